This is an optimization exercise on Yosys and OpenROAD, whose aim is small area, a short achievable clock period and few clock cycles, not a production implementation. At most, simulation tests tie the RTL to the original design; equivalence was not proved. The runs stand in the order in which they began. Some may have run side by side, so a run need not build on the results above it, and the first need not be the original design. The series may have gaps, and a smaller design here may also do less where the tests do not look. No functional check of the RTL was part of runs 4 to 7, 9, 10, 12, 13, 15 and 16. Power is estimated from default activity; no workload was simulated.

==> flow/run.sh <==
#!/bin/bash
# synth_recipe.tcl (not shown) runs the flow's synth.tcl, then flattens the netlist and writes it again
# the make line also repeats each setting of config.mk as NAME=value (left out here)
make -C /OpenROAD-flow-scripts/flow DESIGN_CONFIG=/design/flow/config.mk WORK_HOME=/design/flow/orfs CLKGATE_MAP_FILE= SYNTH_SCRIPT=/design/flow/synth_recipe.tcl finish
==> flow/constraint.sdc <==
create_clock -name core_clock -period 5.0 [get_ports {clk}]
set_input_delay 1.0000 -clock core_clock [delete_from_list [all_inputs] [get_ports {clk}]]
set_output_delay 1.0000 -clock core_clock [all_outputs]
set_load 0.01 [all_outputs]
==> flow/design.v <==
module godmr_core (
    input  wire        clk,
    input  wire        rst,           
    input  wire        req_valid,
    input  wire        req_write,
    input  wire [1:0]  req_size,      
    input  wire [11:0] req_addr,
    input  wire [31:0] req_wdata,
    output reg         resp_valid,
    output reg         resp_err,
    output reg  [31:0] resp_rdata,
    output wire [15:0] qr_code,       
    input  wire        qr_ok          
);
    localparam [3:0] ERR_OK       = 4'd0;
    localparam [3:0] ERR_LENGTH   = 4'd1;
    localparam [3:0] ERR_CHECKSUM = 4'd2;
    localparam [3:0] ERR_RESERVED = 4'd3;
    localparam [3:0] ERR_ILLEGAL  = 4'd4;
    localparam [7:0] OP_CRC9_INIT    = 8'h01;
    localparam [7:0] OP_CRC9_UPDATE  = 8'h02;
    localparam [7:0] OP_CRC9_FINAL   = 8'h03;
    localparam [7:0] OP_CRC16_INIT   = 8'h11;
    localparam [7:0] OP_CRC16_UPDATE = 8'h12;
    localparam [7:0] OP_CRC16_FINAL  = 8'h13;
    localparam [7:0] OP_CRC32_INIT   = 8'h21;
    localparam [7:0] OP_CRC32_UPDATE = 8'h22;
    localparam [7:0] OP_CRC32_FINAL  = 8'h23;
    localparam [7:0] OP_EMB_EXTRACT  = 8'h31;
    localparam [7:0] OP_EMB_PARSE    = 8'h32;
    localparam [7:0] OP_FRAME_ENCODE = 8'h41;
    localparam [7:0] OP_FRAME_DECODE = 8'h42;
    localparam [1:0] ENG_CRC9  = 2'd0;
    localparam [1:0] ENG_CRC16 = 2'd1;
    localparam [1:0] ENG_CRC32 = 2'd2;
    reg [3:0]   status_err;
    reg [8:0]   crc9;
    reg [15:0]  crc16;
    reg [31:0]  crc32;
    reg [15:0]  sync_hi;
    reg [31:0]  sync_lo;
    reg [15:0]  emb_code;
    reg [7:0]   emb_len;
    reg [3:0]   emb_cc;
    reg [1:0]   emb_lcss;
    reg         emb_valid;
    reg [31:0]  f_sig;
    reg [7:0]   f_seq;
    reg [23:0]  f_src;
    reg [23:0]  f_dst;
    reg [31:0]  f_rpt;
    reg [7:0]   f_flags;
    reg [31:0]  f_stream;
    reg [15:0]  wlen;
    reg [263:0] pbuf;    
    reg [423:0] wbuf;    
    assign qr_code = emb_code;
    wire [423:0] frame_fields = {f_sig, f_seq, f_src, f_dst, f_rpt, f_flags,
                                 f_stream, pbuf};
    wire [1:0]  view_slot = {1'b0, f_flags[0]} + 2'd1;
    wire [31:0] f_view = {16'd0, f_flags[7:4], 2'b00, f_flags[3:2], 3'b000,
                          f_flags[1], 2'b00, view_slot};
    reg        busy;       
    reg [1:0]  eng;        
    reg [7:0]  shift_cnt;  
    reg [7:0]  shift_dat;  
    wire in_bit = shift_dat[7];
    wire [8:0]  crc9_next  = {crc9[7:0], in_bit}   ^ (crc9[8]   ? 9'h059        : 9'h000);
    wire [15:0] crc16_next = {crc16[14:0], in_bit} ^ (crc16[15] ? 16'h1021      : 16'h0000);
    wire [31:0] crc32_next = {crc32[30:0], in_bit} ^ (crc32[31] ? 32'h04C11DB7  : 32'h00000000);
    wire [9:0] word = req_addr[11:2];
    reg mapped, ro, wo;
    always @* begin
        mapped = 1'b1;
        ro     = 1'b0;
        wo     = 1'b0;
        casez (req_addr)
            12'h000:                          wo = 1'b1;        
            12'h004, 12'h010, 12'h014, 12'h018,
            12'h02C, 12'h05C:                 ro = 1'b1;        
            12'h020, 12'h024, 12'h028,
            12'h040, 12'h044, 12'h048, 12'h04C,
            12'h050, 12'h054, 12'h058, 12'h060: ;               
            default: begin
                if (req_addr >= 12'h080 && req_addr <= 12'h0A0)      ;  
                else if (req_addr >= 12'h100 && req_addr <= 12'h134) ;  
                else mapped = 1'b0;
            end
        endcase
    end
    wire bus_error = (req_size != 2'd2) || (req_addr[1:0] != 2'b00) || !mapped ||
                     (req_write && ro) || (!req_write && wo);
    wire [7:0] opc  = req_wdata[31:24];
    wire [7:0] dat  = req_wdata[23:16];
    wire [7:0] cnt  = req_wdata[15:8];
    wire [7:0] rsvd = req_wdata[7:0];
    reg legal;
    always @* begin
        legal = 1'b0;
        if (rsvd == 8'd0) begin
            case (opc)
                OP_CRC9_INIT, OP_CRC16_INIT, OP_CRC16_FINAL, OP_CRC32_INIT,
                OP_CRC32_FINAL, OP_EMB_EXTRACT, OP_EMB_PARSE,
                OP_FRAME_ENCODE, OP_FRAME_DECODE:
                    legal = (dat == 8'd0) && (cnt == 8'd0);
                OP_CRC9_UPDATE:
                    legal = (cnt >= 8'd1) && (cnt <= 8'd8);
                OP_CRC9_FINAL:
                    legal = (dat == 8'd0);
                OP_CRC16_UPDATE, OP_CRC32_UPDATE:
                    legal = (cnt == 8'd0);
                default:
                    legal = 1'b0;
            endcase
        end
    end
    reg [31:0] rdata;
    always @* begin
        rdata = 32'd0;
        if (req_addr >= 12'h080 && req_addr <= 12'h0A0) begin
            case (word - 10'h020)
                10'd0: rdata = pbuf[263:232];
                10'd1: rdata = pbuf[231:200];
                10'd2: rdata = pbuf[199:168];
                10'd3: rdata = pbuf[167:136];
                10'd4: rdata = pbuf[135:104];
                10'd5: rdata = pbuf[103:72];
                10'd6: rdata = pbuf[71:40];
                10'd7: rdata = pbuf[39:8];
                default: rdata = {pbuf[7:0], 24'd0};
            endcase
        end else if (req_addr >= 12'h100 && req_addr <= 12'h134) begin
            case (word - 10'h040)
                10'd0:  rdata = wbuf[423:392];
                10'd1:  rdata = wbuf[391:360];
                10'd2:  rdata = wbuf[359:328];
                10'd3:  rdata = wbuf[327:296];
                10'd4:  rdata = wbuf[295:264];
                10'd5:  rdata = wbuf[263:232];
                10'd6:  rdata = wbuf[231:200];
                10'd7:  rdata = wbuf[199:168];
                10'd8:  rdata = wbuf[167:136];
                10'd9:  rdata = wbuf[135:104];
                10'd10: rdata = wbuf[103:72];
                10'd11: rdata = wbuf[71:40];
                10'd12: rdata = wbuf[39:8];
                default: rdata = {wbuf[7:0], 24'd0};
            endcase
        end else begin
            case (req_addr)
                12'h004: rdata = {28'd0, status_err};
                12'h010: rdata = {23'd0, crc9};
                12'h014: rdata = {16'd0, crc16};
                12'h018: rdata = crc32;
                12'h020: rdata = {16'd0, sync_hi};
                12'h024: rdata = sync_lo;
                12'h028: rdata = {emb_len, 8'd0, emb_code};
                12'h02C: rdata = {23'd0, emb_valid, 2'b00, emb_lcss, emb_cc};
                12'h040: rdata = f_sig;
                12'h044: rdata = {24'd0, f_seq};
                12'h048: rdata = {8'd0, f_src};
                12'h04C: rdata = {8'd0, f_dst};
                12'h050: rdata = f_rpt;
                12'h054: rdata = {24'd0, f_flags};
                12'h058: rdata = f_stream;
                12'h05C: rdata = f_view;
                12'h060: rdata = {16'd0, wlen};
                default: rdata = 32'd0;
            endcase
        end
    end
    integer j;
    always @(posedge clk) begin
        if (rst) begin
            resp_valid <= 1'b0;
            resp_err   <= 1'b0;
            resp_rdata <= 32'd0;
            busy       <= 1'b0;
            eng        <= ENG_CRC9;
            shift_cnt  <= 8'd0;
            shift_dat  <= 8'd0;
            status_err <= ERR_OK;
            crc9       <= 9'd0;
            crc16      <= 16'd0;
            crc32      <= 32'd0;
            sync_hi    <= 16'd0;
            sync_lo    <= 32'd0;
            emb_code   <= 16'd0;
            emb_len    <= 8'd0;
            emb_cc     <= 4'd0;
            emb_lcss   <= 2'd0;
            emb_valid  <= 1'b0;
            f_sig      <= 32'd0;
            f_seq      <= 8'd0;
            f_src      <= 24'd0;
            f_dst      <= 24'd0;
            f_rpt      <= 32'd0;
            f_flags    <= 8'd0;
            f_stream   <= 32'd0;
            wlen       <= 16'd0;
            pbuf       <= 264'd0;
            wbuf       <= 424'd0;
        end else begin
            resp_valid <= 1'b0;
            if (busy) begin
                case (eng)
                    ENG_CRC9:  crc9  <= crc9_next;
                    ENG_CRC16: crc16 <= crc16_next;
                    default:   crc32 <= crc32_next;
                endcase
                shift_dat <= {shift_dat[6:0], 1'b0};
                shift_cnt <= shift_cnt - 8'd1;
                if (shift_cnt == 8'd1) begin
                    busy       <= 1'b0;
                    resp_valid <= 1'b1;
                    resp_err   <= 1'b0;
                end
            end else if (req_valid) begin
                resp_rdata <= rdata;
                resp_err   <= bus_error;
                resp_valid <= 1'b1;
                if (!bus_error && req_write) begin
                    case (req_addr)
                        12'h000: begin
                            if (!legal) begin
                                status_err <= ERR_ILLEGAL;
                            end else begin
                                status_err <= ERR_OK;
                                case (opc)
                                    OP_CRC9_INIT:  crc9  <= 9'd0;
                                    OP_CRC16_INIT: crc16 <= 16'd0;
                                    OP_CRC32_INIT: crc32 <= 32'd0;
                                    OP_CRC9_UPDATE, OP_CRC9_FINAL,
                                    OP_CRC16_UPDATE, OP_CRC16_FINAL,
                                    OP_CRC32_UPDATE, OP_CRC32_FINAL: begin
                                        eng <= (opc[5:4] == 2'd0) ? ENG_CRC9 :
                                               (opc[5:4] == 2'd1) ? ENG_CRC16 : ENG_CRC32;
                                        shift_dat <= dat;
                                        case (opc)
                                            OP_CRC9_UPDATE, OP_CRC9_FINAL:
                                                shift_cnt <= cnt;
                                            OP_CRC16_UPDATE, OP_CRC32_UPDATE:
                                                shift_cnt <= 8'd8;
                                            OP_CRC16_FINAL:
                                                shift_cnt <= 8'd16;
                                            default:
                                                shift_cnt <= 8'd32;
                                        endcase
                                        if (!(opc == OP_CRC9_FINAL && cnt == 8'd0)) begin
                                            busy       <= 1'b1;
                                            resp_valid <= 1'b0;
                                        end
                                    end
                                    OP_EMB_EXTRACT: begin
                                        emb_code <= {sync_hi[15:8], sync_lo[7:0]};
                                        emb_len  <= 8'd16;
                                    end
                                    OP_EMB_PARSE: begin
                                        if (emb_len != 8'd16) begin
                                            status_err <= ERR_LENGTH;
                                            {emb_valid, emb_lcss, emb_cc} <= 7'd0;
                                        end else if (!qr_ok) begin
                                            status_err <= ERR_CHECKSUM;
                                            {emb_valid, emb_lcss, emb_cc} <= 7'd0;
                                        end else if (emb_code[11]) begin
                                            status_err <= ERR_RESERVED;
                                            {emb_valid, emb_lcss, emb_cc} <= 7'd0;
                                        end else begin
                                            emb_cc    <= emb_code[15:12];
                                            emb_lcss  <= emb_code[10:9];
                                            emb_valid <= 1'b1;
                                        end
                                    end
                                    OP_FRAME_ENCODE: begin
                                        wbuf <= frame_fields;
                                        wlen <= 16'd53;
                                    end
                                    OP_FRAME_DECODE: begin
                                        if (wlen != 16'd53)
                                            status_err <= ERR_LENGTH;
                                        else
                                            {f_sig, f_seq, f_src, f_dst, f_rpt, f_flags,
                                             f_stream, pbuf} <= wbuf;
                                    end
                                    default: ;
                                endcase
                            end
                        end
                        12'h020: sync_hi  <= req_wdata[15:0];
                        12'h024: sync_lo  <= req_wdata;
                        12'h028: begin
                            emb_len  <= req_wdata[31:24];
                            emb_code <= req_wdata[15:0];
                        end
                        12'h040: f_sig    <= req_wdata;
                        12'h044: f_seq    <= req_wdata[7:0];
                        12'h048: f_src    <= req_wdata[23:0];
                        12'h04C: f_dst    <= req_wdata[23:0];
                        12'h050: f_rpt    <= req_wdata;
                        12'h054: f_flags  <= req_wdata[7:0];
                        12'h058: f_stream <= req_wdata;
                        12'h060: wlen     <= req_wdata[15:0];
                        default: begin
                            for (j = 0; j < 8; j = j + 1)
                                if (req_addr == 12'h080 + 4 * j)
                                    pbuf[263 - 32 * j -: 32] <= req_wdata;
                            if (req_addr == 12'h0A0)
                                pbuf[7:0] <= req_wdata[31:24];
                            for (j = 0; j < 13; j = j + 1)
                                if (req_addr == 12'h100 + 4 * j)
                                    wbuf[423 - 32 * j -: 32] <= req_wdata;
                            if (req_addr == 12'h134)
                                wbuf[7:0] <= req_wdata[31:24];
                        end
                    endcase
                end
            end
        end
    end
endmodule
==> flow/config.mk <==
export PLATFORM = sky130hd
export DESIGN_NAME = godmr_core
export DESIGN_NICKNAME = godmr_core
export VERILOG_FILES = /design/flow/design.v
export SDC_FILE = /design/flow/constraint.sdc
export NUM_CORES = 4
export LEC_CHECK = 0
export CAP_MARGIN = 20
export CORE_MARGIN = 2
export CORE_UTILIZATION = 40
export PLACE_DENSITY = 0.6
export SLEW_MARGIN = 20
==> results.txt, run 1 <==
total CTS buffers 116; Worst Tran Pin Value 1.29 ns; Worst Path Arrival 5.16 ns; core area 0.122 mm2; P&R area growth vs syn 17.0%; Hold WC Path Type flop to flop; Worst-path clk slew 0.06 ns; chip height 354 um; clk buf depth 3; DIE AREA 0.126 mm2; proportion of layout cells with a drive suffix above 1 0.115; Post-route DRC 0; Setup Viol. Count Final 0; Max Clk Rate 225 MHz; EDFF count, synth 0; initial core utilization 0.403; crit-path max FO 10; Remaining Overflow, GRT 0; CTS Sinks 1056; global-route wire length before repair 367 mm; syn_nets 5956; asr flop ratio synth 0; Post-CTS Setup Inserts 0; status no timing/DRC/antenna violations; num rows 128; io pins 101; port bufs 100; DP Wirelength 178 mm; most common cell in the synthesized netlist dfxtp_1; Max-slew headroom 0.139; Hold Fails Final Rpt 0; CP Launch Type input pin; vias in the first global route 46957; via count 53359; final max-slew violation count 0; synth top area cells dfxtp_1, a211oi_1, a21oi_1; Total GRT Usage 0.407; Netlist cell types 90; Critical Path Sink Type flop; minimum clock period 4.45 ns; Final Util 0.472; Die Wd 354 um; RSZ-0062 raised after global routing false; nets 5866; Max-Cap Viols 0; Leakage Power 0.0182 uW; cts hold-fix bufs 0; top cell type's share of synthesized area 0.430; VDD IR max 0.000278 V; Tcrit/Tclk final 0.890; Cell Area, Synth 0.0491 mm2; antenna-violating nets left 0; kind of critical path input pin to flop; WL final 267 mm; dominant cell type by area after synthesis dfxtp_1; via/cell ratio 7.07; pin count of the biggest net entering global routing 220; initial detailed-routing violation count 9674; Synth Register Bits 1056; Clock Root Buffer clkbuf_16; CTS tree done; Seq/Total Area, Yosys 0.430; clock skew 0.0421 ns; worst-skew pair later-pin latency 0.80 ns; Ys Warns 1; initial antenna violation count 26; Post-Synthesis Cells 5900; Hold WS 0.458 ns; drt pass-1 iters 9; # fillers 11667; WL/cell 35.4 um; top cells by count, synth dfxtp_1, nor2_1, a21oi_1, a211oi_1, clkbuf_1; level count of the clock H-tree 3; main flop type after synthesis dfxtp_1; Setup Total Neg Slack 0 ns; # resized after CTS 0; routability cong. 1.08; Pwr per Cell Area 320 mW/mm2; worst path required time 5.71 ns; Mean Syn Cell Area 8.33 um2
-- placed cells by master, fill, tap and decap left out, types with 16 or more instances in the layout --
master | Yosys | final
inv_1 | 29 | 28
buf_4 | 7 | 274
nand3_1 | 44 | 43
and3_1 | 25 | 24
a22oi_1 | 273 | 273
a221oi_1 | 76 | 76
and2_1 | 35 | 34
clkbuf_16 | 0 | 118
clkinv_2 | 0 | 23
nor4_1 | 21 | 19
nor2_1 | 868 | 864
nand2_1 | 236 | 232
a31oi_1 | 22 | 21
xor2_1 | 22 | 22
clkdlybuf4s50_1 | 0 | 97
buf_12 | 0 | 75
a22o_1 | 136 | 136
o21ai_0 | 105 | 105
nor3_1 | 59 | 35
o22ai_1 | 186 | 186
dfxtp_1 | 1056 | 1056
mux2i_1 | 60 | 60
nor3_2 | 6 | 26
diode_2 | 0 | 16
a21oi_1 | 851 | 849
a211oi_4 | 8 | 19
clkbuf_1 | 506 | 25
a222oi_1 | 44 | 44
a211oi_1 | 780 | 779
clkbuf_8 | 0 | 31
nand4_1 | 46 | 46
-- per-stage QoR --
step | worst slack (ns) | total power (uW) | std cells | cell area (um2)
after CTS | 0.971 | 18300 | 7530 | 57400
after floorplan | 0.963 | 9090 | 5900 | 49100
after global placement | 0.196 | 9510 | 7317 | 53500
after global routing | 0.758 | 18700 | 7533 | 57400
final | 0.552 | 18400 | 7546 | 57500
after detailed placement | 0.186 | 9520 | 7317 | 53500
-- flip-flops by register name, summed over array words and instances, names as in the netlist, 9 cells and up --
register and count:
pbuf 264, f_src 24, crc32 32, sync_hi 16, crc9 9, wbuf 424, emb_code 16, f_stream 32
resp_rdata 32, f_sig 32, f_rpt 32, f_dst 24, sync_lo 32, wlen 16, crc16 16
-- final cells by class --
type | count | area, um2 | share of cell area
antenna | 16 | 40.0 | 0.000697
clock buffer | 174 | 3470 | 0.0604
clock inverter | 39 | 422 | 0.00734
inverter | 29 | 109 | 0.00189
multi-input combinational | 4158 | 25700 | 0.447
sequential | 1056 | 21100 | 0.368
tap | 1625 | 2030 | 0.0354
timing repair buffer | 449 | 4550 | 0.0792
-- critical path, cell delays in order --
cell	delay, ns
clkdlybuf4s50_1	0.39
buf_4	0.17
or4b_1	0.97
buf_4	0.32
nor3_2	0.97
buf_4	0.44
a22oi_1	0.14
nand4_1	0.42
o31ai_1	0.15
a21oi_1	0.16
-- cells by family (layout without fill, tap and decap cells) --
group                    after synthesis  after routing  share of synthesized area
AO/OA/AOI/OAI                       2625           2625                      0.362
AND/OR/NAND/NOR                     1432           1432                      0.130
flip-flops                          1056           1056                      0.430
buffers and inverters                686            691                     0.0562
multiplexers                          72             72                     0.0152
XOR/XNOR                              24             24                    0.00428
adder cells (fa/ha/maj)                5              5                    0.00127
other                                  0             16                          0
-- final timing paths --
check	depth (start not counted)	startpoint	end	slack [ns]
max reg2reg	9	wlen[12]	pbuf[81]	1.59
max	10	req_addr[9]	resp_rdata[5]	0.55
min	2	sync_lo[14]	sync_lo[14]	0.46
min reg2reg	2	sync_lo[14]	sync_lo[14]	0.46
-- per-layer routing --
layer | track usage | part of all wire | up-vias
met5 | 0 | 0.00091 | -
met4 | 0.249 | 0.074 | 28
met3 | 0.160 | 0.15 | 1127
met2 | 0.562 | 0.39 | 4332
met1 | 0.528 | 0.38 | 25657
li1 | - | - | 22215
-- power breakdown --
group	switching (uW)	internal (uW)	total, uW
combinational	721	247	967
clock	3840	5130	8980
sequential	4.97	8420	8420
Testbench counts, summed over its fixed seeds: cycles 57,912.
==> run 2, diff against run 1 <==
==> flow/design.v (replaced) <==
module godmr_core (
    input  wire        clk,
    input  wire        rst,           
    input  wire        req_valid,
    input  wire        req_write,
    input  wire [1:0]  req_size,      
    input  wire [11:0] req_addr,
    input  wire [31:0] req_wdata,
    output reg         resp_valid,
    output reg         resp_err,
    output reg  [31:0] resp_rdata,
    output wire [15:0] qr_code,       
    input  wire        qr_ok          
);
    localparam [7:0] OP_CRC9_INIT    = 8'h01;
    localparam [7:0] OP_CRC9_UPDATE  = 8'h02;
    localparam [7:0] OP_CRC9_FINAL   = 8'h03;
    localparam [7:0] OP_CRC16_INIT   = 8'h11;
    localparam [7:0] OP_CRC16_UPDATE = 8'h12;
    localparam [7:0] OP_CRC16_FINAL  = 8'h13;
    localparam [7:0] OP_CRC32_INIT   = 8'h21;
    localparam [7:0] OP_CRC32_UPDATE = 8'h22;
    localparam [7:0] OP_CRC32_FINAL  = 8'h23;
    localparam [7:0] OP_EMB_EXTRACT  = 8'h31;
    localparam [7:0] OP_EMB_PARSE    = 8'h32;
    localparam [7:0] OP_FRAME_ENCODE = 8'h41;
    localparam [7:0] OP_FRAME_DECODE = 8'h42;
    reg [2:0]   status_err;
    reg [8:0]   crc9;
    reg [15:0]  crc16;
    reg [31:0]  crc32;
    reg [15:0]  sync_hi;
    reg [31:0]  sync_lo;
    reg [15:0]  emb_code;
    reg [7:0]   emb_len;
    reg [3:0]   emb_cc;
    reg [1:0]   emb_lcss;
    reg         emb_valid;
    reg [15:0]  wlen;
    reg [7:0]   b0 [0:52];
    reg [7:0]   b1 [0:52];
    reg [16:0]  wp;      
    reg [16:0]  fp;      
    function integer region;
        input integer k;
        begin
            if (k < 4)       region = 0;
            else if (k < 5)  region = 1;
            else if (k < 8)  region = 2;
            else if (k < 11) region = 3;
            else if (k < 12) region = 4;
            else if (k < 15) region = 5;
            else if (k < 16) region = 6;
            else if (k < 20) region = 7;
            else             region = 8 + (k - 20) / 4;
        end
    endfunction
    function integer flane;
        input integer k;
        begin
            case (k)
                4:  flane = 0;                
                8:  flane = 2;                
                9:  flane = 1;
                10: flane = 0;
                11: flane = 3;                
                12: flane = 2;
                13: flane = 1;
                14: flane = 0;
                default: flane = 3 - (k % 4);
            endcase
        end
    endfunction
    assign qr_code = emb_code;
    reg        busy;
    reg [1:0]  eng;        
    reg [7:0]  rem;        
    wire [9:0] word = req_addr[11:2];
    reg mapped, ro, wo;
    always @* begin
        mapped = 1'b1;
        ro     = 1'b0;
        wo     = 1'b0;
        case (word)
            10'h000:                          wo = 1'b1;
            10'h001, 10'h004, 10'h005, 10'h006,
            10'h00B, 10'h017:                 ro = 1'b1;
            10'h008, 10'h009, 10'h00A,
            10'h010, 10'h011, 10'h012, 10'h013,
            10'h014, 10'h015, 10'h016, 10'h018: ;
            default: begin
                if (word >= 10'h020 && word <= 10'h028)      ;
                else if (word >= 10'h040 && word <= 10'h04D) ;
                else mapped = 1'b0;
            end
        endcase
    end
    wire bus_error = (req_size != 2'd2) || (req_addr[1:0] != 2'b00) || !mapped ||
                     (req_write && ro) || (!req_write && wo);
    wire wr_ok = req_valid && req_write && !bus_error;
    wire [7:0] opc  = req_wdata[31:24];
    wire [7:0] dat  = req_wdata[23:16];
    wire [7:0] cnt  = req_wdata[15:8];
    wire [7:0] rsvd = req_wdata[7:0];
    reg legal;
    always @* begin
        legal = 1'b0;
        if (rsvd == 8'd0) begin
            case (opc)
                OP_CRC9_INIT, OP_CRC16_INIT, OP_CRC16_FINAL, OP_CRC32_INIT,
                OP_CRC32_FINAL, OP_EMB_EXTRACT, OP_EMB_PARSE,
                OP_FRAME_ENCODE, OP_FRAME_DECODE:
                    legal = (dat == 8'd0) && (cnt == 8'd0);
                OP_CRC9_UPDATE:
                    legal = (cnt >= 8'd1) && (cnt <= 8'd8);
                OP_CRC9_FINAL:
                    legal = (dat == 8'd0);
                OP_CRC16_UPDATE, OP_CRC32_UPDATE:
                    legal = (cnt == 8'd0);
                default:
                    legal = 1'b0;
            endcase
        end
    end
    wire is_cmd   = wr_ok && (word == 10'h000);
    wire cmd_ok   = is_cmd && legal;
    wire c_crc9i  = cmd_ok && opc == OP_CRC9_INIT;
    wire c_crc9u  = cmd_ok && opc == OP_CRC9_UPDATE;
    wire c_crc9f  = cmd_ok && opc == OP_CRC9_FINAL;
    wire c_crc16i = cmd_ok && opc == OP_CRC16_INIT;
    wire c_crc16u = cmd_ok && opc == OP_CRC16_UPDATE;
    wire c_crc16f = cmd_ok && opc == OP_CRC16_FINAL;
    wire c_crc32i = cmd_ok && opc == OP_CRC32_INIT;
    wire c_crc32u = cmd_ok && opc == OP_CRC32_UPDATE;
    wire c_crc32f = cmd_ok && opc == OP_CRC32_FINAL;
    wire c_ext    = cmd_ok && opc == OP_EMB_EXTRACT;
    wire c_parse  = cmd_ok && opc == OP_EMB_PARSE;
    wire c_enc    = cmd_ok && opc == OP_FRAME_ENCODE;
    wire c_dec    = cmd_ok && opc == OP_FRAME_DECODE;
    wire dec_ok   = c_dec && (wlen == 16'd53);
    wire [31:0] wd = req_wdata & {32{~rst}};
    function [8:0] crc9_steps;
        input [8:0] c;
        input [7:0] d;
        input [3:0] n;
        integer i;
        reg [8:0] x;
        begin
            x = c;
            crc9_steps = c;
            for (i = 0; i < 8; i = i + 1) begin
                x = {x[7:0], d[7 - i]} ^ (x[8] ? 9'h059 : 9'h000);
                if (n == i + 1) crc9_steps = x;
            end
        end
    endfunction
    function [15:0] crc16_8;
        input [15:0] c;
        input [7:0] d;
        integer i;
        reg [15:0] x;
        begin
            x = c;
            for (i = 0; i < 8; i = i + 1)
                x = {x[14:0], d[7 - i]} ^ (x[15] ? 16'h1021 : 16'h0000);
            crc16_8 = x;
        end
    endfunction
    function [31:0] crc32_8;
        input [31:0] c;
        input [7:0] d;
        integer i;
        reg [31:0] x;
        begin
            x = c;
            for (i = 0; i < 8; i = i + 1)
                x = {x[30:0], d[7 - i]} ^ (x[31] ? 32'h04C11DB7 : 32'h00000000);
            crc32_8 = x;
        end
    endfunction
    wire [7:0] e_dat = busy ? 8'd0 : ((c_crc9u | c_crc16u | c_crc32u) ? dat : 8'd0);
    wire [7:0] e_cnt9 = busy ? rem : cnt;            
    wire [3:0] e_n9  = (e_cnt9 > 8'd8) ? 4'd8 : e_cnt9[3:0];
    wire [8:0]  crc9_nx  = crc9_steps(crc9, e_dat, e_n9);
    wire [15:0] crc16_nx = crc16_8(crc16, e_dat);
    wire [31:0] crc32_nx = crc32_8(crc32, e_dat);
    wire step9  = (busy && eng == 2'd0) || c_crc9u || c_crc9f;
    wire step16 = (busy && eng == 2'd1) || c_crc16u || c_crc16f;
    wire step32 = (busy && eng == 2'd2) || c_crc32u || c_crc32f;
    wire is_f = (word[9:4] == 6'h01);                
    wire is_p = (word[9:4] == 6'h02);                
    wire is_w = (word[9:4] == 6'h04);                
    wire [3:0] wi = word[3:0];
    reg [16:0] wr_f, wr_w;
    always @* begin
        wr_f = 17'd0;
        wr_w = 17'd0;
        if (wr_ok) begin
            if (is_f) begin
                case (wi)
                    4'h0: wr_f[0] = 1'b1;
                    4'h1: wr_f[1] = 1'b1;
                    4'h2: wr_f[2] = 1'b1;
                    4'h3: wr_f[3] = 1'b1;
                    4'h4: wr_f[5:4] = 2'b11;
                    4'h5: wr_f[6] = 1'b1;
                    4'h6: wr_f[7] = 1'b1;
                    default: ;
                endcase
            end
            if (is_p && wi <= 4'd8)
                wr_f[8 + wi] = 1'b1;
            if (is_w) begin
                case (wi)
                    4'h0: wr_w[0] = 1'b1;
                    4'h1: wr_w[2:1] = 2'b11;
                    4'h2: wr_w[4:3] = 2'b11;
                    4'h3: wr_w[6:5] = 2'b11;
                    4'h4: wr_w[7] = 1'b1;
                    default: if (wi <= 4'd13) wr_w[wi + 3] = 1'b1;
                endcase
            end
        end
    end
    wire [16:0] en0 = {17{rst}} | (wr_f & wp) | (wr_w & fp);
    wire [16:0] en1 = {17{rst}} | (wr_f & ~wp) | (wr_w & ~fp);
    genvar k;
    generate
        for (k = 0; k < 53; k = k + 1) begin : g_byte
            localparam integer R  = region(k);
            localparam integer FL = flane(k);
            localparam integer WL = 3 - (k % 4);
            wire [7:0] lane = (FL == WL) ? wd[8*WL +: 8] :
                              (word[6] ? wd[8*WL +: 8] : wd[8*FL +: 8]);
            always @(posedge clk) begin
                if (en0[R]) b0[k] <= lane;
                if (en1[R]) b1[k] <= lane;
            end
        end
    endgenerate
    always @(posedge clk) begin
        if (rst) begin
            wp <= 17'd0;
            fp <= 17'd0;
        end else begin
            fp <= (wr_f & ~wp) | (~wr_f & (dec_ok ? wp : fp));
            wp <= (wr_w & ~fp) | (~wr_w & (c_enc ? fp : wp));
        end
    end
    always @(posedge clk) begin
        if (rst || (wr_ok && word == 10'h008)) sync_hi <= wd[15:0];
        if (rst || (wr_ok && word == 10'h009)) sync_lo <= wd;
        if (rst || (wr_ok && word == 10'h018)) wlen    <= wd[15:0];
        else if (c_enc)                         wlen    <= 16'd53;
        if (rst || (wr_ok && word == 10'h00A)) begin
            emb_len  <= wd[31:24];
            emb_code <= wd[15:0];
        end else if (c_ext) begin
            emb_len  <= 8'd16;
            emb_code <= {sync_hi[15:8], sync_lo[7:0]};
        end
    end
    always @(posedge clk) begin
        if (rst) begin
            resp_valid <= 1'b0;
            resp_err   <= 1'b0;
            busy       <= 1'b0;
            eng        <= 2'd0;
            rem        <= 8'd0;
            status_err <= 3'd0;
            crc9       <= 9'd0;
            crc16      <= 16'd0;
            crc32      <= 32'd0;
            emb_cc     <= 4'd0;
            emb_lcss   <= 2'd0;
            emb_valid  <= 1'b0;
        end else begin
            resp_valid <= 1'b0;
            if (c_crc9i)     crc9  <= 9'd0;
            else if (step9)  crc9  <= crc9_nx;
            if (c_crc16i)    crc16 <= 16'd0;
            else if (step16) crc16 <= crc16_nx;
            if (c_crc32i)    crc32 <= 32'd0;
            else if (step32) crc32 <= crc32_nx;
            if (busy) begin
                rem <= rem - {4'd0, e_n9};
                if (rem <= 8'd8) begin
                    busy       <= 1'b0;
                    resp_valid <= 1'b1;
                    resp_err   <= 1'b0;
                end
            end else if (req_valid) begin
                resp_err   <= bus_error;
                resp_valid <= 1'b1;
                if (c_crc9f && cnt > 8'd8) begin
                    busy <= 1'b1; eng <= 2'd0; rem <= cnt - 8'd8; resp_valid <= 1'b0;
                end
                if (c_crc16f) begin
                    busy <= 1'b1; eng <= 2'd1; rem <= 8'd8; resp_valid <= 1'b0;
                end
                if (c_crc32f) begin
                    busy <= 1'b1; eng <= 2'd2; rem <= 8'd24; resp_valid <= 1'b0;
                end
            end
            if (is_cmd) begin
                if (!legal)
                    status_err <= 3'd4;
                else if (c_dec && !dec_ok)
                    status_err <= 3'd1;
                else if (c_parse && emb_len != 8'd16)
                    status_err <= 3'd1;
                else if (c_parse && !qr_ok)
                    status_err <= 3'd2;
                else if (c_parse && emb_code[11])
                    status_err <= 3'd3;
                else
                    status_err <= 3'd0;
            end
            if (c_parse) begin
                if (emb_len != 8'd16 || !qr_ok || emb_code[11]) begin
                    {emb_valid, emb_lcss, emb_cc} <= 7'd0;
                end else begin
                    emb_cc    <= emb_code[15:12];
                    emb_lcss  <= emb_code[10:9];
                    emb_valid <= 1'b1;
                end
            end
        end
    end
    reg [6:0] ra;
    always @(posedge clk) ra <= word[6:0];
    wire r_s  = ~ra[6] & ~ra[5] & ~ra[4];           
    wire r_f  = ~ra[6] & ~ra[5] &  ra[4];           
    wire r_p  = ~ra[6] &  ra[5];                    
    wire r_w  =  ra[6];                             
    wire [3:0] ri = ra[3:0];
    reg [16:0] rs_f, rs_w;
    always @* begin
        rs_f = 17'd0;
        rs_w = 17'd0;
        if (r_f) begin
            case (ri)
                4'h0: rs_f[0] = 1'b1;
                4'h1: rs_f[1] = 1'b1;
                4'h2: rs_f[2] = 1'b1;
                4'h3: rs_f[3] = 1'b1;
                4'h4: rs_f[5:4] = 2'b11;
                4'h5: rs_f[6] = 1'b1;
                4'h6: rs_f[7] = 1'b1;
                default: ;
            endcase
        end
        if (r_p) rs_f[8 + ri[3:0]] = 1'b1;
        if (r_w) begin
            case (ri)
                4'h0: rs_w[0] = 1'b1;
                4'h1: rs_w[2:1] = 2'b11;
                4'h2: rs_w[4:3] = 2'b11;
                4'h3: rs_w[6:5] = 2'b11;
                4'h4: rs_w[7] = 1'b1;
                default: rs_w[ri + 3] = 1'b1;
            endcase
        end
    end
    wire [16:0] s0  = (rs_f & ~fp) | (rs_w & ~wp);
    wire [16:0] s1  = (rs_f &  fp) | (rs_w &  wp);
    wire [16:0] sf0 = rs_f & ~fp, sf1 = rs_f & fp;
    wire [16:0] sw0 = rs_w & ~wp, sw1 = rs_w & wp;
    wire [7:0] flags = fp[6] ? b1[15] : b0[15];
    wire [1:0] view_slot = {1'b0, flags[0]} + 2'd1;
    wire [31:0] f_view = {16'd0, flags[7:4], 2'b00, flags[3:2], 3'b000,
                          flags[1], 2'b00, view_slot};
    reg [31:0] rd_frame;
    integer q;
    always @* begin
        rd_frame = 32'd0;
        for (q = 0; q < 53; q = q + 1) begin
            if (flane(q) == 3 - (q % 4)) begin
                rd_frame[8*(3 - (q % 4)) +: 8] = rd_frame[8*(3 - (q % 4)) +: 8] |
                    ({8{s0[region(q)]}} & b0[q]) | ({8{s1[region(q)]}} & b1[q]);
            end else begin
                rd_frame[8*flane(q) +: 8] = rd_frame[8*flane(q) +: 8] |
                    ({8{sf0[region(q)]}} & b0[q]) | ({8{sf1[region(q)]}} & b1[q]);
                rd_frame[8*(3 - (q % 4)) +: 8] = rd_frame[8*(3 - (q % 4)) +: 8] |
                    ({8{sw0[region(q)]}} & b0[q]) | ({8{sw1[region(q)]}} & b1[q]);
            end
        end
    end
    reg [31:0] rd_reg;
    always @* begin
        rd_reg = 32'd0;
        if (r_s) begin
            case (ri)
                4'h1: rd_reg = {29'd0, status_err};
                4'h4: rd_reg = {23'd0, crc9};
                4'h5: rd_reg = {16'd0, crc16};
                4'h6: rd_reg = crc32;
                4'h8: rd_reg = {16'd0, sync_hi};
                4'h9: rd_reg = sync_lo;
                4'hA: rd_reg = {emb_len, 8'd0, emb_code};
                4'hB: rd_reg = {23'd0, emb_valid, 2'b00, emb_lcss, emb_cc};
                default: rd_reg = 32'd0;
            endcase
        end
        if (r_f && ri == 4'h7) rd_reg = f_view;
        if (r_f && ri == 4'h8) rd_reg = {16'd0, wlen};
    end
    always @* resp_rdata = rd_frame | rd_reg;
endmodule
==> run 2 against run 1 <==
Against the previous run:
- now fails the layout checks on negative setup slack
- clock-buffer cell count shrank 52
- area after synthesis shrank 7.1%
- synthesized cell count shrank 42%
- clock skew grew 0.029 ns
- sequential power grew 25%
- wire length shrank 38%
- final cell count shrank 30%
- critical endpoint is now resp_rdata[22]
- highest routed layer is now met4
==> results.txt, run 2 <==
Seq/Total Area, Yosys 0.669 (+0.238); initial core utilization 0.405 (+0.00156); CP Launch Type flop; status complete, but fails checks; Netlist cell types 92 (+2.2%); io pins 101 (unchanged); DP Wirelength 110 mm (-38%); Max Clk Rate 200 MHz (-11%); via count 33501 (-37%); Mean Syn Cell Area 13.3 um2 (+60%); area of the multi-input gates 0.0151 mm2 (-41%); dominant cell type by area after synthesis edfxtp_1; Reg area 0.0305 mm2 (+44%); Reg2Reg Depth 10 (+1); P&R area growth vs syn 21.6%; EDFF count, synth 936 (+936); RSZ-0062 raised after global routing true; Max-Cap Viols 0 (unchanged); Post-Synthesis Cells 3421 (-42%); top cells by count, synth edfxtp_1, nand2_1, nor2_1, a22oi_1, clkbuf_1; Die Wd 342 um (-3.6%); synth top area cells edfxtp_1, dfxtp_1, a22oi_1; CTS tree done; Hold WC Path Type flop to flop; Post-route DRC 0 (unchanged); total CTS buffers 108 (-6.9%); Max-slew headroom 0.251 (+0.112); internal power 15600 uW (+13%); antenna-violating nets left 0 (unchanged); core area 0.113 mm2 (-7.4%); most common cell after layout, fill and taps aside edfxtp_1; Pwr per Cell Area 368 mW/mm2 (+15%); design area 0.0555 mm2 (-3.4%); WL final 166 mm (-38%); port bufs 100 (unchanged); proportion of layout cells with a drive suffix above 1 0.185 (+0.0697); kind of critical path flop to primary output; initial detailed-routing violation count 5051 (-48%); clock skew 0.0706 ns (+0.0286 ns); via/cell ratio 6.32 (-11%); Final Util 0.492 (+0.0206); DIE AREA 0.117 mm2 (-7.0%); Tcrit/Tclk final 1.00 (+0.110); Worst-path clk slew 0.06 ns (about the same); Worst Path Arrival 4.00 ns (-1.16 ns); Psw 4780 uW (+4.6%); drt pass-1 iters 12 (+3); CTS Sinks 1057 (+0.095%); Seq pwr share 0.516 (+0.057); final max-slew violation count 0 (unchanged); minimum clock period 5.00 ns (+0.552 ns); Cell Area, Synth 0.0456 mm2 (-7.1%); vias in the first global route 31131 (-34%); Net Sw Frac 0.234 (-0.0146); worst setup path end resp_rdata[22]; WL/cell 31.4 um (-11%); chip height 342 um (-3.6%); global-route wire length before repair 232 mm (-37%); Total GRT Usage 0.275 (-0.131); R2R Path Start busy; # fillers 9650 (-17%); most common cell in the synthesized netlist edfxtp_1; Clock power frac 0.414 (-0.075); critical hold path startpoint emb_cc[2]; top cell type's share of synthesized area 0.616 (+0.185); r2r endpoint crc9[4]; Critical Path Sink Type primary output; pin count of the biggest net entering global routing 73 (-67%); Leakage Power 0.0184 uW (+0.64%); dpl cell area 0.0503 mm2 (-6.0%); Clock Root Buffer clkbuf_16; asr flop ratio synth 0 (unchanged); worst path required time 4.00 ns (-1.71 ns); most frequent cells in the layout edfxtp_1, nand2_1, buf_4; Synth Register Bits 1057 (+0.095%); syn_nets 3484 (-42%); clk buf depth 3 (unchanged); VDD IR max 0.000295 V (+5.8%); level count of the clock H-tree 3 (unchanged); combinational share of power 0.070 (+0.017); layout check faults negative setup slack; initial antenna violation count 1 (-96%); Ys Warns 3 (+2); crit path from ra[1]; fin worst setup slack -0.000428 ns (-0.552 ns); Hold Path Depth 2 (unchanged); nets 3773 (-36%); Regs by FF count b0 x424, b1 x424; Setup Viol. Count Final 1 (+1); Hold Fails Final Rpt 0 (unchanged); main flop type after synthesis edfxtp_1; routability cong. 0.942 (-13%); Worst Tran Pin Value 1.12 ns (-0.168 ns); reg2reg setup slack 1.64 ns (+0.05 ns); Remaining Overflow, GRT 0 (unchanged); crit-path max FO 10 (unchanged); num rows 123 (-3.9%); worst-skew pair later-pin latency 0.74 ns (-0.06 ns)
run 2: cell count changes in the layout (fill, tap and decap cells not counted), sizes merged, moves of 105 or more:
cell and change:
edfxtp +936, dfxtp -935, a211oi -750, a21oi -741
nor2 -662, o22ai -175, a22o -105
run 2: worst min path at each step:
| stage | to | slack [ns] |
|---|---|---|
| 2_1_floorplan | emb_cc[0] | 0.43 |
| 3_3_place_gp | emb_cc[0] | 0.44 |
| 3_5_place_dp | emb_lcss[1] | 0.44 |
| 4_1_cts | emb_cc[2] | 0.45 |
| 5_1_grt | emb_cc[0] | 0.47 |
| 6_report | emb_cc[2] | 0.46 |
run 2: logic make-up after synthesis:
group / count (synthesis) / synth area share
flops: 1057 / 0.669
mux: 145 / 0.0324
simple gates: 855 / 0.0911
compound gates: 914 / 0.151
fa+ha+maj: 12 / 0.00345
buf+inv: 294 / 0.0259
xor+xnor: 144 / 0.0276
run 2: layout make-up:
cell class / instances / area share
Tap cell: 1500 / 0.0338
Sequential cell: 1057 / 0.550
Inverter: 70 / 0.00473
Multi-Input combinational cell: 2070 / 0.272
Clock inverter: 80 / 0.0162
Timing Repair Buffer: 403 / 0.0726
Clock buffer: 122 / 0.0500
Antenna cell: 2 / 0.0000902
run 2: stage by stage:
step,TNS (ns),setup WS [ns],hold WS [ns],std cells,power (uW)
after floorplan,-49.20,-0.769,0.431,3421,11200
after global placement,-0.391,-0.380,0.438,5045,12000
after detailed placement,-0.296,-0.296,0.445,5045,12000
after CTS,-0.497,-0.0945,0.452,5274,20400
after global routing,-0.127,-0.0576,0.474,5302,20900
final,-0.000428,-0.000428,0.456,5304,20400
run 2: routing by layer:
metal,track usage,vias up,share of wire
met4,0.101,0,0.036
met3,0.0496,295,0.11
met1,0.381,16918,0.40
met2,0.434,2066,0.46
met5,0,-,0
li1,-,14222,-
run 2: power groups by stage:
stage               clock network (uW)  logic, uW  registers (uW)
finish                            8450       1420           10500
global route                      8830       1470           10600
CTS                               8490       1370           10500
detailed placement                   0       1350           10700
global placement                     0       1340           10700
floorplan                            0        571           10600
run 2: critical path, cell delays in order, from the launching register on:
cell	delay (ns)
dfxtp_4	0.37
buf_8	0.14
nand2_1	0.21
buf_4	0.26
nor2_1	0.07
buf_4	0.18
a222oi_1	0.55
o2111ai_1	0.28
a221o_1	0.32
a21oi_1	0.20
and3_1	0.21
nand4_1	0.18
dlygate4sd2_1	0.36
run 2: timing repair:
item | in CTS | in global routing
setup buffers | 24 | 24
gates resized for setup | 164 | 74
endpoints found under the setup margin | 32 | 31
pin swaps | 62 | 65
hold buffers | 0 | 0
gates cloned | 3 | 4
Testbench counts for the RTL of run 2, summed over its fixed seeds: cycles 26,424.
==> run 3, diff against run 2 <==
--- a/flow/design.v
+++ b/flow/design.v
@@ -193,4 +193,5 @@
     wire [3:0] wi = word[3:0];
     reg [16:0] wr_f, wr_w;
+    integer j;
     always @* begin
         wr_f = 17'd0;
@@ -209,6 +210,7 @@
                 endcase
             end
-            if (is_p && wi <= 4'd8)
-                wr_f[8 + wi] = 1'b1;
+            if (is_p)
+                for (j = 0; j < 9; j = j + 1)
+                    if (wi == j) wr_f[8 + j] = 1'b1;
             if (is_w) begin
                 case (wi)
@@ -218,5 +220,6 @@
                     4'h3: wr_w[6:5] = 2'b11;
                     4'h4: wr_w[7] = 1'b1;
-                    default: if (wi <= 4'd13) wr_w[wi + 3] = 1'b1;
+                    default: for (j = 5; j < 14; j = j + 1)
+                                 if (wi == j) wr_w[j + 3] = 1'b1;
                 endcase
             end
@@ -328,6 +331,5 @@
         end
     end
-    reg [6:0] ra;
-    always @(posedge clk) ra <= word[6:0];
+    wire [6:0] ra = word[6:0];
     wire r_s  = ~ra[6] & ~ra[5] & ~ra[4];           
     wire r_f  = ~ra[6] & ~ra[5] &  ra[4];           
@@ -336,4 +338,5 @@
     wire [3:0] ri = ra[3:0];
     reg [16:0] rs_f, rs_w;
+    integer m;
     always @* begin
         rs_f = 17'd0;
@@ -351,5 +354,7 @@
             endcase
         end
-        if (r_p) rs_f[8 + ri[3:0]] = 1'b1;
+        if (r_p)
+            for (m = 0; m < 9; m = m + 1)
+                if (ri == m) rs_f[8 + m] = 1'b1;
         if (r_w) begin
             case (ri)
@@ -359,5 +364,6 @@
                 4'h3: rs_w[6:5] = 2'b11;
                 4'h4: rs_w[7] = 1'b1;
-                default: rs_w[ri + 3] = 1'b1;
+                default: for (m = 5; m < 14; m = m + 1)
+                             if (ri == m) rs_w[m + 3] = 1'b1;
             endcase
         end
@@ -406,4 +412,4 @@
         if (r_f && ri == 4'h8) rd_reg = {16'd0, wlen};
     end
-    always @* resp_rdata = rd_frame | rd_reg;
+    always @(posedge clk) resp_rdata <= rd_frame | rd_reg;
 endmodule
==> run 3 against run 2 <==
Against the previous run:
- the run now finishes clean
- final cell count decreased by 2.9%
- hold slack improved by 0.0023 ns
- area after synthesis decreased by 0.85%
- clock skew decreased by 0.013 ns
- design area decreased by 4.4%
- worst setup slack improved by 0.82 ns
- flip-flop and latch count increased by 25
- wire length increased by 3.3%
- critical path type is now input pin to flop
- critical endpoint is now resp_rdata[19]
==> results.txt, run 3 <==
status no timing/DRC/antenna violations; critical path, cell by cell clkdlybuf4s50_1 > nand2b_1 > nor2_1 > and3_1 > buf_4 > a22o_1 > a2111oi_0 > buf_4 > nand4_1; delay-heaviest family, CP simple AND/OR/NAND/NOR gates; WL final 172 mm (+3.3%); CP Launch Type input pin; crit-path most repeated cell buf_4; Worst-path clk slew 0.06 ns (about the same); Clock Root Buffer clkbuf_16; routability cong. 0.962 (+2.2%); Max-slew headroom 0.213 (-0.0386); r2r endpoint rem[6]; dominant cell type by area after synthesis edfxtp_1; Synth Register Bits 1082 (+2.4%); # resized after CTS 0 (-100%); Seq/Total Area, Yosys 0.686 (+0.0168); Worst Path Arrival 4.65 ns (+0.65 ns); Final Util 0.472 (-0.0199); cts hold-fix bufs 0 (unchanged); pin count of the biggest net entering global routing 63 (-14%); via count 32956 (-1.6%); R2R Path Start busy; Tcrit/Tclk final 0.837 (-0.163); clock skew 0.0578 ns (-0.0128 ns); global-route wire length before repair 237 mm (+2.3%); Leakage Power 0.0173 uW (-5.5%); syn_nets 3425 (-1.7%); DIE AREA 0.116 mm2 (-0.84%); vias in the first global route 30462 (-2.1%); antenna-violating nets left 0 (unchanged); Largest stage delay, worst path 0.79 ns (+0.24 ns); final max-slew violation count 0 (unchanged); RSZ-0062 raised after global routing false; Hold Path Sink emb_cc[0]; Max-Cap Viols 0 (unchanged); Remaining Overflow, GRT 0 (unchanged); top cell type's share of synthesized area 0.621 (+0.00528); worst path required time 5.46 ns (+1.46 ns); top cells by count, synth edfxtp_1, nand2_1, a22oi_1, nor2_1, clkbuf_1; chip height 340 um (-0.42%); DR top layer met4; metal3 WL 20.1 mm (+13%); Regs by FF count b0 x424, b1 x424; Netlist cell types 82 (-11%); Post-route DRC 0 (unchanged); minimum clock period 4.19 ns (-0.815 ns); main flop type after synthesis edfxtp_1; Hold WC Path Type flop to flop; level count of the clock H-tree 3 (unchanged); most frequent cells in the layout edfxtp_1, nand2_1, a22oi_1; Ys Warns 3 (unchanged); core area 0.112 mm2 (-0.41%); via/cell ratio 6.40 (+1.3%); proportion of layout cells with a drive suffix above 1 0.129 (-0.0561); Reg2Reg Depth 16 (+6); initial core utilization 0.403 (-0.00179); most common cell after layout, fill and taps aside edfxtp_1; dpl cell area 0.0494 mm2 (-1.8%); WL met1 66.5 mm (+1.0%); Mean Syn Cell Area 13.4 um2 (+0.71%); Layout Cells excl Fill 5151 (-2.9%); total power 20300 uW (-0.65%); port bufs 100 (unchanged); WL/cell 33.4 um (+6.3%); P&R area growth vs syn 17.2%; num rows 123 (unchanged); Post-CTS Setup Inserts 0 (-100%); crit-path max FO 17 (+7); initial detailed-routing violation count 5405 (+7.0%); asr flop ratio synth 0 (unchanged); Cell Area, Synth 0.0453 mm2 (-0.85%); most common cell in the synthesized netlist edfxtp_1; Critical Path Sink Type flop; synth top area cells edfxtp_1, dfxtp_1, a22oi_1; clk buf depth 3 (unchanged); reg2reg setup slack 1.40 ns (-0.24 ns); Hold Fails Final Rpt 0 (unchanged); worst-skew pair later-pin latency 0.72 ns (-0.02 ns); CTS tree done; EDFF count, synth 936 (unchanged); drt pass-1 iters 7 (-5); WP buf/inv 3 (-1); design area 0.0530 mm2 (-4.4%); DP Wirelength 111 mm (+0.20%); Hold Path Depth 2 (unchanged); Inst Count DP 4944 (-2.0%); total CTS buffers 108 (unchanged); Setup Viol. Count Final 0 (-1); CTS Sinks 1082 (+2.4%); Slowest-stage cell, CP a2111oi_0; Max Clk Rate 239 MHz (+19%); Total GRT Usage 0.289 (+0.0132); kind of critical path input pin to flop; Worst Tran Pin Value 1.15 ns (+0.0281 ns); Setup Total Neg Slack 0 ns (+0.000428 ns); Post-Synthesis Cells 3368 (-1.5%); nets 3612 (-4.3%); io pins 101 (unchanged); Die Wd 340 um (-0.42%); critical hold path startpoint emb_cc[0]; initial antenna violation count 7 (+6); VDD IR max 0.000309 V (+4.7%); Pwr per Cell Area 382 mW/mm2 (+4.0%); Detail Route met2 WL 76.7 mm (about the same)
[run 3: final cells by class]
class | count | area, um2
Multi-Input combinational cell | 2007 | 13500
Sequential cell | 1082 | 31000
Timing Repair Buffer | 318 | 2910
Clock inverter | 54 | 567
Inverter | 38 | 143
Antenna cell | 3 | 7.51
Fill cell | 9891 | 59300
Clock buffer | 149 | 3020
Tap cell | 1500 | 1880
[run 3: cell families (layout without fill, tap and decap cells)]
logic type | count (synthesis) | after routing | synth area share
adders and majority gates | 6 | 6 | 0.00182
other | 0 | 3 | 0
and+or+nand+nor | 823 | 823 | 0.0877
xor gates and xnor gates | 141 | 141 | 0.0281
AOI/OAI and AO/OA | 930 | 930 | 0.149
muxes | 107 | 107 | 0.0238
DFF | 1082 | 1082 | 0.686
buffers and inverters | 279 | 559 | 0.0239
[run 3: metrics by stage]
stage | hold slack (ns) | worst slack (ns)
detailed placement | 0.448 | 0.211
global placement | 0.447 | 0.193
floorplan | 0.431 | 0.0347
global route | 0.472 | 0.700
finish | 0.458 | 0.815
CTS | 0.457 | 0.954
[run 3: report_power, final]
part | leakage, uW | total [uW] | internal (uW) | switching [uW]
clock network | 0.00173 | 8210 | 4610 | 3600
registers | 0.0102 | 10800 | 10500 | 239
logic | 0.00540 | 1280 | 356 | 920
[run 3: worst reg2reg max path, cell delays in order (launching register included)]
cell and delay [ns]:
dfxtp_1 0.57, nor3b_1 0.30, nand3b_1 0.28, and2_0 0.32, clkinv_1 0.14, nand2_1 0.19, clkinv_1 0.14, ha_1 0.21
fa_1 0.24, nor2b_1 0.06, o21ai_0 0.21, nand2b_1 0.12, nor3b_1 0.33, nand2b_1 0.12, nor3_1 0.18, a31oi_1 0.05
o21ai_0 0.08
[run 3: worst max-delay path by stage]
stage / startpoint / to / slack (ns) / cells past startpoint
floorplan: req_addr[10] / emb_code[0] / 0.03 / 9
global placement: req_addr[2] / resp_rdata[18] / 0.19 / 11
detailed placement: req_addr[2] / resp_rdata[18] / 0.21 / 11
CTS: req_addr[2] / resp_rdata[22] / 0.95 / 9
global route: req_addr[2] / resp_rdata[19] / 0.70 / 10
finish: req_addr[2] / resp_rdata[19] / 0.81 / 9
[run 3: routing by layer]
metal / global-route usage / vias to the layer above
li1: - / 13703
met1: 0.393 / 16629
met2: 0.442 / 2224
met3: 0.0656 / 400
met4: 0.128 / 0
met5: 0 / -
Testbench counts for the RTL of run 3, summed over its fixed seeds: cycles 26,424.
==> run 4, diff against run 3 <==
--- a/flow/design.v
+++ b/flow/design.v
@@ -287,5 +287,5 @@
             else if (step32) crc32 <= crc32_nx;
             if (busy) begin
-                rem <= rem - {4'd0, e_n9};
+                rem <= rem - 8'd8;
                 if (rem <= 8'd8) begin
                     busy       <= 1'b0;
--- a/flow/config.mk
+++ b/flow/config.mk
@@ -8,5 +8,8 @@
 export CAP_MARGIN = 20
 export CORE_MARGIN = 2
-export CORE_UTILIZATION = 40
-export PLACE_DENSITY = 0.6
+export CORE_UTILIZATION = 55
+export CTS_CLUSTER_DIAMETER = 80
+export CTS_CLUSTER_SIZE = 40
+export PLACE_DENSITY = 0.7
+export SETUP_SLACK_MARGIN = 2.9
 export SLEW_MARGIN = 20
==> run 4 against run 3 <==
Against the previous run:
- the flow now stops in global routing (5_1_grt)
- synthesized cell count down 0.80%
- area after synthesis down 0.28%
==> results.txt, run 4 <==
clk buf depth 3 (unchanged); Cell Area, Synth 0.0451 mm2 (-0.28%); routability cong. 1.01 (+5.4%); EDFF count, synth 936 (unchanged); stage reached global routing (5_1_grt); Remaining Overflow, GRT 135; pre-CTS setup slack 0.136 ns (-0.0757 ns); worst endpoint type register input; Mean Syn Cell Area 13.5 um2 (+0.52%); io pins 101 (unchanged); Total GRT Usage 0.772; Netlist cell types 87 (+6.1%); mux cell area share after synthesis 0.0265 (+0.00276); DP Wirelength 110 mm (-0.38%); Clock Root Buffer clkbuf_16; Ys Warns 3 (unchanged); Err [ERROR GRT-0232] Routing congestion too high. Check the congestion heatmap in the GUI.; initial core utilization 0.552 (+0.149); GR repair worst EP resp_rdata[3]$_DFF_P_/D; pin count of the biggest net entering global routing 52; level count of the clock H-tree 2 (-1); Synth Register Bits 1082 (unchanged); num rows 105 (-15%); asr flop ratio synth 0 (unchanged); Post-Synthesis Cells 3341 (-0.80%); syn_nets 3394 (-0.91%); Die Wd 290 um (-15%); XOR/XNOR Fraction of Synth Area 0.0278 (-0.000253); Adder-Cell Fraction of Synth Area 0.000554 (-0.00127); top cells by count, synth edfxtp_1, a22oi_1, nand2_1, nor2_1, clkbuf_1; total CTS buffers 41 (-62%); post-synthesis compound-gate area fraction 0.147 (-0.00180); initial antenna violation count 38; dominant cell type by area after synthesis edfxtp_1; port bufs 100 (unchanged); most common cell in the synthesized netlist edfxtp_1; Inst Count DP 4480 (-9.4%); simple logic cell fraction of the synthesized area 0.0876 (about the same); Seq/Total Area, Yosys 0.688 (+0.00194); CTS Sinks 1082 (unchanged); largest family of logic cells by synthesized area compound AO/OA/AOI/OAI gates; synth top area cells edfxtp_1, dfxtp_1, a22oi_1; chip height 290 um (-15%); top cell type's share of synthesized area 0.623 (+0.00176); status stopped before the end; main flop type after synthesis edfxtp_1
## run 4: worst min path at each step
stage | endpoint | cells after the start
after floorplan | resp_rdata[26] | 2
after global placement | resp_rdata[2] | 2
after detailed placement | status_err[1] | 2
after CTS | emb_valid | 2
## run 4: metrics by stage
step / cell area (um2) / utilization
floorplan: 46000 / -
global placement: 49300 / 0.604
detailed placement: 49300 / 0.604
CTS: 62400 / 0.764
## run 4: timing repair
item,CTS
setup buffers,492
setup endpoints to repair,1807
gates cloned,109
gates resized for setup,1410
hold buffers,0
pin swaps,350
## run 4: logic make-up after synthesis
group | count (synthesis)
multiplexers | 119
AO/OA/AOI/OAI | 907
adder cells (fa/ha/maj) | 2
AND/OR/NAND/NOR | 825
XOR/XNOR | 140
flip-flops | 1082
buffers and inverters | 266
## run 4: power by group through the flow
stage	clock [uW]	combinational [uW]	sequential [uW]
floorplan	0	504	10900
global placement	0	1200	11000
detailed placement	0	1220	11000
CTS	4790	1860	10800
## run 4: per-layer routing
layer  global-route usage  overflow
met5                0.533         2
met4                0.714        65
met3                0.690         8
met2                0.895        58
met1                0.763         2
==> run 5, diff against run 4 <==
--- a/flow/design.v
+++ b/flow/design.v
@@ -73,7 +73,9 @@
     endfunction
     assign qr_code = emb_code;
-    reg        busy;
+    reg        busy;       
+    reg        hold;       
     reg [1:0]  eng;        
     reg [7:0]  rem;        
+    reg [7:0]  e_dat;      
     wire [9:0] word = req_addr[11:2];
     reg mapped, ro, wo;
@@ -179,13 +181,19 @@
         end
     endfunction
-    wire [7:0] e_dat = busy ? 8'd0 : ((c_crc9u | c_crc16u | c_crc32u) ? dat : 8'd0);
-    wire [7:0] e_cnt9 = busy ? rem : cnt;            
-    wire [3:0] e_n9  = (e_cnt9 > 8'd8) ? 4'd8 : e_cnt9[3:0];
+    wire [3:0] e_n9 = (rem > 8'd8) ? 4'd8 : rem[3:0];
     wire [8:0]  crc9_nx  = crc9_steps(crc9, e_dat, e_n9);
     wire [15:0] crc16_nx = crc16_8(crc16, e_dat);
     wire [31:0] crc32_nx = crc32_8(crc32, e_dat);
-    wire step9  = (busy && eng == 2'd0) || c_crc9u || c_crc9f;
-    wire step16 = (busy && eng == 2'd1) || c_crc16u || c_crc16f;
-    wire step32 = (busy && eng == 2'd2) || c_crc32u || c_crc32f;
+    wire step9  = busy && eng == 2'd0;
+    wire step16 = busy && eng == 2'd1;
+    wire step32 = busy && eng == 2'd2;
+    reg [7:0] c_shifts;
+    always @* begin
+        c_shifts = 8'd0;
+        if (c_crc9u | c_crc9f)   c_shifts = cnt;
+        if (c_crc16u | c_crc32u) c_shifts = 8'd8;
+        if (c_crc16f)            c_shifts = 8'd16;
+        if (c_crc32f)            c_shifts = 8'd32;
+    end
     wire is_f = (word[9:4] == 6'h01);                
     wire is_p = (word[9:4] == 6'h02);                
@@ -269,6 +277,8 @@
             resp_err   <= 1'b0;
             busy       <= 1'b0;
+            hold       <= 1'b0;
             eng        <= 2'd0;
             rem        <= 8'd0;
+            e_dat      <= 8'd0;
             status_err <= 3'd0;
             crc9       <= 9'd0;
@@ -287,21 +297,26 @@
             else if (step32) crc32 <= crc32_nx;
             if (busy) begin
-                rem <= rem - 8'd8;
-                if (rem <= 8'd8) begin
-                    busy       <= 1'b0;
+                rem   <= rem - 8'd8;
+                e_dat <= 8'd0;
+                if (rem <= 8'd8)
+                    busy <= 1'b0;
+                if (hold && rem <= 8'd16) begin
+                    hold       <= 1'b0;
                     resp_valid <= 1'b1;
                     resp_err   <= 1'b0;
                 end
-            end else if (req_valid) begin
+            end
+            if (req_valid) begin
                 resp_err   <= bus_error;
                 resp_valid <= 1'b1;
-                if (c_crc9f && cnt > 8'd8) begin
-                    busy <= 1'b1; eng <= 2'd0; rem <= cnt - 8'd8; resp_valid <= 1'b0;
-                end
-                if (c_crc16f) begin
-                    busy <= 1'b1; eng <= 2'd1; rem <= 8'd8; resp_valid <= 1'b0;
-                end
-                if (c_crc32f) begin
-                    busy <= 1'b1; eng <= 2'd2; rem <= 8'd24; resp_valid <= 1'b0;
+                if (c_shifts != 8'd0) begin
+                    busy  <= 1'b1;
+                    eng   <= opc[5:4];
+                    rem   <= c_shifts;
+                    e_dat <= (c_crc9f | c_crc16f | c_crc32f) ? 8'd0 : dat;
+                    if (c_shifts > 8'd8) begin
+                        hold       <= 1'b1;
+                        resp_valid <= 1'b0;
+                    end
                 end
             end
--- a/flow/config.mk
+++ b/flow/config.mk
@@ -8,8 +8,6 @@
 export CAP_MARGIN = 20
 export CORE_MARGIN = 2
-export CORE_UTILIZATION = 55
-export CTS_CLUSTER_DIAMETER = 80
-export CTS_CLUSTER_SIZE = 40
-export PLACE_DENSITY = 0.7
-export SETUP_SLACK_MARGIN = 2.9
+export CORE_UTILIZATION = 40
+export PLACE_DENSITY = 0.6
+export SETUP_SLACK_MARGIN = 2.6
 export SLEW_MARGIN = 20
==> run 5 against run 4 <==
Against the previous run:
- now clean on timing, DRC and antenna
- area after synthesis increased by 0.66%
- synthesized cell count increased by 1.2%
==> results.txt, run 5 <==
status no timing/DRC/antenna violations; Layout Cells excl Fill 5791; most common cell after layout, fill and taps aside edfxtp_1; VDD IR max 0.000318 V; combinational share of power 0.090; CTS tree done; post-synthesis compound-gate area fraction 0.144 (-0.00367); via count 38612; P&R area growth vs syn 46.4%; initial core utilization 0.404 (-0.148); Pwr per Cell Area 326 mW/mm2; cts hold-fix bufs 0 (unchanged); Worst-path clk slew 0.06 ns; total CTS buffers 111 (+170%); io pins 101 (unchanged); Cell Area, Synth 0.0454 mm2 (+0.66%); simple logic cell fraction of the synthesized area 0.0929 (+0.00537); Critical Path Sink Type flop; R2R Path Start wlen[11]; CP Launch Type input pin; Die Wd 341 um (+17%); Max Clk Rate 331 MHz; Seq/Total Area, Yosys 0.687 (about the same); most common cell in the synthesized netlist edfxtp_1; proportion of layout cells with a drive suffix above 1 0.389; Mean Syn Cell Area 13.4 um2 (-0.50%); Clock Root Buffer clkbuf_16; CTS Sinks 1091 (+0.83%); crit-path most repeated cell or3_4; routability cong. 0.966 (-4.7%); num rows 123 (+17%); vias in the first global route 35364; largest family of logic cells by synthesized area compound AO/OA/AOI/OAI gates; XOR/XNOR Fraction of Synth Area 0.0285 (+0.000698); worst-skew pair later-pin latency 0.75 ns; DIE AREA 0.116 mm2; critical path, cell by cell buf_6 > or3_4 > or3_4 > a21o_1 > nand3_4 > o21ai_4 > or3_4 > o211ai_1 > buf_4 > buf_12 > buf_16; via/cell ratio 6.67; Regs by FF count b0 x424, b1 x424; dominant cell type by area after synthesis edfxtp_1; chip height 341 um (+17%); clock skew 0.0468 ns; Total GRT Usage 0.352; final max-slew violation count 0; Post-Synthesis Cells 3380 (+1.2%); top cells by count, synth edfxtp_1, nand2_1, a22oi_1, nor2_1, clkbuf_1; core area 0.112 mm2; Setup Viol. Count Final 0; drt pass-1 iters 9; port bufs 100 (unchanged); Clock power frac 0.405; level count of the clock H-tree 3 (+1); Hold WS 0.469 ns; DP Wirelength 115 mm (+4.7%); Worst Tran Pin Value 1.19 ns; Hold WC Path Type flop to flop; clk buf depth 3 (unchanged); Largest stage delay, worst path 0.44 ns; Netlist cell types 88 (+1.1%); pre-CTS setup slack 0.355 ns (+0.219 ns); Slowest-stage cell, CP or3_4; mux cell area share after synthesis 0.0210 (-0.00549); antenna-violating nets left 0; Tcrit/Tclk final 0.604; top cell type's share of synthesized area 0.619 (-0.00410); most frequent cells in the layout edfxtp_1, buf_4, nand2_1; area of the multi-input gates 0.0175 mm2; Net Sw Frac 0.245; RSZ-0062 raised after global routing true; Adder-Cell Fraction of Synth Area 0.000551 (-0.00000365); asr flop ratio synth 0 (unchanged); Remaining Overflow, GRT 0; WL/cell 37.3 um; Max-slew headroom 0.209; Max-Cap Viols 0; syn_nets 3433 (+1.1%); Reg area 0.0313 mm2; Inst Count DP 4931 (+10%); Post-route DRC 0; Final Util 0.591; Setup Total Neg Slack 0 ns; pin count of the biggest net entering global routing 76; Leakage Power 0.0232 uW; Hold Fails Final Rpt 0; internal power 16300 uW; Psw 5310 uW; WL final 216 mm; Ys Warns 3 (unchanged); initial detailed-routing violation count 7342; Seq pwr share 0.505; Worst Path Arrival 3.46 ns; global-route wire length before repair 287 mm; crit-path max FO 8; synth top area cells edfxtp_1, dfxtp_1, a22oi_1; nets 4243; Synth Register Bits 1091 (+0.83%); critical hold path startpoint emb_cc[1]; minimum clock period 3.02 ns; crit path from req_addr[10]; kind of critical path input pin to flop; worst path required time 5.44 ns; # fillers 8103; EDFF count, synth 936 (unchanged); main flop type after synthesis edfxtp_1; initial antenna violation count 10; fin worst setup slack 1.98 ns
==> run 5: power groups by stage <==
stage	registers (uW)	logic, uW	clock network (uW)
floorplan	11000	515	0
global placement	11100	1200	0
detailed placement	11100	1210	0
CTS	10900	1720	8660
global route	11000	1940	9080
finish	10900	1950	8760
==> run 5: layout make-up <==
class,count,area share
Sequential cell,1091,0.470
Multi-Input combinational cell,2014,0.263
Timing Repair Buffer,921,0.178
Clock buffer,157,0.0465
Tap cell,1500,0.0282
Clock inverter,55,0.0106
Inverter,47,0.00354
Timing Repair inverter,4,0.000376
Antenna cell,2,0.0000753
==> run 5: layer usage <==
layer | part of all wire | vias to the layer above | GRT usage
li1 | - | 15097 | -
met1 | 0.34 | 18931 | 0.468
met2 | 0.41 | 3670 | 0.498
met3 | 0.15 | 904 | 0.100
met4 | 0.090 | 10 | 0.241
met5 | 0.00031 | - | 0
==> run 5: path summary, 6_finish.rpt <==
kind,endpoint,slack (ns),cells after the start
worst min-delay path,emb_cc[1],0.47,2
worst min register to register,emb_cc[1],0.47,2
worst max-delay path,b1[0][3],1.98,11
worst max register to register,flop,2.12,7
==> run 5: critical path: cells and delay by family <==
kind / cells / cell delay (ns)
buf+inv: 4 / 0.61
compound gates: 3 / 0.50
simple gates: 4 / 1.32
==> run 5: repair_timing <==
action / in CTS / in global routing
setup buffers: 416 / 118
pin swaps: 294 / 221
resized for setup: 1047 / 340
cloned: 94 / 18
endpoints found under the setup margin: 1533 / 1257
==> run 5: cells by family (layout without fill, tap and decap cells) <==
kind of cell | after synthesis | count (layout)
xor gates and xnor gates | 143 | 143
DFF | 1091 | 1091
and+or+nand+nor | 856 | 871
adders and majority gates | 2 | 2
AOI/OAI and AO/OA | 901 | 904
muxes | 94 | 94
buffers and inverters | 293 | 1184
other | 0 | 2
==> run 5: stage by stage <==
stage	total power, uW	instance area [um2]
2_1_floorplan	11500	46900
3_3_place_gp	12300	50300
3_5_place_dp	12300	50300
4_1_cts	21300	63500
5_1_grt	22000	66500
6_report	21600	66500
==> run 6, diff against run 5 <==
--- a/flow/config.mk
+++ b/flow/config.mk
@@ -10,4 +10,4 @@
 export CORE_UTILIZATION = 40
 export PLACE_DENSITY = 0.6
-export SETUP_SLACK_MARGIN = 2.6
+export SETUP_SLACK_MARGIN = 2.3
 export SLEW_MARGIN = 20
==> run 6 against run 5 <==
Against the previous run:
- highest routed layer unchanged
- clock power is 3.5% lower
- synthesized cell count stayed put
- still clean on timing, DRC and antenna
- register-to-register slack better by 0.06 ns
- hold slack worse by 0.0086 ns
- largest cell class unchanged
- die area stayed put
- worst setup slack worse by 0.014 ns
- critical endpoint is now resp_rdata[12]
- clock-buffer cell count is 14 lower
- maximum frequency is 0.45% lower
- largest power group unchanged
==> results.txt, run 6 <==
status no timing/DRC/antenna violations; Layout Cells excl Fill 5616 (-3.0%); io pins 101 (unchanged); syn_nets 3433 (unchanged); pin count of the biggest net entering global routing 65 (-14%); Total GRT Usage 0.323 (-0.0286); initial antenna violation count 21 (+11); most frequent cells in the layout edfxtp_1, buf_4, nand2_1; minimum clock period 3.03 ns (+0.0136 ns); clock skew 0.0473 ns (+0.000525 ns); VDD IR max 0.000308 V (-2.9%); initial detailed-routing violation count 6875 (-6.4%); global-route wire length before repair 264 mm (-8.1%); worst-skew pair later-pin latency 0.75 ns (about the same); Setup Viol. Count Final 0 (unchanged); via/cell ratio 6.67 (about the same); Regs by FF count b0 x424, b1 x424; total CTS buffers 111 (unchanged); Worst Tran Pin Value 0.995 ns (-0.192 ns); num rows 123 (unchanged); Inst Count DP 4923 (-0.16%); Die Wd 341 um (unchanged); Slowest-stage cell, CP or3_1; WL/cell 37.0 um (-0.89%); CTS tree done; proportion of layout cells with a drive suffix above 1 0.333 (-0.0554); vias in the first global route 32783 (-7.3%); core area 0.112 mm2 (unchanged); CP Launch Type input pin; P&R area growth vs syn 39.0%; Post-route DRC 0 (unchanged); combinational share of power 0.085 (-0.005); Leakage Power 0.0219 uW (-5.6%); Seq pwr share 0.515 (+0.010); Psw 5120 uW (-3.5%); chip height 341 um (unchanged); Seq/Total Area, Yosys 0.687 (unchanged); kind of critical path input pin to flop; Post-Synthesis Cells 3380 (unchanged); Synth Register Bits 1091 (unchanged); antenna-violating nets left 0 (unchanged); CTS Sinks 1091 (unchanged); EDFF count, synth 936 (unchanged); crit-path max FO 7 (-1); Ys Warns 3 (unchanged); worst path required time 5.61 ns (+0.17 ns); WL final 208 mm (-3.9%); final max-slew violation count 0 (unchanged); Mean Syn Cell Area 13.4 um2 (unchanged); top cells by count, synth edfxtp_1, nand2_1, a22oi_1, nor2_1, clkbuf_1; Worst Path Arrival 3.64 ns (+0.18 ns); dominant cell type by area after synthesis edfxtp_1; DIE AREA 0.116 mm2 (unchanged); internal power 16100 uW (-1.7%); main flop type after synthesis edfxtp_1; critical path, cell by cell buf_12 > buf_12 > buf_12 > buf_6 > buf_8 > nand4b_1 > buf_4 > nor2_4 > a32o_4 > a222oi_1 > nand4_1 > or3_1; top cell type's share of synthesized area 0.619 (unchanged); Largest stage delay, worst path 0.44 ns (about the same); RSZ-0062 raised after global routing true; port bufs 100 (unchanged); level count of the clock H-tree 3 (unchanged); Clock Root Buffer clkbuf_16; asr flop ratio synth 0 (unchanged); Max-slew headroom 0.336 (+0.127); Setup Total Neg Slack 0 ns (unchanged); via count 37473 (-2.9%); crit-path most repeated cell buf_12; most common cell after layout, fill and taps aside edfxtp_1; initial core utilization 0.404 (unchanged); Net Sw Frac 0.242 (-0.00338); Pwr per Cell Area 335 mW/mm2 (+3.0%); Hold Fails Final Rpt 0 (unchanged); Netlist cell types 88 (unchanged); most common cell in the synthesized netlist edfxtp_1; drt pass-1 iters 6 (-3); Critical Path Sink Type flop; Cell Area, Synth 0.0454 mm2 (unchanged); routability cong. 0.958 (-0.81%); Tcrit/Tclk final 0.607 (+0.00271); Max-Cap Viols 0 (unchanged); cts hold-fix bufs 0 (unchanged); clk buf depth 3 (unchanged); DP Wirelength 114 mm (-0.82%); synth top area cells edfxtp_1, dfxtp_1, a22oi_1; Clock power frac 0.399 (-0.006); Max Clk Rate 330 MHz (-0.45%); total power 21200 uW (-2.2%); Remaining Overflow, GRT 0 (unchanged); Worst-path clk slew 0.07 ns (about the same); Hold WC Path Type flop to flop; nets 4071 (-4.1%)
[run 6: through the flow]
step                      setup WS [ns]  area, um2   util  hold WS, ns
final                              1.97      63100  0.561        0.460
after global routing               1.95      63100  0.561        0.489
after CTS                          2.13      58500  0.520        0.465
after detailed placement          0.446      50100  0.446        0.450
after global placement            0.463      50100  0.445        0.444
after floorplan                   0.667      46900      -        0.429
[run 6: power groups by stage]
| stage | Combinational [uW] | Clock, uW | Sequential [uW] |
|---|---|---|---|
| 6_report | 1810 | 8450 | 10900 |
| 5_1_grt | 1800 | 8790 | 11000 |
| 4_1_cts | 1510 | 8440 | 10900 |
| 3_5_place_dp | 1210 | 0 | 11100 |
| 3_3_place_gp | 1200 | 0 | 11100 |
| 2_1_floorplan | 512 | 0 | 11000 |
[run 6: layout make-up]
| class | count | area (um2) |
|---|---|---|
| Antenna cell | 5 | 12.5 |
| Tap cell | 1500 | 1880 |
| Multi-Input combinational cell | 2018 | 16700 |
| Clock inverter | 63 | 719 |
| Sequential cell | 1091 | 31200 |
| Fill cell | 8612 | 49400 |
| Inverter | 47 | 179 |
| Timing Repair Buffer | 749 | 9460 |
| Clock buffer | 143 | 2930 |
[run 6: layer usage]
| metal | up-vias | GRT usage | part of all wire |
|---|---|---|---|
| li1 | 14722 | - | - |
| met1 | 18568 | 0.436 | 0.35 |
| met2 | 3384 | 0.471 | 0.42 |
| met3 | 785 | 0.0915 | 0.15 |
| met4 | 14 | 0.178 | 0.082 |
| met5 | - | 0 | 0.00037 |
[run 6: path summary, 6_finish.rpt]
check              start        endpoint  slack, ns  cells after the start
min reg2reg         hold            hold       0.46                      2
max          req_addr[4]  resp_rdata[12]       1.97                     12
min                 hold            hold       0.46                      2
max reg2reg         flop  resp_rdata[10]       2.18                      6
[run 6: logic make-up (layout without fill, tap and decap cells)]
| family | after synthesis | in the layout | share of synthesized area |
|---|---|---|---|
| other | 0 | 5 | 0 |
| buffers and inverters | 293 | 1002 | 0.0262 |
| adder cells (fa/ha/maj) | 2 | 2 | 0.000551 |
| XOR/XNOR | 143 | 143 | 0.0285 |
| AO/OA/AOI/OAI | 901 | 905 | 0.144 |
| flip-flops | 1091 | 1091 | 0.687 |
| multiplexers | 94 | 94 | 0.0210 |
| AND/OR/NAND/NOR | 856 | 874 | 0.0930 |
[run 6: worst max-delay path: cells and delay by family]
kind	cells	cell delay [ns]
AND/OR/NAND/NOR	4	1.12
buffers and inverters	6	0.75
AO/OA/AOI/OAI	2	0.77
[run 6: timing repair]
item | in CTS | in global routing
pin swaps | 134 | 224
gates cloned | 55 | 47
setup buffers | 208 | 171
setup endpoints to repair | 1162 | 953
resized for setup | 433 | 504
==> run 7, diff against run 6 <==
--- a/flow/design.v
+++ b/flow/design.v
@@ -100,5 +100,5 @@
     wire bus_error = (req_size != 2'd2) || (req_addr[1:0] != 2'b00) || !mapped ||
                      (req_write && ro) || (!req_write && wo);
-    wire wr_ok = req_valid && req_write && !bus_error;
+    wire wr_ok = req_valid && req_write && (req_size == 2'd2) && (req_addr[1:0] == 2'b00);
     wire [7:0] opc  = req_wdata[31:24];
     wire [7:0] dat  = req_wdata[23:16];
--- a/flow/config.mk
+++ b/flow/config.mk
@@ -10,4 +10,4 @@
 export CORE_UTILIZATION = 40
 export PLACE_DENSITY = 0.6
-export SETUP_SLACK_MARGIN = 2.3
+export SETUP_SLACK_MARGIN = 2.5
 export SLEW_MARGIN = 20
==> run 7 against run 6 <==
Against the previous run:
- still clean on timing, DRC and antenna
- hold slack improved by 0.016 ns
- die area increased by 1.7%
- total power increased by 0.95%
- worst setup slack got worse by 0.094 ns
- final cell count increased by 5.7%
- critical endpoint is now resp_rdata[10]
- largest cell class unchanged
- largest power group unchanged
==> results.txt, run 7 <==
status no timing/DRC/antenna violations; Critical Path Sink Type flop; clk buf depth 3 (unchanged); Net Sw Frac 0.249 (+0.00694); worst path required time 5.59 ns (-0.02 ns); initial core utilization 0.403 (about the same); DP Wirelength 119 mm (+3.9%); combinational share of power 0.092 (+0.007); Max-slew headroom 0.261 (-0.0751); initial detailed-routing violation count 6733 (-2.1%); Max-Cap Viols 0 (unchanged); CTS Sinks 1091 (unchanged); via count 39919 (+6.5%); Mean Syn Cell Area 13.2 um2 (-1.8%); io pins 101 (unchanged); num rows 124 (+0.81%); nets 4372 (+7.4%); syn_nets 3551 (+3.4%); Total GRT Usage 0.358 (+0.0351); internal power 16100 uW (about the same); Worst Path Arrival 3.72 ns (+0.08 ns); Pwr per Cell Area 320 mW/mm2 (-4.5%); cts hold-fix bufs 0 (unchanged); Seq pwr share 0.511 (-0.004); antenna-violating nets left 0 (unchanged); level count of the clock H-tree 3 (unchanged); Ys Warns 3 (unchanged); core area 0.115 mm2 (+1.8%); proportion of layout cells with a drive suffix above 1 0.378 (+0.0444); vias in the first global route 36338 (+11%); global-route wire length before repair 294 mm (+12%); port bufs 100 (unchanged); Max Clk Rate 320 MHz (-3.0%); dominant cell type by area after synthesis edfxtp_1; Setup Total Neg Slack 0 ns (unchanged); EDFF count, synth 936 (unchanged); initial antenna violation count 15 (-29%); final max-slew violation count 0 (unchanged); most common cell after layout, fill and taps aside edfxtp_1; Netlist cell types 86 (-2.3%); kind of critical path input pin to flop; Synth Register Bits 1091 (unchanged); synth top area cells edfxtp_1, dfxtp_1, a22oi_1; Hold WC Path Type flop to flop; Hold Fails Final Rpt 0 (unchanged); clock skew 0.0727 ns (+0.0253 ns); main flop type after synthesis edfxtp_1; RSZ-0062 raised after global routing true; most common cell in the synthesized netlist edfxtp_1; Hold WS 0.476 ns (+0.0164 ns); Seq/Total Area, Yosys 0.676 (-0.0114); WL/cell 37.3 um (+0.99%); crit-path max FO 23 (+16); chip height 344 um (+0.83%); DIE AREA 0.118 mm2 (+1.7%); routability cong. 0.981 (+2.4%); P&R area growth vs syn 44.5%; CP Launch Type input pin; Remaining Overflow, GRT 0 (unchanged); Post-route DRC 0 (unchanged); via/cell ratio 6.73 (+0.82%); minimum clock period 3.13 ns (+0.0939 ns); Worst-path clk slew 0.06 ns (about the same); asr flop ratio synth 0 (unchanged); top cell type's share of synthesized area 0.608 (-0.0102); total CTS buffers 112 (+0.90%); Leakage Power 0.0236 uW (+7.4%); Post-Synthesis Cells 3498 (+3.5%); Layout Cells excl Fill 5934 (+5.7%); CTS tree done; Inst Count DP 5047 (+2.5%); Tcrit/Tclk final 0.625 (+0.0188); Setup Viol. Count Final 0 (unchanged); VDD IR max 0.000328 V (+6.3%); drt pass-1 iters 9 (+3); Regs by FF count b0 x424, b1 x424; Clock power frac 0.397 (-0.002); Psw 5320 uW (+3.8%); Clock Root Buffer clkbuf_16; Die Wd 344 um (+0.83%); pin count of the biggest net entering global routing 71 (+9.2%); top cells by count, synth edfxtp_1, a22oi_1, clkbuf_1, nand2_1, o21ai_0; WL final 222 mm (+6.7%); Worst Tran Pin Value 1.11 ns (+0.114 ns); worst-skew pair later-pin latency 0.75 ns (about the same); most frequent cells in the layout edfxtp_1, buf_4, buf_6; Cell Area, Synth 0.0462 mm2 (+1.7%)
[run 7: changes by cell type after synthesis, moves of 17 or more]
| cell | delta |
|---|---|
| a22o_1 | -31 |
| nand2_1 | -48 |
| a31oi_1 | -20 |
| a221oi_1 | -66 |
| or4_1 | +24 |
| clkbuf_1 | +29 |
| and4_1 | +18 |
| a41oi_1 | +19 |
| nand3_1 | -74 |
| o21ai_0 | +88 |
| nand4_1 | +17 |
| mux2i_1 | +26 |
| nor3_1 | +26 |
| a22oi_1 | +48 |
[run 7: through the flow]
| stage | area [um2] | utilization | total power (uW) | setup slack, ns |
|---|---|---|---|---|
| after floorplan | 48100 | - | 11500 | 0.519 |
| after global placement | 51100 | 0.447 | 12300 | 0.234 |
| after detailed placement | 51100 | 0.447 | 12300 | 0.222 |
| after CTS | 64000 | 0.559 | 21100 | 2.00 |
| after global routing | 66800 | 0.583 | 21700 | 1.90 |
| final | 66800 | 0.583 | 21400 | 1.87 |
[run 7: timing repair]
| item | CTS | global route |
|---|---|---|
| setup buffers | 443 | 122 |
| pin swaps | 255 | 241 |
| gates cloned | 99 | 6 |
| endpoints found under the setup margin | 1177 | 1090 |
| gates resized for setup | 823 | 379 |
[run 7: area by class of cell]
| type | instances | area, um2 |
|---|---|---|
| well taps | 1512 | 1890 |
| repair buffers | 926 | 11400 |
| fillers | 8618 | 47700 |
| diodes | 5 | 12.5 |
| multi-input cells | 2135 | 18300 |
| inverters | 53 | 216 |
| flip-flops and latches | 1091 | 31200 |
| clock inverters | 45 | 415 |
| clock buffers | 167 | 3300 |
[run 7: cells by family after synthesis]
kind of cell / after synthesis / synth area share
adder cells (fa/ha/maj): 2 / 0.000542
buffers and inverters: 315 / 0.0270
XOR/XNOR: 146 / 0.0286
AO/OA/AOI/OAI: 952 / 0.142
AND/OR/NAND/NOR: 866 / 0.0987
multiplexers: 126 / 0.0280
flip-flops: 1091 / 0.676
[run 7: routing by layer]
layer | vias up | track usage | part of all wire
met5 | - | 0.000401 | 0.00056
met4 | 18 | 0.267 | 0.10
met3 | 1035 | 0.105 | 0.14
met2 | 3677 | 0.540 | 0.43
met1 | 19601 | 0.438 | 0.33
li1 | 15588 | - | -
[run 7: worst paths after layout]
check                           slack (ns)   startpoint  cells past startpoint             end
worst min register to register        0.48    emb_valid                      2       emb_valid
worst min-delay path                  0.48    emb_valid                      2       emb_valid
worst max register to register        2.07      wlen[1]                      7            flop
worst max-delay path                  1.87  req_addr[8]                      8  resp_rdata[10]
[run 7: critical path: stages]
cell and delay (ns):
buf_12 0.15, or3b_4 0.36, buf_4 0.19, nor2_1 0.07, buf_4 0.20, a222oi_1 0.64, nand4_1 0.53, or4_1 0.54
[run 7: power by group through the flow]
stage	Clock, uW	Combinational (uW)	Sequential [uW]
finish	8490	1960	10900
global route	8790	1950	11000
floorplan	0	546	11000
detailed placement	0	1250	11100
global placement	0	1240	11100
CTS	8420	1750	10900
==> run 8, diff against run 7 <==
==> flow/design.v (replaced) <==
module godmr_core (
    input  wire        clk,
    input  wire        rst,           
    input  wire        req_valid,
    input  wire        req_write,
    input  wire [1:0]  req_size,      
    input  wire [11:0] req_addr,
    input  wire [31:0] req_wdata,
    output reg         resp_valid,
    output reg         resp_err,
    output reg  [31:0] resp_rdata,
    output wire [15:0] qr_code,       
    input  wire        qr_ok          
);
    reg [2:0]   status_err;
    reg [8:0]   crc9;
    reg [15:0]  crc16;
    reg [31:0]  crc32;
    reg [15:0]  sync_hi;
    reg [31:0]  sync_lo;
    reg [15:0]  emb_code;
    reg [7:0]   emb_len;
    reg [3:0]   emb_cc;
    reg [1:0]   emb_lcss;
    reg         emb_valid;
    reg [15:0]  wlen;
    reg [7:0]   b0 [0:52];
    reg [7:0]   b1 [0:52];
    reg [16:0]  wp;      
    reg [16:0]  fp;      
    function integer region;
        input integer k;
        begin
            if (k < 4)       region = 0;
            else if (k < 5)  region = 1;
            else if (k < 8)  region = 2;
            else if (k < 11) region = 3;
            else if (k < 12) region = 4;
            else if (k < 15) region = 5;
            else if (k < 16) region = 6;
            else if (k < 20) region = 7;
            else             region = 8 + (k - 20) / 4;
        end
    endfunction
    function integer flane;
        input integer k;
        begin
            case (k)
                4:  flane = 0;                
                8:  flane = 2;                
                9:  flane = 1;
                10: flane = 0;
                11: flane = 3;                
                12: flane = 2;
                13: flane = 1;
                14: flane = 0;
                default: flane = 3 - (k % 4);
            endcase
        end
    endfunction
    assign qr_code = emb_code;
    wire [9:0] word = req_addr[11:2];
    wire size_ok = (req_size == 2'd2) && (req_addr[1:0] == 2'b00);
    reg mapped, ro, wo;
    always @* begin
        mapped = 1'b1;
        ro     = 1'b0;
        wo     = 1'b0;
        case (word)
            10'h000:                          wo = 1'b1;
            10'h001, 10'h004, 10'h005, 10'h006,
            10'h00B, 10'h017:                 ro = 1'b1;
            10'h008, 10'h009, 10'h00A,
            10'h010, 10'h011, 10'h012, 10'h013,
            10'h014, 10'h015, 10'h016, 10'h018: ;
            default: begin
                if (word >= 10'h020 && word <= 10'h028)      ;
                else if (word >= 10'h040 && word <= 10'h04D) ;
                else mapped = 1'b0;
            end
        endcase
    end
    wire bus_error = !size_ok || !mapped || (req_write && ro) || (!req_write && wo);
    wire wr_ok = req_valid && req_write && size_ok && (word[9:7] == 3'd0);
    wire is_cmd = wr_ok && (word[6:0] == 7'h00);
    wire [7:0] opc  = req_wdata[31:24];
    wire [7:0] dat  = req_wdata[23:16];
    wire [7:0] cnt  = req_wdata[15:8];
    wire [7:0] rsvd = req_wdata[7:0];
    wire z_rsvd = (rsvd == 8'd0);
    wire z_dat  = (dat == 8'd0);
    wire z_cnt  = (cnt == 8'd0);
    wire cnt_1_8 = (cnt[7:4] == 4'd0) && (cnt[3] ? (cnt[2:0] == 3'd0) : (cnt[2:0] != 3'd0));
    wire cnt_gt8 = (cnt[7:4] != 4'd0) || (cnt[3] && (cnt[2:0] != 3'd0));
    wire o_01 = (opc == 8'h01), o_02 = (opc == 8'h02), o_03 = (opc == 8'h03);
    wire o_11 = (opc == 8'h11), o_12 = (opc == 8'h12), o_13 = (opc == 8'h13);
    wire o_21 = (opc == 8'h21), o_22 = (opc == 8'h22), o_23 = (opc == 8'h23);
    wire o_31 = (opc == 8'h31), o_32 = (opc == 8'h32);
    wire o_41 = (opc == 8'h41), o_42 = (opc == 8'h42);
    wire zz = z_rsvd && z_dat && z_cnt;
    wire l_c9i  = o_01 && zz;
    wire l_c9u  = o_02 && z_rsvd && cnt_1_8;
    wire l_c9f  = o_03 && z_rsvd && z_dat;
    wire l_c16i = o_11 && zz;
    wire l_c16u = o_12 && z_rsvd && z_cnt;
    wire l_c16f = o_13 && zz;
    wire l_c32i = o_21 && zz;
    wire l_c32u = o_22 && z_rsvd && z_cnt;
    wire l_c32f = o_23 && zz;
    wire l_ext  = o_31 && zz;
    wire l_parse = o_32 && zz;
    wire l_enc  = o_41 && zz;
    wire l_dec  = o_42 && zz;
    wire legal  = l_c9i | l_c9u | l_c9f | l_c16i | l_c16u | l_c16f | l_c32i |
                  l_c32u | l_c32f | l_ext | l_parse | l_enc | l_dec;
    wire long_op = is_cmd && ((l_c9f && cnt_gt8) || l_c16f || l_c32f);
    wire w_emb = wr_ok && (word[6:0] == 7'h0A);
    wire c_ext = is_cmd && l_ext;
    always @(posedge clk) begin
        if (rst) begin
            emb_len  <= 8'd0;
            emb_code <= 16'd0;
        end else if (w_emb) begin
            emb_len  <= req_wdata[31:24];
            emb_code <= req_wdata[15:0];
        end else if (c_ext) begin
            emb_len  <= 8'd16;
            emb_code <= {sync_hi[15:8], sync_lo[7:0]};
        end
    end
    wire [6:0] ra = word[6:0];
    wire r_s  = ~ra[6] & ~ra[5] & ~ra[4];           
    wire r_f  = ~ra[6] & ~ra[5] &  ra[4];           
    wire r_p  = ~ra[6] &  ra[5];                    
    wire r_w  =  ra[6];                             
    wire [3:0] ri = ra[3:0];
    reg [16:0] rs_f, rs_w;
    integer m;
    always @* begin
        rs_f = 17'd0;
        rs_w = 17'd0;
        if (r_f) begin
            case (ri)
                4'h0: rs_f[0] = 1'b1;
                4'h1: rs_f[1] = 1'b1;
                4'h2: rs_f[2] = 1'b1;
                4'h3: rs_f[3] = 1'b1;
                4'h4: rs_f[5:4] = 2'b11;
                4'h5: rs_f[6] = 1'b1;
                4'h6: rs_f[7] = 1'b1;
                default: ;
            endcase
        end
        if (r_p)
            for (m = 0; m < 9; m = m + 1)
                if (ri == m) rs_f[8 + m] = 1'b1;
        if (r_w) begin
            case (ri)
                4'h0: rs_w[0] = 1'b1;
                4'h1: rs_w[2:1] = 2'b11;
                4'h2: rs_w[4:3] = 2'b11;
                4'h3: rs_w[6:5] = 2'b11;
                4'h4: rs_w[7] = 1'b1;
                default: for (m = 5; m < 14; m = m + 1)
                             if (ri == m) rs_w[m + 3] = 1'b1;
            endcase
        end
    end
    wire [16:0] s0  = (rs_f & ~fp) | (rs_w & ~wp);
    wire [16:0] s1  = (rs_f &  fp) | (rs_w &  wp);
    wire [16:0] sf0 = rs_f & ~fp, sf1 = rs_f & fp;
    wire [16:0] sw0 = rs_w & ~wp, sw1 = rs_w & wp;
    wire [7:0] flags = fp[6] ? b1[15] : b0[15];
    wire [1:0] view_slot = {1'b0, flags[0]} + 2'd1;
    wire [31:0] f_view = {16'd0, flags[7:4], 2'b00, flags[3:2], 3'b000,
                          flags[1], 2'b00, view_slot};
    reg [31:0] rd_frame;
    integer q;
    always @* begin
        rd_frame = 32'd0;
        for (q = 0; q < 53; q = q + 1) begin
            if (flane(q) == 3 - (q % 4)) begin
                rd_frame[8*(3 - (q % 4)) +: 8] = rd_frame[8*(3 - (q % 4)) +: 8] |
                    ({8{s0[region(q)]}} & b0[q]) | ({8{s1[region(q)]}} & b1[q]);
            end else begin
                rd_frame[8*flane(q) +: 8] = rd_frame[8*flane(q) +: 8] |
                    ({8{sf0[region(q)]}} & b0[q]) | ({8{sf1[region(q)]}} & b1[q]);
                rd_frame[8*(3 - (q % 4)) +: 8] = rd_frame[8*(3 - (q % 4)) +: 8] |
                    ({8{sw0[region(q)]}} & b0[q]) | ({8{sw1[region(q)]}} & b1[q]);
            end
        end
    end
    reg [31:0] rd_reg;
    always @* begin
        rd_reg = 32'd0;
        if (r_s) begin
            case (ri)
                4'h1: rd_reg = {29'd0, status_err};
                4'h4: rd_reg = {23'd0, crc9};
                4'h5: rd_reg = {16'd0, crc16};
                4'h6: rd_reg = crc32;
                4'h8: rd_reg = {16'd0, sync_hi};
                4'h9: rd_reg = sync_lo;
                4'hA: rd_reg = {emb_len, 8'd0, emb_code};
                4'hB: rd_reg = {23'd0, emb_valid, 2'b00, emb_lcss, emb_cc};
                default: rd_reg = 32'd0;
            endcase
        end
        if (r_f && ri == 4'h7) rd_reg = f_view;
        if (r_f && ri == 4'h8) rd_reg = {16'd0, wlen};
    end
    always @(posedge clk) resp_rdata <= rd_frame | rd_reg;
    reg        q_w;           
    reg [6:0]  q_word;
    reg [31:0] q_wd;
    reg        q_cmd;         
    reg        q_ill;         
    reg        q_c9i, q_c9u, q_c9f, q_c16i, q_c16u, q_c16f, q_c32i, q_c32u, q_c32f;
    reg        q_parse, q_enc, q_dec;
    always @(posedge clk) begin
        q_wd    <= req_wdata;
        q_word  <= word[6:0];
        q_w     <= wr_ok && !rst;
        q_cmd   <= is_cmd && !rst;
        q_ill   <= !legal;
        q_c9i   <= is_cmd && l_c9i;
        q_c9u   <= is_cmd && l_c9u;
        q_c9f   <= is_cmd && l_c9f;
        q_c16i  <= is_cmd && l_c16i;
        q_c16u  <= is_cmd && l_c16u;
        q_c16f  <= is_cmd && l_c16f;
        q_c32i  <= is_cmd && l_c32i;
        q_c32u  <= is_cmd && l_c32u;
        q_c32f  <= is_cmd && l_c32f;
        q_parse <= is_cmd && l_parse;
        q_enc   <= is_cmd && l_enc;
        q_dec   <= is_cmd && l_dec;
    end
    wire [7:0] q_dat = q_wd[23:16];
    wire [7:0] q_cnt = q_wd[15:8];
    wire dec_ok = q_dec && (wlen == 16'd53);
    wire [31:0] wd = q_wd & {32{~rst}};
    wire is_f = q_w && (q_word[6:4] == 3'b001);      
    wire is_p = q_w && (q_word[6:4] == 3'b010);      
    wire is_w = q_w && (q_word[6:4] == 3'b100);      
    wire [3:0] wi = q_word[3:0];
    reg [16:0] wr_f, wr_w;
    integer j;
    always @* begin
        wr_f = 17'd0;
        wr_w = 17'd0;
        if (is_f) begin
            case (wi)
                4'h0: wr_f[0] = 1'b1;
                4'h1: wr_f[1] = 1'b1;
                4'h2: wr_f[2] = 1'b1;
                4'h3: wr_f[3] = 1'b1;
                4'h4: wr_f[5:4] = 2'b11;
                4'h5: wr_f[6] = 1'b1;
                4'h6: wr_f[7] = 1'b1;
                default: ;
            endcase
        end
        if (is_p)
            for (j = 0; j < 9; j = j + 1)
                if (wi == j) wr_f[8 + j] = 1'b1;
        if (is_w) begin
            case (wi)
                4'h0: wr_w[0] = 1'b1;
                4'h1: wr_w[2:1] = 2'b11;
                4'h2: wr_w[4:3] = 2'b11;
                4'h3: wr_w[6:5] = 2'b11;
                4'h4: wr_w[7] = 1'b1;
                default: for (j = 5; j < 14; j = j + 1)
                             if (wi == j) wr_w[j + 3] = 1'b1;
            endcase
        end
    end
    wire [16:0] en0 = {17{rst}} | (wr_f & wp) | (wr_w & fp);
    wire [16:0] en1 = {17{rst}} | (wr_f & ~wp) | (wr_w & ~fp);
    genvar k;
    generate
        for (k = 0; k < 53; k = k + 1) begin : g_byte
            localparam integer R  = region(k);
            localparam integer FL = flane(k);
            localparam integer WL = 3 - (k % 4);
            wire [7:0] lane = (FL == WL) ? wd[8*WL +: 8] :
                              (q_word[6] ? wd[8*WL +: 8] : wd[8*FL +: 8]);
            always @(posedge clk) begin
                if (en0[R]) b0[k] <= lane;
                if (en1[R]) b1[k] <= lane;
            end
        end
    endgenerate
    always @(posedge clk) begin
        if (rst) begin
            wp <= 17'd0;
            fp <= 17'd0;
        end else begin
            fp <= (wr_f & ~wp) | (~wr_f & (dec_ok ? wp : fp));
            wp <= (wr_w & ~fp) | (~wr_w & (q_enc ? fp : wp));
        end
    end
    always @(posedge clk) begin
        if (rst || (q_w && q_word == 7'h08)) sync_hi <= wd[15:0];
        if (rst || (q_w && q_word == 7'h09)) sync_lo <= wd;
        if (rst || (q_w && q_word == 7'h18)) wlen    <= wd[15:0];
        else if (q_enc)                       wlen    <= 16'd53;
    end
    function [8:0] crc9_steps;
        input [8:0] c;
        input [7:0] d;
        input [3:0] n;
        integer i;
        reg [8:0] x;
        begin
            x = c;
            crc9_steps = c;
            for (i = 0; i < 8; i = i + 1) begin
                x = {x[7:0], d[7 - i]} ^ (x[8] ? 9'h059 : 9'h000);
                if (n == i + 1) crc9_steps = x;
            end
        end
    endfunction
    function [15:0] crc16_8;
        input [15:0] c;
        input [7:0] d;
        integer i;
        reg [15:0] x;
        begin
            x = c;
            for (i = 0; i < 8; i = i + 1)
                x = {x[14:0], d[7 - i]} ^ (x[15] ? 16'h1021 : 16'h0000);
            crc16_8 = x;
        end
    endfunction
    function [31:0] crc32_8;
        input [31:0] c;
        input [7:0] d;
        integer i;
        reg [31:0] x;
        begin
            x = c;
            for (i = 0; i < 8; i = i + 1)
                x = {x[30:0], d[7 - i]} ^ (x[31] ? 32'h04C11DB7 : 32'h00000000);
            crc32_8 = x;
        end
    endfunction
    reg        busy;       
    reg        hold;       
    reg [1:0]  eng;        
    reg [7:0]  rem;        
    wire [3:0] n_first = q_cnt[7:4] != 4'd0 ? 4'd8 : (q_cnt[3] ? 4'd8 : {1'b0, q_cnt[2:0]});
    wire [3:0] n_busy  = rem[7:4] != 4'd0 ? 4'd8 : (rem[3] ? 4'd8 : {1'b0, rem[2:0]});
    wire [3:0] n9      = busy ? n_busy : n_first;
    wire [8:0]  crc9_nx  = crc9_steps(crc9, q_c9u ? q_dat : 8'd0, n9);
    wire [15:0] crc16_nx = crc16_8(crc16, q_c16u ? q_dat : 8'd0);
    wire [31:0] crc32_nx = crc32_8(crc32, q_c32u ? q_dat : 8'd0);
    wire step9  = (busy && eng == 2'd0) || q_c9u || q_c9f;
    wire step16 = (busy && eng == 2'd1) || q_c16u || q_c16f;
    wire step32 = (busy && eng == 2'd2) || q_c32u || q_c32f;
    wire c9_long = q_c9f && (q_cnt > 8'd8);
    always @(posedge clk) begin
        if (rst) begin
            resp_valid <= 1'b0;
            resp_err   <= 1'b0;
            busy       <= 1'b0;
            hold       <= 1'b0;
            eng        <= 2'd0;
            rem        <= 8'd0;
            status_err <= 3'd0;
            crc9       <= 9'd0;
            crc16      <= 16'd0;
            crc32      <= 32'd0;
            emb_cc     <= 4'd0;
            emb_lcss   <= 2'd0;
            emb_valid  <= 1'b0;
        end else begin
            resp_valid <= req_valid && !long_op;
            if (req_valid) begin
                resp_err <= bus_error;
                hold     <= long_op;
            end
            if (q_c9i)       crc9  <= 9'd0;
            else if (step9)  crc9  <= crc9_nx;
            if (q_c16i)      crc16 <= 16'd0;
            else if (step16) crc16 <= crc16_nx;
            if (q_c32i)      crc32 <= 32'd0;
            else if (step32) crc32 <= crc32_nx;
            if (busy) begin
                rem <= rem - 8'd8;
                if (rem <= 8'd8)
                    busy <= 1'b0;
                if (hold && rem <= 8'd16) begin
                    hold       <= 1'b0;
                    resp_valid <= 1'b1;
                    resp_err   <= 1'b0;
                end
            end
            if (c9_long || q_c16f || q_c32f) begin
                busy <= 1'b1;
                eng  <= q_c9f ? 2'd0 : (q_c16f ? 2'd1 : 2'd2);
                rem  <= q_c9f ? q_cnt - 8'd8 : (q_c16f ? 8'd8 : 8'd24);
                if (c9_long ? (q_cnt <= 8'd16) : q_c16f) begin
                    hold       <= 1'b0;
                    resp_valid <= 1'b1;
                    resp_err   <= 1'b0;
                end
            end
            if (q_cmd) begin
                if (q_ill)
                    status_err <= 3'd4;
                else if (q_dec && !dec_ok)
                    status_err <= 3'd1;
                else if (q_parse && emb_len != 8'd16)
                    status_err <= 3'd1;
                else if (q_parse && !qr_ok)
                    status_err <= 3'd2;
                else if (q_parse && emb_code[11])
                    status_err <= 3'd3;
                else
                    status_err <= 3'd0;
            end
            if (q_parse) begin
                if (emb_len != 8'd16 || !qr_ok || emb_code[11]) begin
                    {emb_valid, emb_lcss, emb_cc} <= 7'd0;
                end else begin
                    emb_cc    <= emb_code[15:12];
                    emb_lcss  <= emb_code[10:9];
                    emb_valid <= 1'b1;
                end
            end
        end
    end
endmodule
--- a/flow/config.mk
+++ b/flow/config.mk
@@ -10,4 +10,4 @@
 export CORE_UTILIZATION = 40
 export PLACE_DENSITY = 0.6
-export SETUP_SLACK_MARGIN = 2.5
+export SETUP_SLACK_MARGIN = 2.6
 export SLEW_MARGIN = 20
==> run 8 against run 7 <==
Against the previous run:
- clock skew decreased by 0.038 ns
- global-route usage is 5.4 points lower
- sequential power about the same
- hold slack worse by 0.019 ns
- synthesized cell count decreased by 3.0%
- design area fell by 12%
- maximum frequency grew 17%
- sequential share of layout area grew 7.5 points
- worst setup slack improved by 0.46 ns
- die area up 0.40%
- utilization is 6.9 points lower
- final cell count shrank 9.3%
- critical endpoint is now resp_rdata[25]
- highest routed layer unchanged
==> results.txt, run 8 <==
status no timing/DRC/antenna violations; Layout Cells excl Fill 5382 (-9.3%); pin count of the biggest net entering global routing 124 (+75%); Tcrit/Tclk final 0.533 (-0.0919); drt pass-1 iters 9 (unchanged); Reg2Reg Depth 7 (unchanged); EDFF count, synth 912 (-2.6%); VDD IR max 0.000268 V (-18%); Seq/Total Area, Yosys 0.688 (+0.0120); proportion of layout cells with a drive suffix above 1 0.267 (-0.111); most common cell after layout, fill and taps aside edfxtp_1; DP Wirelength 114 mm (-3.8%); syn_nets 3449 (-2.9%); dpl cell area 0.0507 mm2 (-0.77%); cts hold-fix bufs 0 (unchanged); Regs by FF count b0 x424, b1 x424; Die Wd 345 um (+0.20%); main flop type after synthesis edfxtp_1; Worst-path clk slew 0.07 ns (about the same); Worst Tran Pin Value 1.17 ns (+0.0609 ns); area of the multi-input gates 0.0157 mm2 (-14%); design area 0.0589 mm2 (-12%); chip height 345 um (+0.20%); WL/cell 34.7 um (-7.0%); Cell Area, Synth 0.0464 mm2 (+0.40%); Post-route DRC 0 (unchanged); worst path required time 5.57 ns (-0.02 ns); Hold WC Path Type input pin to flop; Netlist cell types 88 (+2.3%); num rows 124 (unchanged); port bufs 100 (unchanged); Worst Path Arrival 3.24 ns (-0.48 ns); vias in the first global route 32307 (-11%); nets 3823 (-13%); worst-skew pair later-pin latency 0.74 ns (about the same); CP Launch Type input pin; Remaining Overflow, GRT 0 (unchanged); synth top area cells edfxtp_1, dfxtp_1, a22oi_1; core area 0.115 mm2 (+0.14%); Final Util 0.514 (-0.0694); Total GRT Usage 0.304 (-0.0545); Hold Fails Final Rpt 0 (unchanged); Mean Syn Cell Area 13.7 um2 (+3.5%); Clock Root Buffer clkbuf_16; Max-Cap Viols 0 (unchanged); CTS tree done; io pins 101 (unchanged); RSZ-0062 raised after global routing true; clk buf depth 3 (unchanged); P&R area growth vs syn 27.0%; level count of the clock H-tree 3 (unchanged); Critical Path Sink Type flop; clock skew 0.0344 ns (-0.0382 ns); WL final 187 mm (-16%); Max-slew headroom 0.217 (-0.0441); via/cell ratio 6.48 (-3.7%); initial detailed-routing violation count 5849 (-13%); dominant cell type by area after synthesis edfxtp_1; Post-Synthesis Cells 3393 (-3.0%); most common cell in the synthesized netlist edfxtp_1; antenna-violating nets left 0 (unchanged); most frequent cells in the layout edfxtp_1, buf_4, nand2_1; Max Clk Rate 375 MHz (+17%); kind of critical path input pin to flop; Inst Count DP 4925 (-2.4%); Pwr per Cell Area 364 mW/mm2 (+14%); crit-path max FO 7 (-70%); asr flop ratio synth 0 (unchanged); global-route wire length before repair 254 mm (-14%); DIE AREA 0.119 mm2 (+0.40%); Ys Warns 3 (unchanged); via count 34867 (-13%); minimum clock period 2.67 ns (-0.460 ns); Setup Viol. Count Final 0 (unchanged); top cell type's share of synthesized area 0.590 (-0.0180); routability cong. 0.967 (-1.4%); Synth Register Bits 1137 (+4.2%); initial core utilization 0.405 (+0.00107); Hold Path Depth 1 (-1); top cells by count, synth edfxtp_1, nand2_1, a22oi_1, dfxtp_1, nor2_1; total CTS buffers 113 (+0.89%); initial antenna violation count 8 (-7); Reg area 0.0320 mm2 (+2.4%); final max-slew violation count 0 (unchanged); # fillers 9432 (+9.4%); CTS Sinks 1137 (+4.2%); Hold WS 0.457 ns (-0.0189 ns); Setup Total Neg Slack 0 ns (unchanged); Leakage Power 0.0200 uW (-15%)
-- run 8: changes by cell type in the layout (fill, tap and decap cells not counted), sizes merged, moves of 30 or more --
cell / delta
a222oi: +30
dlygate4sd2: -36
a211oi: +67
o21ai: -98
nand2: +33
buf: -452
a22o: +40
a21oi: -51
a221oi: +63
a22oi: -44
dfxtp: +70
-- run 8: power by group --
part	total, uW	switching (uW)	internal, uW
Sequential	11200	322	10900
Clock	8900	3790	5120
Combinational	1310	904	404
Total	21500	5010	16400
-- run 8: repair_timing --
item / 4_1_cts / 5_1_grt
setup buffers: 151 / 58
gates cloned: 17 / 13
hold endpoints to repair: 0 / 0
resized for setup: 466 / 159
pin swaps: 116 / 102
setup endpoints to repair: 860 / 721
-- run 8: area by class of cell --
| type | instances | area share |
|---|---|---|
| Clock buffer | 155 | 0.0536 |
| Tap cell | 1512 | 0.0321 |
| Clock inverter | 60 | 0.0124 |
| Multi-Input combinational cell | 1988 | 0.266 |
| Inverter | 45 | 0.00327 |
| Timing Repair Buffer | 476 | 0.0888 |
| Timing Repair inverter | 6 | 0.000595 |
| Sequential cell | 1137 | 0.543 |
| Antenna cell | 3 | 0.000127 |
-- run 8: routing by layer --
metal,share of wire,up-vias,global-route usage
li1,-,14241,-
met1,0.37,17556,0.401
met2,0.44,2520,0.458
met3,0.12,544,0.0782
met4,0.071,6,0.167
met5,0.00022,-,0
-- run 8: worst max-delay path, stage by stage --
cell	delay (ns)
buf_12	0.12
buf_12	0.14
nor4bb_4	0.19
buf_4	0.17
buf_6	0.12
a222oi_1	0.74
o21ai_1	0.23
buf_4	0.22
a221oi_2	0.19
nand4_1	0.11
-- run 8: logic make-up (layout without fill, tap and decap cells) --
family	count (synthesis)	in the layout	share of synthesized area
DFF	1137	1137	0.688
other	0	3	0
and+or+nand+nor	813	819	0.0859
muxes	109	109	0.0242
xor gates and xnor gates	139	139	0.0269
AOI/OAI and AO/OA	914	916	0.147
adders and majority gates	5	5	0.00135
buffers and inverters	276	742	0.0268
-- run 8: metrics by stage --
| stage | power, uW | setup slack (ns) |
|---|---|---|
| floorplan | 11800 | 2.01 |
| global placement | 12500 | 0.376 |
| detailed placement | 12500 | 0.321 |
| CTS | 21400 | 2.40 |
| global route | 21900 | 2.35 |
| finish | 21500 | 2.33 |
-- run 8: worst paths after layout --
path	endpoint	slack [ns]	start
max reg2reg	resp_rdata[4]	2.44	flop
min	q_wd[1]	0.46	req_wdata[1]
max	resp_rdata[25]	2.33	req_addr[2]
min reg2reg	resp_rdata[0]	0.46	b1[39][0]
Testbench counts for the RTL of run 8, summed over its fixed seeds: cycles 26,424.
==> run 9, diff against run 8 <==
--- a/flow/design.v
+++ b/flow/design.v
@@ -175,19 +175,23 @@
     wire [31:0] f_view = {16'd0, flags[7:4], 2'b00, flags[3:2], 3'b000,
                           flags[1], 2'b00, view_slot};
-    reg [31:0] rd_frame;
+    reg [31:0] rd_lo, rd_hi;
     integer q;
     always @* begin
-        rd_frame = 32'd0;
-        for (q = 0; q < 53; q = q + 1) begin
+        rd_lo = 32'd0;
+        rd_hi = 32'd0;
+        for (q = 0; q < 20; q = q + 1) begin
             if (flane(q) == 3 - (q % 4)) begin
-                rd_frame[8*(3 - (q % 4)) +: 8] = rd_frame[8*(3 - (q % 4)) +: 8] |
+                rd_lo[8*(3 - (q % 4)) +: 8] = rd_lo[8*(3 - (q % 4)) +: 8] |
                     ({8{s0[region(q)]}} & b0[q]) | ({8{s1[region(q)]}} & b1[q]);
             end else begin
-                rd_frame[8*flane(q) +: 8] = rd_frame[8*flane(q) +: 8] |
+                rd_lo[8*flane(q) +: 8] = rd_lo[8*flane(q) +: 8] |
                     ({8{sf0[region(q)]}} & b0[q]) | ({8{sf1[region(q)]}} & b1[q]);
-                rd_frame[8*(3 - (q % 4)) +: 8] = rd_frame[8*(3 - (q % 4)) +: 8] |
+                rd_lo[8*(3 - (q % 4)) +: 8] = rd_lo[8*(3 - (q % 4)) +: 8] |
                     ({8{sw0[region(q)]}} & b0[q]) | ({8{sw1[region(q)]}} & b1[q]);
             end
         end
+        for (q = 20; q < 53; q = q + 1)
+            rd_hi[8*(3 - (q % 4)) +: 8] = rd_hi[8*(3 - (q % 4)) +: 8] |
+                ({8{s0[region(q)]}} & b0[q]) | ({8{s1[region(q)]}} & b1[q]);
     end
     reg [31:0] rd_reg;
@@ -210,5 +214,10 @@
         if (r_f && ri == 4'h8) rd_reg = {16'd0, wlen};
     end
-    always @(posedge clk) resp_rdata <= rd_frame | rd_reg;
+    reg [31:0] rd_a, rd_b;
+    always @(posedge clk) begin
+        rd_a <= rd_lo | rd_reg;
+        rd_b <= rd_hi;
+    end
+    always @* resp_rdata = rd_a | rd_b;
     reg        q_w;           
     reg [6:0]  q_word;
--- a/flow/config.mk
+++ b/flow/config.mk
@@ -10,4 +10,4 @@
 export CORE_UTILIZATION = 40
 export PLACE_DENSITY = 0.6
-export SETUP_SLACK_MARGIN = 2.6
+export SETUP_SLACK_MARGIN = 2.75
 export SLEW_MARGIN = 20
==> run 9 against run 8 <==
Against the previous run:
- sequential share of layout area down 2.7 points
- wire length rose by 4.7%
- flip-flop and latch count grew 32
- design area is 7.5% higher
- total power grew 3.1%
- critical path depth shrank 3
- via count increased by 9.6%
- critical endpoint is now rd_a[13]
==> results.txt, run 9 <==
status no timing/DRC/antenna violations; Netlist cell types 92 (+4.5%); core area 0.120 mm2 (+4.5%); clk buf depth 3 (unchanged); initial core utilization 0.403 (-0.00192); most common cell in the synthesized netlist edfxtp_1; CTS Sinks 1169 (+2.8%); kind of critical path input pin to flop; WL final 196 mm (+4.7%); total power 22100 uW (+3.1%); WP buf/inv 2 (-3); DP Wirelength 113 mm (-0.92%); pin count of the biggest net entering global routing 80 (-35%); Leakage Power 0.0220 uW (+10%); chip height 351 um (+2.0%); Total GRT Usage 0.304 (+0.000431); Mean Syn Cell Area 13.1 um2 (-4.5%); asr flop ratio synth 0 (unchanged); crit-path max FO 6 (-1); main flop type after synthesis edfxtp_1; clock skew 0.0468 ns (+0.0123 ns); Remaining Overflow, GRT 0 (unchanged); design area 0.0633 mm2 (+7.5%); Pwr per Cell Area 349 mW/mm2 (-4.1%); io pins 101 (unchanged); EDFF count, synth 912 (unchanged); total CTS buffers 119 (+5.3%); CTS tree done; VDD IR max 0.000309 V (+15%); Post-Synthesis Cells 3695 (+8.9%); Worst-path clk slew 0.07 ns (about the same); Setup Viol. Count Final 0 (unchanged); top cell type's share of synthesized area 0.568 (-0.0227); WL/cell 33.1 um (-4.8%); Hold Fails Final Rpt 0 (unchanged); Hold WC Path Type flop to flop; Synth Register Bits 1169 (+2.8%); Worst Tran Pin Value 1.15 ns (-0.0187 ns); level count of the clock H-tree 3 (unchanged); Hold WS 0.457 ns (-0.000298 ns); critical path, cell by cell buf_16 > buf_8 > and4bb_4 > a222oi_1 > a21oi_2 > a2111oi_4 > nand3_1; initial antenna violation count 7 (-1); nets 4253 (+11%); num rows 127 (+2.4%); initial detailed-routing violation count 6719 (+15%); top cells by count, synth edfxtp_1, o21ai_0, dfxtp_1, nand2_1, nor2_1; most frequent cells in the layout edfxtp_1, buf_4, o21ai_0; dominant cell type by area after synthesis edfxtp_1; # fillers 9837 (+4.3%); worst-skew pair later-pin latency 0.75 ns (about the same); delay-heaviest family, CP compound AO/OA/AOI/OAI gates; Max Clk Rate 394 MHz (+5.2%); Critical Path Sink Type flop; Post-route DRC 0 (unchanged); Cell Area, Synth 0.0482 mm2 (+4.0%); Seq/Total Area, Yosys 0.674 (-0.0132); Regs by FF count b0 x424, b1 x424; P&R area growth vs syn 31.3%; synth top area cells edfxtp_1, dfxtp_1, o21ai_0; pre-CTS setup slack 0.477 ns (+0.156 ns); Largest stage delay, worst path 0.87 ns (+0.13 ns); syn_nets 3751 (+8.8%); via count 38222 (+9.6%); Setup Total Neg Slack 0 ns (unchanged); antenna-violating nets left 0 (unchanged); Worst Path Arrival 3.13 ns (-0.11 ns); Ys Warns 3 (unchanged); final max-slew violation count 0 (unchanged); DIE AREA 0.123 mm2 (+4.0%); vias in the first global route 34633 (+7.2%); port bufs 100 (unchanged); drt pass-1 iters 7 (-2); Max-slew headroom 0.232 (+0.0151); routability cong. 0.981 (+1.4%); minimum clock period 2.54 ns (-0.132 ns); most common cell after layout, fill and taps aside edfxtp_1; via/cell ratio 6.46 (-0.27%); RSZ-0062 raised after global routing true; proportion of layout cells with a drive suffix above 1 0.306 (+0.0395); Slowest-stage cell, CP a222oi_1; Max-Cap Viols 0 (unchanged); Tcrit/Tclk final 0.507 (-0.0263); Die Wd 351 um (+2.0%); dpl cell area 0.0522 mm2 (+2.8%); global-route wire length before repair 266 mm (+4.7%); Clock Root Buffer clkbuf_16; CP Launch Type input pin; fin worst setup slack 2.46 ns (+0.132 ns); worst path required time 5.59 ns (+0.02 ns)
-- run 9: cell types whose count changed after synthesis, sizes merged, moves of 17 or more --
cell / before / now
a221oi: 82 / 31
a22oi: 249 / 141
a311oi: 9 / 32
and3: 22 / 43
buf: 110 / 86
clkbuf: 121 / 168
dfxtp: 225 / 257
nand2: 254 / 225
nand3: 74 / 91
nor3: 44 / 83
o21ai: 93 / 286
o22ai: 31 / 54
or2: 4 / 50
-- run 9: worst min-delay path: cells and delay by family (launching register included) --
| kind | cells | cell delay (ns) |
|---|---|---|
| compound gates | 1 | 0.06 |
| flops | 1 | 0.32 |
| simple gates | 1 | 0.06 |
-- run 9: power breakdown --
| group | internal, uW | switching (uW) | total [uW] |
|---|---|---|---|
| Combinational | 602 | 998 | 1600 |
| Clock | 5240 | 3920 | 9160 |
| Sequential | 11100 | 256 | 11400 |
| Total | 16900 | 5170 | 22100 |
-- run 9: cell families after synthesis --
| kind of cell | synth area share |
|---|---|
| adder cells (fa/ha/maj) | 0.00130 |
| multiplexers | 0.0280 |
| flip-flops | 0.674 |
| AO/OA/AOI/OAI | 0.139 |
| buffers and inverters | 0.0260 |
| AND/OR/NAND/NOR | 0.104 |
| XOR/XNOR | 0.0267 |
-- run 9: layout make-up --
type / instances / area [um2] / share of cell area
Multi-Input combinational cell: 2251 / 17600 / 0.277
Timing Repair Buffer: 603 / 6800 / 0.107
Tap cell: 1612 / 2020 / 0.0318
Clock inverter: 64 / 712 / 0.0112
Inverter: 49 / 219 / 0.00346
Timing Repair inverter: 4 / 27.5 / 0.000435
Sequential cell: 1169 / 32700 / 0.516
Antenna cell: 1 / 2.50 / 0.0000395
Clock buffer: 163 / 3290 / 0.0520
-- run 9: path summary, 6_finish.rpt --
| path | depth (start not counted) | slack [ns] | start | end |
|---|---|---|---|---|
| worst min register to register | 2 | 0.46 | b0[23][1] | rd_b[1] |
| worst min-delay path | 2 | 0.46 | b0[23][1] | rd_b[1] |
| worst max register to register | 5 | 2.58 | flop | rd_a[7] |
| worst max-delay path | 7 | 2.46 | req_addr[2] | rd_a[13] |
-- run 9: stage by stage --
step | instances | util
detailed placement | 5275 | 0.435
floorplan | 3695 | -
finish | 5916 | 0.529
global route | 5915 | 0.529
CTS | 5759 | 0.509
global placement | 5274 | 0.435
-- run 9: repair_timing --
item / 4_1_cts / 5_1_grt
cloned: 44 / 12
hold buffers: 0 / 0
pin swaps: 155 / 166
setup buffers: 213 / 144
gates resized for setup: 804 / 247
setup endpoints to repair: 1098 / 831
-- run 9: per-layer routing --
layer | vias to the layer above | GRT usage | wire length, um
met3 | 568 | 0.0714 | 26800
met2 | 3001 | 0.453 | 84500
met1 | 19113 | 0.426 | 73500
met5 | - | 0 | 113
met4 | 16 | 0.129 | 10700
li1 | 15524 | - | -
==> run 10, diff against run 9 <==
--- a/flow/design.v
+++ b/flow/design.v
@@ -60,4 +60,7 @@
     endfunction
     assign qr_code = emb_code;
+    reg        q_w;           
+    reg [6:0]  q_word;
+    reg [31:0] q_wd;
     wire [9:0] word = req_addr[11:2];
     wire size_ok = (req_size == 2'd2) && (req_addr[1:0] == 2'b00);
@@ -130,8 +133,8 @@
     end
     wire [6:0] ra = word[6:0];
-    wire r_s  = ~ra[6] & ~ra[5] & ~ra[4];           
-    wire r_f  = ~ra[6] & ~ra[5] &  ra[4];           
-    wire r_p  = ~ra[6] &  ra[5];                    
-    wire r_w  =  ra[6];                             
+    wire r_s  = req_valid & ~ra[6] & ~ra[5] & ~ra[4];   
+    wire r_f  = req_valid & ~ra[6] & ~ra[5] &  ra[4];   
+    wire r_p  = req_valid & ~ra[6] &  ra[5];            
+    wire r_w  = req_valid &  ra[6];                     
     wire [3:0] ri = ra[3:0];
     reg [16:0] rs_f, rs_w;
@@ -152,7 +155,5 @@
             endcase
         end
-        if (r_p)
-            for (m = 0; m < 9; m = m + 1)
-                if (ri == m) rs_f[8 + m] = 1'b1;
+        if (r_p && ri == 4'h8) rs_f[16] = 1'b1;
         if (r_w) begin
             case (ri)
@@ -162,6 +163,6 @@
                 4'h3: rs_w[6:5] = 2'b11;
                 4'h4: rs_w[7] = 1'b1;
-                default: for (m = 5; m < 14; m = m + 1)
-                             if (ri == m) rs_w[m + 3] = 1'b1;
+                4'hD: rs_w[16] = 1'b1;
+                default: ;
             endcase
         end
@@ -175,23 +176,19 @@
     wire [31:0] f_view = {16'd0, flags[7:4], 2'b00, flags[3:2], 3'b000,
                           flags[1], 2'b00, view_slot};
-    reg [31:0] rd_lo, rd_hi;
+    reg [31:0] rd_frame;
     integer q;
     always @* begin
-        rd_lo = 32'd0;
-        rd_hi = 32'd0;
-        for (q = 0; q < 20; q = q + 1) begin
+        rd_frame = 32'd0;
+        for (q = 0; q < 53; q = q + 1) if (q < 20 || q == 52) begin
             if (flane(q) == 3 - (q % 4)) begin
-                rd_lo[8*(3 - (q % 4)) +: 8] = rd_lo[8*(3 - (q % 4)) +: 8] |
+                rd_frame[8*(3 - (q % 4)) +: 8] = rd_frame[8*(3 - (q % 4)) +: 8] |
                     ({8{s0[region(q)]}} & b0[q]) | ({8{s1[region(q)]}} & b1[q]);
             end else begin
-                rd_lo[8*flane(q) +: 8] = rd_lo[8*flane(q) +: 8] |
+                rd_frame[8*flane(q) +: 8] = rd_frame[8*flane(q) +: 8] |
                     ({8{sf0[region(q)]}} & b0[q]) | ({8{sf1[region(q)]}} & b1[q]);
-                rd_lo[8*(3 - (q % 4)) +: 8] = rd_lo[8*(3 - (q % 4)) +: 8] |
+                rd_frame[8*(3 - (q % 4)) +: 8] = rd_frame[8*(3 - (q % 4)) +: 8] |
                     ({8{sw0[region(q)]}} & b0[q]) | ({8{sw1[region(q)]}} & b1[q]);
             end
         end
-        for (q = 20; q < 53; q = q + 1)
-            rd_hi[8*(3 - (q % 4)) +: 8] = rd_hi[8*(3 - (q % 4)) +: 8] |
-                ({8{s0[region(q)]}} & b0[q]) | ({8{s1[region(q)]}} & b1[q]);
     end
     reg [31:0] rd_reg;
@@ -214,13 +211,74 @@
         if (r_f && ri == 4'h8) rd_reg = {16'd0, wlen};
     end
-    reg [31:0] rd_a, rd_b;
+    always @(posedge clk) resp_rdata <= rd_frame | rd_reg | ({32{rd_rf}} & ring_f) |
+                                        ({32{rd_rw}} & ring_w);
+    reg [31:0] rg0 [0:7];
+    reg [31:0] rg1 [0:7];
+    reg [2:0]  pw;         
+    reg [3:0]  pww;        
+    reg [3:0]  clr;        
+    reg        clr_done;   
+    reg        pend;       
+    reg        hit_pend;   
+    reg [2:0]  p_idx;      
+    reg        p_view;     
+    reg        p_write;    
+    wire rr_f = (word[9:3] == 7'b0000100);                        
+    wire rr_w = (word[9:4] == 6'b000100) && (word[3:0] >= 4'd5) &&
+                (word[3:0] <= 4'd12);                             
+    wire ring_req  = req_valid && size_ok && (rr_f || rr_w);
+    wire hit_now   = ring_req && clr_done &&
+                     (rr_f ? (word[2:0] == pw) : (word[3:0] == pww));
+    wire ring_wait = ring_req && !hit_now;
+    wire svc       = hit_now || hit_pend;
+    wire s_write   = hit_now ? req_write : p_write;
+    wire s_view    = hit_now ? rr_w : p_view;
+    wire [31:0] s_data = hit_now ? req_wdata : q_wd;
+    reg cfp, cwp;
+    wire tgt = s_view ? ~cfp : ~cwp;
+    wire wr_r0 = svc && s_write && !tgt;
+    wire wr_r1 = svc && s_write &&  tgt;
+    wire [31:0] ring_f = cfp ? rg1[7] : rg0[7];
+    wire [31:0] ring_w = cwp ? rg1[7] : rg0[7];
+    wire rd_rf = (hit_now && !req_write && rr_f) || (hit_pend && !p_write && !p_view);
+    wire rd_rw = (hit_now && !req_write && rr_w) || (hit_pend && !p_write &&  p_view);
+    wire [16:0] ring_onehot = {1'b0, 8'b1 << pw, 8'b0};
+    wire [16:0] rwf = (svc && s_write && !s_view) ? ring_onehot : 17'd0;
+    wire [16:0] rww = (svc && s_write &&  s_view) ? ring_onehot : 17'd0;
+    wire zero_in = rst || !clr_done;
+    integer g;
     always @(posedge clk) begin
-        rd_a <= rd_lo | rd_reg;
-        rd_b <= rd_hi;
+        for (g = 1; g < 8; g = g + 1) begin
+            rg0[g] <= rg0[g - 1];
+            rg1[g] <= rg1[g - 1];
+        end
+        rg0[0] <= zero_in ? 32'd0 : (wr_r0 ? s_data : rg0[7]);
+        rg1[0] <= zero_in ? 32'd0 : (wr_r1 ? s_data : rg1[7]);
+    end
+    wire [2:0] pw_nx    = pw + 3'd3;
+    wire       pend_nx  = ring_wait || (pend && !hit_pend);
+    wire [2:0] p_idx_nx = req_valid ? (rr_f ? word[2:0] : (word[2:0] - 3'd5)) : p_idx;
+    always @(posedge clk) begin
+        if (rst) begin
+            pw       <= 3'd0;
+            pww      <= 4'd5;
+            clr      <= 4'd8;
+            clr_done <= 1'b0;
+            pend     <= 1'b0;
+            hit_pend <= 1'b0;
+        end else begin
+            pw       <= pw_nx;
+            pww      <= {1'b0, pw_nx} + 4'd5;
+            if (!clr_done) clr <= clr - 4'd1;
+            clr_done <= (clr <= 4'd1);
+            pend     <= pend_nx;
+            hit_pend <= pend_nx && (clr <= 4'd1) && (p_idx_nx == pw_nx);
+        end
+        if (req_valid) begin
+            p_idx   <= p_idx_nx;
+            p_view  <= rr_w;
+            p_write <= req_write;
+        end
     end
-    always @* resp_rdata = rd_a | rd_b;
-    reg        q_w;           
-    reg [6:0]  q_word;
-    reg [31:0] q_wd;
     reg        q_cmd;         
     reg        q_ill;         
@@ -228,6 +286,8 @@
     reg        q_parse, q_enc, q_dec;
     always @(posedge clk) begin
-        q_wd    <= req_wdata;
-        q_word  <= word[6:0];
+        if (req_valid) begin
+            q_wd    <= req_wdata;
+            q_word  <= word[6:0];
+        end
         q_w     <= wr_ok && !rst;
         q_cmd   <= is_cmd && !rst;
@@ -271,7 +331,5 @@
             endcase
         end
-        if (is_p)
-            for (j = 0; j < 9; j = j + 1)
-                if (wi == j) wr_f[8 + j] = 1'b1;
+        if (is_p && wi == 4'h8) wr_f[16] = 1'b1;
         if (is_w) begin
             case (wi)
@@ -281,9 +339,11 @@
                 4'h3: wr_w[6:5] = 2'b11;
                 4'h4: wr_w[7] = 1'b1;
-                default: for (j = 5; j < 14; j = j + 1)
-                             if (wi == j) wr_w[j + 3] = 1'b1;
+                4'hD: wr_w[16] = 1'b1;
+                default: ;
             endcase
         end
     end
+    wire [16:0] wf_all = wr_f | rwf;
+    wire [16:0] ww_all = wr_w | rww;
     wire [16:0] en0 = {17{rst}} | (wr_f & wp) | (wr_w & fp);
     wire [16:0] en1 = {17{rst}} | (wr_f & ~wp) | (wr_w & ~fp);
@@ -291,4 +351,5 @@
     generate
         for (k = 0; k < 53; k = k + 1) begin : g_byte
+          if (k < 20 || k == 52) begin : g_static
             localparam integer R  = region(k);
             localparam integer FL = flane(k);
@@ -300,6 +361,15 @@
                 if (en1[R]) b1[k] <= lane;
             end
+          end
         end
     endgenerate
+    wire [16:0] fp_nx = (wf_all & ~wp) | (~wf_all & (dec_ok ? wp : fp));
+    wire [16:0] wp_nx = (ww_all & ~fp) | (~ww_all & (q_enc ? fp : wp));
+    wire [7:0]  fpr = fp[15:8];
+    wire [7:0]  wpr = wp[15:8];
+    always @(posedge clk) begin
+        cfp <= !rst && (dec_ok ? wpr[pw_nx] : fpr[pw_nx]);
+        cwp <= !rst && (q_enc  ? fpr[pw_nx] : wpr[pw_nx]);
+    end
     always @(posedge clk) begin
         if (rst) begin
@@ -307,6 +377,6 @@
             fp <= 17'd0;
         end else begin
-            fp <= (wr_f & ~wp) | (~wr_f & (dec_ok ? wp : fp));
-            wp <= (wr_w & ~fp) | (~wr_w & (q_enc ? fp : wp));
+            fp <= fp_nx;
+            wp <= wp_nx;
         end
     end
@@ -386,9 +456,11 @@
             emb_valid  <= 1'b0;
         end else begin
-            resp_valid <= req_valid && !long_op;
+            resp_valid <= (req_valid && !long_op && !ring_wait) || hit_pend;
             if (req_valid) begin
                 resp_err <= bus_error;
                 hold     <= long_op;
             end
+            if (hit_pend)
+                resp_err <= 1'b0;
             if (q_c9i)       crc9  <= 9'd0;
             else if (step9)  crc9  <= crc9_nx;
--- a/flow/config.mk
+++ b/flow/config.mk
@@ -10,4 +10,4 @@
 export CORE_UTILIZATION = 40
 export PLACE_DENSITY = 0.6
-export SETUP_SLACK_MARGIN = 2.75
+export SETUP_SLACK_MARGIN = 2.6
 export SLEW_MARGIN = 20
==> run 10 against run 9 <==
Against the previous run:
- hold slack got worse by 0.15 ns
- synthesized cell count decreased by 5.1%
- register-to-register slack worse by 0.16 ns
- largest power group unchanged
- clock-buffer cell count grew 2
- sequential power fell by 9%
- flip-flop and latch count fell by 11
- final cell count decreased by 8.4%
- maximum frequency down 9.2%
- combinational power shrank 23%
- via count fell by 14%
- worst setup slack worse by 0.26 ns
- global-route usage shrank 1.5 points
==> results.txt, run 10 <==
status no timing/DRC/antenna violations; num rows 120 (-5.5%); routability cong. 1.00 (+2.4%); Post-route DRC 0 (unchanged); CTS Sinks 1158 (-0.94%); Regs by FF count rg0 x256, rg1 x256; most frequent cells in the layout dfxtp_1, edfxtp_1, nand2_1; io pins 101 (unchanged); Reg2Reg Depth 6 (+1); kind of critical path input pin to flop; Total GRT Usage 0.290 (-0.0147); most common cell in the synthesized netlist dfxtp_1; dominant cell type by area after synthesis dfxtp_1; initial core utilization 0.402 (-0.000779); DP Wirelength 107 mm (-5.5%); Reg area 0.0277 mm2 (-15%); most common cell after layout, fill and taps aside dfxtp_1; Mean Syn Cell Area 12.2 um2 (-6.4%); Worst Path Arrival 3.39 ns (+0.26 ns); Hold Path Depth 0 (-2); asr flop ratio synth 0 (unchanged); reg2reg setup slack 2.42 ns (-0.16 ns); Synth Register Bits 1158 (-0.94%); Clock Root Buffer clkbuf_16; via count 32829 (-14%); worst-skew pair later-pin latency 0.75 ns (about the same); Worst-path clk slew 0.06 ns (about the same); crit path from req_addr[3]; Critical Path Sink Type flop; crit-path max FO 5 (-1); Seq/Total Area, Yosys 0.645 (-0.0295); Ys Warns 5 (+2); fin worst setup slack 2.21 ns (-0.257 ns); proportion of layout cells with a drive suffix above 1 0.270 (-0.0358); drt pass-1 iters 8 (+1); Max Clk Rate 358 MHz (-9.2%); CTS tree done; vias in the first global route 30337 (-12%); Layout Cells excl Fill 5417 (-8.4%); antenna-violating nets left 0 (unchanged); top cells by count, synth dfxtp_1, edfxtp_1, nand2_1, mux2i_1, nor2_1; worst path required time 5.59 ns (about the same); Hold WS 0.304 ns (-0.153 ns); Netlist cell types 89 (-3.3%); via/cell ratio 6.06 (-6.2%); CP Launch Type input pin; Max-Cap Viols 0 (unchanged); DIE AREA 0.110 mm2 (-11%); r2r endpoint resp_rdata[7]; port bufs 100 (unchanged); nets 3979 (-6.4%); WL/cell 30.9 um (-6.5%); top cell type's share of synthesized area 0.334 (-0.234); VDD IR max 0.000358 V (+16%); EDFF count, synth 444 (-51%); Remaining Overflow, GRT 0 (unchanged); core area 0.107 mm2 (-11%); clk buf depth 3 (unchanged); Setup Viol. Count Final 0 (unchanged); syn_nets 3574 (-4.7%); Pwr per Cell Area 373 mW/mm2 (+6.7%); # fillers 9014 (-8.4%); global-route wire length before repair 228 mm (-14%); Cell Area, Synth 0.0428 mm2 (-11%); initial antenna violation count 7 (unchanged); pin count of the biggest net entering global routing 97 (+21%); total CTS buffers 114 (-4.2%); WL final 167 mm (-14%); initial detailed-routing violation count 4931 (-27%); RSZ-0062 raised after global routing true; synth top area cells dfxtp_1, edfxtp_1, mux2i_1; Inst Count DP 4933 (-6.5%); worst setup path end resp_rdata[13]; Hold WC Path Type flop to flop; Hold Fails Final Rpt 0 (unchanged); Post-Synthesis Cells 3506 (-5.1%); P&R area growth vs syn 29.5%; pre-CTS setup slack 0.375 ns (-0.102 ns); chip height 331 um (-5.7%); Worst Tran Pin Value 1.28 ns (+0.127 ns); Tcrit/Tclk final 0.559 (+0.0515); Setup Total Neg Slack 0 ns (unchanged); Max-slew headroom 0.146 (-0.0857); clock skew 0.0566 ns (+0.00986 ns); main flop type after synthesis dfxtp_1; minimum clock period 2.79 ns (+0.257 ns); Leakage Power 0.0201 uW (-8.9%); Die Wd 331 um (-5.7%); final max-slew violation count 0 (unchanged); level count of the clock H-tree 3 (unchanged); cts hold-fix bufs 0 (unchanged); area of the multi-input gates 0.0162 mm2 (-7.5%)
==> run 10: cell types whose count changed after synthesis, sizes merged, moves of 26 or more <==
| cell | previous run | this run |
|---|---|---|
| nand4 | 71 | 22 |
| or2 | 50 | 7 |
| edfxtp | 912 | 444 |
| nor3 | 83 | 44 |
| o21ai | 286 | 99 |
| mux2 | 32 | 65 |
| o211ai | 5 | 45 |
| buf | 86 | 60 |
| a222oi | 78 | 30 |
| nand2 | 225 | 333 |
| a211oi | 86 | 57 |
| mux2i | 99 | 237 |
| dfxtp | 257 | 714 |
| a22oi | 141 | 114 |
==> run 10: per-layer routing <==
layer | global-route usage | part of all wire | wire length, um | vias up
met5 | 0 | 0.00013 | 21 | -
met2 | 0.430 | 0.42 | 71000 | 2331
met3 | 0.0756 | 0.12 | 20500 | 593
li1 | - | - | - | 13800
met4 | 0.188 | 0.081 | 13600 | 4
met1 | 0.375 | 0.37 | 62200 | 16101
==> run 10: through the flow <==
step / power (uW) / util / cell area [um2]
after floorplan: 11000 / - / 43800
after global placement: 11600 / 0.436 / 46500
after detailed placement: 11600 / 0.436 / 46500
after CTS: 20600 / 0.505 / 53800
after global routing: 21200 / 0.520 / 55500
final: 20700 / 0.520 / 55500
==> run 10: kinds of logic (layout without fill, tap and decap cells) <==
kind of cell | after synthesis | count (layout) | synth area share
fa+ha+maj | 17 | 17 | 0.00497
buf+inv | 290 | 784 | 0.0278
compound gates | 717 | 724 | 0.121
other cells | 0 | 3 | 0
flops | 1158 | 1158 | 0.645
mux | 306 | 306 | 0.0746
simple gates | 860 | 864 | 0.0943
xor+xnor | 158 | 158 | 0.0323
==> run 10: timing repair <==
item	4_1_cts	5_1_grt
setup endpoints to repair	805	550
setup buffers	150	78
gates cloned	26	11
pin swaps	113	101
resized for setup	592	200
==> run 10: worst min-delay path by stage <==
| stage | from | slack, ns | endpoint |
|---|---|---|---|
| 4_1_cts | rg0[2][22] | 0.32 | rg0[3][22] |
| 5_1_grt | rg0[2][22] | 0.32 | rg0[3][22] |
| 6_report | rg0[0][1] | 0.30 | rg0[1][1] |
| 3_3_place_gp | rg0[5][9] | 0.31 | rg0[6][9] |
| 3_5_place_dp | rg0[0][12] | 0.31 | rg0[1][12] |
| 2_1_floorplan | rg0[0][0] | 0.31 | rg0[1][0] |
==> run 10: final cells by class <==
| cell class | instances | area share |
|---|---|---|
| inverters | 67 | 0.00519 |
| clock buffers | 165 | 0.0622 |
| multi-input cells | 2069 | 0.293 |
| flip-flops and latches | 1158 | 0.500 |
| well taps | 1403 | 0.0316 |
| repair buffers | 501 | 0.0976 |
| clock inverters | 51 | 0.0107 |
| diodes | 3 | 0.000135 |
==> run 10: worst max-delay path, stage by stage <==
cell      delay, ns
buf_12         0.12
buf_8          0.12
ha_4           0.19
and3b_2        0.26
buf_12         0.14
a222oi_1       0.51
o211ai_1       0.32
a221oi_2       0.25
nand3_1        0.09
or3_1          0.37
==> run 10: report_power, final <==
group | switching (uW) | leakage, uW | total [uW] | internal [uW]
clock | 3820 | 0.00198 | 9030 | 5210
combinational | 813 | 0.00801 | 1240 | 431
sequential | 226 | 0.0101 | 10400 | 10200
==> run 11, diff against run 10 <==
--- a/flow/design.v
+++ b/flow/design.v
@@ -211,6 +211,5 @@
         if (r_f && ri == 4'h8) rd_reg = {16'd0, wlen};
     end
-    always @(posedge clk) resp_rdata <= rd_frame | rd_reg | ({32{rd_rf}} & ring_f) |
-                                        ({32{rd_rw}} & ring_w);
+    always @(posedge clk) resp_rdata <= rd_frame | rd_reg | ({32{svc_rd}} & ring_rdata);
     reg [31:0] rg0 [0:7];
     reg [31:0] rg1 [0:7];
@@ -218,10 +217,9 @@
     reg [3:0]  pww;        
     reg [3:0]  clr;        
-    reg        clr_done;   
     reg        pend;       
-    reg        hit_pend;   
     reg [2:0]  p_idx;      
     reg        p_view;     
     reg        p_write;    
+    wire clr_done = (clr == 4'd0);
     wire rr_f = (word[9:3] == 7'b0000100);                        
     wire rr_w = (word[9:4] == 6'b000100) && (word[3:0] >= 4'd5) &&
@@ -231,16 +229,18 @@
                      (rr_f ? (word[2:0] == pw) : (word[3:0] == pww));
     wire ring_wait = ring_req && !hit_now;
+    wire hit_pend  = pend && clr_done && (p_idx == pw);
     wire svc       = hit_now || hit_pend;
     wire s_write   = hit_now ? req_write : p_write;
     wire s_view    = hit_now ? rr_w : p_view;
     wire [31:0] s_data = hit_now ? req_wdata : q_wd;
-    reg cfp, cwp;
+    wire svc_rd    = svc && !s_write;
+    wire [7:0] fpr = fp[15:8];
+    wire [7:0] wpr = wp[15:8];
+    wire cfp = fpr[pw];
+    wire cwp = wpr[pw];
     wire tgt = s_view ? ~cfp : ~cwp;
     wire wr_r0 = svc && s_write && !tgt;
     wire wr_r1 = svc && s_write &&  tgt;
-    wire [31:0] ring_f = cfp ? rg1[7] : rg0[7];
-    wire [31:0] ring_w = cwp ? rg1[7] : rg0[7];
-    wire rd_rf = (hit_now && !req_write && rr_f) || (hit_pend && !p_write && !p_view);
-    wire rd_rw = (hit_now && !req_write && rr_w) || (hit_pend && !p_write &&  p_view);
+    wire [31:0] ring_rdata = (s_view ? cwp : cfp) ? rg1[7] : rg0[7];
     wire [16:0] ring_onehot = {1'b0, 8'b1 << pw, 8'b0};
     wire [16:0] rwf = (svc && s_write && !s_view) ? ring_onehot : 17'd0;
@@ -256,25 +256,20 @@
         rg1[0] <= zero_in ? 32'd0 : (wr_r1 ? s_data : rg1[7]);
     end
-    wire [2:0] pw_nx    = pw + 3'd3;
-    wire       pend_nx  = ring_wait || (pend && !hit_pend);
-    wire [2:0] p_idx_nx = req_valid ? (rr_f ? word[2:0] : (word[2:0] - 3'd5)) : p_idx;
+    wire [2:0] pw_nx = pw + 3'd3;
     always @(posedge clk) begin
         if (rst) begin
-            pw       <= 3'd0;
-            pww      <= 4'd5;
-            clr      <= 4'd8;
-            clr_done <= 1'b0;
-            pend     <= 1'b0;
-            hit_pend <= 1'b0;
+            pw   <= 3'd0;
+            pww  <= 4'd5;
+            clr  <= 4'd8;
+            pend <= 1'b0;
         end else begin
-            pw       <= pw_nx;
-            pww      <= {1'b0, pw_nx} + 4'd5;
+            pw  <= pw_nx;
+            pww <= {1'b0, pw_nx} + 4'd5;
             if (!clr_done) clr <= clr - 4'd1;
-            clr_done <= (clr <= 4'd1);
-            pend     <= pend_nx;
-            hit_pend <= pend_nx && (clr <= 4'd1) && (p_idx_nx == pw_nx);
+            if (ring_wait) pend <= 1'b1;
+            else if (hit_pend) pend <= 1'b0;
         end
         if (req_valid) begin
-            p_idx   <= p_idx_nx;
+            p_idx   <= rr_f ? word[2:0] : (word[2:0] - 3'd5);
             p_view  <= rr_w;
             p_write <= req_write;
@@ -364,12 +359,4 @@
         end
     endgenerate
-    wire [16:0] fp_nx = (wf_all & ~wp) | (~wf_all & (dec_ok ? wp : fp));
-    wire [16:0] wp_nx = (ww_all & ~fp) | (~ww_all & (q_enc ? fp : wp));
-    wire [7:0]  fpr = fp[15:8];
-    wire [7:0]  wpr = wp[15:8];
-    always @(posedge clk) begin
-        cfp <= !rst && (dec_ok ? wpr[pw_nx] : fpr[pw_nx]);
-        cwp <= !rst && (q_enc  ? fpr[pw_nx] : wpr[pw_nx]);
-    end
     always @(posedge clk) begin
         if (rst) begin
@@ -377,6 +364,6 @@
             fp <= 17'd0;
         end else begin
-            fp <= fp_nx;
-            wp <= wp_nx;
+            fp <= (wf_all & ~wp) | (~wf_all & (dec_ok ? wp : fp));
+            wp <= (ww_all & ~fp) | (~ww_all & (q_enc ? fp : wp));
         end
     end
==> run 11 against run 10 <==
Against the previous run:
- global-route usage shrank 3.5 points
- die area down 2.5%
- clock skew up 0.0031 ns
- worst setup slack worse by 0.056 ns
- non-clock buffer count is 165 lower
- total power down 2.5%
- synthesized cell count decreased by 5.8%
- combinational power fell by 4%
- first-iteration DRC count shrank 23%
- highest routed layer unchanged
==> results.txt, run 11 <==
routability cong. 0.932 (-7.2%); Layout Cells excl Fill 5035 (-7.1%); most common cell after layout, fill and taps aside dfxtp_1; minimum clock period 2.85 ns (+0.0564 ns); DR top layer met5; Leakage Power 0.0184 uW (-8.5%); worst path required time 5.60 ns (about the same); Worst Path Arrival 3.45 ns (+0.06 ns); io pins 101 (unchanged); main flop type after synthesis dfxtp_1; Pwr per Cell Area 390 mW/mm2 (+4.7%); proportion of layout cells with a drive suffix above 1 0.223 (-0.0476); final max-slew violation count 0 (unchanged); total CTS buffers 111 (-2.6%); Tcrit/Tclk final 0.570 (+0.0113); clock skew 0.0598 ns (+0.00315 ns); vias in the first global route 27383 (-9.7%); Critical Path Sink Type flop; Ys Warns 5 (unchanged); clk buf depth 3 (unchanged); RSZ-0062 raised after global routing true; level count of the clock H-tree 3 (unchanged); kind of critical path flop to flop; Remaining Overflow, GRT 0 (unchanged); Die Wd 327 um (-1.3%); via count 28858 (-12%); Clock Root Buffer clkbuf_16; Setup Total Neg Slack 0 ns (unchanged); nets 3621 (-9.0%); most frequent cells in the layout dfxtp_1, edfxtp_1, nand2_1; P&R area growth vs syn 23.8%; WL met1 56.7 mm (-8.8%); EDFF count, synth 444 (unchanged); most common cell in the synthesized netlist dfxtp_1; Regs by FF count rg0 x256, rg1 x256; Max Clk Rate 351 MHz (-2.0%); core area 0.103 mm2 (-2.9%); via/cell ratio 5.73 (-5.4%); Hold WC Path Type flop to flop; asr flop ratio synth 0 (unchanged); metal3 WL 12.7 mm (-38%); port bufs 100 (unchanged); num rows 118 (-1.7%); synth top area cells dfxtp_1, edfxtp_1, mux2i_1; Netlist cell types 96 (+7.9%); status no timing/DRC/antenna violations; drt pass-1 iters 10 (+2); CP Launch Type flop; antenna-violating nets left 0 (unchanged); dominant cell type by area after synthesis dfxtp_1; DIE AREA 0.107 mm2 (-2.5%); pre-CTS setup slack 0.533 ns (+0.158 ns); Worst-path clk slew 0.07 ns (about the same); initial core utilization 0.403 (+0.00138); Worst Tran Pin Value 1.16 ns (-0.113 ns); fin worst setup slack 2.15 ns (-0.0564 ns); global-route wire length before repair 198 mm (-13%); WL final 141 mm (-16%); pin count of the biggest net entering global routing 110 (+13%); Cell Area, Synth 0.0417 mm2 (-2.6%); Inst Count DP 4682 (-5.1%); Hold Fails Final Rpt 0 (unchanged); Detail Route met2 WL 64.0 mm (-9.9%); CTS Sinks 1154 (-0.35%); top cell type's share of synthesized area 0.341 (+0.00692); CTS tree done; crit-path max FO 5 (unchanged); initial antenna violation count 4 (-3); top cells by count, synth dfxtp_1, edfxtp_1, nand2_1, mux2i_1, nor2_1; Total GRT Usage 0.255 (-0.0348); chip height 327 um (-1.3%); worst-skew pair later-pin latency 0.74 ns (about the same); syn_nets 3372 (-5.7%); VDD IR max 0.000323 V (-9.8%); initial detailed-routing violation count 3804 (-23%); Max-slew headroom 0.213 (+0.0664); Max-Cap Viols 0 (unchanged); Post-route DRC 0 (unchanged); Mean Syn Cell Area 12.6 um2 (+3.4%); WL/cell 28.0 um (-9.5%); Synth Register Bits 1154 (-0.35%); DP Wirelength 89.7 mm (-16%); Seq/Total Area, Yosys 0.660 (+0.0152); Setup Viol. Count Final 0 (unchanged); reg2reg setup slack 2.15 ns (-0.27 ns); Final Util 0.499 (-0.0213); # fillers 8856 (-1.8%); Post-Synthesis Cells 3304 (-5.8%)
## run 11: cell types whose count changed after synthesis, moves of 16 or more
| cell | change |
|---|---|
| a211oi_1 | +17 |
| a21oi_1 | +18 |
| a221oi_1 | +16 |
| a22oi_1 | -55 |
| and3_1 | +16 |
| clkbuf_1 | -17 |
| nand2_1 | -56 |
| nand3_1 | -28 |
| nor2_1 | -23 |
| o21ai_1 | +24 |
## run 11: path summary, 6_finish.rpt
path / from / endpoint / cells past startpoint
worst min-delay path: rg0[0][1] / rg0[1][1] / 0
worst max register to register: clr[1] / resp_rdata[14] / 12
worst max-delay path: clr[1] / resp_rdata[14] / 12
worst min register to register: rg0[0][1] / rg0[1][1] / 0
## run 11: final cells by class
class | instances | area (um2) | share of cell area
Clock buffer | 162 | 3430 | 0.0663
Inverter | 56 | 230 | 0.00446
Antenna cell | 3 | 7.51 | 0.000145
Multi-Input combinational cell | 1894 | 14700 | 0.284
Clock inverter | 50 | 437 | 0.00845
Sequential cell | 1154 | 27600 | 0.535
Timing Repair Buffer | 336 | 3540 | 0.0686
Tap cell | 1380 | 1730 | 0.0334
## run 11: metrics by stage
stage	instance area, um2	hold slack (ns)	power [uW]
6_report	51700	0.294	20200
5_1_grt	51700	0.303	20700
4_1_cts	50900	0.302	20100
3_5_place_dp	44900	0.312	11500
3_3_place_gp	44800	0.310	11500
2_1_floorplan	42300	0.310	11000
## run 11: what timing repair did
action	4_1_cts	5_1_grt
setup buffers	86	29
gates cloned	20	3
hold buffers	0	0
resized for setup	431	117
pin swaps	49	36
endpoints found under the setup margin	599	393
## run 11: cells by family (layout without fill, tap and decap cells)
family          after synthesis  in the layout  synth area share
mux                         317            318            0.0795
simple gates                731            734            0.0832
fa+ha+maj                    17             17           0.00510
other cells                   0              3                 0
compound gates              668            670             0.112
xor+xnor                    155            155            0.0330
flops                      1154           1154             0.660
buf+inv                     262            604            0.0268
## run 11: critical path, stage by stage, from the launching register on
cell and delay, ns:
dfxtp_2 0.32, inv_2 0.07, ha_4 0.13, or3b_4 0.42, nor4_4 0.24, a31oi_4 0.14, a41oi_4 0.28, mux2i_4 0.30
buf_12 0.17, buf_16 0.15, buf_12 0.15, mux2i_4 0.29, o21ai_1 0.08
## run 11: report_power, final
group / switching, uW / internal, uW
sequential: 186 / 10100
combinational: 778 / 412
clock: 3740 / 4910
## run 11: metal layers
metal,global-route usage,vias to the layer above
met5,0,-
met4,0.116,2
met3,0.0535,309
met2,0.402,1439
met1,0.337,14415
li1,-,12693
Testbench counts for the RTL of run 11, summed over its fixed seeds: cycles 27,148.
==> run 12, diff against run 11 <==
--- a/flow/design.v
+++ b/flow/design.v
@@ -211,5 +211,6 @@
         if (r_f && ri == 4'h8) rd_reg = {16'd0, wlen};
     end
-    always @(posedge clk) resp_rdata <= rd_frame | rd_reg | ({32{svc_rd}} & ring_rdata);
+    always @(posedge clk) resp_rdata <= rd_frame | rd_reg | ({32{rd_rf}} & ring_f) |
+                                        ({32{rd_rw}} & ring_w);
     reg [31:0] rg0 [0:7];
     reg [31:0] rg1 [0:7];
@@ -217,9 +218,10 @@
     reg [3:0]  pww;        
     reg [3:0]  clr;        
+    reg        clr_done;   
     reg        pend;       
+    reg        hit_pend;   
     reg [2:0]  p_idx;      
     reg        p_view;     
     reg        p_write;    
-    wire clr_done = (clr == 4'd0);
     wire rr_f = (word[9:3] == 7'b0000100);                        
     wire rr_w = (word[9:4] == 6'b000100) && (word[3:0] >= 4'd5) &&
@@ -229,47 +231,57 @@
                      (rr_f ? (word[2:0] == pw) : (word[3:0] == pww));
     wire ring_wait = ring_req && !hit_now;
-    wire hit_pend  = pend && clr_done && (p_idx == pw);
     wire svc       = hit_now || hit_pend;
     wire s_write   = hit_now ? req_write : p_write;
     wire s_view    = hit_now ? rr_w : p_view;
-    wire [31:0] s_data = hit_now ? req_wdata : q_wd;
-    wire svc_rd    = svc && !s_write;
-    wire [7:0] fpr = fp[15:8];
-    wire [7:0] wpr = wp[15:8];
-    wire cfp = fpr[pw];
-    wire cwp = wpr[pw];
+    reg cfp, cwp;
     wire tgt = s_view ? ~cfp : ~cwp;
-    wire wr_r0 = svc && s_write && !tgt;
-    wire wr_r1 = svc && s_write &&  tgt;
-    wire [31:0] ring_rdata = (s_view ? cwp : cfp) ? rg1[7] : rg0[7];
+    wire [31:0] ring_f = cfp ? rg1[7] : rg0[7];
+    wire [31:0] ring_w = cwp ? rg1[7] : rg0[7];
+    wire rd_rf = (hit_now && !req_write && rr_f) || (hit_pend && !p_write && !p_view);
+    wire rd_rw = (hit_now && !req_write && rr_w) || (hit_pend && !p_write &&  p_view);
     wire [16:0] ring_onehot = {1'b0, 8'b1 << pw, 8'b0};
     wire [16:0] rwf = (svc && s_write && !s_view) ? ring_onehot : 17'd0;
     wire [16:0] rww = (svc && s_write &&  s_view) ? ring_onehot : 17'd0;
+    reg w_go, w_b1;
+    always @(posedge clk) begin
+        w_go <= !rst && svc && s_write;
+        w_b1 <= tgt;
+    end
     wire zero_in = rst || !clr_done;
+    wire [31:0] wdz = q_wd & {32{~zero_in}};
+    wire we0 = zero_in || (w_go && !w_b1);
+    wire we1 = zero_in || (w_go &&  w_b1);
     integer g;
     always @(posedge clk) begin
-        for (g = 1; g < 8; g = g + 1) begin
+        rg0[0] <= rg0[7];
+        rg1[0] <= rg1[7];
+        rg0[1] <= we0 ? wdz : rg0[0];
+        rg1[1] <= we1 ? wdz : rg1[0];
+        for (g = 2; g < 8; g = g + 1) begin
             rg0[g] <= rg0[g - 1];
             rg1[g] <= rg1[g - 1];
         end
-        rg0[0] <= zero_in ? 32'd0 : (wr_r0 ? s_data : rg0[7]);
-        rg1[0] <= zero_in ? 32'd0 : (wr_r1 ? s_data : rg1[7]);
     end
-    wire [2:0] pw_nx = pw + 3'd3;
+    wire [2:0] pw_nx    = pw + 3'd3;
+    wire       pend_nx  = ring_wait || (pend && !hit_pend);
+    wire [2:0] p_idx_nx = req_valid ? (rr_f ? word[2:0] : (word[2:0] - 3'd5)) : p_idx;
     always @(posedge clk) begin
         if (rst) begin
-            pw   <= 3'd0;
-            pww  <= 4'd5;
-            clr  <= 4'd8;
-            pend <= 1'b0;
+            pw       <= 3'd0;
+            pww      <= 4'd5;
+            clr      <= 4'd8;
+            clr_done <= 1'b0;
+            pend     <= 1'b0;
+            hit_pend <= 1'b0;
         end else begin
-            pw  <= pw_nx;
-            pww <= {1'b0, pw_nx} + 4'd5;
+            pw       <= pw_nx;
+            pww      <= {1'b0, pw_nx} + 4'd5;
             if (!clr_done) clr <= clr - 4'd1;
-            if (ring_wait) pend <= 1'b1;
-            else if (hit_pend) pend <= 1'b0;
+            clr_done <= (clr <= 4'd1);
+            pend     <= pend_nx;
+            hit_pend <= pend_nx && (clr <= 4'd1) && (p_idx_nx == pw_nx);
         end
         if (req_valid) begin
-            p_idx   <= rr_f ? word[2:0] : (word[2:0] - 3'd5);
+            p_idx   <= p_idx_nx;
             p_view  <= rr_w;
             p_write <= req_write;
@@ -359,4 +371,12 @@
         end
     endgenerate
+    wire [16:0] fp_nx = (wf_all & ~wp) | (~wf_all & (dec_ok ? wp : fp));
+    wire [16:0] wp_nx = (ww_all & ~fp) | (~ww_all & (q_enc ? fp : wp));
+    wire [7:0]  fpr = fp[15:8];
+    wire [7:0]  wpr = wp[15:8];
+    always @(posedge clk) begin
+        cfp <= !rst && (dec_ok ? wpr[pw_nx] : fpr[pw_nx]);
+        cwp <= !rst && (q_enc  ? fpr[pw_nx] : wpr[pw_nx]);
+    end
     always @(posedge clk) begin
         if (rst) begin
@@ -364,6 +384,6 @@
             fp <= 17'd0;
         end else begin
-            fp <= (wf_all & ~wp) | (~wf_all & (dec_ok ? wp : fp));
-            wp <= (ww_all & ~fp) | (~ww_all & (q_enc ? fp : wp));
+            fp <= fp_nx;
+            wp <= wp_nx;
         end
     end
==> run 12 against run 11 <==
Against the previous run:
- die area hardly changed
- critical path depth decreased by 2
- wire length up 2.7%
- register-to-register slack gained 0.23 ns
- via count is 3.7% higher
- clock skew down 0.014 ns
- first-iteration DRC count grew 2.7%
- sequential share of layout area fell by 1.1 points
- critical endpoint is now resp_rdata[8]
- largest power group unchanged
==> results.txt, run 12 <==
Total GRT Usage 0.263 (+0.00764); proportion of layout cells with a drive suffix above 1 0.248 (+0.0253); Setup Total Neg Slack 0 ns (unchanged); drt pass-1 iters 9 (-1); Pwr per Cell Area 382 mW/mm2 (-2.2%); Worst-path clk slew 0.07 ns (about the same); worst-skew pair later-pin latency 0.72 ns (-0.02 ns); Post-route DRC 0 (unchanged); top cell type's share of synthesized area 0.343 (+0.00286); WL final 145 mm (+2.7%); port bufs 100 (unchanged); minimum clock period 2.86 ns (+0.00909 ns); Leakage Power 0.0185 uW (+0.45%); Regs by FF count rg0 x256, rg1 x256; Ys Warns 5 (unchanged); core area 0.103 mm2 (unchanged); pin count of the biggest net entering global routing 125 (+14%); worst path required time 5.59 ns (about the same); VDD IR max 0.000350 V (+8.4%); most common cell after layout, fill and taps aside dfxtp_1; main flop type after synthesis dfxtp_1; P&R area growth vs syn 27.0%; Hold Fails Final Rpt 0 (unchanged); Post-Synthesis Cells 3365 (+1.8%); antenna-violating nets left 0 (unchanged); Critical Path Sink Type flop; CP Launch Type input pin; level count of the clock H-tree 3 (unchanged); initial detailed-routing violation count 3906 (+2.7%); total CTS buffers 114 (+2.7%); Final Util 0.512 (+0.0130); Mean Syn Cell Area 12.4 um2 (-1.8%); initial core utilization 0.403 (about the same); Cell Area, Synth 0.0417 mm2 (about the same); initial antenna violation count 5 (+1); via/cell ratio 5.81 (+1.4%); Die Wd 327 um (about the same); Clock Root Buffer clkbuf_16; Seq/Total Area, Yosys 0.663 (+0.00284); Synth Register Bits 1160 (+0.52%); io pins 101 (unchanged); Tcrit/Tclk final 0.572 (+0.00182); EDFF count, synth 444 (unchanged); Setup Viol. Count Final 0 (unchanged); status no timing/DRC/antenna violations; Hold WS 0.317 ns (+0.0230 ns); synth top area cells dfxtp_1, edfxtp_1, mux2i_1; WL/cell 28.1 um (+0.37%); asr flop ratio synth 0 (unchanged); most common cell in the synthesized netlist dfxtp_1; crit-path max FO 5 (unchanged); final max-slew violation count 0 (unchanged); kind of critical path input pin to flop; routability cong. 0.993 (+6.5%); Max-slew headroom 0.304 (+0.0914); num rows 118 (unchanged); global-route wire length before repair 204 mm (+3.5%); clock skew 0.0459 ns (-0.0139 ns); chip height 327 um (about the same); RSZ-0062 raised after global routing true; Worst Path Arrival 3.45 ns (about the same); Max-Cap Viols 0 (unchanged); cts hold-fix bufs 0 (unchanged); CTS tree done; DP Wirelength 95.6 mm (+6.5%); Max Clk Rate 350 MHz (-0.32%); clk buf depth 3 (unchanged); via count 29937 (+3.7%); fin worst setup slack 2.14 ns (-0.00909 ns); dominant cell type by area after synthesis dfxtp_1; Remaining Overflow, GRT 0 (unchanged); nets 3736 (+3.2%); Hold WC Path Type flop to flop; most frequent cells in the layout dfxtp_1, edfxtp_1, nand2_1; vias in the first global route 28435 (+3.8%); Worst Tran Pin Value 1.04 ns (-0.121 ns); pre-CTS setup slack 0.411 ns (-0.122 ns); Netlist cell types 84 (-13%); DIE AREA 0.107 mm2 (about the same); syn_nets 3433 (+1.8%); top cells by count, synth dfxtp_1, edfxtp_1, nand2_1, nor2_1, mux2i_1; CTS Sinks 1160 (+0.52%)
[run 12: cell types whose count changed after synthesis, moves of 32 or more]
| cell | change |
|---|---|
| nor2_1 | +44 |
| o21ai_0 | +35 |
| mux2i_1 | -57 |
| o2111ai_1 | +40 |
| mux2_2 | -38 |
| clkbuf_1 | +32 |
| a22o_1 | +39 |
| a22oi_1 | +40 |
[run 12: cells by family (layout without fill, tap and decap cells)]
kind of cell	count (synthesis)	count (layout)	share of synthesized area
buffers and inverters	280	671	0.0261
AND/OR/NAND/NOR	755	759	0.0841
multiplexers	219	219	0.0545
flip-flops	1160	1160	0.663
XOR/XNOR	156	156	0.0327
other	0	2	0
AO/OA/AOI/OAI	778	786	0.135
adder cells (fa/ha/maj)	17	17	0.00510
[run 12: worst paths after layout]
kind                    start             to  slack [ns]  depth (start not counted)
setup / recovery  req_addr[2]  resp_rdata[8]        2.14                         10
hold / removal     rg1[2][28]     rg1[3][28]        0.32                          0
setup reg to reg         flop  resp_rdata[4]        2.38                          7
hold reg to reg    rg1[2][28]     rg1[3][28]        0.32                          0
[run 12: timing repair]
action,in CTS,in global routing
setup buffers,134,35
gates resized for setup,534,143
endpoints found under the setup margin,508,278
endpoints found under the hold margin,0,0
pin swaps,104,63
cloned,19,5
[run 12: power by group]
| part | internal, uW | total (uW) | switching, uW |
|---|---|---|---|
| Combinational | 340 | 1030 | 691 |
| Sequential | 10200 | 10400 | 213 |
| Clock | 5020 | 8800 | 3780 |
[run 12: layout make-up]
cell class,count,area [um2]
flip-flops and latches,1160,27800
fillers,8760,50500
diodes,2,5.00
repair buffers,390,4010
inverters,65,263
well taps,1380,1730
clock inverters,48,462
multi-input cells,1937,15300
clock buffers,168,3500
[run 12: metrics by stage]
step | cell area [um2] | instances | total power (uW)
after floorplan | 42700 | 3365 | 11000
after global placement | 45100 | 4737 | 11500
after detailed placement | 45100 | 4739 | 11500
after CTS | 52000 | 5108 | 20300
after global routing | 53000 | 5148 | 20800
final | 53000 | 5150 | 20200
[run 12: worst max-delay path, cell delays in order]
cell and delay [ns]:
buf_6 0.07, buf_8 0.11, inv_8 0.04, ha_4 0.17
buf_12 0.13, and2_1 0.26, a222oi_1 0.91, a31oi_1 0.24
a2111oi_1 0.36, o21ai_1 0.14
[run 12: per-layer routing]
layer	vias to the layer above	track usage	share of wire
li1	13117	-	-
met1	14906	0.351	0.41
met2	1527	0.398	0.44
met3	385	0.0501	0.088
met4	2	0.153	0.066
met5	-	0	0.000090
==> run 13, diff against run 12 <==
--- a/flow/config.mk
+++ b/flow/config.mk
@@ -6,8 +6,8 @@
 export NUM_CORES = 4
 export LEC_CHECK = 0
-export CAP_MARGIN = 20
+export CAP_MARGIN = 5
 export CORE_MARGIN = 2
 export CORE_UTILIZATION = 40
 export PLACE_DENSITY = 0.6
 export SETUP_SLACK_MARGIN = 2.6
-export SLEW_MARGIN = 20
+export SLEW_MARGIN = 5
==> run 13 against run 12 <==
Against the previous run:
- utilization increased by 0.49 points
- still clean on timing, DRC and antenna
- worst setup slack improved by 0.025 ns
- maximum frequency increased by 0.88%
- clock skew decreased by 0.0029 ns
- highest routed layer unchanged
- wire length increased by 1.4%
- critical path type unchanged
==> results.txt, run 13 <==
Post-route DRC 0 (unchanged); r2r endpoint resp_rdata[9]; Tcrit/Tclk final 0.567 (-0.00501); most frequent cells in the layout dfxtp_1, edfxtp_1, nand2_1; WL final 147 mm (+1.4%); Total GRT Usage 0.263 (+0.000711); Max-slew headroom 0.201 (-0.103); asr flop ratio synth 0 (unchanged); Cell Area, Synth 0.0417 mm2 (unchanged); initial core utilization 0.403 (unchanged); pre-CTS setup slack 0.410 ns (-0.00114 ns); vias in the first global route 28373 (-0.22%); CP Launch Type input pin; Netlist cell types 84 (unchanged); WL/cell 28.4 um (+1.1%); combinational share of power 0.053 (+0.002); Seq/Total Area, Yosys 0.663 (unchanged); Setup Total Neg Slack 0 ns (unchanged); main flop type after synthesis dfxtp_1; top cell type's share of synthesized area 0.343 (unchanged); synth top area cells dfxtp_1, edfxtp_1, mux2i_1; Worst Tran Pin Value 1.20 ns (+0.152 ns); nets 3754 (+0.48%); Synth Register Bits 1160 (unchanged); port bufs 100 (unchanged); Clock Root Buffer clkbuf_16; Critical Path Sink Type flop; top cells by count, synth dfxtp_1, edfxtp_1, nand2_1, nor2_1, mux2i_1; pin count of the biggest net entering global routing 125 (unchanged); minimum clock period 2.83 ns (-0.0251 ns); internal power 15500 uW (-0.43%); via count 30308 (+1.2%); worst-skew pair later-pin latency 0.73 ns (about the same); core area 0.103 mm2 (unchanged); kind of critical path input pin to flop; most common cell after layout, fill and taps aside dfxtp_1; Hold Path Depth 0 (unchanged); num rows 118 (unchanged); Regs by FF count rg0 x256, rg1 x256; final max-slew violation count 0 (unchanged); Psw 4680 uW (about the same); fin worst setup slack 2.17 ns (+0.0251 ns); Max-Cap Viols 0 (unchanged); chip height 327 um (unchanged); Worst Path Arrival 3.41 ns (-0.04 ns); routability cong. 0.993 (unchanged); Ys Warns 5 (unchanged); RSZ-0062 raised after global routing true; VDD IR max 0.000306 V (-12%); Clock power frac 0.431 (-0.004); total CTS buffers 112 (-1.8%); initial antenna violation count 10 (+5); critical hold path startpoint rg1[3][6]; global-route wire length before repair 205 mm (about the same); status no timing/DRC/antenna violations; syn_nets 3433 (unchanged); Hold WC Path Type flop to flop; Reg2Reg Depth 5 (-2); Hold Fails Final Rpt 0 (unchanged); Remaining Overflow, GRT 0 (unchanged); via/cell ratio 5.86 (+0.89%); proportion of layout cells with a drive suffix above 1 0.260 (+0.0122); worst path required time 5.57 ns (-0.02 ns); crit-path max FO 4 (-1); antenna-violating nets left 0 (unchanged); drt pass-1 iters 6 (-3); io pins 101 (unchanged); Post-Synthesis Cells 3365 (unchanged); initial detailed-routing violation count 3703 (-5.2%); Net Sw Frac 0.232 (+0.000609); Mean Syn Cell Area 12.4 um2 (unchanged); EDFF count, synth 444 (unchanged); Hold WS 0.318 ns (+0.000908 ns); Pwr per Cell Area 377 mW/mm2 (-1.3%); Setup Viol. Count Final 0 (unchanged); CTS Sinks 1160 (unchanged); most common cell in the synthesized netlist dfxtp_1; level count of the clock H-tree 3 (unchanged); Hold Path Sink rg1[4][6]; reg2reg setup slack 2.42 ns (+0.04 ns); Worst-path clk slew 0.07 ns (about the same); Max Clk Rate 353 MHz (+0.88%); Leakage Power 0.0187 uW (+1.4%); clk buf depth 3 (unchanged); DP Wirelength 95.5 mm (about the same); clock skew 0.0430 ns (-0.00288 ns); CTS tree done; P&R area growth vs syn 28.3%; Seq pwr share 0.516 (+0.002); DIE AREA 0.107 mm2 (unchanged); dominant cell type by area after synthesis dfxtp_1; Die Wd 327 um (unchanged)
==> run 13: cell counts after synthesis <==
No cell type changed its count.
==> run 13: layer usage <==
layer	part of all wire	up-vias	routed length, um	global-route usage
met4	0.065	12	9500	0.152
met5	0.00053	-	78	0
met3	0.088	381	12900	0.0495
met1	0.40	15098	59300	0.353
li1	-	13163	-	-
met2	0.44	1654	64900	0.399
==> run 13: worst max path at each step <==
stage | from | end
after CTS | req_addr[2] | resp_rdata[8]
after global placement | req_addr[4] | resp_rdata[8]
final | req_addr[2] | resp_rdata[8]
after global routing | req_addr[2] | resp_rdata[8]
after floorplan | req_wdata[14] | emb_code[14]
after detailed placement | req_addr[3] | resp_rdata[5]
==> run 13: layout make-up <==
| cell class | count | area, um2 |
|---|---|---|
| fillers | 8632 | 50000 |
| flip-flops and latches | 1160 | 27800 |
| multi-input cells | 1937 | 15500 |
| repair buffers | 410 | 4390 |
| clock buffers | 170 | 3500 |
| well taps | 1380 | 1730 |
| clock inverters | 42 | 382 |
| inverters | 65 | 263 |
| diodes | 4 | 10.0 |
==> run 13: power by group through the flow <==
stage	combinational [uW]	clock, uW	sequential (uW)
2_1_floorplan	471	0	10500
3_3_place_gp	872	0	10600
3_5_place_dp	881	0	10600
4_1_cts	981	8800	10400
5_1_grt	1100	9170	10400
6_report	1060	8700	10400
==> run 13: timing repair <==
action / CTS / global route
setup buffers: 138 / 50
pin swaps: 119 / 113
hold buffers: 0 / 0
endpoints found under the setup margin: 564 / 419
gates resized for setup: 550 / 190
gates cloned: 21 / 6
==> run 13: kinds of logic after synthesis <==
logic type,Yosys count,synth area share
compound gates,778,0.135
xor+xnor,156,0.0327
fa+ha+maj,17,0.00510
buf+inv,280,0.0261
flops,1160,0.663
mux,219,0.0545
simple gates,755,0.0841
==> run 13: critical path, stage by stage <==
cell	delay, ns
buf_6	0.07
buf_8	0.11
inv_8	0.03
ha_4	0.17
buf_12	0.13
and2_4	0.14
buf_12	0.12
a222oi_1	0.90
a31oi_1	0.23
a2111oi_1	0.37
o21ai_1	0.13
==> run 13: per-stage QoR <==
stage / total power [uW] / utilization / area (um2) / instances
after detailed placement: 11500 / 0.436 / 45100 / 4737
after global placement: 11500 / 0.436 / 45100 / 4737
final: 20200 / 0.517 / 53500 / 5168
after CTS: 20200 / 0.503 / 52100 / 5108
after global routing: 20700 / 0.517 / 53500 / 5165
after floorplan: 11000 / - / 42700 / 3365
==> run 14, diff against run 13 <==
--- a/flow/design.v
+++ b/flow/design.v
@@ -211,6 +211,10 @@
         if (r_f && ri == 4'h8) rd_reg = {16'd0, wlen};
     end
-    always @(posedge clk) resp_rdata <= rd_frame | rd_reg | ({32{rd_rf}} & ring_f) |
-                                        ({32{rd_rw}} & ring_w);
+    reg [31:0] rd_a, rd_b;
+    always @(posedge clk) begin
+        rd_a <= rd_frame;
+        rd_b <= rd_reg | ({32{rd_rf}} & ring_f) | ({32{rd_rw}} & ring_w);
+    end
+    always @* resp_rdata = rd_a | rd_b;
     reg [31:0] rg0 [0:7];
     reg [31:0] rg1 [0:7];
--- a/flow/config.mk
+++ b/flow/config.mk
@@ -6,8 +6,8 @@
 export NUM_CORES = 4
 export LEC_CHECK = 0
-export CAP_MARGIN = 5
+export CAP_MARGIN = 20
 export CORE_MARGIN = 2
 export CORE_UTILIZATION = 40
 export PLACE_DENSITY = 0.6
 export SETUP_SLACK_MARGIN = 2.6
-export SLEW_MARGIN = 5
+export SLEW_MARGIN = 20
==> run 14 against run 13 <==
Against the previous run:
- largest power group unchanged
- register-to-register slack better by 0.20 ns
- critical path type unchanged
- via count down 3.3%
- total power grew 2.1%
- sequential share of layout area increased by 2.2 points
==> results.txt, run 14 <==
WL/cell 26.9 um (-5.2%); Clock Root Buffer clkbuf_16; r2r endpoint crc9[8]; most common cell after layout, fill and taps aside dfxtp_1; Total GRT Usage 0.245 (-0.0179); initial antenna violation count 10 (unchanged); Die Wd 329 um (+0.71%); Final Util 0.501 (-0.0160); total CTS buffers 114 (+1.8%); Hold Path Sink rg1[5][12]; Critical Path Sink Type flop; worst-skew pair later-pin latency 0.73 ns (about the same); Regs by FF count rg0 x256, rg1 x256; Worst-path clk slew 0.06 ns (about the same); clk buf depth 3 (unchanged); most common cell in the synthesized netlist dfxtp_1; Leakage Power 0.0184 uW (-1.7%); clock skew 0.0648 ns (+0.0218 ns); Remaining Overflow, GRT 0 (unchanged); critical path, cell by cell buf_8 > clkinvlp_4 > ha_4 > or3b_4 > or3_4 > nor4_4 > nand3_4 > buf_6 > o21a_4 > a22oi_2 > nor2_1; Psw 4640 uW (-0.95%); Netlist cell types 82 (-2.4%); antenna-violating nets left 0 (unchanged); Net Sw Frac 0.225 (-0.00687); Seq pwr share 0.516 (about the same); worst path required time 5.58 ns (about the same); CTS Sinks 1192 (+2.8%); top cell type's share of synthesized area 0.354 (+0.0102); Tcrit/Tclk final 0.528 (-0.0386); Slowest-stage cell, CP or3b_4; io pins 101 (unchanged); Post-Synthesis Cells 3360 (-0.15%); Pwr per Cell Area 391 mW/mm2 (+3.7%); via/cell ratio 5.76 (-1.8%); asr flop ratio synth 0 (unchanged); syn_nets 3428 (-0.15%); Seq/Total Area, Yosys 0.669 (+0.00571); Max Clk Rate 379 MHz (+7.3%); crit-path max FO 7 (+3); most frequent cells in the layout dfxtp_1, edfxtp_1, mux2i_1; DP Wirelength 87.6 mm (-8.2%); final max-slew violation count 0 (unchanged); proportion of layout cells with a drive suffix above 1 0.241 (-0.0190); Ys Warns 5 (unchanged); RSZ-0062 raised after global routing true; chip height 329 um (+0.71%); initial core utilization 0.403 (-0.000495); Setup Viol. Count Final 0 (unchanged); Mean Syn Cell Area 12.6 um2 (+1.6%); P&R area growth vs syn 24.4%; DIE AREA 0.108 mm2 (+1.4%); via count 29316 (-3.3%); Hold Path Depth 0 (unchanged); Max-slew headroom 0.218 (+0.0172); Synth Register Bits 1192 (+2.8%); routability cong. 0.893 (-10%); initial detailed-routing violation count 3410 (-7.9%); total power 20600 uW (+2.1%); global-route wire length before repair 193 mm (-5.5%); cts hold-fix bufs 0 (unchanged); R2R Path Start q_wd[13]; WL final 137 mm (-6.6%); Cell Area, Synth 0.0423 mm2 (+1.4%); top cells by count, synth dfxtp_1, edfxtp_1, nand2_1, mux2i_1, nor2_1; minimum clock period 2.64 ns (-0.193 ns); vias in the first global route 27375 (-3.5%); VDD IR max 0.000338 V (+10%); status no timing/DRC/antenna violations; Reg2Reg Depth 9 (+4); pin count of the biggest net entering global routing 67 (-46%); EDFF count, synth 444 (unchanged); delay-heaviest family, CP simple AND/OR/NAND/NOR gates; port bufs 100 (unchanged); core area 0.105 mm2 (+1.6%); Worst Path Arrival 3.22 ns (-0.19 ns); Max-Cap Viols 0 (unchanged); num rows 119 (+0.85%); Worst Tran Pin Value 1.17 ns (-0.0289 ns); Clock power frac 0.433 (+0.002); fin worst setup slack 2.36 ns (+0.193 ns); kind of critical path input pin to flop; drt pass-1 iters 7 (+1); critical hold path startpoint rg1[4][12]; pre-CTS setup slack 0.548 ns (+0.138 ns); Post-route DRC 0 (unchanged); CP Launch Type input pin; CTS tree done; Hold WC Path Type flop to flop; reg2reg setup slack 2.62 ns (+0.20 ns); dominant cell type by area after synthesis dfxtp_1; Hold Fails Final Rpt 0 (unchanged); WP buf/inv 3 (-2); Setup Total Neg Slack 0 ns (unchanged); nets 3666 (-2.3%); combinational share of power 0.051 (-0.002); main flop type after synthesis dfxtp_1; synth top area cells dfxtp_1, edfxtp_1, mux2i_1; internal power 16000 uW (+3.0%); level count of the clock H-tree 3 (unchanged); Largest stage delay, worst path 0.39 ns (-0.51 ns)
run 14: cells by family after synthesis:
| kind of cell | share of synthesized area |
|---|---|
| multiplexers | 0.0608 |
| XOR/XNOR | 0.0327 |
| flip-flops | 0.669 |
| adder cells (fa/ha/maj) | 0.00502 |
| buffers and inverters | 0.0259 |
| AO/OA/AOI/OAI | 0.128 |
| AND/OR/NAND/NOR | 0.0795 |
run 14: power by group through the flow:
stage / clock [uW] / sequential [uW] / combinational, uW
2_1_floorplan: 0 / 10800 / 479
3_3_place_gp: 0 / 10800 / 851
3_5_place_dp: 0 / 10800 / 858
4_1_cts: 9020 / 10600 / 954
5_1_grt: 9420 / 10700 / 1090
6_report: 8910 / 10600 / 1040
run 14: metrics by stage:
stage               std cells  instance area [um2]  hold slack [ns]
finish                   5088                52700            0.315
global route             5087                52700            0.327
CTS                      5028                51500            0.321
detailed placement       4718                45400            0.312
global placement         4718                45400            0.310
floorplan                3360                42900            0.310
run 14: metal layers:
metal  track usage  up-vias  wire (um)
met5             0        -         21
met4         0.112        4       7140
met3        0.0423      314      11300
met2         0.390     1434      62800
met1         0.328    14643      55700
li1              -    12921          -
run 14: worst register-to-register path, delay by kind of cell, from the launching register on:
family / cells / cell delay, ns
AO/OA/AOI/OAI: 4 / 0.95
flip-flops: 1 / 0.47
AND/OR/NAND/NOR: 3 / 0.44
buffers and inverters: 2 / 0.39
run 14: worst max path at each step:
stage,depth (start not counted),slack [ns],from,endpoint
detailed placement,10,0.55,req_addr[3],emb_code[7]
global route,11,2.29,req_addr[2],emb_code[8]
finish,11,2.36,req_addr[2],emb_len[5]
floorplan,10,1.89,req_addr[2],emb_code[11]
CTS,11,2.45,req_addr[3],emb_code[12]
global placement,10,0.61,req_addr[3],emb_code[7]
run 14: timing repair:
action,CTS,global route
setup buffers,85,57
gates cloned,11,2
pin swaps,87,57
hold endpoints to repair,0,0
endpoints found under the setup margin,751,368
resized for setup,581,160
run 14: area by class of cell:
cell class	count	area (um2)
multi-input combinational	1896	14800
inverter	62	274
clock inverter	46	537
tap	1391	1740
timing repair buffer	332	3450
fill	9094	52400
clock buffer	168	3430
sequential	1192	28400
antenna	1	2.50
Testbench counts for the RTL of run 14, summed over its fixed seeds: cycles 27,148.
==> run 15, diff against run 14 <==
--- a/flow/design.v
+++ b/flow/design.v
@@ -221,4 +221,6 @@
     reg [2:0]  pw;         
     reg [3:0]  pww;        
+    reg [2:0]  pw1;        
+    reg [3:0]  pww1;       
     reg [3:0]  clr;        
     reg        clr_done;   
@@ -267,11 +269,16 @@
         end
     end
-    wire [2:0] pw_nx    = pw + 3'd3;
+    wire [2:0] pw_nx    = pw1;
+    wire [2:0] pw_nx2   = pw1 + 3'd3;
     wire       pend_nx  = ring_wait || (pend && !hit_pend);
-    wire [2:0] p_idx_nx = req_valid ? (rr_f ? word[2:0] : (word[2:0] - 3'd5)) : p_idx;
+    wire [2:0] p_idx_nx = rr_f ? word[2:0] : (word[2:0] - 3'd5);
+    wire hp_new = ring_wait && (rr_f ? (word[2:0] == pw1) : (word[3:0] == pww1));
+    wire hp_old = pend && !hit_pend && (p_idx == pw1);
     always @(posedge clk) begin
         if (rst) begin
             pw       <= 3'd0;
             pww      <= 4'd5;
+            pw1      <= 3'd3;
+            pww1     <= 4'd8;
             clr      <= 4'd8;
             clr_done <= 1'b0;
@@ -279,10 +286,12 @@
             hit_pend <= 1'b0;
         end else begin
-            pw       <= pw_nx;
-            pww      <= {1'b0, pw_nx} + 4'd5;
+            pw       <= pw1;
+            pww      <= pww1;
+            pw1      <= pw_nx2;
+            pww1     <= {1'b0, pw_nx2} + 4'd5;
             if (!clr_done) clr <= clr - 4'd1;
             clr_done <= (clr <= 4'd1);
             pend     <= pend_nx;
-            hit_pend <= pend_nx && (clr <= 4'd1) && (p_idx_nx == pw_nx);
+            hit_pend <= (hp_new || hp_old) && (clr <= 4'd1);
         end
         if (req_valid) begin
==> run 15 against run 14 <==
Against the previous run:
- first-iteration DRC count increased by 1.1%
- sequential power about the same
- flip-flop and latch count up 6
- largest power group unchanged
- utilization grew 0.30 points
- clock-buffer cell count fell by 1
- global-route usage grew 0.93 points
- die area is 0.54% higher
- clock skew shrank 0.028 ns
- area after synthesis up 0.55%
- sequential share of layout area fell by 0.34 points
- non-clock buffer count rose by 15
==> results.txt, run 15 <==
worst-skew pair later-pin latency 0.72 ns (about the same); CTS Sinks 1198 (+0.50%); Max-Cap Viols 0 (unchanged); status no timing/DRC/antenna violations; proportion of layout cells with a drive suffix above 1 0.249 (+0.00772); dominant cell type by area after synthesis dfxtp_1; main flop type after synthesis dfxtp_1; Seq/Total Area, Yosys 0.668 (-0.000854); Max-slew headroom 0.259 (+0.0407); Remaining Overflow, GRT 0 (unchanged); Hold Path Depth 0 (unchanged); Total GRT Usage 0.255 (+0.00933); EDFF count, synth 444 (unchanged); most common cell after layout, fill and taps aside dfxtp_1; level count of the clock H-tree 3 (unchanged); drt pass-1 iters 18 (+11); Post-route DRC 0 (unchanged); via count 29758 (+1.5%); routability cong. 0.957 (+7.2%); P&R area growth vs syn 24.8%; RSZ-0062 raised after global routing true; DP Wirelength 89.4 mm (+2.0%); initial antenna violation count 5 (-5); asr flop ratio synth 0 (unchanged); most common cell in the synthesized netlist dfxtp_1; vias in the first global route 28430 (+3.9%); clock skew 0.0368 ns (-0.0280 ns); core area 0.105 mm2 (+0.28%); Mean Syn Cell Area 12.7 um2 (+0.46%); io pins 101 (unchanged); Worst-path clk slew 0.06 ns (about the same); Setup Viol. Count Final 0 (unchanged); clk buf depth 3 (unchanged); Critical Path Sink Type flop; CP Launch Type input pin; Post-Synthesis Cells 3363 (+0.089%); chip height 330 um (+0.27%); reg2reg setup slack 2.38 ns (-0.24 ns); worst path required time 5.62 ns (+0.04 ns); cts hold-fix bufs 0 (unchanged); VDD IR max 0.000360 V (+6.3%); initial detailed-routing violation count 3446 (+1.1%); crit path from req_wdata[6]; Hold Fails Final Rpt 0 (unchanged); Die Wd 330 um (+0.27%); Tcrit/Tclk final 0.576 (+0.0481); Regs by FF count rg0 x256, rg1 x256; pin count of the biggest net entering global routing 132 (+97%); design area 0.0531 mm2 (+0.89%); Worst Path Arrival 3.50 ns (+0.28 ns); final max-slew violation count 0 (unchanged); CTS tree done; WL final 142 mm (+3.4%); # fillers 9024 (-0.77%); Synth Register Bits 1198 (+0.50%); Pwr per Cell Area 395 mW/mm2 (+1.1%); Clock Root Buffer clkbuf_16; pre-CTS setup slack 0.355 ns (-0.193 ns); dpl cell area 0.0460 mm2 (+1.2%); Netlist cell types 86 (+4.9%); Max Clk Rate 347 MHz (-8.3%); Worst Tran Pin Value 1.11 ns (-0.0581 ns); syn_nets 3427 (-0.029%); initial core utilization 0.404 (+0.00108); minimum clock period 2.88 ns (+0.240 ns); total CTS buffers 117 (+2.6%); crit-path max FO 6 (-1); Hold WC Path Type flop to flop; num rows 119 (unchanged); fin worst setup slack 2.12 ns (-0.240 ns); most frequent cells in the layout dfxtp_1, edfxtp_1, nand2_1; WL/cell 27.6 um (+2.8%); via/cell ratio 5.81 (+0.89%); nets 3686 (+0.55%); kind of critical path input pin to flop; port bufs 100 (unchanged); Ys Warns 5 (unchanged); global-route wire length before repair 200 mm (+3.6%); Leakage Power 0.0189 uW (+2.4%); critical hold path startpoint rg0[3][5]; R2R Path Start pw[2]; r2r endpoint rd_b[27]; DIE AREA 0.109 mm2 (+0.54%); Cell Area, Synth 0.0426 mm2 (+0.55%); antenna-violating nets left 0 (unchanged); top cell type's share of synthesized area 0.355 (+0.000878); top cells by count, synth dfxtp_1, edfxtp_1, nand2_1, nor2_1, mux2i_1; Hold WS 0.318 ns (+0.00288 ns); Setup Total Neg Slack 0 ns (unchanged); Hold Path Sink rg0[4][5]; Reg2Reg Depth 7 (-2); synth top area cells dfxtp_1, edfxtp_1, mux2i_1
==> run 15: changes by cell type after synthesis, moves of 14 or more <==
cell,previous run,this run
o22ai_1,86,43
a211oi_1,77,42
mux2i_1,203,182
a22oi_1,82,63
a211o_1,3,20
o21ai_0,95,111
o211ai_1,12,27
nand2_1,219,205
==> run 15: power breakdown <==
part,leakage [uW],switching [uW],internal [uW]
registers,0.0105,214,10500
logic,0.00633,660,340
clock network,0.00208,3900,5390
==> run 15: cell type report <==
class,instances,area (um2),share of cell area
tap,1391,1740,0.0327
timing repair buffer,347,3520,0.0663
inverter,60,246,0.00464
antenna,2,5.00,0.0000942
multi-input combinational,1898,14900,0.281
clock buffer,167,3570,0.0673
clock inverter,56,606,0.0114
sequential,1198,28500,0.537
==> run 15: through the flow <==
step | utilization | cells | total power [uW]
6_report | 0.504 | 5119 | 21000
5_1_grt | 0.504 | 5117 | 21600
4_1_cts | 0.494 | 5060 | 21100
3_5_place_dp | 0.436 | 4736 | 11800
3_3_place_gp | 0.436 | 4735 | 11800
2_1_floorplan | - | 3363 | 11300
==> run 15: worst max path at each step <==
| stage | cells past startpoint | slack [ns] | to |
|---|---|---|---|
| after floorplan | 8 | 1.66 | resp_valid |
| after global routing | 9 | 2.08 | emb_len[7] |
| final | 10 | 2.12 | emb_code[3] |
| after CTS | 10 | 2.14 | emb_code[9] |
| after detailed placement | 10 | 0.36 | emb_code[1] |
| after global placement | 10 | 0.44 | emb_code[1] |
==> run 15: per-layer routing <==
layer | GRT usage | routed length (um)
met1 | 0.338 | 57700
met2 | 0.391 | 62900
met3 | 0.0539 | 12700
met4 | 0.135 | 8210
met5 | 0 | 27
==> run 15: critical path, cell delays in order <==
cell and delay [ns]:
clkdlybuf4s15_1 0.24, or4_4 0.48, or4_4 0.54, or2_4 0.27
nor3_4 0.16, buf_6 0.15, a41o_4 0.27, buf_12 0.16
nor2_4 0.04, a211oi_2 0.17
==> run 15: timing repair <==
action,in CTS,in global routing
cloned,11,1
setup buffers,90,56
pin swaps,84,74
resized for setup,572,136
setup endpoints to repair,661,474
==> run 15: kinds of logic (layout without fill, tap and decap cells) <==
logic type | after synthesis | in the layout | synth area share
flip-flops | 1198 | 1198 | 0.668
AO/OA/AOI/OAI | 773 | 778 | 0.134
AND/OR/NAND/NOR | 730 | 733 | 0.0836
buffers and inverters | 275 | 630 | 0.0254
multiplexers | 214 | 214 | 0.0526
XOR/XNOR | 160 | 160 | 0.0329
adder cells (fa/ha/maj) | 13 | 13 | 0.00382
other | 0 | 2 | 0
==> run 16, diff against run 15 <==
--- a/flow/design.v
+++ b/flow/design.v
@@ -117,7 +117,6 @@
     wire legal  = l_c9i | l_c9u | l_c9f | l_c16i | l_c16u | l_c16f | l_c32i |
                   l_c32u | l_c32f | l_ext | l_parse | l_enc | l_dec;
-    wire long_op = is_cmd && ((l_c9f && cnt_gt8) || l_c16f || l_c32f);
+    wire long_op = is_cmd && ((l_c9f && cnt_gt8) || l_c16f || l_c32f || l_ext);
     wire w_emb = wr_ok && (word[6:0] == 7'h0A);
-    wire c_ext = is_cmd && l_ext;
     always @(posedge clk) begin
         if (rst) begin
@@ -127,5 +126,5 @@
             emb_len  <= req_wdata[31:24];
             emb_code <= req_wdata[15:0];
-        end else if (c_ext) begin
+        end else if (q_ext) begin
             emb_len  <= 8'd16;
             emb_code <= {sync_hi[15:8], sync_lo[7:0]};
@@ -304,5 +303,5 @@
     reg        q_ill;         
     reg        q_c9i, q_c9u, q_c9f, q_c16i, q_c16u, q_c16f, q_c32i, q_c32u, q_c32f;
-    reg        q_parse, q_enc, q_dec;
+    reg        q_parse, q_enc, q_dec, q_ext;
     always @(posedge clk) begin
         if (req_valid) begin
@@ -323,4 +322,5 @@
         q_c32f  <= is_cmd && l_c32f;
         q_parse <= is_cmd && l_parse;
+        q_ext   <= is_cmd && l_ext;
         q_enc   <= is_cmd && l_enc;
         q_dec   <= is_cmd && l_dec;
@@ -509,4 +509,9 @@
                 end
             end
+            if (q_ext) begin
+                hold       <= 1'b0;
+                resp_valid <= 1'b1;
+                resp_err   <= 1'b0;
+            end
             if (q_cmd) begin
                 if (q_ill)
==> run 16 against run 15 <==
Against the previous run:
- still clean
- non-clock buffer count is 68 lower
- die area is 1.1% lower
- wire length is 3.4% lower
- sequential power hardly changed
- register-to-register slack better by 0.14 ns
- maximum frequency is 4.9% higher
- flip-flop and latch count is 1 higher
- worst setup slack better by 0.14 ns
- via count is 3.2% lower
- synthesized cell count is 0.92% lower
- first-iteration DRC count is 6.3% higher
- critical path type unchanged
==> results.txt, run 16 <==
status no timing/DRC/antenna violations; top cell type's share of synthesized area 0.359 (+0.00453); R2R Path Start pw[0]; dominant cell type by area after synthesis dfxtp_1; worst path required time 5.62 ns (about the same); port bufs 100 (unchanged); global-route wire length before repair 194 mm (-3.2%); P&R area growth vs syn 22.3%; most common cell in the synthesized netlist dfxtp_1; Setup Viol. Count Final 0 (unchanged); Post-route DRC 0 (unchanged); DP Wirelength 91.0 mm (+1.8%); Total GRT Usage 0.248 (-0.00650); Cell Area, Synth 0.0421 mm2 (-1.1%); Mean Syn Cell Area 12.6 um2 (-0.21%); minimum clock period 2.75 ns (-0.135 ns); Tcrit/Tclk final 0.549 (-0.0271); Max-Cap Viols 0 (unchanged); Reg2Reg Depth 8 (+1); worst-skew pair later-pin latency 0.72 ns (about the same); Remaining Overflow, GRT 0 (unchanged); WL/cell 27.3 um (-1.4%); EDFF count, synth 444 (unchanged); CTS Sinks 1199 (+0.083%); Setup Total Neg Slack 0 ns (unchanged); Post-Synthesis Cells 3332 (-0.92%); most frequent cells in the layout dfxtp_1, edfxtp_1, nand2_1; DIE AREA 0.108 mm2 (-1.1%); CP Launch Type input pin; Hold Path Sink rg0[3][27]; design area 0.0515 mm2 (-3.1%); dpl cell area 0.0454 mm2 (-1.3%); reg2reg setup slack 2.52 ns (+0.14 ns); main flop type after synthesis dfxtp_1; Ys Warns 5 (unchanged); initial antenna violation count 5 (unchanged); Final Util 0.495 (-0.00890); Critical Path Sink Type flop; Max Clk Rate 364 MHz (+4.9%); via/cell ratio 5.74 (-1.2%); Hold Fails Final Rpt 0 (unchanged); level count of the clock H-tree 3 (unchanged); pin count of the biggest net entering global routing 86 (-35%); Worst Path Arrival 3.37 ns (-0.13 ns); clock skew 0.0270 ns (-0.00978 ns); proportion of layout cells with a drive suffix above 1 0.216 (-0.0326); RSZ-0062 raised after global routing true; Worst Tran Pin Value 1.29 ns (+0.178 ns); Hold WC Path Type flop to flop; antenna-violating nets left 0 (unchanged); most common cell after layout, fill and taps aside dfxtp_1; asr flop ratio synth 0 (unchanged); Leakage Power 0.0181 uW (-4.2%); initial core utilization 0.405 (+0.00110); Regs by FF count rg0 x256, rg1 x256; critical path, cell by cell buf_6 > or4_4 > or3_4 > or4_4 > a21oi_4 > buf_4 > o211ai_1 > or2_0 > a31oi_1; total CTS buffers 117 (unchanged); Worst-path clk slew 0.06 ns (about the same); CTS tree done; clk buf depth 3 (unchanged); vias in the first global route 27436 (-3.5%); critical hold path startpoint rg0[2][27]; core area 0.104 mm2 (-1.4%); routability cong. 0.914 (-4.5%); Pwr per Cell Area 406 mW/mm2 (+2.8%); chip height 328 um (-0.56%); crit-path max FO 8 (+2); Hold WS 0.309 ns (-0.00953 ns); nets 3595 (-2.5%); Netlist cell types 86 (unchanged); Slowest-stage cell, CP or4_4; initial detailed-routing violation count 3663 (+6.3%); kind of critical path input pin to flop; num rows 118 (-0.84%); WL final 137 mm (-3.4%); synth top area cells dfxtp_1, edfxtp_1, mux2i_1; Clock Root Buffer clkbuf_16; via count 28816 (-3.2%); top cells by count, synth dfxtp_1, edfxtp_1, nand2_1, clkbuf_1, nor2_1; syn_nets 3396 (-0.90%); Die Wd 328 um (-0.56%); crit-path most repeated cell or4_4; Largest stage delay, worst path 0.54 ns (about the same); Synth Register Bits 1199 (+0.083%); Max-slew headroom 0.134 (-0.125); VDD IR max 0.000305 V (-15%); io pins 101 (unchanged); final max-slew violation count 0 (unchanged); drt pass-1 iters 8 (-10); Seq/Total Area, Yosys 0.676 (+0.00812); Hold Path Depth 0 (unchanged)
## run 16: per-stage QoR
step / power [uW] / worst slack [ns] / cells
final: 20900 / 2.25 / 5018
after global routing: 21500 / 2.23 / 5017
after CTS: 21000 / 2.22 / 4977
after detailed placement: 11700 / 0.585 / 4706
after global placement: 11700 / 0.644 / 4706
after floorplan: 11300 / 1.74 / 3332
## run 16: worst max path at each step
stage / depth (start not counted) / start / slack, ns / endpoint
floorplan: 8 / req_addr[9] / 1.74 / flop
global placement: 8 / req_addr[2] / 0.64 / rd_b[9]
detailed placement: 8 / req_addr[2] / 0.58 / rd_b[9]
CTS: 8 / req_addr[11] / 2.22 / flop
global route: 8 / req_addr[10] / 2.23 / flop
finish: 9 / req_addr[10] / 2.25 / flop
## run 16: logic make-up after synthesis
kind of cell,after synthesis,synth area share
flip-flops,1199,0.676
AND/OR/NAND/NOR,754,0.0862
AO/OA/AOI/OAI,738,0.126
buffers and inverters,265,0.0239
multiplexers,205,0.0516
XOR/XNOR,158,0.0329
adder cells (fa/ha/maj),13,0.00386
## run 16: timing repair
item,in CTS,in global routing
hold buffers,0,0
gates cloned,3,3
gates resized for setup,466,118
pin swaps,56,38
endpoints found under the setup margin,616,475
setup buffers,44,36
## run 16: final cells by class
cell class                      count  area [um2]
Fill cell                        9046       52500
Sequential cell                  1199       28600
Multi-Input combinational cell   1872       14000
Clock buffer                      170        3680
Timing Repair Buffer              279        2710
Tap cell                         1380        1730
Clock inverter                     54         503
Inverter                           62         253
Antenna cell                        2        5.00
## run 16: worst max-delay path, delay by kind of cell
family / cells / cell delay [ns]
AO/OA/AOI/OAI: 3 / 0.53
buffers and inverters: 2 / 0.26
AND/OR/NAND/NOR: 4 / 1.57
## run 16: where the power goes
part	internal, uW	total [uW]	switching, uW
Combinational	313	944	631
Sequential	10500	10700	198
Clock	5420	9280	3860
## run 16: layer usage
| metal | share of wire | global-route usage | up-vias |
|---|---|---|---|
| li1 | - | - | 12761 |
| met1 | 0.42 | 0.340 | 14364 |
| met2 | 0.44 | 0.379 | 1366 |
| met3 | 0.081 | 0.0443 | 323 |
| met4 | 0.055 | 0.123 | 2 |
| met5 | 0.000088 | 0 | - |
==> run 17, diff against run 16 <==
--- a/flow/design.v
+++ b/flow/design.v
@@ -233,6 +233,9 @@
                 (word[3:0] <= 4'd12);                             
     wire ring_req  = req_valid && size_ok && (rr_f || rr_w);
-    wire hit_now   = ring_req && clr_done &&
-                     (rr_f ? (word[2:0] == pw) : (word[3:0] == pww));
+    wire blk_f = (word[9:3] == 7'b0000100);
+    wire blk_w = (word[9:4] == 6'b000100);
+    wire ok_req = req_valid && size_ok;
+    wire hit_now   = ok_req && clr_done &&
+                     ((blk_f && word[2:0] == pw) || (blk_w && word[3:0] == pww));
     wire ring_wait = ring_req && !hit_now;
     wire svc       = hit_now || hit_pend;
@@ -243,6 +246,6 @@
     wire [31:0] ring_f = cfp ? rg1[7] : rg0[7];
     wire [31:0] ring_w = cwp ? rg1[7] : rg0[7];
-    wire rd_rf = (hit_now && !req_write && rr_f) || (hit_pend && !p_write && !p_view);
-    wire rd_rw = (hit_now && !req_write && rr_w) || (hit_pend && !p_write &&  p_view);
+    wire rd_rf = (req_valid && !req_write && rr_f) || (hit_pend && !p_write && !p_view);
+    wire rd_rw = (req_valid && !req_write && rr_w) || (hit_pend && !p_write &&  p_view);
     wire [16:0] ring_onehot = {1'b0, 8'b1 << pw, 8'b0};
     wire [16:0] rwf = (svc && s_write && !s_view) ? ring_onehot : 17'd0;
@@ -272,5 +275,6 @@
     wire       pend_nx  = ring_wait || (pend && !hit_pend);
     wire [2:0] p_idx_nx = rr_f ? word[2:0] : (word[2:0] - 3'd5);
-    wire hp_new = ring_wait && (rr_f ? (word[2:0] == pw1) : (word[3:0] == pww1));
+    wire hp_new = ok_req &&
+                  ((blk_f && word[2:0] == pw1) || (blk_w && word[3:0] == pww1));
     wire hp_old = pend && !hit_pend && (p_idx == pw1);
     always @(posedge clk) begin
==> run 17 against run 16 <==
Against the previous run:
- design area grew 1.2%
- highest routed layer unchanged
- sequential power about the same
- worst setup slack improved by 0.11 ns
- non-clock buffer count is 59 higher
- synthesized cell count rose by 0.30%
- die area rose by 0.13%
- global-route usage rose by 0.65 points
- clock skew is 0.0027 ns higher
==> results.txt, run 17 <==
main flop type after synthesis dfxtp_1; Max Clk Rate 379 MHz (+4.1%); Cell Area, Synth 0.0421 mm2 (+0.12%); Worst Path Arrival 3.27 ns (-0.10 ns); Die Wd 329 um (about the same); drt pass-1 iters 8 (unchanged); most common cell in the synthesized netlist dfxtp_1; internal power 15900 uW (-1.9%); WL final 140 mm (+2.5%); crit-path max FO 12 (+4); Ys Warns 5 (unchanged); proportion of layout cells with a drive suffix above 1 0.229 (+0.0129); core area 0.105 mm2 (+0.85%); pin count of the biggest net entering global routing 53 (-38%); Hold WS 0.315 ns (+0.00582 ns); Leakage Power 0.0182 uW (+1.0%); Hold Fails Final Rpt 0 (unchanged); cts hold-fix bufs 0 (unchanged); Inst Count DP 4724 (+0.38%); initial core utilization 0.402 (-0.00290); clk buf depth 3 (unchanged); Hold Path Depth 0 (unchanged); nets 3657 (+1.7%); worst-skew pair later-pin latency 0.72 ns (about the same); Seq pwr share 0.520 (+0.009); CTS Sinks 1199 (unchanged); Max-Cap Viols 0 (unchanged); Worst-path clk slew 0.06 ns (about the same); vias in the first global route 28199 (+2.8%); via/cell ratio 5.80 (+0.94%); dominant cell type by area after synthesis dfxtp_1; top cell type's share of synthesized area 0.359 (-0.000448); WL/cell 27.6 um (+1.3%); Pwr per Cell Area 396 mW/mm2 (-2.5%); Setup Viol. Count Final 0 (unchanged); P&R area growth vs syn 23.6%; most frequent cells in the layout dfxtp_1, edfxtp_1, nand2_1; minimum clock period 2.64 ns (-0.108 ns); num rows 119 (+0.85%); Worst Tran Pin Value 1.11 ns (-0.172 ns); Post-route DRC 0 (unchanged); RSZ-0062 raised after global routing true; Total GRT Usage 0.255 (+0.00652); total CTS buffers 115 (-1.7%); EDFF count, synth 444 (unchanged); Layout Cells excl Fill 5081 (+1.3%); level count of the clock H-tree 3 (unchanged); DIE AREA 0.108 mm2 (+0.13%); DP Wirelength 90.3 mm (-0.71%); asr flop ratio synth 0 (unchanged); Clock power frac 0.433 (-0.011); syn_nets 3406 (+0.29%); Psw 4710 uW (+0.40%); via count 29452 (+2.2%); antenna-violating nets left 0 (unchanged); global-route wire length before repair 200 mm (+2.8%); VDD IR max 0.000318 V (+4.4%); chip height 329 um (about the same); Final Util 0.497 (+0.00170); Post-Synthesis Cells 3342 (+0.30%); most common cell after layout, fill and taps aside dfxtp_1; CP Launch Type input pin; Tcrit/Tclk final 0.527 (-0.0216); Clock Root Buffer clkbuf_16; Reg2Reg Depth 8 (unchanged); port bufs 100 (unchanged); Hold WC Path Type flop to flop; Critical Path Sink Type flop; Synth Register Bits 1199 (unchanged); Max-slew headroom 0.246 (+0.112); top cells by count, synth dfxtp_1, edfxtp_1, nand2_1, clkbuf_1, nor2_1; Regs by FF count rg0 x256, rg1 x256; combinational share of power 0.047 (+0.002); status no timing/DRC/antenna violations; io pins 101 (unchanged); final max-slew violation count 0 (unchanged); CTS tree done; synth top area cells dfxtp_1, edfxtp_1, mux2i_1; Netlist cell types 84 (-2.3%); Mean Syn Cell Area 12.6 um2 (-0.17%); Net Sw Frac 0.228 (+0.00398); Setup Total Neg Slack 0 ns (unchanged); routability cong. 0.921 (+0.70%); kind of critical path input pin to flop; Remaining Overflow, GRT 0 (unchanged); Seq/Total Area, Yosys 0.675 (-0.000843); worst path required time 5.63 ns (about the same); initial detailed-routing violation count 3581 (-2.2%); # fillers 9214 (+1.9%); clock skew 0.0297 ns (+0.00265 ns); initial antenna violation count 11 (+6)
run 17: cell count changes after synthesis, sizes merged, moves of 10 or more:
cell     before  now
nand3        89   68
o21ai       123  138
mux2i       151  170
o2bb2ai      10    0
a2111oi      11    1
o22a          3   24
a21oi       119  107
a22oi        97  111
a211oi       65   52
a221oi       37   54
mux2         50   25
run 17: power groups by stage:
| stage | Clock (uW) | Combinational (uW) | Sequential [uW] |
|---|---|---|---|
| detailed placement | 0 | 824 | 10900 |
| global route | 9440 | 1020 | 10800 |
| CTS | 9040 | 914 | 10700 |
| finish | 8930 | 980 | 10700 |
| global placement | 0 | 816 | 10900 |
| floorplan | 0 | 435 | 10800 |
run 17: kinds of logic (layout without fill, tap and decap cells):
kind of cell	after synthesis	in the layout	share of synthesized area
xor+xnor	162	162	0.0337
buf+inv	267	608	0.0241
simple gates	746	751	0.0858
mux	199	199	0.0492
other cells	0	2	0
compound gates	756	756	0.128
flops	1199	1199	0.675
fa+ha+maj	13	13	0.00386
run 17: repair_timing:
action | in CTS | in global routing
resized for setup | 569 | 165
pin swaps | 59 | 71
gates cloned | 10 | 0
endpoints found under the setup margin | 644 | 396
setup buffers | 79 | 54
run 17: cell type report:
type,count,area [um2],area share
Antenna cell,2,5.00,0.0000961
Clock buffer,157,3330,0.0640
Clock inverter,55,634,0.0122
Inverter,58,236,0.00454
Multi-Input combinational cell,1881,14200,0.273
Sequential cell,1199,28600,0.548
Tap cell,1391,1740,0.0334
Timing Repair Buffer,338,3350,0.0644
run 17: stage by stage:
stage | total power (uW) | setup slack, ns | cell area (um2)
final | 20600 | 2.36 | 52100
after global routing | 21200 | 2.29 | 52100
after CTS | 20700 | 2.44 | 51100
after detailed placement | 11800 | 0.445 | 45300
after global placement | 11700 | 0.450 | 45300
after floorplan | 11300 | 2.01 | 42900
run 17: worst paths after layout:
check                                 start   endpoint  slack [ns]
worst min register to register    rg1[4][8]  rg1[5][8]        0.31
worst max-delay path            req_addr[2]       flop        2.36
worst min-delay path              rg1[4][8]  rg1[5][8]        0.31
worst max register to register     clr_done       flop        2.42
run 17: worst max-delay path: stages:
cell	delay [ns]
buf_8	0.10
buf_6	0.12
ha_4	0.21
nand2b_1	0.17
a22oi_2	0.29
nor2_1	0.18
a2111oi_4	0.28
buf_4	0.19
nor2_4	0.06
buf_6	0.16
or3_1	0.33
a31oi_1	0.15
run 17: metal layers:
layer / GRT usage / wire length [um]
met2: 0.406 / 64100
met4: 0.116 / 7270
met5: 0 / 27
met1: 0.339 / 57100
met3: 0.0446 / 11800
Testbench counts for the RTL of run 17, summed over its fixed seeds: cycles 27,148.
==> run 18, diff against run 17 <==
--- a/flow/config.mk
+++ b/flow/config.mk
@@ -10,4 +10,4 @@
 export CORE_UTILIZATION = 40
 export PLACE_DENSITY = 0.6
-export SETUP_SLACK_MARGIN = 2.6
+export SETUP_SLACK_MARGIN = 2.45
 export SLEW_MARGIN = 20
==> run 18 against run 17 <==
Against the previous run:
- still clean
- utilization decreased by 1.3 points
- sequential share of layout area increased by 1.4 points
- flip-flop and latch count unchanged
- largest power group unchanged
==> results.txt, run 18 <==
status no timing/DRC/antenna violations; crit-path max FO 12 (unchanged); EDFF count, synth 444 (unchanged); initial antenna violation count 6 (-5); reg2reg setup slack 2.43 ns (about the same); clock skew 0.0588 ns (+0.0291 ns); routability cong. 0.951 (+3.3%); Worst-path clk slew 0.07 ns (about the same); io pins 101 (unchanged); GRT busiest layer met2; Total GRT Usage 0.251 (-0.00378); Post-route DRC 0 (unchanged); Critical Path Stages 7 (-5); final max-slew violation count 0 (unchanged); combinational share of power 0.044 (-0.003); Mean Syn Cell Area 12.6 um2 (unchanged); synth top area cells dfxtp_1, edfxtp_1, mux2i_1; Synth Register Bits 1199 (unchanged); antenna-violating nets left 0 (unchanged); Largest stage delay, worst path 0.47 ns (+0.14 ns); most common cell in the synthesized netlist dfxtp_1; Worst Path Arrival 3.15 ns (-0.12 ns); top cell type's share of synthesized area 0.359 (unchanged); dominant cell type by area after synthesis dfxtp_1; M2 GR Usage 0.396 (-0.0108); vias in the first global route 27720 (-1.7%); DIE AREA 0.108 mm2 (unchanged); Max-slew headroom 0.284 (+0.0376); Regs by FF count rg0 x256, rg1 x256; RSZ-0062 raised after global routing true; clk buf depth 3 (unchanged); via count 28982 (-1.6%); Seq/Total Area, Yosys 0.675 (unchanged); GR Layer Usage met1 0.341 (+0.00264); Psw 4690 uW (-0.48%); VDD IR max 0.000327 V (+3.0%); Leakage Power 0.0178 uW (-2.4%); Hold Path Sink rg0[6][10]; delay-heaviest family, CP compound AO/OA/AOI/OAI gates; internal power 16000 uW (+0.17%); CTS Sinks 1199 (unchanged); most frequent cells in the layout dfxtp_1, edfxtp_1, nand2_1; r2r endpoint rd_a[28]; core area 0.105 mm2 (unchanged); Die Wd 329 um (unchanged); most common cell after layout, fill and taps aside dfxtp_1; Seq pwr share 0.520 (about the same); met3 Use GR 0.0428 (-0.00181); fin worst setup slack 2.43 ns (+0.0689 ns); Max-Cap Viols 0 (unchanged); syn_nets 3406 (unchanged); P&R area growth vs syn 20.3%; Reg2Reg Depth 7 (-1); Ys Warns 5 (unchanged); Final Util 0.483 (-0.0135); WP buf/inv 1 (-3); Netlist cell types 84 (unchanged); initial detailed-routing violation count 3555 (-0.73%); Cell Area, Synth 0.0421 mm2 (unchanged); proportion of layout cells with a drive suffix above 1 0.187 (-0.0424); Post-Synthesis Cells 3342 (unchanged); Hold Path Depth 0 (unchanged); critical hold path startpoint rg0[5][10]; WL final 137 mm (-2.1%); worst-skew pair later-pin latency 0.73 ns (about the same); Net Sw Frac 0.227 (-0.00114); global-route wire length before repair 197 mm (-1.2%); Clock Root Buffer clkbuf_16; Slowest-stage cell, CP dfxtp_2; CTS tree done; WL/cell 27.3 um (-1.0%); Worst Tran Pin Value 1.07 ns (-0.0407 ns); asr flop ratio synth 0 (unchanged); chip height 329 um (unchanged); Pwr per Cell Area 407 mW/mm2 (+2.8%); Critical Path Sink Type flop; critical path, cell by cell buf_4 > mux2i_1 > o22ai_1 > a221oi_1 > o21ai_0 > a221oi_1 > nand3_1; Hold WC Path Type flop to flop; Remaining Overflow, GRT 0 (unchanged); Setup Total Neg Slack 0 ns (unchanged); minimum clock period 2.57 ns (-0.0689 ns); pin count of the biggest net entering global routing 68 (+28%); worst path required time 5.58 ns (-0.05 ns); nets 3593 (-1.8%); total CTS buffers 116 (+0.87%); CP Launch Type flop; Max Clk Rate 389 MHz (+2.7%); crit-path most repeated cell a221oi_1; port bufs 100 (unchanged); drt pass-1 iters 8 (unchanged); Clock power frac 0.436 (+0.003); kind of critical path flop to flop; top cells by count, synth dfxtp_1, edfxtp_1, nand2_1, clkbuf_1, nor2_1; Hold Fails Final Rpt 0 (unchanged); num rows 119 (unchanged); main flop type after synthesis dfxtp_1; DP Wirelength 91.8 mm (+1.6%); Setup Viol. Count Final 0 (unchanged); pre-CTS setup slack 0.301 ns (-0.144 ns); level count of the clock H-tree 3 (unchanged); Tcrit/Tclk final 0.514 (-0.0138); initial core utilization 0.402 (unchanged); via/cell ratio 5.77 (-0.52%)
## run 18: cell counts after synthesis
No cell type changed its count.
## run 18: timing repair
item / in CTS / in global routing
hold buffers: 0 / 0
gates resized for setup: 355 / 79
setup buffers: 44 / 21
cloned: 4 / 0
setup endpoints to repair: 452 / 318
pin swaps: 28 / 27
## run 18: worst max-delay path by stage
stage | from | to | slack (ns)
after global routing | wlen[3] | flop | 2.36
final | flop | rd_a[28] | 2.43
after detailed placement | req_addr[2] | rd_b[8] | 0.30
after CTS | req_valid | rd_a[7] | 2.36
after global placement | req_addr[2] | rd_b[8] | 0.28
after floorplan | req_addr[2] | flop | 2.01
## run 18: power by group through the flow
stage               sequential [uW]  combinational [uW]  clock (uW)
global placement              10900                 815           0
global route                  10800                 946        9540
CTS                           10700                 862        9140
floorplan                     10800                 434           0
detailed placement            10900                 829           0
finish                        10700                 905        9000
## run 18: cells by family after synthesis
group,after synthesis,synth area share
mux,199,0.0492
flops,1199,0.675
xor+xnor,162,0.0337
compound gates,756,0.128
fa+ha+maj,13,0.00386
simple gates,746,0.0858
buf+inv,267,0.0241
## run 18: layout make-up
class,instances,area (um2)
Clock buffer,170,3490
Antenna cell,3,7.51
Clock inverter,51,562
Multi-Input combinational cell,1880,13700
Sequential cell,1199,28500
Tap cell,1391,1740
Inverter,58,238
Timing Repair Buffer,274,2420
Fill cell,9355,54100
## run 18: through the flow
stage | cell area (um2) | power [uW] | hold slack, ns | std cells
2_1_floorplan | 42800 | 11300 | 0.310 | 3342
3_3_place_gp | 45300 | 11800 | 0.310 | 4731
3_5_place_dp | 45400 | 11800 | 0.312 | 4733
4_1_cts | 50200 | 20700 | 0.308 | 5002
5_1_grt | 50700 | 21200 | 0.323 | 5023
6_report | 50700 | 20600 | 0.322 | 5026
## run 18: per-layer routing
metal,vias to the layer above,share of wire
li1,12757,-
met1,14497,0.42
met2,1401,0.45
met3,325,0.081
met4,2,0.048
met5,-,0.000095
==> run 19, diff against run 18 <==
--- a/flow/config.mk
+++ b/flow/config.mk
@@ -10,4 +10,4 @@
 export CORE_UTILIZATION = 40
 export PLACE_DENSITY = 0.6
-export SETUP_SLACK_MARGIN = 2.45
+export SETUP_SLACK_MARGIN = 2.3
 export SLEW_MARGIN = 20
==> run 19 against run 18 <==
Against the previous run:
- area after synthesis unchanged
- combinational power is 2% lower
- synthesized cell count stayed put
- wire length down 0.52%
- critical endpoint is now rg0[1][2]
- highest routed layer unchanged
==> results.txt, run 19 <==
status no timing/DRC/antenna violations; kind of critical path input pin to flop; Hold Fails Final Rpt 0 (unchanged); Tcrit/Tclk final 0.538 (+0.0245); reg2reg setup slack 2.37 ns (-0.06 ns); Post-route DRC 0 (unchanged); DIE AREA 0.108 mm2 (unchanged); Post-Synthesis Cells 3342 (unchanged); Hold WC Path Type flop to flop; via/cell ratio 5.79 (+0.43%); CTS Sinks 1199 (unchanged); via count 28840 (-0.49%); initial detailed-routing violation count 3463 (-2.6%); Worst-path clk slew 0.07 ns (about the same); CP Launch Type input pin; Max-Cap Viols 0 (unchanged); CTS tree done; num rows 119 (unchanged); port bufs 100 (unchanged); clk buf depth 3 (unchanged); VDD IR max 0.000392 V (+20%); most common cell in the synthesized netlist dfxtp_1; Max-slew headroom 0.283 (-0.000929); Hold Path Depth 0 (unchanged); Cell Area, Synth 0.0421 mm2 (unchanged); drt pass-1 iters 9 (+1); Worst Path Arrival 3.24 ns (+0.09 ns); Leakage Power 0.0174 uW (-2.0%); total CTS buffers 113 (-2.6%); most frequent cells in the layout dfxtp_1, edfxtp_1, nand2_1; Seq/Total Area, Yosys 0.675 (unchanged); antenna-violating nets left 0 (unchanged); Worst Tran Pin Value 1.07 ns (-0.00487 ns); metal3 WL 12.8 mm (+16%); Layout Cells excl Fill 4980 (-0.92%); Netlist cell types 84 (unchanged); clock skew 0.0669 ns (+0.00815 ns); RSZ-0062 raised after global routing false; WL final 137 mm (-0.52%); initial antenna violation count 20 (+14); Total GRT Usage 0.248 (-0.00275); WL met1 56.3 mm (-2.0%); vias in the first global route 27109 (-2.2%); R2R Path Start q_wd[11]; DP Wirelength 92.3 mm (+0.64%); nets 3555 (-1.1%); proportion of layout cells with a drive suffix above 1 0.166 (-0.0202); minimum clock period 2.69 ns (+0.123 ns); P&R area growth vs syn 18.8%; io pins 101 (unchanged); final max-slew violation count 0 (unchanged); asr flop ratio synth 0 (unchanged); Detail Route met2 WL 61.3 mm (-1.3%); Inst Count DP 4725 (-0.17%); Max Clk Rate 372 MHz (-4.6%); top cells by count, synth dfxtp_1, edfxtp_1, nand2_1, clkbuf_1, nor2_1; WL/cell 27.4 um (+0.40%); Ys Warns 5 (unchanged); crit-path max FO 28 (+16); Critical Path Sink Type flop; DR top layer met5; chip height 329 um (unchanged); syn_nets 3406 (unchanged); critical hold path startpoint rg0[1][13]; worst path required time 5.55 ns (-0.03 ns); core area 0.105 mm2 (unchanged); Die Wd 329 um (unchanged); top cell type's share of synthesized area 0.359 (unchanged); worst-skew pair later-pin latency 0.72 ns (about the same); synth top area cells dfxtp_1, edfxtp_1, mux2i_1; Pwr per Cell Area 410 mW/mm2 (+0.68%); level count of the clock H-tree 3 (unchanged); Setup Total Neg Slack 0 ns (unchanged); pin count of the biggest net entering global routing 69 (+1.5%); Reg2Reg Depth 5 (-2); Regs by FF count rg0 x256, rg1 x256; Setup Viol. Count Final 0 (unchanged); r2r endpoint crc9[0]; Synth Register Bits 1199 (unchanged); most common cell after layout, fill and taps aside dfxtp_1; dominant cell type by area after synthesis dfxtp_1; routability cong. 0.920 (-3.2%); EDFF count, synth 444 (unchanged); Remaining Overflow, GRT 0 (unchanged); Clock Root Buffer clkbuf_16; global-route wire length before repair 194 mm (-1.7%); Hold Path Sink rg0[2][13]; Mean Syn Cell Area 12.6 um2 (unchanged); initial core utilization 0.402 (unchanged); main flop type after synthesis dfxtp_1
[run 19: area by class of cell]
class | instances | area (um2)
timing repair buffer | 238 | 2120
tap | 1391 | 1740
fill | 9310 | 54800
sequential | 1199 | 28500
antenna | 2 | 5.00
multi-input combinational | 1880 | 13500
timing repair inverter | 1 | 7.51
inverter | 58 | 238
clock buffer | 159 | 3390
clock inverter | 52 | 564
[run 19: per-stage QoR]
stage / utilization / instance area [um2] / power, uW / setup slack (ns) / hold WS [ns]
2_1_floorplan: - / 42600 / 11300 / 2.01 / 0.310
6_report: 0.478 / 50100 / 20500 / 2.31 / 0.272
3_5_place_dp: 0.431 / 45200 / 11800 / 0.460 / 0.312
3_3_place_gp: 0.431 / 45200 / 11800 / 0.536 / 0.310
5_1_grt: 0.478 / 50100 / 21100 / 2.30 / 0.285
4_1_cts: 0.475 / 49800 / 20600 / 2.29 / 0.270
[run 19: report_power, final]
group          leakage (uW)  internal, uW  switching, uW
Sequential           0.0104         10500            209
Combinational       0.00505           269            619
Clock               0.00196          5100           3820
[run 19: metal layers]
layer  up-vias  track usage
met3       313       0.0464
met2      1470        0.388
met1     14381        0.340
met4        18        0.101
li1      12658            -
met5         -            0
[run 19: what timing repair did]
| item | CTS | global route |
|---|---|---|
| cloned | 5 | 0 |
| setup buffers | 21 | 16 |
| pin swaps | 18 | 15 |
| setup endpoints to repair | 500 | 263 |
| gates resized for setup | 247 | 50 |
| hold buffers | 0 | 0 |
[run 19: logic make-up after synthesis]
family                     Yosys count  synth area share
and+or+nand+nor                    746            0.0858
DFF                               1199             0.675
xor gates and xnor gates           162            0.0337
buffers and inverters              267            0.0241
AOI/OAI and AO/OA                  756             0.128
adders and majority gates           13           0.00386
muxes                              199            0.0492
[run 19: worst max-delay path by stage]
stage	depth (start not counted)	to	startpoint	slack, ns
6_report	6	rg0[1][2]	rst	2.31
5_1_grt	10	flop	req_addr[2]	2.30
4_1_cts	7	rg1[1][19]	rst	2.29
3_5_place_dp	10	rd_b[15]	req_addr[2]	0.46
3_3_place_gp	7	rd_b[15]	req_addr[5]	0.54
2_1_floorplan	9	flop	req_addr[2]	2.01
[run 19: worst max-delay path: stages]
cell and delay (ns):
buf_4 0.37, clkinvlp_4 0.48, nand2_1 0.64, a21oi_4 0.27
buf_4 0.28, a22o_1 0.18
==> run 20, diff against run 19 <==
--- a/flow/config.mk
+++ b/flow/config.mk
@@ -10,4 +10,4 @@
 export CORE_UTILIZATION = 40
 export PLACE_DENSITY = 0.6
-export SETUP_SLACK_MARGIN = 2.3
+export SETUP_SLACK_MARGIN = 2.0
 export SLEW_MARGIN = 20
==> run 20 against run 19 <==
Against the previous run:
- area after synthesis is the same
- final cell count is 0.24% lower
- clock skew fell by 0.0018 ns
- global-route usage fell by 0.31 points
- non-clock buffer count is 16 lower
- sequential share of layout area increased by 0.41 points
- largest cell class unchanged
==> results.txt, run 20 <==
simple logic cell fraction of the synthesized area 0.0858 (unchanged); CTS tree done; XOR/XNOR Fraction of Synth Area 0.0337 (unchanged); Max-slew headroom 0.255 (-0.0279); chip height 329 um (unchanged); port bufs 100 (unchanged); WL final 135 mm (-1.0%); mux cell area share after synthesis 0.0492 (unchanged); most common cell after layout, fill and taps aside dfxtp_1; r2r endpoint crc9[3]; pin count of the biggest net entering global routing 85 (+23%); routability cong. 0.922 (+0.22%); global-route wire length before repair 192 mm (-1.1%); top cell type's share of synthesized area 0.359 (unchanged); Leakage Power 0.0172 uW (-1.2%); Net Sw Frac 0.223 (-0.00295); Clock Root Buffer clkbuf_16; combinational share of power 0.042 (about the same); top cells by count, synth dfxtp_1, edfxtp_1, nand2_1, clkbuf_1, nor2_1; most frequent cells in the layout dfxtp_1, edfxtp_1, nand2_1; drt pass-1 iters 9 (unchanged); internal power 16000 uW (+0.95%); status no timing/DRC/antenna violations; Tcrit/Tclk final 0.599 (+0.0608); initial antenna violation count 7 (-65%); Cell Area, Synth 0.0421 mm2 (unchanged); Worst Path Arrival 3.54 ns (+0.30 ns); Hold Path Sink rg1[3][19]; kind of critical path input pin to flop; antenna-violating nets left 0 (unchanged); total CTS buffers 116 (+2.7%); num rows 119 (unchanged); Hold Path Depth 0 (unchanged); Adder-Cell Fraction of Synth Area 0.00386 (unchanged); dominant cell type by area after synthesis dfxtp_1; Hold WC Path Type flop to flop; Synth Register Bits 1199 (unchanged); VDD IR max 0.000343 V (-12%); CTS Sinks 1199 (unchanged); reg2reg setup slack 2.11 ns (-0.26 ns); worst path required time 5.54 ns (about the same); Worst Tran Pin Value 1.10 ns (+0.0336 ns); Max-Cap Viols 0 (unchanged); CP Launch Type input pin; Pwr per Cell Area 416 mW/mm2 (+1.5%); Netlist cell types 84 (unchanged); proportion of layout cells with a drive suffix above 1 0.133 (-0.0330); crit-path max FO 15 (-46%); clk buf depth 3 (unchanged); synth top area cells dfxtp_1, edfxtp_1, mux2i_1; final max-slew violation count 0 (unchanged); nets 3539 (-0.45%); asr flop ratio synth 0 (unchanged); syn_nets 3406 (unchanged); most common cell in the synthesized netlist dfxtp_1; initial core utilization 0.402 (unchanged); Seq/Total Area, Yosys 0.675 (unchanged); Setup Viol. Count Final 0 (unchanged); Clock power frac 0.438 (+0.004); via count 28618 (-0.77%); Worst-path clk slew 0.06 ns (about the same); Post-Synthesis Cells 3342 (unchanged); P&R area growth vs syn 17.7%; Max Clk Rate 334 MHz (-10%); R2R Path Start q_wd[11]; level count of the clock H-tree 3 (unchanged); DP Wirelength 91.2 mm (-1.3%); WL/cell 27.2 um (-0.79%); Ys Warns 5 (unchanged); minimum clock period 3.00 ns (+0.304 ns); Post-route DRC 0 (unchanged); Total GRT Usage 0.245 (-0.00309); # fillers 9398 (+0.95%); initial detailed-routing violation count 3591 (+3.7%); DIE AREA 0.108 mm2 (unchanged); RSZ-0062 raised after global routing true; EDFF count, synth 444 (unchanged); Hold Fails Final Rpt 0 (unchanged); Reg2Reg Depth 6 (+1); Setup Total Neg Slack 0 ns (unchanged); Remaining Overflow, GRT 0 (unchanged); Slowest-stage cell, CP a222oi_1; Final Util 0.473 (-0.00438); largest family of logic cells by synthesized area compound AO/OA/AOI/OAI gates; critical path, cell by cell dlygate4sd2_1 > inv_2 > ha_2 > and2_1 > a222oi_1 > a21oi_1 > a221oi_2 > o221ai_2; vias in the first global route 26878 (-0.85%); worst-skew pair later-pin latency 0.72 ns (about the same); post-synthesis compound-gate area fraction 0.128 (unchanged); Largest stage delay, worst path 0.53 ns (-0.11 ns); via/cell ratio 5.76 (-0.53%); core area 0.105 mm2 (unchanged); critical hold path startpoint rg1[2][19]; Die Wd 329 um (unchanged); Critical Path Sink Type flop; io pins 101 (unchanged); Seq pwr share 0.520 (-0.003); Regs by FF count rg0 x256, rg1 x256; clock skew 0.0652 ns (-0.00176 ns); main flop type after synthesis dfxtp_1; Mean Syn Cell Area 12.6 um2 (unchanged); Psw 4610 uW (-0.74%)
-- run 20: cell families (layout without fill, tap and decap cells) --
family                     count (synthesis)  count (layout)
AOI/OAI and AO/OA                        756             756
and+or+nand+nor                          746             748
adders and majority gates                 13              13
xor gates and xnor gates                 162             162
buffers and inverters                    267             498
other                                      0               2
muxes                                    199             199
DFF                                     1199            1199
-- run 20: how the worst max path moves through the flow --
stage	from	cells past startpoint	slack, ns	to
2_1_floorplan	rst	5	2.00	b1[10][0]
3_3_place_gp	req_addr[5]	8	0.59	rd_a[23]
3_5_place_dp	req_addr[5]	8	0.55	rd_a[7]
4_1_cts	req_addr[2]	8	1.96	q_ext
5_1_grt	req_addr[8]	10	1.98	flop
6_report	req_addr[3]	8	2.00	rd_b[13]
-- run 20: timing repair --
| item | CTS | global route |
|---|---|---|
| hold buffers | 0 | 0 |
| cloned | 0 | 2 |
| pin swaps | 8 | 8 |
| setup buffers | 9 | 7 |
| setup endpoints to repair | 150 | 147 |
| resized for setup | 48 | 31 |
-- run 20: critical path, delay by kind of cell --
kind / cells / cell delay [ns]
buffers and inverters: 2 / 0.49
and+or+nand+nor: 1 / 0.40
adders and majority gates: 1 / 0.26
AOI/OAI and AO/OA: 4 / 1.37
-- run 20: area by class of cell --
type                       count  area (um2)  area share
antenna                        2        5.00    0.000101
clock buffer                 163        3370      0.0679
clock inverter                55         653      0.0132
inverter                      58         220     0.00444
multi-input combinational   1878       13100       0.264
sequential                  1199       28500       0.574
tap                         1391        1740      0.0351
timing repair buffer         222        2040      0.0412
-- run 20: power by group through the flow --
| stage | combinational [uW] | sequential (uW) | clock [uW] |
|---|---|---|---|
| after floorplan | 412 | 10800 | 0 |
| after CTS | 840 | 10700 | 9160 |
| after global routing | 896 | 10800 | 9560 |
| final | 859 | 10700 | 9050 |
| after detailed placement | 829 | 10900 | 0 |
| after global placement | 817 | 10900 | 0 |
-- run 20: per-layer routing --
layer  share of wire  GRT usage  routed length (um)  vias up
li1                -          -                   -    12627
met2            0.45      0.381               60800     1430
met1            0.42      0.341               57300    14293
met3           0.084     0.0406               11300      264
met5         0.00020          0                  27        -
met4           0.042      0.100                5700        4
-- run 20: metrics by stage --
stage	instances	power, uW	hold WS [ns]	instance area, um2	setup WS (ns)
6_report	4968	20600	0.300	49600	2.00
5_1_grt	4968	21200	0.317	49600	1.98
4_1_cts	4957	20700	0.301	49400	1.96
3_5_place_dp	4730	11800	0.312	45100	0.548
3_3_place_gp	4728	11800	0.310	45100	0.591
2_1_floorplan	3342	11200	0.310	42200	2.00
==> run 21, diff against run 20 <==
--- a/flow/config.mk
+++ b/flow/config.mk
@@ -10,4 +10,4 @@
 export CORE_UTILIZATION = 40
 export PLACE_DENSITY = 0.6
-export SETUP_SLACK_MARGIN = 2.0
+export SETUP_SLACK_MARGIN = 2.52
 export SLEW_MARGIN = 20
==> run 21 against run 20 <==
Against the previous run:
- sequential share of layout area down 2.1 points
- area after synthesis unchanged
- design area up 4.1%
- critical endpoint is now rd_b[7]
- largest cell class unchanged
- largest power group unchanged
==> results.txt, run 21 <==
dominant cell type by area after synthesis dfxtp_1; initial detailed-routing violation count 3134 (-13%); crit-path max FO 7 (-8); Mean Syn Cell Area 12.6 um2 (unchanged); initial core utilization 0.402 (unchanged); Clock power frac 0.444 (+0.006); proportion of layout cells with a drive suffix above 1 0.214 (+0.0808); global-route wire length before repair 195 mm (+1.5%); delay-heaviest family, CP compound AO/OA/AOI/OAI gates; Tcrit/Tclk final 0.521 (-0.0783); WP buf/inv 2 (unchanged); design area 0.0516 mm2 (+4.1%); Inst Count DP 4721 (-0.19%); VDD IR max 0.000317 V (-7.8%); level count of the clock H-tree 3 (unchanged); internal power 16300 uW (+1.6%); via/cell ratio 5.75 (-0.14%); Die Wd 329 um (unchanged); Ys Warns 5 (unchanged); Hold WC Path Type flop to flop; Critical Path Sink Type flop; Synth Register Bits 1199 (unchanged); most frequent cells in the layout dfxtp_1, edfxtp_1, nand2_1; asr flop ratio synth 0 (unchanged); drt pass-1 iters 6 (-3); antenna-violating nets left 0 (unchanged); Max-Cap Viols 0 (unchanged); chip height 329 um (unchanged); synth top area cells dfxtp_1, edfxtp_1, mux2i_1; metal3 WL 11.9 mm (+5.3%); worst-skew pair later-pin latency 0.72 ns (about the same); vias in the first global route 27712 (+3.1%); EDFF count, synth 444 (unchanged); Hold WS 0.310 ns (+0.00960 ns); routability cong. 0.930 (+0.81%); final max-slew violation count 0 (unchanged); syn_nets 3406 (unchanged); initial antenna violation count 7 (unchanged); CTS tree done; clock skew 0.0325 ns (-0.0327 ns); Remaining Overflow, GRT 0 (unchanged); io pins 101 (unchanged); status no timing/DRC/antenna violations; minimum clock period 2.60 ns (-0.391 ns); Worst Path Arrival 3.23 ns (-0.31 ns); CTS Sinks 1199 (unchanged); area of the multi-input gates 0.0142 mm2 (+8.0%); CP Launch Type input pin; Cell Area, Synth 0.0421 mm2 (unchanged); top cell type's share of synthesized area 0.359 (unchanged); critical path, cell by cell clkdlybuf4s15_2 > nor2b_2 > nand3_4 > buf_4 > o22ai_1 > a221oi_1 > o21ai_1; Reg area 0.0285 mm2 (+0.27%); Seq/Total Area, Yosys 0.675 (unchanged); Total GRT Usage 0.249 (+0.00395); Net Sw Frac 0.225 (+0.00148); Slowest-stage cell, CP o22ai_1; nets 3626 (+2.5%); DP Wirelength 90.3 mm (-0.97%); core area 0.105 mm2 (unchanged); Setup Total Neg Slack 0 ns (unchanged); WL met1 57.4 mm (+0.21%); kind of critical path input pin to flop; Layout Cells excl Fill 5060 (+1.9%); Worst-path clk slew 0.06 ns (about the same); port bufs 100 (unchanged); Worst Tran Pin Value 1.11 ns (+0.00572 ns); Max Clk Rate 384 MHz (+15%); top cells by count, synth dfxtp_1, edfxtp_1, nand2_1, clkbuf_1, nor2_1; Largest stage delay, worst path 0.81 ns (+0.28 ns); Regs by FF count rg0 x256, rg1 x256; Netlist cell types 84 (unchanged); total CTS buffers 117 (+0.86%); Setup Viol. Count Final 0 (unchanged); worst path required time 5.62 ns (+0.08 ns); Leakage Power 0.0181 uW (+5.0%); WL/cell 27.3 um (+0.30%); Post-Synthesis Cells 3342 (unchanged); num rows 119 (unchanged); P&R area growth vs syn 22.5%; Max-slew headroom 0.254 (-0.000944); RSZ-0062 raised after global routing true; most common cell after layout, fill and taps aside dfxtp_1; via count 29107 (+1.7%); Psw 4720 uW (+2.4%); most common cell in the synthesized netlist dfxtp_1; WL final 138 mm (+2.2%); Clock Root Buffer clkbuf_16; main flop type after synthesis dfxtp_1; DIE AREA 0.108 mm2 (unchanged); Hold Fails Final Rpt 0 (unchanged); Pwr per Cell Area 407 mW/mm2 (-2.2%); dpl cell area 0.0453 mm2 (+0.39%); clk buf depth 3 (unchanged); Post-route DRC 0 (unchanged); pin count of the biggest net entering global routing 68 (-20%); # fillers 9150 (-2.6%); Seq pwr share 0.511 (-0.009); DR top layer met5; combinational share of power 0.045 (+0.003); Detail Route met2 WL 62.4 mm (+2.6%); Final Util 0.492 (+0.0192)
-- run 21: cell counts after synthesis --
Identical to the previous run, type by type.
-- run 21: routing by layer --
metal | global-route usage | vias to the layer above
met5 | 0 | -
met4 | 0.103 | 2
met3 | 0.0520 | 325
met2 | 0.391 | 1443
met1 | 0.335 | 14513
li1 | - | 12824
-- run 21: power by group through the flow --
stage / registers [uW] / logic (uW) / clock network, uW
after global placement: 10900 / 810 / 0
final: 10700 / 937 / 9330
after floorplan: 10800 / 435 / 0
after global routing: 10800 / 983 / 9810
after CTS: 10700 / 884 / 9440
after detailed placement: 10900 / 817 / 0
-- run 21: kinds of logic after synthesis --
group | synth area share
xor+xnor | 0.0337
simple gates | 0.0858
flops | 0.675
fa+ha+maj | 0.00386
mux | 0.0492
compound gates | 0.128
buf+inv | 0.0241
-- run 21: what timing repair did --
item | CTS | global route
hold buffers | 0 | 0
resized for setup | 469 | 88
setup buffers | 61 | 43
pin swaps | 51 | 39
setup endpoints to repair | 598 | 324
cloned | 7 | 2
-- run 21: path summary, 6_finish.rpt --
| path | start | slack (ns) | end | cells after the start |
|---|---|---|---|---|
| max | req_addr[7] | 2.40 | rd_b[7] | 7 |
| min | rg0[1][1] | 0.31 | rg0[2][1] | 0 |
| max reg2reg | q_word[0] | 2.54 | b0[52][7] | 4 |
| min reg2reg | rg0[1][1] | 0.31 | rg0[2][1] | 0 |
-- run 21: stage by stage --
| stage | total power, uW | worst slack, ns |
|---|---|---|
| after global placement | 11700 | 0.391 |
| after floorplan | 11300 | 2.01 |
| after global routing | 21600 | 2.39 |
| after detailed placement | 11800 | 0.354 |
| after CTS | 21100 | 2.41 |
| final | 21000 | 2.40 |
-- run 21: cell type report --
| cell class | instances | share of cell area |
|---|---|---|
| multi-input combinational | 1884 | 0.275 |
| inverter | 58 | 0.00473 |
| antenna | 4 | 0.000194 |
| tap | 1391 | 0.0337 |
| clock inverter | 57 | 0.0140 |
| sequential | 1199 | 0.553 |
| timing repair buffer | 302 | 0.0529 |
| clock buffer | 165 | 0.0672 |
-- run 21: worst register-to-register path: stages, from the launching register on --
cell and delay [ns]:
edfxtp_1 0.48, or2_2 0.43, nor3b_2 0.40, nand3_1 0.23
o21ai_2 0.57
==> run 22, diff against run 21 <==
--- a/flow/config.mk
+++ b/flow/config.mk
@@ -8,6 +8,6 @@
 export CAP_MARGIN = 20
 export CORE_MARGIN = 2
-export CORE_UTILIZATION = 40
-export PLACE_DENSITY = 0.6
-export SETUP_SLACK_MARGIN = 2.52
+export CORE_UTILIZATION = 46
+export PLACE_DENSITY = 0.65
+export SETUP_SLACK_MARGIN = 2.45
 export SLEW_MARGIN = 20
==> run 22 against run 21 <==
Against the previous run:
- sequential power barely moved
- critical path depth rose by 5
- total power fell by 1.9%
- via count rose by 1.1%
- global-route usage rose by 3.1 points
==> results.txt, run 22 <==
status no timing/DRC/antenna violations; Critical Path Sink Type flop; Die Wd 307 um (-6.7%); CTS Sinks 1199 (unchanged); proportion of layout cells with a drive suffix above 1 0.210 (-0.00407); Total GRT Usage 0.280 (+0.0306); synth top area cells dfxtp_1, edfxtp_1, mux2i_1; minimum clock period 2.78 ns (+0.179 ns); routability cong. 0.946 (+1.8%); EDFF count, synth 444 (unchanged); total power 20600 uW (-1.9%); Worst-path clk slew 0.06 ns (about the same); nets 3618 (-0.22%); Slowest-stage cell, CP or4_4; WP buf/inv 5 (+3); final max-slew violation count 0 (unchanged); Inst Count DP 4509 (-4.5%); Hold Path Sink rg0[3][8]; Max-Cap Viols 0 (unchanged); initial detailed-routing violation count 4003 (+28%); level count of the clock H-tree 3 (unchanged); syn_nets 3406 (unchanged); most common cell in the synthesized netlist dfxtp_1; reg2reg setup slack 2.30 ns (-0.24 ns); Seq/Total Area, Yosys 0.675 (unchanged); worst path required time 5.63 ns (about the same); via count 29418 (+1.1%); top cell type's share of synthesized area 0.359 (unchanged); kind of critical path input pin to flop; Clock Root Buffer clkbuf_16; Cell Area, Synth 0.0421 mm2 (unchanged); core area 0.0912 mm2 (-13%); initial core utilization 0.462 (+0.0598); Remaining Overflow, GRT 0 (unchanged); Setup Total Neg Slack 0 ns (unchanged); io pins 101 (unchanged); drt pass-1 iters 8 (+2); Worst Tran Pin Value 1.19 ns (+0.0830 ns); Max Clk Rate 359 MHz (-6.4%); Ys Warns 5 (unchanged); Netlist cell types 84 (unchanged); Post-Synthesis Cells 3342 (unchanged); R2R Path Start clr_done; Leakage Power 0.0180 uW (-0.27%); WL final 137 mm (-0.80%); initial antenna violation count 5 (-2); Critical Path Stages 12 (+5); delay-heaviest family, CP simple AND/OR/NAND/NOR gates; total CTS buffers 115 (-1.7%); Hold Fails Final Rpt 0 (unchanged); via/cell ratio 6.07 (+5.6%); DP Wirelength 86.9 mm (-3.7%); RSZ-0062 raised after global routing true; P&R area growth vs syn 21.0%; VDD IR max 0.000311 V (-1.8%); CP Launch Type input pin; chip height 307 um (-6.7%); critical hold path startpoint rg0[2][8]; clk buf depth 3 (unchanged); antenna-violating nets left 0 (unchanged); main flop type after synthesis dfxtp_1; Max-slew headroom 0.198 (-0.0558); CTS tree done; Largest stage delay, worst path 0.57 ns (-0.24 ns); pin count of the biggest net entering global routing 125 (+84%); Worst Path Arrival 3.41 ns (+0.18 ns); global-route wire length before repair 192 mm (-1.6%); port bufs 100 (unchanged); Synth Register Bits 1199 (unchanged); worst-skew pair later-pin latency 0.71 ns (about the same); most common cell after layout, fill and taps aside dfxtp_1; Reg2Reg Depth 9 (+5); Tcrit/Tclk final 0.557 (+0.0359); Mean Syn Cell Area 12.6 um2 (unchanged); most frequent cells in the layout dfxtp_1, edfxtp_1, nand2_1; clock skew 0.0515 ns (+0.0190 ns); num rows 111 (-6.7%); dominant cell type by area after synthesis dfxtp_1; Hold Path Depth 0 (unchanged); critical path, cell by cell buf_8 > nor4_4 > buf_4 > nand2_4 > or4_4 > a2111oi_4 > buf_4 > buf_6 > buf_6 > o21bai_4 > mux2_4 > a21oi_2; Regs by FF count rg0 x256, rg1 x256; Post-route DRC 0 (unchanged); crit-path max FO 4 (-3); vias in the first global route 27594 (-0.43%); top cells by count, synth dfxtp_1, edfxtp_1, nand2_1, clkbuf_1, nor2_1; DIE AREA 0.0940 mm2 (-13%); Pwr per Cell Area 404 mW/mm2 (-0.77%); Layout Cells excl Fill 4844 (-4.3%); asr flop ratio synth 0 (unchanged); Setup Viol. Count Final 0 (unchanged); Hold WC Path Type flop to flop; WL/cell 28.3 um (+3.6%)
-- run 22: per-layer routing --
layer	vias up	global-route usage	part of all wire
met1	14402	0.372	0.40
met3	428	0.0662	0.10
met5	-	0	0.00039
met2	1750	0.426	0.44
met4	6	0.145	0.059
li1	12832	-	-
-- run 22: worst max path at each step --
stage                     start  endpoint  slack, ns
global route        req_addr[9]      flop       2.13
detailed placement  req_addr[2]  rd_b[15]       0.50
finish              req_addr[9]      flop       2.22
global placement    req_addr[2]  rd_b[14]       0.44
floorplan           req_addr[2]      flop       2.01
CTS                 req_addr[4]      flop       2.33
-- run 22: cells by family after synthesis --
kind of cell,after synthesis,synth area share
AO/OA/AOI/OAI,756,0.128
XOR/XNOR,162,0.0337
adder cells (fa/ha/maj),13,0.00386
buffers and inverters,267,0.0241
flip-flops,1199,0.675
multiplexers,199,0.0492
AND/OR/NAND/NOR,746,0.0858
-- run 22: cell type report --
cell class	count	area [um2]
Tap cell	1186	1480
Timing Repair Buffer	295	2690
Sequential cell	1199	28500
Clock buffer	164	3570
Fill cell	7259	40200
Multi-Input combinational cell	1885	14100
Antenna cell	3	7.51
Inverter	58	234
Clock inverter	54	435
-- run 22: repair_timing --
action | CTS | global route
endpoints found under the setup margin | 508 | 215
setup buffers | 54 | 48
gates cloned | 4 | 8
hold buffers | 0 | 0
hold endpoints to repair | 0 | 0
resized for setup | 380 | 133
pin swaps | 38 | 65
-- run 22: report_power, final --
part / switching [uW] / total [uW] / internal [uW]
sequential: 218 / 10700 / 10500
clock: 3800 / 8950 / 5150
combinational: 622 / 915 / 293
total: 4640 / 20600 / 16000
-- run 22: stage by stage --
stage | setup slack [ns] | instance area (um2) | utilization | hold slack (ns)
4_1_cts | 2.33 | 49900 | 0.547 | 0.300
3_5_place_dp | 0.498 | 44900 | 0.493 | 0.312
6_report | 2.22 | 51000 | 0.559 | 0.308
3_3_place_gp | 0.445 | 44900 | 0.493 | 0.309
2_1_floorplan | 2.01 | 42800 | - | 0.310
5_1_grt | 2.13 | 51000 | 0.559 | 0.327
==> run 23, diff against run 22 <==
--- a/flow/config.mk
+++ b/flow/config.mk
@@ -8,6 +8,7 @@
 export CAP_MARGIN = 20
 export CORE_MARGIN = 2
-export CORE_UTILIZATION = 46
-export PLACE_DENSITY = 0.65
+export CORE_UTILIZATION = 40
+export PLACE_DENSITY = 0.6
 export SETUP_SLACK_MARGIN = 2.45
 export SLEW_MARGIN = 20
+export TNS_END_PERCENT = 30
==> run 23 against run 22 <==
Against the previous run:
- sequential share of layout area up 0.72 points
- synthesized cell count did not move
- die area grew 15%
- largest power group unchanged
- critical path depth shrank 6
- hold slack better by 0.010 ns
- flip-flop and latch count unchanged
- global-route usage decreased by 3.5 points
==> results.txt, run 23 <==
EDFF count, synth 444 (unchanged); Seq/Total Area, Yosys 0.675 (unchanged); proportion of layout cells with a drive suffix above 1 0.163 (-0.0471); worst-skew pair later-pin latency 0.72 ns (about the same); num rows 119 (+7.2%); Cell Area, Synth 0.0421 mm2 (unchanged); Clock Root Buffer clkbuf_16; nets 3569 (-1.4%); # fillers 9308 (+28%); Max-Cap Viols 0 (unchanged); Max Clk Rate 366 MHz (+1.8%); Remaining Overflow, GRT 0 (unchanged); most common cell in the synthesized netlist dfxtp_1; global-route wire length before repair 192 mm (+0.36%); synth top area cells dfxtp_1, edfxtp_1, mux2i_1; pin count of the biggest net entering global routing 125 (unchanged); antenna-violating nets left 0 (unchanged); cts hold-fix bufs 0 (unchanged); DP Wirelength 90.5 mm (+4.1%); Worst-path clk slew 0.06 ns (about the same); Netlist cell types 84 (unchanged); port bufs 100 (unchanged); Worst Tran Pin Value 1.17 ns (-0.0178 ns); Die Wd 329 um (+7.1%); Reg area 0.0285 mm2 (about the same); final max-slew violation count 0 (unchanged); RSZ-0062 raised after global routing true; io pins 101 (unchanged); Setup Total Neg Slack 0 ns (unchanged); syn_nets 3406 (unchanged); Regs by FF count rg0 x256, rg1 x256; top cell type's share of synthesized area 0.359 (unchanged); DIE AREA 0.108 mm2 (+15%); Leakage Power 0.0179 uW (-0.80%); P&R area growth vs syn 19.4%; clk buf depth 3 (unchanged); CTS tree done; critical path, cell by cell clkdlybuf4s50_1 > nor4b_1 > nor2b_1 > nand2b_1 > or2_2 > nor4_1; asr flop ratio synth 0 (unchanged); most frequent cells in the layout dfxtp_1, edfxtp_1, nand2_1; Pwr per Cell Area 415 mW/mm2 (+2.8%); clock skew 0.0390 ns (-0.0125 ns); routability cong. 0.931 (-1.6%); core area 0.105 mm2 (+15%); top cells by count, synth dfxtp_1, edfxtp_1, nand2_1, clkbuf_1, nor2_1; total power 20900 uW (+1.4%); Setup Viol. Count Final 0 (unchanged); WL final 135 mm (-1.5%); Synth Register Bits 1199 (unchanged); status no timing/DRC/antenna violations; Slowest-stage cell, CP nor4b_1; via/cell ratio 5.75 (-5.3%); worst path required time 5.61 ns (-0.02 ns); Post-route DRC 0 (unchanged); total CTS buffers 115 (unchanged); crit-path max FO 4 (unchanged); level count of the clock H-tree 3 (unchanged); Final Util 0.480 (-0.0788); CP Launch Type input pin; kind of critical path input pin to flop; minimum clock period 2.73 ns (-0.0492 ns); Ys Warns 5 (unchanged); Post-Synthesis Cells 3342 (unchanged); reg2reg setup slack 2.43 ns (+0.13 ns); CTS Sinks 1199 (unchanged); Tcrit/Tclk final 0.547 (-0.00983); initial antenna violation count 13 (+8); Hold Fails Final Rpt 0 (unchanged); Critical Path Sink Type flop; initial core utilization 0.402 (-0.0598); Max-slew headroom 0.206 (+0.00814); Hold WC Path Type flop to flop; area of the multi-input gates 0.0134 mm2 (-4.7%); via count 28785 (-2.2%); chip height 329 um (+7.1%); Mean Syn Cell Area 12.6 um2 (unchanged); dominant cell type by area after synthesis dfxtp_1; vias in the first global route 27153 (-1.6%); WL/cell 27.0 um (-4.7%); drt pass-1 iters 8 (unchanged); VDD IR max 0.000342 V (+9.9%); Worst Path Arrival 3.35 ns (-0.06 ns); Total GRT Usage 0.245 (-0.0345); Largest stage delay, worst path 0.83 ns (+0.26 ns); main flop type after synthesis dfxtp_1; most common cell after layout, fill and taps aside dfxtp_1; initial detailed-routing violation count 3644 (-9.0%)
[run 23: cell counts after synthesis]
No cell type changed its count.
[run 23: per-stage QoR]
step	cells	cell area [um2]	hold WS, ns	worst slack (ns)
final	5004	50300	0.318	2.27
after global routing	4999	50300	0.306	2.25
after global placement	4732	45100	0.310	0.302
after detailed placement	4733	45100	0.312	0.235
after CTS	4993	50100	0.312	2.12
after floorplan	3342	42300	0.310	2.00
[run 23: cell type report]
| cell class | count | share of cell area |
|---|---|---|
| diodes | 6 | 0.000298 |
| clock buffers | 174 | 0.0722 |
| clock inverters | 45 | 0.0112 |
| inverters | 58 | 0.00445 |
| multi-input cells | 1879 | 0.266 |
| flip-flops and latches | 1199 | 0.566 |
| well taps | 1391 | 0.0346 |
| repair buffers | 252 | 0.0447 |
[run 23: power breakdown]
group	internal, uW	leakage (uW)	total, uW	switching (uW)
clock network	5470	0.00206	9280	3810
registers	10500	0.0104	10700	219
logic	270	0.00541	871	601
total	16300	0.0179	20900	4630
[run 23: worst paths after layout]
check | from | to | cells after the start
worst max-delay path | req_wdata[27] | q_parse | 6
worst min-delay path | rg0[2][18] | rg0[3][18] | 0
worst max register to register | q_wd[11] | crc9[3] | 8
worst min register to register | rg0[2][18] | rg0[3][18] | 0
[run 23: kinds of logic after synthesis]
kind of cell / Yosys count / share of synthesized area
buf+inv: 267 / 0.0241
mux: 199 / 0.0492
xor+xnor: 162 / 0.0337
compound gates: 756 / 0.128
simple gates: 746 / 0.0858
flops: 1199 / 0.675
fa+ha+maj: 13 / 0.00386
[run 23: per-layer routing]
layer  track usage  up-vias  share of wire
met2         0.383     1421           0.45
met3        0.0446      314          0.086
met4        0.0996       10          0.044
met1         0.337    14339           0.42
li1              -    12701              -
met5             0        -        0.00056
[run 23: critical path, delay by kind of cell]
| kind | cells | cell delay, ns |
|---|---|---|
| buffers and inverters | 1 | 0.58 |
| AND/OR/NAND/NOR | 5 | 1.76 |
[run 23: what timing repair did]
action	4_1_cts	5_1_grt
pin swaps	25	12
setup buffers	39	4
endpoints found under the setup margin	494	421
endpoints found under the hold margin	0	0
gates resized for setup	199	103
cloned	2	1
==> run 24, diff against run 23 <==
--- a/flow/config.mk
+++ b/flow/config.mk
@@ -9,6 +9,7 @@
 export CORE_MARGIN = 2
 export CORE_UTILIZATION = 40
+export CTS_CLUSTER_DIAMETER = 60
+export CTS_CLUSTER_SIZE = 30
 export PLACE_DENSITY = 0.6
 export SETUP_SLACK_MARGIN = 2.45
 export SLEW_MARGIN = 20
-export TNS_END_PERCENT = 30
==> run 24 against run 23 <==
Against the previous run:
- area after synthesis stayed put
- critical path depth is 4 higher
- first-iteration DRC count is 7.4% lower
- via count grew 0.51%
- design area down 0.76%
- sequential share of layout area up 0.51 points
- largest power group unchanged
==> results.txt, run 24 <==
status no timing/DRC/antenna violations; critical hold path startpoint rg1[2][5]; core area 0.105 mm2 (unchanged); minimum clock period 2.70 ns (-0.0390 ns); dpl cell area 0.0454 mm2 (+0.60%); Tcrit/Tclk final 0.539 (-0.00780); Hold WC Path Type flop to flop; Synth Register Bits 1199 (unchanged); Hold Path Depth 0 (unchanged); pin count of the biggest net entering global routing 68 (-46%); nets 3570 (+0.028%); total CTS buffers 87 (-24%); CTS tree done; Clock Root Buffer clkbuf_16; worst path required time 5.62 ns (about the same); CP Launch Type input pin; CTS Sinks 1199 (unchanged); vias in the first global route 27374 (+0.81%); RSZ-0062 raised after global routing true; top cell type's share of synthesized area 0.359 (unchanged); via count 28933 (+0.51%); drt pass-1 iters 7 (-1); num rows 119 (unchanged); crit-path most repeated cell buf_4; most common cell after layout, fill and taps aside dfxtp_1; proportion of layout cells with a drive suffix above 1 0.185 (+0.0224); Hold Path Sink rg1[3][5]; Max-slew headroom 0.289 (+0.0829); initial core utilization 0.402 (unchanged); Post-route DRC 0 (unchanged); initial antenna violation count 6 (-7); Post-Synthesis Cells 3342 (unchanged); initial detailed-routing violation count 3375 (-7.4%); antenna-violating nets left 0 (unchanged); P&R area growth vs syn 18.5%; Max-Cap Viols 0 (unchanged); WL final 137 mm (+1.7%); global-route wire length before repair 196 mm (+1.8%); main flop type after synthesis dfxtp_1; top cells by count, synth dfxtp_1, edfxtp_1, nand2_1, clkbuf_1, nor2_1; Max Clk Rate 371 MHz (+1.4%); Critical Path Stages 10 (+4); Worst Path Arrival 3.31 ns (-0.04 ns); WL/cell 27.6 um (+2.3%); Setup Total Neg Slack 0 ns (unchanged); io pins 101 (unchanged); Worst-path clk slew 0.10 ns (+0.04 ns); design area 0.0499 mm2 (-0.76%); delay-heaviest family, CP compound AO/OA/AOI/OAI gates; clk buf depth 3 (unchanged); Total GRT Usage 0.249 (+0.00430); crit-path max FO 7 (+3); routability cong. 0.951 (+2.1%); reg2reg setup slack 2.47 ns (+0.04 ns); Seq/Total Area, Yosys 0.675 (unchanged); WP buf/inv 5 (+4); chip height 329 um (unchanged); Pwr per Cell Area 390 mW/mm2 (-6.0%); Largest stage delay, worst path 0.76 ns (-0.07 ns); Remaining Overflow, GRT 0 (unchanged); Ys Warns 5 (unchanged); dominant cell type by area after synthesis dfxtp_1; most common cell in the synthesized netlist dfxtp_1; Setup Viol. Count Final 0 (unchanged); critical path, cell by cell buf_6 > nor4_4 > buf_4 > buf_4 > buf_4 > nand3_4 > buf_4 > o22ai_1 > a221oi_1 > o21ai_1; synth top area cells dfxtp_1, edfxtp_1, mux2i_1; Cell Area, Synth 0.0421 mm2 (unchanged); syn_nets 3406 (unchanged); final max-slew violation count 0 (unchanged); port bufs 100 (unchanged); Die Wd 329 um (unchanged); Hold Fails Final Rpt 0 (unchanged); asr flop ratio synth 0 (unchanged); worst-skew pair later-pin latency 0.70 ns (-0.02 ns); most frequent cells in the layout dfxtp_1, edfxtp_1, nand2_1; Mean Syn Cell Area 12.6 um2 (unchanged); Hold WS 0.319 ns (+0.000457 ns); Worst Tran Pin Value 1.07 ns (-0.108 ns); Reg2Reg Depth 7 (-1); level count of the clock H-tree 3 (unchanged); clock skew 0.0411 ns (+0.00204 ns); VDD IR max 0.000261 V (-24%); DP Wirelength 91.8 mm (+1.4%); EDFF count, synth 444 (unchanged); Slowest-stage cell, CP o22ai_1; via/cell ratio 5.82 (+1.1%); r2r endpoint rd_a[28]; DIE AREA 0.108 mm2 (unchanged); Critical Path Sink Type flop; Regs by FF count rg0 x256, rg1 x256; Netlist cell types 84 (unchanged); kind of critical path input pin to flop; Leakage Power 0.0174 uW (-3.0%)
-- run 24: cell type report --
cell class | instances | area (um2)
tap | 1391 | 1740
antenna | 1 | 2.50
clock buffer | 94 | 2260
sequential | 1199 | 28500
fill | 9397 | 54900
inverter | 58 | 241
clock inverter | 70 | 992
timing repair buffer | 278 | 2410
multi-input combinational | 1882 | 13800
-- run 24: worst max-delay path by stage --
stage,from,to,slack [ns]
after floorplan,req_addr[2],flop,2.01
after global placement,req_addr[2],rd_b[8],0.28
after detailed placement,req_addr[2],rd_b[8],0.30
after CTS,req_addr[9],flop,2.43
after global routing,wlen[12],flop,2.35
final,req_addr[9],rd_b[7],2.30
-- run 24: logic make-up after synthesis --
logic type | share of synthesized area
XOR/XNOR | 0.0337
adder cells (fa/ha/maj) | 0.00386
flip-flops | 0.675
AO/OA/AOI/OAI | 0.128
buffers and inverters | 0.0241
AND/OR/NAND/NOR | 0.0858
multiplexers | 0.0492
-- run 24: per-layer routing --
layer / GRT usage / share of wire / vias up
met5: 0 / 0.00052 / -
met4: 0.107 / 0.047 / 6
met3: 0.0425 / 0.080 / 312
met2: 0.393 / 0.45 / 1418
met1: 0.340 / 0.42 / 14484
li1: - / - / 12713
-- run 24: power breakdown --
group          internal, uW  switching [uW]
logic                   287             617
clock network          3740            4120
registers             10500             213
-- run 24: stage by stage --
| stage | utilization | cells | setup slack [ns] | power, uW |
|---|---|---|---|---|
| 6_report | 0.476 | 4973 | 2.30 | 19500 |
| 5_1_grt | 0.476 | 4972 | 2.35 | 20000 |
| 4_1_cts | 0.471 | 4941 | 2.43 | 19500 |
| 3_5_place_dp | 0.433 | 4733 | 0.301 | 11800 |
| 3_3_place_gp | 0.432 | 4731 | 0.277 | 11800 |
| 2_1_floorplan | - | 3342 | 2.01 | 11300 |
-- run 24: timing repair --
action | CTS | global route
pin swaps | 25 | 25
setup buffers | 39 | 30
endpoints found under the setup margin | 442 | 257
gates resized for setup | 383 | 70
cloned | 5 | 1
hold buffers | 0 | 0
==> run 25, diff against run 24 <==
--- a/flow/config.mk
+++ b/flow/config.mk
@@ -9,7 +9,5 @@
 export CORE_MARGIN = 2
 export CORE_UTILIZATION = 40
-export CTS_CLUSTER_DIAMETER = 60
-export CTS_CLUSTER_SIZE = 30
-export PLACE_DENSITY = 0.6
+export PLACE_DENSITY = 0.7
 export SETUP_SLACK_MARGIN = 2.45
 export SLEW_MARGIN = 20
==> run 25 against run 24 <==
Against the previous run:
- register-to-register slack got worse by 0.07 ns
- design area is 0.55% higher
- combinational power fell by 0.9%
- die area is the same
- critical path depth decreased by 5
- sequential share of layout area is 0.35 points lower
- clock skew fell by 0.0047 ns
- first-iteration DRC count increased by 14%
- via count grew 0.80%
- clock-buffer cell count increased by 69
- clock power up 11%
- area after synthesis is the same
- critical path type unchanged
- critical endpoint is now b0[11][4]
- largest cell class unchanged
- highest routed layer unchanged
==> results.txt, run 25 <==
status no timing/DRC/antenna violations; Largest stage delay, worst path 0.63 ns (-0.13 ns); top cells by count, synth dfxtp_1, edfxtp_1, nand2_1, clkbuf_1, nor2_1; Remaining Overflow, GRT 0 (unchanged); Worst-path clk slew 0.06 ns (-0.04 ns); core area 0.105 mm2 (unchanged); Synth Register Bits 1199 (unchanged); Total GRT Usage 0.239 (-0.0104); Inst Count DP 4713 (-0.42%); Max Clk Rate 380 MHz (+2.3%); DIE AREA 0.108 mm2 (unchanged); P&R area growth vs syn 19.2%; Leakage Power 0.0175 uW (+0.94%); CTS Sinks 1199 (unchanged); Hold Fails Final Rpt 0 (unchanged); level count of the clock H-tree 3 (unchanged); XOR/XNOR Fraction of Synth Area 0.0337 (unchanged); Setup Total Neg Slack 0 ns (unchanged); via/cell ratio 5.85 (+0.54%); vias in the first global route 27471 (+0.35%); io pins 101 (unchanged); VDD IR max 0.000274 V (+5.0%); CTS tree done; main flop type after synthesis dfxtp_1; most common cell after layout, fill and taps aside dfxtp_1; Post-route DRC 0 (unchanged); RSZ-0062 raised after global routing true; top cell type's share of synthesized area 0.359 (unchanged); post-synthesis compound-gate area fraction 0.128 (unchanged); drt pass-1 iters 6 (-1); Die Wd 329 um (unchanged); critical path, cell by cell buf_4 > clkinv_2 > nand2_1 > inv_1 > mux2_2; Post-Synthesis Cells 3342 (unchanged); largest family of logic cells by synthesized area compound AO/OA/AOI/OAI gates; most frequent cells in the layout dfxtp_1, edfxtp_1, nand2_1; port bufs 100 (unchanged); global-route wire length before repair 189 mm (-3.3%); minimum clock period 2.63 ns (-0.0603 ns); asr flop ratio synth 0 (unchanged); Setup Viol. Count Final 0 (unchanged); EDFF count, synth 444 (unchanged); initial core utilization 0.402 (unchanged); mux cell area share after synthesis 0.0492 (unchanged); proportion of layout cells with a drive suffix above 1 0.182 (-0.00312); cts hold-fix bufs 0 (unchanged); Slowest-stage cell, CP nand2_1; initial detailed-routing violation count 3838 (+14%); dominant cell type by area after synthesis dfxtp_1; final max-slew violation count 0 (unchanged); crit-path max FO 25 (+18); Seq/Total Area, Yosys 0.675 (unchanged); via count 29165 (+0.80%); worst path required time 5.44 ns (-0.18 ns); antenna-violating nets left 0 (unchanged); Mean Syn Cell Area 12.6 um2 (unchanged); Regs by FF count rg0 x256, rg1 x256; delay-heaviest family, CP buffers and inverters; Adder-Cell Fraction of Synth Area 0.00386 (unchanged); kind of critical path input pin to flop; pin count of the biggest net entering global routing 68 (unchanged); routability cong. 0.945 (-0.63%); WL final 132 mm (-3.4%); synth top area cells dfxtp_1, edfxtp_1, mux2i_1; simple logic cell fraction of the synthesized area 0.0858 (unchanged); chip height 329 um (unchanged); nets 3558 (-0.34%); num rows 119 (unchanged); Worst Tran Pin Value 1.15 ns (+0.0855 ns); most common cell in the synthesized netlist dfxtp_1; Cell Area, Synth 0.0421 mm2 (unchanged); Layout Cells excl Fill 4986 (+0.26%); WP buf/inv 3 (-2); total CTS buffers 112 (+29%); WL/cell 26.6 um (-3.7%); Pwr per Cell Area 406 mW/mm2 (+4.1%); Netlist cell types 84 (unchanged); clock skew 0.0364 ns (-0.00467 ns); Critical Path Sink Type flop; clk buf depth 3 (unchanged); Max-Cap Viols 0 (unchanged); Hold WC Path Type flop to flop; CP Launch Type input pin; Clock Root Buffer clkbuf_16; initial antenna violation count 4 (-2); syn_nets 3406 (unchanged); Max-slew headroom 0.225 (-0.0641); Worst Path Arrival 3.08 ns (-0.23 ns); Tcrit/Tclk final 0.527 (-0.0121); worst-skew pair later-pin latency 0.71 ns (about the same); Ys Warns 5 (unchanged); DP Wirelength 88.5 mm (-3.5%)
-- run 25: cell counts after synthesis --
Identical to the previous run, type by type.
-- run 25: cell type report --
class / count / area (um2)
Clock buffer: 163 / 3300
Clock inverter: 50 / 564
Tap cell: 1391 / 1740
Antenna cell: 2 / 5.00
Fill cell: 9118 / 54600
Inverter: 58 / 235
Timing Repair Buffer: 241 / 2100
Multi-Input combinational cell: 1882 / 13800
Sequential cell: 1199 / 28500
-- run 25: logic make-up (layout without fill, tap and decap cells) --
logic type / after synthesis / count (layout)
AOI/OAI and AO/OA: 756 / 757
xor gates and xnor gates: 162 / 162
adders and majority gates: 13 / 13
buffers and inverters: 267 / 512
DFF: 1199 / 1199
muxes: 199 / 199
other: 0 / 2
and+or+nand+nor: 746 / 751
-- run 25: worst reg2reg max path: cells and delay by family (launching register included) --
family	cells	cell delay, ns
multiplexers	1	0.29
flip-flops	1	0.52
AND/OR/NAND/NOR	3	0.95
AO/OA/AOI/OAI	2	0.57
buffers and inverters	1	0.20
-- run 25: through the flow --
stage                     area, um2  total power, uW  worst slack, ns  hold slack (ns)   util
after floorplan               42800            11300             2.01            0.310      -
after global placement        45200            11700            0.510            0.310  0.431
after detailed placement      45200            11800            0.452            0.312  0.431
after CTS                     49800            20400             2.40            0.322  0.475
after global routing          50200            20900             2.27            0.324  0.479
final                         50200            20400             2.37            0.314  0.479
-- run 25: where the power goes --
| group | internal (uW) | leakage [uW] | switching (uW) |
|---|---|---|---|
| sequential | 10500 | 0.0104 | 219 |
| combinational | 281 | 0.00519 | 616 |
| clock | 5030 | 0.00192 | 3720 |
| total | 15800 | 0.0175 | 4550 |
-- run 25: final timing paths --
check	cells past startpoint	endpoint	start	slack, ns
setup / recovery	5	b0[11][4]	rst	2.37
hold / removal	0	rg1[5][25]	rg1[4][25]	0.31
setup reg to reg	7	resp_err	q_wd[14]	2.40
hold reg to reg	0	rg1[5][25]	rg1[4][25]	0.31
-- run 25: timing repair --
| action | CTS | global route |
|---|---|---|
| cloned | 5 | 1 |
| pin swaps | 31 | 26 |
| resized for setup | 350 | 77 |
| endpoints found under the setup margin | 514 | 413 |
| setup buffers | 32 | 20 |
-- run 25: layer usage --
metal	part of all wire	track usage	vias to the layer above
li1	-	-	12668
met1	0.39	0.313	14326
met2	0.45	0.374	1815
met3	0.11	0.0620	350
met4	0.050	0.103	6
met5	0.00026	0	-
==> run 26, diff against run 25 <==
--- a/flow/config.mk
+++ b/flow/config.mk
@@ -9,5 +9,6 @@
 export CORE_MARGIN = 2
 export CORE_UTILIZATION = 40
-export PLACE_DENSITY = 0.7
+export GPL_ROUTABILITY_DRIVEN = 0
+export PLACE_DENSITY = 0.6
 export SETUP_SLACK_MARGIN = 2.45
 export SLEW_MARGIN = 20
==> run 26 against run 25 <==
Against the previous run:
- still clean
- non-clock buffer count grew 57
- worst setup slack gained 0.021 ns
- clock-buffer cell count grew 1
- design area grew 1.8%
- flip-flop and latch count is the same
- first-iteration DRC count shrank 5.0%
- global-route usage grew 1.6 points
- critical endpoint is now rd_b[13]
- highest routed layer unchanged
==> results.txt, run 26 <==
Worst-path clk slew 0.06 ns (about the same); crit-path most repeated cell buf_4; antenna-violating nets left 0 (unchanged); CP Launch Type input pin; most common cell in the synthesized netlist dfxtp_1; Netlist cell types 84 (unchanged); Max-slew headroom 0.342 (+0.117); WL/cell 27.7 um (+4.4%); Hold Path Depth 0 (unchanged); chip height 329 um (unchanged); asr flop ratio synth 0 (unchanged); Final Util 0.487 (+0.00844); nets 3620 (+1.7%); Post-route DRC 0 (unchanged); status no timing/DRC/antenna violations; Largest stage delay, worst path 0.60 ns (-0.03 ns); Worst Tran Pin Value 0.985 ns (-0.166 ns); via/cell ratio 5.81 (-0.65%); Synth Register Bits 1199 (unchanged); synth top area cells dfxtp_1, edfxtp_1, mux2i_1; Hold Fails Final Rpt 0 (unchanged); worst-skew pair later-pin latency 0.73 ns (+0.02 ns); RSZ-0062 raised after global routing true; Critical Path Sink Type flop; Setup Total Neg Slack 0 ns (unchanged); WL final 140 mm (+5.8%); clock skew 0.0640 ns (+0.0277 ns); Leakage Power 0.0180 uW (+2.8%); Post-Synthesis Cells 3342 (unchanged); Max Clk Rate 383 MHz (+0.79%); DP Wirelength 91.2 mm (+3.0%); clk buf depth 3 (unchanged); num rows 119 (unchanged); P&R area growth vs syn 21.3%; global-route wire length before repair 200 mm (+5.7%); total CTS buffers 116 (+3.6%); main flop type after synthesis dfxtp_1; DIE AREA 0.108 mm2 (unchanged); dominant cell type by area after synthesis dfxtp_1; CTS Sinks 1199 (unchanged); Regs by FF count rg0 x256, rg1 x256; final max-slew violation count 0 (unchanged); Tcrit/Tclk final 0.523 (-0.00410); Remaining Overflow, GRT 0 (unchanged); drt pass-1 iters 7 (+1); Setup Viol. Count Final 0 (unchanged); io pins 101 (unchanged); initial antenna violation count 14 (+10); Worst Path Arrival 3.15 ns (+0.07 ns); Mean Syn Cell Area 12.6 um2 (unchanged); minimum clock period 2.61 ns (-0.0205 ns); via count 29376 (+0.72%); crit-path max FO 20 (-20%); critical path, cell by cell buf_2 > buf_4 > nor4bb_2 > buf_4 > and3_2 > a221oi_2 > o221ai_1; port bufs 100 (unchanged); worst path required time 5.54 ns (+0.10 ns); cts hold-fix bufs 0 (unchanged); Ys Warns 5 (unchanged); most common cell after layout, fill and taps aside dfxtp_1; top cell type's share of synthesized area 0.359 (unchanged); Reg2Reg Depth 6 (-1); top cells by count, synth dfxtp_1, edfxtp_1, nand2_1, clkbuf_1, nor2_1; Max-Cap Viols 0 (unchanged); initial core utilization 0.402 (unchanged); Slowest-stage cell, CP a221oi_2; VDD IR max 0.000324 V (+18%); Pwr per Cell Area 408 mW/mm2 (+0.62%); CTS tree done; Cell Area, Synth 0.0421 mm2 (unchanged); most frequent cells in the layout dfxtp_1, edfxtp_1, nand2_1; EDFF count, synth 444 (unchanged); core area 0.105 mm2 (unchanged); initial detailed-routing violation count 3646 (-5.0%); kind of critical path input pin to flop; level count of the clock H-tree 3 (unchanged); pin count of the biggest net entering global routing 68 (unchanged); vias in the first global route 28209 (+2.7%); Clock Root Buffer clkbuf_16; syn_nets 3406 (unchanged); Hold WC Path Type flop to flop; # fillers 9242 (+1.4%); Total GRT Usage 0.255 (+0.0160); Die Wd 329 um (unchanged); Seq/Total Area, Yosys 0.675 (unchanged); proportion of layout cells with a drive suffix above 1 0.201 (+0.0182)
run 26: cell counts after synthesis:
No cell type changed its count.
run 26: layer usage:
layer	GRT usage	up-vias	wire length, um
met5	0	-	51
met4	0.127	8	7570
met3	0.0514	366	13100
met2	0.398	1574	63100
met1	0.338	14590	56300
li1	-	12838	-
run 26: metrics by stage:
step | worst slack, ns | instance area [um2] | total power, uW | cells | hold WS, ns
final | 2.39 | 51100 | 20900 | 5055 | 0.275
after global routing | 2.27 | 51100 | 21500 | 5053 | 0.294
after CTS | 2.39 | 50400 | 20900 | 5007 | 0.280
after detailed placement | 0.193 | 45300 | 11800 | 4728 | 0.312
after global placement | 0.275 | 45300 | 11800 | 4727 | 0.310
after floorplan | 2.01 | 42800 | 11300 | 3342 | 0.310
run 26: area by class of cell:
| type | instances | area (um2) | share of cell area |
|---|---|---|---|
| inverters | 58 | 238 | 0.00465 |
| clock buffers | 164 | 3430 | 0.0671 |
| diodes | 4 | 10.0 | 0.000196 |
| well taps | 1391 | 1740 | 0.0341 |
| repair buffers | 298 | 2630 | 0.0514 |
| flip-flops and latches | 1199 | 28500 | 0.558 |
| multi-input cells | 1883 | 13900 | 0.271 |
| clock inverters | 58 | 684 | 0.0134 |
run 26: logic make-up after synthesis:
logic type | count (synthesis) | share of synthesized area
XOR/XNOR | 162 | 0.0337
multiplexers | 199 | 0.0492
flip-flops | 1199 | 0.675
AND/OR/NAND/NOR | 746 | 0.0858
buffers and inverters | 267 | 0.0241
AO/OA/AOI/OAI | 756 | 0.128
adder cells (fa/ha/maj) | 13 | 0.00386
run 26: worst max-delay path: cells and delay by family:
kind | cells | cell delay [ns]
buf+inv | 3 | 0.59
compound gates | 2 | 0.89
simple gates | 2 | 0.65
run 26: worst paths after layout:
kind	from	to	slack [ns]
worst min-delay path	rg0[4][10]	rg0[5][10]	0.28
worst min register to register	rg0[4][10]	rg0[5][10]	0.28
worst max register to register	q_wd[11]	crc9[1]	2.49
worst max-delay path	req_valid	rd_b[13]	2.39
run 26: what timing repair did:
| item | CTS | global route |
|---|---|---|
| pin swaps | 38 | 36 |
| resized for setup | 391 | 62 |
| endpoints found under the setup margin | 488 | 123 |
| cloned | 8 | 3 |
| setup buffers | 49 | 41 |
run 26: power breakdown:
group	switching (uW)	total (uW)	internal, uW
logic	630	928	298
registers	214	10700	10500
clock network	3870	9210	5340
==> run 27, diff against run 26 <==
--- a/flow/config.mk
+++ b/flow/config.mk
@@ -9,6 +9,5 @@
 export CORE_MARGIN = 2
 export CORE_UTILIZATION = 40
-export GPL_ROUTABILITY_DRIVEN = 0
 export PLACE_DENSITY = 0.6
-export SETUP_SLACK_MARGIN = 2.45
+export SETUP_SLACK_MARGIN = 2.4
 export SLEW_MARGIN = 20
==> run 27 against run 26 <==
Against the previous run:
- die area is the same
- critical path type unchanged
- clock skew up 0.0096 ns
- still clean on timing, DRC and antenna
- sequential share of layout area grew 0.43 points
==> results.txt, run 27 <==
cts hold-fix bufs 0 (unchanged); worst-skew pair later-pin latency 0.73 ns (about the same); Total GRT Usage 0.250 (-0.00502); initial antenna violation count 13 (-1); via count 29208 (-0.57%); via/cell ratio 5.82 (+0.10%); io pins 101 (unchanged); port bufs 100 (unchanged); final max-slew violation count 0 (unchanged); Max-slew headroom 0.211 (-0.131); dominant cell type by area after synthesis dfxtp_1; Regs by FF count rg0 x256, rg1 x256; fin worst setup slack 2.34 ns (-0.0430 ns); pre-CTS setup slack 0.435 ns (+0.242 ns); clock skew 0.0736 ns (+0.00960 ns); delay-heaviest family, CP buffers and inverters; Ys Warns 5 (unchanged); asr flop ratio synth 0 (unchanged); Slowest-stage cell, CP nand2_1; most frequent cells in the layout dfxtp_1, edfxtp_1, nand2_1; Setup Viol. Count Final 0 (unchanged); Mean Syn Cell Area 12.6 um2 (unchanged); crit-path most repeated cell nand2_1; Hold Fails Final Rpt 0 (unchanged); VDD IR max 0.000327 V (+0.69%); num rows 119 (unchanged); Post-Synthesis Cells 3342 (unchanged); kind of critical path input pin to flop; Max-Cap Viols 0 (unchanged); Hold WC Path Type flop to flop; WL final 137 mm (-2.0%); Pwr per Cell Area 411 mW/mm2 (+0.55%); most common cell after layout, fill and taps aside dfxtp_1; Tcrit/Tclk final 0.531 (+0.00860); initial core utilization 0.402 (unchanged); total CTS buffers 114 (-1.7%); WL/cell 27.4 um (-1.3%); Worst Tran Pin Value 1.18 ns (+0.195 ns); global-route wire length before repair 196 mm (-2.0%); Layout Cells excl Fill 5021 (-0.67%); initial detailed-routing violation count 3574 (-2.0%); Remaining Overflow, GRT 0 (unchanged); Max Clk Rate 376 MHz (-1.6%); pin count of the biggest net entering global routing 68 (unchanged); vias in the first global route 27822 (-1.4%); drt pass-1 iters 7 (unchanged); status no timing/DRC/antenna violations; proportion of layout cells with a drive suffix above 1 0.195 (-0.00567); chip height 329 um (unchanged); most common cell in the synthesized netlist dfxtp_1; clk buf depth 3 (unchanged); routability cong. 0.915; level count of the clock H-tree 3 (unchanged); synth top area cells dfxtp_1, edfxtp_1, mux2i_1; DIE AREA 0.108 mm2 (unchanged); worst path required time 5.42 ns (-0.12 ns); Worst Path Arrival 3.08 ns (-0.07 ns); reg2reg setup slack 2.44 ns (-0.05 ns); crit-path max FO 41 (+110%); Synth Register Bits 1199 (unchanged); Inst Count DP 4729 (+0.021%); top cell type's share of synthesized area 0.359 (unchanged); EDFF count, synth 444 (unchanged); CP Launch Type input pin; Setup Total Neg Slack 0 ns (unchanged); Cell Area, Synth 0.0421 mm2 (unchanged); Clock Root Buffer clkbuf_16; nets 3592 (-0.77%); CTS Sinks 1199 (unchanged); # fillers 9300 (+0.63%); P&R area growth vs syn 20.3%; Die Wd 329 um (unchanged); antenna-violating nets left 0 (unchanged); Worst-path clk slew 0.06 ns (about the same); top cells by count, synth dfxtp_1, edfxtp_1, nand2_1, clkbuf_1, nor2_1; CTS tree done; Critical Path Sink Type flop; Netlist cell types 84 (unchanged); RSZ-0062 raised after global routing true; WP buf/inv 3 (unchanged); Leakage Power 0.0178 uW (-0.96%); core area 0.105 mm2 (unchanged); minimum clock period 2.66 ns (+0.0430 ns); critical path, cell by cell buf_4 > inv_4 > nand2_1 > inv_1 > nand2_1 > o21ai_0; syn_nets 3406 (unchanged); Seq/Total Area, Yosys 0.675 (unchanged); DP Wirelength 91.4 mm (+0.25%); Final Util 0.484 (-0.00381); Post-route DRC 0 (unchanged); Largest stage delay, worst path 0.47 ns (-0.13 ns); main flop type after synthesis dfxtp_1
## run 27: cell counts after synthesis
No cell type changed its count.
## run 27: report_power, final
part	total, uW	switching (uW)	internal, uW
clock network	9190	3860	5320
logic	906	621	286
registers	10700	211	10500
## run 27: per-layer routing
layer,up-vias,global-route usage,share of wire
li1,12744,-,-
met1,14599,0.336,0.41
met2,1529,0.398,0.46
met3,324,0.0499,0.094
met4,12,0.0989,0.042
met5,-,0,0.00055
## run 27: area by class of cell
cell class                 count  area (um2)  area share
sequential                  1199       28500       0.562
multi-input combinational   1880       13700       0.270
clock buffer                 154        3400      0.0670
timing repair buffer         275        2430      0.0479
tap                         1391        1740      0.0343
clock inverter                62         684      0.0135
inverter                      58         236     0.00466
antenna                        2        5.00   0.0000987
## run 27: logic make-up (layout without fill, tap and decap cells)
family / after synthesis / count (layout) / share of synthesized area
AOI/OAI and AO/OA: 756 / 757 / 0.128
xor gates and xnor gates: 162 / 162 / 0.0337
adders and majority gates: 13 / 13 / 0.00386
buffers and inverters: 267 / 549 / 0.0241
DFF: 1199 / 1199 / 0.675
muxes: 199 / 199 / 0.0492
other: 0 / 2 / 0
and+or+nand+nor: 746 / 749 / 0.0858
## run 27: stage by stage
step	instance area [um2]	hold WS (ns)	power [uW]
floorplan	42800	0.310	11300
global placement	45300	0.310	11800
detailed placement	45300	0.312	11800
CTS	50400	0.276	20900
global route	50700	0.282	21400
finish	50700	0.270	20800
## run 27: repair_timing
item / CTS / global route
gates resized for setup: 371 / 75
endpoints found under the setup margin: 468 / 222
setup buffers: 63 / 6
pin swaps: 40 / 24
hold endpoints to repair: 0 / 0
cloned: 5 / 0
## run 27: final timing paths
check | startpoint | to | depth (start not counted)
setup / recovery | rst | b1[14][7] | 6
hold / removal | rg1[2][9] | rg1[3][9] | 0
setup reg to reg | q_word[6] | b0[18][6] | 5
hold reg to reg | rg1[2][9] | rg1[3][9] | 0
==> run 28, diff against run 27 <==
--- a/flow/config.mk
+++ b/flow/config.mk
@@ -9,5 +9,6 @@
 export CORE_MARGIN = 2
 export CORE_UTILIZATION = 40
+export CTS_BUF_LIST = sky130_fd_sc_hd__clkbuf_8 sky130_fd_sc_hd__clkbuf_4
 export PLACE_DENSITY = 0.6
-export SETUP_SLACK_MARGIN = 2.4
+export SETUP_SLACK_MARGIN = 2.45
 export SLEW_MARGIN = 20
==> run 28 against run 27 <==
Against the previous run:
- still clean
- synthesized cell count unchanged
- combinational power about the same
- via count increased by 0.95%
- design area increased by 0.61%
- sequential power about the same
- largest power group unchanged
==> results.txt, run 28 <==
clk buf depth 3 (unchanged); Clock power frac 0.443 (+0.002); DP Wirelength 91.8 mm (+0.37%); asr flop ratio synth 0 (unchanged); io pins 101 (unchanged); num rows 119 (unchanged); Seq pwr share 0.513 (-0.002); Hold WC Path Type flop to flop; clock skew 0.0551 ns (-0.0186 ns); Critical Path Stages 2 (-4); Pwr per Cell Area 410 mW/mm2 (-0.21%); Regs by FF count rg0 x256, rg1 x256; CP Launch Type flop; final max-slew violation count 0 (unchanged); synth top area cells dfxtp_1, edfxtp_1, mux2i_1; proportion of layout cells with a drive suffix above 1 0.226 (+0.0311); most common cell after layout, fill and taps aside dfxtp_1; via/cell ratio 5.72 (-1.7%); Hold Fails Final Rpt 0 (unchanged); internal power 16000 uW (-0.51%); total power 20900 uW (+0.40%); Netlist cell types 84 (unchanged); most frequent cells in the layout dfxtp_1, edfxtp_1, clkbuf_8; Ys Warns 5 (unchanged); Worst Tran Pin Value 1.08 ns (-0.104 ns); port bufs 100 (unchanged); critical path, cell by cell or2_4 > buf_2; cts hold-fix bufs 0 (unchanged); initial antenna violation count 9 (-4); kind of critical path flop to primary output; global-route wire length before repair 197 mm (+0.70%); total CTS buffers 190 (+67%); routability cong. 0.951 (+3.9%); initial detailed-routing violation count 3451 (-3.4%); Leakage Power 0.0180 uW (+0.88%); Max-Cap Viols 0 (unchanged); worst path required time 4.00 ns (-1.42 ns); syn_nets 3406 (unchanged); Setup Total Neg Slack 0 ns (unchanged); Hold Path Depth 0 (unchanged); level count of the clock H-tree 4 (+1); drt pass-1 iters 8 (+1); Reg2Reg Depth 7 (+2); top cells by count, synth dfxtp_1, edfxtp_1, nand2_1, clkbuf_1, nor2_1; WP buf/inv 1 (-2); dominant cell type by area after synthesis dfxtp_1; Worst-path clk slew 0.06 ns (about the same); antenna-violating nets left 0 (unchanged); WL/cell 26.9 um (-1.8%); combinational share of power 0.043 (about the same); Slowest-stage cell, CP dfxtp_4; CTS tree done; # fillers 9386 (+0.92%); RSZ-0062 raised after global routing true; nets 3660 (+1.9%); Mean Syn Cell Area 12.6 um2 (unchanged); WL final 138 mm (+0.81%); Synth Register Bits 1199 (unchanged); Seq/Total Area, Yosys 0.675 (unchanged); Post-route DRC 0 (unchanged); VDD IR max 0.000273 V (-16%); status no timing/DRC/antenna violations; core area 0.105 mm2 (unchanged); minimum clock period 2.66 ns (+0.00755 ns); vias in the first global route 28186 (+1.3%); Cell Area, Synth 0.0421 mm2 (unchanged); Critical Path Sink Type primary output; pin count of the biggest net entering global routing 68 (unchanged); Setup Viol. Count Final 0 (unchanged); CTS Sinks 1199 (unchanged); crit-path max FO 1 (-98%); chip height 329 um (unchanged); main flop type after synthesis dfxtp_1; via count 29486 (+0.95%); worst-skew pair later-pin latency 0.89 ns (+0.16 ns); Worst Path Arrival 1.66 ns (-1.42 ns); Tcrit/Tclk final 0.533 (+0.00151); Final Util 0.487 (+0.00295); Max Clk Rate 375 MHz (-0.28%); delay-heaviest family, CP flip-flops; initial core utilization 0.402 (unchanged); P&R area growth vs syn 21.0%; Largest stage delay, worst path 0.37 ns (-0.10 ns); Max-slew headroom 0.282 (+0.0710); most common cell in the synthesized netlist dfxtp_1; Clock Root Buffer clkbuf_8; DIE AREA 0.108 mm2 (unchanged); EDFF count, synth 444 (unchanged); Net Sw Frac 0.232 (+0.00696); Psw 4860 uW (+3.5%); Post-Synthesis Cells 3342 (unchanged); Total GRT Usage 0.252 (+0.00198); Die Wd 329 um (unchanged); Remaining Overflow, GRT 0 (unchanged); top cell type's share of synthesized area 0.359 (unchanged)
[run 28: cell counts after synthesis]
No cell type changed its count.
[run 28: stage by stage]
step	setup slack [ns]	cell area [um2]	instances	hold WS [ns]
after floorplan	2.01	42800	3342	0.310
after global placement	0.277	45300	4731	0.310
after detailed placement	0.301	45400	4733	0.312
after global routing	2.30	51000	5154	0.316
after CTS	2.28	50500	5114	0.300
final	2.34	51000	5157	0.302
[run 28: what timing repair did]
item | in CTS | in global routing
gates resized for setup | 407 | 77
setup endpoints to repair | 423 | 274
pin swaps | 25 | 19
gates cloned | 2 | 2
setup buffers | 22 | 36
[run 28: final cells by class]
class	count	area [um2]	area share
timing repair buffer	267	2420	0.0475
tap	1391	1740	0.0341
antenna	5	12.5	0.000245
sequential	1199	28600	0.560
inverter	58	234	0.00459
clock inverter	55	594	0.0117
clock buffer	302	3770	0.0740
multi-input combinational	1880	13700	0.268
[run 28: kinds of logic (layout without fill, tap and decap cells)]
family | after synthesis | count (layout) | synth area share
flops | 1199 | 1199 | 0.675
compound gates | 756 | 757 | 0.128
simple gates | 746 | 749 | 0.0858
buf+inv | 267 | 682 | 0.0241
mux | 199 | 199 | 0.0492
xor+xnor | 162 | 162 | 0.0337
fa+ha+maj | 13 | 13 | 0.00386
other cells | 0 | 5 | 0
[run 28: worst paths after layout]
kind / start / to / slack [ns]
worst min-delay path: rg1[3][27] / rg1[4][27] / 0.30
worst max register to register: flop / rd_a[28] / 2.51
worst min register to register: rg1[3][27] / rg1[4][27] / 0.30
worst max-delay path: rd_a[1] / resp_rdata[1] / 2.34
[run 28: power by group through the flow]
| stage | Clock [uW] | Combinational (uW) | Sequential (uW) |
|---|---|---|---|
| 3_5_place_dp | 0 | 829 | 10900 |
| 5_1_grt | 9870 | 942 | 10800 |
| 6_report | 9270 | 903 | 10700 |
| 4_1_cts | 9410 | 862 | 10700 |
| 2_1_floorplan | 0 | 434 | 10800 |
| 3_3_place_gp | 0 | 815 | 10900 |
[run 28: metal layers]
| layer | wire length (um) | global-route usage | vias up |
|---|---|---|---|
| li1 | - | - | 12945 |
| met1 | 57400 | 0.338 | 14703 |
| met2 | 63000 | 0.393 | 1512 |
| met3 | 11800 | 0.0484 | 320 |
| met4 | 6350 | 0.119 | 6 |
| met5 | 35 | 0 | - |
==> run 29, diff against run 28 <==
--- a/flow/config.mk
+++ b/flow/config.mk
@@ -9,5 +9,6 @@
 export CORE_MARGIN = 2
 export CORE_UTILIZATION = 40
-export CTS_BUF_LIST = sky130_fd_sc_hd__clkbuf_8 sky130_fd_sc_hd__clkbuf_4
+export CTS_CLUSTER_DIAMETER = 45
+export CTS_CLUSTER_SIZE = 40
 export PLACE_DENSITY = 0.6
 export SETUP_SLACK_MARGIN = 2.45
==> run 29 against run 28 <==
Against the previous run:
- flip-flop and latch count is the same
- highest routed layer unchanged
- largest power group unchanged
- critical endpoint is now b1[11][4]
- register-to-register slack hardly changed
- first-iteration DRC count increased by 0.14%
- still clean
- hold slack improved by 0.020 ns
==> results.txt, run 29 <==
most frequent cells in the layout dfxtp_1, edfxtp_1, nand2_1; Tcrit/Tclk final 0.512 (-0.0215); Final Util 0.487 (about the same); worst-skew pair later-pin latency 0.72 ns (-0.17 ns); cts hold-fix bufs 0 (unchanged); vias in the first global route 27663 (-1.9%); clock skew 0.0268 ns (-0.0283 ns); EDFF count, synth 444 (unchanged); simple logic cell fraction of the synthesized area 0.0858 (unchanged); dominant cell type by area after synthesis dfxtp_1; num rows 119 (unchanged); chip height 329 um (unchanged); clk buf depth 3 (unchanged); Slowest-stage cell, CP inv_1; Max Clk Rate 391 MHz (+4.2%); minimum clock period 2.56 ns (-0.107 ns); XOR/XNOR Fraction of Synth Area 0.0337 (unchanged); antenna-violating nets left 0 (unchanged); Post-Synthesis Cells 3342 (unchanged); most common cell after layout, fill and taps aside dfxtp_1; Synth Register Bits 1199 (unchanged); post-synthesis compound-gate area fraction 0.128 (unchanged); Total GRT Usage 0.251 (-0.00119); most common cell in the synthesized netlist dfxtp_1; mux cell area share after synthesis 0.0492 (unchanged); pin count of the biggest net entering global routing 68 (unchanged); WL final 137 mm (-0.88%); io pins 101 (unchanged); global-route wire length before repair 197 mm (-0.10%); Worst-path clk slew 0.08 ns (+0.02 ns); initial detailed-routing violation count 3456 (+0.14%); RSZ-0062 raised after global routing true; VDD IR max 0.000284 V (+4.1%); asr flop ratio synth 0 (unchanged); Setup Total Neg Slack 0 ns (unchanged); Mean Syn Cell Area 12.6 um2 (unchanged); proportion of layout cells with a drive suffix above 1 0.196 (-0.0300); critical path, cell by cell buf_4 > inv_2 > nand2_1 > inv_1 > mux2_2; worst path required time 5.58 ns (+1.58 ns); CTS Sinks 1199 (unchanged); via count 29180 (-1.0%); routability cong. 0.951 (unchanged); drt pass-1 iters 7 (-1); Setup Viol. Count Final 0 (unchanged); Netlist cell types 84 (unchanged); synth top area cells dfxtp_1, edfxtp_1, mux2i_1; Remaining Overflow, GRT 0 (unchanged); Adder-Cell Fraction of Synth Area 0.00386 (unchanged); Hold WC Path Type flop to flop; Post-route DRC 0 (unchanged); level count of the clock H-tree 3 (-1); main flop type after synthesis dfxtp_1; Worst Path Arrival 3.13 ns (+1.47 ns); total CTS buffers 119 (-37%); Clock Root Buffer clkbuf_16; Regs by FF count rg0 x256, rg1 x256; design area 0.0510 mm2 (about the same); status no timing/DRC/antenna violations; Largest stage delay, worst path 0.67 ns (+0.30 ns); Max-Cap Viols 0 (unchanged); top cell type's share of synthesized area 0.359 (unchanged); port bufs 100 (unchanged); nets 3605 (-1.5%); P&R area growth vs syn 21.0% (about the same); Max-slew headroom 0.267 (-0.0150); Hold Fails Final Rpt 0 (unchanged); kind of critical path input pin to flop; core area 0.105 mm2 (unchanged); final max-slew violation count 0 (unchanged); initial core utilization 0.402 (unchanged); Seq/Total Area, Yosys 0.675 (unchanged); Pwr per Cell Area 412 mW/mm2 (+0.64%); WL/cell 27.2 um (+1.4%); Cell Area, Synth 0.0421 mm2 (unchanged); via/cell ratio 5.79 (+1.2%); initial antenna violation count 4 (-5); largest family of logic cells by synthesized area compound AO/OA/AOI/OAI gates; Die Wd 329 um (unchanged); top cells by count, synth dfxtp_1, edfxtp_1, nand2_1, clkbuf_1, nor2_1; DIE AREA 0.108 mm2 (unchanged); CP Launch Type input pin; Critical Path Sink Type flop; Ys Warns 5 (unchanged); CTS tree done; dpl cell area 0.0454 mm2 (unchanged); crit-path max FO 31 (+30); Leakage Power 0.0179 uW (-0.56%); Worst Tran Pin Value 1.10 ns (+0.0226 ns); syn_nets 3406 (unchanged); DP Wirelength 91.8 mm (unchanged)
-- run 29: cell counts after synthesis --
No cell type changed its count.
-- run 29: layout make-up --
type / count / area, um2
timing repair buffer: 283 / 2500
sequential: 1199 / 28500
fill: 9298 / 53800
clock buffer: 140 / 3210
antenna: 5 / 12.5
inverter: 58 / 241
clock inverter: 87 / 1010
multi-input combinational: 1880 / 13800
tap: 1391 / 1740
-- run 29: layer usage --
metal / global-route usage / share of wire / up-vias / wire [um]
met1: 0.342 / 0.42 / 14630 / 57600
li1: - / - / 12800 / -
met3: 0.0429 / 0.081 / 327 / 11100
met5: 0 / 0.000051 / - / 7
met4: 0.102 / 0.047 / 2 / 6400
met2: 0.396 / 0.45 / 1421 / 62200
-- run 29: cell families (layout without fill, tap and decap cells) --
| group | Yosys count | count (layout) |
|---|---|---|
| buffers and inverters | 267 | 568 |
| XOR/XNOR | 162 | 162 |
| other | 0 | 5 |
| AO/OA/AOI/OAI | 756 | 757 |
| flip-flops | 1199 | 1199 |
| adder cells (fa/ha/maj) | 13 | 13 |
| multiplexers | 199 | 199 |
| AND/OR/NAND/NOR | 746 | 749 |
-- run 29: final timing paths --
kind | start | end | depth (start not counted) | slack, ns
max reg2reg | q_wd[14] | crc9[0] | 8 | 2.50
min | rg1[5][24] | rg1[6][24] | 0 | 0.32
max | rst | b1[11][4] | 5 | 2.44
min reg2reg | rg1[5][24] | rg1[6][24] | 0 | 0.32
-- run 29: report_power, final --
| part | total (uW) | internal [uW] | switching [uW] |
|---|---|---|---|
| Combinational | 909 | 292 | 617 |
| Clock | 9400 | 5140 | 4260 |
| Sequential | 10700 | 10500 | 213 |
| Total | 21000 | 15900 | 5090 |
-- run 29: critical path, delay by kind of cell --
kind	cells	cell delay, ns
muxes	1	0.30
buffers and inverters	3	1.33
and+or+nand+nor	1	0.47
-- run 29: timing repair --
action | in CTS | in global routing
gates cloned | 4 | 0
pin swaps | 28 | 25
setup endpoints to repair | 433 | 268
resized for setup | 371 | 80
setup buffers | 45 | 29
-- run 29: metrics by stage --
stage	hold slack [ns]	instances	total power, uW	setup slack (ns)
global route	0.327	5038	21600	2.43
floorplan	0.310	3342	11300	2.01
CTS	0.320	5009	21100	2.38
global placement	0.310	4731	11800	0.277
finish	0.321	5043	21000	2.44
detailed placement	0.312	4733	11800	0.301
==> run 30, diff against run 29 <==
--- a/flow/config.mk
+++ b/flow/config.mk
@@ -9,6 +9,6 @@
 export CORE_MARGIN = 2
 export CORE_UTILIZATION = 40
-export CTS_CLUSTER_DIAMETER = 45
-export CTS_CLUSTER_SIZE = 40
+export CTS_CLUSTER_DIAMETER = 60
+export CTS_CLUSTER_SIZE = 35
 export PLACE_DENSITY = 0.6
 export SETUP_SLACK_MARGIN = 2.45
==> run 30 against run 29 <==
Against the previous run:
- critical path depth is 5 higher
- utilization is 0.99 points lower
- area after synthesis stayed put
- clock skew up 0.019 ns
- flip-flop and latch count unchanged
- synthesized cell count is the same
- die area unchanged
- global-route usage decreased by 0.10 points
- critical endpoint is now rd_b[7]
==> results.txt, run 30 <==
initial detailed-routing violation count 3527 (+2.1%); level count of the clock H-tree 3 (unchanged); Setup Total Neg Slack 0 ns (unchanged); core area 0.105 mm2 (unchanged); port bufs 100 (unchanged); nets 3569 (-1.0%); vias in the first global route 27372 (-1.1%); CTS tree done; clock skew 0.0460 ns (+0.0192 ns); Clock power frac 0.406 (-0.041); Max Clk Rate 384 MHz (-1.8%); # fillers 9385 (+0.94%); most frequent cells in the layout dfxtp_1, edfxtp_1, nand2_1; Tcrit/Tclk final 0.521 (+0.00933); top cells by count, synth dfxtp_1, edfxtp_1, nand2_1, clkbuf_1, nor2_1; DP Wirelength 91.8 mm (unchanged); Hold WS 0.314 ns (-0.00704 ns); Worst-path clk slew 0.12 ns (+0.04 ns); total CTS buffers 87 (-27%); status no timing/DRC/antenna violations; Netlist cell types 84 (unchanged); Leakage Power 0.0174 uW (-2.9%); global-route wire length before repair 196 mm (-0.60%); synth top area cells dfxtp_1, edfxtp_1, mux2i_1; syn_nets 3406 (unchanged); Clock Root Buffer clkbuf_16; Ys Warns 5 (unchanged); proportion of layout cells with a drive suffix above 1 0.185 (-0.0106); DIE AREA 0.108 mm2 (unchanged); reg2reg setup slack 2.49 ns (about the same); Regs by FF count rg0 x256, rg1 x256; Psw 5000 uW (-1.7%); worst setup path end rd_b[7]; Worst Path Arrival 3.23 ns (+0.10 ns); Die Wd 329 um (unchanged); Post-route DRC 0 (unchanged); P&R area growth vs syn 18.6%; Reg area 0.0285 mm2 (about the same); Seq/Total Area, Yosys 0.675 (unchanged); most common cell after layout, fill and taps aside dfxtp_1; Worst Tran Pin Value 1.09 ns (-0.0117 ns); chip height 329 um (unchanged); asr flop ratio synth 0 (unchanged); initial antenna violation count 5 (+1); minimum clock period 2.60 ns (+0.0466 ns); crit path from req_addr[9]; main flop type after synthesis dfxtp_1; Max-Cap Viols 0 (unchanged); Hold Fails Final Rpt 0 (unchanged); Post-Synthesis Cells 3342 (unchanged); worst path required time 5.63 ns (+0.05 ns); Mean Syn Cell Area 12.6 um2 (unchanged); kind of critical path input pin to flop; Net Sw Frac 0.256 (+0.0138); CTS Sinks 1199 (unchanged); R2R Path Start wlen[3]; Remaining Overflow, GRT 0 (unchanged); via/cell ratio 5.82 (+0.55%); cts hold-fix bufs 0 (unchanged); Hold Path Depth 0 (unchanged); crit-path max FO 6 (-81%); area of the multi-input gates 0.0137 mm2 (-0.17%); Pwr per Cell Area 392 mW/mm2 (-5.1%); EDFF count, synth 444 (unchanged); clk buf depth 3 (unchanged); VDD IR max 0.000275 V (-3.3%); num rows 119 (unchanged); most common cell in the synthesized netlist dfxtp_1; Max-slew headroom 0.275 (+0.00780); antenna-violating nets left 0 (unchanged); Cell Area, Synth 0.0421 mm2 (unchanged); Setup Viol. Count Final 0 (unchanged); Reg2Reg Depth 6 (-2); io pins 101 (unchanged); CP Launch Type input pin; WL final 137 mm (-0.35%); RSZ-0062 raised after global routing true; Critical Path Sink Type flop; Synth Register Bits 1199 (unchanged); dominant cell type by area after synthesis dfxtp_1; worst-skew pair later-pin latency 0.71 ns (about the same); drt pass-1 iters 8 (+1); pin count of the biggest net entering global routing 68 (unchanged); Hold WC Path Type flop to flop; final max-slew violation count 0 (unchanged); routability cong. 0.951 (unchanged); initial core utilization 0.402 (unchanged); internal power 14600 uW (-8.7%); via count 28928 (-0.86%); top cell type's share of synthesized area 0.359 (unchanged); Seq pwr share 0.548 (+0.038); Total GRT Usage 0.250 (-0.00105); combinational share of power 0.046 (+0.003); WL/cell 27.5 um (+1.1%)
[run 30: cell counts after synthesis]
Identical to the previous run, type by type.
[run 30: final cells by class]
| type | count | area share |
|---|---|---|
| flip-flops and latches | 1199 | 0.571 |
| clock buffers | 94 | 0.0451 |
| well taps | 1391 | 0.0348 |
| diodes | 1 | 0.0000501 |
| clock inverters | 70 | 0.0213 |
| repair buffers | 278 | 0.0481 |
| multi-input cells | 1881 | 0.275 |
| inverters | 58 | 0.00476 |
[run 30: timing repair]
item | 4_1_cts | 5_1_grt
setup endpoints to repair | 438 | 257
gates cloned | 5 | 0
setup buffers | 39 | 30
endpoints found under the hold margin | 0 | 0
pin swaps | 25 | 28
resized for setup | 385 | 67
[run 30: logic make-up (layout without fill, tap and decap cells)]
group / Yosys count / count (layout) / synth area share
buffers and inverters: 267 / 500 / 0.0241
adder cells (fa/ha/maj): 13 / 13 / 0.00386
AO/OA/AOI/OAI: 756 / 758 / 0.128
XOR/XNOR: 162 / 162 / 0.0337
flip-flops: 1199 / 1199 / 0.675
AND/OR/NAND/NOR: 746 / 749 / 0.0858
multiplexers: 199 / 199 / 0.0492
other: 0 / 1 / 0
[run 30: layer usage]
metal | routed length (um) | vias up | global-route usage
met5 | 21 | - | 0
met4 | 6290 | 4 | 0.107
met3 | 11400 | 301 | 0.0432
met2 | 62100 | 1442 | 0.393
met1 | 56900 | 14474 | 0.340
li1 | - | 12707 | -
[run 30: worst min path at each step]
stage,start,endpoint,slack [ns]
floorplan,rg0[1][0],rg0[2][0],0.31
global placement,rg1[2][17],rg1[3][17],0.31
detailed placement,rg0[1][6],rg0[2][6],0.31
CTS,rg1[2][5],rg1[3][5],0.32
global route,rg1[2][5],rg1[3][5],0.32
finish,rg1[2][5],rg1[3][5],0.31
[run 30: critical path: stages]
cell and delay, ns:
buf_6 0.10, nor4_4 0.24, buf_4 0.18, buf_4 0.11, buf_4 0.10, nand3_4 0.09, buf_4 0.18, o22ai_1 0.72
a221oi_1 0.33, o21ai_1 0.17
[run 30: through the flow]
step	cells	setup slack (ns)	util	power (uW)	cell area [um2]
after floorplan	3342	2.01	-	11300	42800
after global placement	4731	0.277	0.432	11800	45300
after detailed placement	4733	0.301	0.433	11800	45400
after CTS	4941	2.43	0.472	19600	49400
after global routing	4971	2.35	0.477	20100	50000
final	4972	2.40	0.477	19600	50000
[run 30: power groups by stage]
stage          Sequential (uW)  Combinational [uW]  Clock [uW]
2_1_floorplan            10800                 434           0
3_3_place_gp             10900                 815           0
3_5_place_dp             10900                 829           0
4_1_cts                  10700                 861        8070
5_1_grt                  10800                 941        8450
6_report                 10700                 902        7950

## separate check: timing with driven ports
The flow's constraints put no driver on any port. The routed layouts listed below were extracted and timed again, unchanged, in two steps.
Step 1 (the two cells are an assumption about what drives the block):
set clk [get_ports {clk}]
set_driving_cell -lib_cell sky130_fd_sc_hd__clkbuf_16 $clk
set_driving_cell -lib_cell sky130_fd_sc_hd__buf_2 [delete_from_list [all_inputs] $clk]
Step 2, shift: input delay + t, output delay - t, t = (earliest + latest rising clock arrival at the registers) / 2. This alone moves slack from input paths to output paths.
Slacks: ideal / step 1 / step 2; pairs: ideal / step 1.
run	t (ns)	setup WS [ns]	worst hold slack (ns)
run 1	0.849	0.552 / 0.603 / -0.246	0.458 / 0.458 / 0.458
run 2	0.771	0.000 / -0.068 / 0.043	0.456 / 0.456 / 0.456
run 3	0.768	0.815 / 0.805 / 0.038	0.458 / 0.458 / 0.458
run 5	0.803	1.981 / 1.994 / 1.191	0.469 / 0.469 / 0.469
run 6	0.803	1.967 / 1.996 / 1.192	0.460 / 0.460 / 0.460
run 7	0.799	1.873 / 1.903 / 1.104	0.476 / 0.476 / 0.476
run 8	0.798	2.333 / 2.322 / 1.524	0.457 / 0.403 / 0.462
run 9	0.796	2.464 / 2.343 / 1.547	0.457 / 0.406 / 0.457
run 10	0.783	2.207 / 2.225 / 1.442	0.304 / 0.304 / 0.304
run 11	0.775	2.151 / 2.151 / 1.437	0.294 / 0.294 / 0.294
run 12	0.775	2.142 / 2.168 / 1.393	0.317 / 0.317 / 0.317
run 13	0.782	2.167 / 2.196 / 1.415	0.318 / 0.318 / 0.318
run 14	0.764	2.360 / 2.391 / 1.627	0.315 / 0.315 / 0.315
run 15	0.775	2.119 / 2.100 / 1.325	0.318 / 0.318 / 0.318
run 16	0.769	2.255 / 2.287 / 1.518	0.309 / 0.309 / 0.309
run 17	0.780	2.363 / 2.394 / 1.614	0.315 / 0.315 / 0.315
run 18	0.768	2.432 / 2.427 / 1.724	0.322 / 0.322 / 0.322
run 19	0.758	2.309 / 2.262 / 1.586	0.272 / 0.272 / 0.272
run 20	0.750	2.005 / 1.985 / 1.299	0.300 / 0.300 / 0.300
run 21	0.774	2.396 / 2.420 / 1.646	0.310 / 0.310 / 0.310
run 22	0.754	2.217 / 2.241 / 1.487	0.308 / 0.308 / 0.308
run 23	0.772	2.266 / 2.217 / 1.542	0.318 / 0.318 / 0.318
run 24	0.750	2.305 / 2.339 / 1.590	0.319 / 0.319 / 0.319
run 25	0.756	2.365 / 2.377 / 1.621	0.314 / 0.314 / 0.314
run 26	0.770	2.386 / 2.372 / 1.601	0.275 / 0.275 / 0.275
run 27	0.754	2.343 / 2.349 / 1.620	0.270 / 0.270 / 0.270
run 28	0.934	2.335 / 2.270 / 1.555	0.302 / 0.302 / 0.302
run 29	0.774	2.442 / 2.428 / 1.704	0.321 / 0.321 / 0.321
run 30	0.754	2.396 / 2.426 / 1.676	0.314 / 0.314 / 0.314
Met with ideal ports but missed after step 2: setup timing in run 1. The setup slack of run 9, which loses most, moves by -0.121 ns with the drivers and by -0.917 ns with both steps.
